What follows belongs to an exercise in optimizing a design on an open flow for small area, a short achievable clock period and few clock cycles per item; a production flow would make more cautious choices. At most, simulation tests tie the RTL to the original design; equivalence was not proved. Runs are listed by start time; runs that overlapped did not see each other's results, and the first one shown may already differ from the original design. Not every run is shown, and edits may drop behaviour that the tests do not exercise. Function not checked in run 2: the RTL went through the layout flow alone.

**design/flow/design.v**
```verilog
module npnz_engine (
    input             clk,
    input             rst,           
    input             cmd_valid,
    output            cmd_ready,
    input      [31:0] cmd_data,
    output reg        rsp_valid,
    output reg [31:0] rsp_data,
    output reg        mem_req,
    output reg        mem_we,
    output reg [15:0] mem_addr,
    output reg [15:0] mem_wdata,
    input             mem_ack,
    input      [15:0] mem_rdata
);
    localparam integer P_N   = 2;
    localparam integer P_M   = 2;
    localparam integer NB    = P_M + 1;                
    localparam integer BLEN  = 12 + 2 * P_N + 2 * NB;  
    localparam integer NMAC  = NB + P_N;               
    localparam [3:0] OP_NOP    = 4'h0;
    localparam [3:0] OP_EVAL   = 4'h1;
    localparam [3:0] OP_EVALF  = 4'h2;
    localparam [3:0] OP_RSTH   = 4'h3;
    localparam [3:0] OP_CONFIG = 4'h4;
    localparam [3:0] OP_RDREG  = 4'h5;
    localparam [3:0] OP_WRREG  = 4'h6;
    localparam [3:0] RC_OK       = 4'd0;
    localparam [3:0] RC_ILLEGAL  = 4'd1;
    localparam [3:0] RC_ADDR     = 4'd2;
    localparam [3:0] RC_ACCESS   = 4'd3;
    localparam [3:0] RC_NOTCFG   = 4'd4;
    localparam [3:0] RC_CFGLEN   = 4'd5;
    localparam [3:0] RC_CFGBOUND = 4'd6;
    localparam [3:0] S_IDLE  = 4'd0;
    localparam [3:0] S_RDFB  = 4'd1;
    localparam [3:0] S_RDREF = 4'd2;
    localparam [3:0] S_ERR   = 4'd3;
    localparam [3:0] S_MAC   = 4'd4;
    localparam [3:0] S_PRE   = 4'd5;
    localparam [3:0] S_POST  = 4'd6;
    localparam [3:0] S_COMB  = 4'd7;
    localparam [3:0] S_SCALE = 4'd8;
    localparam [3:0] S_CLAMP = 4'd9;
    localparam [3:0] S_WRACT = 4'd10;
    localparam [3:0] S_CFG   = 4'd11;
    localparam signed [63:0] MAX64 = 64'sh7FFF_FFFF_FFFF_FFFF;
    localparam signed [63:0] MIN64 = 64'sh8000_0000_0000_0000;
    reg [31:0] coef_a [0:P_N-1];
    reg [31:0] coef_b [0:NB-1];
    reg [15:0] hist_e [0:NB-1];
    reg [15:0] hist_u [0:P_N-1];
    reg [15:0] preshift, postshift_a, postshift_b, postscaler;
    reg [15:0] out_min, out_max, in_offset;
    reg [15:0] ref_bind, fb_bind, act_bind;
    reg        ctrl_en;
    reg        st_configured, st_cfgerr, st_sat_err, st_sat_acc, st_sat_clamp;
    reg  [3:0]  state;
    reg  [15:0] sample;           
    reg  [15:0] ref_val;          
    reg  [7:0]  idx;              
    reg  signed [63:0] acc_b, acc_a;
    reg  signed [63:0] comb;      
    reg  signed [64:0] scaled;    
    reg         f_acc;            
    reg         f_err;            
    reg  [15:0] cfg_buf [0:BLEN-1];
    assign cmd_ready = (state == S_IDLE);
    wire [3:0]  c_op  = cmd_data[31:28];
    wire [11:0] c_ra  = cmd_data[27:16];
    wire [15:0] c_imm = cmd_data[15:0];
    reg c_illegal;
    always @* begin
        case (c_op)
            OP_NOP:    c_illegal = (c_ra != 12'd0) || (c_imm != 16'd0);
            OP_EVAL:   c_illegal = (c_ra != 12'd0);
            OP_EVALF:  c_illegal = (c_ra != 12'd0) || (c_imm != 16'd0);
            OP_RSTH:   c_illegal = (c_ra != 12'd0) || (c_imm != 16'd0);
            OP_CONFIG: c_illegal = (c_ra != 12'd0);
            OP_RDREG:  c_illegal = (c_imm != 16'd0);
            OP_WRREG:  c_illegal = 1'b0;
            default:   c_illegal = 1'b1;
        endcase
    end
    reg        rd_mapped;
    reg [15:0] rd_value;
    integer    k;
    always @* begin
        rd_mapped = 1'b1;
        rd_value  = 16'd0;
        case (c_ra)
            12'h000: rd_value = {15'd0, ctrl_en};
            12'h001: rd_value = {11'd0, st_sat_clamp, st_sat_acc, st_sat_err,
                                 st_cfgerr, st_configured};
            12'h002: rd_value = ref_bind;
            12'h003: rd_value = fb_bind;
            12'h004: rd_value = act_bind;
            12'h005: rd_value = out_min;
            12'h006: rd_value = out_max;
            12'h007: rd_value = in_offset;
            12'h008: rd_value = preshift;
            12'h009: rd_value = postshift_a;
            12'h00A: rd_value = postshift_b;
            12'h00B: rd_value = postscaler;
            12'h00C: rd_value = P_N;
            12'h00D: rd_value = NB;
            default: rd_mapped = 1'b0;
        endcase
        for (k = 0; k < P_N; k = k + 1) begin
            if (c_ra == 12'h100 + 2 * k) begin rd_mapped = 1'b1; rd_value = coef_a[k][15:0];  end
            if (c_ra == 12'h101 + 2 * k) begin rd_mapped = 1'b1; rd_value = coef_a[k][31:16]; end
            if (c_ra == 12'h380 + k)     begin rd_mapped = 1'b1; rd_value = hist_u[k];        end
        end
        for (k = 0; k < NB; k = k + 1) begin
            if (c_ra == 12'h200 + 2 * k) begin rd_mapped = 1'b1; rd_value = coef_b[k][15:0];  end
            if (c_ra == 12'h201 + 2 * k) begin rd_mapped = 1'b1; rd_value = coef_b[k][31:16]; end
            if (c_ra == 12'h300 + k)     begin rd_mapped = 1'b1; rd_value = hist_e[k];        end
        end
    end
    wire wr_writable = (c_ra <= 12'h004);
    wire signed [17:0] err_full = $signed({{2{ref_val[15]}}, ref_val})
                                - ($signed({{2{sample[15]}}, sample})
                                 - $signed({{2{in_offset[15]}}, in_offset}));
    wire err_hi = (err_full > 18'sd32767);
    wire err_lo = (err_full < -18'sd32768);
    wire [15:0] err_sat = err_hi ? 16'h7FFF : err_lo ? 16'h8000 : err_full[15:0];
    reg  [31:0] mac_coef;
    reg  [15:0] mac_hist;
    always @* begin
        mac_coef = 32'd0;
        mac_hist = 16'd0;
        for (k = 0; k < NB; k = k + 1)
            if (idx == k) begin mac_coef = coef_b[k]; mac_hist = hist_e[k]; end
        for (k = 0; k < P_N; k = k + 1)
            if (idx == NB + k) begin mac_coef = coef_a[k]; mac_hist = hist_u[k]; end
    end
    wire signed [47:0] mac_prod = $signed(mac_coef) * $signed(mac_hist);
    wire signed [63:0] mac_prod64 = {{16{mac_prod[47]}}, mac_prod};
    wire               pre_left = ~preshift[15];
    wire        [15:0] pre_ramt = -preshift;           
    wire               pre_big_l = (preshift[15:6] != 10'd0);   
    wire               pre_big_r = (pre_ramt[15:6] != 10'd0);   
    wire [127:0] shl_b_w = {{64{acc_b[63]}}, acc_b} << preshift[5:0];
    wire [127:0] shl_a_w = {{64{acc_a[63]}}, acc_a} << preshift[5:0];
    wire shl_b_ovf = pre_big_l ? (acc_b != 64'd0)
                   : !((&shl_b_w[127:63]) || (~|shl_b_w[127:63]));
    wire shl_a_ovf = pre_big_l ? (acc_a != 64'd0)
                   : !((&shl_a_w[127:63]) || (~|shl_a_w[127:63]));
    wire signed [63:0] shl_b = shl_b_ovf ? (acc_b[63] ? MIN64 : MAX64)
                             : (pre_big_l ? 64'd0 : shl_b_w[63:0]);
    wire signed [63:0] shl_a = shl_a_ovf ? (acc_a[63] ? MIN64 : MAX64)
                             : (pre_big_l ? 64'd0 : shl_a_w[63:0]);
    wire signed [63:0] asr_b = acc_b >>> pre_ramt[5:0];
    wire signed [63:0] asr_a = acc_a >>> pre_ramt[5:0];
    wire signed [63:0] shr_b = pre_big_r ? {64{acc_b[63]}} : asr_b;
    wire signed [63:0] shr_a = pre_big_r ? {64{acc_a[63]}} : asr_a;
    wire post_big_b = (postshift_b[15:6] != 10'd0);
    wire post_big_a = (postshift_a[15:6] != 10'd0);
    wire signed [63:0] psr_b  = acc_b >>> postshift_b[5:0];
    wire signed [63:0] psr_a  = acc_a >>> postshift_a[5:0];
    wire signed [63:0] post_b = post_big_b ? {64{acc_b[63]}} : psr_b;
    wire signed [63:0] post_a = post_big_a ? {64{acc_a[63]}} : psr_a;
    wire signed [64:0] sum65 = {acc_b[63], acc_b} + {acc_a[63], acc_a};
    wire sum_ovf = (sum65[64] != sum65[63]);
    wire signed [63:0] sum_sat = sum_ovf ? (sum65[64] ? MIN64 : MAX64) : sum65[63:0];
    wire signed [79:0] scale_prod = comb * $signed(postscaler);
    wire signed [64:0] scale_shr  = scale_prod[79:15];
    wire nar_hi = (scaled > 65'sd32767);
    wire nar_lo = (scaled < -65'sd32768);
    wire [15:0] y16 = nar_hi ? 16'h7FFF : nar_lo ? 16'h8000 : scaled[15:0];
    wire cl_hi = ($signed(y16) > $signed(out_max));
    wire cl_lo = ($signed(y16) < $signed(out_min));
    wire [15:0] y_out = cl_hi ? out_max : cl_lo ? out_min : y16;
    always @(posedge clk) begin
        rsp_valid <= 1'b0;
        if (rst) begin
            state         <= S_IDLE;
            mem_req       <= 1'b0;
            ctrl_en       <= 1'b0;
            st_configured <= 1'b0;
            st_cfgerr     <= 1'b0;
            st_sat_err    <= 1'b0;
            st_sat_acc    <= 1'b0;
            st_sat_clamp  <= 1'b0;
        end else begin
            case (state)
            S_IDLE: if (cmd_valid) begin
                if (c_illegal) begin
                    rsp_valid <= 1'b1;
                    rsp_data  <= {12'd0, RC_ILLEGAL, 16'd0};
                end else begin
                    case (c_op)
                    OP_NOP: begin
                        rsp_valid <= 1'b1;
                        rsp_data  <= 32'd0;
                    end
                    OP_EVAL, OP_EVALF: begin
                        sample <= c_imm;
                        if (!st_configured) begin
                            rsp_valid <= 1'b1;
                            rsp_data  <= {12'd0, RC_NOTCFG, 16'd0};
                        end else if (c_op == OP_EVALF) begin
                            mem_req  <= 1'b1;
                            mem_we   <= 1'b0;
                            mem_addr <= fb_bind;
                            state    <= S_RDFB;
                        end else if (ctrl_en) begin
                            mem_req  <= 1'b1;
                            mem_we   <= 1'b0;
                            mem_addr <= ref_bind;
                            state    <= S_RDREF;
                        end else begin
                            mem_req   <= 1'b1;
                            mem_we    <= 1'b1;
                            mem_addr  <= act_bind;
                            mem_wdata <= out_min;
                            state     <= S_WRACT;
                        end
                    end
                    OP_RSTH: begin
                        for (k = 0; k < NB; k = k + 1)  hist_e[k] <= 16'd0;
                        for (k = 0; k < P_N; k = k + 1) hist_u[k] <= 16'd0;
                        rsp_valid <= 1'b1;
                        rsp_data  <= 32'd0;
                    end
                    OP_CONFIG: begin
                        idx      <= 8'd0;
                        mem_req  <= 1'b1;
                        mem_we   <= 1'b0;
                        mem_addr <= c_imm;
                        state    <= S_CFG;
                    end
                    OP_RDREG: begin
                        rsp_valid <= 1'b1;
                        rsp_data  <= rd_mapped ? {16'd0, rd_value}
                                               : {12'd0, RC_ADDR, 16'd0};
                    end
                    default: begin  
                        rsp_valid <= 1'b1;
                        if (!rd_mapped)
                            rsp_data <= {12'd0, RC_ADDR, 16'd0};
                        else if (!wr_writable)
                            rsp_data <= {12'd0, RC_ACCESS, 16'd0};
                        else begin
                            rsp_data <= 32'd0;
                            case (c_ra[2:0])
                                3'd0: ctrl_en <= c_imm[0];
                                3'd1: begin
                                    if (c_imm[1]) st_cfgerr    <= 1'b0;
                                    if (c_imm[2]) st_sat_err   <= 1'b0;
                                    if (c_imm[3]) st_sat_acc   <= 1'b0;
                                    if (c_imm[4]) st_sat_clamp <= 1'b0;
                                end
                                3'd2: ref_bind <= c_imm;
                                3'd3: fb_bind  <= c_imm;
                                default: act_bind <= c_imm;
                            endcase
                        end
                    end
                    endcase
                end
            end
            S_RDFB: if (mem_ack) begin
                sample <= mem_rdata;
                if (ctrl_en) begin
                    mem_addr <= ref_bind;
                    state    <= S_RDREF;
                end else begin
                    mem_we    <= 1'b1;
                    mem_addr  <= act_bind;
                    mem_wdata <= out_min;
                    state     <= S_WRACT;
                end
            end
            S_RDREF: if (mem_ack) begin
                mem_req <= 1'b0;
                ref_val <= mem_rdata;
                state   <= S_ERR;
            end
            S_ERR: begin
                hist_e[0] <= err_sat;
                for (k = 1; k < NB; k = k + 1) hist_e[k] <= hist_e[k-1];
                f_err <= err_hi | err_lo;
                f_acc <= 1'b0;
                acc_b <= 64'sd0;
                acc_a <= 64'sd0;
                idx   <= 8'd0;
                state <= S_MAC;
            end
            S_MAC: begin
                if (idx < NB) acc_b <= acc_b + mac_prod64;
                else          acc_a <= acc_a + mac_prod64;
                idx <= idx + 8'd1;
                if (idx == NMAC - 1) state <= S_PRE;
            end
            S_PRE: begin
                if (pre_left) begin
                    acc_b <= shl_b;
                    acc_a <= shl_a;
                    f_acc <= shl_b_ovf | shl_a_ovf;
                end else begin
                    acc_b <= shr_b;
                    acc_a <= shr_a;
                end
                state <= S_POST;
            end
            S_POST: begin
                acc_b <= post_b;
                acc_a <= post_a;
                state <= S_COMB;
            end
            S_COMB: begin
                comb  <= sum_sat;
                if (sum_ovf) f_acc <= 1'b1;
                state <= S_SCALE;
            end
            S_SCALE: begin
                scaled <= scale_shr;
                state  <= S_CLAMP;
            end
            S_CLAMP: begin
                hist_u[0] <= y_out;
                for (k = 1; k < P_N; k = k + 1) hist_u[k] <= hist_u[k-1];
                if (f_err)                   st_sat_err   <= 1'b1;
                if (f_acc | nar_hi | nar_lo) st_sat_acc   <= 1'b1;
                if (cl_hi | cl_lo)           st_sat_clamp <= 1'b1;
                mem_req   <= 1'b1;
                mem_we    <= 1'b1;
                mem_addr  <= act_bind;
                mem_wdata <= y_out;
                state     <= S_WRACT;
            end
            S_WRACT: if (mem_ack) begin
                mem_req   <= 1'b0;
                mem_we    <= 1'b0;
                rsp_valid <= 1'b1;
                rsp_data  <= {16'd0, mem_wdata};
                state     <= S_IDLE;
            end
            S_CFG: if (mem_ack) begin
                cfg_buf[idx] <= mem_rdata;
                if (idx == 8'd1 &&
                    (cfg_buf[0] != P_N || mem_rdata != NB)) begin
                    mem_req   <= 1'b0;
                    st_cfgerr <= 1'b1;
                    rsp_valid <= 1'b1;
                    rsp_data  <= {12'd0, RC_CFGLEN, 16'd0};
                    state     <= S_IDLE;
                end else if (idx == 8'd11 &&
                             $signed(cfg_buf[6]) > $signed(cfg_buf[7])) begin
                    mem_req   <= 1'b0;
                    st_cfgerr <= 1'b1;
                    rsp_valid <= 1'b1;
                    rsp_data  <= {12'd0, RC_CFGBOUND, 16'd0};
                    state     <= S_IDLE;
                end else if (idx == BLEN - 1) begin
                    mem_req     <= 1'b0;
                    preshift    <= cfg_buf[2];
                    postshift_a <= cfg_buf[3];
                    postshift_b <= cfg_buf[4];
                    postscaler  <= cfg_buf[5];
                    out_min     <= cfg_buf[6];
                    out_max     <= cfg_buf[7];
                    in_offset   <= cfg_buf[8];
                    ref_bind    <= cfg_buf[9];
                    fb_bind     <= cfg_buf[10];
                    act_bind    <= cfg_buf[11];
                    for (k = 0; k < P_N; k = k + 1)
                        coef_a[k] <= {cfg_buf[13 + 2 * k], cfg_buf[12 + 2 * k]};
                    for (k = 0; k < NB - 1; k = k + 1)
                        coef_b[k] <= {cfg_buf[13 + 2 * P_N + 2 * k], cfg_buf[12 + 2 * P_N + 2 * k]};
                    coef_b[NB-1] <= {mem_rdata, cfg_buf[BLEN-2]};
                    st_configured <= 1'b1;
                    rsp_valid     <= 1'b1;
                    rsp_data      <= 32'd0;
                    state         <= S_IDLE;
                end else begin
                    idx      <= idx + 8'd1;
                    mem_addr <= mem_addr + 16'd1;
                end
            end
            default: state <= S_IDLE;
            endcase
        end
    end
endmodule
```
**design/flow/run.sh**
```bash
#!/bin/bash
# synth_recipe.tcl (not shown) runs the flow's synth.tcl, then flattens the netlist and writes it again
# the make line also repeats each setting of config.mk as NAME=value (left out here)
make -C /OpenROAD-flow-scripts/flow DESIGN_CONFIG=/design/flow/config.mk WORK_HOME=/design/flow/orfs CLKGATE_MAP_FILE= SYNTH_SCRIPT=/design/flow/synth_recipe.tcl finish
```
**design/flow/config.mk**
```make
export PLATFORM = sky130hd
export DESIGN_NAME = npnz_engine
export DESIGN_NICKNAME = npnz_engine
export VERILOG_FILES = /design/flow/design.v
export SDC_FILE = /design/flow/constraint.sdc
export NUM_CORES = 8
export LEC_CHECK = 0
export CAP_MARGIN = 20
export CORE_MARGIN = 2
export CORE_UTILIZATION = 25
export MIN_ROUTING_LAYER = met1
export PLACE_DENSITY = 0.4
export SLEW_MARGIN = 20
```
**design/flow/constraint.sdc**
```tcl
create_clock -name core_clock -period 13.0 [get_ports {clk}]
set_input_delay 2.6000 -clock core_clock [delete_from_list [all_inputs] [get_ports {clk}]]
set_output_delay 2.6000 -clock core_clock [all_outputs]
set_load 0.01 [all_outputs]
```
==> flow_metrics.env, run 1 <==
export IMPL_status="complete, no violations"
export IMPL_synth_top_area_share=0.235
export IMPL_max_freq_mhz=80.0
export IMPL_min_delay_path_class="reg -> reg"
export IMPL_rows=271
export IMPL_cts_root_buf="clkbuf_16"
export IMPL_antenna_found_initial=77
export IMPL_synth_ff_type="edfxtp_1"
export IMPL_synth_compound_area_frac=0.148
export IMPL_cts_made_buffers=145
export IMPL_path_common_cell="fa_1"
export IMPL_synth_top_cell_by_area="edfxtp_1"
export IMPL_worstPathMaxFanout=31
export IMPL_ctsHtreeMaxLevel=4
export IMPL_hold_violations=0
export IMPL_synthAdderAreaFrac=0.263
export IMPL_finalSetupTns_ns=0
export IMPL_place_ws_ns=-0.229
export IMPL_final_max_slew_viol_count=0
export IMPL_grt_pass1_wl_mm=982
export IMPL_maxCapViolCount=0
export IMPL_synth_async_reset_ratio=0
export IMPL_vias_per_cell=5.50
export IMPL_arrival_ns=13.06
export IMPL_path_delay_family="compound AO/OA/AOI/OAI gates"
export IMPL_first_iter_violations=15000
export IMPL_cp_required_ns=13.56
export IMPL_gr_usage_all_layers=0.249
export IMPL_synth_comb_area_leader="adder cells"
export IMPL_worstSetupPathType="reg -> reg"
export IMPL_synth_area_um2=137000
export IMPL_rsz0062_at_grt="false"
export IMPL_grt_max_degree=166
export IMPL_synth_top_cells_by_area="edfxtp_1, fa_1, nand2_1, mux4_2, ha_1"
export IMPL_worst_pin_slew_ns=1.33
export IMPL_ff_latch_area_um2=32400
export IMPL_synth_seq_cells=1083
export IMPL_grt_pass1_vias=121000
export IMPL_synth_xor_area_share=0.0214
export IMPL_dp_cells=21700
export IMPL_syn_to_final_growth_pct=11.7
export IMPL_setup_ws_ns=0.500
export IMPL_path_clk_slew_ns=0.07
export IMPL_synthMuxAreaShare=0.100
export IMPL_vias=121000
export IMPL_cts_num_sinks=1083
export IMPL_drtPass1Iterations=10
export IMPL_hpwl_mm=539
export IMPL_netlist_instances=14800
export IMPL_die_area_um2=552000
export IMPL_gr_total_overflow=0
export IMPL_cts_tree="done"
export IMPL_worstPathBufferInverterCount=8
export IMPL_wl_mm=704
export IMPL_fillers=58400
export IMPL_nNetsFinal=16700
export IMPL_wl_per_cell_um=32.0
export IMPL_hold_buffers=0
export IMPL_fin_skew_ns=0.0952
export IMPL_slew_limit_headroom=0.112
export IMPL_place_gp_congestion=1.01
export IMPL_slowest_delay_ns=0.60
export IMPL_final_util=0.280
export IMPL_fin_crit_ns=12.50
export IMPL_rrSetupSlack_ns=0.50
export IMPL_slowest_stage="fa_1"
export IMPL_io_pins=120
export IMPL_fin_crit_sh=0.962
export IMPL_core_area_um2=545000
export IMPL_drive_gt1_frac=0.102
export IMPL_crit_path_start_kind="flop"
export IMPL_io_buffer_count=106
export IMPL_multi_input_area_um2=94400
export IMPL_seq_area_frac_synth=0.237
export IMPL_synth_warnings=5
export IMPL_setup_viol=0
export IMPL_clk_path_buf_depth=4
export IMPL_ys_types=107
export IMPL_synth_edf_count=1071
export IMPL_drc=0
export IMPL_avgSynthCellArea_um2=9.20
export IMPL_end_kind="flop"
export IMPL_die_y_um=743
export IMPL_die_x_um=743
export IMPL_initial_core_util=0.251
export IMPL_fin_cells=22000
export IMPL_clk_latency_ns=0.89
export IMPL_synth_simple_gate_area_share=0.152
export IMPL_drtAntennaViolNets=0
==> per-stage QoR <==
stage | area (um2) | hold slack (ns)
4_1_cts | 152000 | 0.404
5_1_grt | 153000 | 0.407
6_report | 153000 | 0.412
3_5_place_dp | 147000 | 0.405
2_1_floorplan | 137000 | 0.400
3_3_place_gp | 147000 | 0.400
==> synth_stat cells, types with 21 or more instances <==
cell type and n:
a2111oi_0 25, a211o_1 24, a211oi_1 162, a21o_1 231, a21oi_1 795, a221o_1 71
a221oi_1 150, a222oi_1 95, a22o_1 22, a22oi_1 85, a31oi_1 89, and2_1 358
and3_1 84, and4_1 21, buf_1 115, buf_2 70, buf_4 35, clkbuf_1 819
edfxtp_1 1071, fa_1 1438, ha_1 562, inv_1 1678, mux2_2 148, mux2i_1 408
mux4_2 342, nand2_1 2236, nand2b_1 126, nand3_1 195, nand4_1 122, nor2_1 1051
nor2b_1 87, nor3_1 206, nor4_1 90, o211ai_1 139, o21a_1 69, o21ai_0 713
o21bai_1 55, o221ai_1 34, o22ai_1 74, o31ai_1 32, or2_2 25, xnor2_1 208
xor2_1 126
==> flip-flops by register name, summed over array words and instances, names as in the netlist, 19 cells and up <==
signal    count
acc_a        64
acc_b        64
cfg_buf     320
coef_a       64
coef_b       96
comb         64
hist_e       48
hist_u       32
rsp_data     19
scaled       65
==> layout make-up <==
cell class / instances / share of cell area
repair buffers: 694 / 0.0372
multi-input cells: 11000 / 0.619
flip-flops and latches: 1083 / 0.212
clock buffers: 182 / 0.0255
diodes: 24 / 0.000394
clock inverters: 77 / 0.00495
well taps: 7234 / 0.0593
inverters: 1686 / 0.0415
==> placed cells by master, fill, tap and decap left out, types with 85 or more instances in the layout <==
master / count
nand2_1: 2235
inv_1: 1674
fa_1: 1438
edfxtp_1: 1071
nor2_1: 1026
a21oi_1: 787
o21ai_0: 706
ha_1: 560
buf_4: 559
mux2i_1: 408
and2_1: 356
mux4_2: 342
a21o_1: 231
nand3_1: 193
xnor2_1: 193
nor3_1: 172
a211oi_1: 158
clkbuf_16: 150
mux2_2: 148
a221oi_1: 140
o211ai_1: 139
nand2b_1: 126
nand4_1: 122
xor2_1: 122
a222oi_1: 95
clkdlybuf4s50_1: 90
nor4_1: 89
nor2b_1: 87
a31oi_1: 87
a22oi_1: 85
==> kinds of logic after synthesis <==
family	Yosys count
XOR/XNOR	334
adder cells (fa/ha/maj)	2014
buffers and inverters	2742
other	1
AND/OR/NAND/NOR	4683
AO/OA/AOI/OAI	3081
flip-flops	1083
multiplexers	908
==> worst paths after layout <==
| check | start | endpoint | depth (start not counted) |
|---|---|---|---|
| worst max-delay path | idx[6] | acc_a[61] | 47 |
| worst min-delay path | cfg_buf[2][8] | preshift[8] | 0 |
| worst max register to register | idx[6] | acc_a[61] | 47 |
| worst min register to register | cfg_buf[2][8] | preshift[8] | 0 |
==> per-layer routing <==
layer	GRT usage	wire, um	up-vias
met5	0	96	-
met4	0.0938	31900	16
met3	0.0415	56100	1130
met2	0.385	310000	6103
met1	0.347	306000	62800
li1	-	-	51000
==> what timing repair did <==
action	in CTS	in global routing
endpoints found under the setup margin	12	29
setup buffers	1	11
gates cloned	0	0
resized for setup	17	49
pin swaps	0	2
Testbench counts, summed over its fixed seeds: cycles 50,080, items 3,352.
Power of run 1 is not shown: the default activity estimate is doubtful for this run.
==> run 2: changes to the inputs <==
==> design/flow/design.v (replaced) <==
module npnz_engine (
    input             clk,
    input             rst,           
    input             cmd_valid,
    output            cmd_ready,
    input      [31:0] cmd_data,
    output            rsp_valid,
    output     [31:0] rsp_data,
    output            mem_req,
    output            mem_we,
    output     [15:0] mem_addr,
    output     [15:0] mem_wdata,
    input             mem_ack,
    input      [15:0] mem_rdata
);
    localparam [3:0] OP_NOP    = 4'h0;
    localparam [3:0] OP_EVAL   = 4'h1;
    localparam [3:0] OP_EVALF  = 4'h2;
    localparam [3:0] OP_RSTH   = 4'h3;
    localparam [3:0] OP_CONFIG = 4'h4;
    localparam [3:0] OP_RDREG  = 4'h5;
    localparam [3:0] OP_WRREG  = 4'h6;
    localparam [3:0] RC_OK       = 4'd0;
    localparam [3:0] RC_ILLEGAL  = 4'd1;
    localparam [3:0] RC_ADDR     = 4'd2;
    localparam [3:0] RC_ACCESS   = 4'd3;
    localparam [3:0] RC_NOTCFG   = 4'd4;
    localparam [3:0] RC_CFGLEN   = 4'd5;
    localparam [3:0] RC_CFGBOUND = 4'd6;
    localparam [3:0] S_IDLE = 4'd0;
    localparam [3:0] S_E0W  = 4'd1;    
    localparam [3:0] S_K1   = 4'd2;
    localparam [3:0] S_K2   = 4'd3;
    localparam [3:0] S_K3   = 4'd4;
    localparam [3:0] S_K4   = 4'd5;
    localparam [3:0] S_K5   = 4'd6;    
    localparam [3:0] S_DIS  = 4'd7;    
    localparam [3:0] S_CFG  = 4'd8;
    localparam [3:0] S_P0   = 4'd9;
    localparam [3:0] S_P1   = 4'd10;
    localparam [3:0] S_P2   = 4'd11;
    localparam [3:0] S_RSP  = 4'd12;
    reg [31:0] coef_a0, coef_a1, coef_b0, coef_b1, coef_b2;
    reg [15:0] hist_e0, hist_e1, hist_e2, hist_u0, hist_u1;
    reg [15:0] preshift, postshift_a, postshift_b, postscaler;
    reg [15:0] out_min, out_max, in_offset;
    reg [15:0] ref_bind, fb_bind, act_bind;
    reg        ctrl_en;
    reg        st_configured, st_cfgerr, st_sat_err, st_sat_acc, st_sat_clamp;
    reg [3:0]  state;
    reg        fmode;         
    reg [48:0] mr;            
    reg [48:0] pb;            
    reg [47:0] t2;            
    reg [63:0] w;             
    reg [15:0] smp;           
    reg [3:0]  rcode;         
    reg [4:0]  idx;           
    reg        len_ok0;       
    reg        bad_bounds;    
    wire idle = (state == S_IDLE);
    assign cmd_ready = idle;
    wire [3:0]  c_op  = cmd_data[31:28];
    wire [11:0] c_ra  = cmd_data[27:16];
    wire [15:0] c_imm = cmd_data[15:0];
    wire ra_z  = (c_ra == 12'd0);
    wire imm_z = (c_imm == 16'd0);
    reg c_illegal;
    always @* begin
        case (c_op)
            OP_NOP:    c_illegal = !ra_z || !imm_z;
            OP_EVAL:   c_illegal = !ra_z;
            OP_EVALF:  c_illegal = !ra_z || !imm_z;
            OP_RSTH:   c_illegal = !ra_z || !imm_z;
            OP_CONFIG: c_illegal = !ra_z;
            OP_RDREG:  c_illegal = !imm_z;
            OP_WRREG:  c_illegal = 1'b0;
            default:   c_illegal = 1'b1;
        endcase
    end
    wire c_eval  = (c_op == OP_EVAL)  && ra_z;
    wire c_evalf = (c_op == OP_EVALF) && ra_z && imm_z;
    wire start_rd = idle && cmd_valid && st_configured &&
                    (c_evalf || (c_eval && ctrl_en));
    reg        rd_mapped;
    reg [15:0] rd_value;
    always @* begin
        rd_mapped = 1'b1;
        rd_value  = 16'd0;
        case (c_ra)
            12'h000: rd_value = {15'd0, ctrl_en};
            12'h001: rd_value = {11'd0, st_sat_clamp, st_sat_acc, st_sat_err,
                                 st_cfgerr, st_configured};
            12'h002: rd_value = ref_bind;
            12'h003: rd_value = fb_bind;
            12'h004: rd_value = act_bind;
            12'h005: rd_value = out_min;
            12'h006: rd_value = out_max;
            12'h007: rd_value = in_offset;
            12'h008: rd_value = preshift;
            12'h009: rd_value = postshift_a;
            12'h00A: rd_value = postshift_b;
            12'h00B: rd_value = postscaler;
            12'h00C: rd_value = 16'd2;
            12'h00D: rd_value = 16'd3;
            12'h100: rd_value = coef_a0[15:0];
            12'h101: rd_value = coef_a0[31:16];
            12'h102: rd_value = coef_a1[15:0];
            12'h103: rd_value = coef_a1[31:16];
            12'h200: rd_value = coef_b0[15:0];
            12'h201: rd_value = coef_b0[31:16];
            12'h202: rd_value = coef_b1[15:0];
            12'h203: rd_value = coef_b1[31:16];
            12'h204: rd_value = coef_b2[15:0];
            12'h205: rd_value = coef_b2[31:16];
            12'h300: rd_value = hist_e0;
            12'h301: rd_value = hist_e1;
            12'h302: rd_value = hist_e2;
            12'h380: rd_value = hist_u0;
            12'h381: rd_value = hist_u1;
            default: rd_mapped = 1'b0;
        endcase
    end
    wire wr_writable = (c_ra <= 12'h004);
    wire st_wr  = (state == S_K5) || (state == S_DIS);
    wire sel_fb = (idle && cmd_data[29]) || (state == S_E0W && fmode);
    assign mem_req  = start_rd || st_wr || (state == S_E0W) || (state == S_CFG) ||
                      (state == S_K1 && fmode);
    assign mem_we   = st_wr;
    assign mem_addr = st_wr ? act_bind :
                      (state == S_CFG) ? smp :
                      sel_fb ? fb_bind : ref_bind;
    wire stall = !idle && mem_req && !mem_ack;
    wire [15:0] e_s = idle ? c_imm : smp;
    wire signed [17:0] err_full = $signed({{2{mem_rdata[15]}}, mem_rdata})
                                - $signed({{2{e_s[15]}}, e_s})
                                + $signed({{2{in_offset[15]}}, in_offset});
    wire err_ok = (err_full[17:15] == 3'b000) || (err_full[17:15] == 3'b111);
    wire [15:0] err_sat = err_ok ? err_full[15:0] : (err_full[17] ? 16'h8000 : 16'h7FFF);
    reg  [31:0] ma;
    reg  [15:0] mb;
    reg  [48:0] mc;
    always @* begin
        ma = coef_a0; mb = hist_u0; mc = {t2[47], t2};
        case (state)
            S_K1: if (fmode) begin ma = coef_a1; mb = hist_u0; mc = 49'd0; end
                  else       begin ma = coef_b0; mb = hist_e0; mc = pb;    end
            S_K2: if (fmode) begin ma = coef_b0; mb = hist_e0; mc = pb;    end
                  else       begin ma = coef_b2; mb = hist_e1; mc = 49'd0; end
            S_K3: if (fmode) begin ma = coef_b2; mb = hist_e1; mc = 49'd0; end
                  else       begin ma = w[31:0]; mb = postscaler; mc = 49'd0; end
            S_K4: if (fmode) begin ma = w[31:0]; mb = postscaler; mc = 49'd0; end
                  else       begin ma = coef_b1; mb = hist_e0; mc = pb;    end
            S_K5: if (fmode) begin ma = coef_b1; mb = hist_e0; mc = pb;    end
                  else       begin ma = coef_a1; mb = hist_u0; mc = 49'd0; end
            S_P0: begin ma = coef_b2; mb = hist_e1; mc = 49'd0; end
            S_P1: begin ma = coef_b1; mb = hist_e0; mc = pb;    end
            S_P2: begin ma = coef_a1; mb = hist_u1; mc = 49'd0; end
            default: ;
        endcase
    end
    wire signed [47:0] m_prod = $signed(ma) * $signed(mb);
    wire [48:0] m_out = {m_prod[47], m_prod} + mc;
    wire op_p1  = (state == S_K1 && !fmode) || (state == S_K2 &&  fmode);
    wire op_pb2 = (state == S_K2 && !fmode) || (state == S_K3 &&  fmode) || (state == S_P0);
    wire op_pb1 = (state == S_K4 && !fmode) || (state == S_K5 &&  fmode) || (state == S_P1);
    wire op_t2  = (state == S_K5 && !fmode) || (state == S_K1 &&  fmode) || (state == S_P2);
    wire op_p2  = (state == S_K3 && !fmode) || (state == S_K4 &&  fmode);
    wire op_shb = (state == S_K2 && !fmode) || (state == S_K3 &&  fmode);
    reg  [6:0] r_a, r_b;
    reg  [5:0] pc_a, pc_b;
    function [6:0] r_of(input [15:0] p, input [15:0] ps);
        reg signed [17:0] rf;
        begin
            rf = 18'sd63 - ($signed({{2{p[15]}}, p}) - $signed({2'b00, ps}));
            r_of = rf[17] ? 7'd0 : (rf[16:7] != 10'd0) ? 7'd127 : rf[6:0];
        end
    endfunction
    always @(posedge clk) begin
        r_a  <= r_of(preshift, postshift_a);
        r_b  <= r_of(preshift, postshift_b);
        pc_a <= (postshift_a[15:6] != 10'd0) ? 6'd63 : postshift_a[5:0];
        pc_b <= (postshift_b[15:6] != 10'd0) ? 6'd63 : postshift_b[5:0];
    end
    wire        acc_s  = mr[48];
    wire        p_neg  = preshift[15];
    wire        p_big  = !p_neg && (preshift[14:6] != 9'd0);      
    wire [48:0] acc_x  = mr ^ {49{acc_s}};
    reg  [48:0] pmask;
    integer     k;
    always @* begin
        for (k = 0; k < 49; k = k + 1)
            pmask[k] = ({1'b0, preshift[5:0]} + k >= 63);
    end
    wire sh_sat = !p_neg && (p_big ? (mr != 49'd0) : (|(acc_x & pmask)));
    wire [6:0]   r_amt  = op_shb ? r_b : r_a;
    wire [190:0] sh_z   = {{79{acc_s}}, mr, 63'd0};
    wire [190:0] sh_zs  = sh_z >> r_amt;
    wire [5:0]   pc     = op_shb ? pc_b : pc_a;
    reg  [63:0]  sat_th;
    always @* begin
        for (k = 0; k < 64; k = k + 1)
            sat_th[k] = (k + pc < 63);
    end
    wire [63:0]  sh_out = sh_sat ? (sat_th ^ {64{acc_s}}) : sh_zs[63:0];
    wire [64:0] sum65 = {sh_out[63], sh_out} + {w[63], w};
    wire        sum_ovf = (sum65[64] != sum65[63]);
    wire        c32_ok  = (&sum65[64:31]) || (~|sum65[64:31]);
    wire [31:0] c32 = c32_ok ? sum65[31:0] : (sum65[64] ? 32'h8000_0000 : 32'h7FFF_FFFF);
    wire p2_ok = (&w[48:30]) || (~|w[48:30]);
    wire [15:0] y16 = p2_ok ? w[30:15] : (w[48] ? 16'h8000 : 16'h7FFF);
    wire dis   = (state == S_DIS);
    wire cl_hi = ($signed(y16) > $signed(out_max));
    wire cl_lo = ($signed(y16) < $signed(out_min));
    wire [15:0] y_out = (dis || cl_lo) ? out_min : cl_hi ? out_max : y16;
    assign mem_wdata = y_out;
    wire   rsp_reg   = (state == S_RSP);
    assign rsp_valid = rsp_reg || (st_wr && mem_ack);
    assign rsp_data  = {12'd0, rsp_reg ? rcode : 4'd0, rsp_reg ? smp : y_out};
    always @(posedge clk) begin
        if (rst) begin
            state         <= S_IDLE;
            ctrl_en       <= 1'b0;
            st_configured <= 1'b0;
            st_cfgerr     <= 1'b0;
            st_sat_err    <= 1'b0;
            st_sat_acc    <= 1'b0;
            st_sat_clamp  <= 1'b0;
        end else if (!stall) begin
            if (idle || state == S_E0W || op_p1) mr <= m_out;
            if (op_pb2 || op_pb1) pb <= m_out;
            if (op_t2) t2 <= m_out[47:0];
            if (op_p2) w[48:0] <= m_out;
            if (state == S_K1) begin
                w <= sh_out;
                if (sh_sat) st_sat_acc <= 1'b1;
            end
            if (op_shb) begin
                w[31:0] <= c32;
                if (sh_sat || sum_ovf) st_sat_acc <= 1'b1;
            end
            case (state)
            S_IDLE: if (cmd_valid) begin
                smp   <= 16'd0;
                rcode <= RC_OK;
                state <= S_RSP;
                if (c_illegal) begin
                    rcode <= RC_ILLEGAL;
                end else begin
                    case (c_op)
                    OP_EVAL, OP_EVALF: begin
                        fmode <= c_op[1];
                        if (!st_configured) begin
                            rcode <= RC_NOTCFG;
                        end else if (c_op[1]) begin
                            smp   <= mem_rdata;
                            state <= !mem_ack ? S_E0W : ctrl_en ? S_K1 : S_DIS;
                        end else if (ctrl_en) begin
                            smp   <= c_imm;
                            state <= mem_ack ? S_K1 : S_E0W;
                            if (mem_ack) begin
                                hist_e0 <= err_sat;
                                hist_e1 <= hist_e0;
                                hist_e2 <= hist_e1;
                                if (!err_ok) st_sat_err <= 1'b1;
                            end
                        end else begin
                            state <= S_DIS;
                        end
                    end
                    OP_RSTH: begin
                        hist_e0 <= 16'd0; hist_e1 <= 16'd0; hist_e2 <= 16'd0;
                        hist_u0 <= 16'd0; hist_u1 <= 16'd0;
                        pb <= 49'd0;
                        t2 <= 48'd0;
                    end
                    OP_CONFIG: begin
                        smp   <= c_imm;
                        idx   <= 5'd0;
                        state <= S_CFG;
                    end
                    OP_RDREG: begin
                        if (rd_mapped) smp <= rd_value;
                        else rcode <= RC_ADDR;
                    end
                    OP_WRREG: begin
                        if (!rd_mapped)
                            rcode <= RC_ADDR;
                        else if (!wr_writable)
                            rcode <= RC_ACCESS;
                        else begin
                            case (c_ra[2:0])
                                3'd0: ctrl_en <= c_imm[0];
                                3'd1: begin
                                    if (c_imm[1]) st_cfgerr    <= 1'b0;
                                    if (c_imm[2]) st_sat_err   <= 1'b0;
                                    if (c_imm[3]) st_sat_acc   <= 1'b0;
                                    if (c_imm[4]) st_sat_clamp <= 1'b0;
                                end
                                3'd2: ref_bind <= c_imm;
                                3'd3: fb_bind  <= c_imm;
                                default: act_bind <= c_imm;
                            endcase
                        end
                    end
                    default: ;  
                    endcase
                end
            end
            S_E0W: begin
                if (fmode) begin
                    smp   <= mem_rdata;
                    state <= ctrl_en ? S_K1 : S_DIS;
                end else begin
                    hist_e0 <= err_sat;
                    hist_e1 <= hist_e0;
                    hist_e2 <= hist_e1;
                    if (!err_ok) st_sat_err <= 1'b1;
                    state <= S_K1;
                end
            end
            S_K1: begin
                if (fmode) begin
                    hist_e0 <= err_sat;
                    hist_e1 <= hist_e0;
                    hist_e2 <= hist_e1;
                    if (!err_ok) st_sat_err <= 1'b1;
                end
                state <= S_K2;
            end
            S_K2: state <= S_K3;
            S_K3: state <= S_K4;
            S_K4: state <= S_K5;
            S_K5: begin
                hist_u0 <= y_out;
                hist_u1 <= hist_u0;
                if (cl_hi || cl_lo) st_sat_clamp <= 1'b1;
                if (!p2_ok) st_sat_acc <= 1'b1;
                state <= S_IDLE;
            end
            S_DIS: state <= S_IDLE;
            S_CFG: begin
                smp <= smp + 16'd1;
                idx <= idx + 5'd1;
                case (idx)
                5'd0: len_ok0 <= (mem_rdata == 16'd2);
                5'd1: if (!len_ok0 || mem_rdata != 16'd3) begin
                    st_cfgerr <= 1'b1;
                    rcode     <= RC_CFGLEN;
                    smp       <= 16'd0;
                    state     <= S_RSP;
                end
                5'd2, 5'd3, 5'd4: mr <= {mr[32:0], mem_rdata};
                5'd5, 5'd6: w[31:0] <= {w[15:0], mem_rdata};
                5'd7: begin
                    bad_bounds <= ($signed(w[15:0]) > $signed(mem_rdata));
                    if (!($signed(w[15:0]) > $signed(mem_rdata))) begin
                        preshift    <= mr[47:32];
                        postshift_a <= mr[31:16];
                        postshift_b <= mr[15:0];
                        postscaler  <= w[31:16];
                        out_min     <= w[15:0];
                        out_max     <= mem_rdata;
                    end
                end
                5'd8:  if (!bad_bounds) in_offset <= mem_rdata;
                5'd9:  if (!bad_bounds) ref_bind  <= mem_rdata;
                5'd10: if (!bad_bounds) fb_bind   <= mem_rdata;
                5'd11: if (!bad_bounds) act_bind  <= mem_rdata;
                       else begin
                           st_cfgerr <= 1'b1;
                           rcode     <= RC_CFGBOUND;
                           smp       <= 16'd0;
                           state     <= S_RSP;
                       end
                5'd12: coef_a0[15:0]  <= mem_rdata;
                5'd13: coef_a0[31:16] <= mem_rdata;
                5'd14: coef_a1[15:0]  <= mem_rdata;
                5'd15: coef_a1[31:16] <= mem_rdata;
                5'd16: coef_b0[15:0]  <= mem_rdata;
                5'd17: coef_b0[31:16] <= mem_rdata;
                5'd18: coef_b1[15:0]  <= mem_rdata;
                5'd19: coef_b1[31:16] <= mem_rdata;
                5'd20: coef_b2[15:0]  <= mem_rdata;
                default: begin
                    coef_b2[31:16] <= mem_rdata;
                    st_configured  <= 1'b1;
                    state          <= S_P0;
                end
                endcase
            end
            S_P0: state <= S_P1;
            S_P1: state <= S_P2;
            S_P2: begin
                smp   <= 16'd0;
                rcode <= RC_OK;
                state <= S_RSP;
            end
            S_RSP: state <= S_IDLE;
            default: state <= S_IDLE;
            endcase
        end
    end
endmodule
==> flow_metrics.env, run 2 <==
export IMPL_synth_ff_type="edfxtp_1"
export IMPL_avgSynthCellArea_um2=8.82
export IMPL_nNetsFinal=9300
export IMPL_mostFrequentLayoutCells="nand2_1, nor2_1, inv_1, edfxtp_1, a21oi_1"
export IMPL_layout_cells_most_common="nand2_1"
export IMPL_regMostFlops="w"
export IMPL_finalSetupTns_ns=0
export IMPL_rr_startpoint="fmode"
export IMPL_worstPathBufferInverterCount=8
export IMPL_path_clk_slew_ns=0.06
export IMPL_vias=69000
export IMPL_final_max_slew_viol_count=0
export IMPL_startpoint="fmode"
export IMPL_fin_crit_ns=12.53
export IMPL_ys_types=106
export IMPL_drive_gt1_frac=0.0888
export IMPL_cp_required_ns=13.61
export IMPL_initial_core_util=0.251
export IMPL_grt_pass1_wl_mm=531
export IMPL_worst_r2r_endpoint="w[45]"
export IMPL_gr_total_overflow=0
export IMPL_fin_crit_sh=0.964
export IMPL_synth_area_um2=72800
export IMPL_largestRegisters="w: 64 flops, mr: 49 flops, pb: 49 flops"
export IMPL_io_buffer_count=106
export IMPL_worstSetupPathType="reg -> reg"
export IMPL_io_pins=120
export IMPL_place_gp_congestion=1.01
export IMPL_crit_path_start_kind="flop"
export IMPL_rsz0062_at_grt="false"
export IMPL_synth_top_cell_by_area="edfxtp_1"
export IMPL_grt_max_degree=93
export IMPL_fin_skew_ns=0.0951
export IMPL_synth_top_area_share=0.263
export IMPL_holdPathStages=2
export IMPL_cts_made_buffers=87
export IMPL_die_x_um=544
export IMPL_synth_async_reset_ratio=0
export IMPL_max_freq_mhz=79.8
export IMPL_rows=198
export IMPL_min_delay_path_class="reg -> reg"
export IMPL_grt_pass1_vias=66300
export IMPL_fillers=31000
export IMPL_cts_num_sinks=673
export IMPL_clk_path_buf_depth=3
export IMPL_maxCapViolCount=0
export IMPL_drc=0
export IMPL_vias_per_cell=5.60
export IMPL_slew_limit_headroom=0.159
export IMPL_worstPathMaxFanout=32
export IMPL_end_kind="flop"
export IMPL_status="complete, no violations"
export IMPL_ctsHtreeMaxLevel=3
export IMPL_die_y_um=544
export IMPL_antenna_found_initial=21
export IMPL_wl_mm=382
export IMPL_synth_warnings=1
export IMPL_min_from="st_sat_clamp"
export IMPL_cts_tree="done"
export IMPL_hold_violations=0
export IMPL_rrSetupSlack_ns=0.47
export IMPL_drtPass1Iterations=11
export IMPL_hold_buffers=0
export IMPL_drtAntennaViolNets=0
export IMPL_path_delay_family="adder cells"
export IMPL_first_iter_violations=8940
export IMPL_netlist_instances=8257
export IMPL_seq_area_frac_synth=0.273
export IMPL_wl_per_cell_um=31.0
export IMPL_setup_viol=0
export IMPL_cts_root_buf="clkbuf_16"
export IMPL_yosys_top_cells_count="nand2_1, nor2_1, inv_1, edfxtp_1, a21oi_1"
export IMPL_hpwl_mm=300
export IMPL_die_area_um2=296000
export IMPL_path_common_cell="fa_1"
export IMPL_r2r_cells=40
export IMPL_slowest_stage="xor2_1"
export IMPL_largest_register_ffs=64
export IMPL_arrival_ns=13.14
export IMPL_synth_seq_cells=673
export IMPL_slowest_delay_ns=0.75
export IMPL_synth_edf_count=637
export IMPL_syn_to_final_growth_pct=14.3
export IMPL_gr_usage_all_layers=0.252
export IMPL_core_area_um2=290000
export IMPL_min_to="st_sat_clamp"
export IMPL_synth_top_cells_by_area="edfxtp_1, fa_1, ha_1, nand2_1, nor2_1"
export IMPL_synthMostInstantiatedCell="nand2_1"
export IMPL_clk_latency_ns=0.79
export IMPL_worst_pin_slew_ns=1.24
[run 2: cell count changes after synthesis, sizes merged, moves of 280 or more]
cell / before / now
nor2: 1052 / 772
and2: 359 / 52
inv: 1681 / 756
clkbuf: 820 / 375
o21ai: 726 / 381
fa: 1438 / 507
edfxtp: 1071 / 637
mux4: 348 / 3
nand2: 2241 / 925
[run 2: worst max-delay path by stage]
| stage | endpoint | slack (ns) | depth (start not counted) |
|---|---|---|---|
| 2_1_floorplan | mr[48] | 1.77 | 47 |
| 4_1_cts | mr[48] | 0.09 | 43 |
| 3_5_place_dp | mr[48] | 0.19 | 43 |
| 6_report | w[45] | 0.47 | 40 |
| 5_1_grt | mr[45] | 0.05 | 41 |
| 3_3_place_gp | mr[48] | 0.12 | 42 |
[run 2: worst min-delay path: stages, from the launching register on]
cell and delay, ns:
dfxtp_1 0.34, a21oi_1 0.12, a211oi_1 0.05
[run 2: cell families after synthesis]
| logic type | share of synthesized area |
|---|---|
| and+or+nand+nor | 0.159 |
| AOI/OAI and AO/OA | 0.210 |
| buffers and inverters | 0.0674 |
| adders and majority gates | 0.208 |
| DFF | 0.273 |
| muxes | 0.0460 |
| xor gates and xnor gates | 0.0369 |
| other | 0.0000515 |
[run 2: metrics by stage]
stage	worst slack [ns]	area, um2	utilization	hold WS, ns	cells
after detailed placement	0.193	80300	0.276	0.544	12100
after global placement	0.123	80200	0.276	0.540	12100
after floorplan	1.77	72900	-	0.421	8269
after global routing	0.0497	83200	0.287	0.582	12300
after CTS	0.0916	83200	0.286	0.552	12300
final	0.467	83300	0.287	0.555	12300
[run 2: final cells by class]
class,count,area [um2],share of cell area
tap,3900,4880,0.0586
clock inverter,49,577,0.00693
timing repair buffer,477,3950,0.0475
multi-input combinational,6344,48800,0.586
inverter,757,2850,0.0342
clock buffer,110,2310,0.0278
sequential,673,19900,0.238
antenna,9,22.5,0.000270
[run 2: what timing repair did]
item	4_1_cts	5_1_grt
setup buffers	0	3
setup endpoints to repair	0	21
gates resized for setup	0	11
[run 2: layer usage]
layer	vias to the layer above	wire length [um]	GRT usage
li1	29900	-	-
met1	35100	167000	0.351
met2	3323	164000	0.380
met3	648	31000	0.0454
met4	18	19600	0.110
met5	-	123	0
Power of run 2 is not shown: default switching activity piles up to over one toggle a cycle in this logic, so the estimate is an artifact.
==> run 3: changes to the inputs <==
==> design/flow/design.v (replaced) <==
module npnz_engine (
    input             clk,
    input             rst,           
    input             cmd_valid,
    output            cmd_ready,
    input      [31:0] cmd_data,
    output            rsp_valid,
    output     [31:0] rsp_data,
    output            mem_req,
    output            mem_we,
    output     [15:0] mem_addr,
    output     [15:0] mem_wdata,
    input             mem_ack,
    input      [15:0] mem_rdata
);
    localparam [3:0] OP_NOP    = 4'h0;
    localparam [3:0] OP_EVAL   = 4'h1;
    localparam [3:0] OP_EVALF  = 4'h2;
    localparam [3:0] OP_RSTH   = 4'h3;
    localparam [3:0] OP_CONFIG = 4'h4;
    localparam [3:0] OP_RDREG  = 4'h5;
    localparam [3:0] OP_WRREG  = 4'h6;
    localparam [3:0] RC_OK       = 4'd0;
    localparam [3:0] RC_ILLEGAL  = 4'd1;
    localparam [3:0] RC_ADDR     = 4'd2;
    localparam [3:0] RC_ACCESS   = 4'd3;
    localparam [3:0] RC_NOTCFG   = 4'd4;
    localparam [3:0] RC_CFGLEN   = 4'd5;
    localparam [3:0] RC_CFGBOUND = 4'd6;
    localparam [3:0] S_IDLE = 4'd0;
    localparam [3:0] S_E0W  = 4'd1;    
    localparam [3:0] S_K1   = 4'd2;
    localparam [3:0] S_K2   = 4'd3;
    localparam [3:0] S_K3   = 4'd4;
    localparam [3:0] S_K4   = 4'd5;
    localparam [3:0] S_K5   = 4'd6;    
    localparam [3:0] S_DIS  = 4'd7;    
    localparam [3:0] S_CFG  = 4'd8;
    localparam [3:0] S_P0   = 4'd9;
    localparam [3:0] S_P1   = 4'd10;
    localparam [3:0] S_P2   = 4'd11;
    localparam [3:0] S_RSP  = 4'd12;
    reg [31:0] coef_a0, coef_a1, coef_b0, coef_b1, coef_b2;
    reg [15:0] hist_e0, hist_e1, hist_e2, hist_u0, hist_u1;
    reg [15:0] preshift, postshift_a, postshift_b, postscaler;
    reg [15:0] out_min, out_max, in_offset;
    reg [15:0] ref_bind, fb_bind, act_bind;
    reg        ctrl_en;
    reg        st_configured, st_cfgerr, st_sat_err, st_sat_acc, st_sat_clamp;
    reg [3:0]  state;
    reg        fmode;         
    reg [48:0] mr;            
    reg [48:0] pb;            
    reg [47:0] t2;            
    reg [63:0] w;             
    reg [15:0] smp;           
    reg [3:0]  rcode;         
    reg [4:0]  idx;           
    reg        len_ok0;       
    reg        bad_bounds;    
    reg op_acca, op_p1, op_pb2, op_pb1, op_t2, op_t2u1, op_p2, op_sha, op_shb;
    wire idle = (state == S_IDLE);
    assign cmd_ready = idle;
    wire [3:0]  c_op  = cmd_data[31:28];
    wire [11:0] c_ra  = cmd_data[27:16];
    wire [15:0] c_imm = cmd_data[15:0];
    wire ra_z  = (c_ra == 12'd0);
    wire imm_z = (c_imm == 16'd0);
    reg c_illegal;
    always @* begin
        case (c_op)
            OP_NOP:    c_illegal = !ra_z || !imm_z;
            OP_EVAL:   c_illegal = !ra_z;
            OP_EVALF:  c_illegal = !ra_z || !imm_z;
            OP_RSTH:   c_illegal = !ra_z || !imm_z;
            OP_CONFIG: c_illegal = !ra_z;
            OP_RDREG:  c_illegal = !imm_z;
            OP_WRREG:  c_illegal = 1'b0;
            default:   c_illegal = 1'b1;
        endcase
    end
    wire c_eval  = (c_op == OP_EVAL)  && ra_z;
    wire c_evalf = (c_op == OP_EVALF) && ra_z && imm_z;
    wire start_rd = idle && cmd_valid && st_configured &&
                    (c_evalf || (c_eval && ctrl_en));
    reg        rd_mapped;
    reg [15:0] rd_value;
    always @* begin
        rd_mapped = 1'b1;
        rd_value  = 16'd0;
        case (c_ra)
            12'h000: rd_value = {15'd0, ctrl_en};
            12'h001: rd_value = {11'd0, st_sat_clamp, st_sat_acc, st_sat_err,
                                 st_cfgerr, st_configured};
            12'h002: rd_value = ref_bind;
            12'h003: rd_value = fb_bind;
            12'h004: rd_value = act_bind;
            12'h005: rd_value = out_min;
            12'h006: rd_value = out_max;
            12'h007: rd_value = in_offset;
            12'h008: rd_value = preshift;
            12'h009: rd_value = postshift_a;
            12'h00A: rd_value = postshift_b;
            12'h00B: rd_value = postscaler;
            12'h00C: rd_value = 16'd2;
            12'h00D: rd_value = 16'd3;
            12'h100: rd_value = coef_a0[15:0];
            12'h101: rd_value = coef_a0[31:16];
            12'h102: rd_value = coef_a1[15:0];
            12'h103: rd_value = coef_a1[31:16];
            12'h200: rd_value = coef_b0[15:0];
            12'h201: rd_value = coef_b0[31:16];
            12'h202: rd_value = coef_b1[15:0];
            12'h203: rd_value = coef_b1[31:16];
            12'h204: rd_value = coef_b2[15:0];
            12'h205: rd_value = coef_b2[31:16];
            12'h300: rd_value = hist_e0;
            12'h301: rd_value = hist_e1;
            12'h302: rd_value = hist_e2;
            12'h380: rd_value = hist_u0;
            12'h381: rd_value = hist_u1;
            default: rd_mapped = 1'b0;
        endcase
    end
    wire wr_writable = (c_ra <= 12'h004);
    wire st_wr  = (state == S_K5) || (state == S_DIS);
    wire sel_fb = (idle && cmd_data[29]) || (state == S_E0W && fmode);
    assign mem_req  = start_rd || st_wr || (state == S_E0W) || (state == S_CFG) ||
                      (state == S_K1 && fmode);
    assign mem_we   = st_wr;
    assign mem_addr = st_wr ? act_bind :
                      (state == S_CFG) ? smp :
                      sel_fb ? fb_bind : ref_bind;
    wire stall = !idle && mem_req && !mem_ack;
    wire cfg_len_bad = (idx == 5'd1) && (!len_ok0 || mem_rdata != 16'd3);
    wire cfg_bnd_bad = (idx == 5'd11) && bad_bounds;
    reg [3:0] nstate;
    reg       nfmode;
    always @* begin
        nstate = state;
        nfmode = fmode;
        if (rst) begin
            nstate = S_IDLE;
        end else if (!stall) begin
            case (state)
            S_IDLE: if (cmd_valid) begin
                nfmode = c_op[1];
                nstate = S_RSP;
                if (!c_illegal) begin
                    case (c_op)
                    OP_EVAL, OP_EVALF:
                        if (st_configured) begin
                            if (!ctrl_en && (!c_op[1] || mem_ack)) nstate = S_DIS;
                            else nstate = mem_ack ? S_K1 : S_E0W;
                        end
                    OP_CONFIG: nstate = S_CFG;
                    default: ;
                    endcase
                end
            end
            S_E0W:  nstate = (fmode && !ctrl_en) ? S_DIS : S_K1;
            S_K1:   nstate = S_K2;
            S_K2:   nstate = S_K3;
            S_K3:   nstate = S_K4;
            S_K4:   nstate = S_K5;
            S_K5:   nstate = S_IDLE;
            S_DIS:  nstate = S_IDLE;
            S_CFG:  nstate = (cfg_len_bad || cfg_bnd_bad) ? S_RSP :
                             (idx == 5'd21) ? S_P0 : S_CFG;
            S_P0:   nstate = S_P1;
            S_P1:   nstate = S_P2;
            S_P2:   nstate = S_RSP;
            default: nstate = S_IDLE;
            endcase
        end
    end
    always @(posedge clk) begin
        state   <= nstate;
        fmode   <= nfmode;
        op_acca <= (nstate == S_IDLE) || (nstate == S_E0W);
        op_sha  <= (nstate == S_K1);
        op_p1   <= (nstate == S_K1 && !nfmode) || (nstate == S_K2 &&  nfmode);
        op_pb2  <= (nstate == S_K2 && !nfmode) || (nstate == S_K3 &&  nfmode) || (nstate == S_P0);
        op_pb1  <= (nstate == S_K4 && !nfmode) || (nstate == S_K5 &&  nfmode) || (nstate == S_P1);
        op_t2   <= (nstate == S_K5 && !nfmode) || (nstate == S_K1 &&  nfmode) || (nstate == S_P2);
        op_t2u1 <= (nstate == S_P2);
        op_p2   <= (nstate == S_K3 && !nfmode) || (nstate == S_K4 &&  nfmode);
        op_shb  <= (nstate == S_K2 && !nfmode) || (nstate == S_K3 &&  nfmode);
    end
    wire [15:0] e_s = idle ? c_imm : smp;
    wire signed [17:0] err_full = $signed({{2{mem_rdata[15]}}, mem_rdata})
                                - $signed({{2{e_s[15]}}, e_s})
                                + $signed({{2{in_offset[15]}}, in_offset});
    wire err_ok = (err_full[17:15] == 3'b000) || (err_full[17:15] == 3'b111);
    wire [15:0] err_sat = err_ok ? err_full[15:0] : (err_full[17] ? 16'h8000 : 16'h7FFF);
    wire [31:0] ma = ({32{op_acca}} & coef_a0) |
                     ({32{op_p1}}   & coef_b0) |
                     ({32{op_pb2}}  & coef_b2) |
                     ({32{op_pb1}}  & coef_b1) |
                     ({32{op_t2}}   & coef_a1) |
                     ({32{op_p2}}   & w[31:0]);
    wire [15:0] mb = ({16{op_acca || (op_t2 && !op_t2u1)}} & hist_u0) |
                     ({16{op_p1 || op_pb1}} & hist_e0) |
                     ({16{op_pb2}}          & hist_e1) |
                     ({16{op_p2}}           & postscaler) |
                     ({16{op_t2u1}}         & hist_u1);
    wire [48:0] mc = ({49{op_acca}} & {t2[47], t2}) |
                     ({49{op_p1 || op_pb1}} & pb);
    wire [48:0] m_out;
    npnz_mac u_mac (.a(ma), .b(mb), .c(mc), .p(m_out));
    wire        nshb   = (nstate == S_K2 && !nfmode) || (nstate == S_K3 && nfmode);
    wire [15:0] ps_nx  = nshb ? postshift_b : postshift_a;
    wire signed [17:0] r_full = $signed({2'b00, ps_nx}) - $signed({{2{preshift[15]}}, preshift});
    reg  [6:0] r_ns, r_s;
    always @(posedge clk) begin
        r_ns <= (r_full < -18'sd63) ? 7'd0 : (r_full > 18'sd64) ? 7'd127 : r_full[6:0] + 7'd63;
        r_s  <= 7'd48 + ((ps_nx[15:6] != 10'd0) ? 7'd63 : {1'b0, ps_nx[5:0]});
    end
    wire        acc_s  = mr[48];
    wire        p_neg  = preshift[15];
    wire        p_big  = !p_neg && (preshift[14:6] != 9'd0);      
    wire [5:0]  m_lo   = ~preshift[5:0];                          
    reg  [63:0] pmask;
    integer     k;
    always @* begin
        for (k = 0; k < 64; k = k + 1)
            pmask[k] = p_big || (k[5:0] >= m_lo);
    end
    wire sh_sat = !p_neg && ((|((mr[47:0] ^ {48{acc_s}}) & pmask[47:0])) || (p_big && acc_s));
    wire [6:0]   r_amt  = sh_sat ? r_s : r_ns;
    wire [48:0]  sh_in  = sh_sat ? {acc_s, {48{~acc_s}}} : mr;
    wire         sh_fill = sh_sat & ~acc_s;
    wire [190:0] z0 = {{79{acc_s}}, sh_in, {63{sh_fill}}};
    wire [190:0] z1 = r_amt[0] ? {acc_s, z0[190:1]} : z0;
    wire [190:0] z2 = r_amt[1] ? {{2{acc_s}}, z1[190:2]} : z1;
    wire [190:0] z3 = r_amt[2] ? {{4{acc_s}}, z2[190:4]} : z2;
    wire [190:0] z4 = r_amt[3] ? {{8{acc_s}}, z3[190:8]} : z3;
    wire [190:0] z5 = r_amt[4] ? {{16{acc_s}}, z4[190:16]} : z4;
    wire [190:0] z6 = r_amt[5] ? {{32{acc_s}}, z5[190:32]} : z5;
    wire [190:0] z7 = r_amt[6] ? {{64{acc_s}}, z6[190:64]} : z6;
    wire [63:0]  sh_out = z7[63:0];
    wire [32:0] lo_sum = {1'b0, sh_out[31:0]} + {1'b0, w[31:0]};
    wire        c_lo   = lo_sum[32];
    wire [32:0] ha_ = {sh_out[63], sh_out[63:32]};
    wire [32:0] hb_ = {w[63], w[63:32]};
    wire [32:0] hx  = ha_ ^ hb_;
    wire hi_zero = (hx[0] == c_lo) && (hx[32:1] == (ha_[31:0] | hb_[31:0]));
    wire hi_ones = (hx[0] != c_lo) && (~hx[32:1] == (ha_[31:0] & hb_[31:0]));
    wire        c32_ok = lo_sum[31] ? hi_ones : hi_zero;
    reg  [31:0] cg, cp;
    integer     n;
    always @* begin
        cg = {1'b0, sh_out[62:32] & w[62:32]};
        cp = {1'b1, sh_out[62:32] | w[62:32]};
        for (n = 16; n >= 1; n = n / 2)
            for (k = 0; k < n; k = k + 1) begin
                cg[k] = cg[2*k+1] | (cp[2*k+1] & cg[2*k]);
                cp[k] = cp[2*k+1] & cp[2*k];
            end
    end
    wire        c63 = cg[0] | (cp[0] & c_lo);
    wire        c64 = (sh_out[63] & w[63]) | (c63 & (sh_out[63] ^ w[63]));
    wire        sum_sign = sh_out[63] ^ w[63] ^ c64;
    wire        sum_ovf  = c63 ^ c64;
    wire [31:0] c32 = c32_ok ? lo_sum[31:0] : (sum_sign ? 32'h8000_0000 : 32'h7FFF_FFFF);
    wire p2_ok = (&w[48:30]) || (~|w[48:30]);
    wire [15:0] y_raw = w[30:15];
    wire dis   = (state == S_DIS);
    wire cl_hi = ($signed(y_raw) > $signed(out_max));
    wire cl_lo = ($signed(y_raw) < $signed(out_min));
    wire y_min = dis || (p2_ok ? cl_lo : w[48]);
    wire y_max = p2_ok ? cl_hi : !w[48];
    wire [15:0] y_out = y_min ? out_min : y_max ? out_max : y_raw;
    wire f_clamp = p2_ok ? (cl_lo || cl_hi) :
                   w[48] ? (out_min != 16'h8000) : (out_max != 16'h7FFF);
    assign mem_wdata = y_out;
    wire   rsp_reg   = (state == S_RSP);
    assign rsp_valid = rsp_reg || (st_wr && mem_ack);
    assign rsp_data  = {12'd0, rsp_reg ? rcode : 4'd0, rsp_reg ? smp : y_out};
    wire push_e = !rst && mem_ack &&
                  ((idle && cmd_valid && !c_op[1] && start_rd) ||
                   (state == S_E0W && !fmode) ||
                   (state == S_K1 && fmode));
    always @(posedge clk) begin
        if (push_e) begin
            hist_e0 <= err_sat;
            hist_e1 <= hist_e0;
            hist_e2 <= hist_e1;
        end
        if (rst) begin
            ctrl_en       <= 1'b0;
            st_configured <= 1'b0;
            st_cfgerr     <= 1'b0;
            st_sat_err    <= 1'b0;
            st_sat_acc    <= 1'b0;
            st_sat_clamp  <= 1'b0;
        end else if (!stall) begin
            if (push_e && !err_ok) st_sat_err <= 1'b1;
            if (op_acca || op_p1) mr <= m_out;
            if (op_pb2 || op_pb1) pb <= m_out;
            if (op_t2) t2 <= m_out[47:0];
            if (op_p2) w[48:0] <= m_out;
            if (op_sha) begin
                w <= sh_out;
                if (sh_sat) st_sat_acc <= 1'b1;
            end
            if (op_shb) begin
                w[31:0] <= c32;
                if (sh_sat || sum_ovf) st_sat_acc <= 1'b1;
            end
            case (state)
            S_IDLE: if (cmd_valid) begin
                smp   <= 16'd0;
                rcode <= RC_OK;
                if (c_illegal) begin
                    rcode <= RC_ILLEGAL;
                end else begin
                    case (c_op)
                    OP_EVAL, OP_EVALF: begin
                        if (!st_configured) rcode <= RC_NOTCFG;
                        else smp <= c_op[1] ? mem_rdata : c_imm;
                    end
                    OP_RSTH: begin
                        hist_e0 <= 16'd0; hist_e1 <= 16'd0; hist_e2 <= 16'd0;
                        hist_u0 <= 16'd0; hist_u1 <= 16'd0;
                        pb <= 49'd0;
                        t2 <= 48'd0;
                    end
                    OP_CONFIG: begin
                        smp <= c_imm;
                        idx <= 5'd0;
                    end
                    OP_RDREG: begin
                        if (rd_mapped) smp <= rd_value;
                        else rcode <= RC_ADDR;
                    end
                    OP_WRREG: begin
                        if (!rd_mapped)
                            rcode <= RC_ADDR;
                        else if (!wr_writable)
                            rcode <= RC_ACCESS;
                        else begin
                            case (c_ra[2:0])
                                3'd0: ctrl_en <= c_imm[0];
                                3'd1: begin
                                    if (c_imm[1]) st_cfgerr    <= 1'b0;
                                    if (c_imm[2]) st_sat_err   <= 1'b0;
                                    if (c_imm[3]) st_sat_acc   <= 1'b0;
                                    if (c_imm[4]) st_sat_clamp <= 1'b0;
                                end
                                3'd2: ref_bind <= c_imm;
                                3'd3: fb_bind  <= c_imm;
                                default: act_bind <= c_imm;
                            endcase
                        end
                    end
                    default: ;  
                    endcase
                end
            end
            S_E0W: if (fmode) smp <= mem_rdata;
            S_K5: begin
                hist_u0 <= y_out;
                hist_u1 <= hist_u0;
                if (f_clamp) st_sat_clamp <= 1'b1;
                if (!p2_ok) st_sat_acc <= 1'b1;
            end
            S_CFG: begin
                smp <= smp + 16'd1;
                idx <= idx + 5'd1;
                case (idx)
                5'd0: len_ok0 <= (mem_rdata == 16'd2);
                5'd1: if (cfg_len_bad) begin
                    st_cfgerr <= 1'b1;
                    rcode     <= RC_CFGLEN;
                    smp       <= 16'd0;
                end
                5'd2, 5'd3, 5'd4: mr <= {mr[32:0], mem_rdata};
                5'd5, 5'd6: w[31:0] <= {w[15:0], mem_rdata};
                5'd7: begin
                    bad_bounds <= ($signed(w[15:0]) > $signed(mem_rdata));
                    if (!($signed(w[15:0]) > $signed(mem_rdata))) begin
                        preshift    <= mr[47:32];
                        postshift_a <= mr[31:16];
                        postshift_b <= mr[15:0];
                        postscaler  <= w[31:16];
                        out_min     <= w[15:0];
                        out_max     <= mem_rdata;
                    end
                end
                5'd8:  if (!bad_bounds) in_offset <= mem_rdata;
                5'd9:  if (!bad_bounds) ref_bind  <= mem_rdata;
                5'd10: if (!bad_bounds) fb_bind   <= mem_rdata;
                5'd11: if (!bad_bounds) act_bind  <= mem_rdata;
                       else begin
                           st_cfgerr <= 1'b1;
                           rcode     <= RC_CFGBOUND;
                           smp       <= 16'd0;
                       end
                5'd12: coef_a0[15:0]  <= mem_rdata;
                5'd13: coef_a0[31:16] <= mem_rdata;
                5'd14: coef_a1[15:0]  <= mem_rdata;
                5'd15: coef_a1[31:16] <= mem_rdata;
                5'd16: coef_b0[15:0]  <= mem_rdata;
                5'd17: coef_b0[31:16] <= mem_rdata;
                5'd18: coef_b1[15:0]  <= mem_rdata;
                5'd19: coef_b1[31:16] <= mem_rdata;
                5'd20: coef_b2[15:0]  <= mem_rdata;
                default: begin
                    coef_b2[31:16] <= mem_rdata;
                    st_configured  <= 1'b1;
                end
                endcase
            end
            S_P2: begin
                smp   <= 16'd0;
                rcode <= RC_OK;
            end
            default: ;
            endcase
        end
    end
endmodule
module npnz_mac(input [31:0] a, input [15:0] b, input [48:0] c, output [48:0] p);
    wire n0 = a[0] & b[0];
    wire n1 = a[0] & b[1];
    wire n2 = a[0] & b[2];
    wire n3 = a[0] & b[3];
    wire n4 = a[0] & b[4];
    wire n5 = a[0] & b[5];
    wire n6 = a[0] & b[6];
    wire n7 = a[0] & b[7];
    wire n8 = a[0] & b[8];
    wire n9 = a[0] & b[9];
    wire n10 = a[0] & b[10];
    wire n11 = a[0] & b[11];
    wire n12 = a[0] & b[12];
    wire n13 = a[0] & b[13];
    wire n14 = a[0] & b[14];
    wire n15 = ~(a[0] & b[15]);
    wire n16 = a[1] & b[0];
    wire n17 = a[1] & b[1];
    wire n18 = a[1] & b[2];
    wire n19 = a[1] & b[3];
    wire n20 = a[1] & b[4];
    wire n21 = a[1] & b[5];
    wire n22 = a[1] & b[6];
    wire n23 = a[1] & b[7];
    wire n24 = a[1] & b[8];
    wire n25 = a[1] & b[9];
    wire n26 = a[1] & b[10];
    wire n27 = a[1] & b[11];
    wire n28 = a[1] & b[12];
    wire n29 = a[1] & b[13];
    wire n30 = a[1] & b[14];
    wire n31 = ~(a[1] & b[15]);
    wire n32 = a[2] & b[0];
    wire n33 = a[2] & b[1];
    wire n34 = a[2] & b[2];
    wire n35 = a[2] & b[3];
    wire n36 = a[2] & b[4];
    wire n37 = a[2] & b[5];
    wire n38 = a[2] & b[6];
    wire n39 = a[2] & b[7];
    wire n40 = a[2] & b[8];
    wire n41 = a[2] & b[9];
    wire n42 = a[2] & b[10];
    wire n43 = a[2] & b[11];
    wire n44 = a[2] & b[12];
    wire n45 = a[2] & b[13];
    wire n46 = a[2] & b[14];
    wire n47 = ~(a[2] & b[15]);
    wire n48 = a[3] & b[0];
    wire n49 = a[3] & b[1];
    wire n50 = a[3] & b[2];
    wire n51 = a[3] & b[3];
    wire n52 = a[3] & b[4];
    wire n53 = a[3] & b[5];
    wire n54 = a[3] & b[6];
    wire n55 = a[3] & b[7];
    wire n56 = a[3] & b[8];
    wire n57 = a[3] & b[9];
    wire n58 = a[3] & b[10];
    wire n59 = a[3] & b[11];
    wire n60 = a[3] & b[12];
    wire n61 = a[3] & b[13];
    wire n62 = a[3] & b[14];
    wire n63 = ~(a[3] & b[15]);
    wire n64 = a[4] & b[0];
    wire n65 = a[4] & b[1];
    wire n66 = a[4] & b[2];
    wire n67 = a[4] & b[3];
    wire n68 = a[4] & b[4];
    wire n69 = a[4] & b[5];
    wire n70 = a[4] & b[6];
    wire n71 = a[4] & b[7];
    wire n72 = a[4] & b[8];
    wire n73 = a[4] & b[9];
    wire n74 = a[4] & b[10];
    wire n75 = a[4] & b[11];
    wire n76 = a[4] & b[12];
    wire n77 = a[4] & b[13];
    wire n78 = a[4] & b[14];
    wire n79 = ~(a[4] & b[15]);
    wire n80 = a[5] & b[0];
    wire n81 = a[5] & b[1];
    wire n82 = a[5] & b[2];
    wire n83 = a[5] & b[3];
    wire n84 = a[5] & b[4];
    wire n85 = a[5] & b[5];
    wire n86 = a[5] & b[6];
    wire n87 = a[5] & b[7];
    wire n88 = a[5] & b[8];
    wire n89 = a[5] & b[9];
    wire n90 = a[5] & b[10];
    wire n91 = a[5] & b[11];
    wire n92 = a[5] & b[12];
    wire n93 = a[5] & b[13];
    wire n94 = a[5] & b[14];
    wire n95 = ~(a[5] & b[15]);
    wire n96 = a[6] & b[0];
    wire n97 = a[6] & b[1];
    wire n98 = a[6] & b[2];
    wire n99 = a[6] & b[3];
    wire n100 = a[6] & b[4];
    wire n101 = a[6] & b[5];
    wire n102 = a[6] & b[6];
    wire n103 = a[6] & b[7];
    wire n104 = a[6] & b[8];
    wire n105 = a[6] & b[9];
    wire n106 = a[6] & b[10];
    wire n107 = a[6] & b[11];
    wire n108 = a[6] & b[12];
    wire n109 = a[6] & b[13];
    wire n110 = a[6] & b[14];
    wire n111 = ~(a[6] & b[15]);
    wire n112 = a[7] & b[0];
    wire n113 = a[7] & b[1];
    wire n114 = a[7] & b[2];
    wire n115 = a[7] & b[3];
    wire n116 = a[7] & b[4];
    wire n117 = a[7] & b[5];
    wire n118 = a[7] & b[6];
    wire n119 = a[7] & b[7];
    wire n120 = a[7] & b[8];
    wire n121 = a[7] & b[9];
    wire n122 = a[7] & b[10];
    wire n123 = a[7] & b[11];
    wire n124 = a[7] & b[12];
    wire n125 = a[7] & b[13];
    wire n126 = a[7] & b[14];
    wire n127 = ~(a[7] & b[15]);
    wire n128 = a[8] & b[0];
    wire n129 = a[8] & b[1];
    wire n130 = a[8] & b[2];
    wire n131 = a[8] & b[3];
    wire n132 = a[8] & b[4];
    wire n133 = a[8] & b[5];
    wire n134 = a[8] & b[6];
    wire n135 = a[8] & b[7];
    wire n136 = a[8] & b[8];
    wire n137 = a[8] & b[9];
    wire n138 = a[8] & b[10];
    wire n139 = a[8] & b[11];
    wire n140 = a[8] & b[12];
    wire n141 = a[8] & b[13];
    wire n142 = a[8] & b[14];
    wire n143 = ~(a[8] & b[15]);
    wire n144 = a[9] & b[0];
    wire n145 = a[9] & b[1];
    wire n146 = a[9] & b[2];
    wire n147 = a[9] & b[3];
    wire n148 = a[9] & b[4];
    wire n149 = a[9] & b[5];
    wire n150 = a[9] & b[6];
    wire n151 = a[9] & b[7];
    wire n152 = a[9] & b[8];
    wire n153 = a[9] & b[9];
    wire n154 = a[9] & b[10];
    wire n155 = a[9] & b[11];
    wire n156 = a[9] & b[12];
    wire n157 = a[9] & b[13];
    wire n158 = a[9] & b[14];
    wire n159 = ~(a[9] & b[15]);
    wire n160 = a[10] & b[0];
    wire n161 = a[10] & b[1];
    wire n162 = a[10] & b[2];
    wire n163 = a[10] & b[3];
    wire n164 = a[10] & b[4];
    wire n165 = a[10] & b[5];
    wire n166 = a[10] & b[6];
    wire n167 = a[10] & b[7];
    wire n168 = a[10] & b[8];
    wire n169 = a[10] & b[9];
    wire n170 = a[10] & b[10];
    wire n171 = a[10] & b[11];
    wire n172 = a[10] & b[12];
    wire n173 = a[10] & b[13];
    wire n174 = a[10] & b[14];
    wire n175 = ~(a[10] & b[15]);
    wire n176 = a[11] & b[0];
    wire n177 = a[11] & b[1];
    wire n178 = a[11] & b[2];
    wire n179 = a[11] & b[3];
    wire n180 = a[11] & b[4];
    wire n181 = a[11] & b[5];
    wire n182 = a[11] & b[6];
    wire n183 = a[11] & b[7];
    wire n184 = a[11] & b[8];
    wire n185 = a[11] & b[9];
    wire n186 = a[11] & b[10];
    wire n187 = a[11] & b[11];
    wire n188 = a[11] & b[12];
    wire n189 = a[11] & b[13];
    wire n190 = a[11] & b[14];
    wire n191 = ~(a[11] & b[15]);
    wire n192 = a[12] & b[0];
    wire n193 = a[12] & b[1];
    wire n194 = a[12] & b[2];
    wire n195 = a[12] & b[3];
    wire n196 = a[12] & b[4];
    wire n197 = a[12] & b[5];
    wire n198 = a[12] & b[6];
    wire n199 = a[12] & b[7];
    wire n200 = a[12] & b[8];
    wire n201 = a[12] & b[9];
    wire n202 = a[12] & b[10];
    wire n203 = a[12] & b[11];
    wire n204 = a[12] & b[12];
    wire n205 = a[12] & b[13];
    wire n206 = a[12] & b[14];
    wire n207 = ~(a[12] & b[15]);
    wire n208 = a[13] & b[0];
    wire n209 = a[13] & b[1];
    wire n210 = a[13] & b[2];
    wire n211 = a[13] & b[3];
    wire n212 = a[13] & b[4];
    wire n213 = a[13] & b[5];
    wire n214 = a[13] & b[6];
    wire n215 = a[13] & b[7];
    wire n216 = a[13] & b[8];
    wire n217 = a[13] & b[9];
    wire n218 = a[13] & b[10];
    wire n219 = a[13] & b[11];
    wire n220 = a[13] & b[12];
    wire n221 = a[13] & b[13];
    wire n222 = a[13] & b[14];
    wire n223 = ~(a[13] & b[15]);
    wire n224 = a[14] & b[0];
    wire n225 = a[14] & b[1];
    wire n226 = a[14] & b[2];
    wire n227 = a[14] & b[3];
    wire n228 = a[14] & b[4];
    wire n229 = a[14] & b[5];
    wire n230 = a[14] & b[6];
    wire n231 = a[14] & b[7];
    wire n232 = a[14] & b[8];
    wire n233 = a[14] & b[9];
    wire n234 = a[14] & b[10];
    wire n235 = a[14] & b[11];
    wire n236 = a[14] & b[12];
    wire n237 = a[14] & b[13];
    wire n238 = a[14] & b[14];
    wire n239 = ~(a[14] & b[15]);
    wire n240 = a[15] & b[0];
    wire n241 = a[15] & b[1];
    wire n242 = a[15] & b[2];
    wire n243 = a[15] & b[3];
    wire n244 = a[15] & b[4];
    wire n245 = a[15] & b[5];
    wire n246 = a[15] & b[6];
    wire n247 = a[15] & b[7];
    wire n248 = a[15] & b[8];
    wire n249 = a[15] & b[9];
    wire n250 = a[15] & b[10];
    wire n251 = a[15] & b[11];
    wire n252 = a[15] & b[12];
    wire n253 = a[15] & b[13];
    wire n254 = a[15] & b[14];
    wire n255 = ~(a[15] & b[15]);
    wire n256 = a[16] & b[0];
    wire n257 = a[16] & b[1];
    wire n258 = a[16] & b[2];
    wire n259 = a[16] & b[3];
    wire n260 = a[16] & b[4];
    wire n261 = a[16] & b[5];
    wire n262 = a[16] & b[6];
    wire n263 = a[16] & b[7];
    wire n264 = a[16] & b[8];
    wire n265 = a[16] & b[9];
    wire n266 = a[16] & b[10];
    wire n267 = a[16] & b[11];
    wire n268 = a[16] & b[12];
    wire n269 = a[16] & b[13];
    wire n270 = a[16] & b[14];
    wire n271 = ~(a[16] & b[15]);
    wire n272 = a[17] & b[0];
    wire n273 = a[17] & b[1];
    wire n274 = a[17] & b[2];
    wire n275 = a[17] & b[3];
    wire n276 = a[17] & b[4];
    wire n277 = a[17] & b[5];
    wire n278 = a[17] & b[6];
    wire n279 = a[17] & b[7];
    wire n280 = a[17] & b[8];
    wire n281 = a[17] & b[9];
    wire n282 = a[17] & b[10];
    wire n283 = a[17] & b[11];
    wire n284 = a[17] & b[12];
    wire n285 = a[17] & b[13];
    wire n286 = a[17] & b[14];
    wire n287 = ~(a[17] & b[15]);
    wire n288 = a[18] & b[0];
    wire n289 = a[18] & b[1];
    wire n290 = a[18] & b[2];
    wire n291 = a[18] & b[3];
    wire n292 = a[18] & b[4];
    wire n293 = a[18] & b[5];
    wire n294 = a[18] & b[6];
    wire n295 = a[18] & b[7];
    wire n296 = a[18] & b[8];
    wire n297 = a[18] & b[9];
    wire n298 = a[18] & b[10];
    wire n299 = a[18] & b[11];
    wire n300 = a[18] & b[12];
    wire n301 = a[18] & b[13];
    wire n302 = a[18] & b[14];
    wire n303 = ~(a[18] & b[15]);
    wire n304 = a[19] & b[0];
    wire n305 = a[19] & b[1];
    wire n306 = a[19] & b[2];
    wire n307 = a[19] & b[3];
    wire n308 = a[19] & b[4];
    wire n309 = a[19] & b[5];
    wire n310 = a[19] & b[6];
    wire n311 = a[19] & b[7];
    wire n312 = a[19] & b[8];
    wire n313 = a[19] & b[9];
    wire n314 = a[19] & b[10];
    wire n315 = a[19] & b[11];
    wire n316 = a[19] & b[12];
    wire n317 = a[19] & b[13];
    wire n318 = a[19] & b[14];
    wire n319 = ~(a[19] & b[15]);
    wire n320 = a[20] & b[0];
    wire n321 = a[20] & b[1];
    wire n322 = a[20] & b[2];
    wire n323 = a[20] & b[3];
    wire n324 = a[20] & b[4];
    wire n325 = a[20] & b[5];
    wire n326 = a[20] & b[6];
    wire n327 = a[20] & b[7];
    wire n328 = a[20] & b[8];
    wire n329 = a[20] & b[9];
    wire n330 = a[20] & b[10];
    wire n331 = a[20] & b[11];
    wire n332 = a[20] & b[12];
    wire n333 = a[20] & b[13];
    wire n334 = a[20] & b[14];
    wire n335 = ~(a[20] & b[15]);
    wire n336 = a[21] & b[0];
    wire n337 = a[21] & b[1];
    wire n338 = a[21] & b[2];
    wire n339 = a[21] & b[3];
    wire n340 = a[21] & b[4];
    wire n341 = a[21] & b[5];
    wire n342 = a[21] & b[6];
    wire n343 = a[21] & b[7];
    wire n344 = a[21] & b[8];
    wire n345 = a[21] & b[9];
    wire n346 = a[21] & b[10];
    wire n347 = a[21] & b[11];
    wire n348 = a[21] & b[12];
    wire n349 = a[21] & b[13];
    wire n350 = a[21] & b[14];
    wire n351 = ~(a[21] & b[15]);
    wire n352 = a[22] & b[0];
    wire n353 = a[22] & b[1];
    wire n354 = a[22] & b[2];
    wire n355 = a[22] & b[3];
    wire n356 = a[22] & b[4];
    wire n357 = a[22] & b[5];
    wire n358 = a[22] & b[6];
    wire n359 = a[22] & b[7];
    wire n360 = a[22] & b[8];
    wire n361 = a[22] & b[9];
    wire n362 = a[22] & b[10];
    wire n363 = a[22] & b[11];
    wire n364 = a[22] & b[12];
    wire n365 = a[22] & b[13];
    wire n366 = a[22] & b[14];
    wire n367 = ~(a[22] & b[15]);
    wire n368 = a[23] & b[0];
    wire n369 = a[23] & b[1];
    wire n370 = a[23] & b[2];
    wire n371 = a[23] & b[3];
    wire n372 = a[23] & b[4];
    wire n373 = a[23] & b[5];
    wire n374 = a[23] & b[6];
    wire n375 = a[23] & b[7];
    wire n376 = a[23] & b[8];
    wire n377 = a[23] & b[9];
    wire n378 = a[23] & b[10];
    wire n379 = a[23] & b[11];
    wire n380 = a[23] & b[12];
    wire n381 = a[23] & b[13];
    wire n382 = a[23] & b[14];
    wire n383 = ~(a[23] & b[15]);
    wire n384 = a[24] & b[0];
    wire n385 = a[24] & b[1];
    wire n386 = a[24] & b[2];
    wire n387 = a[24] & b[3];
    wire n388 = a[24] & b[4];
    wire n389 = a[24] & b[5];
    wire n390 = a[24] & b[6];
    wire n391 = a[24] & b[7];
    wire n392 = a[24] & b[8];
    wire n393 = a[24] & b[9];
    wire n394 = a[24] & b[10];
    wire n395 = a[24] & b[11];
    wire n396 = a[24] & b[12];
    wire n397 = a[24] & b[13];
    wire n398 = a[24] & b[14];
    wire n399 = ~(a[24] & b[15]);
    wire n400 = a[25] & b[0];
    wire n401 = a[25] & b[1];
    wire n402 = a[25] & b[2];
    wire n403 = a[25] & b[3];
    wire n404 = a[25] & b[4];
    wire n405 = a[25] & b[5];
    wire n406 = a[25] & b[6];
    wire n407 = a[25] & b[7];
    wire n408 = a[25] & b[8];
    wire n409 = a[25] & b[9];
    wire n410 = a[25] & b[10];
    wire n411 = a[25] & b[11];
    wire n412 = a[25] & b[12];
    wire n413 = a[25] & b[13];
    wire n414 = a[25] & b[14];
    wire n415 = ~(a[25] & b[15]);
    wire n416 = a[26] & b[0];
    wire n417 = a[26] & b[1];
    wire n418 = a[26] & b[2];
    wire n419 = a[26] & b[3];
    wire n420 = a[26] & b[4];
    wire n421 = a[26] & b[5];
    wire n422 = a[26] & b[6];
    wire n423 = a[26] & b[7];
    wire n424 = a[26] & b[8];
    wire n425 = a[26] & b[9];
    wire n426 = a[26] & b[10];
    wire n427 = a[26] & b[11];
    wire n428 = a[26] & b[12];
    wire n429 = a[26] & b[13];
    wire n430 = a[26] & b[14];
    wire n431 = ~(a[26] & b[15]);
    wire n432 = a[27] & b[0];
    wire n433 = a[27] & b[1];
    wire n434 = a[27] & b[2];
    wire n435 = a[27] & b[3];
    wire n436 = a[27] & b[4];
    wire n437 = a[27] & b[5];
    wire n438 = a[27] & b[6];
    wire n439 = a[27] & b[7];
    wire n440 = a[27] & b[8];
    wire n441 = a[27] & b[9];
    wire n442 = a[27] & b[10];
    wire n443 = a[27] & b[11];
    wire n444 = a[27] & b[12];
    wire n445 = a[27] & b[13];
    wire n446 = a[27] & b[14];
    wire n447 = ~(a[27] & b[15]);
    wire n448 = a[28] & b[0];
    wire n449 = a[28] & b[1];
    wire n450 = a[28] & b[2];
    wire n451 = a[28] & b[3];
    wire n452 = a[28] & b[4];
    wire n453 = a[28] & b[5];
    wire n454 = a[28] & b[6];
    wire n455 = a[28] & b[7];
    wire n456 = a[28] & b[8];
    wire n457 = a[28] & b[9];
    wire n458 = a[28] & b[10];
    wire n459 = a[28] & b[11];
    wire n460 = a[28] & b[12];
    wire n461 = a[28] & b[13];
    wire n462 = a[28] & b[14];
    wire n463 = ~(a[28] & b[15]);
    wire n464 = a[29] & b[0];
    wire n465 = a[29] & b[1];
    wire n466 = a[29] & b[2];
    wire n467 = a[29] & b[3];
    wire n468 = a[29] & b[4];
    wire n469 = a[29] & b[5];
    wire n470 = a[29] & b[6];
    wire n471 = a[29] & b[7];
    wire n472 = a[29] & b[8];
    wire n473 = a[29] & b[9];
    wire n474 = a[29] & b[10];
    wire n475 = a[29] & b[11];
    wire n476 = a[29] & b[12];
    wire n477 = a[29] & b[13];
    wire n478 = a[29] & b[14];
    wire n479 = ~(a[29] & b[15]);
    wire n480 = a[30] & b[0];
    wire n481 = a[30] & b[1];
    wire n482 = a[30] & b[2];
    wire n483 = a[30] & b[3];
    wire n484 = a[30] & b[4];
    wire n485 = a[30] & b[5];
    wire n486 = a[30] & b[6];
    wire n487 = a[30] & b[7];
    wire n488 = a[30] & b[8];
    wire n489 = a[30] & b[9];
    wire n490 = a[30] & b[10];
    wire n491 = a[30] & b[11];
    wire n492 = a[30] & b[12];
    wire n493 = a[30] & b[13];
    wire n494 = a[30] & b[14];
    wire n495 = ~(a[30] & b[15]);
    wire n496 = ~(a[31] & b[0]);
    wire n497 = ~(a[31] & b[1]);
    wire n498 = ~(a[31] & b[2]);
    wire n499 = ~(a[31] & b[3]);
    wire n500 = ~(a[31] & b[4]);
    wire n501 = ~(a[31] & b[5]);
    wire n502 = ~(a[31] & b[6]);
    wire n503 = ~(a[31] & b[7]);
    wire n504 = ~(a[31] & b[8]);
    wire n505 = ~(a[31] & b[9]);
    wire n506 = ~(a[31] & b[10]);
    wire n507 = ~(a[31] & b[11]);
    wire n508 = ~(a[31] & b[12]);
    wire n509 = ~(a[31] & b[13]);
    wire n510 = ~(a[31] & b[14]);
    wire n511 = a[31] & b[15];
    wire n512 = n12 ^ n27;
    wire n513 = n12 & n27;
    wire n514 = n13 ^ n28 ^ n43;
    wire n515 = (n13 & n28) | (n43 & (n13 ^ n28));
    wire n516 = n58 ^ n73;
    wire n517 = n58 & n73;
    wire n518 = n14 ^ n29 ^ n44;
    wire n519 = (n14 & n29) | (n44 & (n14 ^ n29));
    wire n520 = n59 ^ n74 ^ n89;
    wire n521 = (n59 & n74) | (n89 & (n59 ^ n74));
    wire n522 = n104 ^ n119;
    wire n523 = n104 & n119;
    wire n524 = n15 ^ n30 ^ n45;
    wire n525 = (n15 & n30) | (n45 & (n15 ^ n30));
    wire n526 = n60 ^ n75 ^ n90;
    wire n527 = (n60 & n75) | (n90 & (n60 ^ n75));
    wire n528 = n105 ^ n120 ^ n135;
    wire n529 = (n105 & n120) | (n135 & (n105 ^ n120));
    wire n530 = n150 ^ n165 ^ n180;
    wire n531 = (n150 & n165) | (n180 & (n150 ^ n165));
    wire n532 = n31 ^ n46 ^ n61;
    wire n533 = (n31 & n46) | (n61 & (n31 ^ n46));
    wire n534 = n76 ^ n91 ^ n106;
    wire n535 = (n76 & n91) | (n106 & (n76 ^ n91));
    wire n536 = n121 ^ n136 ^ n151;
    wire n537 = (n121 & n136) | (n151 & (n121 ^ n136));
    wire n538 = n166 ^ n181 ^ n196;
    wire n539 = (n166 & n181) | (n196 & (n166 ^ n181));
    wire n540 = n47 ^ n62 ^ n77;
    wire n541 = (n47 & n62) | (n77 & (n47 ^ n62));
    wire n542 = n92 ^ n107 ^ n122;
    wire n543 = (n92 & n107) | (n122 & (n92 ^ n107));
    wire n544 = n137 ^ n152 ^ n167;
    wire n545 = (n137 & n152) | (n167 & (n137 ^ n152));
    wire n546 = n182 ^ n197 ^ n212;
    wire n547 = (n182 & n197) | (n212 & (n182 ^ n197));
    wire n548 = n63 ^ n78 ^ n93;
    wire n549 = (n63 & n78) | (n93 & (n63 ^ n78));
    wire n550 = n108 ^ n123 ^ n138;
    wire n551 = (n108 & n123) | (n138 & (n108 ^ n123));
    wire n552 = n153 ^ n168 ^ n183;
    wire n553 = (n153 & n168) | (n183 & (n153 ^ n168));
    wire n554 = n198 ^ n213 ^ n228;
    wire n555 = (n198 & n213) | (n228 & (n198 ^ n213));
    wire n556 = n79 ^ n94 ^ n109;
    wire n557 = (n79 & n94) | (n109 & (n79 ^ n94));
    wire n558 = n124 ^ n139 ^ n154;
    wire n559 = (n124 & n139) | (n154 & (n124 ^ n139));
    wire n560 = n169 ^ n184 ^ n199;
    wire n561 = (n169 & n184) | (n199 & (n169 ^ n184));
    wire n562 = n214 ^ n229 ^ n244;
    wire n563 = (n214 & n229) | (n244 & (n214 ^ n229));
    wire n564 = n95 ^ n110 ^ n125;
    wire n565 = (n95 & n110) | (n125 & (n95 ^ n110));
    wire n566 = n140 ^ n155 ^ n170;
    wire n567 = (n140 & n155) | (n170 & (n140 ^ n155));
    wire n568 = n185 ^ n200 ^ n215;
    wire n569 = (n185 & n200) | (n215 & (n185 ^ n200));
    wire n570 = n230 ^ n245 ^ n260;
    wire n571 = (n230 & n245) | (n260 & (n230 ^ n245));
    wire n572 = n111 ^ n126 ^ n141;
    wire n573 = (n111 & n126) | (n141 & (n111 ^ n126));
    wire n574 = n156 ^ n171 ^ n186;
    wire n575 = (n156 & n171) | (n186 & (n156 ^ n171));
    wire n576 = n201 ^ n216 ^ n231;
    wire n577 = (n201 & n216) | (n231 & (n201 ^ n216));
    wire n578 = n246 ^ n261 ^ n276;
    wire n579 = (n246 & n261) | (n276 & (n246 ^ n261));
    wire n580 = n127 ^ n142 ^ n157;
    wire n581 = (n127 & n142) | (n157 & (n127 ^ n142));
    wire n582 = n172 ^ n187 ^ n202;
    wire n583 = (n172 & n187) | (n202 & (n172 ^ n187));
    wire n584 = n217 ^ n232 ^ n247;
    wire n585 = (n217 & n232) | (n247 & (n217 ^ n232));
    wire n586 = n262 ^ n277 ^ n292;
    wire n587 = (n262 & n277) | (n292 & (n262 ^ n277));
    wire n588 = n143 ^ n158 ^ n173;
    wire n589 = (n143 & n158) | (n173 & (n143 ^ n158));
    wire n590 = n188 ^ n203 ^ n218;
    wire n591 = (n188 & n203) | (n218 & (n188 ^ n203));
    wire n592 = n233 ^ n248 ^ n263;
    wire n593 = (n233 & n248) | (n263 & (n233 ^ n248));
    wire n594 = n278 ^ n293 ^ n308;
    wire n595 = (n278 & n293) | (n308 & (n278 ^ n293));
    wire n596 = n159 ^ n174 ^ n189;
    wire n597 = (n159 & n174) | (n189 & (n159 ^ n174));
    wire n598 = n204 ^ n219 ^ n234;
    wire n599 = (n204 & n219) | (n234 & (n204 ^ n219));
    wire n600 = n249 ^ n264 ^ n279;
    wire n601 = (n249 & n264) | (n279 & (n249 ^ n264));
    wire n602 = n294 ^ n309 ^ n324;
    wire n603 = (n294 & n309) | (n324 & (n294 ^ n309));
    wire n604 = n175 ^ n190 ^ n205;
    wire n605 = (n175 & n190) | (n205 & (n175 ^ n190));
    wire n606 = n220 ^ n235 ^ n250;
    wire n607 = (n220 & n235) | (n250 & (n220 ^ n235));
    wire n608 = n265 ^ n280 ^ n295;
    wire n609 = (n265 & n280) | (n295 & (n265 ^ n280));
    wire n610 = n310 ^ n325 ^ n340;
    wire n611 = (n310 & n325) | (n340 & (n310 ^ n325));
    wire n612 = n191 ^ n206 ^ n221;
    wire n613 = (n191 & n206) | (n221 & (n191 ^ n206));
    wire n614 = n236 ^ n251 ^ n266;
    wire n615 = (n236 & n251) | (n266 & (n236 ^ n251));
    wire n616 = n281 ^ n296 ^ n311;
    wire n617 = (n281 & n296) | (n311 & (n281 ^ n296));
    wire n618 = n326 ^ n341 ^ n356;
    wire n619 = (n326 & n341) | (n356 & (n326 ^ n341));
    wire n620 = n207 ^ n222 ^ n237;
    wire n621 = (n207 & n222) | (n237 & (n207 ^ n222));
    wire n622 = n252 ^ n267 ^ n282;
    wire n623 = (n252 & n267) | (n282 & (n252 ^ n267));
    wire n624 = n297 ^ n312 ^ n327;
    wire n625 = (n297 & n312) | (n327 & (n297 ^ n312));
    wire n626 = n342 ^ n357 ^ n372;
    wire n627 = (n342 & n357) | (n372 & (n342 ^ n357));
    wire n628 = n223 ^ n238 ^ n253;
    wire n629 = (n223 & n238) | (n253 & (n223 ^ n238));
    wire n630 = n268 ^ n283 ^ n298;
    wire n631 = (n268 & n283) | (n298 & (n268 ^ n283));
    wire n632 = n313 ^ n328 ^ n343;
    wire n633 = (n313 & n328) | (n343 & (n313 ^ n328));
    wire n634 = n358 ^ n373 ^ n388;
    wire n635 = (n358 & n373) | (n388 & (n358 ^ n373));
    wire n636 = n239 ^ n254 ^ n269;
    wire n637 = (n239 & n254) | (n269 & (n239 ^ n254));
    wire n638 = n284 ^ n299 ^ n314;
    wire n639 = (n284 & n299) | (n314 & (n284 ^ n299));
    wire n640 = n329 ^ n344 ^ n359;
    wire n641 = (n329 & n344) | (n359 & (n329 ^ n344));
    wire n642 = n374 ^ n389 ^ n404;
    wire n643 = (n374 & n389) | (n404 & (n374 ^ n389));
    wire n644 = n255 ^ n270 ^ n285;
    wire n645 = (n255 & n270) | (n285 & (n255 ^ n270));
    wire n646 = n300 ^ n315 ^ n330;
    wire n647 = (n300 & n315) | (n330 & (n300 ^ n315));
    wire n648 = n345 ^ n360 ^ n375;
    wire n649 = (n345 & n360) | (n375 & (n345 ^ n360));
    wire n650 = n390 ^ n405 ^ n420;
    wire n651 = (n390 & n405) | (n420 & (n390 ^ n405));
    wire n652 = n271 ^ n286 ^ n301;
    wire n653 = (n271 & n286) | (n301 & (n271 ^ n286));
    wire n654 = n316 ^ n331 ^ n346;
    wire n655 = (n316 & n331) | (n346 & (n316 ^ n331));
    wire n656 = n361 ^ n376 ^ n391;
    wire n657 = (n361 & n376) | (n391 & (n361 ^ n376));
    wire n658 = n406 ^ n421 ^ n436;
    wire n659 = (n406 & n421) | (n436 & (n406 ^ n421));
    wire n660 = n451 ^ n466;
    wire n661 = n451 & n466;
    wire n662 = n287 ^ n302 ^ n317;
    wire n663 = (n287 & n302) | (n317 & (n287 ^ n302));
    wire n664 = n332 ^ n347 ^ n362;
    wire n665 = (n332 & n347) | (n362 & (n332 ^ n347));
    wire n666 = n377 ^ n392 ^ n407;
    wire n667 = (n377 & n392) | (n407 & (n377 ^ n392));
    wire n668 = n422 ^ n437 ^ n452;
    wire n669 = (n422 & n437) | (n452 & (n422 ^ n437));
    wire n670 = n303 ^ n318 ^ n333;
    wire n671 = (n303 & n318) | (n333 & (n303 ^ n318));
    wire n672 = n348 ^ n363 ^ n378;
    wire n673 = (n348 & n363) | (n378 & (n348 ^ n363));
    wire n674 = n393 ^ n408 ^ n423;
    wire n675 = (n393 & n408) | (n423 & (n393 ^ n408));
    wire n676 = n319 ^ n334 ^ n349;
    wire n677 = (n319 & n334) | (n349 & (n319 ^ n334));
    wire n678 = n364 ^ n379 ^ n394;
    wire n679 = (n364 & n379) | (n394 & (n364 ^ n379));
    wire n680 = n335 ^ n350 ^ n365;
    wire n681 = (n335 & n350) | (n365 & (n335 ^ n350));
    wire n682 = n8 ^ n23;
    wire n683 = n8 & n23;
    wire n684 = n9 ^ n24 ^ n39;
    wire n685 = (n9 & n24) | (n39 & (n9 ^ n24));
    wire n686 = n54 ^ n69;
    wire n687 = n54 & n69;
    wire n688 = n10 ^ n25 ^ n40;
    wire n689 = (n10 & n25) | (n40 & (n10 ^ n25));
    wire n690 = n55 ^ n70 ^ n85;
    wire n691 = (n55 & n70) | (n85 & (n55 ^ n70));
    wire n692 = n100 ^ n115;
    wire n693 = n100 & n115;
    wire n694 = n11 ^ n26 ^ n41;
    wire n695 = (n11 & n26) | (n41 & (n11 ^ n26));
    wire n696 = n56 ^ n71 ^ n86;
    wire n697 = (n56 & n71) | (n86 & (n56 ^ n71));
    wire n698 = n101 ^ n116 ^ n131;
    wire n699 = (n101 & n116) | (n131 & (n101 ^ n116));
    wire n700 = n146 ^ n161;
    wire n701 = n146 & n161;
    wire n702 = n42 ^ n57 ^ n72;
    wire n703 = (n42 & n57) | (n72 & (n42 ^ n57));
    wire n704 = n87 ^ n102 ^ n117;
    wire n705 = (n87 & n102) | (n117 & (n87 ^ n102));
    wire n706 = n132 ^ n147 ^ n162;
    wire n707 = (n132 & n147) | (n162 & (n132 ^ n147));
    wire n708 = n177 ^ n192 ^ c[12];
    wire n709 = (n177 & n192) | (c[12] & (n177 ^ n192));
    wire n710 = n88 ^ n103 ^ n118;
    wire n711 = (n88 & n103) | (n118 & (n88 ^ n103));
    wire n712 = n133 ^ n148 ^ n163;
    wire n713 = (n133 & n148) | (n163 & (n133 ^ n148));
    wire n714 = n178 ^ n193 ^ n208;
    wire n715 = (n178 & n193) | (n208 & (n178 ^ n193));
    wire n716 = c[13] ^ n513 ^ n514;
    wire n717 = (c[13] & n513) | (n514 & (c[13] ^ n513));
    wire n718 = n134 ^ n149 ^ n164;
    wire n719 = (n134 & n149) | (n164 & (n134 ^ n149));
    wire n720 = n179 ^ n194 ^ n209;
    wire n721 = (n179 & n194) | (n209 & (n179 ^ n194));
    wire n722 = n224 ^ c[14] ^ n515;
    wire n723 = (n224 & c[14]) | (n515 & (n224 ^ c[14]));
    wire n724 = n517 ^ n518 ^ n520;
    wire n725 = (n517 & n518) | (n520 & (n517 ^ n518));
    wire n726 = n195 ^ n210 ^ n225;
    wire n727 = (n195 & n210) | (n225 & (n195 ^ n210));
    wire n728 = n240 ^ c[15] ^ 1'b1;
    wire n729 = (n240 & c[15]) | (1'b1 & (n240 ^ c[15]));
    wire n730 = n519 ^ n521 ^ n523;
    wire n731 = (n519 & n521) | (n523 & (n519 ^ n521));
    wire n732 = n524 ^ n526 ^ n528;
    wire n733 = (n524 & n526) | (n528 & (n524 ^ n526));
    wire n734 = n211 ^ n226 ^ n241;
    wire n735 = (n211 & n226) | (n241 & (n211 ^ n226));
    wire n736 = n256 ^ c[16] ^ n525;
    wire n737 = (n256 & c[16]) | (n525 & (n256 ^ c[16]));
    wire n738 = n527 ^ n529 ^ n531;
    wire n739 = (n527 & n529) | (n531 & (n527 ^ n529));
    wire n740 = n532 ^ n534 ^ n536;
    wire n741 = (n532 & n534) | (n536 & (n532 ^ n534));
    wire n742 = n227 ^ n242 ^ n257;
    wire n743 = (n227 & n242) | (n257 & (n227 ^ n242));
    wire n744 = n272 ^ c[17] ^ n533;
    wire n745 = (n272 & c[17]) | (n533 & (n272 ^ c[17]));
    wire n746 = n535 ^ n537 ^ n539;
    wire n747 = (n535 & n537) | (n539 & (n535 ^ n537));
    wire n748 = n540 ^ n542 ^ n544;
    wire n749 = (n540 & n542) | (n544 & (n540 ^ n542));
    wire n750 = n243 ^ n258 ^ n273;
    wire n751 = (n243 & n258) | (n273 & (n243 ^ n258));
    wire n752 = n288 ^ c[18] ^ n541;
    wire n753 = (n288 & c[18]) | (n541 & (n288 ^ c[18]));
    wire n754 = n543 ^ n545 ^ n547;
    wire n755 = (n543 & n545) | (n547 & (n543 ^ n545));
    wire n756 = n548 ^ n550 ^ n552;
    wire n757 = (n548 & n550) | (n552 & (n548 ^ n550));
    wire n758 = n259 ^ n274 ^ n289;
    wire n759 = (n259 & n274) | (n289 & (n259 ^ n274));
    wire n760 = n304 ^ c[19] ^ n549;
    wire n761 = (n304 & c[19]) | (n549 & (n304 ^ c[19]));
    wire n762 = n551 ^ n553 ^ n555;
    wire n763 = (n551 & n553) | (n555 & (n551 ^ n553));
    wire n764 = n556 ^ n558 ^ n560;
    wire n765 = (n556 & n558) | (n560 & (n556 ^ n558));
    wire n766 = n275 ^ n290 ^ n305;
    wire n767 = (n275 & n290) | (n305 & (n275 ^ n290));
    wire n768 = n320 ^ c[20] ^ n557;
    wire n769 = (n320 & c[20]) | (n557 & (n320 ^ c[20]));
    wire n770 = n559 ^ n561 ^ n563;
    wire n771 = (n559 & n561) | (n563 & (n559 ^ n561));
    wire n772 = n564 ^ n566 ^ n568;
    wire n773 = (n564 & n566) | (n568 & (n564 ^ n566));
    wire n774 = n291 ^ n306 ^ n321;
    wire n775 = (n291 & n306) | (n321 & (n291 ^ n306));
    wire n776 = n336 ^ c[21] ^ n565;
    wire n777 = (n336 & c[21]) | (n565 & (n336 ^ c[21]));
    wire n778 = n567 ^ n569 ^ n571;
    wire n779 = (n567 & n569) | (n571 & (n567 ^ n569));
    wire n780 = n572 ^ n574 ^ n576;
    wire n781 = (n572 & n574) | (n576 & (n572 ^ n574));
    wire n782 = n307 ^ n322 ^ n337;
    wire n783 = (n307 & n322) | (n337 & (n307 ^ n322));
    wire n784 = n352 ^ c[22] ^ n573;
    wire n785 = (n352 & c[22]) | (n573 & (n352 ^ c[22]));
    wire n786 = n575 ^ n577 ^ n579;
    wire n787 = (n575 & n577) | (n579 & (n575 ^ n577));
    wire n788 = n580 ^ n582 ^ n584;
    wire n789 = (n580 & n582) | (n584 & (n580 ^ n582));
    wire n790 = n323 ^ n338 ^ n353;
    wire n791 = (n323 & n338) | (n353 & (n323 ^ n338));
    wire n792 = n368 ^ c[23] ^ n581;
    wire n793 = (n368 & c[23]) | (n581 & (n368 ^ c[23]));
    wire n794 = n583 ^ n585 ^ n587;
    wire n795 = (n583 & n585) | (n587 & (n583 ^ n585));
    wire n796 = n588 ^ n590 ^ n592;
    wire n797 = (n588 & n590) | (n592 & (n588 ^ n590));
    wire n798 = n339 ^ n354 ^ n369;
    wire n799 = (n339 & n354) | (n369 & (n339 ^ n354));
    wire n800 = n384 ^ c[24] ^ n589;
    wire n801 = (n384 & c[24]) | (n589 & (n384 ^ c[24]));
    wire n802 = n591 ^ n593 ^ n595;
    wire n803 = (n591 & n593) | (n595 & (n591 ^ n593));
    wire n804 = n596 ^ n598 ^ n600;
    wire n805 = (n596 & n598) | (n600 & (n596 ^ n598));
    wire n806 = n355 ^ n370 ^ n385;
    wire n807 = (n355 & n370) | (n385 & (n355 ^ n370));
    wire n808 = n400 ^ c[25] ^ n597;
    wire n809 = (n400 & c[25]) | (n597 & (n400 ^ c[25]));
    wire n810 = n599 ^ n601 ^ n603;
    wire n811 = (n599 & n601) | (n603 & (n599 ^ n601));
    wire n812 = n604 ^ n606 ^ n608;
    wire n813 = (n604 & n606) | (n608 & (n604 ^ n606));
    wire n814 = n371 ^ n386 ^ n401;
    wire n815 = (n371 & n386) | (n401 & (n371 ^ n386));
    wire n816 = n416 ^ c[26] ^ n605;
    wire n817 = (n416 & c[26]) | (n605 & (n416 ^ c[26]));
    wire n818 = n607 ^ n609 ^ n611;
    wire n819 = (n607 & n609) | (n611 & (n607 ^ n609));
    wire n820 = n612 ^ n614 ^ n616;
    wire n821 = (n612 & n614) | (n616 & (n612 ^ n614));
    wire n822 = n387 ^ n402 ^ n417;
    wire n823 = (n387 & n402) | (n417 & (n387 ^ n402));
    wire n824 = n432 ^ c[27] ^ n613;
    wire n825 = (n432 & c[27]) | (n613 & (n432 ^ c[27]));
    wire n826 = n615 ^ n617 ^ n619;
    wire n827 = (n615 & n617) | (n619 & (n615 ^ n617));
    wire n828 = n620 ^ n622 ^ n624;
    wire n829 = (n620 & n622) | (n624 & (n620 ^ n622));
    wire n830 = n403 ^ n418 ^ n433;
    wire n831 = (n403 & n418) | (n433 & (n403 ^ n418));
    wire n832 = n448 ^ c[28] ^ n621;
    wire n833 = (n448 & c[28]) | (n621 & (n448 ^ c[28]));
    wire n834 = n623 ^ n625 ^ n627;
    wire n835 = (n623 & n625) | (n627 & (n623 ^ n625));
    wire n836 = n628 ^ n630 ^ n632;
    wire n837 = (n628 & n630) | (n632 & (n628 ^ n630));
    wire n838 = n419 ^ n434 ^ n449;
    wire n839 = (n419 & n434) | (n449 & (n419 ^ n434));
    wire n840 = n464 ^ c[29] ^ n629;
    wire n841 = (n464 & c[29]) | (n629 & (n464 ^ c[29]));
    wire n842 = n631 ^ n633 ^ n635;
    wire n843 = (n631 & n633) | (n635 & (n631 ^ n633));
    wire n844 = n636 ^ n638 ^ n640;
    wire n845 = (n636 & n638) | (n640 & (n636 ^ n638));
    wire n846 = n435 ^ n450 ^ n465;
    wire n847 = (n435 & n450) | (n465 & (n435 ^ n450));
    wire n848 = n480 ^ c[30] ^ n637;
    wire n849 = (n480 & c[30]) | (n637 & (n480 ^ c[30]));
    wire n850 = n639 ^ n641 ^ n643;
    wire n851 = (n639 & n641) | (n643 & (n639 ^ n641));
    wire n852 = n644 ^ n646 ^ n648;
    wire n853 = (n644 & n646) | (n648 & (n644 ^ n646));
    wire n854 = n481 ^ n496 ^ c[31];
    wire n855 = (n481 & n496) | (c[31] & (n481 ^ n496));
    wire n856 = 1'b1 ^ n645 ^ n647;
    wire n857 = (1'b1 & n645) | (n647 & (1'b1 ^ n645));
    wire n858 = n649 ^ n651 ^ n652;
    wire n859 = (n649 & n651) | (n652 & (n649 ^ n651));
    wire n860 = n654 ^ n656 ^ n658;
    wire n861 = (n654 & n656) | (n658 & (n654 ^ n656));
    wire n862 = n467 ^ n482 ^ n497;
    wire n863 = (n467 & n482) | (n497 & (n467 ^ n482));
    wire n864 = c[32] ^ n653 ^ n655;
    wire n865 = (c[32] & n653) | (n655 & (c[32] ^ n653));
    wire n866 = n657 ^ n659 ^ n661;
    wire n867 = (n657 & n659) | (n661 & (n657 ^ n659));
    wire n868 = n662 ^ n664 ^ n666;
    wire n869 = (n662 & n664) | (n666 & (n662 ^ n664));
    wire n870 = n438 ^ n453 ^ n468;
    wire n871 = (n438 & n453) | (n468 & (n438 ^ n453));
    wire n872 = n483 ^ n498 ^ c[33];
    wire n873 = (n483 & n498) | (c[33] & (n483 ^ n498));
    wire n874 = n663 ^ n665 ^ n667;
    wire n875 = (n663 & n665) | (n667 & (n663 ^ n665));
    wire n876 = n669 ^ n670 ^ n672;
    wire n877 = (n669 & n670) | (n672 & (n669 ^ n670));
    wire n878 = n409 ^ n424 ^ n439;
    wire n879 = (n409 & n424) | (n439 & (n409 ^ n424));
    wire n880 = n454 ^ n469 ^ n484;
    wire n881 = (n454 & n469) | (n484 & (n454 ^ n469));
    wire n882 = n499 ^ c[34] ^ n671;
    wire n883 = (n499 & c[34]) | (n671 & (n499 ^ c[34]));
    wire n884 = n673 ^ n675 ^ n676;
    wire n885 = (n673 & n675) | (n676 & (n673 ^ n675));
    wire n886 = n380 ^ n395 ^ n410;
    wire n887 = (n380 & n395) | (n410 & (n380 ^ n395));
    wire n888 = n425 ^ n440 ^ n455;
    wire n889 = (n425 & n440) | (n455 & (n425 ^ n440));
    wire n890 = n470 ^ n485 ^ n500;
    wire n891 = (n470 & n485) | (n500 & (n470 ^ n485));
    wire n892 = c[35] ^ n677 ^ n679;
    wire n893 = (c[35] & n677) | (n679 & (c[35] ^ n677));
    wire n894 = n351 ^ n366 ^ n381;
    wire n895 = (n351 & n366) | (n381 & (n351 ^ n366));
    wire n896 = n396 ^ n411 ^ n426;
    wire n897 = (n396 & n411) | (n426 & (n396 ^ n411));
    wire n898 = n441 ^ n456 ^ n471;
    wire n899 = (n441 & n456) | (n471 & (n441 ^ n456));
    wire n900 = n486 ^ n501 ^ c[36];
    wire n901 = (n486 & n501) | (c[36] & (n486 ^ n501));
    wire n902 = n367 ^ n382 ^ n397;
    wire n903 = (n367 & n382) | (n397 & (n367 ^ n382));
    wire n904 = n412 ^ n427 ^ n442;
    wire n905 = (n412 & n427) | (n442 & (n412 ^ n427));
    wire n906 = n457 ^ n472 ^ n487;
    wire n907 = (n457 & n472) | (n487 & (n457 ^ n472));
    wire n908 = n383 ^ n398 ^ n413;
    wire n909 = (n383 & n398) | (n413 & (n383 ^ n398));
    wire n910 = n428 ^ n443 ^ n458;
    wire n911 = (n428 & n443) | (n458 & (n428 ^ n443));
    wire n912 = n399 ^ n414 ^ n429;
    wire n913 = (n399 & n414) | (n429 & (n399 ^ n414));
    wire n914 = n5 ^ n20;
    wire n915 = n5 & n20;
    wire n916 = n6 ^ n21 ^ n36;
    wire n917 = (n6 & n21) | (n36 & (n6 ^ n21));
    wire n918 = n51 ^ n66;
    wire n919 = n51 & n66;
    wire n920 = n7 ^ n22 ^ n37;
    wire n921 = (n7 & n22) | (n37 & (n7 ^ n22));
    wire n922 = n52 ^ n67 ^ n82;
    wire n923 = (n52 & n67) | (n82 & (n52 ^ n67));
    wire n924 = n97 ^ n112;
    wire n925 = n97 & n112;
    wire n926 = n38 ^ n53 ^ n68;
    wire n927 = (n38 & n53) | (n68 & (n38 ^ n53));
    wire n928 = n83 ^ n98 ^ n113;
    wire n929 = (n83 & n98) | (n113 & (n83 ^ n98));
    wire n930 = n128 ^ c[8] ^ n682;
    wire n931 = (n128 & c[8]) | (n682 & (n128 ^ c[8]));
    wire n932 = n84 ^ n99 ^ n114;
    wire n933 = (n84 & n99) | (n114 & (n84 ^ n99));
    wire n934 = n129 ^ n144 ^ c[9];
    wire n935 = (n129 & n144) | (c[9] & (n129 ^ n144));
    wire n936 = n683 ^ n684 ^ n686;
    wire n937 = (n683 & n684) | (n686 & (n683 ^ n684));
    wire n938 = n130 ^ n145 ^ n160;
    wire n939 = (n130 & n145) | (n160 & (n130 ^ n145));
    wire n940 = c[10] ^ n685 ^ n687;
    wire n941 = (c[10] & n685) | (n687 & (c[10] ^ n685));
    wire n942 = n688 ^ n690 ^ n692;
    wire n943 = (n688 & n690) | (n692 & (n688 ^ n690));
    wire n944 = n176 ^ c[11] ^ n689;
    wire n945 = (n176 & c[11]) | (n689 & (n176 ^ c[11]));
    wire n946 = n691 ^ n693 ^ n694;
    wire n947 = (n691 & n693) | (n694 & (n691 ^ n693));
    wire n948 = n696 ^ n698 ^ n700;
    wire n949 = (n696 & n698) | (n700 & (n696 ^ n698));
    wire n950 = n512 ^ n695 ^ n697;
    wire n951 = (n512 & n695) | (n697 & (n512 ^ n695));
    wire n952 = n699 ^ n701 ^ n702;
    wire n953 = (n699 & n701) | (n702 & (n699 ^ n701));
    wire n954 = n704 ^ n706 ^ n708;
    wire n955 = (n704 & n706) | (n708 & (n704 ^ n706));
    wire n956 = n516 ^ n703 ^ n705;
    wire n957 = (n516 & n703) | (n705 & (n516 ^ n703));
    wire n958 = n707 ^ n709 ^ n710;
    wire n959 = (n707 & n709) | (n710 & (n707 ^ n709));
    wire n960 = n712 ^ n714 ^ n716;
    wire n961 = (n712 & n714) | (n716 & (n712 ^ n714));
    wire n962 = n522 ^ n711 ^ n713;
    wire n963 = (n522 & n711) | (n713 & (n522 ^ n711));
    wire n964 = n715 ^ n717 ^ n718;
    wire n965 = (n715 & n717) | (n718 & (n715 ^ n717));
    wire n966 = n720 ^ n722 ^ n724;
    wire n967 = (n720 & n722) | (n724 & (n720 ^ n722));
    wire n968 = n530 ^ n719 ^ n721;
    wire n969 = (n530 & n719) | (n721 & (n530 ^ n719));
    wire n970 = n723 ^ n725 ^ n726;
    wire n971 = (n723 & n725) | (n726 & (n723 ^ n725));
    wire n972 = n728 ^ n730 ^ n732;
    wire n973 = (n728 & n730) | (n732 & (n728 ^ n730));
    wire n974 = n538 ^ n727 ^ n729;
    wire n975 = (n538 & n727) | (n729 & (n538 ^ n727));
    wire n976 = n731 ^ n733 ^ n734;
    wire n977 = (n731 & n733) | (n734 & (n731 ^ n733));
    wire n978 = n736 ^ n738 ^ n740;
    wire n979 = (n736 & n738) | (n740 & (n736 ^ n738));
    wire n980 = n546 ^ n735 ^ n737;
    wire n981 = (n546 & n735) | (n737 & (n546 ^ n735));
    wire n982 = n739 ^ n741 ^ n742;
    wire n983 = (n739 & n741) | (n742 & (n739 ^ n741));
    wire n984 = n744 ^ n746 ^ n748;
    wire n985 = (n744 & n746) | (n748 & (n744 ^ n746));
    wire n986 = n554 ^ n743 ^ n745;
    wire n987 = (n554 & n743) | (n745 & (n554 ^ n743));
    wire n988 = n747 ^ n749 ^ n750;
    wire n989 = (n747 & n749) | (n750 & (n747 ^ n749));
    wire n990 = n752 ^ n754 ^ n756;
    wire n991 = (n752 & n754) | (n756 & (n752 ^ n754));
    wire n992 = n562 ^ n751 ^ n753;
    wire n993 = (n562 & n751) | (n753 & (n562 ^ n751));
    wire n994 = n755 ^ n757 ^ n758;
    wire n995 = (n755 & n757) | (n758 & (n755 ^ n757));
    wire n996 = n760 ^ n762 ^ n764;
    wire n997 = (n760 & n762) | (n764 & (n760 ^ n762));
    wire n998 = n570 ^ n759 ^ n761;
    wire n999 = (n570 & n759) | (n761 & (n570 ^ n759));
    wire n1000 = n763 ^ n765 ^ n766;
    wire n1001 = (n763 & n765) | (n766 & (n763 ^ n765));
    wire n1002 = n768 ^ n770 ^ n772;
    wire n1003 = (n768 & n770) | (n772 & (n768 ^ n770));
    wire n1004 = n578 ^ n767 ^ n769;
    wire n1005 = (n578 & n767) | (n769 & (n578 ^ n767));
    wire n1006 = n771 ^ n773 ^ n774;
    wire n1007 = (n771 & n773) | (n774 & (n771 ^ n773));
    wire n1008 = n776 ^ n778 ^ n780;
    wire n1009 = (n776 & n778) | (n780 & (n776 ^ n778));
    wire n1010 = n586 ^ n775 ^ n777;
    wire n1011 = (n586 & n775) | (n777 & (n586 ^ n775));
    wire n1012 = n779 ^ n781 ^ n782;
    wire n1013 = (n779 & n781) | (n782 & (n779 ^ n781));
    wire n1014 = n784 ^ n786 ^ n788;
    wire n1015 = (n784 & n786) | (n788 & (n784 ^ n786));
    wire n1016 = n594 ^ n783 ^ n785;
    wire n1017 = (n594 & n783) | (n785 & (n594 ^ n783));
    wire n1018 = n787 ^ n789 ^ n790;
    wire n1019 = (n787 & n789) | (n790 & (n787 ^ n789));
    wire n1020 = n792 ^ n794 ^ n796;
    wire n1021 = (n792 & n794) | (n796 & (n792 ^ n794));
    wire n1022 = n602 ^ n791 ^ n793;
    wire n1023 = (n602 & n791) | (n793 & (n602 ^ n791));
    wire n1024 = n795 ^ n797 ^ n798;
    wire n1025 = (n795 & n797) | (n798 & (n795 ^ n797));
    wire n1026 = n800 ^ n802 ^ n804;
    wire n1027 = (n800 & n802) | (n804 & (n800 ^ n802));
    wire n1028 = n610 ^ n799 ^ n801;
    wire n1029 = (n610 & n799) | (n801 & (n610 ^ n799));
    wire n1030 = n803 ^ n805 ^ n806;
    wire n1031 = (n803 & n805) | (n806 & (n803 ^ n805));
    wire n1032 = n808 ^ n810 ^ n812;
    wire n1033 = (n808 & n810) | (n812 & (n808 ^ n810));
    wire n1034 = n618 ^ n807 ^ n809;
    wire n1035 = (n618 & n807) | (n809 & (n618 ^ n807));
    wire n1036 = n811 ^ n813 ^ n814;
    wire n1037 = (n811 & n813) | (n814 & (n811 ^ n813));
    wire n1038 = n816 ^ n818 ^ n820;
    wire n1039 = (n816 & n818) | (n820 & (n816 ^ n818));
    wire n1040 = n626 ^ n815 ^ n817;
    wire n1041 = (n626 & n815) | (n817 & (n626 ^ n815));
    wire n1042 = n819 ^ n821 ^ n822;
    wire n1043 = (n819 & n821) | (n822 & (n819 ^ n821));
    wire n1044 = n824 ^ n826 ^ n828;
    wire n1045 = (n824 & n826) | (n828 & (n824 ^ n826));
    wire n1046 = n634 ^ n823 ^ n825;
    wire n1047 = (n634 & n823) | (n825 & (n634 ^ n823));
    wire n1048 = n827 ^ n829 ^ n830;
    wire n1049 = (n827 & n829) | (n830 & (n827 ^ n829));
    wire n1050 = n832 ^ n834 ^ n836;
    wire n1051 = (n832 & n834) | (n836 & (n832 ^ n834));
    wire n1052 = n642 ^ n831 ^ n833;
    wire n1053 = (n642 & n831) | (n833 & (n642 ^ n831));
    wire n1054 = n835 ^ n837 ^ n838;
    wire n1055 = (n835 & n837) | (n838 & (n835 ^ n837));
    wire n1056 = n840 ^ n842 ^ n844;
    wire n1057 = (n840 & n842) | (n844 & (n840 ^ n842));
    wire n1058 = n650 ^ n839 ^ n841;
    wire n1059 = (n650 & n839) | (n841 & (n650 ^ n839));
    wire n1060 = n843 ^ n845 ^ n846;
    wire n1061 = (n843 & n845) | (n846 & (n843 ^ n845));
    wire n1062 = n848 ^ n850 ^ n852;
    wire n1063 = (n848 & n850) | (n852 & (n848 ^ n850));
    wire n1064 = n660 ^ n847 ^ n849;
    wire n1065 = (n660 & n847) | (n849 & (n660 ^ n847));
    wire n1066 = n851 ^ n853 ^ n854;
    wire n1067 = (n851 & n853) | (n854 & (n851 ^ n853));
    wire n1068 = n856 ^ n858 ^ n860;
    wire n1069 = (n856 & n858) | (n860 & (n856 ^ n858));
    wire n1070 = n668 ^ n855 ^ n857;
    wire n1071 = (n668 & n855) | (n857 & (n668 ^ n855));
    wire n1072 = n859 ^ n861 ^ n862;
    wire n1073 = (n859 & n861) | (n862 & (n859 ^ n861));
    wire n1074 = n864 ^ n866 ^ n868;
    wire n1075 = (n864 & n866) | (n868 & (n864 ^ n866));
    wire n1076 = n674 ^ n863 ^ n865;
    wire n1077 = (n674 & n863) | (n865 & (n674 ^ n863));
    wire n1078 = n867 ^ n869 ^ n870;
    wire n1079 = (n867 & n869) | (n870 & (n867 ^ n869));
    wire n1080 = n872 ^ n874 ^ n876;
    wire n1081 = (n872 & n874) | (n876 & (n872 ^ n874));
    wire n1082 = n678 ^ n871 ^ n873;
    wire n1083 = (n678 & n871) | (n873 & (n678 ^ n871));
    wire n1084 = n875 ^ n877 ^ n878;
    wire n1085 = (n875 & n877) | (n878 & (n875 ^ n877));
    wire n1086 = n880 ^ n882 ^ n884;
    wire n1087 = (n880 & n882) | (n884 & (n880 ^ n882));
    wire n1088 = n680 ^ n879 ^ n881;
    wire n1089 = (n680 & n879) | (n881 & (n680 ^ n879));
    wire n1090 = n883 ^ n885 ^ n886;
    wire n1091 = (n883 & n885) | (n886 & (n883 ^ n885));
    wire n1092 = n888 ^ n890 ^ n892;
    wire n1093 = (n888 & n890) | (n892 & (n888 ^ n890));
    wire n1094 = n681 ^ n887 ^ n889;
    wire n1095 = (n681 & n887) | (n889 & (n681 ^ n887));
    wire n1096 = n891 ^ n893 ^ n894;
    wire n1097 = (n891 & n893) | (n894 & (n891 ^ n893));
    wire n1098 = n896 ^ n898 ^ n900;
    wire n1099 = (n896 & n898) | (n900 & (n896 ^ n898));
    wire n1100 = n502 ^ c[37] ^ n895;
    wire n1101 = (n502 & c[37]) | (n895 & (n502 ^ c[37]));
    wire n1102 = n897 ^ n899 ^ n901;
    wire n1103 = (n897 & n899) | (n901 & (n897 ^ n899));
    wire n1104 = n902 ^ n904 ^ n906;
    wire n1105 = (n902 & n904) | (n906 & (n902 ^ n904));
    wire n1106 = n473 ^ n488 ^ n503;
    wire n1107 = (n473 & n488) | (n503 & (n473 ^ n488));
    wire n1108 = c[38] ^ n903 ^ n905;
    wire n1109 = (c[38] & n903) | (n905 & (c[38] ^ n903));
    wire n1110 = n907 ^ n908 ^ n910;
    wire n1111 = (n907 & n908) | (n910 & (n907 ^ n908));
    wire n1112 = n444 ^ n459 ^ n474;
    wire n1113 = (n444 & n459) | (n474 & (n444 ^ n459));
    wire n1114 = n489 ^ n504 ^ c[39];
    wire n1115 = (n489 & n504) | (c[39] & (n489 ^ n504));
    wire n1116 = n909 ^ n911 ^ n912;
    wire n1117 = (n909 & n911) | (n912 & (n909 ^ n911));
    wire n1118 = n415 ^ n430 ^ n445;
    wire n1119 = (n415 & n430) | (n445 & (n415 ^ n430));
    wire n1120 = n460 ^ n475 ^ n490;
    wire n1121 = (n460 & n475) | (n490 & (n460 ^ n475));
    wire n1122 = n505 ^ c[40] ^ n913;
    wire n1123 = (n505 & c[40]) | (n913 & (n505 ^ c[40]));
    wire n1124 = n431 ^ n446 ^ n461;
    wire n1125 = (n431 & n446) | (n461 & (n431 ^ n446));
    wire n1126 = n476 ^ n491 ^ n506;
    wire n1127 = (n476 & n491) | (n506 & (n476 ^ n491));
    wire n1128 = n447 ^ n462 ^ n477;
    wire n1129 = (n447 & n462) | (n477 & (n447 ^ n462));
    wire n1130 = n3 ^ n18;
    wire n1131 = n3 & n18;
    wire n1132 = n4 ^ n19 ^ n34;
    wire n1133 = (n4 & n19) | (n34 & (n4 ^ n19));
    wire n1134 = n49 ^ n64;
    wire n1135 = n49 & n64;
    wire n1136 = n35 ^ n50 ^ n65;
    wire n1137 = (n35 & n50) | (n65 & (n35 ^ n50));
    wire n1138 = n80 ^ c[5] ^ n914;
    wire n1139 = (n80 & c[5]) | (n914 & (n80 ^ c[5]));
    wire n1140 = n81 ^ n96 ^ c[6];
    wire n1141 = (n81 & n96) | (c[6] & (n81 ^ n96));
    wire n1142 = n915 ^ n916 ^ n918;
    wire n1143 = (n915 & n916) | (n918 & (n915 ^ n916));
    wire n1144 = c[7] ^ n917 ^ n919;
    wire n1145 = (c[7] & n917) | (n919 & (c[7] ^ n917));
    wire n1146 = n920 ^ n922 ^ n924;
    wire n1147 = (n920 & n922) | (n924 & (n920 ^ n922));
    wire n1148 = n921 ^ n923 ^ n925;
    wire n1149 = (n921 & n923) | (n925 & (n921 ^ n923));
    wire n1150 = n926 ^ n928 ^ n930;
    wire n1151 = (n926 & n928) | (n930 & (n926 ^ n928));
    wire n1152 = n927 ^ n929 ^ n931;
    wire n1153 = (n927 & n929) | (n931 & (n927 ^ n929));
    wire n1154 = n932 ^ n934 ^ n936;
    wire n1155 = (n932 & n934) | (n936 & (n932 ^ n934));
    wire n1156 = n933 ^ n935 ^ n937;
    wire n1157 = (n933 & n935) | (n937 & (n933 ^ n935));
    wire n1158 = n938 ^ n940 ^ n942;
    wire n1159 = (n938 & n940) | (n942 & (n938 ^ n940));
    wire n1160 = n939 ^ n941 ^ n943;
    wire n1161 = (n939 & n941) | (n943 & (n939 ^ n941));
    wire n1162 = n944 ^ n946 ^ n948;
    wire n1163 = (n944 & n946) | (n948 & (n944 ^ n946));
    wire n1164 = n945 ^ n947 ^ n949;
    wire n1165 = (n945 & n947) | (n949 & (n945 ^ n947));
    wire n1166 = n950 ^ n952 ^ n954;
    wire n1167 = (n950 & n952) | (n954 & (n950 ^ n952));
    wire n1168 = n951 ^ n953 ^ n955;
    wire n1169 = (n951 & n953) | (n955 & (n951 ^ n953));
    wire n1170 = n956 ^ n958 ^ n960;
    wire n1171 = (n956 & n958) | (n960 & (n956 ^ n958));
    wire n1172 = n957 ^ n959 ^ n961;
    wire n1173 = (n957 & n959) | (n961 & (n957 ^ n959));
    wire n1174 = n962 ^ n964 ^ n966;
    wire n1175 = (n962 & n964) | (n966 & (n962 ^ n964));
    wire n1176 = n963 ^ n965 ^ n967;
    wire n1177 = (n963 & n965) | (n967 & (n963 ^ n965));
    wire n1178 = n968 ^ n970 ^ n972;
    wire n1179 = (n968 & n970) | (n972 & (n968 ^ n970));
    wire n1180 = n969 ^ n971 ^ n973;
    wire n1181 = (n969 & n971) | (n973 & (n969 ^ n971));
    wire n1182 = n974 ^ n976 ^ n978;
    wire n1183 = (n974 & n976) | (n978 & (n974 ^ n976));
    wire n1184 = n975 ^ n977 ^ n979;
    wire n1185 = (n975 & n977) | (n979 & (n975 ^ n977));
    wire n1186 = n980 ^ n982 ^ n984;
    wire n1187 = (n980 & n982) | (n984 & (n980 ^ n982));
    wire n1188 = n981 ^ n983 ^ n985;
    wire n1189 = (n981 & n983) | (n985 & (n981 ^ n983));
    wire n1190 = n986 ^ n988 ^ n990;
    wire n1191 = (n986 & n988) | (n990 & (n986 ^ n988));
    wire n1192 = n987 ^ n989 ^ n991;
    wire n1193 = (n987 & n989) | (n991 & (n987 ^ n989));
    wire n1194 = n992 ^ n994 ^ n996;
    wire n1195 = (n992 & n994) | (n996 & (n992 ^ n994));
    wire n1196 = n993 ^ n995 ^ n997;
    wire n1197 = (n993 & n995) | (n997 & (n993 ^ n995));
    wire n1198 = n998 ^ n1000 ^ n1002;
    wire n1199 = (n998 & n1000) | (n1002 & (n998 ^ n1000));
    wire n1200 = n999 ^ n1001 ^ n1003;
    wire n1201 = (n999 & n1001) | (n1003 & (n999 ^ n1001));
    wire n1202 = n1004 ^ n1006 ^ n1008;
    wire n1203 = (n1004 & n1006) | (n1008 & (n1004 ^ n1006));
    wire n1204 = n1005 ^ n1007 ^ n1009;
    wire n1205 = (n1005 & n1007) | (n1009 & (n1005 ^ n1007));
    wire n1206 = n1010 ^ n1012 ^ n1014;
    wire n1207 = (n1010 & n1012) | (n1014 & (n1010 ^ n1012));
    wire n1208 = n1011 ^ n1013 ^ n1015;
    wire n1209 = (n1011 & n1013) | (n1015 & (n1011 ^ n1013));
    wire n1210 = n1016 ^ n1018 ^ n1020;
    wire n1211 = (n1016 & n1018) | (n1020 & (n1016 ^ n1018));
    wire n1212 = n1017 ^ n1019 ^ n1021;
    wire n1213 = (n1017 & n1019) | (n1021 & (n1017 ^ n1019));
    wire n1214 = n1022 ^ n1024 ^ n1026;
    wire n1215 = (n1022 & n1024) | (n1026 & (n1022 ^ n1024));
    wire n1216 = n1023 ^ n1025 ^ n1027;
    wire n1217 = (n1023 & n1025) | (n1027 & (n1023 ^ n1025));
    wire n1218 = n1028 ^ n1030 ^ n1032;
    wire n1219 = (n1028 & n1030) | (n1032 & (n1028 ^ n1030));
    wire n1220 = n1029 ^ n1031 ^ n1033;
    wire n1221 = (n1029 & n1031) | (n1033 & (n1029 ^ n1031));
    wire n1222 = n1034 ^ n1036 ^ n1038;
    wire n1223 = (n1034 & n1036) | (n1038 & (n1034 ^ n1036));
    wire n1224 = n1035 ^ n1037 ^ n1039;
    wire n1225 = (n1035 & n1037) | (n1039 & (n1035 ^ n1037));
    wire n1226 = n1040 ^ n1042 ^ n1044;
    wire n1227 = (n1040 & n1042) | (n1044 & (n1040 ^ n1042));
    wire n1228 = n1041 ^ n1043 ^ n1045;
    wire n1229 = (n1041 & n1043) | (n1045 & (n1041 ^ n1043));
    wire n1230 = n1046 ^ n1048 ^ n1050;
    wire n1231 = (n1046 & n1048) | (n1050 & (n1046 ^ n1048));
    wire n1232 = n1047 ^ n1049 ^ n1051;
    wire n1233 = (n1047 & n1049) | (n1051 & (n1047 ^ n1049));
    wire n1234 = n1052 ^ n1054 ^ n1056;
    wire n1235 = (n1052 & n1054) | (n1056 & (n1052 ^ n1054));
    wire n1236 = n1053 ^ n1055 ^ n1057;
    wire n1237 = (n1053 & n1055) | (n1057 & (n1053 ^ n1055));
    wire n1238 = n1058 ^ n1060 ^ n1062;
    wire n1239 = (n1058 & n1060) | (n1062 & (n1058 ^ n1060));
    wire n1240 = n1059 ^ n1061 ^ n1063;
    wire n1241 = (n1059 & n1061) | (n1063 & (n1059 ^ n1061));
    wire n1242 = n1064 ^ n1066 ^ n1068;
    wire n1243 = (n1064 & n1066) | (n1068 & (n1064 ^ n1066));
    wire n1244 = n1065 ^ n1067 ^ n1069;
    wire n1245 = (n1065 & n1067) | (n1069 & (n1065 ^ n1067));
    wire n1246 = n1070 ^ n1072 ^ n1074;
    wire n1247 = (n1070 & n1072) | (n1074 & (n1070 ^ n1072));
    wire n1248 = n1071 ^ n1073 ^ n1075;
    wire n1249 = (n1071 & n1073) | (n1075 & (n1071 ^ n1073));
    wire n1250 = n1076 ^ n1078 ^ n1080;
    wire n1251 = (n1076 & n1078) | (n1080 & (n1076 ^ n1078));
    wire n1252 = n1077 ^ n1079 ^ n1081;
    wire n1253 = (n1077 & n1079) | (n1081 & (n1077 ^ n1079));
    wire n1254 = n1082 ^ n1084 ^ n1086;
    wire n1255 = (n1082 & n1084) | (n1086 & (n1082 ^ n1084));
    wire n1256 = n1083 ^ n1085 ^ n1087;
    wire n1257 = (n1083 & n1085) | (n1087 & (n1083 ^ n1085));
    wire n1258 = n1088 ^ n1090 ^ n1092;
    wire n1259 = (n1088 & n1090) | (n1092 & (n1088 ^ n1090));
    wire n1260 = n1089 ^ n1091 ^ n1093;
    wire n1261 = (n1089 & n1091) | (n1093 & (n1089 ^ n1091));
    wire n1262 = n1094 ^ n1096 ^ n1098;
    wire n1263 = (n1094 & n1096) | (n1098 & (n1094 ^ n1096));
    wire n1264 = n1095 ^ n1097 ^ n1099;
    wire n1265 = (n1095 & n1097) | (n1099 & (n1095 ^ n1097));
    wire n1266 = n1100 ^ n1102 ^ n1104;
    wire n1267 = (n1100 & n1102) | (n1104 & (n1100 ^ n1102));
    wire n1268 = n1101 ^ n1103 ^ n1105;
    wire n1269 = (n1101 & n1103) | (n1105 & (n1101 ^ n1103));
    wire n1270 = n1106 ^ n1108 ^ n1110;
    wire n1271 = (n1106 & n1108) | (n1110 & (n1106 ^ n1108));
    wire n1272 = n1107 ^ n1109 ^ n1111;
    wire n1273 = (n1107 & n1109) | (n1111 & (n1107 ^ n1109));
    wire n1274 = n1112 ^ n1114 ^ n1116;
    wire n1275 = (n1112 & n1114) | (n1116 & (n1112 ^ n1114));
    wire n1276 = n1113 ^ n1115 ^ n1117;
    wire n1277 = (n1113 & n1115) | (n1117 & (n1113 ^ n1115));
    wire n1278 = n1118 ^ n1120 ^ n1122;
    wire n1279 = (n1118 & n1120) | (n1122 & (n1118 ^ n1120));
    wire n1280 = c[41] ^ n1119 ^ n1121;
    wire n1281 = (c[41] & n1119) | (n1121 & (c[41] ^ n1119));
    wire n1282 = n1123 ^ n1124 ^ n1126;
    wire n1283 = (n1123 & n1124) | (n1126 & (n1123 ^ n1124));
    wire n1284 = n492 ^ n507 ^ c[42];
    wire n1285 = (n492 & n507) | (c[42] & (n492 ^ n507));
    wire n1286 = n1125 ^ n1127 ^ n1128;
    wire n1287 = (n1125 & n1127) | (n1128 & (n1125 ^ n1127));
    wire n1288 = n463 ^ n478 ^ n493;
    wire n1289 = (n463 & n478) | (n493 & (n463 ^ n478));
    wire n1290 = n508 ^ c[43] ^ n1129;
    wire n1291 = (n508 & c[43]) | (n1129 & (n508 ^ c[43]));
    wire n1292 = n479 ^ n494 ^ n509;
    wire n1293 = (n479 & n494) | (n509 & (n479 ^ n494));
    wire n1294 = n2 ^ n17;
    wire n1295 = n2 & n17;
    wire n1296 = n33 ^ n48 ^ c[3];
    wire n1297 = (n33 & n48) | (c[3] & (n33 ^ n48));
    wire n1298 = c[4] ^ n1131 ^ n1132;
    wire n1299 = (c[4] & n1131) | (n1132 & (c[4] ^ n1131));
    wire n1300 = n1133 ^ n1135 ^ n1136;
    wire n1301 = (n1133 & n1135) | (n1136 & (n1133 ^ n1135));
    wire n1302 = n1137 ^ n1139 ^ n1140;
    wire n1303 = (n1137 & n1139) | (n1140 & (n1137 ^ n1139));
    wire n1304 = n1141 ^ n1143 ^ n1144;
    wire n1305 = (n1141 & n1143) | (n1144 & (n1141 ^ n1143));
    wire n1306 = n1145 ^ n1147 ^ n1148;
    wire n1307 = (n1145 & n1147) | (n1148 & (n1145 ^ n1147));
    wire n1308 = n1149 ^ n1151 ^ n1152;
    wire n1309 = (n1149 & n1151) | (n1152 & (n1149 ^ n1151));
    wire n1310 = n1153 ^ n1155 ^ n1156;
    wire n1311 = (n1153 & n1155) | (n1156 & (n1153 ^ n1155));
    wire n1312 = n1157 ^ n1159 ^ n1160;
    wire n1313 = (n1157 & n1159) | (n1160 & (n1157 ^ n1159));
    wire n1314 = n1161 ^ n1163 ^ n1164;
    wire n1315 = (n1161 & n1163) | (n1164 & (n1161 ^ n1163));
    wire n1316 = n1165 ^ n1167 ^ n1168;
    wire n1317 = (n1165 & n1167) | (n1168 & (n1165 ^ n1167));
    wire n1318 = n1169 ^ n1171 ^ n1172;
    wire n1319 = (n1169 & n1171) | (n1172 & (n1169 ^ n1171));
    wire n1320 = n1173 ^ n1175 ^ n1176;
    wire n1321 = (n1173 & n1175) | (n1176 & (n1173 ^ n1175));
    wire n1322 = n1177 ^ n1179 ^ n1180;
    wire n1323 = (n1177 & n1179) | (n1180 & (n1177 ^ n1179));
    wire n1324 = n1181 ^ n1183 ^ n1184;
    wire n1325 = (n1181 & n1183) | (n1184 & (n1181 ^ n1183));
    wire n1326 = n1185 ^ n1187 ^ n1188;
    wire n1327 = (n1185 & n1187) | (n1188 & (n1185 ^ n1187));
    wire n1328 = n1189 ^ n1191 ^ n1192;
    wire n1329 = (n1189 & n1191) | (n1192 & (n1189 ^ n1191));
    wire n1330 = n1193 ^ n1195 ^ n1196;
    wire n1331 = (n1193 & n1195) | (n1196 & (n1193 ^ n1195));
    wire n1332 = n1197 ^ n1199 ^ n1200;
    wire n1333 = (n1197 & n1199) | (n1200 & (n1197 ^ n1199));
    wire n1334 = n1201 ^ n1203 ^ n1204;
    wire n1335 = (n1201 & n1203) | (n1204 & (n1201 ^ n1203));
    wire n1336 = n1205 ^ n1207 ^ n1208;
    wire n1337 = (n1205 & n1207) | (n1208 & (n1205 ^ n1207));
    wire n1338 = n1209 ^ n1211 ^ n1212;
    wire n1339 = (n1209 & n1211) | (n1212 & (n1209 ^ n1211));
    wire n1340 = n1213 ^ n1215 ^ n1216;
    wire n1341 = (n1213 & n1215) | (n1216 & (n1213 ^ n1215));
    wire n1342 = n1217 ^ n1219 ^ n1220;
    wire n1343 = (n1217 & n1219) | (n1220 & (n1217 ^ n1219));
    wire n1344 = n1221 ^ n1223 ^ n1224;
    wire n1345 = (n1221 & n1223) | (n1224 & (n1221 ^ n1223));
    wire n1346 = n1225 ^ n1227 ^ n1228;
    wire n1347 = (n1225 & n1227) | (n1228 & (n1225 ^ n1227));
    wire n1348 = n1229 ^ n1231 ^ n1232;
    wire n1349 = (n1229 & n1231) | (n1232 & (n1229 ^ n1231));
    wire n1350 = n1233 ^ n1235 ^ n1236;
    wire n1351 = (n1233 & n1235) | (n1236 & (n1233 ^ n1235));
    wire n1352 = n1237 ^ n1239 ^ n1240;
    wire n1353 = (n1237 & n1239) | (n1240 & (n1237 ^ n1239));
    wire n1354 = n1241 ^ n1243 ^ n1244;
    wire n1355 = (n1241 & n1243) | (n1244 & (n1241 ^ n1243));
    wire n1356 = n1245 ^ n1247 ^ n1248;
    wire n1357 = (n1245 & n1247) | (n1248 & (n1245 ^ n1247));
    wire n1358 = n1249 ^ n1251 ^ n1252;
    wire n1359 = (n1249 & n1251) | (n1252 & (n1249 ^ n1251));
    wire n1360 = n1253 ^ n1255 ^ n1256;
    wire n1361 = (n1253 & n1255) | (n1256 & (n1253 ^ n1255));
    wire n1362 = n1257 ^ n1259 ^ n1260;
    wire n1363 = (n1257 & n1259) | (n1260 & (n1257 ^ n1259));
    wire n1364 = n1261 ^ n1263 ^ n1264;
    wire n1365 = (n1261 & n1263) | (n1264 & (n1261 ^ n1263));
    wire n1366 = n1265 ^ n1267 ^ n1268;
    wire n1367 = (n1265 & n1267) | (n1268 & (n1265 ^ n1267));
    wire n1368 = n1269 ^ n1271 ^ n1272;
    wire n1369 = (n1269 & n1271) | (n1272 & (n1269 ^ n1271));
    wire n1370 = n1273 ^ n1275 ^ n1276;
    wire n1371 = (n1273 & n1275) | (n1276 & (n1273 ^ n1275));
    wire n1372 = n1277 ^ n1279 ^ n1280;
    wire n1373 = (n1277 & n1279) | (n1280 & (n1277 ^ n1279));
    wire n1374 = n1281 ^ n1283 ^ n1284;
    wire n1375 = (n1281 & n1283) | (n1284 & (n1281 ^ n1283));
    wire n1376 = n1285 ^ n1287 ^ n1288;
    wire n1377 = (n1285 & n1287) | (n1288 & (n1285 ^ n1287));
    wire n1378 = c[44] ^ n1289 ^ n1291;
    wire n1379 = (c[44] & n1289) | (n1291 & (c[44] ^ n1289));
    wire n1380 = n495 ^ n510 ^ c[45];
    wire n1381 = (n495 & n510) | (c[45] & (n495 ^ n510));
    wire n1382 = n1 ^ n16;
    wire n1383 = n1 & n16;
    wire n1384 = n32 ^ c[2] ^ n1294;
    wire n1385 = (n32 & c[2]) | (n1294 & (n32 ^ c[2]));
    wire n1386 = n1130 ^ n1295 ^ n1296;
    wire n1387 = (n1130 & n1295) | (n1296 & (n1130 ^ n1295));
    wire n1388 = n1134 ^ n1297 ^ n1298;
    wire n1389 = (n1134 & n1297) | (n1298 & (n1134 ^ n1297));
    wire n1390 = n1138 ^ n1299 ^ n1300;
    wire n1391 = (n1138 & n1299) | (n1300 & (n1138 ^ n1299));
    wire n1392 = n1142 ^ n1301 ^ n1302;
    wire n1393 = (n1142 & n1301) | (n1302 & (n1142 ^ n1301));
    wire n1394 = n1146 ^ n1303 ^ n1304;
    wire n1395 = (n1146 & n1303) | (n1304 & (n1146 ^ n1303));
    wire n1396 = n1150 ^ n1305 ^ n1306;
    wire n1397 = (n1150 & n1305) | (n1306 & (n1150 ^ n1305));
    wire n1398 = n1154 ^ n1307 ^ n1308;
    wire n1399 = (n1154 & n1307) | (n1308 & (n1154 ^ n1307));
    wire n1400 = n1158 ^ n1309 ^ n1310;
    wire n1401 = (n1158 & n1309) | (n1310 & (n1158 ^ n1309));
    wire n1402 = n1162 ^ n1311 ^ n1312;
    wire n1403 = (n1162 & n1311) | (n1312 & (n1162 ^ n1311));
    wire n1404 = n1166 ^ n1313 ^ n1314;
    wire n1405 = (n1166 & n1313) | (n1314 & (n1166 ^ n1313));
    wire n1406 = n1170 ^ n1315 ^ n1316;
    wire n1407 = (n1170 & n1315) | (n1316 & (n1170 ^ n1315));
    wire n1408 = n1174 ^ n1317 ^ n1318;
    wire n1409 = (n1174 & n1317) | (n1318 & (n1174 ^ n1317));
    wire n1410 = n1178 ^ n1319 ^ n1320;
    wire n1411 = (n1178 & n1319) | (n1320 & (n1178 ^ n1319));
    wire n1412 = n1182 ^ n1321 ^ n1322;
    wire n1413 = (n1182 & n1321) | (n1322 & (n1182 ^ n1321));
    wire n1414 = n1186 ^ n1323 ^ n1324;
    wire n1415 = (n1186 & n1323) | (n1324 & (n1186 ^ n1323));
    wire n1416 = n1190 ^ n1325 ^ n1326;
    wire n1417 = (n1190 & n1325) | (n1326 & (n1190 ^ n1325));
    wire n1418 = n1194 ^ n1327 ^ n1328;
    wire n1419 = (n1194 & n1327) | (n1328 & (n1194 ^ n1327));
    wire n1420 = n1198 ^ n1329 ^ n1330;
    wire n1421 = (n1198 & n1329) | (n1330 & (n1198 ^ n1329));
    wire n1422 = n1202 ^ n1331 ^ n1332;
    wire n1423 = (n1202 & n1331) | (n1332 & (n1202 ^ n1331));
    wire n1424 = n1206 ^ n1333 ^ n1334;
    wire n1425 = (n1206 & n1333) | (n1334 & (n1206 ^ n1333));
    wire n1426 = n1210 ^ n1335 ^ n1336;
    wire n1427 = (n1210 & n1335) | (n1336 & (n1210 ^ n1335));
    wire n1428 = n1214 ^ n1337 ^ n1338;
    wire n1429 = (n1214 & n1337) | (n1338 & (n1214 ^ n1337));
    wire n1430 = n1218 ^ n1339 ^ n1340;
    wire n1431 = (n1218 & n1339) | (n1340 & (n1218 ^ n1339));
    wire n1432 = n1222 ^ n1341 ^ n1342;
    wire n1433 = (n1222 & n1341) | (n1342 & (n1222 ^ n1341));
    wire n1434 = n1226 ^ n1343 ^ n1344;
    wire n1435 = (n1226 & n1343) | (n1344 & (n1226 ^ n1343));
    wire n1436 = n1230 ^ n1345 ^ n1346;
    wire n1437 = (n1230 & n1345) | (n1346 & (n1230 ^ n1345));
    wire n1438 = n1234 ^ n1347 ^ n1348;
    wire n1439 = (n1234 & n1347) | (n1348 & (n1234 ^ n1347));
    wire n1440 = n1238 ^ n1349 ^ n1350;
    wire n1441 = (n1238 & n1349) | (n1350 & (n1238 ^ n1349));
    wire n1442 = n1242 ^ n1351 ^ n1352;
    wire n1443 = (n1242 & n1351) | (n1352 & (n1242 ^ n1351));
    wire n1444 = n1246 ^ n1353 ^ n1354;
    wire n1445 = (n1246 & n1353) | (n1354 & (n1246 ^ n1353));
    wire n1446 = n1250 ^ n1355 ^ n1356;
    wire n1447 = (n1250 & n1355) | (n1356 & (n1250 ^ n1355));
    wire n1448 = n1254 ^ n1357 ^ n1358;
    wire n1449 = (n1254 & n1357) | (n1358 & (n1254 ^ n1357));
    wire n1450 = n1258 ^ n1359 ^ n1360;
    wire n1451 = (n1258 & n1359) | (n1360 & (n1258 ^ n1359));
    wire n1452 = n1262 ^ n1361 ^ n1362;
    wire n1453 = (n1262 & n1361) | (n1362 & (n1262 ^ n1361));
    wire n1454 = n1266 ^ n1363 ^ n1364;
    wire n1455 = (n1266 & n1363) | (n1364 & (n1266 ^ n1363));
    wire n1456 = n1270 ^ n1365 ^ n1366;
    wire n1457 = (n1270 & n1365) | (n1366 & (n1270 ^ n1365));
    wire n1458 = n1274 ^ n1367 ^ n1368;
    wire n1459 = (n1274 & n1367) | (n1368 & (n1274 ^ n1367));
    wire n1460 = n1278 ^ n1369 ^ n1370;
    wire n1461 = (n1278 & n1369) | (n1370 & (n1278 ^ n1369));
    wire n1462 = n1282 ^ n1371 ^ n1372;
    wire n1463 = (n1282 & n1371) | (n1372 & (n1282 ^ n1371));
    wire n1464 = n1286 ^ n1373 ^ n1374;
    wire n1465 = (n1286 & n1373) | (n1374 & (n1286 ^ n1373));
    wire n1466 = n1290 ^ n1375 ^ n1376;
    wire n1467 = (n1290 & n1375) | (n1376 & (n1290 ^ n1375));
    wire n1468 = n1292 ^ n1377 ^ n1378;
    wire n1469 = (n1292 & n1377) | (n1378 & (n1292 ^ n1377));
    wire n1470 = n1293 ^ n1379 ^ n1380;
    wire n1471 = (n1293 & n1379) | (n1380 & (n1293 ^ n1379));
    wire n1472 = n511 ^ c[46] ^ n1381;
    wire n1473 = (n511 & c[46]) | (n1381 & (n511 ^ c[46]));
    wire n1474 = c[47] ^ 1'b1;
    wire n1475 = c[47] & 1'b1;
    wire n1476 = c[48] ^ 1'b1;
    wire n1477 = c[48] & 1'b1;
    wire [48:0] r0 = {n1475, n1473, n1471, n1469, n1467, n1465, n1463, n1461, n1459, n1457, n1455, n1453, n1451, n1449, n1447, n1445, n1443, n1441, n1439, n1437, n1435, n1433, n1431, n1429, n1427, n1425, n1423, n1421, n1419, n1417, n1415, n1413, n1411, n1409, n1407, n1405, n1403, n1401, n1399, n1397, n1395, n1393, n1391, n1389, n1387, n1385, n1383, c[1], n0};
    wire [48:0] r1 = {n1476, n1474, n1472, n1470, n1468, n1466, n1464, n1462, n1460, n1458, n1456, n1454, n1452, n1450, n1448, n1446, n1444, n1442, n1440, n1438, n1436, n1434, n1432, n1430, n1428, n1426, n1424, n1422, n1420, n1418, n1416, n1414, n1412, n1410, n1408, n1406, n1404, n1402, n1400, n1398, n1396, n1394, n1392, n1390, n1388, n1386, n1384, n1382, c[0]};
    assign p = r0 + r1;
endmodule
--- a/design/flow/config.mk
+++ b/design/flow/config.mk
@@ -7,7 +7,8 @@
 export LEC_CHECK = 0
 export CAP_MARGIN = 20
 export CORE_MARGIN = 2
-export CORE_UTILIZATION = 25
+export CORE_UTILIZATION = 50
 export MIN_ROUTING_LAYER = met1
-export PLACE_DENSITY = 0.4
+export PLACE_DENSITY = 0.65
+export SETUP_SLACK_MARGIN = 5
 export SLEW_MARGIN = 20
==> flow_metrics.env, run 3 <==
export IMPL_synth_warnings=1
export IMPL_grt_pass1_vias=59600
export IMPL_largestRegisters="w: 64 flops, mr: 49 flops, pb: 49 flops"
export IMPL_synth_async_reset_ratio=0
export IMPL_synthMostInstantiatedCell="nand2_1"
export IMPL_clk_latency_ns=0.74
export IMPL_ctsHtreeMaxLevel=3
export IMPL_slowest_delay_ns=0.46
export IMPL_worst_r2r_endpoint="w[5]"
export IMPL_die_area_um2=130000
export IMPL_grt_max_degree=125
export IMPL_die_y_um=361
export IMPL_startpoint="mem_rdata[1]"
export IMPL_vias_per_cell=7.11
export IMPL_path_delay_family="compound AO/OA/AOI/OAI gates"
export IMPL_maxCapViolCount=0
export IMPL_wl_mm=331
export IMPL_gr_total_overflow=0
export IMPL_r2r_cells=30
export IMPL_avgSynthCellArea_um2=9.06
export IMPL_first_iter_violations=12100
export IMPL_endpoint="r_ns[3]"
export IMPL_cp_required_ns=13.59
export IMPL_setup_viol=0
export IMPL_regMostFlops="w"
export IMPL_clk_path_buf_depth=3
export IMPL_wl_per_cell_um=36.6
export IMPL_arrival_ns=9.33
export IMPL_finalSetupTns_ns=0
export IMPL_fillers=10900
export IMPL_worstPathMaxFanout=16
export IMPL_fin_crit_sh=0.672
export IMPL_ff_latch_area_um2=19300
export IMPL_hpwl_mm=238
export IMPL_rrSetupSlack_ns=4.82
export IMPL_fin_crit_ns=8.74
export IMPL_hold_violations=0
export IMPL_initial_core_util=0.505
export IMPL_worstPathBufferInverterCount=7
export IMPL_drtAntennaViolNets=0
export IMPL_nNetsFinal=8111
export IMPL_gr_usage_all_layers=0.490
export IMPL_worstSetupPathType="in -> reg"
export IMPL_path_clk_slew_ns=0.06
export IMPL_vias=64300
export IMPL_mostFrequentLayoutCells="nand2_1, nor2_1, inv_1, edfxtp_1, fa_1"
export IMPL_status="complete, no violations"
export IMPL_seq_area_frac_synth=0.303
export IMPL_synth_seq_cells=670
export IMPL_die_x_um=361
export IMPL_synth_area_um2=63700
export IMPL_hold_buffers=0
export IMPL_yosys_top_cells_count="nand2_1, nor2_1, inv_1, edfxtp_1, fa_1"
export IMPL_slowest_stage="clkdlybuf4s50_1"
export IMPL_layout_cells_most_common="nand2_1"
export IMPL_syn_to_final_growth_pct=19.5
export IMPL_io_buffer_count=106
export IMPL_largest_register_ffs=64
export IMPL_min_delay_path_class="reg -> reg"
export IMPL_rows=130
export IMPL_synth_top_cells_by_area="edfxtp_1, fa_1, ha_1, nand2_1, nor2_1"
export IMPL_final_max_slew_viol_count=0
export IMPL_crit_path_start_kind="primary input"
export IMPL_synth_edf_count=588
export IMPL_rsz0062_at_grt="true"
export IMPL_multi_input_area_um2=43300
export IMPL_drtPass1Iterations=12
export IMPL_core_area_um2=126000
export IMPL_synth_ff_type="edfxtp_1"
export IMPL_netlist_instances=7033
export IMPL_drive_gt1_frac=0.180
export IMPL_synth_top_area_share=0.277
export IMPL_cts_made_buffers=81
export IMPL_grt_pass1_wl_mm=452
export IMPL_cts_num_sinks=670
export IMPL_fin_skew_ns=0.0465
export IMPL_ys_types=118
export IMPL_synth_top_cell_by_area="edfxtp_1"
export IMPL_slew_limit_headroom=0.0777
export IMPL_rr_startpoint="mr[48]"
export IMPL_cts_tree="done"
export IMPL_path_common_cell="a21oi_2"
export IMPL_max_freq_mhz=114
export IMPL_cts_root_buf="clkbuf_16"
export IMPL_worst_pin_slew_ns=1.38
export IMPL_critical_path_depth=34
export IMPL_place_gp_congestion=1.09
export IMPL_end_kind="flop"
export IMPL_drc=0
export IMPL_antenna_found_initial=27
export IMPL_io_pins=120
export IMPL_min_from="hist_e2[13]"
run 3: how the worst min path moves through the flow:
stage                                 to  slack (ns)  depth (start not counted)
after global routing         hist_e2[13]        0.48                          2
final                        hist_e2[13]        0.47                          2
after global placement        hist_e2[7]        0.44                          2
after floorplan           postshift_a[0]        0.42                          0
after CTS                    hist_e2[13]        0.46                          2
after detailed placement     hist_e2[13]        0.45                          2
run 3: cell type report:
cell class	instances	area share
sequential	670	0.254
multi-input combinational	5248	0.569
clock buffer	109	0.0295
timing repair buffer	635	0.0799
inverter	674	0.0334
clock inverter	40	0.00598
tap	1650	0.0271
antenna	24	0.000789
run 3: cells by family after synthesis:
| kind of cell | count (synthesis) | synth area share |
|---|---|---|
| AOI/OAI and AO/OA | 1771 | 0.187 |
| other | 1 | 0.0000589 |
| and+or+nand+nor | 2223 | 0.154 |
| adders and majority gates | 749 | 0.206 |
| muxes | 293 | 0.0531 |
| xor gates and xnor gates | 189 | 0.0260 |
| DFF | 670 | 0.303 |
| buffers and inverters | 1137 | 0.0703 |
run 3: tightest hold or removal path: cells and delay by family, from the launching register on:
kind,cells,cell delay [ns]
AOI/OAI and AO/OA,1,0.05
and+or+nand+nor,1,0.05
DFF,1,0.31
run 3: repair_timing:
item,CTS,global route
cloned,18,7
pin swaps,79,197
gates resized for setup,388,437
setup endpoints to repair,171,151
setup buffers,151,139
run 3: per-layer routing:
| layer | up-vias | wire, um | GRT usage |
|---|---|---|---|
| met2 | 5836 | 128000 | 0.670 |
| li1 | 25500 | - | - |
| met5 | - | 1360 | 0.0326 |
| met3 | 1507 | 55700 | 0.225 |
| met4 | 44 | 28700 | 0.304 |
| met1 | 31400 | 117000 | 0.623 |
run 3: per-stage QoR:
| stage | util | hold WS, ns | instance area (um2) | cells | worst slack, ns |
|---|---|---|---|---|---|
| after floorplan | - | 0.424 | 63900 | 7045 | 3.75 |
| after global placement | 0.532 | 0.444 | 67100 | 8559 | 1.62 |
| after detailed placement | 0.532 | 0.450 | 67100 | 8560 | 1.93 |
| after CTS | 0.579 | 0.457 | 72900 | 8878 | 4.38 |
| after global routing | 0.603 | 0.479 | 76000 | 9029 | 4.09 |
| final | 0.604 | 0.465 | 76100 | 9050 | 4.26 |
Testbench counts for the RTL of run 3, summed over its fixed seeds: cycles 19,704, items 3,352.
Power of run 3 is left out for the same reason.
==> run 4: too many edits to list; what changed since run 3 <==
design/flow/design.v: 1906 -> 1908 lines; modules unchanged: 0
  npnz_engine: edited, 423 -> 421 lines
  npnz_mac: edited, 1483 -> 1483 lines, shown in part
  npnz_fa: new, 4 lines
==> module npnz_engine, changes in run 4 <==
@@ -145,7 +145,6 @@
             case (state)
             S_IDLE: if (cmd_valid) begin
                 nfmode = c_op[1];
-                nstate = S_RSP;
                 if (!c_illegal) begin
                     case (c_op)
                     OP_EVAL, OP_EVALF:
@@ -208,7 +207,7 @@
                      ({49{op_p1 || op_pb1}} & pb);
     wire [48:0] m_out;
     npnz_mac u_mac (.a(ma), .b(mb), .c(mc), .p(m_out));
-    wire        nshb   = (nstate == S_K2 && !nfmode) || (nstate == S_K3 && nfmode);
+    wire        nshb   = (state == S_K1 && !fmode) || (state == S_K2 && fmode);
     wire [15:0] ps_nx  = nshb ? postshift_b : postshift_a;
     wire signed [17:0] r_full = $signed({2'b00, ps_nx}) - $signed({{2{preshift[15]}}, preshift});
     reg  [6:0] r_ns, r_s;
@@ -274,9 +273,26 @@
     wire f_clamp = p2_ok ? (cl_lo || cl_hi) :
                    w[48] ? (out_min != 16'h8000) : (out_max != 16'h7FFF);
     assign mem_wdata = y_out;
+    wire   c_busy    = !c_illegal && ((c_op == OP_CONFIG) ||
+                                      ((c_op == OP_EVAL || c_op == OP_EVALF) && st_configured));
+    wire   rsp_now   = idle && cmd_valid && !c_busy;
+    reg [3:0]  now_code;
+    reg [15:0] now_data;
+    always @* begin
+        now_code = RC_OK;
+        now_data = 16'd0;
+        if (c_illegal) now_code = RC_ILLEGAL;
+        else case (c_op)
+            OP_EVAL, OP_EVALF: now_code = RC_NOTCFG;
+            OP_RDREG: if (rd_mapped) now_data = rd_value; else now_code = RC_ADDR;
+            OP_WRREG: now_code = !rd_mapped ? RC_ADDR : !wr_writable ? RC_ACCESS : RC_OK;
+            default: ;
+        endcase
+    end
     wire   rsp_reg   = (state == S_RSP);
-    assign rsp_valid = rsp_reg || (st_wr && mem_ack);
-    assign rsp_data  = {12'd0, rsp_reg ? rcode : 4'd0, rsp_reg ? smp : y_out};
+    assign rsp_valid = rsp_now || rsp_reg || (st_wr && mem_ack);
+    assign rsp_data  = {12'd0, idle ? now_code : rsp_reg ? rcode : 4'd0,
+                        idle ? now_data : rsp_reg ? 16'd0 : y_out};
     wire push_e = !rst && mem_ack &&
                   ((idle && cmd_valid && !c_op[1] && start_rd) ||
                    (state == S_E0W && !fmode) ||
@@ -310,15 +326,10 @@
             end
             case (state)
             S_IDLE: if (cmd_valid) begin
-                smp   <= 16'd0;
-                rcode <= RC_OK;
-                if (c_illegal) begin
-                    rcode <= RC_ILLEGAL;
-                end else begin
+                if (!c_illegal) begin
                     case (c_op)
                     OP_EVAL, OP_EVALF: begin
-                        if (!st_configured) rcode <= RC_NOTCFG;
-                        else smp <= c_op[1] ? mem_rdata : c_imm;
+                        smp <= c_op[1] ? mem_rdata : c_imm;
                     end
                     OP_RSTH: begin
                         hist_e0 <= 16'd0; hist_e1 <= 16'd0; hist_e2 <= 16'd0;
@@ -327,19 +338,12 @@
                         t2 <= 48'd0;
                     end
                     OP_CONFIG: begin
-                        smp <= c_imm;
-                        idx <= 5'd0;
-                    end
-                    OP_RDREG: begin
-                        if (rd_mapped) smp <= rd_value;
-                        else rcode <= RC_ADDR;
+                        smp   <= c_imm;
+                        idx   <= 5'd0;
+                        rcode <= RC_OK;
                     end
                     OP_WRREG: begin
-                        if (!rd_mapped)
-                            rcode <= RC_ADDR;
-                        else if (!wr_writable)
-                            rcode <= RC_ACCESS;
-                        else begin
+                        if (rd_mapped && wr_writable) begin
                             case (c_ra[2:0])
                                 3'd0: ctrl_en <= c_imm[0];
                                 3'd1: begin
@@ -373,7 +377,6 @@
                 5'd1: if (cfg_len_bad) begin
                     st_cfgerr <= 1'b1;
                     rcode     <= RC_CFGLEN;
-                    smp       <= 16'd0;
                 end
                 5'd2, 5'd3, 5'd4: mr <= {mr[32:0], mem_rdata};
                 5'd5, 5'd6: w[31:0] <= {w[15:0], mem_rdata};
@@ -395,7 +398,6 @@
                        else begin
                            st_cfgerr <= 1'b1;
                            rcode     <= RC_CFGBOUND;
-                           smp       <= 16'd0;
                        end
                 5'd12: coef_a0[15:0]  <= mem_rdata;
                 5'd13: coef_a0[31:16] <= mem_rdata;
@@ -412,10 +414,6 @@
                 end
                 endcase
             end
-            S_P2: begin
-                smp   <= 16'd0;
-                rcode <= RC_OK;
-            end
             default: ;
             endcase
         end
==> module npnz_mac, changes in run 4, first 43 of 1899 lines <==
@@ -513,966 +513,966 @@
     wire n511 = a[31] & b[15];
     wire n512 = n12 ^ n27;
     wire n513 = n12 & n27;
-    wire n514 = n13 ^ n28 ^ n43;
-    wire n515 = (n13 & n28) | (n43 & (n13 ^ n28));
+    wire n514, n515;
+    npnz_fa fn514 (.a(n13), .b(n28), .c(n43), .s(n514), .co(n515));
     wire n516 = n58 ^ n73;
     wire n517 = n58 & n73;
-    wire n518 = n14 ^ n29 ^ n44;
-    wire n519 = (n14 & n29) | (n44 & (n14 ^ n29));
-    wire n520 = n59 ^ n74 ^ n89;
-    wire n521 = (n59 & n74) | (n89 & (n59 ^ n74));
+    wire n518, n519;
+    npnz_fa fn518 (.a(n14), .b(n29), .c(n44), .s(n518), .co(n519));
+    wire n520, n521;
+    npnz_fa fn520 (.a(n59), .b(n74), .c(n89), .s(n520), .co(n521));
     wire n522 = n104 ^ n119;
     wire n523 = n104 & n119;
-    wire n524 = n15 ^ n30 ^ n45;
-    wire n525 = (n15 & n30) | (n45 & (n15 ^ n30));
-    wire n526 = n60 ^ n75 ^ n90;
-    wire n527 = (n60 & n75) | (n90 & (n60 ^ n75));
-    wire n528 = n105 ^ n120 ^ n135;
-    wire n529 = (n105 & n120) | (n135 & (n105 ^ n120));
-    wire n530 = n150 ^ n165 ^ n180;
-    wire n531 = (n150 & n165) | (n180 & (n150 ^ n165));
-    wire n532 = n31 ^ n46 ^ n61;
-    wire n533 = (n31 & n46) | (n61 & (n31 ^ n46));
-    wire n534 = n76 ^ n91 ^ n106;
-    wire n535 = (n76 & n91) | (n106 & (n76 ^ n91));
-    wire n536 = n121 ^ n136 ^ n151;
-    wire n537 = (n121 & n136) | (n151 & (n121 ^ n136));
-    wire n538 = n166 ^ n181 ^ n196;
-    wire n539 = (n166 & n181) | (n196 & (n166 ^ n181));
-    wire n540 = n47 ^ n62 ^ n77;
-    wire n541 = (n47 & n62) | (n77 & (n47 ^ n62));
-    wire n542 = n92 ^ n107 ^ n122;
-    wire n543 = (n92 & n107) | (n122 & (n92 ^ n107));
-    wire n544 = n137 ^ n152 ^ n167;
-    wire n545 = (n137 & n152) | (n167 & (n137 ^ n152));
-    wire n546 = n182 ^ n197 ^ n212;
==> module npnz_fa as of run 4 <==
module npnz_fa(input a, input b, input c, output s, output co);
    assign s = a ^ b ^ c;
    assign co = (a & b) | (c & (a ^ b));
endmodule
--- a/design/flow/config.mk
+++ b/design/flow/config.mk
@@ -7,8 +7,10 @@
 export LEC_CHECK = 0
 export CAP_MARGIN = 20
 export CORE_MARGIN = 2
-export CORE_UTILIZATION = 50
+export CORE_UTILIZATION = 60
 export MIN_ROUTING_LAYER = met1
-export PLACE_DENSITY = 0.65
+export PLACE_DENSITY = 0.75
 export SETUP_SLACK_MARGIN = 5
 export SLEW_MARGIN = 20
+export SYNTH_HIERARCHICAL = 1
+export SYNTH_MINIMUM_KEEP_SIZE = 0
==> flow_metrics.env, run 4 <==
export IMPL_setup_viol=0
export IMPL_wl_mm=286
export IMPL_die_area_um2=107000
export IMPL_clk_path_buf_depth=3
export IMPL_core_area_um2=103000
export IMPL_initial_core_util=0.605
export IMPL_arrival_ns=8.56
export IMPL_drtAntennaViolNets=0
export IMPL_netlist_instances=6496
export IMPL_synthMostInstantiatedCell="nand2_1"
export IMPL_status="complete, no violations"
export IMPL_worst_r2r_endpoint="mr[48]"
export IMPL_rows=118
export IMPL_vias=60100
export IMPL_gr_usage_all_layers=0.515
export IMPL_hold_violations=0
export IMPL_largestRegisters="w: 64 flops, mr: 49 flops, pb: 49 flops"
export IMPL_antenna_found_initial=27
export IMPL_worst_pin_slew_ns=1.23
export IMPL_gr_total_overflow=0
export IMPL_mostFrequentLayoutCells="nand2_1, edfxtp_1, fa_1, and2_1, nor2_1"
export IMPL_end_kind="flop"
export IMPL_maxCapViolCount=0
export IMPL_ff_latch_area_um2=19300
export IMPL_clk_latency_ns=0.71
export IMPL_final_util=0.698
export IMPL_synth_seq_cells=670
export IMPL_first_iter_violations=10900
export IMPL_fin_crit_sh=0.619
export IMPL_io_buffer_count=106
export IMPL_yosys_top_cells_count="nand2_1, edfxtp_1, fa_1, and2_1, nor2_1"
export IMPL_hpwl_mm=194
export IMPL_crit_path_start_kind="flop"
export IMPL_min_to="hist_e2[15]"
export IMPL_slew_limit_headroom=0.175
export IMPL_place_ws_ns=3.17
export IMPL_layout_cells_most_common="nand2_1"
export IMPL_cts_made_buffers=77
export IMPL_r2r_cells=25
export IMPL_cp_required_ns=13.51
export IMPL_cts_tree="done"
export IMPL_worstPathMaxFanout=18
export IMPL_wl_per_cell_um=35.4
export IMPL_rrSetupSlack_ns=4.96
export IMPL_seq_area_frac_synth=0.308
export IMPL_synth_top_cell_by_area="edfxtp_1"
export IMPL_place_gp_congestion=1.07
export IMPL_max_freq_mhz=124
export IMPL_path_clk_slew_ns=0.06
export IMPL_min_delay_path_class="reg -> reg"
export IMPL_fin_skew_ns=0.0762
export IMPL_drive_gt1_frac=0.148
export IMPL_ctsHtreeMaxLevel=3
export IMPL_synth_ff_type="edfxtp_1"
export IMPL_die_y_um=327
export IMPL_rsz0062_at_grt="true"
export IMPL_nNetsFinal=7432
export IMPL_final_max_slew_viol_count=0
export IMPL_worstSetupPathType="reg -> reg"
export IMPL_rr_startpoint="op_p1"
export IMPL_cts_num_sinks=670
export IMPL_grt_pass1_vias=56100
export IMPL_ys_types=107
export IMPL_synth_top_cells_by_area="edfxtp_1, fa_1, ha_1, and2_1, nand2_1"
export IMPL_syn_to_final_growth_pct=15.3
export IMPL_synth_async_reset_ratio=0
export IMPL_synth_top_area_share=0.282
export IMPL_drtPass1Iterations=14
export IMPL_cts_root_buf="clkbuf_16"
export IMPL_multi_input_area_um2=42900
export IMPL_holdPathStages=2
export IMPL_drc=0
export IMPL_die_x_um=327
export IMPL_fin_cells=8092
export IMPL_grt_pass1_wl_mm=396
export IMPL_synth_warnings=7
export IMPL_io_pins=120
export IMPL_synth_edf_count=588
export IMPL_dp_cells=7715
export IMPL_grt_max_degree=163
export IMPL_regMostFlops="w"
export IMPL_fin_crit_ns=8.04
export IMPL_avgSynthCellArea_um2=9.64
export IMPL_vias_per_cell=7.43
export IMPL_largest_register_ffs=64
export IMPL_fillers=7860
export IMPL_synth_area_um2=62600
export IMPL_setup_ws_ns=4.96
export IMPL_min_from="hist_e2[15]"
export IMPL_finalSetupTns_ns=0
run 4: worst max path at each step:
stage | depth (start not counted) | slack [ns] | startpoint | endpoint
6_report | 25 | 4.96 | op_p1 | mr[48]
5_1_grt | 33 | 4.82 | preshift[5] | w[18]
4_1_cts | 11 | 4.99 | cmd_data[19] | rsp_data[12]
3_5_place_dp | 10 | 3.17 | cmd_data[18] | rsp_data[7]
3_3_place_gp | 9 | 2.63 | cmd_data[18] | rsp_data[7]
2_1_floorplan | 13 | 3.50 | cmd_data[18] | out_max[0]
run 4: critical path, stage by stage, from the launching register on:
cell       delay [ns]
dfxtp_2          0.46
buf_12           0.23
or2_4            0.30
buf_4            0.16
nand2_2          0.27
nand3_4          0.21
buf_12           0.17
and2_1           0.15
fa_1             0.44
fa_1             0.57
fa_1             0.45
fa_1             0.41
fa_1             0.55
fa_1             0.46
ha_4             0.34
nand4_1          0.15
or3_1            0.42
a2111oi_2        0.32
nand2b_4         0.25
a31oi_4          0.17
o31ai_4          0.25
buf_4            0.20
a31oi_1          0.14
xnor2_2          0.40
mux2i_1          0.15
a21oi_1          0.18
run 4: logic make-up (layout without fill, tap and decap cells):
kind of cell | after synthesis | in the layout | share of synthesized area
AOI/OAI and AO/OA | 1609 | 1611 | 0.173
xor gates and xnor gates | 196 | 196 | 0.0274
and+or+nand+nor | 2197 | 2207 | 0.172
muxes | 342 | 345 | 0.0641
DFF | 670 | 670 | 0.308
other | 2 | 32 | 0.000120
buffers and inverters | 731 | 902 | 0.0463
adders and majority gates | 749 | 749 | 0.210
run 4: per-module statistics from Yosys, one instance, submodules excluded:
module	cells inside	times used
npnz_mac	1001	1
npnz_engine	5029	1
npnz_fa	1	466
run 4: area by class of cell:
cell class / count / area share
diodes: 17 / 0.000589
clock inverters: 37 / 0.00655
clock buffers: 106 / 0.0293
multi-input cells: 5123 / 0.594
inverters: 274 / 0.0142
well taps: 1380 / 0.0239
flip-flops and latches: 670 / 0.268
repair buffers: 485 / 0.0633
run 4: metal layers:
layer  up-vias  routed length (um)  track usage
met5         -                 345            0
met4        30               26600        0.371
met3      1510               46700        0.189
met2      5904              117000        0.729
met1     28900               96100        0.651
li1      23800                   -            -
run 4: stage by stage:
stage	hold WS [ns]	instance area (um2)
final	0.461	72200
after global placement	0.442	65300
after floorplan	0.424	62800
after global routing	0.483	72200
after detailed placement	0.448	65300
after CTS	0.456	70100
run 4: repair_timing:
item	CTS	global route
cloned	14	11
setup buffers	97	95
hold buffers	0	0
endpoints found under the setup margin	181	142
gates resized for setup	308	221
pin swaps	47	67
Testbench counts for the RTL of run 4, summed over its fixed seeds: cycles 19,560, items 3,352.
Power of run 4 is left out for the same reason.
==> run 5: changes to the inputs <==
--- a/design/flow/design.v
+++ b/design/flow/design.v
@@ -39,7 +39,12 @@
     localparam [3:0] S_P0   = 4'd9;
     localparam [3:0] S_P1   = 4'd10;
     localparam [3:0] S_P2   = 4'd11;
-    localparam [3:0] S_RSP  = 4'd12;
+    localparam [3:0] S_RSP  = 4'd12;   
+    localparam [3:0] S_RRD  = 4'd13;   
+    localparam [1:0] RD_SMP = 2'd0;    
+    localparam [1:0] RD_ALO = 2'd1;    
+    localparam [1:0] RD_AHI = 2'd2;    
+    localparam [1:0] RD_B   = 2'd3;    
     reg [31:0] coef_a0, coef_a1, coef_b0, coef_b1, coef_b2;
     reg [15:0] hist_e0, hist_e1, hist_e2, hist_u0, hist_u1;
     reg [15:0] preshift, postshift_a, postshift_b, postscaler;
@@ -58,6 +63,7 @@
     reg [4:0]  idx;           
     reg        len_ok0;       
     reg        bad_bounds;    
+    reg [1:0]  rd_kind;       
     reg op_acca, op_p1, op_pb2, op_pb1, op_t2, op_t2u1, op_p2, op_sha, op_shb;
     wire idle = (state == S_IDLE);
     assign cmd_ready = idle;
@@ -85,9 +91,13 @@
                     (c_evalf || (c_eval && ctrl_en));
     reg        rd_mapped;
     reg [15:0] rd_value;
+    reg [1:0]  rd_src;
+    reg [6:0]  rd_op;         
     always @* begin
         rd_mapped = 1'b1;
         rd_value  = 16'd0;
+        rd_src    = RD_SMP;
+        rd_op     = 7'd0;
         case (c_ra)
             12'h000: rd_value = {15'd0, ctrl_en};
             12'h001: rd_value = {11'd0, st_sat_clamp, st_sat_acc, st_sat_err,
@@ -101,24 +111,24 @@
             12'h008: rd_value = preshift;
             12'h009: rd_value = postshift_a;
             12'h00A: rd_value = postshift_b;
-            12'h00B: rd_value = postscaler;
+            12'h00B: begin rd_src = RD_B;   rd_op = 7'b0000001; end
             12'h00C: rd_value = 16'd2;
             12'h00D: rd_value = 16'd3;
-            12'h100: rd_value = coef_a0[15:0];
-            12'h101: rd_value = coef_a0[31:16];
-            12'h102: rd_value = coef_a1[15:0];
-            12'h103: rd_value = coef_a1[31:16];
-            12'h200: rd_value = coef_b0[15:0];
-            12'h201: rd_value = coef_b0[31:16];
-            12'h202: rd_value = coef_b1[15:0];
-            12'h203: rd_value = coef_b1[31:16];
-            12'h204: rd_value = coef_b2[15:0];
-            12'h205: rd_value = coef_b2[31:16];
-            12'h300: rd_value = hist_e0;
-            12'h301: rd_value = hist_e1;
+            12'h100: begin rd_src = RD_ALO; rd_op = 7'b1000000; end
+            12'h101: begin rd_src = RD_AHI; rd_op = 7'b1000000; end
+            12'h102: begin rd_src = RD_ALO; rd_op = 7'b0000100; end
+            12'h103: begin rd_src = RD_AHI; rd_op = 7'b0000100; end
+            12'h200: begin rd_src = RD_ALO; rd_op = 7'b0100000; end
+            12'h201: begin rd_src = RD_AHI; rd_op = 7'b0100000; end
+            12'h202: begin rd_src = RD_ALO; rd_op = 7'b0001000; end
+            12'h203: begin rd_src = RD_AHI; rd_op = 7'b0001000; end
+            12'h204: begin rd_src = RD_ALO; rd_op = 7'b0010000; end
+            12'h205: begin rd_src = RD_AHI; rd_op = 7'b0010000; end
+            12'h300: begin rd_src = RD_B;   rd_op = 7'b0100000; end
+            12'h301: begin rd_src = RD_B;   rd_op = 7'b0010000; end
             12'h302: rd_value = hist_e2;
-            12'h380: rd_value = hist_u0;
-            12'h381: rd_value = hist_u1;
+            12'h380: begin rd_src = RD_B;   rd_op = 7'b1000000; end
+            12'h381: begin rd_src = RD_B;   rd_op = 7'b0000110; end
             default: rd_mapped = 1'b0;
         endcase
     end
@@ -133,7 +143,6 @@
                       sel_fb ? fb_bind : ref_bind;
     wire stall = !idle && mem_req && !mem_ack;
     wire cfg_len_bad = (idx == 5'd1) && (!len_ok0 || mem_rdata != 16'd3);
-    wire cfg_bnd_bad = (idx == 5'd11) && bad_bounds;
     reg [3:0] nstate;
     reg       nfmode;
     always @* begin
@@ -153,6 +162,7 @@
                             else nstate = mem_ack ? S_K1 : S_E0W;
                         end
                     OP_CONFIG: nstate = S_CFG;
+                    OP_RDREG:  if (rd_mapped) nstate = S_RRD;
                     default: ;
                     endcase
                 end
@@ -164,8 +174,8 @@
             S_K4:   nstate = S_K5;
             S_K5:   nstate = S_IDLE;
             S_DIS:  nstate = S_IDLE;
-            S_CFG:  nstate = (cfg_len_bad || cfg_bnd_bad) ? S_RSP :
-                             (idx == 5'd21) ? S_P0 : S_CFG;
+            S_CFG:  nstate = cfg_len_bad ? S_RSP :
+                             ((idx == 5'd11 && bad_bounds) || idx == 5'd21) ? S_P0 : S_CFG;
             S_P0:   nstate = S_P1;
             S_P1:   nstate = S_P2;
             S_P2:   nstate = S_RSP;
@@ -173,17 +183,21 @@
             endcase
         end
     end
+    wire nrrd = (nstate == S_RRD);
     always @(posedge clk) begin
         state   <= nstate;
         fmode   <= nfmode;
-        op_acca <= (nstate == S_IDLE) || (nstate == S_E0W);
+        op_acca <= (nstate == S_IDLE) || (nstate == S_E0W) || (nrrd && rd_op[6]);
         op_sha  <= (nstate == S_K1);
-        op_p1   <= (nstate == S_K1 && !nfmode) || (nstate == S_K2 &&  nfmode);
-        op_pb2  <= (nstate == S_K2 && !nfmode) || (nstate == S_K3 &&  nfmode) || (nstate == S_P0);
-        op_pb1  <= (nstate == S_K4 && !nfmode) || (nstate == S_K5 &&  nfmode) || (nstate == S_P1);
-        op_t2   <= (nstate == S_K5 && !nfmode) || (nstate == S_K1 &&  nfmode) || (nstate == S_P2);
-        op_t2u1 <= (nstate == S_P2);
-        op_p2   <= (nstate == S_K3 && !nfmode) || (nstate == S_K4 &&  nfmode);
+        op_p1   <= (nstate == S_K1 && !nfmode) || (nstate == S_K2 &&  nfmode) || (nrrd && rd_op[5]);
+        op_pb2  <= (nstate == S_K2 && !nfmode) || (nstate == S_K3 &&  nfmode) || (nstate == S_P0) ||
+                   (nrrd && rd_op[4]);
+        op_pb1  <= (nstate == S_K4 && !nfmode) || (nstate == S_K5 &&  nfmode) || (nstate == S_P1) ||
+                   (nrrd && rd_op[3]);
+        op_t2   <= (nstate == S_K5 && !nfmode) || (nstate == S_K1 &&  nfmode) || (nstate == S_P2) ||
+                   (nrrd && rd_op[2]);
+        op_t2u1 <= (nstate == S_P2) || (nrrd && rd_op[1]);
+        op_p2   <= (nstate == S_K3 && !nfmode) || (nstate == S_K4 &&  nfmode) || (nrrd && rd_op[0]);
         op_shb  <= (nstate == S_K2 && !nfmode) || (nstate == S_K3 &&  nfmode);
     end
     wire [15:0] e_s = idle ? c_imm : smp;
@@ -197,7 +211,7 @@
                      ({32{op_pb2}}  & coef_b2) |
                      ({32{op_pb1}}  & coef_b1) |
                      ({32{op_t2}}   & coef_a1) |
-                     ({32{op_p2}}   & w[31:0]);
+                     ({32{op_p2}}   & mr[31:0]);
     wire [15:0] mb = ({16{op_acca || (op_t2 && !op_t2u1)}} & hist_u0) |
                      ({16{op_p1 || op_pb1}} & hist_e0) |
                      ({16{op_pb2}}          & hist_e1) |
@@ -262,41 +276,46 @@
     wire        sum_sign = sh_out[63] ^ w[63] ^ c64;
     wire        sum_ovf  = c63 ^ c64;
     wire [31:0] c32 = c32_ok ? lo_sum[31:0] : (sum_sign ? 32'h8000_0000 : 32'h7FFF_FFFF);
-    wire p2_ok = (&w[48:30]) || (~|w[48:30]);
-    wire [15:0] y_raw = w[30:15];
+    wire p2_ok = (&mr[48:30]) || (~|mr[48:30]);
+    wire [15:0] y_raw = mr[30:15];
     wire dis   = (state == S_DIS);
     wire cl_hi = ($signed(y_raw) > $signed(out_max));
     wire cl_lo = ($signed(y_raw) < $signed(out_min));
-    wire y_min = dis || (p2_ok ? cl_lo : w[48]);
-    wire y_max = p2_ok ? cl_hi : !w[48];
+    wire y_min = dis || (p2_ok ? cl_lo : mr[48]);
+    wire y_max = p2_ok ? cl_hi : !mr[48];
     wire [15:0] y_out = y_min ? out_min : y_max ? out_max : y_raw;
     wire f_clamp = p2_ok ? (cl_lo || cl_hi) :
-                   w[48] ? (out_min != 16'h8000) : (out_max != 16'h7FFF);
+                   mr[48] ? (out_min != 16'h8000) : (out_max != 16'h7FFF);
     assign mem_wdata = y_out;
-    wire   c_busy    = !c_illegal && ((c_op == OP_CONFIG) ||
+    wire   c_busy    = !c_illegal && ((c_op == OP_CONFIG) || (c_op == OP_RDREG && rd_mapped) ||
                                       ((c_op == OP_EVAL || c_op == OP_EVALF) && st_configured));
     wire   rsp_now   = idle && cmd_valid && !c_busy;
     reg [3:0]  now_code;
-    reg [15:0] now_data;
     always @* begin
         now_code = RC_OK;
-        now_data = 16'd0;
         if (c_illegal) now_code = RC_ILLEGAL;
         else case (c_op)
             OP_EVAL, OP_EVALF: now_code = RC_NOTCFG;
-            OP_RDREG: if (rd_mapped) now_data = rd_value; else now_code = RC_ADDR;
+            OP_RDREG: now_code = RC_ADDR;
             OP_WRREG: now_code = !rd_mapped ? RC_ADDR : !wr_writable ? RC_ACCESS : RC_OK;
             default: ;
         endcase
     end
-    wire   rsp_reg   = (state == S_RSP);
-    assign rsp_valid = rsp_now || rsp_reg || (st_wr && mem_ack);
-    assign rsp_data  = {12'd0, idle ? now_code : rsp_reg ? rcode : 4'd0,
-                        idle ? now_data : rsp_reg ? 16'd0 : y_out};
+    wire        rsp_cfg = (state == S_RSP);
+    wire        rsp_rd  = (state == S_RRD);
+    wire [15:0] rd_out  = (rd_kind == RD_ALO) ? ma[15:0] :
+                          (rd_kind == RD_AHI) ? ma[31:16] :
+                          (rd_kind == RD_B)   ? mb : smp;
+    assign rsp_valid = rsp_now || rsp_cfg || rsp_rd || (st_wr && mem_ack);
+    assign rsp_data  = {12'd0, idle ? now_code : rsp_cfg ? rcode : 4'd0,
+                        st_wr ? y_out : rsp_rd ? rd_out : 16'd0};
     wire push_e = !rst && mem_ack &&
                   ((idle && cmd_valid && !c_op[1] && start_rd) ||
                    (state == S_E0W && !fmode) ||
                    (state == S_K1 && fmode));
+    wire keep_pt = !rsp_rd;
+    always @(posedge clk)
+        w <= sh_out;
     always @(posedge clk) begin
         if (push_e) begin
             hist_e0 <= err_sat;
@@ -312,16 +331,12 @@
             st_sat_clamp  <= 1'b0;
         end else if (!stall) begin
             if (push_e && !err_ok) st_sat_err <= 1'b1;
-            if (op_acca || op_p1) mr <= m_out;
-            if (op_pb2 || op_pb1) pb <= m_out;
-            if (op_t2) t2 <= m_out[47:0];
-            if (op_p2) w[48:0] <= m_out;
-            if (op_sha) begin
-                w <= sh_out;
-                if (sh_sat) st_sat_acc <= 1'b1;
-            end
+            if (op_acca || op_p1 || op_p2) mr <= m_out;
+            if ((op_pb2 || op_pb1) && keep_pt) pb <= m_out;
+            if (op_t2 && keep_pt) t2 <= m_out[47:0];
+            if (op_sha && sh_sat) st_sat_acc <= 1'b1;
             if (op_shb) begin
-                w[31:0] <= c32;
+                mr[31:0] <= c32;
                 if (sh_sat || sum_ovf) st_sat_acc <= 1'b1;
             end
             case (state)
@@ -342,6 +357,10 @@
                         idx   <= 5'd0;
                         rcode <= RC_OK;
                     end
+                    OP_RDREG: begin
+                        smp     <= rd_value;
+                        rd_kind <= rd_src;
+                    end
                     OP_WRREG: begin
                         if (rd_mapped && wr_writable) begin
                             case (c_ra[2:0])
@@ -378,16 +397,16 @@
                     st_cfgerr <= 1'b1;
                     rcode     <= RC_CFGLEN;
                 end
-                5'd2, 5'd3, 5'd4: mr <= {mr[32:0], mem_rdata};
-                5'd5, 5'd6: w[31:0] <= {w[15:0], mem_rdata};
+                5'd2, 5'd3, 5'd4: pb[47:0] <= {pb[31:0], mem_rdata};
+                5'd5, 5'd6: t2[31:0] <= {t2[15:0], mem_rdata};
                 5'd7: begin
-                    bad_bounds <= ($signed(w[15:0]) > $signed(mem_rdata));
-                    if (!($signed(w[15:0]) > $signed(mem_rdata))) begin
-                        preshift    <= mr[47:32];
-                        postshift_a <= mr[31:16];
-                        postshift_b <= mr[15:0];
-                        postscaler  <= w[31:16];
-                        out_min     <= w[15:0];
+                    bad_bounds <= ($signed(t2[15:0]) > $signed(mem_rdata));
+                    if (!($signed(t2[15:0]) > $signed(mem_rdata))) begin
+                        preshift    <= pb[47:32];
+                        postshift_a <= pb[31:16];
+                        postshift_b <= pb[15:0];
+                        postscaler  <= t2[31:16];
+                        out_min     <= t2[15:0];
                         out_max     <= mem_rdata;
                     end
                 end
==> flow_metrics.env, run 5 <==
export IMPL_mostFrequentLayoutCells="nand2_1, edfxtp_1, fa_1, and2_1, a21oi_1"
export IMPL_synth_top_area_share=0.266
export IMPL_status="complete, no violations"
export IMPL_slew_limit_headroom=0.215
export IMPL_final_max_slew_viol_count=0
export IMPL_clk_latency_ns=0.73
export IMPL_seq_area_frac_synth=0.315
export IMPL_synth_top_cell_by_area="edfxtp_1"
export IMPL_drtPass1Iterations=11
export IMPL_hold_buffers=0
export IMPL_gr_total_overflow=0
export IMPL_die_x_um=319
export IMPL_ctsHtreeMaxLevel=3
export IMPL_die_y_um=319
export IMPL_grt_pass1_wl_mm=353
export IMPL_core_area_um2=98300
export IMPL_avgSynthCellArea_um2=10.0
export IMPL_worstSetupPathType="reg -> out"
export IMPL_r2r_cells=32
export IMPL_max_freq_mhz=126
export IMPL_layout_cells_most_common="nand2_1"
export IMPL_fin_crit_ns=7.95
export IMPL_nNetsFinal=6823
export IMPL_vias_per_cell=7.23
export IMPL_clk_path_buf_depth=3
export IMPL_first_iter_violations=8630
export IMPL_setup_viol=0
export IMPL_arrival_ns=5.35
export IMPL_drc=0
export IMPL_fin_crit_sh=0.612
export IMPL_io_pins=120
export IMPL_synth_area_um2=59400
export IMPL_io_buffer_count=106
export IMPL_min_delay_path_class="reg -> reg"
export IMPL_hold_violations=0
export IMPL_synth_edf_count=526
export IMPL_synth_seq_cells=672
export IMPL_drtAntennaViolNets=0
export IMPL_antenna_found_initial=17
export IMPL_finalSetupTns_ns=0
export IMPL_crit_path_start_kind="flop"
export IMPL_holdPathStages=2
export IMPL_dp_cells=7084
export IMPL_rsz0062_at_grt="true"
export IMPL_synth_async_reset_ratio=0
export IMPL_grt_pass1_vias=50500
export IMPL_regMostFlops="w"
export IMPL_die_area_um2=102000
export IMPL_fin_skew_ns=0.0785
export IMPL_largest_register_ffs=64
export IMPL_syn_to_final_growth_pct=13.7
export IMPL_synthMostInstantiatedCell="nand2_1"
export IMPL_grt_max_degree=78
export IMPL_worst_pin_slew_ns=1.18
export IMPL_worstPathMaxFanout=48
export IMPL_fin_cells=7382
export IMPL_initial_core_util=0.604
export IMPL_path_clk_slew_ns=0.06
export IMPL_cts_num_sinks=672
export IMPL_synth_warnings=7
export IMPL_hpwl_mm=178
export IMPL_cts_made_buffers=76
export IMPL_cts_root_buf="clkbuf_16"
export IMPL_ys_types=98
export IMPL_cts_tree="done"
export IMPL_drive_gt1_frac=0.129
export IMPL_netlist_instances=5921
export IMPL_synth_ff_type="edfxtp_1"
export IMPL_largestRegisters="w: 64 flops, mr: 49 flops, pb: 49 flops"
export IMPL_gr_usage_all_layers=0.479
export IMPL_cp_required_ns=10.40
export IMPL_maxCapViolCount=0
export IMPL_wl_per_cell_um=33.8
export IMPL_yosys_top_cells_count="nand2_1, edfxtp_1, and2_1, fa_1"
export IMPL_synth_top_cells_by_area="edfxtp_1, fa_1, and2_1, ha_1, dfxtp_1"
export IMPL_rows=115
export IMPL_place_gp_congestion=1.08
export IMPL_end_kind="output pin"
export IMPL_vias=53300
export IMPL_wl_mm=250
==> run 5: cell count changes after synthesis, sizes merged, moves of 62 or more <==
cell,previous run,this run
nor2,464,303
inv,271,207
a22oi,199,128
a21oi,421,340
dfxtp,82,146
edfxtp,588,526
nand2,647,551
==> run 5: path summary, 6_finish.rpt <==
| check | endpoint | slack, ns | start |
|---|---|---|---|
| worst min-delay path | hist_e2[1] | 0.46 | hist_e2[1] |
| worst max register to register | mr[25] | 5.06 | mr[3] |
| worst min register to register | hist_e2[1] | 0.46 | hist_e2[1] |
| worst max-delay path | mem_wdata[2] | 5.05 | mr[48] |
==> run 5: layer usage <==
layer | global-route usage | share of wire | routed length (um) | vias up
met4 | 0.309 | 0.082 | 20400 | 14
li1 | - | - | - | 21700
met5 | 0 | 0.00095 | 238 | -
met2 | 0.671 | 0.41 | 101000 | 4635
met1 | 0.625 | 0.35 | 88100 | 25900
met3 | 0.176 | 0.16 | 39500 | 1058
==> run 5: critical path, stage by stage (launching register included) <==
cell and delay (ns):
edfxtp_1 0.46, buf_12 0.17, buf_4 0.18, buf_16 0.19, nor4_1 0.27, nand4_1 0.12, o41ai_1 0.26, buf_4 0.31
a21boi_0 0.28, nand2_1 0.10, o21ai_2 0.57, a2bb2oi_4 0.17, buf_4 0.42, nor2_1 0.11, a21oi_1 0.42, clkdlybuf4s50_1 0.64
==> run 5: per-stage QoR <==
step / util / hold WS, ns / setup slack, ns / cell area (um2)
finish: 0.687 / 0.461 / 5.05 / 67500
global route: 0.687 / 0.475 / 4.84 / 67500
CTS: 0.668 / 0.458 / 4.93 / 65600
detailed placement: 0.631 / 0.449 / 3.25 / 62000
global placement: 0.631 / 0.445 / 3.44 / 62000
floorplan: - / 0.436 / 5.46 / 59400
==> run 5: cell families (layout without fill, tap and decap cells) <==
group | after synthesis | in the layout | synth area share
AOI/OAI and AO/OA | 1471 | 1473 | 0.167
xor gates and xnor gates | 183 | 183 | 0.0270
adders and majority gates | 749 | 749 | 0.221
buffers and inverters | 635 | 776 | 0.0419
DFF | 672 | 672 | 0.315
muxes | 316 | 323 | 0.0667
other | 2 | 25 | 0.000126
and+or+nand+nor | 1893 | 1894 | 0.161
==> run 5: timing repair <==
| item | 4_1_cts | 5_1_grt |
|---|---|---|
| setup endpoints to repair | 211 | 185 |
| cloned | 5 | 16 |
| setup buffers | 29 | 96 |
| pin swaps | 12 | 51 |
| gates resized for setup | 132 | 158 |
==> run 5: cell type report <==
type	count	area (um2)
Multi-Input combinational cell	4637	39600
Fill cell	7569	30700
Sequential cell	672	18700
Timing Repair Buffer	422	4030
Clock buffer	94	2060
Tap cell	1287	1610
Inverter	213	807
Clock inverter	47	667
Antenna cell	10	25.0
==> run 5: Yosys stat by module, one instance, submodules excluded <==
module | cells | flops+latches | area (um2)
npnz_mac | 1001 | 0 | 6250
npnz_fa | 1 | 0 | 20.0
npnz_engine | 4454 | 672 | 43800
Testbench counts for the RTL of run 5, summed over its fixed seeds: cycles 19,624, items 3,352.
Power of run 5 is left out for the same reason.
==> run 6: changes to the inputs <==
==> design/flow/design.v (replaced) <==
module npnz_engine (
    input             clk,
    input             rst,           
    input             cmd_valid,
    output            cmd_ready,
    input      [31:0] cmd_data,
    output            rsp_valid,
    output     [31:0] rsp_data,
    output            mem_req,
    output            mem_we,
    output     [15:0] mem_addr,
    output     [15:0] mem_wdata,
    input             mem_ack,
    input      [15:0] mem_rdata
);
    localparam [3:0] OP_NOP    = 4'h0;
    localparam [3:0] OP_EVAL   = 4'h1;
    localparam [3:0] OP_EVALF  = 4'h2;
    localparam [3:0] OP_RSTH   = 4'h3;
    localparam [3:0] OP_CONFIG = 4'h4;
    localparam [3:0] OP_RDREG  = 4'h5;
    localparam [3:0] OP_WRREG  = 4'h6;
    localparam [3:0] RC_OK       = 4'd0;
    localparam [3:0] RC_ILLEGAL  = 4'd1;
    localparam [3:0] RC_ADDR     = 4'd2;
    localparam [3:0] RC_ACCESS   = 4'd3;
    localparam [3:0] RC_NOTCFG   = 4'd4;
    localparam [3:0] RC_CFGLEN   = 4'd5;
    localparam [3:0] RC_CFGBOUND = 4'd6;
    localparam [3:0] S_IDLE = 4'd0;
    localparam [3:0] S_E0W  = 4'd1;    
    localparam [3:0] S_K1   = 4'd2;
    localparam [3:0] S_K2   = 4'd3;
    localparam [3:0] S_K3   = 4'd4;
    localparam [3:0] S_K4   = 4'd5;
    localparam [3:0] S_K5   = 4'd6;    
    localparam [3:0] S_DIS  = 4'd7;    
    localparam [3:0] S_CFG  = 4'd8;
    localparam [3:0] S_P0   = 4'd9;
    localparam [3:0] S_P1   = 4'd10;
    localparam [3:0] S_P2   = 4'd11;
    localparam [3:0] S_RSP  = 4'd12;   
    localparam [3:0] S_RRD  = 4'd13;   
    localparam [1:0] RD_SMP = 2'd0;    
    localparam [1:0] RD_ALO = 2'd1;    
    localparam [1:0] RD_AHI = 2'd2;    
    localparam [1:0] RD_B   = 2'd3;    
    reg [31:0] coef_a0, coef_a1, coef_b0, coef_b1, coef_b2;
    reg [15:0] hist_e0, hist_e1, hist_e2, hist_u0, hist_u1;
    reg [15:0] preshift, postshift_a, postshift_b, postscaler;
    reg [15:0] out_min, out_max, in_offset;
    reg [15:0] ref_bind, fb_bind, act_bind;
    reg        ctrl_en;
    reg        st_configured, st_cfgerr, st_sat_err, st_sat_acc, st_sat_clamp;
    reg [3:0]  state;
    reg        fmode;         
    reg [48:0] mr;            
    reg [48:0] pb;            
    reg [47:0] t2;            
    reg [63:0] w;             
    reg [15:0] smp;           
    reg [3:0]  rcode;         
    reg [4:0]  idx;           
    reg        len_ok0;       
    reg        bad_bounds;    
    reg [1:0]  rd_kind;       
    reg op_acca, op_p1, op_pb2, op_pb1, op_t2, op_t2u1, op_p2, op_sha, op_shb;
    wire idle = (state == S_IDLE);
    assign cmd_ready = idle;
    wire [3:0]  c_op  = cmd_data[31:28];
    wire [11:0] c_ra  = cmd_data[27:16];
    wire [15:0] c_imm = cmd_data[15:0];
    wire ra_z  = (c_ra == 12'd0);
    wire imm_z = (c_imm == 16'd0);
    reg c_illegal;
    always @* begin
        case (c_op)
            OP_NOP:    c_illegal = !ra_z || !imm_z;
            OP_EVAL:   c_illegal = !ra_z;
            OP_EVALF:  c_illegal = !ra_z || !imm_z;
            OP_RSTH:   c_illegal = !ra_z || !imm_z;
            OP_CONFIG: c_illegal = !ra_z;
            OP_RDREG:  c_illegal = !imm_z;
            OP_WRREG:  c_illegal = 1'b0;
            default:   c_illegal = 1'b1;
        endcase
    end
    wire c_eval  = (c_op == OP_EVAL)  && ra_z;
    wire c_evalf = (c_op == OP_EVALF) && ra_z && imm_z;
    wire start_rd = idle && cmd_valid && st_configured &&
                    (c_evalf || (c_eval && ctrl_en));
    reg        rd_mapped;
    reg [15:0] rd_value;
    reg [1:0]  rd_src;
    reg [6:0]  rd_op;         
    always @* begin
        rd_mapped = 1'b1;
        rd_value  = 16'd0;
        rd_src    = RD_SMP;
        rd_op     = 7'd0;
        case (c_ra)
            12'h000: rd_value = {15'd0, ctrl_en};
            12'h001: rd_value = {11'd0, st_sat_clamp, st_sat_acc, st_sat_err,
                                 st_cfgerr, st_configured};
            12'h002: rd_value = ref_bind;
            12'h003: rd_value = fb_bind;
            12'h004: rd_value = act_bind;
            12'h005: rd_value = out_min;
            12'h006: rd_value = out_max;
            12'h007: rd_value = in_offset;
            12'h008: rd_value = preshift;
            12'h009: rd_value = postshift_a;
            12'h00A: rd_value = postshift_b;
            12'h00B: begin rd_src = RD_B;   rd_op = 7'b0000001; end
            12'h00C: rd_value = 16'd2;
            12'h00D: rd_value = 16'd3;
            12'h100: begin rd_src = RD_ALO; rd_op = 7'b1000000; end
            12'h101: begin rd_src = RD_AHI; rd_op = 7'b1000000; end
            12'h102: begin rd_src = RD_ALO; rd_op = 7'b0000100; end
            12'h103: begin rd_src = RD_AHI; rd_op = 7'b0000100; end
            12'h200: begin rd_src = RD_ALO; rd_op = 7'b0100000; end
            12'h201: begin rd_src = RD_AHI; rd_op = 7'b0100000; end
            12'h202: begin rd_src = RD_ALO; rd_op = 7'b0001000; end
            12'h203: begin rd_src = RD_AHI; rd_op = 7'b0001000; end
            12'h204: begin rd_src = RD_ALO; rd_op = 7'b0010000; end
            12'h205: begin rd_src = RD_AHI; rd_op = 7'b0010000; end
            12'h300: begin rd_src = RD_B;   rd_op = 7'b0100000; end
            12'h301: begin rd_src = RD_B;   rd_op = 7'b0010000; end
            12'h302: rd_value = hist_e2;
            12'h380: begin rd_src = RD_B;   rd_op = 7'b1000000; end
            12'h381: begin rd_src = RD_B;   rd_op = 7'b0000110; end
            default: rd_mapped = 1'b0;
        endcase
    end
    wire wr_writable = (c_ra <= 12'h004);
    wire st_wr  = (state == S_K5) || (state == S_DIS);
    wire sel_fb = (idle && cmd_data[29]) || (state == S_E0W && fmode);
    assign mem_req  = start_rd || st_wr || (state == S_E0W) || (state == S_CFG) ||
                      (state == S_K1 && fmode);
    assign mem_we   = st_wr;
    assign mem_addr = st_wr ? act_bind :
                      (state == S_CFG) ? smp :
                      sel_fb ? fb_bind : ref_bind;
    wire stall = !idle && mem_req && !mem_ack;
    wire cfg_len_bad = (idx == 5'd1) && (!len_ok0 || mem_rdata != 16'd3);
    reg [3:0] nstate;
    reg       nfmode;
    always @* begin
        nstate = state;
        nfmode = fmode;
        if (rst) begin
            nstate = S_IDLE;
        end else if (!stall) begin
            case (state)
            S_IDLE: if (cmd_valid) begin
                nfmode = c_op[1];
                if (!c_illegal) begin
                    case (c_op)
                    OP_EVAL, OP_EVALF:
                        if (st_configured) begin
                            if (!ctrl_en && (!c_op[1] || mem_ack)) nstate = S_DIS;
                            else nstate = mem_ack ? S_K1 : S_E0W;
                        end
                    OP_CONFIG: nstate = S_CFG;
                    OP_RDREG:  nstate = S_RRD;
                    default: ;
                    endcase
                end
            end
            S_E0W:  nstate = (fmode && !ctrl_en) ? S_DIS : S_K1;
            S_K1:   nstate = S_K2;
            S_K2:   nstate = S_K3;
            S_K3:   nstate = S_K4;
            S_K4:   nstate = S_K5;
            S_K5:   nstate = S_IDLE;
            S_DIS:  nstate = S_IDLE;
            S_CFG:  nstate = cfg_len_bad ? S_RSP :
                             ((idx == 5'd11 && bad_bounds) || idx == 5'd21) ? S_P0 : S_CFG;
            S_P0:   nstate = S_P1;
            S_P1:   nstate = S_P2;
            S_P2:   nstate = S_RSP;
            default: nstate = S_IDLE;
            endcase
        end
    end
    wire nrrd = (nstate == S_RRD);
    always @(posedge clk) begin
        state   <= nstate;
        fmode   <= nfmode;
        op_acca <= (nstate == S_IDLE) || (nstate == S_E0W) || (nrrd && rd_op[6]);
        op_sha  <= (nstate == S_K1);
        op_p1   <= (nstate == S_K1 && !nfmode) || (nstate == S_K2 &&  nfmode) || (nrrd && rd_op[5]);
        op_pb2  <= (nstate == S_K2 && !nfmode) || (nstate == S_K3 &&  nfmode) || (nstate == S_P0) ||
                   (nrrd && rd_op[4]);
        op_pb1  <= (nstate == S_K4 && !nfmode) || (nstate == S_K5 &&  nfmode) || (nstate == S_P1) ||
                   (nrrd && rd_op[3]);
        op_t2   <= (nstate == S_K5 && !nfmode) || (nstate == S_K1 &&  nfmode) || (nstate == S_P2) ||
                   (nrrd && rd_op[2]);
        op_t2u1 <= (nstate == S_P2) || (nrrd && rd_op[1]);
        op_p2   <= (nstate == S_K3 && !nfmode) || (nstate == S_K4 &&  nfmode) || (nrrd && rd_op[0]);
        op_shb  <= (nstate == S_K2 && !nfmode) || (nstate == S_K3 &&  nfmode);
    end
    wire [15:0] e_s = idle ? c_imm : smp;
    wire signed [17:0] err_full = $signed({{2{mem_rdata[15]}}, mem_rdata})
                                - $signed({{2{e_s[15]}}, e_s})
                                + $signed({{2{in_offset[15]}}, in_offset});
    wire err_ok = (err_full[17:15] == 3'b000) || (err_full[17:15] == 3'b111);
    wire [15:0] err_sat = err_ok ? err_full[15:0] : (err_full[17] ? 16'h8000 : 16'h7FFF);
    wire [31:0] ma = ({32{op_acca}} & coef_a0) |
                     ({32{op_p1}}   & coef_b0) |
                     ({32{op_pb2}}  & coef_b2) |
                     ({32{op_pb1}}  & coef_b1) |
                     ({32{op_t2}}   & coef_a1) |
                     ({32{op_p2}}   & mr[31:0]);
    wire [15:0] mb = ({16{op_acca || (op_t2 && !op_t2u1)}} & hist_u0) |
                     ({16{op_p1 || op_pb1}} & hist_e0) |
                     ({16{op_pb2}}          & hist_e1) |
                     ({16{op_p2}}           & postscaler) |
                     ({16{op_t2u1}}         & hist_u1);
    wire [48:0] mc = ({49{op_acca}} & {t2[47], t2}) |
                     ({49{op_p1 || op_pb1}} & pb);
    wire [48:0] m_out;
    npnz_mac u_mac (.a(ma), .b(mb), .c(mc), .p(m_out));
    wire        nshb   = (state == S_K1 && !fmode) || (state == S_K2 && fmode);
    wire [15:0] ps_nx  = nshb ? postshift_b : postshift_a;
    wire signed [17:0] r_full = $signed({2'b00, ps_nx}) - $signed({{2{preshift[15]}}, preshift});
    reg  [6:0] r_ns, r_s;
    always @(posedge clk) begin
        r_ns <= (r_full < -18'sd63) ? 7'd0 : (r_full > 18'sd64) ? 7'd127 : r_full[6:0] + 7'd63;
        r_s  <= 7'd48 + ((ps_nx[15:6] != 10'd0) ? 7'd63 : {1'b0, ps_nx[5:0]});
    end
    wire        acc_s  = mr[48];
    wire        p_neg  = preshift[15];
    wire        p_big  = !p_neg && (preshift[14:6] != 9'd0);      
    wire [5:0]  m_lo   = ~preshift[5:0];                          
    reg  [63:0] pmask;
    integer     k;
    always @* begin
        for (k = 0; k < 64; k = k + 1)
            pmask[k] = p_big || (k[5:0] >= m_lo);
    end
    wire sh_sat = !p_neg && ((|((mr[47:0] ^ {48{acc_s}}) & pmask[47:0])) || (p_big && acc_s));
    wire [6:0]   r_amt  = sh_sat ? r_s : r_ns;
    wire [48:0]  sh_in  = sh_sat ? {acc_s, {48{~acc_s}}} : mr;
    wire         sh_fill = sh_sat & ~acc_s;
    wire [190:0] z0 = {{79{acc_s}}, sh_in, {63{sh_fill}}};
    wire [190:0] z1 = r_amt[0] ? {acc_s, z0[190:1]} : z0;
    wire [190:0] z2 = r_amt[1] ? {{2{acc_s}}, z1[190:2]} : z1;
    wire [190:0] z3 = r_amt[2] ? {{4{acc_s}}, z2[190:4]} : z2;
    wire [190:0] z4 = r_amt[3] ? {{8{acc_s}}, z3[190:8]} : z3;
    wire [190:0] z5 = r_amt[4] ? {{16{acc_s}}, z4[190:16]} : z4;
    wire [190:0] z6 = r_amt[5] ? {{32{acc_s}}, z5[190:32]} : z5;
    wire [190:0] z7 = r_amt[6] ? {{64{acc_s}}, z6[190:64]} : z6;
    wire [63:0]  sh_out = z7[63:0];
    wire [32:0] lo_sum = {1'b0, sh_out[31:0]} + {1'b0, w[31:0]};
    wire        c_lo   = lo_sum[32];
    wire [32:0] ha_ = {sh_out[63], sh_out[63:32]};
    wire [32:0] hb_ = {w[63], w[63:32]};
    wire [32:0] hx  = ha_ ^ hb_;
    wire hi_zero = (hx[0] == c_lo) && (hx[32:1] == (ha_[31:0] | hb_[31:0]));
    wire hi_ones = (hx[0] != c_lo) && (~hx[32:1] == (ha_[31:0] & hb_[31:0]));
    wire        c32_ok = lo_sum[31] ? hi_ones : hi_zero;
    reg  [31:0] cg, cp;
    integer     n;
    always @* begin
        cg = {1'b0, sh_out[62:32] & w[62:32]};
        cp = {1'b1, sh_out[62:32] | w[62:32]};
        for (n = 16; n >= 1; n = n / 2)
            for (k = 0; k < n; k = k + 1) begin
                cg[k] = cg[2*k+1] | (cp[2*k+1] & cg[2*k]);
                cp[k] = cp[2*k+1] & cp[2*k];
            end
    end
    wire        c63 = cg[0] | (cp[0] & c_lo);
    wire        c64 = (sh_out[63] & w[63]) | (c63 & (sh_out[63] ^ w[63]));
    wire        sum_sign = sh_out[63] ^ w[63] ^ c64;
    wire        sum_ovf  = c63 ^ c64;
    wire [31:0] c32 = c32_ok ? lo_sum[31:0] : (sum_sign ? 32'h8000_0000 : 32'h7FFF_FFFF);
    wire p2_ok = (&mr[48:30]) || (~|mr[48:30]);
    wire [15:0] y_raw = mr[30:15];
    wire dis   = (state == S_DIS);
    wire cl_hi = ($signed(y_raw) > $signed(out_max));
    wire cl_lo = ($signed(y_raw) < $signed(out_min));
    wire y_min = dis || (p2_ok ? cl_lo : mr[48]);
    wire y_max = p2_ok ? cl_hi : !mr[48];
    wire [15:0] y_out = y_min ? out_min : y_max ? out_max : y_raw;
    wire f_clamp = p2_ok ? (cl_lo || cl_hi) :
                   mr[48] ? (out_min != 16'h8000) : (out_max != 16'h7FFF);
    assign mem_wdata = y_out;
    wire   c_busy    = !c_illegal && ((c_op == OP_CONFIG) || (c_op == OP_RDREG) ||
                                      ((c_op == OP_EVAL || c_op == OP_EVALF) && st_configured));
    wire   rsp_now   = idle && cmd_valid && !c_busy;
    reg [3:0]  now_code;
    always @* begin
        now_code = RC_OK;
        if (c_illegal) now_code = RC_ILLEGAL;
        else case (c_op)
            OP_EVAL, OP_EVALF: now_code = RC_NOTCFG;
            OP_WRREG: now_code = !rd_mapped ? RC_ADDR : !wr_writable ? RC_ACCESS : RC_OK;
            default: ;
        endcase
    end
    wire        rsp_cfg = (state == S_RSP);
    wire        rsp_rd  = (state == S_RRD);
    wire [15:0] rd_out  = (rd_kind == RD_ALO) ? ma[15:0] :
                          (rd_kind == RD_AHI) ? ma[31:16] :
                          (rd_kind == RD_B)   ? mb : smp;
    assign rsp_valid = rsp_now || rsp_cfg || rsp_rd || (st_wr && mem_ack);
    assign rsp_data  = {12'd0, idle ? now_code : (rsp_cfg || rsp_rd) ? rcode : 4'd0,
                        st_wr ? y_out : rsp_rd ? rd_out : 16'd0};
    wire push_e = !rst && mem_ack &&
                  ((idle && cmd_valid && !c_op[1] && start_rd) ||
                   (state == S_E0W && !fmode) ||
                   (state == S_K1 && fmode));
    wire keep_pt = !rsp_rd;
    always @(posedge clk)
        w <= sh_out;
    always @(posedge clk) begin
        if (push_e) begin
            hist_e0 <= err_sat;
            hist_e1 <= hist_e0;
            hist_e2 <= hist_e1;
        end
        if (rst) begin
            ctrl_en       <= 1'b0;
            st_configured <= 1'b0;
            st_cfgerr     <= 1'b0;
            st_sat_err    <= 1'b0;
            st_sat_acc    <= 1'b0;
            st_sat_clamp  <= 1'b0;
        end else if (!stall) begin
            if (push_e && !err_ok) st_sat_err <= 1'b1;
            if (op_acca || op_p1 || op_p2) mr <= m_out;
            if ((op_pb2 || op_pb1) && keep_pt) pb <= m_out;
            if (op_t2 && keep_pt) t2 <= m_out[47:0];
            if (op_sha && sh_sat) st_sat_acc <= 1'b1;
            if (op_shb) begin
                mr[31:0] <= c32;
                if (sh_sat || sum_ovf) st_sat_acc <= 1'b1;
            end
            case (state)
            S_IDLE: if (cmd_valid) begin
                if (!c_illegal) begin
                    case (c_op)
                    OP_EVAL, OP_EVALF: begin
                        smp <= c_op[1] ? mem_rdata : c_imm;
                    end
                    OP_RSTH: begin
                        hist_e0 <= 16'd0; hist_e1 <= 16'd0; hist_e2 <= 16'd0;
                        hist_u0 <= 16'd0; hist_u1 <= 16'd0;
                        pb <= 49'd0;
                        t2 <= 48'd0;
                    end
                    OP_CONFIG: begin
                        smp   <= c_imm;
                        idx   <= 5'd0;
                        rcode <= RC_OK;
                    end
                    OP_RDREG: begin
                        smp     <= rd_value;
                        rd_kind <= rd_src;
                        rcode   <= rd_mapped ? RC_OK : RC_ADDR;
                    end
                    OP_WRREG: begin
                        if (rd_mapped && wr_writable) begin
                            case (c_ra[2:0])
                                3'd0: ctrl_en <= c_imm[0];
                                3'd1: begin
                                    if (c_imm[1]) st_cfgerr    <= 1'b0;
                                    if (c_imm[2]) st_sat_err   <= 1'b0;
                                    if (c_imm[3]) st_sat_acc   <= 1'b0;
                                    if (c_imm[4]) st_sat_clamp <= 1'b0;
                                end
                                3'd2: ref_bind <= c_imm;
                                3'd3: fb_bind  <= c_imm;
                                default: act_bind <= c_imm;
                            endcase
                        end
                    end
                    default: ;  
                    endcase
                end
            end
            S_E0W: if (fmode) smp <= mem_rdata;
            S_K5: begin
                hist_u0 <= y_out;
                hist_u1 <= hist_u0;
                if (f_clamp) st_sat_clamp <= 1'b1;
                if (!p2_ok) st_sat_acc <= 1'b1;
            end
            S_CFG: begin
                smp <= smp + 16'd1;
                idx <= idx + 5'd1;
                case (idx)
                5'd0: len_ok0 <= (mem_rdata == 16'd2);
                5'd1: if (cfg_len_bad) begin
                    st_cfgerr <= 1'b1;
                    rcode     <= RC_CFGLEN;
                end
                5'd2, 5'd3, 5'd4: pb[47:0] <= {pb[31:0], mem_rdata};
                5'd5, 5'd6: t2[31:0] <= {t2[15:0], mem_rdata};
                5'd7: begin
                    bad_bounds <= ($signed(t2[15:0]) > $signed(mem_rdata));
                    if (!($signed(t2[15:0]) > $signed(mem_rdata))) begin
                        preshift    <= pb[47:32];
                        postshift_a <= pb[31:16];
                        postshift_b <= pb[15:0];
                        postscaler  <= t2[31:16];
                        out_min     <= t2[15:0];
                        out_max     <= mem_rdata;
                    end
                end
                5'd8:  if (!bad_bounds) in_offset <= mem_rdata;
                5'd9:  if (!bad_bounds) ref_bind  <= mem_rdata;
                5'd10: if (!bad_bounds) fb_bind   <= mem_rdata;
                5'd11: if (!bad_bounds) act_bind  <= mem_rdata;
                       else begin
                           st_cfgerr <= 1'b1;
                           rcode     <= RC_CFGBOUND;
                       end
                5'd12: coef_a0[15:0]  <= mem_rdata;
                5'd13: coef_a0[31:16] <= mem_rdata;
                5'd14: coef_a1[15:0]  <= mem_rdata;
                5'd15: coef_a1[31:16] <= mem_rdata;
                5'd16: coef_b0[15:0]  <= mem_rdata;
                5'd17: coef_b0[31:16] <= mem_rdata;
                5'd18: coef_b1[15:0]  <= mem_rdata;
                5'd19: coef_b1[31:16] <= mem_rdata;
                5'd20: coef_b2[15:0]  <= mem_rdata;
                default: begin
                    coef_b2[31:16] <= mem_rdata;
                    st_configured  <= 1'b1;
                end
                endcase
            end
            default: ;
            endcase
        end
    end
endmodule
module npnz_mac(input [31:0] a, input [15:0] b, input [48:0] c, output [48:0] p);
    wire n0 = b[1];
    wire n1 = b[0] ^ 1'b0;
    wire n2 = (b[1] & ~b[0] & ~1'b0) | (~b[1] & b[0] & 1'b0);
    wire n3 = (((n1 & a[0])) ^ n0);
    wire n4;
    npnz_bsel sn4 (.a(a[1]), .am(a[0]), .one(n1), .two(n2), .neg(n0), .p(n4));
    wire n5;
    npnz_bsel sn5 (.a(a[2]), .am(a[1]), .one(n1), .two(n2), .neg(n0), .p(n5));
    wire n6;
    npnz_bsel sn6 (.a(a[3]), .am(a[2]), .one(n1), .two(n2), .neg(n0), .p(n6));
    wire n7;
    npnz_bsel sn7 (.a(a[4]), .am(a[3]), .one(n1), .two(n2), .neg(n0), .p(n7));
    wire n8;
    npnz_bsel sn8 (.a(a[5]), .am(a[4]), .one(n1), .two(n2), .neg(n0), .p(n8));
    wire n9;
    npnz_bsel sn9 (.a(a[6]), .am(a[5]), .one(n1), .two(n2), .neg(n0), .p(n9));
    wire n10;
    npnz_bsel sn10 (.a(a[7]), .am(a[6]), .one(n1), .two(n2), .neg(n0), .p(n10));
    wire n11;
    npnz_bsel sn11 (.a(a[8]), .am(a[7]), .one(n1), .two(n2), .neg(n0), .p(n11));
    wire n12;
    npnz_bsel sn12 (.a(a[9]), .am(a[8]), .one(n1), .two(n2), .neg(n0), .p(n12));
    wire n13;
    npnz_bsel sn13 (.a(a[10]), .am(a[9]), .one(n1), .two(n2), .neg(n0), .p(n13));
    wire n14;
    npnz_bsel sn14 (.a(a[11]), .am(a[10]), .one(n1), .two(n2), .neg(n0), .p(n14));
    wire n15;
    npnz_bsel sn15 (.a(a[12]), .am(a[11]), .one(n1), .two(n2), .neg(n0), .p(n15));
    wire n16;
    npnz_bsel sn16 (.a(a[13]), .am(a[12]), .one(n1), .two(n2), .neg(n0), .p(n16));
    wire n17;
    npnz_bsel sn17 (.a(a[14]), .am(a[13]), .one(n1), .two(n2), .neg(n0), .p(n17));
    wire n18;
    npnz_bsel sn18 (.a(a[15]), .am(a[14]), .one(n1), .two(n2), .neg(n0), .p(n18));
    wire n19;
    npnz_bsel sn19 (.a(a[16]), .am(a[15]), .one(n1), .two(n2), .neg(n0), .p(n19));
    wire n20;
    npnz_bsel sn20 (.a(a[17]), .am(a[16]), .one(n1), .two(n2), .neg(n0), .p(n20));
    wire n21;
    npnz_bsel sn21 (.a(a[18]), .am(a[17]), .one(n1), .two(n2), .neg(n0), .p(n21));
    wire n22;
    npnz_bsel sn22 (.a(a[19]), .am(a[18]), .one(n1), .two(n2), .neg(n0), .p(n22));
    wire n23;
    npnz_bsel sn23 (.a(a[20]), .am(a[19]), .one(n1), .two(n2), .neg(n0), .p(n23));
    wire n24;
    npnz_bsel sn24 (.a(a[21]), .am(a[20]), .one(n1), .two(n2), .neg(n0), .p(n24));
    wire n25;
    npnz_bsel sn25 (.a(a[22]), .am(a[21]), .one(n1), .two(n2), .neg(n0), .p(n25));
    wire n26;
    npnz_bsel sn26 (.a(a[23]), .am(a[22]), .one(n1), .two(n2), .neg(n0), .p(n26));
    wire n27;
    npnz_bsel sn27 (.a(a[24]), .am(a[23]), .one(n1), .two(n2), .neg(n0), .p(n27));
    wire n28;
    npnz_bsel sn28 (.a(a[25]), .am(a[24]), .one(n1), .two(n2), .neg(n0), .p(n28));
    wire n29;
    npnz_bsel sn29 (.a(a[26]), .am(a[25]), .one(n1), .two(n2), .neg(n0), .p(n29));
    wire n30;
    npnz_bsel sn30 (.a(a[27]), .am(a[26]), .one(n1), .two(n2), .neg(n0), .p(n30));
    wire n31;
    npnz_bsel sn31 (.a(a[28]), .am(a[27]), .one(n1), .two(n2), .neg(n0), .p(n31));
    wire n32;
    npnz_bsel sn32 (.a(a[29]), .am(a[28]), .one(n1), .two(n2), .neg(n0), .p(n32));
    wire n33;
    npnz_bsel sn33 (.a(a[30]), .am(a[29]), .one(n1), .two(n2), .neg(n0), .p(n33));
    wire n34;
    npnz_bsel sn34 (.a(a[31]), .am(a[30]), .one(n1), .two(n2), .neg(n0), .p(n34));
    wire n35;
    npnz_bsel sn35 (.a(a[31]), .am(a[31]), .one(n1), .two(n2), .neg(n0), .p(n35));
    wire n36;
    npnz_bsel sn36 (.a(a[31]), .am(a[31]), .one(n1), .two(n2), .neg(n0), .p(n36));
    wire n37 = ~n36;
    wire n38 = b[3];
    wire n39 = b[2] ^ b[1];
    wire n40 = (b[3] & ~b[2] & ~b[1]) | (~b[3] & b[2] & b[1]);
    wire n41 = (((n39 & a[0])) ^ n38);
    wire n42;
    npnz_bsel sn42 (.a(a[1]), .am(a[0]), .one(n39), .two(n40), .neg(n38), .p(n42));
    wire n43;
    npnz_bsel sn43 (.a(a[2]), .am(a[1]), .one(n39), .two(n40), .neg(n38), .p(n43));
    wire n44;
    npnz_bsel sn44 (.a(a[3]), .am(a[2]), .one(n39), .two(n40), .neg(n38), .p(n44));
    wire n45;
    npnz_bsel sn45 (.a(a[4]), .am(a[3]), .one(n39), .two(n40), .neg(n38), .p(n45));
    wire n46;
    npnz_bsel sn46 (.a(a[5]), .am(a[4]), .one(n39), .two(n40), .neg(n38), .p(n46));
    wire n47;
    npnz_bsel sn47 (.a(a[6]), .am(a[5]), .one(n39), .two(n40), .neg(n38), .p(n47));
    wire n48;
    npnz_bsel sn48 (.a(a[7]), .am(a[6]), .one(n39), .two(n40), .neg(n38), .p(n48));
    wire n49;
    npnz_bsel sn49 (.a(a[8]), .am(a[7]), .one(n39), .two(n40), .neg(n38), .p(n49));
    wire n50;
    npnz_bsel sn50 (.a(a[9]), .am(a[8]), .one(n39), .two(n40), .neg(n38), .p(n50));
    wire n51;
    npnz_bsel sn51 (.a(a[10]), .am(a[9]), .one(n39), .two(n40), .neg(n38), .p(n51));
    wire n52;
    npnz_bsel sn52 (.a(a[11]), .am(a[10]), .one(n39), .two(n40), .neg(n38), .p(n52));
    wire n53;
    npnz_bsel sn53 (.a(a[12]), .am(a[11]), .one(n39), .two(n40), .neg(n38), .p(n53));
    wire n54;
    npnz_bsel sn54 (.a(a[13]), .am(a[12]), .one(n39), .two(n40), .neg(n38), .p(n54));
    wire n55;
    npnz_bsel sn55 (.a(a[14]), .am(a[13]), .one(n39), .two(n40), .neg(n38), .p(n55));
    wire n56;
    npnz_bsel sn56 (.a(a[15]), .am(a[14]), .one(n39), .two(n40), .neg(n38), .p(n56));
    wire n57;
    npnz_bsel sn57 (.a(a[16]), .am(a[15]), .one(n39), .two(n40), .neg(n38), .p(n57));
    wire n58;
    npnz_bsel sn58 (.a(a[17]), .am(a[16]), .one(n39), .two(n40), .neg(n38), .p(n58));
    wire n59;
    npnz_bsel sn59 (.a(a[18]), .am(a[17]), .one(n39), .two(n40), .neg(n38), .p(n59));
    wire n60;
    npnz_bsel sn60 (.a(a[19]), .am(a[18]), .one(n39), .two(n40), .neg(n38), .p(n60));
    wire n61;
    npnz_bsel sn61 (.a(a[20]), .am(a[19]), .one(n39), .two(n40), .neg(n38), .p(n61));
    wire n62;
    npnz_bsel sn62 (.a(a[21]), .am(a[20]), .one(n39), .two(n40), .neg(n38), .p(n62));
    wire n63;
    npnz_bsel sn63 (.a(a[22]), .am(a[21]), .one(n39), .two(n40), .neg(n38), .p(n63));
    wire n64;
    npnz_bsel sn64 (.a(a[23]), .am(a[22]), .one(n39), .two(n40), .neg(n38), .p(n64));
    wire n65;
    npnz_bsel sn65 (.a(a[24]), .am(a[23]), .one(n39), .two(n40), .neg(n38), .p(n65));
    wire n66;
    npnz_bsel sn66 (.a(a[25]), .am(a[24]), .one(n39), .two(n40), .neg(n38), .p(n66));
    wire n67;
    npnz_bsel sn67 (.a(a[26]), .am(a[25]), .one(n39), .two(n40), .neg(n38), .p(n67));
    wire n68;
    npnz_bsel sn68 (.a(a[27]), .am(a[26]), .one(n39), .two(n40), .neg(n38), .p(n68));
    wire n69;
    npnz_bsel sn69 (.a(a[28]), .am(a[27]), .one(n39), .two(n40), .neg(n38), .p(n69));
    wire n70;
    npnz_bsel sn70 (.a(a[29]), .am(a[28]), .one(n39), .two(n40), .neg(n38), .p(n70));
    wire n71;
    npnz_bsel sn71 (.a(a[30]), .am(a[29]), .one(n39), .two(n40), .neg(n38), .p(n71));
    wire n72;
    npnz_bsel sn72 (.a(a[31]), .am(a[30]), .one(n39), .two(n40), .neg(n38), .p(n72));
    wire n73;
    npnz_bsel sn73 (.a(a[31]), .am(a[31]), .one(n39), .two(n40), .neg(n38), .p(n73));
    wire n74;
    npnz_bsel sn74 (.a(a[31]), .am(a[31]), .one(n39), .two(n40), .neg(n38), .p(n74));
    wire n75 = ~n74;
    wire n76 = b[5];
    wire n77 = b[4] ^ b[3];
    wire n78 = (b[5] & ~b[4] & ~b[3]) | (~b[5] & b[4] & b[3]);
    wire n79 = (((n77 & a[0])) ^ n76);
    wire n80;
    npnz_bsel sn80 (.a(a[1]), .am(a[0]), .one(n77), .two(n78), .neg(n76), .p(n80));
    wire n81;
    npnz_bsel sn81 (.a(a[2]), .am(a[1]), .one(n77), .two(n78), .neg(n76), .p(n81));
    wire n82;
    npnz_bsel sn82 (.a(a[3]), .am(a[2]), .one(n77), .two(n78), .neg(n76), .p(n82));
    wire n83;
    npnz_bsel sn83 (.a(a[4]), .am(a[3]), .one(n77), .two(n78), .neg(n76), .p(n83));
    wire n84;
    npnz_bsel sn84 (.a(a[5]), .am(a[4]), .one(n77), .two(n78), .neg(n76), .p(n84));
    wire n85;
    npnz_bsel sn85 (.a(a[6]), .am(a[5]), .one(n77), .two(n78), .neg(n76), .p(n85));
    wire n86;
    npnz_bsel sn86 (.a(a[7]), .am(a[6]), .one(n77), .two(n78), .neg(n76), .p(n86));
    wire n87;
    npnz_bsel sn87 (.a(a[8]), .am(a[7]), .one(n77), .two(n78), .neg(n76), .p(n87));
    wire n88;
    npnz_bsel sn88 (.a(a[9]), .am(a[8]), .one(n77), .two(n78), .neg(n76), .p(n88));
    wire n89;
    npnz_bsel sn89 (.a(a[10]), .am(a[9]), .one(n77), .two(n78), .neg(n76), .p(n89));
    wire n90;
    npnz_bsel sn90 (.a(a[11]), .am(a[10]), .one(n77), .two(n78), .neg(n76), .p(n90));
    wire n91;
    npnz_bsel sn91 (.a(a[12]), .am(a[11]), .one(n77), .two(n78), .neg(n76), .p(n91));
    wire n92;
    npnz_bsel sn92 (.a(a[13]), .am(a[12]), .one(n77), .two(n78), .neg(n76), .p(n92));
    wire n93;
    npnz_bsel sn93 (.a(a[14]), .am(a[13]), .one(n77), .two(n78), .neg(n76), .p(n93));
    wire n94;
    npnz_bsel sn94 (.a(a[15]), .am(a[14]), .one(n77), .two(n78), .neg(n76), .p(n94));
    wire n95;
    npnz_bsel sn95 (.a(a[16]), .am(a[15]), .one(n77), .two(n78), .neg(n76), .p(n95));
    wire n96;
    npnz_bsel sn96 (.a(a[17]), .am(a[16]), .one(n77), .two(n78), .neg(n76), .p(n96));
    wire n97;
    npnz_bsel sn97 (.a(a[18]), .am(a[17]), .one(n77), .two(n78), .neg(n76), .p(n97));
    wire n98;
    npnz_bsel sn98 (.a(a[19]), .am(a[18]), .one(n77), .two(n78), .neg(n76), .p(n98));
    wire n99;
    npnz_bsel sn99 (.a(a[20]), .am(a[19]), .one(n77), .two(n78), .neg(n76), .p(n99));
    wire n100;
    npnz_bsel sn100 (.a(a[21]), .am(a[20]), .one(n77), .two(n78), .neg(n76), .p(n100));
    wire n101;
    npnz_bsel sn101 (.a(a[22]), .am(a[21]), .one(n77), .two(n78), .neg(n76), .p(n101));
    wire n102;
    npnz_bsel sn102 (.a(a[23]), .am(a[22]), .one(n77), .two(n78), .neg(n76), .p(n102));
    wire n103;
    npnz_bsel sn103 (.a(a[24]), .am(a[23]), .one(n77), .two(n78), .neg(n76), .p(n103));
    wire n104;
    npnz_bsel sn104 (.a(a[25]), .am(a[24]), .one(n77), .two(n78), .neg(n76), .p(n104));
    wire n105;
    npnz_bsel sn105 (.a(a[26]), .am(a[25]), .one(n77), .two(n78), .neg(n76), .p(n105));
    wire n106;
    npnz_bsel sn106 (.a(a[27]), .am(a[26]), .one(n77), .two(n78), .neg(n76), .p(n106));
    wire n107;
    npnz_bsel sn107 (.a(a[28]), .am(a[27]), .one(n77), .two(n78), .neg(n76), .p(n107));
    wire n108;
    npnz_bsel sn108 (.a(a[29]), .am(a[28]), .one(n77), .two(n78), .neg(n76), .p(n108));
    wire n109;
    npnz_bsel sn109 (.a(a[30]), .am(a[29]), .one(n77), .two(n78), .neg(n76), .p(n109));
    wire n110;
    npnz_bsel sn110 (.a(a[31]), .am(a[30]), .one(n77), .two(n78), .neg(n76), .p(n110));
    wire n111;
    npnz_bsel sn111 (.a(a[31]), .am(a[31]), .one(n77), .two(n78), .neg(n76), .p(n111));
    wire n112;
    npnz_bsel sn112 (.a(a[31]), .am(a[31]), .one(n77), .two(n78), .neg(n76), .p(n112));
    wire n113 = ~n112;
    wire n114 = b[7];
    wire n115 = b[6] ^ b[5];
    wire n116 = (b[7] & ~b[6] & ~b[5]) | (~b[7] & b[6] & b[5]);
    wire n117 = (((n115 & a[0])) ^ n114);
    wire n118;
    npnz_bsel sn118 (.a(a[1]), .am(a[0]), .one(n115), .two(n116), .neg(n114), .p(n118));
    wire n119;
    npnz_bsel sn119 (.a(a[2]), .am(a[1]), .one(n115), .two(n116), .neg(n114), .p(n119));
    wire n120;
    npnz_bsel sn120 (.a(a[3]), .am(a[2]), .one(n115), .two(n116), .neg(n114), .p(n120));
    wire n121;
    npnz_bsel sn121 (.a(a[4]), .am(a[3]), .one(n115), .two(n116), .neg(n114), .p(n121));
    wire n122;
    npnz_bsel sn122 (.a(a[5]), .am(a[4]), .one(n115), .two(n116), .neg(n114), .p(n122));
    wire n123;
    npnz_bsel sn123 (.a(a[6]), .am(a[5]), .one(n115), .two(n116), .neg(n114), .p(n123));
    wire n124;
    npnz_bsel sn124 (.a(a[7]), .am(a[6]), .one(n115), .two(n116), .neg(n114), .p(n124));
    wire n125;
    npnz_bsel sn125 (.a(a[8]), .am(a[7]), .one(n115), .two(n116), .neg(n114), .p(n125));
    wire n126;
    npnz_bsel sn126 (.a(a[9]), .am(a[8]), .one(n115), .two(n116), .neg(n114), .p(n126));
    wire n127;
    npnz_bsel sn127 (.a(a[10]), .am(a[9]), .one(n115), .two(n116), .neg(n114), .p(n127));
    wire n128;
    npnz_bsel sn128 (.a(a[11]), .am(a[10]), .one(n115), .two(n116), .neg(n114), .p(n128));
    wire n129;
    npnz_bsel sn129 (.a(a[12]), .am(a[11]), .one(n115), .two(n116), .neg(n114), .p(n129));
    wire n130;
    npnz_bsel sn130 (.a(a[13]), .am(a[12]), .one(n115), .two(n116), .neg(n114), .p(n130));
    wire n131;
    npnz_bsel sn131 (.a(a[14]), .am(a[13]), .one(n115), .two(n116), .neg(n114), .p(n131));
    wire n132;
    npnz_bsel sn132 (.a(a[15]), .am(a[14]), .one(n115), .two(n116), .neg(n114), .p(n132));
    wire n133;
    npnz_bsel sn133 (.a(a[16]), .am(a[15]), .one(n115), .two(n116), .neg(n114), .p(n133));
    wire n134;
    npnz_bsel sn134 (.a(a[17]), .am(a[16]), .one(n115), .two(n116), .neg(n114), .p(n134));
    wire n135;
    npnz_bsel sn135 (.a(a[18]), .am(a[17]), .one(n115), .two(n116), .neg(n114), .p(n135));
    wire n136;
    npnz_bsel sn136 (.a(a[19]), .am(a[18]), .one(n115), .two(n116), .neg(n114), .p(n136));
    wire n137;
    npnz_bsel sn137 (.a(a[20]), .am(a[19]), .one(n115), .two(n116), .neg(n114), .p(n137));
    wire n138;
    npnz_bsel sn138 (.a(a[21]), .am(a[20]), .one(n115), .two(n116), .neg(n114), .p(n138));
    wire n139;
    npnz_bsel sn139 (.a(a[22]), .am(a[21]), .one(n115), .two(n116), .neg(n114), .p(n139));
    wire n140;
    npnz_bsel sn140 (.a(a[23]), .am(a[22]), .one(n115), .two(n116), .neg(n114), .p(n140));
    wire n141;
    npnz_bsel sn141 (.a(a[24]), .am(a[23]), .one(n115), .two(n116), .neg(n114), .p(n141));
    wire n142;
    npnz_bsel sn142 (.a(a[25]), .am(a[24]), .one(n115), .two(n116), .neg(n114), .p(n142));
    wire n143;
    npnz_bsel sn143 (.a(a[26]), .am(a[25]), .one(n115), .two(n116), .neg(n114), .p(n143));
    wire n144;
    npnz_bsel sn144 (.a(a[27]), .am(a[26]), .one(n115), .two(n116), .neg(n114), .p(n144));
    wire n145;
    npnz_bsel sn145 (.a(a[28]), .am(a[27]), .one(n115), .two(n116), .neg(n114), .p(n145));
    wire n146;
    npnz_bsel sn146 (.a(a[29]), .am(a[28]), .one(n115), .two(n116), .neg(n114), .p(n146));
    wire n147;
    npnz_bsel sn147 (.a(a[30]), .am(a[29]), .one(n115), .two(n116), .neg(n114), .p(n147));
    wire n148;
    npnz_bsel sn148 (.a(a[31]), .am(a[30]), .one(n115), .two(n116), .neg(n114), .p(n148));
    wire n149;
    npnz_bsel sn149 (.a(a[31]), .am(a[31]), .one(n115), .two(n116), .neg(n114), .p(n149));
    wire n150;
    npnz_bsel sn150 (.a(a[31]), .am(a[31]), .one(n115), .two(n116), .neg(n114), .p(n150));
    wire n151 = ~n150;
    wire n152 = b[9];
    wire n153 = b[8] ^ b[7];
    wire n154 = (b[9] & ~b[8] & ~b[7]) | (~b[9] & b[8] & b[7]);
    wire n155 = (((n153 & a[0])) ^ n152);
    wire n156;
    npnz_bsel sn156 (.a(a[1]), .am(a[0]), .one(n153), .two(n154), .neg(n152), .p(n156));
    wire n157;
    npnz_bsel sn157 (.a(a[2]), .am(a[1]), .one(n153), .two(n154), .neg(n152), .p(n157));
    wire n158;
    npnz_bsel sn158 (.a(a[3]), .am(a[2]), .one(n153), .two(n154), .neg(n152), .p(n158));
    wire n159;
    npnz_bsel sn159 (.a(a[4]), .am(a[3]), .one(n153), .two(n154), .neg(n152), .p(n159));
    wire n160;
    npnz_bsel sn160 (.a(a[5]), .am(a[4]), .one(n153), .two(n154), .neg(n152), .p(n160));
    wire n161;
    npnz_bsel sn161 (.a(a[6]), .am(a[5]), .one(n153), .two(n154), .neg(n152), .p(n161));
    wire n162;
    npnz_bsel sn162 (.a(a[7]), .am(a[6]), .one(n153), .two(n154), .neg(n152), .p(n162));
    wire n163;
    npnz_bsel sn163 (.a(a[8]), .am(a[7]), .one(n153), .two(n154), .neg(n152), .p(n163));
    wire n164;
    npnz_bsel sn164 (.a(a[9]), .am(a[8]), .one(n153), .two(n154), .neg(n152), .p(n164));
    wire n165;
    npnz_bsel sn165 (.a(a[10]), .am(a[9]), .one(n153), .two(n154), .neg(n152), .p(n165));
    wire n166;
    npnz_bsel sn166 (.a(a[11]), .am(a[10]), .one(n153), .two(n154), .neg(n152), .p(n166));
    wire n167;
    npnz_bsel sn167 (.a(a[12]), .am(a[11]), .one(n153), .two(n154), .neg(n152), .p(n167));
    wire n168;
    npnz_bsel sn168 (.a(a[13]), .am(a[12]), .one(n153), .two(n154), .neg(n152), .p(n168));
    wire n169;
    npnz_bsel sn169 (.a(a[14]), .am(a[13]), .one(n153), .two(n154), .neg(n152), .p(n169));
    wire n170;
    npnz_bsel sn170 (.a(a[15]), .am(a[14]), .one(n153), .two(n154), .neg(n152), .p(n170));
    wire n171;
    npnz_bsel sn171 (.a(a[16]), .am(a[15]), .one(n153), .two(n154), .neg(n152), .p(n171));
    wire n172;
    npnz_bsel sn172 (.a(a[17]), .am(a[16]), .one(n153), .two(n154), .neg(n152), .p(n172));
    wire n173;
    npnz_bsel sn173 (.a(a[18]), .am(a[17]), .one(n153), .two(n154), .neg(n152), .p(n173));
    wire n174;
    npnz_bsel sn174 (.a(a[19]), .am(a[18]), .one(n153), .two(n154), .neg(n152), .p(n174));
    wire n175;
    npnz_bsel sn175 (.a(a[20]), .am(a[19]), .one(n153), .two(n154), .neg(n152), .p(n175));
    wire n176;
    npnz_bsel sn176 (.a(a[21]), .am(a[20]), .one(n153), .two(n154), .neg(n152), .p(n176));
    wire n177;
    npnz_bsel sn177 (.a(a[22]), .am(a[21]), .one(n153), .two(n154), .neg(n152), .p(n177));
    wire n178;
    npnz_bsel sn178 (.a(a[23]), .am(a[22]), .one(n153), .two(n154), .neg(n152), .p(n178));
    wire n179;
    npnz_bsel sn179 (.a(a[24]), .am(a[23]), .one(n153), .two(n154), .neg(n152), .p(n179));
    wire n180;
    npnz_bsel sn180 (.a(a[25]), .am(a[24]), .one(n153), .two(n154), .neg(n152), .p(n180));
    wire n181;
    npnz_bsel sn181 (.a(a[26]), .am(a[25]), .one(n153), .two(n154), .neg(n152), .p(n181));
    wire n182;
    npnz_bsel sn182 (.a(a[27]), .am(a[26]), .one(n153), .two(n154), .neg(n152), .p(n182));
    wire n183;
    npnz_bsel sn183 (.a(a[28]), .am(a[27]), .one(n153), .two(n154), .neg(n152), .p(n183));
    wire n184;
    npnz_bsel sn184 (.a(a[29]), .am(a[28]), .one(n153), .two(n154), .neg(n152), .p(n184));
    wire n185;
    npnz_bsel sn185 (.a(a[30]), .am(a[29]), .one(n153), .two(n154), .neg(n152), .p(n185));
    wire n186;
    npnz_bsel sn186 (.a(a[31]), .am(a[30]), .one(n153), .two(n154), .neg(n152), .p(n186));
    wire n187;
    npnz_bsel sn187 (.a(a[31]), .am(a[31]), .one(n153), .two(n154), .neg(n152), .p(n187));
    wire n188;
    npnz_bsel sn188 (.a(a[31]), .am(a[31]), .one(n153), .two(n154), .neg(n152), .p(n188));
    wire n189 = ~n188;
    wire n190 = b[11];
    wire n191 = b[10] ^ b[9];
    wire n192 = (b[11] & ~b[10] & ~b[9]) | (~b[11] & b[10] & b[9]);
    wire n193 = (((n191 & a[0])) ^ n190);
    wire n194;
    npnz_bsel sn194 (.a(a[1]), .am(a[0]), .one(n191), .two(n192), .neg(n190), .p(n194));
    wire n195;
    npnz_bsel sn195 (.a(a[2]), .am(a[1]), .one(n191), .two(n192), .neg(n190), .p(n195));
    wire n196;
    npnz_bsel sn196 (.a(a[3]), .am(a[2]), .one(n191), .two(n192), .neg(n190), .p(n196));
    wire n197;
    npnz_bsel sn197 (.a(a[4]), .am(a[3]), .one(n191), .two(n192), .neg(n190), .p(n197));
    wire n198;
    npnz_bsel sn198 (.a(a[5]), .am(a[4]), .one(n191), .two(n192), .neg(n190), .p(n198));
    wire n199;
    npnz_bsel sn199 (.a(a[6]), .am(a[5]), .one(n191), .two(n192), .neg(n190), .p(n199));
    wire n200;
    npnz_bsel sn200 (.a(a[7]), .am(a[6]), .one(n191), .two(n192), .neg(n190), .p(n200));
    wire n201;
    npnz_bsel sn201 (.a(a[8]), .am(a[7]), .one(n191), .two(n192), .neg(n190), .p(n201));
    wire n202;
    npnz_bsel sn202 (.a(a[9]), .am(a[8]), .one(n191), .two(n192), .neg(n190), .p(n202));
    wire n203;
    npnz_bsel sn203 (.a(a[10]), .am(a[9]), .one(n191), .two(n192), .neg(n190), .p(n203));
    wire n204;
    npnz_bsel sn204 (.a(a[11]), .am(a[10]), .one(n191), .two(n192), .neg(n190), .p(n204));
    wire n205;
    npnz_bsel sn205 (.a(a[12]), .am(a[11]), .one(n191), .two(n192), .neg(n190), .p(n205));
    wire n206;
    npnz_bsel sn206 (.a(a[13]), .am(a[12]), .one(n191), .two(n192), .neg(n190), .p(n206));
    wire n207;
    npnz_bsel sn207 (.a(a[14]), .am(a[13]), .one(n191), .two(n192), .neg(n190), .p(n207));
    wire n208;
    npnz_bsel sn208 (.a(a[15]), .am(a[14]), .one(n191), .two(n192), .neg(n190), .p(n208));
    wire n209;
    npnz_bsel sn209 (.a(a[16]), .am(a[15]), .one(n191), .two(n192), .neg(n190), .p(n209));
    wire n210;
    npnz_bsel sn210 (.a(a[17]), .am(a[16]), .one(n191), .two(n192), .neg(n190), .p(n210));
    wire n211;
    npnz_bsel sn211 (.a(a[18]), .am(a[17]), .one(n191), .two(n192), .neg(n190), .p(n211));
    wire n212;
    npnz_bsel sn212 (.a(a[19]), .am(a[18]), .one(n191), .two(n192), .neg(n190), .p(n212));
    wire n213;
    npnz_bsel sn213 (.a(a[20]), .am(a[19]), .one(n191), .two(n192), .neg(n190), .p(n213));
    wire n214;
    npnz_bsel sn214 (.a(a[21]), .am(a[20]), .one(n191), .two(n192), .neg(n190), .p(n214));
    wire n215;
    npnz_bsel sn215 (.a(a[22]), .am(a[21]), .one(n191), .two(n192), .neg(n190), .p(n215));
    wire n216;
    npnz_bsel sn216 (.a(a[23]), .am(a[22]), .one(n191), .two(n192), .neg(n190), .p(n216));
    wire n217;
    npnz_bsel sn217 (.a(a[24]), .am(a[23]), .one(n191), .two(n192), .neg(n190), .p(n217));
    wire n218;
    npnz_bsel sn218 (.a(a[25]), .am(a[24]), .one(n191), .two(n192), .neg(n190), .p(n218));
    wire n219;
    npnz_bsel sn219 (.a(a[26]), .am(a[25]), .one(n191), .two(n192), .neg(n190), .p(n219));
    wire n220;
    npnz_bsel sn220 (.a(a[27]), .am(a[26]), .one(n191), .two(n192), .neg(n190), .p(n220));
    wire n221;
    npnz_bsel sn221 (.a(a[28]), .am(a[27]), .one(n191), .two(n192), .neg(n190), .p(n221));
    wire n222;
    npnz_bsel sn222 (.a(a[29]), .am(a[28]), .one(n191), .two(n192), .neg(n190), .p(n222));
    wire n223;
    npnz_bsel sn223 (.a(a[30]), .am(a[29]), .one(n191), .two(n192), .neg(n190), .p(n223));
    wire n224;
    npnz_bsel sn224 (.a(a[31]), .am(a[30]), .one(n191), .two(n192), .neg(n190), .p(n224));
    wire n225;
    npnz_bsel sn225 (.a(a[31]), .am(a[31]), .one(n191), .two(n192), .neg(n190), .p(n225));
    wire n226;
    npnz_bsel sn226 (.a(a[31]), .am(a[31]), .one(n191), .two(n192), .neg(n190), .p(n226));
    wire n227 = ~n226;
    wire n228 = b[13];
    wire n229 = b[12] ^ b[11];
    wire n230 = (b[13] & ~b[12] & ~b[11]) | (~b[13] & b[12] & b[11]);
    wire n231 = (((n229 & a[0])) ^ n228);
    wire n232;
    npnz_bsel sn232 (.a(a[1]), .am(a[0]), .one(n229), .two(n230), .neg(n228), .p(n232));
    wire n233;
    npnz_bsel sn233 (.a(a[2]), .am(a[1]), .one(n229), .two(n230), .neg(n228), .p(n233));
    wire n234;
    npnz_bsel sn234 (.a(a[3]), .am(a[2]), .one(n229), .two(n230), .neg(n228), .p(n234));
    wire n235;
    npnz_bsel sn235 (.a(a[4]), .am(a[3]), .one(n229), .two(n230), .neg(n228), .p(n235));
    wire n236;
    npnz_bsel sn236 (.a(a[5]), .am(a[4]), .one(n229), .two(n230), .neg(n228), .p(n236));
    wire n237;
    npnz_bsel sn237 (.a(a[6]), .am(a[5]), .one(n229), .two(n230), .neg(n228), .p(n237));
    wire n238;
    npnz_bsel sn238 (.a(a[7]), .am(a[6]), .one(n229), .two(n230), .neg(n228), .p(n238));
    wire n239;
    npnz_bsel sn239 (.a(a[8]), .am(a[7]), .one(n229), .two(n230), .neg(n228), .p(n239));
    wire n240;
    npnz_bsel sn240 (.a(a[9]), .am(a[8]), .one(n229), .two(n230), .neg(n228), .p(n240));
    wire n241;
    npnz_bsel sn241 (.a(a[10]), .am(a[9]), .one(n229), .two(n230), .neg(n228), .p(n241));
    wire n242;
    npnz_bsel sn242 (.a(a[11]), .am(a[10]), .one(n229), .two(n230), .neg(n228), .p(n242));
    wire n243;
    npnz_bsel sn243 (.a(a[12]), .am(a[11]), .one(n229), .two(n230), .neg(n228), .p(n243));
    wire n244;
    npnz_bsel sn244 (.a(a[13]), .am(a[12]), .one(n229), .two(n230), .neg(n228), .p(n244));
    wire n245;
    npnz_bsel sn245 (.a(a[14]), .am(a[13]), .one(n229), .two(n230), .neg(n228), .p(n245));
    wire n246;
    npnz_bsel sn246 (.a(a[15]), .am(a[14]), .one(n229), .two(n230), .neg(n228), .p(n246));
    wire n247;
    npnz_bsel sn247 (.a(a[16]), .am(a[15]), .one(n229), .two(n230), .neg(n228), .p(n247));
    wire n248;
    npnz_bsel sn248 (.a(a[17]), .am(a[16]), .one(n229), .two(n230), .neg(n228), .p(n248));
    wire n249;
    npnz_bsel sn249 (.a(a[18]), .am(a[17]), .one(n229), .two(n230), .neg(n228), .p(n249));
    wire n250;
    npnz_bsel sn250 (.a(a[19]), .am(a[18]), .one(n229), .two(n230), .neg(n228), .p(n250));
    wire n251;
    npnz_bsel sn251 (.a(a[20]), .am(a[19]), .one(n229), .two(n230), .neg(n228), .p(n251));
    wire n252;
    npnz_bsel sn252 (.a(a[21]), .am(a[20]), .one(n229), .two(n230), .neg(n228), .p(n252));
    wire n253;
    npnz_bsel sn253 (.a(a[22]), .am(a[21]), .one(n229), .two(n230), .neg(n228), .p(n253));
    wire n254;
    npnz_bsel sn254 (.a(a[23]), .am(a[22]), .one(n229), .two(n230), .neg(n228), .p(n254));
    wire n255;
    npnz_bsel sn255 (.a(a[24]), .am(a[23]), .one(n229), .two(n230), .neg(n228), .p(n255));
    wire n256;
    npnz_bsel sn256 (.a(a[25]), .am(a[24]), .one(n229), .two(n230), .neg(n228), .p(n256));
    wire n257;
    npnz_bsel sn257 (.a(a[26]), .am(a[25]), .one(n229), .two(n230), .neg(n228), .p(n257));
    wire n258;
    npnz_bsel sn258 (.a(a[27]), .am(a[26]), .one(n229), .two(n230), .neg(n228), .p(n258));
    wire n259;
    npnz_bsel sn259 (.a(a[28]), .am(a[27]), .one(n229), .two(n230), .neg(n228), .p(n259));
    wire n260;
    npnz_bsel sn260 (.a(a[29]), .am(a[28]), .one(n229), .two(n230), .neg(n228), .p(n260));
    wire n261;
    npnz_bsel sn261 (.a(a[30]), .am(a[29]), .one(n229), .two(n230), .neg(n228), .p(n261));
    wire n262;
    npnz_bsel sn262 (.a(a[31]), .am(a[30]), .one(n229), .two(n230), .neg(n228), .p(n262));
    wire n263;
    npnz_bsel sn263 (.a(a[31]), .am(a[31]), .one(n229), .two(n230), .neg(n228), .p(n263));
    wire n264;
    npnz_bsel sn264 (.a(a[31]), .am(a[31]), .one(n229), .two(n230), .neg(n228), .p(n264));
    wire n265 = ~n264;
    wire n266 = b[15];
    wire n267 = b[14] ^ b[13];
    wire n268 = (b[15] & ~b[14] & ~b[13]) | (~b[15] & b[14] & b[13]);
    wire n269 = (((n267 & a[0])) ^ n266);
    wire n270;
    npnz_bsel sn270 (.a(a[1]), .am(a[0]), .one(n267), .two(n268), .neg(n266), .p(n270));
    wire n271;
    npnz_bsel sn271 (.a(a[2]), .am(a[1]), .one(n267), .two(n268), .neg(n266), .p(n271));
    wire n272;
    npnz_bsel sn272 (.a(a[3]), .am(a[2]), .one(n267), .two(n268), .neg(n266), .p(n272));
    wire n273;
    npnz_bsel sn273 (.a(a[4]), .am(a[3]), .one(n267), .two(n268), .neg(n266), .p(n273));
    wire n274;
    npnz_bsel sn274 (.a(a[5]), .am(a[4]), .one(n267), .two(n268), .neg(n266), .p(n274));
    wire n275;
    npnz_bsel sn275 (.a(a[6]), .am(a[5]), .one(n267), .two(n268), .neg(n266), .p(n275));
    wire n276;
    npnz_bsel sn276 (.a(a[7]), .am(a[6]), .one(n267), .two(n268), .neg(n266), .p(n276));
    wire n277;
    npnz_bsel sn277 (.a(a[8]), .am(a[7]), .one(n267), .two(n268), .neg(n266), .p(n277));
    wire n278;
    npnz_bsel sn278 (.a(a[9]), .am(a[8]), .one(n267), .two(n268), .neg(n266), .p(n278));
    wire n279;
    npnz_bsel sn279 (.a(a[10]), .am(a[9]), .one(n267), .two(n268), .neg(n266), .p(n279));
    wire n280;
    npnz_bsel sn280 (.a(a[11]), .am(a[10]), .one(n267), .two(n268), .neg(n266), .p(n280));
    wire n281;
    npnz_bsel sn281 (.a(a[12]), .am(a[11]), .one(n267), .two(n268), .neg(n266), .p(n281));
    wire n282;
    npnz_bsel sn282 (.a(a[13]), .am(a[12]), .one(n267), .two(n268), .neg(n266), .p(n282));
    wire n283;
    npnz_bsel sn283 (.a(a[14]), .am(a[13]), .one(n267), .two(n268), .neg(n266), .p(n283));
    wire n284;
    npnz_bsel sn284 (.a(a[15]), .am(a[14]), .one(n267), .two(n268), .neg(n266), .p(n284));
    wire n285;
    npnz_bsel sn285 (.a(a[16]), .am(a[15]), .one(n267), .two(n268), .neg(n266), .p(n285));
    wire n286;
    npnz_bsel sn286 (.a(a[17]), .am(a[16]), .one(n267), .two(n268), .neg(n266), .p(n286));
    wire n287;
    npnz_bsel sn287 (.a(a[18]), .am(a[17]), .one(n267), .two(n268), .neg(n266), .p(n287));
    wire n288;
    npnz_bsel sn288 (.a(a[19]), .am(a[18]), .one(n267), .two(n268), .neg(n266), .p(n288));
    wire n289;
    npnz_bsel sn289 (.a(a[20]), .am(a[19]), .one(n267), .two(n268), .neg(n266), .p(n289));
    wire n290;
    npnz_bsel sn290 (.a(a[21]), .am(a[20]), .one(n267), .two(n268), .neg(n266), .p(n290));
    wire n291;
    npnz_bsel sn291 (.a(a[22]), .am(a[21]), .one(n267), .two(n268), .neg(n266), .p(n291));
    wire n292;
    npnz_bsel sn292 (.a(a[23]), .am(a[22]), .one(n267), .two(n268), .neg(n266), .p(n292));
    wire n293;
    npnz_bsel sn293 (.a(a[24]), .am(a[23]), .one(n267), .two(n268), .neg(n266), .p(n293));
    wire n294;
    npnz_bsel sn294 (.a(a[25]), .am(a[24]), .one(n267), .two(n268), .neg(n266), .p(n294));
    wire n295;
    npnz_bsel sn295 (.a(a[26]), .am(a[25]), .one(n267), .two(n268), .neg(n266), .p(n295));
    wire n296;
    npnz_bsel sn296 (.a(a[27]), .am(a[26]), .one(n267), .two(n268), .neg(n266), .p(n296));
    wire n297;
    npnz_bsel sn297 (.a(a[28]), .am(a[27]), .one(n267), .two(n268), .neg(n266), .p(n297));
    wire n298;
    npnz_bsel sn298 (.a(a[29]), .am(a[28]), .one(n267), .two(n268), .neg(n266), .p(n298));
    wire n299;
    npnz_bsel sn299 (.a(a[30]), .am(a[29]), .one(n267), .two(n268), .neg(n266), .p(n299));
    wire n300;
    npnz_bsel sn300 (.a(a[31]), .am(a[30]), .one(n267), .two(n268), .neg(n266), .p(n300));
    wire n301;
    npnz_bsel sn301 (.a(a[31]), .am(a[31]), .one(n267), .two(n268), .neg(n266), .p(n301));
    wire n302;
    npnz_bsel sn302 (.a(a[31]), .am(a[31]), .one(n267), .two(n268), .neg(n266), .p(n302));
    wire n303 = ~n302;
    wire n304 = n17 ^ n53;
    wire n305 = n17 & n53;
    wire n306 = n18 ^ n54;
    wire n307 = n18 & n54;
    wire n308 = n19 ^ n55;
    wire n309 = n19 & n55;
    wire n310 = n20 ^ n56;
    wire n311 = n20 & n56;
    wire n312 = n21 ^ n57;
    wire n313 = n21 & n57;
    wire n314 = n22 ^ n58;
    wire n315 = n22 & n58;
    wire n316 = n23 ^ n59;
    wire n317 = n23 & n59;
    wire n318 = n24 ^ n60;
    wire n319 = n24 & n60;
    wire n320 = n25 ^ n61;
    wire n321 = n25 & n61;
    wire n322 = n26 ^ n62;
    wire n323 = n26 & n62;
    wire n324 = n27 ^ n63;
    wire n325 = n27 & n63;
    wire n326 = n28 ^ n64;
    wire n327 = n28 & n64;
    wire n328 = n29 ^ n65;
    wire n329 = n29 & n65;
    wire n330 = n30 ^ n66;
    wire n331 = n30 & n66;
    wire n332 = n31 ^ n67;
    wire n333 = n31 & n67;
    wire n334 = n32 ^ n68;
    wire n335 = n32 & n68;
    wire n336 = n33 ^ n69;
    wire n337 = n33 & n69;
    wire n338 = n34 ^ n70;
    wire n339 = n34 & n70;
    wire n340 = n35 ^ n71;
    wire n341 = n35 & n71;
    wire n342, n343;
    npnz_fa fn342 (.a(n37), .b(n72), .c(n108), .s(n342), .co(n343));
    wire n344 = n73 ^ n109;
    wire n345 = n73 & n109;
    wire n346 = n11 ^ n47;
    wire n347 = n11 & n47;
    wire n348 = n12 ^ n48;
    wire n349 = n12 & n48;
    wire n350, n351;
    npnz_fa fn350 (.a(n13), .b(n49), .c(n85), .s(n350), .co(n351));
    wire n352 = n121 ^ n157;
    wire n353 = n121 & n157;
    wire n354, n355;
    npnz_fa fn354 (.a(n14), .b(n50), .c(n86), .s(n354), .co(n355));
    wire n356 = n122 ^ n158;
    wire n357 = n122 & n158;
    wire n358, n359;
    npnz_fa fn358 (.a(n15), .b(n51), .c(n87), .s(n358), .co(n359));
    wire n360, n361;
    npnz_fa fn360 (.a(n123), .b(n159), .c(n195), .s(n360), .co(n361));
    wire n362 = n231 ^ n228;
    wire n363 = n231 & n228;
    wire n364, n365;
    npnz_fa fn364 (.a(n16), .b(n52), .c(n88), .s(n364), .co(n365));
    wire n366, n367;
    npnz_fa fn366 (.a(n124), .b(n160), .c(n196), .s(n366), .co(n367));
    wire n368 = n232 ^ c[13];
    wire n369 = n232 & c[13];
    wire n370, n371;
    npnz_fa fn370 (.a(n89), .b(n125), .c(n161), .s(n370), .co(n371));
    wire n372, n373;
    npnz_fa fn372 (.a(n197), .b(n233), .c(n269), .s(n372), .co(n373));
    wire n374, n375;
    npnz_fa fn374 (.a(n266), .b(c[14]), .c(n304), .s(n374), .co(n375));
    wire n376, n377;
    npnz_fa fn376 (.a(n90), .b(n126), .c(n162), .s(n376), .co(n377));
    wire n378, n379;
    npnz_fa fn378 (.a(n198), .b(n234), .c(n270), .s(n378), .co(n379));
    wire n380, n381;
    npnz_fa fn380 (.a(c[15]), .b(n305), .c(n306), .s(n380), .co(n381));
    wire n382, n383;
    npnz_fa fn382 (.a(n91), .b(n127), .c(n163), .s(n382), .co(n383));
    wire n384, n385;
    npnz_fa fn384 (.a(n199), .b(n235), .c(n271), .s(n384), .co(n385));
    wire n386, n387;
    npnz_fa fn386 (.a(c[16]), .b(n307), .c(n308), .s(n386), .co(n387));
    wire n388, n389;
    npnz_fa fn388 (.a(n92), .b(n128), .c(n164), .s(n388), .co(n389));
    wire n390, n391;
    npnz_fa fn390 (.a(n200), .b(n236), .c(n272), .s(n390), .co(n391));
    wire n392, n393;
    npnz_fa fn392 (.a(c[17]), .b(n309), .c(n310), .s(n392), .co(n393));
    wire n394, n395;
    npnz_fa fn394 (.a(n93), .b(n129), .c(n165), .s(n394), .co(n395));
    wire n396, n397;
    npnz_fa fn396 (.a(n201), .b(n237), .c(n273), .s(n396), .co(n397));
    wire n398, n399;
    npnz_fa fn398 (.a(c[18]), .b(n311), .c(n312), .s(n398), .co(n399));
    wire n400, n401;
    npnz_fa fn400 (.a(n94), .b(n130), .c(n166), .s(n400), .co(n401));
    wire n402, n403;
    npnz_fa fn402 (.a(n202), .b(n238), .c(n274), .s(n402), .co(n403));
    wire n404, n405;
    npnz_fa fn404 (.a(c[19]), .b(n313), .c(n314), .s(n404), .co(n405));
    wire n406, n407;
    npnz_fa fn406 (.a(n95), .b(n131), .c(n167), .s(n406), .co(n407));
    wire n408, n409;
    npnz_fa fn408 (.a(n203), .b(n239), .c(n275), .s(n408), .co(n409));
    wire n410, n411;
    npnz_fa fn410 (.a(c[20]), .b(n315), .c(n316), .s(n410), .co(n411));
    wire n412, n413;
    npnz_fa fn412 (.a(n96), .b(n132), .c(n168), .s(n412), .co(n413));
    wire n414, n415;
    npnz_fa fn414 (.a(n204), .b(n240), .c(n276), .s(n414), .co(n415));
    wire n416, n417;
    npnz_fa fn416 (.a(c[21]), .b(n317), .c(n318), .s(n416), .co(n417));
    wire n418, n419;
    npnz_fa fn418 (.a(n97), .b(n133), .c(n169), .s(n418), .co(n419));
    wire n420, n421;
    npnz_fa fn420 (.a(n205), .b(n241), .c(n277), .s(n420), .co(n421));
    wire n422, n423;
    npnz_fa fn422 (.a(c[22]), .b(n319), .c(n320), .s(n422), .co(n423));
    wire n424, n425;
    npnz_fa fn424 (.a(n98), .b(n134), .c(n170), .s(n424), .co(n425));
    wire n426, n427;
    npnz_fa fn426 (.a(n206), .b(n242), .c(n278), .s(n426), .co(n427));
    wire n428, n429;
    npnz_fa fn428 (.a(c[23]), .b(n321), .c(n322), .s(n428), .co(n429));
    wire n430, n431;
    npnz_fa fn430 (.a(n99), .b(n135), .c(n171), .s(n430), .co(n431));
    wire n432, n433;
    npnz_fa fn432 (.a(n207), .b(n243), .c(n279), .s(n432), .co(n433));
    wire n434, n435;
    npnz_fa fn434 (.a(c[24]), .b(n323), .c(n324), .s(n434), .co(n435));
    wire n436, n437;
    npnz_fa fn436 (.a(n100), .b(n136), .c(n172), .s(n436), .co(n437));
    wire n438, n439;
    npnz_fa fn438 (.a(n208), .b(n244), .c(n280), .s(n438), .co(n439));
    wire n440, n441;
    npnz_fa fn440 (.a(c[25]), .b(n325), .c(n326), .s(n440), .co(n441));
    wire n442, n443;
    npnz_fa fn442 (.a(n101), .b(n137), .c(n173), .s(n442), .co(n443));
    wire n444, n445;
    npnz_fa fn444 (.a(n209), .b(n245), .c(n281), .s(n444), .co(n445));
    wire n446, n447;
    npnz_fa fn446 (.a(c[26]), .b(n327), .c(n328), .s(n446), .co(n447));
    wire n448, n449;
    npnz_fa fn448 (.a(n102), .b(n138), .c(n174), .s(n448), .co(n449));
    wire n450, n451;
    npnz_fa fn450 (.a(n210), .b(n246), .c(n282), .s(n450), .co(n451));
    wire n452, n453;
    npnz_fa fn452 (.a(c[27]), .b(n329), .c(n330), .s(n452), .co(n453));
    wire n454, n455;
    npnz_fa fn454 (.a(n103), .b(n139), .c(n175), .s(n454), .co(n455));
    wire n456, n457;
    npnz_fa fn456 (.a(n211), .b(n247), .c(n283), .s(n456), .co(n457));
    wire n458, n459;
    npnz_fa fn458 (.a(c[28]), .b(n331), .c(n332), .s(n458), .co(n459));
    wire n460, n461;
    npnz_fa fn460 (.a(n104), .b(n140), .c(n176), .s(n460), .co(n461));
    wire n462, n463;
    npnz_fa fn462 (.a(n212), .b(n248), .c(n284), .s(n462), .co(n463));
    wire n464, n465;
    npnz_fa fn464 (.a(c[29]), .b(n333), .c(n334), .s(n464), .co(n465));
    wire n466, n467;
    npnz_fa fn466 (.a(n105), .b(n141), .c(n177), .s(n466), .co(n467));
    wire n468, n469;
    npnz_fa fn468 (.a(n213), .b(n249), .c(n285), .s(n468), .co(n469));
    wire n470, n471;
    npnz_fa fn470 (.a(c[30]), .b(n335), .c(n336), .s(n470), .co(n471));
    wire n472, n473;
    npnz_fa fn472 (.a(n106), .b(n142), .c(n178), .s(n472), .co(n473));
    wire n474, n475;
    npnz_fa fn474 (.a(n214), .b(n250), .c(n286), .s(n474), .co(n475));
    wire n476, n477;
    npnz_fa fn476 (.a(c[31]), .b(n337), .c(n338), .s(n476), .co(n477));
    wire n478, n479;
    npnz_fa fn478 (.a(n107), .b(n143), .c(n179), .s(n478), .co(n479));
    wire n480, n481;
    npnz_fa fn480 (.a(n215), .b(n251), .c(n287), .s(n480), .co(n481));
    wire n482, n483;
    npnz_fa fn482 (.a(c[32]), .b(n339), .c(n340), .s(n482), .co(n483));
    wire n484, n485;
    npnz_fa fn484 (.a(n144), .b(n180), .c(n216), .s(n484), .co(n485));
    wire n486, n487;
    npnz_fa fn486 (.a(n252), .b(n288), .c(c[33]), .s(n486), .co(n487));
    wire n488, n489;
    npnz_fa fn488 (.a(1'b1), .b(n341), .c(n342), .s(n488), .co(n489));
    wire n490, n491;
    npnz_fa fn490 (.a(n145), .b(n181), .c(n217), .s(n490), .co(n491));
    wire n492, n493;
    npnz_fa fn492 (.a(n253), .b(n289), .c(c[34]), .s(n492), .co(n493));
    wire n494, n495;
    npnz_fa fn494 (.a(1'b1), .b(n343), .c(n344), .s(n494), .co(n495));
    wire n496, n497;
    npnz_fa fn496 (.a(n75), .b(n110), .c(n146), .s(n496), .co(n497));
    wire n498, n499;
    npnz_fa fn498 (.a(n182), .b(n218), .c(n254), .s(n498), .co(n499));
    wire n500, n501;
    npnz_fa fn500 (.a(n290), .b(c[35]), .c(n345), .s(n500), .co(n501));
    wire n502, n503;
    npnz_fa fn502 (.a(n111), .b(n147), .c(n183), .s(n502), .co(n503));
    wire n504, n505;
    npnz_fa fn504 (.a(n219), .b(n255), .c(n291), .s(n504), .co(n505));
    wire n506 = c[36] ^ 1'b1;
    wire n507 = c[36] & 1'b1;
    wire n508, n509;
    npnz_fa fn508 (.a(n113), .b(n148), .c(n184), .s(n508), .co(n509));
    wire n510, n511;
    npnz_fa fn510 (.a(n220), .b(n256), .c(n292), .s(n510), .co(n511));
    wire n512, n513;
    npnz_fa fn512 (.a(n149), .b(n185), .c(n221), .s(n512), .co(n513));
    wire n514 = n257 ^ n293;
    wire n515 = n257 & n293;
    wire n516, n517;
    npnz_fa fn516 (.a(n151), .b(n186), .c(n222), .s(n516), .co(n517));
    wire n518 = n187 ^ n223;
    wire n519 = n187 & n223;
    wire n520 = n7 ^ n43;
    wire n521 = n7 & n43;
    wire n522 = n8 ^ n44;
    wire n523 = n8 & n44;
    wire n524, n525;
    npnz_fa fn524 (.a(n9), .b(n45), .c(n81), .s(n524), .co(n525));
    wire n526 = n117 ^ n114;
    wire n527 = n117 & n114;
    wire n528, n529;
    npnz_fa fn528 (.a(n10), .b(n46), .c(n82), .s(n528), .co(n529));
    wire n530 = n118 ^ c[7];
    wire n531 = n118 & c[7];
    wire n532, n533;
    npnz_fa fn532 (.a(n83), .b(n119), .c(n155), .s(n532), .co(n533));
    wire n534, n535;
    npnz_fa fn534 (.a(n152), .b(c[8]), .c(n346), .s(n534), .co(n535));
    wire n536, n537;
    npnz_fa fn536 (.a(n84), .b(n120), .c(n156), .s(n536), .co(n537));
    wire n538, n539;
    npnz_fa fn538 (.a(c[9]), .b(n347), .c(n348), .s(n538), .co(n539));
    wire n540, n541;
    npnz_fa fn540 (.a(n193), .b(n190), .c(c[10]), .s(n540), .co(n541));
    wire n542, n543;
    npnz_fa fn542 (.a(n349), .b(n350), .c(n352), .s(n542), .co(n543));
    wire n544, n545;
    npnz_fa fn544 (.a(n194), .b(c[11]), .c(n351), .s(n544), .co(n545));
    wire n546, n547;
    npnz_fa fn546 (.a(n353), .b(n354), .c(n356), .s(n546), .co(n547));
    wire n548, n549;
    npnz_fa fn548 (.a(c[12]), .b(n355), .c(n357), .s(n548), .co(n549));
    wire n550, n551;
    npnz_fa fn550 (.a(n358), .b(n360), .c(n362), .s(n550), .co(n551));
    wire n552, n553;
    npnz_fa fn552 (.a(n359), .b(n361), .c(n363), .s(n552), .co(n553));
    wire n554, n555;
    npnz_fa fn554 (.a(n364), .b(n366), .c(n368), .s(n554), .co(n555));
    wire n556, n557;
    npnz_fa fn556 (.a(n365), .b(n367), .c(n369), .s(n556), .co(n557));
    wire n558, n559;
    npnz_fa fn558 (.a(n370), .b(n372), .c(n374), .s(n558), .co(n559));
    wire n560, n561;
    npnz_fa fn560 (.a(n371), .b(n373), .c(n375), .s(n560), .co(n561));
    wire n562, n563;
    npnz_fa fn562 (.a(n376), .b(n378), .c(n380), .s(n562), .co(n563));
    wire n564, n565;
    npnz_fa fn564 (.a(n377), .b(n379), .c(n381), .s(n564), .co(n565));
    wire n566, n567;
    npnz_fa fn566 (.a(n382), .b(n384), .c(n386), .s(n566), .co(n567));
    wire n568, n569;
    npnz_fa fn568 (.a(n383), .b(n385), .c(n387), .s(n568), .co(n569));
    wire n570, n571;
    npnz_fa fn570 (.a(n388), .b(n390), .c(n392), .s(n570), .co(n571));
    wire n572, n573;
    npnz_fa fn572 (.a(n389), .b(n391), .c(n393), .s(n572), .co(n573));
    wire n574, n575;
    npnz_fa fn574 (.a(n394), .b(n396), .c(n398), .s(n574), .co(n575));
    wire n576, n577;
    npnz_fa fn576 (.a(n395), .b(n397), .c(n399), .s(n576), .co(n577));
    wire n578, n579;
    npnz_fa fn578 (.a(n400), .b(n402), .c(n404), .s(n578), .co(n579));
    wire n580, n581;
    npnz_fa fn580 (.a(n401), .b(n403), .c(n405), .s(n580), .co(n581));
    wire n582, n583;
    npnz_fa fn582 (.a(n406), .b(n408), .c(n410), .s(n582), .co(n583));
    wire n584, n585;
    npnz_fa fn584 (.a(n407), .b(n409), .c(n411), .s(n584), .co(n585));
    wire n586, n587;
    npnz_fa fn586 (.a(n412), .b(n414), .c(n416), .s(n586), .co(n587));
    wire n588, n589;
    npnz_fa fn588 (.a(n413), .b(n415), .c(n417), .s(n588), .co(n589));
    wire n590, n591;
    npnz_fa fn590 (.a(n418), .b(n420), .c(n422), .s(n590), .co(n591));
    wire n592, n593;
    npnz_fa fn592 (.a(n419), .b(n421), .c(n423), .s(n592), .co(n593));
    wire n594, n595;
    npnz_fa fn594 (.a(n424), .b(n426), .c(n428), .s(n594), .co(n595));
    wire n596, n597;
    npnz_fa fn596 (.a(n425), .b(n427), .c(n429), .s(n596), .co(n597));
    wire n598, n599;
    npnz_fa fn598 (.a(n430), .b(n432), .c(n434), .s(n598), .co(n599));
    wire n600, n601;
    npnz_fa fn600 (.a(n431), .b(n433), .c(n435), .s(n600), .co(n601));
    wire n602, n603;
    npnz_fa fn602 (.a(n436), .b(n438), .c(n440), .s(n602), .co(n603));
    wire n604, n605;
    npnz_fa fn604 (.a(n437), .b(n439), .c(n441), .s(n604), .co(n605));
    wire n606, n607;
    npnz_fa fn606 (.a(n442), .b(n444), .c(n446), .s(n606), .co(n607));
    wire n608, n609;
    npnz_fa fn608 (.a(n443), .b(n445), .c(n447), .s(n608), .co(n609));
    wire n610, n611;
    npnz_fa fn610 (.a(n448), .b(n450), .c(n452), .s(n610), .co(n611));
    wire n612, n613;
    npnz_fa fn612 (.a(n449), .b(n451), .c(n453), .s(n612), .co(n613));
    wire n614, n615;
    npnz_fa fn614 (.a(n454), .b(n456), .c(n458), .s(n614), .co(n615));
    wire n616, n617;
    npnz_fa fn616 (.a(n455), .b(n457), .c(n459), .s(n616), .co(n617));
    wire n618, n619;
    npnz_fa fn618 (.a(n460), .b(n462), .c(n464), .s(n618), .co(n619));
    wire n620, n621;
    npnz_fa fn620 (.a(n461), .b(n463), .c(n465), .s(n620), .co(n621));
    wire n622, n623;
    npnz_fa fn622 (.a(n466), .b(n468), .c(n470), .s(n622), .co(n623));
    wire n624, n625;
    npnz_fa fn624 (.a(n467), .b(n469), .c(n471), .s(n624), .co(n625));
    wire n626, n627;
    npnz_fa fn626 (.a(n472), .b(n474), .c(n476), .s(n626), .co(n627));
    wire n628, n629;
    npnz_fa fn628 (.a(n473), .b(n475), .c(n477), .s(n628), .co(n629));
    wire n630, n631;
    npnz_fa fn630 (.a(n478), .b(n480), .c(n482), .s(n630), .co(n631));
    wire n632, n633;
    npnz_fa fn632 (.a(n479), .b(n481), .c(n483), .s(n632), .co(n633));
    wire n634, n635;
    npnz_fa fn634 (.a(n484), .b(n486), .c(n488), .s(n634), .co(n635));
    wire n636, n637;
    npnz_fa fn636 (.a(n485), .b(n487), .c(n489), .s(n636), .co(n637));
    wire n638, n639;
    npnz_fa fn638 (.a(n490), .b(n492), .c(n494), .s(n638), .co(n639));
    wire n640, n641;
    npnz_fa fn640 (.a(n491), .b(n493), .c(n495), .s(n640), .co(n641));
    wire n642, n643;
    npnz_fa fn642 (.a(n496), .b(n498), .c(n500), .s(n642), .co(n643));
    wire n644, n645;
    npnz_fa fn644 (.a(n497), .b(n499), .c(n501), .s(n644), .co(n645));
    wire n646, n647;
    npnz_fa fn646 (.a(n502), .b(n504), .c(n506), .s(n646), .co(n647));
    wire n648, n649;
    npnz_fa fn648 (.a(c[37]), .b(n503), .c(n505), .s(n648), .co(n649));
    wire n650, n651;
    npnz_fa fn650 (.a(n507), .b(n508), .c(n510), .s(n650), .co(n651));
    wire n652, n653;
    npnz_fa fn652 (.a(c[38]), .b(1'b1), .c(n509), .s(n652), .co(n653));
    wire n654, n655;
    npnz_fa fn654 (.a(n511), .b(n512), .c(n514), .s(n654), .co(n655));
    wire n656, n657;
    npnz_fa fn656 (.a(n258), .b(n294), .c(c[39]), .s(n656), .co(n657));
    wire n658, n659;
    npnz_fa fn658 (.a(n513), .b(n515), .c(n516), .s(n658), .co(n659));
    wire n660, n661;
    npnz_fa fn660 (.a(n259), .b(n295), .c(c[40]), .s(n660), .co(n661));
    wire n662, n663;
    npnz_fa fn662 (.a(1'b1), .b(n517), .c(n518), .s(n662), .co(n663));
    wire n664, n665;
    npnz_fa fn664 (.a(n189), .b(n224), .c(n260), .s(n664), .co(n665));
    wire n666, n667;
    npnz_fa fn666 (.a(n296), .b(c[41]), .c(n519), .s(n666), .co(n667));
    wire n668, n669;
    npnz_fa fn668 (.a(n225), .b(n261), .c(n297), .s(n668), .co(n669));
    wire n670 = c[42] ^ 1'b1;
    wire n671 = c[42] & 1'b1;
    wire n672, n673;
    npnz_fa fn672 (.a(n227), .b(n262), .c(n298), .s(n672), .co(n673));
    wire n674 = n263 ^ n299;
    wire n675 = n263 & n299;
    wire n676 = n5 ^ n41;
    wire n677 = n5 & n41;
    wire n678 = n6 ^ n42;
    wire n679 = n6 & n42;
    wire n680, n681;
    npnz_fa fn680 (.a(n79), .b(n76), .c(c[4]), .s(n680), .co(n681));
    wire n682, n683;
    npnz_fa fn682 (.a(n80), .b(c[5]), .c(n521), .s(n682), .co(n683));
    wire n684, n685;
    npnz_fa fn684 (.a(c[6]), .b(n523), .c(n524), .s(n684), .co(n685));
    wire n686, n687;
    npnz_fa fn686 (.a(n525), .b(n527), .c(n528), .s(n686), .co(n687));
    wire n688, n689;
    npnz_fa fn688 (.a(n529), .b(n531), .c(n532), .s(n688), .co(n689));
    wire n690, n691;
    npnz_fa fn690 (.a(n533), .b(n535), .c(n536), .s(n690), .co(n691));
    wire n692, n693;
    npnz_fa fn692 (.a(n537), .b(n539), .c(n540), .s(n692), .co(n693));
    wire n694, n695;
    npnz_fa fn694 (.a(n541), .b(n543), .c(n544), .s(n694), .co(n695));
    wire n696, n697;
    npnz_fa fn696 (.a(n545), .b(n547), .c(n548), .s(n696), .co(n697));
    wire n698, n699;
    npnz_fa fn698 (.a(n549), .b(n551), .c(n552), .s(n698), .co(n699));
    wire n700, n701;
    npnz_fa fn700 (.a(n553), .b(n555), .c(n556), .s(n700), .co(n701));
    wire n702, n703;
    npnz_fa fn702 (.a(n557), .b(n559), .c(n560), .s(n702), .co(n703));
    wire n704, n705;
    npnz_fa fn704 (.a(n561), .b(n563), .c(n564), .s(n704), .co(n705));
    wire n706, n707;
    npnz_fa fn706 (.a(n565), .b(n567), .c(n568), .s(n706), .co(n707));
    wire n708, n709;
    npnz_fa fn708 (.a(n569), .b(n571), .c(n572), .s(n708), .co(n709));
    wire n710, n711;
    npnz_fa fn710 (.a(n573), .b(n575), .c(n576), .s(n710), .co(n711));
    wire n712, n713;
    npnz_fa fn712 (.a(n577), .b(n579), .c(n580), .s(n712), .co(n713));
    wire n714, n715;
    npnz_fa fn714 (.a(n581), .b(n583), .c(n584), .s(n714), .co(n715));
    wire n716, n717;
    npnz_fa fn716 (.a(n585), .b(n587), .c(n588), .s(n716), .co(n717));
    wire n718, n719;
    npnz_fa fn718 (.a(n589), .b(n591), .c(n592), .s(n718), .co(n719));
    wire n720, n721;
    npnz_fa fn720 (.a(n593), .b(n595), .c(n596), .s(n720), .co(n721));
    wire n722, n723;
    npnz_fa fn722 (.a(n597), .b(n599), .c(n600), .s(n722), .co(n723));
    wire n724, n725;
    npnz_fa fn724 (.a(n601), .b(n603), .c(n604), .s(n724), .co(n725));
    wire n726, n727;
    npnz_fa fn726 (.a(n605), .b(n607), .c(n608), .s(n726), .co(n727));
    wire n728, n729;
    npnz_fa fn728 (.a(n609), .b(n611), .c(n612), .s(n728), .co(n729));
    wire n730, n731;
    npnz_fa fn730 (.a(n613), .b(n615), .c(n616), .s(n730), .co(n731));
    wire n732, n733;
    npnz_fa fn732 (.a(n617), .b(n619), .c(n620), .s(n732), .co(n733));
    wire n734, n735;
    npnz_fa fn734 (.a(n621), .b(n623), .c(n624), .s(n734), .co(n735));
    wire n736, n737;
    npnz_fa fn736 (.a(n625), .b(n627), .c(n628), .s(n736), .co(n737));
    wire n738, n739;
    npnz_fa fn738 (.a(n629), .b(n631), .c(n632), .s(n738), .co(n739));
    wire n740, n741;
    npnz_fa fn740 (.a(n633), .b(n635), .c(n636), .s(n740), .co(n741));
    wire n742, n743;
    npnz_fa fn742 (.a(n637), .b(n639), .c(n640), .s(n742), .co(n743));
    wire n744, n745;
    npnz_fa fn744 (.a(n641), .b(n643), .c(n644), .s(n744), .co(n745));
    wire n746, n747;
    npnz_fa fn746 (.a(n645), .b(n647), .c(n648), .s(n746), .co(n747));
    wire n748, n749;
    npnz_fa fn748 (.a(n649), .b(n651), .c(n652), .s(n748), .co(n749));
    wire n750, n751;
    npnz_fa fn750 (.a(n653), .b(n655), .c(n656), .s(n750), .co(n751));
    wire n752, n753;
    npnz_fa fn752 (.a(n657), .b(n659), .c(n660), .s(n752), .co(n753));
    wire n754, n755;
    npnz_fa fn754 (.a(n661), .b(n663), .c(n664), .s(n754), .co(n755));
    wire n756, n757;
    npnz_fa fn756 (.a(n665), .b(n667), .c(n668), .s(n756), .co(n757));
    wire n758, n759;
    npnz_fa fn758 (.a(c[43]), .b(n669), .c(n671), .s(n758), .co(n759));
    wire n760, n761;
    npnz_fa fn760 (.a(c[44]), .b(1'b1), .c(n673), .s(n760), .co(n761));
    wire n762, n763;
    npnz_fa fn762 (.a(n265), .b(n300), .c(c[45]), .s(n762), .co(n763));
    wire n764 = n301 ^ c[46];
    wire n765 = n301 & c[46];
    wire n766 = n3 ^ n0;
    wire n767 = n3 & n0;
    wire n768 = n4 ^ c[1];
    wire n769 = n4 & c[1];
    wire n770, n771;
    npnz_fa fn770 (.a(n38), .b(c[2]), .c(n676), .s(n770), .co(n771));
    wire n772, n773;
    npnz_fa fn772 (.a(c[3]), .b(n677), .c(n678), .s(n772), .co(n773));
    wire n774, n775;
    npnz_fa fn774 (.a(n520), .b(n679), .c(n680), .s(n774), .co(n775));
    wire n776, n777;
    npnz_fa fn776 (.a(n522), .b(n681), .c(n682), .s(n776), .co(n777));
    wire n778, n779;
    npnz_fa fn778 (.a(n526), .b(n683), .c(n684), .s(n778), .co(n779));
    wire n780, n781;
    npnz_fa fn780 (.a(n530), .b(n685), .c(n686), .s(n780), .co(n781));
    wire n782, n783;
    npnz_fa fn782 (.a(n534), .b(n687), .c(n688), .s(n782), .co(n783));
    wire n784, n785;
    npnz_fa fn784 (.a(n538), .b(n689), .c(n690), .s(n784), .co(n785));
    wire n786, n787;
    npnz_fa fn786 (.a(n542), .b(n691), .c(n692), .s(n786), .co(n787));
    wire n788, n789;
    npnz_fa fn788 (.a(n546), .b(n693), .c(n694), .s(n788), .co(n789));
    wire n790, n791;
    npnz_fa fn790 (.a(n550), .b(n695), .c(n696), .s(n790), .co(n791));
    wire n792, n793;
    npnz_fa fn792 (.a(n554), .b(n697), .c(n698), .s(n792), .co(n793));
    wire n794, n795;
    npnz_fa fn794 (.a(n558), .b(n699), .c(n700), .s(n794), .co(n795));
    wire n796, n797;
    npnz_fa fn796 (.a(n562), .b(n701), .c(n702), .s(n796), .co(n797));
    wire n798, n799;
    npnz_fa fn798 (.a(n566), .b(n703), .c(n704), .s(n798), .co(n799));
    wire n800, n801;
    npnz_fa fn800 (.a(n570), .b(n705), .c(n706), .s(n800), .co(n801));
    wire n802, n803;
    npnz_fa fn802 (.a(n574), .b(n707), .c(n708), .s(n802), .co(n803));
    wire n804, n805;
    npnz_fa fn804 (.a(n578), .b(n709), .c(n710), .s(n804), .co(n805));
    wire n806, n807;
    npnz_fa fn806 (.a(n582), .b(n711), .c(n712), .s(n806), .co(n807));
    wire n808, n809;
    npnz_fa fn808 (.a(n586), .b(n713), .c(n714), .s(n808), .co(n809));
    wire n810, n811;
    npnz_fa fn810 (.a(n590), .b(n715), .c(n716), .s(n810), .co(n811));
    wire n812, n813;
    npnz_fa fn812 (.a(n594), .b(n717), .c(n718), .s(n812), .co(n813));
    wire n814, n815;
    npnz_fa fn814 (.a(n598), .b(n719), .c(n720), .s(n814), .co(n815));
    wire n816, n817;
    npnz_fa fn816 (.a(n602), .b(n721), .c(n722), .s(n816), .co(n817));
    wire n818, n819;
    npnz_fa fn818 (.a(n606), .b(n723), .c(n724), .s(n818), .co(n819));
    wire n820, n821;
    npnz_fa fn820 (.a(n610), .b(n725), .c(n726), .s(n820), .co(n821));
    wire n822, n823;
    npnz_fa fn822 (.a(n614), .b(n727), .c(n728), .s(n822), .co(n823));
    wire n824, n825;
    npnz_fa fn824 (.a(n618), .b(n729), .c(n730), .s(n824), .co(n825));
    wire n826, n827;
    npnz_fa fn826 (.a(n622), .b(n731), .c(n732), .s(n826), .co(n827));
    wire n828, n829;
    npnz_fa fn828 (.a(n626), .b(n733), .c(n734), .s(n828), .co(n829));
    wire n830, n831;
    npnz_fa fn830 (.a(n630), .b(n735), .c(n736), .s(n830), .co(n831));
    wire n832, n833;
    npnz_fa fn832 (.a(n634), .b(n737), .c(n738), .s(n832), .co(n833));
    wire n834, n835;
    npnz_fa fn834 (.a(n638), .b(n739), .c(n740), .s(n834), .co(n835));
    wire n836, n837;
    npnz_fa fn836 (.a(n642), .b(n741), .c(n742), .s(n836), .co(n837));
    wire n838, n839;
    npnz_fa fn838 (.a(n646), .b(n743), .c(n744), .s(n838), .co(n839));
    wire n840, n841;
    npnz_fa fn840 (.a(n650), .b(n745), .c(n746), .s(n840), .co(n841));
    wire n842, n843;
    npnz_fa fn842 (.a(n654), .b(n747), .c(n748), .s(n842), .co(n843));
    wire n844, n845;
    npnz_fa fn844 (.a(n658), .b(n749), .c(n750), .s(n844), .co(n845));
    wire n846, n847;
    npnz_fa fn846 (.a(n662), .b(n751), .c(n752), .s(n846), .co(n847));
    wire n848, n849;
    npnz_fa fn848 (.a(n666), .b(n753), .c(n754), .s(n848), .co(n849));
    wire n850, n851;
    npnz_fa fn850 (.a(n670), .b(n755), .c(n756), .s(n850), .co(n851));
    wire n852, n853;
    npnz_fa fn852 (.a(n672), .b(n757), .c(n758), .s(n852), .co(n853));
    wire n854, n855;
    npnz_fa fn854 (.a(n674), .b(n759), .c(n760), .s(n854), .co(n855));
    wire n856, n857;
    npnz_fa fn856 (.a(n675), .b(n761), .c(n762), .s(n856), .co(n857));
    wire n858, n859;
    npnz_fa fn858 (.a(1'b1), .b(n763), .c(n764), .s(n858), .co(n859));
    wire n860, n861;
    npnz_fa fn860 (.a(n303), .b(c[47]), .c(n765), .s(n860), .co(n861));
    wire n862 = c[48] ^ 1'b1;
    wire n863 = c[48] & 1'b1;
    wire [48:0] r0 = {n861, n859, n857, n855, n853, n851, n849, n847, n845, n843, n841, n839, n837, n835, n833, n831, n829, n827, n825, n823, n821, n819, n817, n815, n813, n811, n809, n807, n805, n803, n801, n799, n797, n795, n793, n791, n789, n787, n785, n783, n781, n779, n777, n775, n773, n771, n769, n767, c[0]};
    wire [48:0] r1 = {n862, n860, n858, n856, n854, n852, n850, n848, n846, n844, n842, n840, n838, n836, n834, n832, n830, n828, n826, n824, n822, n820, n818, n816, n814, n812, n810, n808, n806, n804, n802, n800, n798, n796, n794, n792, n790, n788, n786, n784, n782, n780, n778, n776, n774, n772, n770, n768, n766};
    assign p = r0 + r1;
endmodule
module npnz_fa(input a, input b, input c, output s, output co);
    assign s = a ^ b ^ c;
    assign co = (a & b) | (c & (a ^ b));
endmodule
module npnz_bsel(input a, input am, input one, input two, input neg, output p);
    assign p = ((one & a) | (two & am)) ^ neg;
endmodule
--- a/design/flow/config.mk
+++ b/design/flow/config.mk
@@ -8,6 +8,9 @@
 export CAP_MARGIN = 20
 export CORE_MARGIN = 2
 export CORE_UTILIZATION = 60
+export CTS_BUF_LIST = sky130_fd_sc_hd__clkbuf_8 sky130_fd_sc_hd__clkbuf_16
+export CTS_CLUSTER_DIAMETER = 80
+export CTS_CLUSTER_SIZE = 25
 export MIN_ROUTING_LAYER = met1
 export PLACE_DENSITY = 0.75
 export SETUP_SLACK_MARGIN = 5
==> flow_metrics.env, run 6 <==
export IMPL_cts_num_sinks=672
export IMPL_hold_violations=0
export IMPL_gr_total_overflow=0
export IMPL_ys_types=104
export IMPL_clk_path_buf_depth=3
export IMPL_ctsHtreeMaxLevel=2
export IMPL_first_iter_violations=9372
export IMPL_clk_latency_ns=0.71
export IMPL_initial_core_util=0.604
export IMPL_vias_per_cell=7.50
export IMPL_drc=0
export IMPL_min_delay_path_class="reg -> reg"
export IMPL_status="complete, no violations"
export IMPL_cts_tree="done"
export IMPL_wl_per_cell_um=35.0
export IMPL_worstPathMaxFanout=7
export IMPL_slowest_delay_ns=0.59
export IMPL_drive_gt1_frac=0.185
export IMPL_io_pins=120
export IMPL_rows=114
export IMPL_hpwl_mm=180
export IMPL_die_area_um2=99500
export IMPL_grt_max_degree=74
export IMPL_drtAntennaViolNets=0
export IMPL_synth_ff_type="edfxtp_1"
export IMPL_fin_crit_ns=8.16
export IMPL_grt_pass1_wl_mm=355
export IMPL_worst_pin_slew_ns=1.17
export IMPL_grt_pass1_vias=50200
export IMPL_maxCapViolCount=0
export IMPL_largestRegisters="w: 64 flops, mr: 49 flops, pb: 49 flops"
export IMPL_multi_input_area_um2=39300
export IMPL_seq_area_frac_synth=0.322
export IMPL_rsz0062_at_grt="true"
export IMPL_slowest_stage="or4_4"
export IMPL_arrival_ns=8.61
export IMPL_path_clk_slew_ns=0.10
export IMPL_crit_path_start_kind="flop"
export IMPL_place_gp_congestion=1.04
export IMPL_fillers=7306
export IMPL_max_freq_mhz=123
export IMPL_netlist_instances=5780
export IMPL_vias=54400
export IMPL_synth_top_area_share=0.271
export IMPL_synthMostInstantiatedCell="nand2_1"
export IMPL_io_buffer_count=106
export IMPL_mostFrequentLayoutCells="edfxtp_1, nand2_1, xnor2_1, a21oi_1, o21ai_0"
export IMPL_antenna_found_initial=16
export IMPL_ff_latch_area_um2=18700
export IMPL_synth_top_cells_by_area="edfxtp_1, fa_1, xnor2_1, ha_1, a22oi_2"
export IMPL_final_max_slew_viol_count=0
export IMPL_avgSynthCellArea_um2=10.1
export IMPL_drtPass1Iterations=15
export IMPL_cts_made_buffers=43
export IMPL_end_kind="flop"
export IMPL_fin_skew_ns=0.0570
export IMPL_cp_required_ns=13.45
export IMPL_path_common_cell="buf_6"
export IMPL_nNetsFinal=6518
export IMPL_syn_to_final_growth_pct=13.7
export IMPL_regMostFlops="w"
export IMPL_synth_warnings=7
export IMPL_synth_seq_cells=672
export IMPL_synth_top_cell_by_area="edfxtp_1"
export IMPL_synth_async_reset_ratio=0
export IMPL_yosys_top_cells_count="nand2_1, edfxtp_1, xnor2_1, a21oi_1, o21ai_0"
export IMPL_layout_cells_most_common="edfxtp_1"
export IMPL_cts_root_buf="clkbuf_16"
export IMPL_fin_crit_sh=0.628
export IMPL_wl_mm=254
export IMPL_gr_usage_all_layers=0.494
export IMPL_slew_limit_headroom=0.218
export IMPL_finalSetupTns_ns=0
export IMPL_setup_viol=0
export IMPL_die_y_um=315
export IMPL_rrSetupSlack_ns=4.84
export IMPL_die_x_um=315
export IMPL_largest_register_ffs=64
export IMPL_synth_edf_count=526
export IMPL_synth_area_um2=58200
export IMPL_worstSetupPathType="reg -> reg"
export IMPL_core_area_um2=96400
run 6: cell types whose count changed in the layout (fill, tap and decap cells not counted), sizes merged, moves of 26 or more:
| cell | delta |
|---|---|
| a31oi | +26 |
| and2 | -438 |
| fa | -227 |
| a22oi | +280 |
| mux2i | +59 |
| clkinv | -26 |
| xnor2 | +262 |
| a221o | +31 |
| inv | +46 |
| a221oi | -35 |
| nand3 | +46 |
| a211o | -41 |
| clkbuf | -58 |
run 6: modules after synthesis, one instance, submodules excluded:
module	copies in the design	cells
npnz_fa	239	1
npnz_bsel	264	2
npnz_engine	1	4520
npnz_mac	1	493
run 6: cells by family after synthesis:
family                     share of synthesized area
DFF                                            0.322
and+or+nand+nor                                0.110
other                                       0.000129
xor gates and xnor gates                      0.0698
muxes                                         0.0736
AOI/OAI and AO/OA                              0.232
buffers and inverters                         0.0410
adders and majority gates                      0.152
run 6: timing repair:
item                       4_1_cts  5_1_grt
hold endpoints to repair         0        0
setup buffers                  103       30
cloned                          20        2
hold buffers                     0        0
gates resized for setup        233      150
pin swaps                       66       50
setup endpoints to repair      157      124
run 6: final cells by class:
cell class                      instances  area share
Timing Repair Buffer                  418      0.0621
Multi-Input combinational cell       4555       0.594
Tap cell                             1276      0.0241
Clock inverter                         36     0.00614
Inverter                              231      0.0132
Clock buffer                           43      0.0163
Sequential cell                       672       0.283
Antenna cell                           24    0.000908
run 6: metrics by stage:
step	util	worst slack [ns]	hold slack [ns]	area, um2	cells
2_1_floorplan	-	4.96	0.436	58600	5797
3_3_place_gp	0.635	2.34	0.448	61200	6993
3_5_place_dp	0.635	2.25	0.457	61200	6994
4_1_cts	0.675	4.98	0.469	65100	7196
5_1_grt	0.686	4.75	0.491	66100	7234
6_report	0.686	4.84	0.468	66200	7255
run 6: worst max-delay path: cells and delay by family (launching register included):
kind | cells | cell delay [ns]
buffers and inverters | 7 | 1.16
AO/OA/AOI/OAI | 16 | 3.65
adder cells (fa/ha/maj) | 1 | 0.26
multiplexers | 2 | 0.43
AND/OR/NAND/NOR | 5 | 1.91
flip-flops | 1 | 0.48
run 6: worst paths after layout:
| check | start | to | depth (start not counted) |
|---|---|---|---|
| hold reg to reg | hist_e2[1] | hist_e2[1] | 2 |
| hold / removal | hist_e2[1] | hist_e2[1] | 2 |
| setup / recovery | mr[48] | mr[23] | 31 |
| setup reg to reg | mr[48] | mr[23] | 31 |
run 6: routing by layer:
layer / GRT usage / wire [um] / part of all wire / up-vias
met3: 0.203 / 41900 / 0.17 / 1101
met1: 0.642 / 89800 / 0.35 / 26400
li1: - / - / - / 22000
met5: 0 / 186 / 0.00073 / -
met2: 0.694 / 102000 / 0.40 / 4952
met4: 0.284 / 19400 / 0.077 / 10
Testbench counts for the RTL of run 6, summed over its fixed seeds: cycles 19,624, items 3,352.
Power of run 6 is left out for the same reason.
==> run 7: changes to the inputs <==
==> design/flow/design.v: back to that of run 5 <==
==> flow_metrics.env, run 7 <==
export IMPL_status="complete, no violations"
export IMPL_synth_xor_area_share=0.0270
export IMPL_antenna_found_initial=19
export IMPL_rsz0062_at_grt="true"
export IMPL_ys_types=98
export IMPL_fin_crit_sh=0.617
export IMPL_vias_per_cell=7.23
export IMPL_synth_warnings=7
export IMPL_mostFrequentLayoutCells="nand2_1, edfxtp_1, fa_1, and2_1, a21oi_1"
export IMPL_rrSetupSlack_ns=4.98
export IMPL_drive_gt1_frac=0.122
export IMPL_worstSetupPathType="reg -> reg"
export IMPL_synth_simple_gate_area_share=0.161
export IMPL_synth_seq_cells=672
export IMPL_place_gp_congestion=1.08
export IMPL_seq_area_frac_synth=0.315
export IMPL_synthMuxAreaShare=0.0667
export IMPL_arrival_ns=8.54
export IMPL_syn_to_final_growth_pct=11.9
export IMPL_final_max_slew_viol_count=0
export IMPL_slowest_delay_ns=0.77
export IMPL_first_iter_violations=8507
export IMPL_gr_usage_all_layers=0.477
export IMPL_core_area_um2=98300
export IMPL_rows=115
export IMPL_synth_edf_count=526
export IMPL_setup_viol=0
export IMPL_regMostFlops="w"
export IMPL_gr_total_overflow=0
export IMPL_finalSetupTns_ns=0
export IMPL_largestRegisters="w: 64 flops, mr: 49 flops, pb: 49 flops"
export IMPL_initial_core_util=0.604
export IMPL_end_kind="flop"
export IMPL_cts_made_buffers=44
export IMPL_synth_compound_area_frac=0.167
export IMPL_synth_top_cells_by_area="edfxtp_1, fa_1, and2_1, ha_1, dfxtp_1"
export IMPL_netlist_instances=5921
export IMPL_slew_limit_headroom=0.198
export IMPL_cts_root_buf="clkbuf_16"
export IMPL_drtPass1Iterations=11
export IMPL_synth_area_um2=59400
export IMPL_min_from="hist_e2[1]"
export IMPL_min_delay_path_class="reg -> reg"
export IMPL_synth_top_area_share=0.266
export IMPL_nNetsFinal=6789
export IMPL_grt_pass1_vias=50100
export IMPL_drtAntennaViolNets=0
export IMPL_vias=53000
export IMPL_grt_max_degree=78
export IMPL_yosys_top_cells_count="nand2_1, edfxtp_1, and2_1, fa_1"
export IMPL_layout_cells_most_common="nand2_1"
export IMPL_hpwl_mm=178
export IMPL_largest_register_ffs=64
export IMPL_die_x_um=319
export IMPL_synthMostInstantiatedCell="nand2_1"
export IMPL_path_common_cell="fa_1"
export IMPL_wl_per_cell_um=33.8
export IMPL_worstPathMaxFanout=16
export IMPL_crit_path_start_kind="flop"
export IMPL_synth_top_cell_by_area="edfxtp_1"
export IMPL_startpoint="mr[14]"
export IMPL_cts_num_sinks=672
export IMPL_slowest_stage="edfxtp_1"
export IMPL_wl_mm=248
export IMPL_fin_skew_ns=0.0707
export IMPL_max_freq_mhz=125
export IMPL_hold_violations=0
export IMPL_path_clk_slew_ns=0.10
export IMPL_avgSynthCellArea_um2=10.0
export IMPL_clk_latency_ns=0.72
export IMPL_drc=0
export IMPL_maxCapViolCount=0
export IMPL_synthAdderAreaFrac=0.221
export IMPL_ctsHtreeMaxLevel=2
export IMPL_die_y_um=319
export IMPL_die_area_um2=102000
export IMPL_io_buffer_count=106
export IMPL_clk_path_buf_depth=3
export IMPL_synth_async_reset_ratio=0
export IMPL_cp_required_ns=13.52
export IMPL_io_pins=120
export IMPL_cts_tree="done"
export IMPL_synth_comb_area_leader="adder cells"
export IMPL_worst_pin_slew_ns=1.20
export IMPL_fin_crit_ns=8.02
export IMPL_grt_pass1_wl_mm=351
export IMPL_path_cells="a22oi_1, nand3_1, buf_4, and2_1, fa_1, fa_1, fa_1, fa_1, fa_1, fa_1, ha_1, a21o_1, a21o_1, a21oi_1, o2111ai_1, o211ai_1, o21ai_0, xnor2_1, mux2i_1, o21ai_0"
export IMPL_rr_startpoint="mr[14]"
export IMPL_synth_ff_type="edfxtp_1"
-- run 7: worst max-delay path: cells and delay by family (launching register included) --
family	cells	cell delay [ns]
AO/OA/AOI/OAI	8	2.16
XOR/XNOR	1	0.61
adder cells (fa/ha/maj)	7	3.37
buffers and inverters	1	0.29
flip-flops	1	0.77
multiplexers	1	0.16
AND/OR/NAND/NOR	2	0.47
-- run 7: per-module statistics from Yosys, one instance, submodules excluded --
module / cells inside / flip-flops and latches
npnz_fa: 1 / 0
npnz_mac: 1001 / 0
npnz_engine: 4454 / 672
-- run 7: path summary, 6_finish.rpt --
| path | depth (start not counted) | endpoint |
|---|---|---|
| max reg2reg | 20 | pb[43] |
| min | 2 | hist_e2[1] |
| max | 20 | pb[43] |
| min reg2reg | 2 | hist_e2[1] |
-- run 7: routing by layer --
layer	wire length, um	GRT usage	vias to the layer above
met1	87400	0.620	25800
met3	39600	0.183	988
met5	130	0	-
met2	101000	0.664	4590
li1	-	-	21600
met4	19800	0.309	16
-- run 7: cell families after synthesis --
logic type,Yosys count
mux,316
flops,672
fa+ha+maj,749
buf+inv,635
other cells,2
xor+xnor,183
simple gates,1893
compound gates,1471
-- run 7: cell type report --
cell class / instances / area [um2]
flip-flops and latches: 672 / 18700
clock buffers: 44 / 1100
multi-input cells: 4635 / 39600
well taps: 1287 / 1610
repair buffers: 422 / 4020
fillers: 7736 / 31800
diodes: 17 / 42.5
clock inverters: 37 / 470
inverters: 213 / 807
-- run 7: repair_timing --
action	CTS	global route
endpoints found under the setup margin	214	177
gates resized for setup	139	155
pin swaps	14	53
hold buffers	0	0
gates cloned	5	17
setup buffers	34	88
-- run 7: stage by stage --
stage | utilization | instance area [um2] | instances | worst slack [ns] | hold slack [ns]
2_1_floorplan | - | 59400 | 5934 | 5.46 | 0.436
3_3_place_gp | 0.631 | 62000 | 7084 | 3.44 | 0.445
3_5_place_dp | 0.631 | 62000 | 7084 | 3.25 | 0.449
4_1_cts | 0.657 | 64500 | 7204 | 4.90 | 0.464
5_1_grt | 0.676 | 66400 | 7314 | 4.90 | 0.481
6_report | 0.676 | 66400 | 7327 | 4.98 | 0.466
Testbench counts for the RTL of run 7, summed over its fixed seeds: cycles 19,624, items 3,352.
Power of run 7 is left out for the same reason.
==> run 8: too many edits to list; what changed since run 7 <==
design/flow/design.v: 1927 -> 1587 lines; modules unchanged: 1
  npnz_engine: edited, 440 -> 447 lines
  npnz_mac: edited, 1483 -> 1133 lines, shown in part
  npnz_bsel: new, 3 lines
==> module npnz_engine, changes in run 8 <==
@@ -143,6 +143,13 @@
                       sel_fb ? fb_bind : ref_bind;
     wire stall = !idle && mem_req && !mem_ack;
     wire cfg_len_bad = (idx == 5'd1) && (!len_ok0 || mem_rdata != 16'd3);
+    reg  [15:0] smp_carry;
+    integer     q;
+    always @* begin
+        smp_carry[0] = 1'b1;
+        for (q = 1; q < 16; q = q + 1)
+            smp_carry[q] = smp_carry[q-1] & smp[q-1];
+    end
     reg [3:0] nstate;
     reg       nfmode;
     always @* begin
@@ -162,7 +169,7 @@
                             else nstate = mem_ack ? S_K1 : S_E0W;
                         end
                     OP_CONFIG: nstate = S_CFG;
-                    OP_RDREG:  if (rd_mapped) nstate = S_RRD;
+                    OP_RDREG:  nstate = S_RRD;
                     default: ;
                     endcase
                 end
@@ -223,10 +230,10 @@
     npnz_mac u_mac (.a(ma), .b(mb), .c(mc), .p(m_out));
     wire        nshb   = (state == S_K1 && !fmode) || (state == S_K2 && fmode);
     wire [15:0] ps_nx  = nshb ? postshift_b : postshift_a;
-    wire signed [17:0] r_full = $signed({2'b00, ps_nx}) - $signed({{2{preshift[15]}}, preshift});
+    wire [17:0] r_full = {2'b00, ps_nx} + {~{2{preshift[15]}}, ~preshift} + 18'd64;
     reg  [6:0] r_ns, r_s;
     always @(posedge clk) begin
-        r_ns <= (r_full < -18'sd63) ? 7'd0 : (r_full > 18'sd64) ? 7'd127 : r_full[6:0] + 7'd63;
+        r_ns <= r_full[17] ? 7'd0 : (r_full[16:7] != 10'd0) ? 7'd127 : r_full[6:0];
         r_s  <= 7'd48 + ((ps_nx[15:6] != 10'd0) ? 7'd63 : {1'b0, ps_nx[5:0]});
     end
     wire        acc_s  = mr[48];
@@ -287,7 +294,7 @@
     wire f_clamp = p2_ok ? (cl_lo || cl_hi) :
                    mr[48] ? (out_min != 16'h8000) : (out_max != 16'h7FFF);
     assign mem_wdata = y_out;
-    wire   c_busy    = !c_illegal && ((c_op == OP_CONFIG) || (c_op == OP_RDREG && rd_mapped) ||
+    wire   c_busy    = !c_illegal && ((c_op == OP_CONFIG) || (c_op == OP_RDREG) ||
                                       ((c_op == OP_EVAL || c_op == OP_EVALF) && st_configured));
     wire   rsp_now   = idle && cmd_valid && !c_busy;
     reg [3:0]  now_code;
@@ -296,7 +303,6 @@
         if (c_illegal) now_code = RC_ILLEGAL;
         else case (c_op)
             OP_EVAL, OP_EVALF: now_code = RC_NOTCFG;
-            OP_RDREG: now_code = RC_ADDR;
             OP_WRREG: now_code = !rd_mapped ? RC_ADDR : !wr_writable ? RC_ACCESS : RC_OK;
             default: ;
         endcase
@@ -307,7 +313,7 @@
                           (rd_kind == RD_AHI) ? ma[31:16] :
                           (rd_kind == RD_B)   ? mb : smp;
     assign rsp_valid = rsp_now || rsp_cfg || rsp_rd || (st_wr && mem_ack);
-    assign rsp_data  = {12'd0, idle ? now_code : rsp_cfg ? rcode : 4'd0,
+    assign rsp_data  = {12'd0, idle ? now_code : (rsp_cfg || rsp_rd) ? rcode : 4'd0,
                         st_wr ? y_out : rsp_rd ? rd_out : 16'd0};
     wire push_e = !rst && mem_ack &&
                   ((idle && cmd_valid && !c_op[1] && start_rd) ||
@@ -360,6 +366,7 @@
                     OP_RDREG: begin
                         smp     <= rd_value;
                         rd_kind <= rd_src;
+                        rcode   <= rd_mapped ? RC_OK : RC_ADDR;
                     end
                     OP_WRREG: begin
                         if (rd_mapped && wr_writable) begin
@@ -389,7 +396,7 @@
                 if (!p2_ok) st_sat_acc <= 1'b1;
             end
             S_CFG: begin
-                smp <= smp + 16'd1;
+                smp <= smp ^ smp_carry;
                 idx <= idx + 5'd1;
                 case (idx)
                 5'd0: len_ok0 <= (mem_rdata == 16'd2);
==> module npnz_mac as of run 8, first 38 of 1133 lines <==
module npnz_mac(input [31:0] a, input [15:0] b, input [48:0] c, output [48:0] p);
    wire n0 = b[1];
    wire n1 = b[0] ^ 1'b0;
    wire n2 = (b[1] & ~b[0] & ~1'b0) | (~b[1] & b[0] & 1'b0);
    wire n3 = (((n1 & a[0])) ^ n0);
    wire n4;
    npnz_bsel sn4 (.a(a[1]), .am(a[0]), .one(n1), .two(n2), .neg(n0), .p(n4));
    wire n5;
    npnz_bsel sn5 (.a(a[2]), .am(a[1]), .one(n1), .two(n2), .neg(n0), .p(n5));
    wire n6;
    npnz_bsel sn6 (.a(a[3]), .am(a[2]), .one(n1), .two(n2), .neg(n0), .p(n6));
    wire n7;
    npnz_bsel sn7 (.a(a[4]), .am(a[3]), .one(n1), .two(n2), .neg(n0), .p(n7));
    wire n8;
    npnz_bsel sn8 (.a(a[5]), .am(a[4]), .one(n1), .two(n2), .neg(n0), .p(n8));
    wire n9;
    npnz_bsel sn9 (.a(a[6]), .am(a[5]), .one(n1), .two(n2), .neg(n0), .p(n9));
    wire n10;
    npnz_bsel sn10 (.a(a[7]), .am(a[6]), .one(n1), .two(n2), .neg(n0), .p(n10));
    wire n11;
    npnz_bsel sn11 (.a(a[8]), .am(a[7]), .one(n1), .two(n2), .neg(n0), .p(n11));
    wire n12;
    npnz_bsel sn12 (.a(a[9]), .am(a[8]), .one(n1), .two(n2), .neg(n0), .p(n12));
    wire n13;
    npnz_bsel sn13 (.a(a[10]), .am(a[9]), .one(n1), .two(n2), .neg(n0), .p(n13));
    wire n14;
    npnz_bsel sn14 (.a(a[11]), .am(a[10]), .one(n1), .two(n2), .neg(n0), .p(n14));
    wire n15;
    npnz_bsel sn15 (.a(a[12]), .am(a[11]), .one(n1), .two(n2), .neg(n0), .p(n15));
    wire n16;
    npnz_bsel sn16 (.a(a[13]), .am(a[12]), .one(n1), .two(n2), .neg(n0), .p(n16));
    wire n17;
    npnz_bsel sn17 (.a(a[14]), .am(a[13]), .one(n1), .two(n2), .neg(n0), .p(n17));
    wire n18;
    npnz_bsel sn18 (.a(a[15]), .am(a[14]), .one(n1), .two(n2), .neg(n0), .p(n18));
    wire n19;
    npnz_bsel sn19 (.a(a[16]), .am(a[15]), .one(n1), .two(n2), .neg(n0), .p(n19));
    wire n20;
==> module npnz_bsel as of run 8 <==
module npnz_bsel(input a, input am, input one, input two, input neg, output p);
    assign p = ((one & a) | (two & am)) ^ neg;
endmodule
--- a/design/flow/config.mk
+++ b/design/flow/config.mk
@@ -8,9 +8,6 @@
 export CAP_MARGIN = 20
 export CORE_MARGIN = 2
 export CORE_UTILIZATION = 60
-export CTS_BUF_LIST = sky130_fd_sc_hd__clkbuf_8 sky130_fd_sc_hd__clkbuf_16
-export CTS_CLUSTER_DIAMETER = 80
-export CTS_CLUSTER_SIZE = 25
 export MIN_ROUTING_LAYER = met1
 export PLACE_DENSITY = 0.75
 export SETUP_SLACK_MARGIN = 5
==> flow_metrics.env, run 8 <==
export IMPL_r2r_cells=28
export IMPL_die_area_um2=99600
export IMPL_io_pins=120
export IMPL_first_iter_violations=9555
export IMPL_synthMostInstantiatedCell="nand2_1"
export IMPL_largestRegisters="w: 64 flops, mr: 49 flops, pb: 49 flops"
export IMPL_cts_made_buffers=76
export IMPL_rrSetupSlack_ns=5.04
export IMPL_startpoint="mr[17]"
export IMPL_fin_crit_sh=0.615
export IMPL_yosys_top_cells_count="nand2_1, edfxtp_1, xnor2_1, a21oi_1, o21ai_0"
export IMPL_fin_skew_ns=0.0977
export IMPL_drc=0
export IMPL_nNetsFinal=6513
export IMPL_fin_crit_ns=8.00
export IMPL_rsz0062_at_grt="true"
export IMPL_hpwl_mm=181
export IMPL_worstPathBufferInverterCount=1
export IMPL_regMostFlops="w"
export IMPL_synth_top_cell_by_area="edfxtp_1"
export IMPL_drtAntennaViolNets=0
export IMPL_initial_core_util=0.604
export IMPL_clk_path_buf_depth=3
export IMPL_crit_path_start_kind="flop"
export IMPL_synth_edf_count=526
export IMPL_vias_per_cell=7.48
export IMPL_slowest_delay_ns=0.74
export IMPL_gr_usage_all_layers=0.494
export IMPL_synth_async_reset_ratio=0
export IMPL_path_delay_family="compound AO/OA/AOI/OAI gates"
export IMPL_mostFrequentLayoutCells="nand2_1, edfxtp_1, xnor2_1, a21oi_1, ha_1"
export IMPL_worstSetupPathType="reg -> out"
export IMPL_synth_warnings=7
export IMPL_path_clk_slew_ns=0.06
export IMPL_drtPass1Iterations=10
export IMPL_finalSetupTns_ns=0
export IMPL_wl_per_cell_um=35.1
export IMPL_gr_total_overflow=0
export IMPL_seq_area_frac_synth=0.321
export IMPL_hold_buffers=0
export IMPL_hold_violations=0
export IMPL_grt_max_degree=66
export IMPL_core_area_um2=96400
export IMPL_slowest_stage="edfxtp_1"
export IMPL_worstPathMaxFanout=16
export IMPL_final_max_slew_viol_count=0
export IMPL_largest_register_ffs=64
export IMPL_cts_root_buf="clkbuf_16"
export IMPL_synth_area_um2=58200
export IMPL_synth_top_area_share=0.271
export IMPL_die_y_um=316
export IMPL_netlist_instances=5778
export IMPL_synth_top_cells_by_area="edfxtp_1, fa_1, ha_1, a22oi_2, xnor2_1"
export IMPL_max_freq_mhz=125
export IMPL_endpoint="rsp_data[8]"
export IMPL_antenna_found_initial=23
export IMPL_avgSynthCellArea_um2=10.1
export IMPL_rr_startpoint="preshift[3]"
export IMPL_syn_to_final_growth_pct=13.0
export IMPL_grt_pass1_vias=50000
export IMPL_hold_ws_ns=0.459
export IMPL_path_cells="ha_1, a21oi_1, o22ai_1, o21a_1, o21a_1, o21a_1, o21ai_0, a21oi_1, o21ai_0, mux2_4, mux2i_2, mux2i_1, o21ai_0, clkdlybuf4s50_1"
export IMPL_die_x_um=316
export IMPL_layout_cells_most_common="nand2_1"
export IMPL_arrival_ns=5.40
export IMPL_vias=54100
export IMPL_ctsHtreeMaxLevel=3
export IMPL_status="complete, no violations"
export IMPL_wl_mm=254
export IMPL_rows=114
export IMPL_setup_viol=0
export IMPL_synth_seq_cells=672
export IMPL_drive_gt1_frac=0.168
export IMPL_holdPathStages=2
export IMPL_end_kind="output pin"
export IMPL_ys_types=106
export IMPL_slew_limit_headroom=0.201
export IMPL_worst_r2r_endpoint="mr[13]"
export IMPL_io_buffer_count=106
export IMPL_worst_pin_slew_ns=1.19
export IMPL_critical_path_depth=14
export IMPL_synth_ff_type="edfxtp_1"
export IMPL_fillers=7455
export IMPL_grt_pass1_wl_mm=355
export IMPL_clk_latency_ns=0.73
export IMPL_cts_tree="done"
export IMPL_cts_num_sinks=672
export IMPL_place_gp_congestion=1.11
export IMPL_maxCapViolCount=0
export IMPL_cp_required_ns=10.40
export IMPL_min_delay_path_class="reg -> reg"
[run 8: through the flow]
step	cells	setup slack [ns]	util	instance area, um2
5_1_grt	7227	4.86	0.682	65800
6_report	7239	5.00	0.683	65800
3_3_place_gp	6991	2.54	0.635	61200
2_1_floorplan	5795	5.05	-	58600
4_1_cts	7176	5.01	0.672	64800
3_5_place_dp	6991	2.47	0.635	61200
[run 8: per-layer routing]
metal / track usage / routed length [um] / part of all wire
met1: 0.633 / 87100 / 0.34
met2: 0.691 / 102000 / 0.40
met3: 0.210 / 42500 / 0.17
met4: 0.297 / 21100 / 0.083
met5: 0.0161 / 640 / 0.0025
[run 8: Yosys stat by module (local to each module, per instance)]
module	cells inside	area (um2)
npnz_mac	493	3490
npnz_bsel	2	21.3
npnz_fa	1	20.0
npnz_engine	4518	44300
[run 8: worst min-delay path by stage]
stage | slack, ns | startpoint | to
after global placement | 0.44 | hist_e2[3] | hist_e2[3]
final | 0.46 | hist_e2[3] | hist_e2[3]
after detailed placement | 0.45 | hist_e2[3] | hist_e2[3]
after global routing | 0.48 | hist_e2[1] | hist_e2[1]
after CTS | 0.46 | hist_e2[3] | hist_e2[3]
after floorplan | 0.44 | hist_e2[0] | hist_e2[0]
[run 8: area by class of cell]
cell class	count	area, um2	area share
multi-input cells	4575	38800	0.589
clock inverters	41	589	0.00895
well taps	1276	1600	0.0243
clock buffers	98	1990	0.0303
diodes	13	32.5	0.000494
repair buffers	353	3280	0.0498
flip-flops and latches	672	18700	0.285
inverters	211	792	0.0120
[run 8: repair_timing]
item                       in CTS  in global routing
setup endpoints to repair     135                101
gates resized for setup       119                126
setup buffers                  41                 41
cloned                          5                  7
pin swaps                       9                 19
[run 8: worst register-to-register path, delay by kind of cell (launching register included)]
family | cells | cell delay [ns]
flops | 1 | 0.42
fa+ha+maj | 2 | 0.61
compound gates | 8 | 2.36
simple gates | 11 | 3.06
mux | 2 | 0.48
buf+inv | 5 | 0.90
[run 8: cell families (layout without fill, tap and decap cells)]
logic type                 Yosys count  in the layout  share of synthesized area
other                                2             32                   0.000129
AOI/OAI and AO/OA                 1708           1709                      0.224
and+or+nand+nor                   1464           1468                      0.116
muxes                              345            349                     0.0731
DFF                                672            672                      0.321
adders and majority gates          572            572                      0.158
buffers and inverters              557            703                     0.0384
xor gates and xnor gates           458            458                     0.0689
Testbench counts for the RTL of run 8, summed over its fixed seeds: cycles 19,624, items 3,352.
Power of run 8 is left out for the same reason.
==> run 9: changes to the inputs <==
--- a/design/flow/config.mk
+++ b/design/flow/config.mk
@@ -7,9 +7,9 @@
 export LEC_CHECK = 0
 export CAP_MARGIN = 20
 export CORE_MARGIN = 2
-export CORE_UTILIZATION = 60
+export CORE_UTILIZATION = 65
 export MIN_ROUTING_LAYER = met1
-export PLACE_DENSITY = 0.75
+export PLACE_DENSITY = 0.8
 export SETUP_SLACK_MARGIN = 5
 export SLEW_MARGIN = 20
 export SYNTH_HIERARCHICAL = 1
==> flow_metrics.env, run 9 <==
export IMPL_cts_root_buf="clkbuf_16"
export IMPL_slew_limit_headroom=0.105
export IMPL_worstPathBufferInverterCount=2
export IMPL_startpoint="op_p2"
export IMPL_first_iter_violations=11100
export IMPL_endpoint="pb[37]"
export IMPL_regMostFlops="w"
export IMPL_grt_pass1_vias=52500
export IMPL_rrSetupSlack_ns=4.83
export IMPL_grt_pass1_wl_mm=364
export IMPL_ys_types=106
export IMPL_synth_top_area_share=0.271
export IMPL_critical_path_depth=22
export IMPL_ctsHtreeMaxLevel=3
export IMPL_setup_viol=0
export IMPL_wl_mm=260
export IMPL_hold_buffers=0
export IMPL_rows=109
export IMPL_gr_total_overflow=0
export IMPL_rsz0062_at_grt="true"
export IMPL_rr_startpoint="op_p2"
export IMPL_mostFrequentLayoutCells="nand2_1, edfxtp_1, xnor2_1, a21oi_1, ha_1"
export IMPL_synth_edf_count=526
export IMPL_fin_crit_sh=0.628
export IMPL_drtPass1Iterations=12
export IMPL_die_x_um=303
export IMPL_die_y_um=303
export IMPL_cts_tree="done"
export IMPL_hold_violations=0
export IMPL_syn_to_final_growth_pct=13.1
export IMPL_wl_per_cell_um=36.4
export IMPL_fin_skew_ns=0.0879
export IMPL_status="complete, no violations"
export IMPL_io_buffer_count=106
export IMPL_seq_area_frac_synth=0.321
export IMPL_finalSetupTns_ns=0
export IMPL_worst_r2r_endpoint="pb[37]"
export IMPL_path_clk_slew_ns=0.06
export IMPL_path_cells="buf_4, a22oi_1, nand3_1, buf_4, a22oi_2, xnor2_1, ha_1, fa_1, fa_1, fa_1, fa_1, ha_1, a21oi_1, o21ai_0, a32oi_1, a21oi_1, nor3_2, o221ai_2, a221o_2, xor2_1, mux2i_1, o21ai_0"
export IMPL_cp_required_ns=13.50
export IMPL_core_area_um2=88600
export IMPL_synthMostInstantiatedCell="nand2_1"
export IMPL_final_max_slew_viol_count=0
export IMPL_largest_register_ffs=64
export IMPL_synth_top_cell_by_area="edfxtp_1"
export IMPL_synth_warnings=7
export IMPL_cts_made_buffers=75
export IMPL_vias_per_cell=7.89
export IMPL_worstSetupPathType="reg -> reg"
export IMPL_max_freq_mhz=122
export IMPL_clk_latency_ns=0.72
export IMPL_synth_area_um2=58200
export IMPL_yosys_top_cells_count="nand2_1, edfxtp_1, xnor2_1, a21oi_1, o21ai_0"
export IMPL_layout_cells_most_common="nand2_1"
export IMPL_slowest_stage="a22oi_1"
export IMPL_drc=0
export IMPL_fin_crit_ns=8.17
export IMPL_worst_pin_slew_ns=1.33
export IMPL_initial_core_util=0.657
export IMPL_largestRegisters="w: 64 flops, mr: 49 flops, pb: 49 flops"
export IMPL_die_area_um2=92000
export IMPL_clk_path_buf_depth=3
export IMPL_grt_max_degree=66
export IMPL_drive_gt1_frac=0.170
export IMPL_io_pins=120
export IMPL_hpwl_mm=178
export IMPL_arrival_ns=8.66
export IMPL_slowest_delay_ns=0.73
export IMPL_nNetsFinal=6536
export IMPL_avgSynthCellArea_um2=10.1
export IMPL_r2r_cells=22
export IMPL_worstPathMaxFanout=26
export IMPL_crit_path_start_kind="flop"
export IMPL_path_common_cell="fa_1"
export IMPL_min_delay_path_class="reg -> reg"
export IMPL_end_kind="flop"
export IMPL_place_gp_congestion=1.12
export IMPL_synth_top_cells_by_area="edfxtp_1, fa_1, ha_1, a22oi_2, xnor2_1"
export IMPL_drtAntennaViolNets=0
export IMPL_netlist_instances=5778
export IMPL_antenna_found_initial=23
export IMPL_synth_async_reset_ratio=0
export IMPL_synth_seq_cells=672
export IMPL_synth_ff_type="edfxtp_1"
export IMPL_cts_num_sinks=672
export IMPL_vias=56400
export IMPL_maxCapViolCount=0
export IMPL_path_delay_family="adder cells"
export IMPL_gr_usage_all_layers=0.548
export IMPL_fillers=5938
==> run 9: cell counts after synthesis <==
Identical to the previous run, type by type.
==> run 9: worst min-delay path by stage <==
stage	startpoint	end	cells past startpoint
2_1_floorplan	hist_e2[0]	hist_e2[0]	2
3_3_place_gp	hist_e1[4]	hist_e2[4]	2
3_5_place_dp	hist_e1[5]	hist_e2[5]	2
4_1_cts	hist_e2[3]	hist_e2[3]	2
5_1_grt	hist_e2[3]	hist_e2[3]	2
6_report	hist_e0[4]	hist_e1[4]	2
==> run 9: per-stage QoR <==
stage          worst slack (ns)  instances  cell area [um2]  utilization  hold slack (ns)
6_report                   4.83       7154            65900        0.743            0.471
5_1_grt                    4.74       7138            65800        0.743            0.482
4_1_cts                    4.99       7071            64600        0.729            0.471
3_5_place_dp               2.84       6876            61100        0.689            0.460
3_3_place_gp               2.94       6876            61100        0.689            0.456
2_1_floorplan              5.05       5795            58600            -            0.436
==> run 9: cell families (layout without fill, tap and decap cells) <==
| kind of cell | Yosys count | count (layout) | share of synthesized area |
|---|---|---|---|
| flops | 672 | 672 | 0.321 |
| simple gates | 1464 | 1470 | 0.116 |
| compound gates | 1708 | 1710 | 0.224 |
| buf+inv | 557 | 726 | 0.0384 |
| other cells | 2 | 36 | 0.000129 |
| xor+xnor | 458 | 458 | 0.0689 |
| mux | 345 | 345 | 0.0731 |
| fa+ha+maj | 572 | 572 | 0.158 |
==> run 9: worst register-to-register path, delay by kind of cell, from the launching register on <==
kind,cells,cell delay [ns]
mux,1,0.15
compound gates,9,2.57
fa+ha+maj,6,2.58
buf+inv,2,0.75
xor+xnor,2,0.70
flops,1,0.47
simple gates,2,0.79
==> run 9: area by class of cell <==
class	count	area, um2	share of cell area
antenna	17	42.5	0.000646
clock buffer	90	2000	0.0303
clock inverter	47	624	0.00948
inverter	211	796	0.0121
multi-input combinational	4574	38700	0.588
sequential	672	18700	0.284
tap	1165	1460	0.0221
timing repair buffer	377	3480	0.0528
timing repair inverter	1	5.00	0.0000760
==> run 9: repair_timing <==
action / in CTS / in global routing
setup buffers: 51 / 57
resized for setup: 105 / 159
pin swaps: 17 / 36
endpoints found under the setup margin: 140 / 116
cloned: 7 / 6
==> run 9: routing by layer <==
layer  up-vias  GRT usage  routed length [um]
li1      22000          -                   -
met1     26600      0.674               84900
met2      6052      0.748              102000
met3      1740      0.271               48500
met4        16      0.382               25000
met5         -     0.0104                 106
==> run 9: per-module statistics from Yosys, one instance, submodules excluded <==
module / times used / flops+latches / cells / cell area [um2]
npnz_fa: 239 / 0 / 1 / 20.0
npnz_engine: 1 / 672 / 4518 / 44300
npnz_bsel: 264 / 0 / 2 / 21.3
npnz_mac: 1 / 0 / 493 / 3490
Power of run 9 is left out for the same reason.
==> run 10: changes to the inputs <==
--- a/design/flow/design.v
+++ b/design/flow/design.v
@@ -450,70 +450,38 @@
     wire n1 = b[0] ^ 1'b0;
     wire n2 = (b[1] & ~b[0] & ~1'b0) | (~b[1] & b[0] & 1'b0);
     wire n3 = (((n1 & a[0])) ^ n0);
-    wire n4;
-    npnz_bsel sn4 (.a(a[1]), .am(a[0]), .one(n1), .two(n2), .neg(n0), .p(n4));
-    wire n5;
-    npnz_bsel sn5 (.a(a[2]), .am(a[1]), .one(n1), .two(n2), .neg(n0), .p(n5));
-    wire n6;
-    npnz_bsel sn6 (.a(a[3]), .am(a[2]), .one(n1), .two(n2), .neg(n0), .p(n6));
-    wire n7;
-    npnz_bsel sn7 (.a(a[4]), .am(a[3]), .one(n1), .two(n2), .neg(n0), .p(n7));
-    wire n8;
-    npnz_bsel sn8 (.a(a[5]), .am(a[4]), .one(n1), .two(n2), .neg(n0), .p(n8));
-    wire n9;
-    npnz_bsel sn9 (.a(a[6]), .am(a[5]), .one(n1), .two(n2), .neg(n0), .p(n9));
-    wire n10;
-    npnz_bsel sn10 (.a(a[7]), .am(a[6]), .one(n1), .two(n2), .neg(n0), .p(n10));
-    wire n11;
-    npnz_bsel sn11 (.a(a[8]), .am(a[7]), .one(n1), .two(n2), .neg(n0), .p(n11));
-    wire n12;
-    npnz_bsel sn12 (.a(a[9]), .am(a[8]), .one(n1), .two(n2), .neg(n0), .p(n12));
-    wire n13;
-    npnz_bsel sn13 (.a(a[10]), .am(a[9]), .one(n1), .two(n2), .neg(n0), .p(n13));
-    wire n14;
-    npnz_bsel sn14 (.a(a[11]), .am(a[10]), .one(n1), .two(n2), .neg(n0), .p(n14));
-    wire n15;
-    npnz_bsel sn15 (.a(a[12]), .am(a[11]), .one(n1), .two(n2), .neg(n0), .p(n15));
-    wire n16;
-    npnz_bsel sn16 (.a(a[13]), .am(a[12]), .one(n1), .two(n2), .neg(n0), .p(n16));
-    wire n17;
-    npnz_bsel sn17 (.a(a[14]), .am(a[13]), .one(n1), .two(n2), .neg(n0), .p(n17));
-    wire n18;
-    npnz_bsel sn18 (.a(a[15]), .am(a[14]), .one(n1), .two(n2), .neg(n0), .p(n18));
-    wire n19;
-    npnz_bsel sn19 (.a(a[16]), .am(a[15]), .one(n1), .two(n2), .neg(n0), .p(n19));
-    wire n20;
-    npnz_bsel sn20 (.a(a[17]), .am(a[16]), .one(n1), .two(n2), .neg(n0), .p(n20));
-    wire n21;
-    npnz_bsel sn21 (.a(a[18]), .am(a[17]), .one(n1), .two(n2), .neg(n0), .p(n21));
-    wire n22;
-    npnz_bsel sn22 (.a(a[19]), .am(a[18]), .one(n1), .two(n2), .neg(n0), .p(n22));
-    wire n23;
-    npnz_bsel sn23 (.a(a[20]), .am(a[19]), .one(n1), .two(n2), .neg(n0), .p(n23));
-    wire n24;
-    npnz_bsel sn24 (.a(a[21]), .am(a[20]), .one(n1), .two(n2), .neg(n0), .p(n24));
-    wire n25;
-    npnz_bsel sn25 (.a(a[22]), .am(a[21]), .one(n1), .two(n2), .neg(n0), .p(n25));
-    wire n26;
-    npnz_bsel sn26 (.a(a[23]), .am(a[22]), .one(n1), .two(n2), .neg(n0), .p(n26));
-    wire n27;
-    npnz_bsel sn27 (.a(a[24]), .am(a[23]), .one(n1), .two(n2), .neg(n0), .p(n27));
-    wire n28;
-    npnz_bsel sn28 (.a(a[25]), .am(a[24]), .one(n1), .two(n2), .neg(n0), .p(n28));
-    wire n29;
-    npnz_bsel sn29 (.a(a[26]), .am(a[25]), .one(n1), .two(n2), .neg(n0), .p(n29));
-    wire n30;
-    npnz_bsel sn30 (.a(a[27]), .am(a[26]), .one(n1), .two(n2), .neg(n0), .p(n30));
-    wire n31;
-    npnz_bsel sn31 (.a(a[28]), .am(a[27]), .one(n1), .two(n2), .neg(n0), .p(n31));
-    wire n32;
-    npnz_bsel sn32 (.a(a[29]), .am(a[28]), .one(n1), .two(n2), .neg(n0), .p(n32));
-    wire n33;
-    npnz_bsel sn33 (.a(a[30]), .am(a[29]), .one(n1), .two(n2), .neg(n0), .p(n33));
-    wire n34;
-    npnz_bsel sn34 (.a(a[31]), .am(a[30]), .one(n1), .two(n2), .neg(n0), .p(n34));
-    wire n35;
-    npnz_bsel sn35 (.a(a[31]), .am(a[31]), .one(n1), .two(n2), .neg(n0), .p(n35));
+    wire n4, n5;
+    npnz_bsel2 sn4 (.a1(a[2]), .a0(a[1]), .am(a[0]), .one(n1), .two(n2), .neg(n0), .p0(n4), .p1(n5));
+    wire n6, n7;
+    npnz_bsel2 sn6 (.a1(a[4]), .a0(a[3]), .am(a[2]), .one(n1), .two(n2), .neg(n0), .p0(n6), .p1(n7));
+    wire n8, n9;
+    npnz_bsel2 sn8 (.a1(a[6]), .a0(a[5]), .am(a[4]), .one(n1), .two(n2), .neg(n0), .p0(n8), .p1(n9));
+    wire n10, n11;
+    npnz_bsel2 sn10 (.a1(a[8]), .a0(a[7]), .am(a[6]), .one(n1), .two(n2), .neg(n0), .p0(n10), .p1(n11));
+    wire n12, n13;
+    npnz_bsel2 sn12 (.a1(a[10]), .a0(a[9]), .am(a[8]), .one(n1), .two(n2), .neg(n0), .p0(n12), .p1(n13));
+    wire n14, n15;
+    npnz_bsel2 sn14 (.a1(a[12]), .a0(a[11]), .am(a[10]), .one(n1), .two(n2), .neg(n0), .p0(n14), .p1(n15));
+    wire n16, n17;
+    npnz_bsel2 sn16 (.a1(a[14]), .a0(a[13]), .am(a[12]), .one(n1), .two(n2), .neg(n0), .p0(n16), .p1(n17));
+    wire n18, n19;
+    npnz_bsel2 sn18 (.a1(a[16]), .a0(a[15]), .am(a[14]), .one(n1), .two(n2), .neg(n0), .p0(n18), .p1(n19));
+    wire n20, n21;
+    npnz_bsel2 sn20 (.a1(a[18]), .a0(a[17]), .am(a[16]), .one(n1), .two(n2), .neg(n0), .p0(n20), .p1(n21));
+    wire n22, n23;
+    npnz_bsel2 sn22 (.a1(a[20]), .a0(a[19]), .am(a[18]), .one(n1), .two(n2), .neg(n0), .p0(n22), .p1(n23));
+    wire n24, n25;
+    npnz_bsel2 sn24 (.a1(a[22]), .a0(a[21]), .am(a[20]), .one(n1), .two(n2), .neg(n0), .p0(n24), .p1(n25));
+    wire n26, n27;
+    npnz_bsel2 sn26 (.a1(a[24]), .a0(a[23]), .am(a[22]), .one(n1), .two(n2), .neg(n0), .p0(n26), .p1(n27));
+    wire n28, n29;
+    npnz_bsel2 sn28 (.a1(a[26]), .a0(a[25]), .am(a[24]), .one(n1), .two(n2), .neg(n0), .p0(n28), .p1(n29));
+    wire n30, n31;
+    npnz_bsel2 sn30 (.a1(a[28]), .a0(a[27]), .am(a[26]), .one(n1), .two(n2), .neg(n0), .p0(n30), .p1(n31));
+    wire n32, n33;
+    npnz_bsel2 sn32 (.a1(a[30]), .a0(a[29]), .am(a[28]), .one(n1), .two(n2), .neg(n0), .p0(n32), .p1(n33));
+    wire n34, n35;
+    npnz_bsel2 sn34 (.a1(a[31]), .a0(a[31]), .am(a[30]), .one(n1), .two(n2), .neg(n0), .p0(n34), .p1(n35));
     wire n36;
     npnz_bsel sn36 (.a(a[31]), .am(a[31]), .one(n1), .two(n2), .neg(n0), .p(n36));
     wire n37 = ~n36;
@@ -521,70 +489,38 @@
     wire n39 = b[2] ^ b[1];
     wire n40 = (b[3] & ~b[2] & ~b[1]) | (~b[3] & b[2] & b[1]);
     wire n41 = (((n39 & a[0])) ^ n38);
-    wire n42;
-    npnz_bsel sn42 (.a(a[1]), .am(a[0]), .one(n39), .two(n40), .neg(n38), .p(n42));
-    wire n43;
-    npnz_bsel sn43 (.a(a[2]), .am(a[1]), .one(n39), .two(n40), .neg(n38), .p(n43));
-    wire n44;
-    npnz_bsel sn44 (.a(a[3]), .am(a[2]), .one(n39), .two(n40), .neg(n38), .p(n44));
-    wire n45;
-    npnz_bsel sn45 (.a(a[4]), .am(a[3]), .one(n39), .two(n40), .neg(n38), .p(n45));
-    wire n46;
-    npnz_bsel sn46 (.a(a[5]), .am(a[4]), .one(n39), .two(n40), .neg(n38), .p(n46));
-    wire n47;
-    npnz_bsel sn47 (.a(a[6]), .am(a[5]), .one(n39), .two(n40), .neg(n38), .p(n47));
-    wire n48;
-    npnz_bsel sn48 (.a(a[7]), .am(a[6]), .one(n39), .two(n40), .neg(n38), .p(n48));
-    wire n49;
-    npnz_bsel sn49 (.a(a[8]), .am(a[7]), .one(n39), .two(n40), .neg(n38), .p(n49));
-    wire n50;
-    npnz_bsel sn50 (.a(a[9]), .am(a[8]), .one(n39), .two(n40), .neg(n38), .p(n50));
-    wire n51;
-    npnz_bsel sn51 (.a(a[10]), .am(a[9]), .one(n39), .two(n40), .neg(n38), .p(n51));
-    wire n52;
-    npnz_bsel sn52 (.a(a[11]), .am(a[10]), .one(n39), .two(n40), .neg(n38), .p(n52));
-    wire n53;
-    npnz_bsel sn53 (.a(a[12]), .am(a[11]), .one(n39), .two(n40), .neg(n38), .p(n53));
-    wire n54;
-    npnz_bsel sn54 (.a(a[13]), .am(a[12]), .one(n39), .two(n40), .neg(n38), .p(n54));
-    wire n55;
-    npnz_bsel sn55 (.a(a[14]), .am(a[13]), .one(n39), .two(n40), .neg(n38), .p(n55));
-    wire n56;
-    npnz_bsel sn56 (.a(a[15]), .am(a[14]), .one(n39), .two(n40), .neg(n38), .p(n56));
-    wire n57;
-    npnz_bsel sn57 (.a(a[16]), .am(a[15]), .one(n39), .two(n40), .neg(n38), .p(n57));
-    wire n58;
-    npnz_bsel sn58 (.a(a[17]), .am(a[16]), .one(n39), .two(n40), .neg(n38), .p(n58));
-    wire n59;
-    npnz_bsel sn59 (.a(a[18]), .am(a[17]), .one(n39), .two(n40), .neg(n38), .p(n59));
-    wire n60;
-    npnz_bsel sn60 (.a(a[19]), .am(a[18]), .one(n39), .two(n40), .neg(n38), .p(n60));
-    wire n61;
-    npnz_bsel sn61 (.a(a[20]), .am(a[19]), .one(n39), .two(n40), .neg(n38), .p(n61));
-    wire n62;
-    npnz_bsel sn62 (.a(a[21]), .am(a[20]), .one(n39), .two(n40), .neg(n38), .p(n62));
-    wire n63;
-    npnz_bsel sn63 (.a(a[22]), .am(a[21]), .one(n39), .two(n40), .neg(n38), .p(n63));
-    wire n64;
-    npnz_bsel sn64 (.a(a[23]), .am(a[22]), .one(n39), .two(n40), .neg(n38), .p(n64));
-    wire n65;
-    npnz_bsel sn65 (.a(a[24]), .am(a[23]), .one(n39), .two(n40), .neg(n38), .p(n65));
-    wire n66;
-    npnz_bsel sn66 (.a(a[25]), .am(a[24]), .one(n39), .two(n40), .neg(n38), .p(n66));
-    wire n67;
-    npnz_bsel sn67 (.a(a[26]), .am(a[25]), .one(n39), .two(n40), .neg(n38), .p(n67));
-    wire n68;
-    npnz_bsel sn68 (.a(a[27]), .am(a[26]), .one(n39), .two(n40), .neg(n38), .p(n68));
-    wire n69;
-    npnz_bsel sn69 (.a(a[28]), .am(a[27]), .one(n39), .two(n40), .neg(n38), .p(n69));
-    wire n70;
-    npnz_bsel sn70 (.a(a[29]), .am(a[28]), .one(n39), .two(n40), .neg(n38), .p(n70));
-    wire n71;
-    npnz_bsel sn71 (.a(a[30]), .am(a[29]), .one(n39), .two(n40), .neg(n38), .p(n71));
-    wire n72;
-    npnz_bsel sn72 (.a(a[31]), .am(a[30]), .one(n39), .two(n40), .neg(n38), .p(n72));
-    wire n73;
-    npnz_bsel sn73 (.a(a[31]), .am(a[31]), .one(n39), .two(n40), .neg(n38), .p(n73));
+    wire n42, n43;
+    npnz_bsel2 sn42 (.a1(a[2]), .a0(a[1]), .am(a[0]), .one(n39), .two(n40), .neg(n38), .p0(n42), .p1(n43));
+    wire n44, n45;
+    npnz_bsel2 sn44 (.a1(a[4]), .a0(a[3]), .am(a[2]), .one(n39), .two(n40), .neg(n38), .p0(n44), .p1(n45));
+    wire n46, n47;
+    npnz_bsel2 sn46 (.a1(a[6]), .a0(a[5]), .am(a[4]), .one(n39), .two(n40), .neg(n38), .p0(n46), .p1(n47));
+    wire n48, n49;
+    npnz_bsel2 sn48 (.a1(a[8]), .a0(a[7]), .am(a[6]), .one(n39), .two(n40), .neg(n38), .p0(n48), .p1(n49));
+    wire n50, n51;
+    npnz_bsel2 sn50 (.a1(a[10]), .a0(a[9]), .am(a[8]), .one(n39), .two(n40), .neg(n38), .p0(n50), .p1(n51));
+    wire n52, n53;
+    npnz_bsel2 sn52 (.a1(a[12]), .a0(a[11]), .am(a[10]), .one(n39), .two(n40), .neg(n38), .p0(n52), .p1(n53));
+    wire n54, n55;
+    npnz_bsel2 sn54 (.a1(a[14]), .a0(a[13]), .am(a[12]), .one(n39), .two(n40), .neg(n38), .p0(n54), .p1(n55));
+    wire n56, n57;
+    npnz_bsel2 sn56 (.a1(a[16]), .a0(a[15]), .am(a[14]), .one(n39), .two(n40), .neg(n38), .p0(n56), .p1(n57));
+    wire n58, n59;
+    npnz_bsel2 sn58 (.a1(a[18]), .a0(a[17]), .am(a[16]), .one(n39), .two(n40), .neg(n38), .p0(n58), .p1(n59));
+    wire n60, n61;
+    npnz_bsel2 sn60 (.a1(a[20]), .a0(a[19]), .am(a[18]), .one(n39), .two(n40), .neg(n38), .p0(n60), .p1(n61));
+    wire n62, n63;
+    npnz_bsel2 sn62 (.a1(a[22]), .a0(a[21]), .am(a[20]), .one(n39), .two(n40), .neg(n38), .p0(n62), .p1(n63));
+    wire n64, n65;
+    npnz_bsel2 sn64 (.a1(a[24]), .a0(a[23]), .am(a[22]), .one(n39), .two(n40), .neg(n38), .p0(n64), .p1(n65));
+    wire n66, n67;
+    npnz_bsel2 sn66 (.a1(a[26]), .a0(a[25]), .am(a[24]), .one(n39), .two(n40), .neg(n38), .p0(n66), .p1(n67));
+    wire n68, n69;
+    npnz_bsel2 sn68 (.a1(a[28]), .a0(a[27]), .am(a[26]), .one(n39), .two(n40), .neg(n38), .p0(n68), .p1(n69));
+    wire n70, n71;
+    npnz_bsel2 sn70 (.a1(a[30]), .a0(a[29]), .am(a[28]), .one(n39), .two(n40), .neg(n38), .p0(n70), .p1(n71));
+    wire n72, n73;
+    npnz_bsel2 sn72 (.a1(a[31]), .a0(a[31]), .am(a[30]), .one(n39), .two(n40), .neg(n38), .p0(n72), .p1(n73));
     wire n74;
     npnz_bsel sn74 (.a(a[31]), .am(a[31]), .one(n39), .two(n40), .neg(n38), .p(n74));
     wire n75 = ~n74;
@@ -592,70 +528,38 @@
     wire n77 = b[4] ^ b[3];
     wire n78 = (b[5] & ~b[4] & ~b[3]) | (~b[5] & b[4] & b[3]);
     wire n79 = (((n77 & a[0])) ^ n76);
-    wire n80;
-    npnz_bsel sn80 (.a(a[1]), .am(a[0]), .one(n77), .two(n78), .neg(n76), .p(n80));
-    wire n81;
-    npnz_bsel sn81 (.a(a[2]), .am(a[1]), .one(n77), .two(n78), .neg(n76), .p(n81));
-    wire n82;
-    npnz_bsel sn82 (.a(a[3]), .am(a[2]), .one(n77), .two(n78), .neg(n76), .p(n82));
-    wire n83;
-    npnz_bsel sn83 (.a(a[4]), .am(a[3]), .one(n77), .two(n78), .neg(n76), .p(n83));
-    wire n84;
-    npnz_bsel sn84 (.a(a[5]), .am(a[4]), .one(n77), .two(n78), .neg(n76), .p(n84));
-    wire n85;
-    npnz_bsel sn85 (.a(a[6]), .am(a[5]), .one(n77), .two(n78), .neg(n76), .p(n85));
-    wire n86;
-    npnz_bsel sn86 (.a(a[7]), .am(a[6]), .one(n77), .two(n78), .neg(n76), .p(n86));
-    wire n87;
-    npnz_bsel sn87 (.a(a[8]), .am(a[7]), .one(n77), .two(n78), .neg(n76), .p(n87));
-    wire n88;
-    npnz_bsel sn88 (.a(a[9]), .am(a[8]), .one(n77), .two(n78), .neg(n76), .p(n88));
-    wire n89;
-    npnz_bsel sn89 (.a(a[10]), .am(a[9]), .one(n77), .two(n78), .neg(n76), .p(n89));
-    wire n90;
-    npnz_bsel sn90 (.a(a[11]), .am(a[10]), .one(n77), .two(n78), .neg(n76), .p(n90));
-    wire n91;
-    npnz_bsel sn91 (.a(a[12]), .am(a[11]), .one(n77), .two(n78), .neg(n76), .p(n91));
-    wire n92;
-    npnz_bsel sn92 (.a(a[13]), .am(a[12]), .one(n77), .two(n78), .neg(n76), .p(n92));
-    wire n93;
-    npnz_bsel sn93 (.a(a[14]), .am(a[13]), .one(n77), .two(n78), .neg(n76), .p(n93));
-    wire n94;
-    npnz_bsel sn94 (.a(a[15]), .am(a[14]), .one(n77), .two(n78), .neg(n76), .p(n94));
-    wire n95;
-    npnz_bsel sn95 (.a(a[16]), .am(a[15]), .one(n77), .two(n78), .neg(n76), .p(n95));
-    wire n96;
-    npnz_bsel sn96 (.a(a[17]), .am(a[16]), .one(n77), .two(n78), .neg(n76), .p(n96));
-    wire n97;
-    npnz_bsel sn97 (.a(a[18]), .am(a[17]), .one(n77), .two(n78), .neg(n76), .p(n97));
-    wire n98;
-    npnz_bsel sn98 (.a(a[19]), .am(a[18]), .one(n77), .two(n78), .neg(n76), .p(n98));
-    wire n99;
-    npnz_bsel sn99 (.a(a[20]), .am(a[19]), .one(n77), .two(n78), .neg(n76), .p(n99));
-    wire n100;
-    npnz_bsel sn100 (.a(a[21]), .am(a[20]), .one(n77), .two(n78), .neg(n76), .p(n100));
-    wire n101;
-    npnz_bsel sn101 (.a(a[22]), .am(a[21]), .one(n77), .two(n78), .neg(n76), .p(n101));
-    wire n102;
-    npnz_bsel sn102 (.a(a[23]), .am(a[22]), .one(n77), .two(n78), .neg(n76), .p(n102));
-    wire n103;
-    npnz_bsel sn103 (.a(a[24]), .am(a[23]), .one(n77), .two(n78), .neg(n76), .p(n103));
-    wire n104;
-    npnz_bsel sn104 (.a(a[25]), .am(a[24]), .one(n77), .two(n78), .neg(n76), .p(n104));
-    wire n105;
-    npnz_bsel sn105 (.a(a[26]), .am(a[25]), .one(n77), .two(n78), .neg(n76), .p(n105));
-    wire n106;
-    npnz_bsel sn106 (.a(a[27]), .am(a[26]), .one(n77), .two(n78), .neg(n76), .p(n106));
-    wire n107;
-    npnz_bsel sn107 (.a(a[28]), .am(a[27]), .one(n77), .two(n78), .neg(n76), .p(n107));
-    wire n108;
-    npnz_bsel sn108 (.a(a[29]), .am(a[28]), .one(n77), .two(n78), .neg(n76), .p(n108));
-    wire n109;
-    npnz_bsel sn109 (.a(a[30]), .am(a[29]), .one(n77), .two(n78), .neg(n76), .p(n109));
-    wire n110;
-    npnz_bsel sn110 (.a(a[31]), .am(a[30]), .one(n77), .two(n78), .neg(n76), .p(n110));
-    wire n111;
-    npnz_bsel sn111 (.a(a[31]), .am(a[31]), .one(n77), .two(n78), .neg(n76), .p(n111));
+    wire n80, n81;
+    npnz_bsel2 sn80 (.a1(a[2]), .a0(a[1]), .am(a[0]), .one(n77), .two(n78), .neg(n76), .p0(n80), .p1(n81));
+    wire n82, n83;
+    npnz_bsel2 sn82 (.a1(a[4]), .a0(a[3]), .am(a[2]), .one(n77), .two(n78), .neg(n76), .p0(n82), .p1(n83));
+    wire n84, n85;
+    npnz_bsel2 sn84 (.a1(a[6]), .a0(a[5]), .am(a[4]), .one(n77), .two(n78), .neg(n76), .p0(n84), .p1(n85));
+    wire n86, n87;
+    npnz_bsel2 sn86 (.a1(a[8]), .a0(a[7]), .am(a[6]), .one(n77), .two(n78), .neg(n76), .p0(n86), .p1(n87));
+    wire n88, n89;
+    npnz_bsel2 sn88 (.a1(a[10]), .a0(a[9]), .am(a[8]), .one(n77), .two(n78), .neg(n76), .p0(n88), .p1(n89));
+    wire n90, n91;
+    npnz_bsel2 sn90 (.a1(a[12]), .a0(a[11]), .am(a[10]), .one(n77), .two(n78), .neg(n76), .p0(n90), .p1(n91));
+    wire n92, n93;
+    npnz_bsel2 sn92 (.a1(a[14]), .a0(a[13]), .am(a[12]), .one(n77), .two(n78), .neg(n76), .p0(n92), .p1(n93));
+    wire n94, n95;
+    npnz_bsel2 sn94 (.a1(a[16]), .a0(a[15]), .am(a[14]), .one(n77), .two(n78), .neg(n76), .p0(n94), .p1(n95));
+    wire n96, n97;
+    npnz_bsel2 sn96 (.a1(a[18]), .a0(a[17]), .am(a[16]), .one(n77), .two(n78), .neg(n76), .p0(n96), .p1(n97));
+    wire n98, n99;
+    npnz_bsel2 sn98 (.a1(a[20]), .a0(a[19]), .am(a[18]), .one(n77), .two(n78), .neg(n76), .p0(n98), .p1(n99));
+    wire n100, n101;
+    npnz_bsel2 sn100 (.a1(a[22]), .a0(a[21]), .am(a[20]), .one(n77), .two(n78), .neg(n76), .p0(n100), .p1(n101));
+    wire n102, n103;
+    npnz_bsel2 sn102 (.a1(a[24]), .a0(a[23]), .am(a[22]), .one(n77), .two(n78), .neg(n76), .p0(n102), .p1(n103));
+    wire n104, n105;
+    npnz_bsel2 sn104 (.a1(a[26]), .a0(a[25]), .am(a[24]), .one(n77), .two(n78), .neg(n76), .p0(n104), .p1(n105));
+    wire n106, n107;
+    npnz_bsel2 sn106 (.a1(a[28]), .a0(a[27]), .am(a[26]), .one(n77), .two(n78), .neg(n76), .p0(n106), .p1(n107));
+    wire n108, n109;
+    npnz_bsel2 sn108 (.a1(a[30]), .a0(a[29]), .am(a[28]), .one(n77), .two(n78), .neg(n76), .p0(n108), .p1(n109));
+    wire n110, n111;
+    npnz_bsel2 sn110 (.a1(a[31]), .a0(a[31]), .am(a[30]), .one(n77), .two(n78), .neg(n76), .p0(n110), .p1(n111));
     wire n112;
     npnz_bsel sn112 (.a(a[31]), .am(a[31]), .one(n77), .two(n78), .neg(n76), .p(n112));
     wire n113 = ~n112;
@@ -663,70 +567,38 @@
     wire n115 = b[6] ^ b[5];
     wire n116 = (b[7] & ~b[6] & ~b[5]) | (~b[7] & b[6] & b[5]);
     wire n117 = (((n115 & a[0])) ^ n114);
-    wire n118;
-    npnz_bsel sn118 (.a(a[1]), .am(a[0]), .one(n115), .two(n116), .neg(n114), .p(n118));
-    wire n119;
-    npnz_bsel sn119 (.a(a[2]), .am(a[1]), .one(n115), .two(n116), .neg(n114), .p(n119));
-    wire n120;
-    npnz_bsel sn120 (.a(a[3]), .am(a[2]), .one(n115), .two(n116), .neg(n114), .p(n120));
-    wire n121;
-    npnz_bsel sn121 (.a(a[4]), .am(a[3]), .one(n115), .two(n116), .neg(n114), .p(n121));
-    wire n122;
-    npnz_bsel sn122 (.a(a[5]), .am(a[4]), .one(n115), .two(n116), .neg(n114), .p(n122));
-    wire n123;
-    npnz_bsel sn123 (.a(a[6]), .am(a[5]), .one(n115), .two(n116), .neg(n114), .p(n123));
-    wire n124;
-    npnz_bsel sn124 (.a(a[7]), .am(a[6]), .one(n115), .two(n116), .neg(n114), .p(n124));
-    wire n125;
-    npnz_bsel sn125 (.a(a[8]), .am(a[7]), .one(n115), .two(n116), .neg(n114), .p(n125));
-    wire n126;
-    npnz_bsel sn126 (.a(a[9]), .am(a[8]), .one(n115), .two(n116), .neg(n114), .p(n126));
-    wire n127;
-    npnz_bsel sn127 (.a(a[10]), .am(a[9]), .one(n115), .two(n116), .neg(n114), .p(n127));
-    wire n128;
-    npnz_bsel sn128 (.a(a[11]), .am(a[10]), .one(n115), .two(n116), .neg(n114), .p(n128));
-    wire n129;
-    npnz_bsel sn129 (.a(a[12]), .am(a[11]), .one(n115), .two(n116), .neg(n114), .p(n129));
-    wire n130;
-    npnz_bsel sn130 (.a(a[13]), .am(a[12]), .one(n115), .two(n116), .neg(n114), .p(n130));
-    wire n131;
-    npnz_bsel sn131 (.a(a[14]), .am(a[13]), .one(n115), .two(n116), .neg(n114), .p(n131));
-    wire n132;
-    npnz_bsel sn132 (.a(a[15]), .am(a[14]), .one(n115), .two(n116), .neg(n114), .p(n132));
-    wire n133;
-    npnz_bsel sn133 (.a(a[16]), .am(a[15]), .one(n115), .two(n116), .neg(n114), .p(n133));
-    wire n134;
-    npnz_bsel sn134 (.a(a[17]), .am(a[16]), .one(n115), .two(n116), .neg(n114), .p(n134));
-    wire n135;
-    npnz_bsel sn135 (.a(a[18]), .am(a[17]), .one(n115), .two(n116), .neg(n114), .p(n135));
-    wire n136;
-    npnz_bsel sn136 (.a(a[19]), .am(a[18]), .one(n115), .two(n116), .neg(n114), .p(n136));
-    wire n137;
-    npnz_bsel sn137 (.a(a[20]), .am(a[19]), .one(n115), .two(n116), .neg(n114), .p(n137));
-    wire n138;
-    npnz_bsel sn138 (.a(a[21]), .am(a[20]), .one(n115), .two(n116), .neg(n114), .p(n138));
-    wire n139;
-    npnz_bsel sn139 (.a(a[22]), .am(a[21]), .one(n115), .two(n116), .neg(n114), .p(n139));
-    wire n140;
-    npnz_bsel sn140 (.a(a[23]), .am(a[22]), .one(n115), .two(n116), .neg(n114), .p(n140));
-    wire n141;
-    npnz_bsel sn141 (.a(a[24]), .am(a[23]), .one(n115), .two(n116), .neg(n114), .p(n141));
-    wire n142;
-    npnz_bsel sn142 (.a(a[25]), .am(a[24]), .one(n115), .two(n116), .neg(n114), .p(n142));
-    wire n143;
-    npnz_bsel sn143 (.a(a[26]), .am(a[25]), .one(n115), .two(n116), .neg(n114), .p(n143));
-    wire n144;
-    npnz_bsel sn144 (.a(a[27]), .am(a[26]), .one(n115), .two(n116), .neg(n114), .p(n144));
-    wire n145;
-    npnz_bsel sn145 (.a(a[28]), .am(a[27]), .one(n115), .two(n116), .neg(n114), .p(n145));
-    wire n146;
-    npnz_bsel sn146 (.a(a[29]), .am(a[28]), .one(n115), .two(n116), .neg(n114), .p(n146));
-    wire n147;
-    npnz_bsel sn147 (.a(a[30]), .am(a[29]), .one(n115), .two(n116), .neg(n114), .p(n147));
-    wire n148;
-    npnz_bsel sn148 (.a(a[31]), .am(a[30]), .one(n115), .two(n116), .neg(n114), .p(n148));
-    wire n149;
-    npnz_bsel sn149 (.a(a[31]), .am(a[31]), .one(n115), .two(n116), .neg(n114), .p(n149));
+    wire n118, n119;
+    npnz_bsel2 sn118 (.a1(a[2]), .a0(a[1]), .am(a[0]), .one(n115), .two(n116), .neg(n114), .p0(n118), .p1(n119));
+    wire n120, n121;
+    npnz_bsel2 sn120 (.a1(a[4]), .a0(a[3]), .am(a[2]), .one(n115), .two(n116), .neg(n114), .p0(n120), .p1(n121));
+    wire n122, n123;
+    npnz_bsel2 sn122 (.a1(a[6]), .a0(a[5]), .am(a[4]), .one(n115), .two(n116), .neg(n114), .p0(n122), .p1(n123));
+    wire n124, n125;
+    npnz_bsel2 sn124 (.a1(a[8]), .a0(a[7]), .am(a[6]), .one(n115), .two(n116), .neg(n114), .p0(n124), .p1(n125));
+    wire n126, n127;
+    npnz_bsel2 sn126 (.a1(a[10]), .a0(a[9]), .am(a[8]), .one(n115), .two(n116), .neg(n114), .p0(n126), .p1(n127));
+    wire n128, n129;
+    npnz_bsel2 sn128 (.a1(a[12]), .a0(a[11]), .am(a[10]), .one(n115), .two(n116), .neg(n114), .p0(n128), .p1(n129));
+    wire n130, n131;
+    npnz_bsel2 sn130 (.a1(a[14]), .a0(a[13]), .am(a[12]), .one(n115), .two(n116), .neg(n114), .p0(n130), .p1(n131));
+    wire n132, n133;
+    npnz_bsel2 sn132 (.a1(a[16]), .a0(a[15]), .am(a[14]), .one(n115), .two(n116), .neg(n114), .p0(n132), .p1(n133));
+    wire n134, n135;
+    npnz_bsel2 sn134 (.a1(a[18]), .a0(a[17]), .am(a[16]), .one(n115), .two(n116), .neg(n114), .p0(n134), .p1(n135));
+    wire n136, n137;
+    npnz_bsel2 sn136 (.a1(a[20]), .a0(a[19]), .am(a[18]), .one(n115), .two(n116), .neg(n114), .p0(n136), .p1(n137));
+    wire n138, n139;
+    npnz_bsel2 sn138 (.a1(a[22]), .a0(a[21]), .am(a[20]), .one(n115), .two(n116), .neg(n114), .p0(n138), .p1(n139));
+    wire n140, n141;
+    npnz_bsel2 sn140 (.a1(a[24]), .a0(a[23]), .am(a[22]), .one(n115), .two(n116), .neg(n114), .p0(n140), .p1(n141));
+    wire n142, n143;
+    npnz_bsel2 sn142 (.a1(a[26]), .a0(a[25]), .am(a[24]), .one(n115), .two(n116), .neg(n114), .p0(n142), .p1(n143));
+    wire n144, n145;
+    npnz_bsel2 sn144 (.a1(a[28]), .a0(a[27]), .am(a[26]), .one(n115), .two(n116), .neg(n114), .p0(n144), .p1(n145));
+    wire n146, n147;
+    npnz_bsel2 sn146 (.a1(a[30]), .a0(a[29]), .am(a[28]), .one(n115), .two(n116), .neg(n114), .p0(n146), .p1(n147));
+    wire n148, n149;
+    npnz_bsel2 sn148 (.a1(a[31]), .a0(a[31]), .am(a[30]), .one(n115), .two(n116), .neg(n114), .p0(n148), .p1(n149));
     wire n150;
     npnz_bsel sn150 (.a(a[31]), .am(a[31]), .one(n115), .two(n116), .neg(n114), .p(n150));
     wire n151 = ~n150;
@@ -734,70 +606,38 @@
     wire n153 = b[8] ^ b[7];
     wire n154 = (b[9] & ~b[8] & ~b[7]) | (~b[9] & b[8] & b[7]);
     wire n155 = (((n153 & a[0])) ^ n152);
-    wire n156;
-    npnz_bsel sn156 (.a(a[1]), .am(a[0]), .one(n153), .two(n154), .neg(n152), .p(n156));
-    wire n157;
-    npnz_bsel sn157 (.a(a[2]), .am(a[1]), .one(n153), .two(n154), .neg(n152), .p(n157));
-    wire n158;
-    npnz_bsel sn158 (.a(a[3]), .am(a[2]), .one(n153), .two(n154), .neg(n152), .p(n158));
-    wire n159;
-    npnz_bsel sn159 (.a(a[4]), .am(a[3]), .one(n153), .two(n154), .neg(n152), .p(n159));
-    wire n160;
-    npnz_bsel sn160 (.a(a[5]), .am(a[4]), .one(n153), .two(n154), .neg(n152), .p(n160));
-    wire n161;
-    npnz_bsel sn161 (.a(a[6]), .am(a[5]), .one(n153), .two(n154), .neg(n152), .p(n161));
-    wire n162;
-    npnz_bsel sn162 (.a(a[7]), .am(a[6]), .one(n153), .two(n154), .neg(n152), .p(n162));
-    wire n163;
-    npnz_bsel sn163 (.a(a[8]), .am(a[7]), .one(n153), .two(n154), .neg(n152), .p(n163));
-    wire n164;
-    npnz_bsel sn164 (.a(a[9]), .am(a[8]), .one(n153), .two(n154), .neg(n152), .p(n164));
-    wire n165;
-    npnz_bsel sn165 (.a(a[10]), .am(a[9]), .one(n153), .two(n154), .neg(n152), .p(n165));
-    wire n166;
-    npnz_bsel sn166 (.a(a[11]), .am(a[10]), .one(n153), .two(n154), .neg(n152), .p(n166));
-    wire n167;
-    npnz_bsel sn167 (.a(a[12]), .am(a[11]), .one(n153), .two(n154), .neg(n152), .p(n167));
-    wire n168;
-    npnz_bsel sn168 (.a(a[13]), .am(a[12]), .one(n153), .two(n154), .neg(n152), .p(n168));
-    wire n169;
-    npnz_bsel sn169 (.a(a[14]), .am(a[13]), .one(n153), .two(n154), .neg(n152), .p(n169));
-    wire n170;
-    npnz_bsel sn170 (.a(a[15]), .am(a[14]), .one(n153), .two(n154), .neg(n152), .p(n170));
-    wire n171;
-    npnz_bsel sn171 (.a(a[16]), .am(a[15]), .one(n153), .two(n154), .neg(n152), .p(n171));
-    wire n172;
-    npnz_bsel sn172 (.a(a[17]), .am(a[16]), .one(n153), .two(n154), .neg(n152), .p(n172));
-    wire n173;
-    npnz_bsel sn173 (.a(a[18]), .am(a[17]), .one(n153), .two(n154), .neg(n152), .p(n173));
-    wire n174;
-    npnz_bsel sn174 (.a(a[19]), .am(a[18]), .one(n153), .two(n154), .neg(n152), .p(n174));
-    wire n175;
-    npnz_bsel sn175 (.a(a[20]), .am(a[19]), .one(n153), .two(n154), .neg(n152), .p(n175));
-    wire n176;
-    npnz_bsel sn176 (.a(a[21]), .am(a[20]), .one(n153), .two(n154), .neg(n152), .p(n176));
-    wire n177;
-    npnz_bsel sn177 (.a(a[22]), .am(a[21]), .one(n153), .two(n154), .neg(n152), .p(n177));
-    wire n178;
-    npnz_bsel sn178 (.a(a[23]), .am(a[22]), .one(n153), .two(n154), .neg(n152), .p(n178));
-    wire n179;
-    npnz_bsel sn179 (.a(a[24]), .am(a[23]), .one(n153), .two(n154), .neg(n152), .p(n179));
-    wire n180;
-    npnz_bsel sn180 (.a(a[25]), .am(a[24]), .one(n153), .two(n154), .neg(n152), .p(n180));
-    wire n181;
-    npnz_bsel sn181 (.a(a[26]), .am(a[25]), .one(n153), .two(n154), .neg(n152), .p(n181));
-    wire n182;
-    npnz_bsel sn182 (.a(a[27]), .am(a[26]), .one(n153), .two(n154), .neg(n152), .p(n182));
-    wire n183;
-    npnz_bsel sn183 (.a(a[28]), .am(a[27]), .one(n153), .two(n154), .neg(n152), .p(n183));
-    wire n184;
-    npnz_bsel sn184 (.a(a[29]), .am(a[28]), .one(n153), .two(n154), .neg(n152), .p(n184));
-    wire n185;
-    npnz_bsel sn185 (.a(a[30]), .am(a[29]), .one(n153), .two(n154), .neg(n152), .p(n185));
-    wire n186;
-    npnz_bsel sn186 (.a(a[31]), .am(a[30]), .one(n153), .two(n154), .neg(n152), .p(n186));
-    wire n187;
-    npnz_bsel sn187 (.a(a[31]), .am(a[31]), .one(n153), .two(n154), .neg(n152), .p(n187));
+    wire n156, n157;
+    npnz_bsel2 sn156 (.a1(a[2]), .a0(a[1]), .am(a[0]), .one(n153), .two(n154), .neg(n152), .p0(n156), .p1(n157));
+    wire n158, n159;
+    npnz_bsel2 sn158 (.a1(a[4]), .a0(a[3]), .am(a[2]), .one(n153), .two(n154), .neg(n152), .p0(n158), .p1(n159));
+    wire n160, n161;
+    npnz_bsel2 sn160 (.a1(a[6]), .a0(a[5]), .am(a[4]), .one(n153), .two(n154), .neg(n152), .p0(n160), .p1(n161));
+    wire n162, n163;
+    npnz_bsel2 sn162 (.a1(a[8]), .a0(a[7]), .am(a[6]), .one(n153), .two(n154), .neg(n152), .p0(n162), .p1(n163));
+    wire n164, n165;
+    npnz_bsel2 sn164 (.a1(a[10]), .a0(a[9]), .am(a[8]), .one(n153), .two(n154), .neg(n152), .p0(n164), .p1(n165));
+    wire n166, n167;
+    npnz_bsel2 sn166 (.a1(a[12]), .a0(a[11]), .am(a[10]), .one(n153), .two(n154), .neg(n152), .p0(n166), .p1(n167));
+    wire n168, n169;
+    npnz_bsel2 sn168 (.a1(a[14]), .a0(a[13]), .am(a[12]), .one(n153), .two(n154), .neg(n152), .p0(n168), .p1(n169));
+    wire n170, n171;
+    npnz_bsel2 sn170 (.a1(a[16]), .a0(a[15]), .am(a[14]), .one(n153), .two(n154), .neg(n152), .p0(n170), .p1(n171));
+    wire n172, n173;
+    npnz_bsel2 sn172 (.a1(a[18]), .a0(a[17]), .am(a[16]), .one(n153), .two(n154), .neg(n152), .p0(n172), .p1(n173));
+    wire n174, n175;
+    npnz_bsel2 sn174 (.a1(a[20]), .a0(a[19]), .am(a[18]), .one(n153), .two(n154), .neg(n152), .p0(n174), .p1(n175));
+    wire n176, n177;
+    npnz_bsel2 sn176 (.a1(a[22]), .a0(a[21]), .am(a[20]), .one(n153), .two(n154), .neg(n152), .p0(n176), .p1(n177));
+    wire n178, n179;
+    npnz_bsel2 sn178 (.a1(a[24]), .a0(a[23]), .am(a[22]), .one(n153), .two(n154), .neg(n152), .p0(n178), .p1(n179));
+    wire n180, n181;
+    npnz_bsel2 sn180 (.a1(a[26]), .a0(a[25]), .am(a[24]), .one(n153), .two(n154), .neg(n152), .p0(n180), .p1(n181));
+    wire n182, n183;
+    npnz_bsel2 sn182 (.a1(a[28]), .a0(a[27]), .am(a[26]), .one(n153), .two(n154), .neg(n152), .p0(n182), .p1(n183));
+    wire n184, n185;
+    npnz_bsel2 sn184 (.a1(a[30]), .a0(a[29]), .am(a[28]), .one(n153), .two(n154), .neg(n152), .p0(n184), .p1(n185));
+    wire n186, n187;
+    npnz_bsel2 sn186 (.a1(a[31]), .a0(a[31]), .am(a[30]), .one(n153), .two(n154), .neg(n152), .p0(n186), .p1(n187));
     wire n188;
     npnz_bsel sn188 (.a(a[31]), .am(a[31]), .one(n153), .two(n154), .neg(n152), .p(n188));
     wire n189 = ~n188;
@@ -805,70 +645,38 @@
     wire n191 = b[10] ^ b[9];
     wire n192 = (b[11] & ~b[10] & ~b[9]) | (~b[11] & b[10] & b[9]);
     wire n193 = (((n191 & a[0])) ^ n190);
-    wire n194;
-    npnz_bsel sn194 (.a(a[1]), .am(a[0]), .one(n191), .two(n192), .neg(n190), .p(n194));
-    wire n195;
-    npnz_bsel sn195 (.a(a[2]), .am(a[1]), .one(n191), .two(n192), .neg(n190), .p(n195));
-    wire n196;
-    npnz_bsel sn196 (.a(a[3]), .am(a[2]), .one(n191), .two(n192), .neg(n190), .p(n196));
-    wire n197;
-    npnz_bsel sn197 (.a(a[4]), .am(a[3]), .one(n191), .two(n192), .neg(n190), .p(n197));
-    wire n198;
-    npnz_bsel sn198 (.a(a[5]), .am(a[4]), .one(n191), .two(n192), .neg(n190), .p(n198));
-    wire n199;
-    npnz_bsel sn199 (.a(a[6]), .am(a[5]), .one(n191), .two(n192), .neg(n190), .p(n199));
-    wire n200;
-    npnz_bsel sn200 (.a(a[7]), .am(a[6]), .one(n191), .two(n192), .neg(n190), .p(n200));
-    wire n201;
-    npnz_bsel sn201 (.a(a[8]), .am(a[7]), .one(n191), .two(n192), .neg(n190), .p(n201));
-    wire n202;
-    npnz_bsel sn202 (.a(a[9]), .am(a[8]), .one(n191), .two(n192), .neg(n190), .p(n202));
-    wire n203;
-    npnz_bsel sn203 (.a(a[10]), .am(a[9]), .one(n191), .two(n192), .neg(n190), .p(n203));
-    wire n204;
-    npnz_bsel sn204 (.a(a[11]), .am(a[10]), .one(n191), .two(n192), .neg(n190), .p(n204));
-    wire n205;
-    npnz_bsel sn205 (.a(a[12]), .am(a[11]), .one(n191), .two(n192), .neg(n190), .p(n205));
-    wire n206;
-    npnz_bsel sn206 (.a(a[13]), .am(a[12]), .one(n191), .two(n192), .neg(n190), .p(n206));
-    wire n207;
-    npnz_bsel sn207 (.a(a[14]), .am(a[13]), .one(n191), .two(n192), .neg(n190), .p(n207));
-    wire n208;
-    npnz_bsel sn208 (.a(a[15]), .am(a[14]), .one(n191), .two(n192), .neg(n190), .p(n208));
-    wire n209;
-    npnz_bsel sn209 (.a(a[16]), .am(a[15]), .one(n191), .two(n192), .neg(n190), .p(n209));
-    wire n210;
-    npnz_bsel sn210 (.a(a[17]), .am(a[16]), .one(n191), .two(n192), .neg(n190), .p(n210));
-    wire n211;
-    npnz_bsel sn211 (.a(a[18]), .am(a[17]), .one(n191), .two(n192), .neg(n190), .p(n211));
-    wire n212;
-    npnz_bsel sn212 (.a(a[19]), .am(a[18]), .one(n191), .two(n192), .neg(n190), .p(n212));
-    wire n213;
-    npnz_bsel sn213 (.a(a[20]), .am(a[19]), .one(n191), .two(n192), .neg(n190), .p(n213));
-    wire n214;
-    npnz_bsel sn214 (.a(a[21]), .am(a[20]), .one(n191), .two(n192), .neg(n190), .p(n214));
-    wire n215;
-    npnz_bsel sn215 (.a(a[22]), .am(a[21]), .one(n191), .two(n192), .neg(n190), .p(n215));
-    wire n216;
-    npnz_bsel sn216 (.a(a[23]), .am(a[22]), .one(n191), .two(n192), .neg(n190), .p(n216));
-    wire n217;
-    npnz_bsel sn217 (.a(a[24]), .am(a[23]), .one(n191), .two(n192), .neg(n190), .p(n217));
-    wire n218;
-    npnz_bsel sn218 (.a(a[25]), .am(a[24]), .one(n191), .two(n192), .neg(n190), .p(n218));
-    wire n219;
-    npnz_bsel sn219 (.a(a[26]), .am(a[25]), .one(n191), .two(n192), .neg(n190), .p(n219));
-    wire n220;
-    npnz_bsel sn220 (.a(a[27]), .am(a[26]), .one(n191), .two(n192), .neg(n190), .p(n220));
-    wire n221;
-    npnz_bsel sn221 (.a(a[28]), .am(a[27]), .one(n191), .two(n192), .neg(n190), .p(n221));
-    wire n222;
-    npnz_bsel sn222 (.a(a[29]), .am(a[28]), .one(n191), .two(n192), .neg(n190), .p(n222));
-    wire n223;
-    npnz_bsel sn223 (.a(a[30]), .am(a[29]), .one(n191), .two(n192), .neg(n190), .p(n223));
-    wire n224;
-    npnz_bsel sn224 (.a(a[31]), .am(a[30]), .one(n191), .two(n192), .neg(n190), .p(n224));
-    wire n225;
-    npnz_bsel sn225 (.a(a[31]), .am(a[31]), .one(n191), .two(n192), .neg(n190), .p(n225));
+    wire n194, n195;
+    npnz_bsel2 sn194 (.a1(a[2]), .a0(a[1]), .am(a[0]), .one(n191), .two(n192), .neg(n190), .p0(n194), .p1(n195));
+    wire n196, n197;
+    npnz_bsel2 sn196 (.a1(a[4]), .a0(a[3]), .am(a[2]), .one(n191), .two(n192), .neg(n190), .p0(n196), .p1(n197));
+    wire n198, n199;
+    npnz_bsel2 sn198 (.a1(a[6]), .a0(a[5]), .am(a[4]), .one(n191), .two(n192), .neg(n190), .p0(n198), .p1(n199));
+    wire n200, n201;
+    npnz_bsel2 sn200 (.a1(a[8]), .a0(a[7]), .am(a[6]), .one(n191), .two(n192), .neg(n190), .p0(n200), .p1(n201));
+    wire n202, n203;
+    npnz_bsel2 sn202 (.a1(a[10]), .a0(a[9]), .am(a[8]), .one(n191), .two(n192), .neg(n190), .p0(n202), .p1(n203));
+    wire n204, n205;
+    npnz_bsel2 sn204 (.a1(a[12]), .a0(a[11]), .am(a[10]), .one(n191), .two(n192), .neg(n190), .p0(n204), .p1(n205));
+    wire n206, n207;
+    npnz_bsel2 sn206 (.a1(a[14]), .a0(a[13]), .am(a[12]), .one(n191), .two(n192), .neg(n190), .p0(n206), .p1(n207));
+    wire n208, n209;
+    npnz_bsel2 sn208 (.a1(a[16]), .a0(a[15]), .am(a[14]), .one(n191), .two(n192), .neg(n190), .p0(n208), .p1(n209));
+    wire n210, n211;
+    npnz_bsel2 sn210 (.a1(a[18]), .a0(a[17]), .am(a[16]), .one(n191), .two(n192), .neg(n190), .p0(n210), .p1(n211));
+    wire n212, n213;
+    npnz_bsel2 sn212 (.a1(a[20]), .a0(a[19]), .am(a[18]), .one(n191), .two(n192), .neg(n190), .p0(n212), .p1(n213));
+    wire n214, n215;
+    npnz_bsel2 sn214 (.a1(a[22]), .a0(a[21]), .am(a[20]), .one(n191), .two(n192), .neg(n190), .p0(n214), .p1(n215));
+    wire n216, n217;
+    npnz_bsel2 sn216 (.a1(a[24]), .a0(a[23]), .am(a[22]), .one(n191), .two(n192), .neg(n190), .p0(n216), .p1(n217));
+    wire n218, n219;
+    npnz_bsel2 sn218 (.a1(a[26]), .a0(a[25]), .am(a[24]), .one(n191), .two(n192), .neg(n190), .p0(n218), .p1(n219));
+    wire n220, n221;
+    npnz_bsel2 sn220 (.a1(a[28]), .a0(a[27]), .am(a[26]), .one(n191), .two(n192), .neg(n190), .p0(n220), .p1(n221));
+    wire n222, n223;
+    npnz_bsel2 sn222 (.a1(a[30]), .a0(a[29]), .am(a[28]), .one(n191), .two(n192), .neg(n190), .p0(n222), .p1(n223));
+    wire n224, n225;
+    npnz_bsel2 sn224 (.a1(a[31]), .a0(a[31]), .am(a[30]), .one(n191), .two(n192), .neg(n190), .p0(n224), .p1(n225));
     wire n226;
     npnz_bsel sn226 (.a(a[31]), .am(a[31]), .one(n191), .two(n192), .neg(n190), .p(n226));
     wire n227 = ~n226;
@@ -876,70 +684,38 @@
     wire n229 = b[12] ^ b[11];
     wire n230 = (b[13] & ~b[12] & ~b[11]) | (~b[13] & b[12] & b[11]);
     wire n231 = (((n229 & a[0])) ^ n228);
-    wire n232;
-    npnz_bsel sn232 (.a(a[1]), .am(a[0]), .one(n229), .two(n230), .neg(n228), .p(n232));
-    wire n233;
-    npnz_bsel sn233 (.a(a[2]), .am(a[1]), .one(n229), .two(n230), .neg(n228), .p(n233));
-    wire n234;
-    npnz_bsel sn234 (.a(a[3]), .am(a[2]), .one(n229), .two(n230), .neg(n228), .p(n234));
-    wire n235;
-    npnz_bsel sn235 (.a(a[4]), .am(a[3]), .one(n229), .two(n230), .neg(n228), .p(n235));
-    wire n236;
-    npnz_bsel sn236 (.a(a[5]), .am(a[4]), .one(n229), .two(n230), .neg(n228), .p(n236));
-    wire n237;
-    npnz_bsel sn237 (.a(a[6]), .am(a[5]), .one(n229), .two(n230), .neg(n228), .p(n237));
-    wire n238;
-    npnz_bsel sn238 (.a(a[7]), .am(a[6]), .one(n229), .two(n230), .neg(n228), .p(n238));
-    wire n239;
-    npnz_bsel sn239 (.a(a[8]), .am(a[7]), .one(n229), .two(n230), .neg(n228), .p(n239));
-    wire n240;
-    npnz_bsel sn240 (.a(a[9]), .am(a[8]), .one(n229), .two(n230), .neg(n228), .p(n240));
-    wire n241;
-    npnz_bsel sn241 (.a(a[10]), .am(a[9]), .one(n229), .two(n230), .neg(n228), .p(n241));
-    wire n242;
-    npnz_bsel sn242 (.a(a[11]), .am(a[10]), .one(n229), .two(n230), .neg(n228), .p(n242));
-    wire n243;
-    npnz_bsel sn243 (.a(a[12]), .am(a[11]), .one(n229), .two(n230), .neg(n228), .p(n243));
-    wire n244;
-    npnz_bsel sn244 (.a(a[13]), .am(a[12]), .one(n229), .two(n230), .neg(n228), .p(n244));
-    wire n245;
-    npnz_bsel sn245 (.a(a[14]), .am(a[13]), .one(n229), .two(n230), .neg(n228), .p(n245));
-    wire n246;
-    npnz_bsel sn246 (.a(a[15]), .am(a[14]), .one(n229), .two(n230), .neg(n228), .p(n246));
-    wire n247;
-    npnz_bsel sn247 (.a(a[16]), .am(a[15]), .one(n229), .two(n230), .neg(n228), .p(n247));
-    wire n248;
-    npnz_bsel sn248 (.a(a[17]), .am(a[16]), .one(n229), .two(n230), .neg(n228), .p(n248));
-    wire n249;
-    npnz_bsel sn249 (.a(a[18]), .am(a[17]), .one(n229), .two(n230), .neg(n228), .p(n249));
-    wire n250;
-    npnz_bsel sn250 (.a(a[19]), .am(a[18]), .one(n229), .two(n230), .neg(n228), .p(n250));
-    wire n251;
-    npnz_bsel sn251 (.a(a[20]), .am(a[19]), .one(n229), .two(n230), .neg(n228), .p(n251));
-    wire n252;
-    npnz_bsel sn252 (.a(a[21]), .am(a[20]), .one(n229), .two(n230), .neg(n228), .p(n252));
-    wire n253;
-    npnz_bsel sn253 (.a(a[22]), .am(a[21]), .one(n229), .two(n230), .neg(n228), .p(n253));
-    wire n254;
-    npnz_bsel sn254 (.a(a[23]), .am(a[22]), .one(n229), .two(n230), .neg(n228), .p(n254));
-    wire n255;
-    npnz_bsel sn255 (.a(a[24]), .am(a[23]), .one(n229), .two(n230), .neg(n228), .p(n255));
-    wire n256;
-    npnz_bsel sn256 (.a(a[25]), .am(a[24]), .one(n229), .two(n230), .neg(n228), .p(n256));
-    wire n257;
-    npnz_bsel sn257 (.a(a[26]), .am(a[25]), .one(n229), .two(n230), .neg(n228), .p(n257));
-    wire n258;
-    npnz_bsel sn258 (.a(a[27]), .am(a[26]), .one(n229), .two(n230), .neg(n228), .p(n258));
-    wire n259;
-    npnz_bsel sn259 (.a(a[28]), .am(a[27]), .one(n229), .two(n230), .neg(n228), .p(n259));
-    wire n260;
-    npnz_bsel sn260 (.a(a[29]), .am(a[28]), .one(n229), .two(n230), .neg(n228), .p(n260));
-    wire n261;
-    npnz_bsel sn261 (.a(a[30]), .am(a[29]), .one(n229), .two(n230), .neg(n228), .p(n261));
-    wire n262;
-    npnz_bsel sn262 (.a(a[31]), .am(a[30]), .one(n229), .two(n230), .neg(n228), .p(n262));
-    wire n263;
-    npnz_bsel sn263 (.a(a[31]), .am(a[31]), .one(n229), .two(n230), .neg(n228), .p(n263));
+    wire n232, n233;
+    npnz_bsel2 sn232 (.a1(a[2]), .a0(a[1]), .am(a[0]), .one(n229), .two(n230), .neg(n228), .p0(n232), .p1(n233));
+    wire n234, n235;
+    npnz_bsel2 sn234 (.a1(a[4]), .a0(a[3]), .am(a[2]), .one(n229), .two(n230), .neg(n228), .p0(n234), .p1(n235));
+    wire n236, n237;
+    npnz_bsel2 sn236 (.a1(a[6]), .a0(a[5]), .am(a[4]), .one(n229), .two(n230), .neg(n228), .p0(n236), .p1(n237));
+    wire n238, n239;
+    npnz_bsel2 sn238 (.a1(a[8]), .a0(a[7]), .am(a[6]), .one(n229), .two(n230), .neg(n228), .p0(n238), .p1(n239));
+    wire n240, n241;
+    npnz_bsel2 sn240 (.a1(a[10]), .a0(a[9]), .am(a[8]), .one(n229), .two(n230), .neg(n228), .p0(n240), .p1(n241));
+    wire n242, n243;
+    npnz_bsel2 sn242 (.a1(a[12]), .a0(a[11]), .am(a[10]), .one(n229), .two(n230), .neg(n228), .p0(n242), .p1(n243));
+    wire n244, n245;
+    npnz_bsel2 sn244 (.a1(a[14]), .a0(a[13]), .am(a[12]), .one(n229), .two(n230), .neg(n228), .p0(n244), .p1(n245));
+    wire n246, n247;
+    npnz_bsel2 sn246 (.a1(a[16]), .a0(a[15]), .am(a[14]), .one(n229), .two(n230), .neg(n228), .p0(n246), .p1(n247));
+    wire n248, n249;
+    npnz_bsel2 sn248 (.a1(a[18]), .a0(a[17]), .am(a[16]), .one(n229), .two(n230), .neg(n228), .p0(n248), .p1(n249));
+    wire n250, n251;
+    npnz_bsel2 sn250 (.a1(a[20]), .a0(a[19]), .am(a[18]), .one(n229), .two(n230), .neg(n228), .p0(n250), .p1(n251));
+    wire n252, n253;
+    npnz_bsel2 sn252 (.a1(a[22]), .a0(a[21]), .am(a[20]), .one(n229), .two(n230), .neg(n228), .p0(n252), .p1(n253));
+    wire n254, n255;
+    npnz_bsel2 sn254 (.a1(a[24]), .a0(a[23]), .am(a[22]), .one(n229), .two(n230), .neg(n228), .p0(n254), .p1(n255));
+    wire n256, n257;
+    npnz_bsel2 sn256 (.a1(a[26]), .a0(a[25]), .am(a[24]), .one(n229), .two(n230), .neg(n228), .p0(n256), .p1(n257));
+    wire n258, n259;
+    npnz_bsel2 sn258 (.a1(a[28]), .a0(a[27]), .am(a[26]), .one(n229), .two(n230), .neg(n228), .p0(n258), .p1(n259));
+    wire n260, n261;
+    npnz_bsel2 sn260 (.a1(a[30]), .a0(a[29]), .am(a[28]), .one(n229), .two(n230), .neg(n228), .p0(n260), .p1(n261));
+    wire n262, n263;
+    npnz_bsel2 sn262 (.a1(a[31]), .a0(a[31]), .am(a[30]), .one(n229), .two(n230), .neg(n228), .p0(n262), .p1(n263));
     wire n264;
     npnz_bsel sn264 (.a(a[31]), .am(a[31]), .one(n229), .two(n230), .neg(n228), .p(n264));
     wire n265 = ~n264;
@@ -947,70 +723,38 @@
     wire n267 = b[14] ^ b[13];
     wire n268 = (b[15] & ~b[14] & ~b[13]) | (~b[15] & b[14] & b[13]);
     wire n269 = (((n267 & a[0])) ^ n266);
-    wire n270;
-    npnz_bsel sn270 (.a(a[1]), .am(a[0]), .one(n267), .two(n268), .neg(n266), .p(n270));
-    wire n271;
-    npnz_bsel sn271 (.a(a[2]), .am(a[1]), .one(n267), .two(n268), .neg(n266), .p(n271));
-    wire n272;
-    npnz_bsel sn272 (.a(a[3]), .am(a[2]), .one(n267), .two(n268), .neg(n266), .p(n272));
-    wire n273;
-    npnz_bsel sn273 (.a(a[4]), .am(a[3]), .one(n267), .two(n268), .neg(n266), .p(n273));
-    wire n274;
-    npnz_bsel sn274 (.a(a[5]), .am(a[4]), .one(n267), .two(n268), .neg(n266), .p(n274));
-    wire n275;
-    npnz_bsel sn275 (.a(a[6]), .am(a[5]), .one(n267), .two(n268), .neg(n266), .p(n275));
-    wire n276;
-    npnz_bsel sn276 (.a(a[7]), .am(a[6]), .one(n267), .two(n268), .neg(n266), .p(n276));
-    wire n277;
-    npnz_bsel sn277 (.a(a[8]), .am(a[7]), .one(n267), .two(n268), .neg(n266), .p(n277));
-    wire n278;
-    npnz_bsel sn278 (.a(a[9]), .am(a[8]), .one(n267), .two(n268), .neg(n266), .p(n278));
-    wire n279;
-    npnz_bsel sn279 (.a(a[10]), .am(a[9]), .one(n267), .two(n268), .neg(n266), .p(n279));
-    wire n280;
-    npnz_bsel sn280 (.a(a[11]), .am(a[10]), .one(n267), .two(n268), .neg(n266), .p(n280));
-    wire n281;
-    npnz_bsel sn281 (.a(a[12]), .am(a[11]), .one(n267), .two(n268), .neg(n266), .p(n281));
-    wire n282;
-    npnz_bsel sn282 (.a(a[13]), .am(a[12]), .one(n267), .two(n268), .neg(n266), .p(n282));
-    wire n283;
-    npnz_bsel sn283 (.a(a[14]), .am(a[13]), .one(n267), .two(n268), .neg(n266), .p(n283));
-    wire n284;
-    npnz_bsel sn284 (.a(a[15]), .am(a[14]), .one(n267), .two(n268), .neg(n266), .p(n284));
-    wire n285;
-    npnz_bsel sn285 (.a(a[16]), .am(a[15]), .one(n267), .two(n268), .neg(n266), .p(n285));
-    wire n286;
-    npnz_bsel sn286 (.a(a[17]), .am(a[16]), .one(n267), .two(n268), .neg(n266), .p(n286));
-    wire n287;
-    npnz_bsel sn287 (.a(a[18]), .am(a[17]), .one(n267), .two(n268), .neg(n266), .p(n287));
-    wire n288;
-    npnz_bsel sn288 (.a(a[19]), .am(a[18]), .one(n267), .two(n268), .neg(n266), .p(n288));
-    wire n289;
-    npnz_bsel sn289 (.a(a[20]), .am(a[19]), .one(n267), .two(n268), .neg(n266), .p(n289));
-    wire n290;
-    npnz_bsel sn290 (.a(a[21]), .am(a[20]), .one(n267), .two(n268), .neg(n266), .p(n290));
-    wire n291;
-    npnz_bsel sn291 (.a(a[22]), .am(a[21]), .one(n267), .two(n268), .neg(n266), .p(n291));
-    wire n292;
-    npnz_bsel sn292 (.a(a[23]), .am(a[22]), .one(n267), .two(n268), .neg(n266), .p(n292));
-    wire n293;
-    npnz_bsel sn293 (.a(a[24]), .am(a[23]), .one(n267), .two(n268), .neg(n266), .p(n293));
-    wire n294;
-    npnz_bsel sn294 (.a(a[25]), .am(a[24]), .one(n267), .two(n268), .neg(n266), .p(n294));
-    wire n295;
-    npnz_bsel sn295 (.a(a[26]), .am(a[25]), .one(n267), .two(n268), .neg(n266), .p(n295));
-    wire n296;
-    npnz_bsel sn296 (.a(a[27]), .am(a[26]), .one(n267), .two(n268), .neg(n266), .p(n296));
-    wire n297;
-    npnz_bsel sn297 (.a(a[28]), .am(a[27]), .one(n267), .two(n268), .neg(n266), .p(n297));
-    wire n298;
-    npnz_bsel sn298 (.a(a[29]), .am(a[28]), .one(n267), .two(n268), .neg(n266), .p(n298));
-    wire n299;
-    npnz_bsel sn299 (.a(a[30]), .am(a[29]), .one(n267), .two(n268), .neg(n266), .p(n299));
-    wire n300;
-    npnz_bsel sn300 (.a(a[31]), .am(a[30]), .one(n267), .two(n268), .neg(n266), .p(n300));
-    wire n301;
-    npnz_bsel sn301 (.a(a[31]), .am(a[31]), .one(n267), .two(n268), .neg(n266), .p(n301));
+    wire n270, n271;
+    npnz_bsel2 sn270 (.a1(a[2]), .a0(a[1]), .am(a[0]), .one(n267), .two(n268), .neg(n266), .p0(n270), .p1(n271));
+    wire n272, n273;
+    npnz_bsel2 sn272 (.a1(a[4]), .a0(a[3]), .am(a[2]), .one(n267), .two(n268), .neg(n266), .p0(n272), .p1(n273));
+    wire n274, n275;
+    npnz_bsel2 sn274 (.a1(a[6]), .a0(a[5]), .am(a[4]), .one(n267), .two(n268), .neg(n266), .p0(n274), .p1(n275));
+    wire n276, n277;
+    npnz_bsel2 sn276 (.a1(a[8]), .a0(a[7]), .am(a[6]), .one(n267), .two(n268), .neg(n266), .p0(n276), .p1(n277));
+    wire n278, n279;
+    npnz_bsel2 sn278 (.a1(a[10]), .a0(a[9]), .am(a[8]), .one(n267), .two(n268), .neg(n266), .p0(n278), .p1(n279));
+    wire n280, n281;
+    npnz_bsel2 sn280 (.a1(a[12]), .a0(a[11]), .am(a[10]), .one(n267), .two(n268), .neg(n266), .p0(n280), .p1(n281));
+    wire n282, n283;
+    npnz_bsel2 sn282 (.a1(a[14]), .a0(a[13]), .am(a[12]), .one(n267), .two(n268), .neg(n266), .p0(n282), .p1(n283));
+    wire n284, n285;
+    npnz_bsel2 sn284 (.a1(a[16]), .a0(a[15]), .am(a[14]), .one(n267), .two(n268), .neg(n266), .p0(n284), .p1(n285));
+    wire n286, n287;
+    npnz_bsel2 sn286 (.a1(a[18]), .a0(a[17]), .am(a[16]), .one(n267), .two(n268), .neg(n266), .p0(n286), .p1(n287));
+    wire n288, n289;
+    npnz_bsel2 sn288 (.a1(a[20]), .a0(a[19]), .am(a[18]), .one(n267), .two(n268), .neg(n266), .p0(n288), .p1(n289));
+    wire n290, n291;
+    npnz_bsel2 sn290 (.a1(a[22]), .a0(a[21]), .am(a[20]), .one(n267), .two(n268), .neg(n266), .p0(n290), .p1(n291));
+    wire n292, n293;
+    npnz_bsel2 sn292 (.a1(a[24]), .a0(a[23]), .am(a[22]), .one(n267), .two(n268), .neg(n266), .p0(n292), .p1(n293));
+    wire n294, n295;
+    npnz_bsel2 sn294 (.a1(a[26]), .a0(a[25]), .am(a[24]), .one(n267), .two(n268), .neg(n266), .p0(n294), .p1(n295));
+    wire n296, n297;
+    npnz_bsel2 sn296 (.a1(a[28]), .a0(a[27]), .am(a[26]), .one(n267), .two(n268), .neg(n266), .p0(n296), .p1(n297));
+    wire n298, n299;
+    npnz_bsel2 sn298 (.a1(a[30]), .a0(a[29]), .am(a[28]), .one(n267), .two(n268), .neg(n266), .p0(n298), .p1(n299));
+    wire n300, n301;
+    npnz_bsel2 sn300 (.a1(a[31]), .a0(a[31]), .am(a[30]), .one(n267), .two(n268), .neg(n266), .p0(n300), .p1(n301));
     wire n302;
     npnz_bsel sn302 (.a(a[31]), .am(a[31]), .one(n267), .two(n268), .neg(n266), .p(n302));
     wire n303 = ~n302;
@@ -1582,6 +1326,10 @@
     assign s = a ^ b ^ c;
     assign co = (a & b) | (c & (a ^ b));
 endmodule
+module npnz_bsel2(input a1, input a0, input am, input one, input two, input neg, output p0, output p1);
+    assign p0 = ((one & a0) | (two & am)) ^ neg;
+    assign p1 = ((one & a1) | (two & a0)) ^ neg;
+endmodule
 module npnz_bsel(input a, input am, input one, input two, input neg, output p);
     assign p = ((one & a) | (two & am)) ^ neg;
 endmodule
--- a/design/flow/config.mk
+++ b/design/flow/config.mk
@@ -7,9 +7,9 @@
 export LEC_CHECK = 0
 export CAP_MARGIN = 20
 export CORE_MARGIN = 2
-export CORE_UTILIZATION = 65
+export CORE_UTILIZATION = 60
 export MIN_ROUTING_LAYER = met1
-export PLACE_DENSITY = 0.8
+export PLACE_DENSITY = 0.75
 export SETUP_SLACK_MARGIN = 5
 export SLEW_MARGIN = 20
 export SYNTH_HIERARCHICAL = 1
==> flow_metrics.env, run 10 <==
export IMPL_status="complete, no violations"
export IMPL_cts_tree="done"
export IMPL_synth_top_cells_by_area="edfxtp_1, fa_1, ha_1, xnor2_1, dfxtp_1"
export IMPL_initial_core_util=0.602
export IMPL_arrival_ns=5.38
export IMPL_io_buffer_count=106
export IMPL_finalSetupTns_ns=0
export IMPL_gr_usage_all_layers=0.492
export IMPL_wl_mm=249
export IMPL_clk_latency_ns=0.71
export IMPL_drive_gt1_frac=0.116
export IMPL_drc=0
export IMPL_final_util=0.678
export IMPL_die_x_um=312
export IMPL_synth_warnings=7
export IMPL_drtPass1Iterations=8
export IMPL_maxCapViolCount=0
export IMPL_layout_cells_most_common="nand2_1"
export IMPL_grt_max_degree=77
export IMPL_vias=54100
export IMPL_dp_cells=6982
export IMPL_end_kind="output pin"
export IMPL_synth_async_reset_ratio=0
export IMPL_setup_viol=0
export IMPL_fin_cells=7238
export IMPL_synth_top_area_share=0.277
export IMPL_path_clk_slew_ns=0.06
export IMPL_cts_root_buf="clkbuf_16"
export IMPL_slew_limit_headroom=0.132
export IMPL_hpwl_mm=176
export IMPL_worstSetupPathType="reg -> out"
export IMPL_final_max_slew_viol_count=0
export IMPL_synthMostInstantiatedCell="nand2_1"
export IMPL_antenna_found_initial=29
export IMPL_first_iter_violations=9318
export IMPL_grt_pass1_wl_mm=350
export IMPL_fin_crit_sh=0.614
export IMPL_fin_skew_ns=0.0592
export IMPL_worstPathMaxFanout=16
export IMPL_wl_per_cell_um=34.4
export IMPL_largestRegisters="w: 64 flops, mr: 49 flops, pb: 49 flops"
export IMPL_vias_per_cell=7.47
export IMPL_crit_path_start_kind="flop"
export IMPL_ctsHtreeMaxLevel=3
export IMPL_hold_violations=0
export IMPL_seq_area_frac_synth=0.329
export IMPL_core_area_um2=94600
export IMPL_drtAntennaViolNets=0
export IMPL_place_gp_congestion=1.10
export IMPL_hold_buffers=0
export IMPL_ys_types=106
export IMPL_synth_edf_count=526
export IMPL_largest_register_ffs=64
export IMPL_synth_ff_type="edfxtp_1"
export IMPL_avgSynthCellArea_um2=9.86
export IMPL_synth_seq_cells=672
export IMPL_cp_required_ns=10.40
export IMPL_netlist_instances=5778
export IMPL_yosys_top_cells_count="nand2_1, edfxtp_1, a22oi_1, xnor2_1, a21oi_1"
export IMPL_worst_pin_slew_ns=1.30
export IMPL_syn_to_final_growth_pct=12.5
export IMPL_regMostFlops="w"
export IMPL_synth_area_um2=57000
export IMPL_cts_num_sinks=672
export IMPL_fin_crit_ns=7.98
export IMPL_synth_top_cell_by_area="edfxtp_1"
export IMPL_max_freq_mhz=125
export IMPL_nNetsFinal=6512
export IMPL_min_delay_path_class="reg -> reg"
export IMPL_grt_pass1_vias=49600
export IMPL_gr_total_overflow=0
export IMPL_rows=113
export IMPL_clk_path_buf_depth=3
export IMPL_mostFrequentLayoutCells="nand2_1, edfxtp_1, a22oi_1, xnor2_1, a21oi_1"
export IMPL_die_area_um2=97400
export IMPL_io_pins=120
export IMPL_cts_made_buffers=76
export IMPL_die_y_um=312
export IMPL_rsz0062_at_grt="true"
[run 10: worst paths after layout]
kind                    from     endpoint  slack (ns)  depth (start not counted)
hold / removal    hist_e2[3]   hist_e2[3]        0.47                          2
setup reg to reg       op_p2       pb[29]        5.04                         20
hold reg to reg   hist_e2[3]   hist_e2[3]        0.47                          2
setup / recovery      mr[18]  rsp_data[9]        5.02                         15
[run 10: final cells by class]
| cell class | instances | area (um2) |
|---|---|---|
| well taps | 1265 | 1580 |
| fillers | 7279 | 30500 |
| repair buffers | 353 | 3300 |
| flip-flops and latches | 672 | 18700 |
| multi-input cells | 4574 | 37100 |
| diodes | 25 | 62.6 |
| clock buffers | 99 | 2100 |
| clock inverters | 39 | 449 |
| inverters | 211 | 792 |
[run 10: timing repair]
| action | in CTS | in global routing |
|---|---|---|
| endpoints found under the setup margin | 133 | 123 |
| gates resized for setup | 103 | 102 |
| endpoints found under the hold margin | 0 | 0 |
| gates cloned | 6 | 7 |
| setup buffers | 30 | 46 |
| pin swaps | 9 | 20 |
[run 10: per-module statistics from Yosys (local to each module, per instance)]
module	cell area, um2	flops+latches	times used
npnz_engine	44300	672	1
npnz_mac	3490	0	1
npnz_bsel2	32.5	0	128
npnz_bsel	21.3	0	8
npnz_fa	20.0	0	239
[run 10: worst max-delay path, stage by stage (launching register included)]
cell             delay, ns
edfxtp_1              0.33
buf_4                 0.35
ha_1                  0.32
nand3_1               0.10
o22ai_1               0.10
o21a_1                0.17
o21a_1                0.16
o21a_1                0.16
o21ai_0               0.15
a21oi_1               0.09
o21ai_0               0.40
mux2_2                0.62
mux2i_2               0.58
mux2i_1               0.16
o21ai_0               0.37
clkdlybuf4s50_1       0.62
[run 10: logic make-up after synthesis]
family                     count (synthesis)  synth area share
AOI/OAI and AO/OA                       1708             0.207
buffers and inverters                    557            0.0392
and+or+nand+nor                         1464             0.119
adders and majority gates                572             0.162
xor gates and xnor gates                 458            0.0704
DFF                                      672             0.329
muxes                                    345            0.0747
other                                      2          0.000132
[run 10: per-stage QoR]
step	area [um2]	setup slack [ns]	hold slack (ns)
floorplan	57200	5.03	0.436
global placement	59800	3.23	0.450
detailed placement	59800	3.04	0.458
CTS	63100	5.01	0.466
global route	64100	4.95	0.494
finish	64100	5.02	0.466
[run 10: layer usage]
metal	wire length, um	global-route usage
met2	101000	0.692
met5	654	0.0237
met1	86100	0.628
met3	41300	0.209
met4	19500	0.292
Testbench counts for the RTL of run 10, summed over its fixed seeds: cycles 19,624, items 3,352.
Power of run 10 is left out for the same reason.
==> run 11: changes to the inputs <==
--- a/design/flow/design.v
+++ b/design/flow/design.v
@@ -1320,7 +1320,8 @@
     wire n863 = c[48] & 1'b1;
     wire [48:0] r0 = {n861, n859, n857, n855, n853, n851, n849, n847, n845, n843, n841, n839, n837, n835, n833, n831, n829, n827, n825, n823, n821, n819, n817, n815, n813, n811, n809, n807, n805, n803, n801, n799, n797, n795, n793, n791, n789, n787, n785, n783, n781, n779, n777, n775, n773, n771, n769, n767, c[0]};
     wire [48:0] r1 = {n862, n860, n858, n856, n854, n852, n850, n848, n846, n844, n842, n840, n838, n836, n834, n832, n830, n828, n826, n824, n822, n820, n818, n816, n814, n812, n810, n808, n806, n804, n802, n800, n798, n796, n794, n792, n790, n788, n786, n784, n782, n780, n778, n776, n774, n772, n770, n768, n766};
-    assign p = r0 + r1;
+    wire co_unused;
+    npnz_add49 u_add (.a(r0), .b(r1), .cin(1'b0), .s(p), .cout(co_unused));
 endmodule
 module npnz_fa(input a, input b, input c, output s, output co);
     assign s = a ^ b ^ c;
@@ -1333,3 +1334,223 @@
 module npnz_bsel(input a, input am, input one, input two, input neg, output p);
     assign p = ((one & a) | (two & am)) ^ neg;
 endmodule
+module npnz_add49(input [48:0] a, input [48:0] b, input cin, output [48:0] s, output cout);
+    wire [48:0] p = a ^ b;
+    wire [48:0] g0 = a & b;
+    wire G_0_0 = g0[0] | (p[0] & cin);
+    wire g_1 = g0[1] | (p[1] & G_0_0);
+    wire g_2 = g0[3] | (p[3] & g0[2]);
+    wire p_2 = p[3] & p[2];
+    wire g_3 = g0[5] | (p[5] & g0[4]);
+    wire p_3 = p[5] & p[4];
+    wire g_4 = g0[7] | (p[7] & g0[6]);
+    wire p_4 = p[7] & p[6];
+    wire g_5 = g0[9] | (p[9] & g0[8]);
+    wire p_5 = p[9] & p[8];
+    wire g_6 = g0[11] | (p[11] & g0[10]);
+    wire p_6 = p[11] & p[10];
+    wire g_7 = g0[13] | (p[13] & g0[12]);
+    wire p_7 = p[13] & p[12];
+    wire g_8 = g0[15] | (p[15] & g0[14]);
+    wire p_8 = p[15] & p[14];
+    wire g_9 = g0[17] | (p[17] & g0[16]);
+    wire p_9 = p[17] & p[16];
+    wire g_10 = g0[19] | (p[19] & g0[18]);
+    wire p_10 = p[19] & p[18];
+    wire g_11 = g0[21] | (p[21] & g0[20]);
+    wire p_11 = p[21] & p[20];
+    wire g_12 = g0[23] | (p[23] & g0[22]);
+    wire p_12 = p[23] & p[22];
+    wire g_13 = g0[25] | (p[25] & g0[24]);
+    wire p_13 = p[25] & p[24];
+    wire g_14 = g0[27] | (p[27] & g0[26]);
+    wire p_14 = p[27] & p[26];
+    wire g_15 = g0[29] | (p[29] & g0[28]);
+    wire p_15 = p[29] & p[28];
+    wire g_16 = g0[31] | (p[31] & g0[30]);
+    wire p_16 = p[31] & p[30];
+    wire g_17 = g0[33] | (p[33] & g0[32]);
+    wire p_17 = p[33] & p[32];
+    wire g_18 = g0[35] | (p[35] & g0[34]);
+    wire p_18 = p[35] & p[34];
+    wire g_19 = g0[37] | (p[37] & g0[36]);
+    wire p_19 = p[37] & p[36];
+    wire g_20 = g0[39] | (p[39] & g0[38]);
+    wire p_20 = p[39] & p[38];
+    wire g_21 = g0[41] | (p[41] & g0[40]);
+    wire p_21 = p[41] & p[40];
+    wire g_22 = g0[43] | (p[43] & g0[42]);
+    wire p_22 = p[43] & p[42];
+    wire g_23 = g0[45] | (p[45] & g0[44]);
+    wire p_23 = p[45] & p[44];
+    wire g_24 = g0[47] | (p[47] & g0[46]);
+    wire p_24 = p[47] & p[46];
+    wire g_25 = g0[2] | (p[2] & g_1);
+    wire g_26 = g_2 | (p_2 & g_1);
+    wire g_27 = g0[6] | (p[6] & g_3);
+    wire p_27 = p[6] & p_3;
+    wire g_28 = g_4 | (p_4 & g_3);
+    wire p_28 = p_4 & p_3;
+    wire g_29 = g0[10] | (p[10] & g_5);
+    wire p_29 = p[10] & p_5;
+    wire g_30 = g_6 | (p_6 & g_5);
+    wire p_30 = p_6 & p_5;
+    wire g_31 = g0[14] | (p[14] & g_7);
+    wire p_31 = p[14] & p_7;
+    wire g_32 = g_8 | (p_8 & g_7);
+    wire p_32 = p_8 & p_7;
+    wire g_33 = g0[18] | (p[18] & g_9);
+    wire p_33 = p[18] & p_9;
+    wire g_34 = g_10 | (p_10 & g_9);
+    wire p_34 = p_10 & p_9;
+    wire g_35 = g0[22] | (p[22] & g_11);
+    wire p_35 = p[22] & p_11;
+    wire g_36 = g_12 | (p_12 & g_11);
+    wire p_36 = p_12 & p_11;
+    wire g_37 = g0[26] | (p[26] & g_13);
+    wire p_37 = p[26] & p_13;
+    wire g_38 = g_14 | (p_14 & g_13);
+    wire p_38 = p_14 & p_13;
+    wire g_39 = g0[30] | (p[30] & g_15);
+    wire p_39 = p[30] & p_15;
+    wire g_40 = g_16 | (p_16 & g_15);
+    wire p_40 = p_16 & p_15;
+    wire g_41 = g0[34] | (p[34] & g_17);
+    wire p_41 = p[34] & p_17;
+    wire g_42 = g_18 | (p_18 & g_17);
+    wire p_42 = p_18 & p_17;
+    wire g_43 = g0[38] | (p[38] & g_19);
+    wire p_43 = p[38] & p_19;
+    wire g_44 = g_20 | (p_20 & g_19);
+    wire p_44 = p_20 & p_19;
+    wire g_45 = g0[42] | (p[42] & g_21);
+    wire p_45 = p[42] & p_21;
+    wire g_46 = g_22 | (p_22 & g_21);
+    wire p_46 = p_22 & p_21;
+    wire g_47 = g0[46] | (p[46] & g_23);
+    wire p_47 = p[46] & p_23;
+    wire g_48 = g_24 | (p_24 & g_23);
+    wire p_48 = p_24 & p_23;
+    wire g_49 = g0[4] | (p[4] & g_26);
+    wire g_50 = g_3 | (p_3 & g_26);
+    wire g_51 = g_27 | (p_27 & g_26);
+    wire g_52 = g_28 | (p_28 & g_26);
+    wire g_53 = g0[12] | (p[12] & g_30);
+    wire p_53 = p[12] & p_30;
+    wire g_54 = g_7 | (p_7 & g_30);
+    wire p_54 = p_7 & p_30;
+    wire g_55 = g_31 | (p_31 & g_30);
+    wire p_55 = p_31 & p_30;
+    wire g_56 = g_32 | (p_32 & g_30);
+    wire p_56 = p_32 & p_30;
+    wire g_57 = g0[20] | (p[20] & g_34);
+    wire p_57 = p[20] & p_34;
+    wire g_58 = g_11 | (p_11 & g_34);
+    wire p_58 = p_11 & p_34;
+    wire g_59 = g_35 | (p_35 & g_34);
+    wire p_59 = p_35 & p_34;
+    wire g_60 = g_36 | (p_36 & g_34);
+    wire p_60 = p_36 & p_34;
+    wire g_61 = g0[28] | (p[28] & g_38);
+    wire p_61 = p[28] & p_38;
+    wire g_62 = g_15 | (p_15 & g_38);
+    wire p_62 = p_15 & p_38;
+    wire g_63 = g_39 | (p_39 & g_38);
+    wire p_63 = p_39 & p_38;
+    wire g_64 = g_40 | (p_40 & g_38);
+    wire p_64 = p_40 & p_38;
+    wire g_65 = g0[36] | (p[36] & g_42);
+    wire p_65 = p[36] & p_42;
+    wire g_66 = g_19 | (p_19 & g_42);
+    wire p_66 = p_19 & p_42;
+    wire g_67 = g_43 | (p_43 & g_42);
+    wire p_67 = p_43 & p_42;
+    wire g_68 = g_44 | (p_44 & g_42);
+    wire p_68 = p_44 & p_42;
+    wire g_69 = g0[44] | (p[44] & g_46);
+    wire p_69 = p[44] & p_46;
+    wire g_70 = g_23 | (p_23 & g_46);
+    wire p_70 = p_23 & p_46;
+    wire g_71 = g_47 | (p_47 & g_46);
+    wire p_71 = p_47 & p_46;
+    wire g_72 = g_48 | (p_48 & g_46);
+    wire p_72 = p_48 & p_46;
+    wire g_73 = g0[8] | (p[8] & g_52);
+    wire g_74 = g_5 | (p_5 & g_52);
+    wire g_75 = g_29 | (p_29 & g_52);
+    wire g_76 = g_30 | (p_30 & g_52);
+    wire g_77 = g_53 | (p_53 & g_52);
+    wire g_78 = g_54 | (p_54 & g_52);
+    wire g_79 = g_55 | (p_55 & g_52);
+    wire g_80 = g_56 | (p_56 & g_52);
+    wire g_81 = g0[24] | (p[24] & g_60);
+    wire p_81 = p[24] & p_60;
+    wire g_82 = g_13 | (p_13 & g_60);
+    wire p_82 = p_13 & p_60;
+    wire g_83 = g_37 | (p_37 & g_60);
+    wire p_83 = p_37 & p_60;
+    wire g_84 = g_38 | (p_38 & g_60);
+    wire p_84 = p_38 & p_60;
+    wire g_85 = g_61 | (p_61 & g_60);
+    wire p_85 = p_61 & p_60;
+    wire g_86 = g_62 | (p_62 & g_60);
+    wire p_86 = p_62 & p_60;
+    wire g_87 = g_63 | (p_63 & g_60);
+    wire p_87 = p_63 & p_60;
+    wire g_88 = g_64 | (p_64 & g_60);
+    wire p_88 = p_64 & p_60;
+    wire g_89 = g0[40] | (p[40] & g_68);
+    wire p_89 = p[40] & p_68;
+    wire g_90 = g_21 | (p_21 & g_68);
+    wire p_90 = p_21 & p_68;
+    wire g_91 = g_45 | (p_45 & g_68);
+    wire p_91 = p_45 & p_68;
+    wire g_92 = g_46 | (p_46 & g_68);
+    wire p_92 = p_46 & p_68;
+    wire g_93 = g_69 | (p_69 & g_68);
+    wire p_93 = p_69 & p_68;
+    wire g_94 = g_70 | (p_70 & g_68);
+    wire p_94 = p_70 & p_68;
+    wire g_95 = g_71 | (p_71 & g_68);
+    wire p_95 = p_71 & p_68;
+    wire g_96 = g_72 | (p_72 & g_68);
+    wire p_96 = p_72 & p_68;
+    wire g_97 = g0[16] | (p[16] & g_80);
+    wire g_98 = g_9 | (p_9 & g_80);
+    wire g_99 = g_33 | (p_33 & g_80);
+    wire g_100 = g_34 | (p_34 & g_80);
+    wire g_101 = g_57 | (p_57 & g_80);
+    wire g_102 = g_58 | (p_58 & g_80);
+    wire g_103 = g_59 | (p_59 & g_80);
+    wire g_104 = g_60 | (p_60 & g_80);
+    wire g_105 = g_81 | (p_81 & g_80);
+    wire g_106 = g_82 | (p_82 & g_80);
+    wire g_107 = g_83 | (p_83 & g_80);
+    wire g_108 = g_84 | (p_84 & g_80);
+    wire g_109 = g_85 | (p_85 & g_80);
+    wire g_110 = g_86 | (p_86 & g_80);
+    wire g_111 = g_87 | (p_87 & g_80);
+    wire g_112 = g_88 | (p_88 & g_80);
+    wire g_113 = g0[48] | (p[48] & g_96);
+    wire p_113 = p[48] & p_96;
+    wire g_114 = g0[32] | (p[32] & g_112);
+    wire g_115 = g_17 | (p_17 & g_112);
+    wire g_116 = g_41 | (p_41 & g_112);
+    wire g_117 = g_42 | (p_42 & g_112);
+    wire g_118 = g_65 | (p_65 & g_112);
+    wire g_119 = g_66 | (p_66 & g_112);
+    wire g_120 = g_67 | (p_67 & g_112);
+    wire g_121 = g_68 | (p_68 & g_112);
+    wire g_122 = g_89 | (p_89 & g_112);
+    wire g_123 = g_90 | (p_90 & g_112);
+    wire g_124 = g_91 | (p_91 & g_112);
+    wire g_125 = g_92 | (p_92 & g_112);
+    wire g_126 = g_93 | (p_93 & g_112);
+    wire g_127 = g_94 | (p_94 & g_112);
+    wire g_128 = g_95 | (p_95 & g_112);
+    wire g_129 = g_96 | (p_96 & g_112);
+    wire g_130 = g_113 | (p_113 & g_112);
+    wire [48:0] c = {g_129, g_128, g_127, g_126, g_125, g_124, g_123, g_122, g_121, g_120, g_119, g_118, g_117, g_116, g_115, g_114, g_112, g_111, g_110, g_109, g_108, g_107, g_106, g_105, g_104, g_103, g_102, g_101, g_100, g_99, g_98, g_97, g_80, g_79, g_78, g_77, g_76, g_75, g_74, g_73, g_52, g_51, g_50, g_49, g_26, g_25, g_1, G_0_0, cin};
+    assign s = p ^ c;
+    assign cout = g_130;
+endmodule
==> flow_metrics.env, run 11 <==
export IMPL_die_y_um=312
export IMPL_io_buffer_count=106
export IMPL_cts_num_sinks=672
export IMPL_initial_core_util=0.607
export IMPL_core_area_um2=93600
export IMPL_nNetsFinal=6421
export IMPL_path_cells="ha_1, nand4_1, nor3_1, o21ai_0, a21o_1, nand3_1, o22a_2, mux2i_1, o2111ai_1, o211ai_1, clkdlybuf4s50_1"
export IMPL_setup_viol=0
export IMPL_rows=112
export IMPL_synth_area_um2=56800
export IMPL_mostFrequentLayoutCells="nand2_1, edfxtp_1, xnor2_1, a22oi_1, ha_1"
export IMPL_io_pins=120
export IMPL_grt_most_used_layer="met2"
export IMPL_die_area_um2=97100
export IMPL_hpwl_mm=174
export IMPL_finalInstanceArea_um2=63600
export IMPL_holdPathStages=2
export IMPL_wl_mm=247
export IMPL_ctsHtreeMaxLevel=3
export IMPL_hold_ws_ns=0.469
export IMPL_cts_tree="done"
export IMPL_maxCapViolCount=0
export IMPL_status="complete, no violations"
export IMPL_wl_per_cell_um=34.7
export IMPL_r2r_cells=26
export IMPL_post_dp_cell_area_um2=59600
export IMPL_fillers=7433
export IMPL_antenna_found_initial=21
export IMPL_finalSetupTns_ns=0
export IMPL_end_kind="output pin"
export IMPL_vias=53400
export IMPL_drive_gt1_frac=0.112
export IMPL_slew_limit_headroom=0.161
export IMPL_vias_per_cell=7.50
export IMPL_worstPathMaxFanout=16
export IMPL_place_gp_congestion=1.07
export IMPL_met3_usage=0.216
export IMPL_slowest_stage="edfxtp_1"
export IMPL_slowest_delay_ns=0.85
export IMPL_use_met2=0.674
export IMPL_grt_pass1_wl_mm=346
export IMPL_largest_register_ffs=64
export IMPL_rsz0062_at_grt="true"
export IMPL_die_x_um=312
export IMPL_layout_cells_most_common="nand2_1"
export IMPL_worst_pin_slew_ns=1.26
export IMPL_arrival_ns=5.40
export IMPL_netlist_instances=5709
export IMPL_crit_path_start_kind="flop"
export IMPL_final_max_slew_viol_count=0
export IMPL_max_freq_mhz=125
export IMPL_clk_latency_ns=0.70
export IMPL_fin_crit_ns=8.00
export IMPL_cts_root_buf="clkbuf_16"
export IMPL_gr_total_overflow=0
export IMPL_grt_pass1_vias=48800
export IMPL_path_clk_slew_ns=0.06
export IMPL_grt_max_degree=77
export IMPL_syn_to_final_growth_pct=12.0
export IMPL_largestRegisters="w: 64 flops, mr: 49 flops, pb: 49 flops"
export IMPL_regMostFlops="w"
export IMPL_drtPass1Iterations=19
export IMPL_avgSynthCellArea_um2=9.94
export IMPL_first_iter_violations=9785
export IMPL_fin_skew_ns=0.0411
export IMPL_drc=0
export IMPL_fin_crit_sh=0.615
export IMPL_cts_made_buffers=76
export IMPL_min_delay_path_class="reg -> reg"
export IMPL_gr_usage_all_layers=0.489
export IMPL_cp_required_ns=10.40
export IMPL_worstSetupPathType="reg -> out"
export IMPL_hold_violations=0
export IMPL_synth_warnings=7
export IMPL_drtAntennaViolNets=0
export IMPL_clk_path_buf_depth=3
export IMPL_use_met1=0.640
export IMPL_ff_latch_area_um2=18700
export IMPL_multi_input_area_um2=36700
==> run 11: changes by cell type in the layout (fill, tap and decap cells not counted), moves of 19 or more <==
cell,delta
o21ai_0,-45
nand3_1,+75
a221oi_1,+19
nand2_1,-64
xor2_1,-34
nand2b_1,+24
a31oi_1,-46
o2111ai_1,+21
nor3_1,-19
a21oi_1,-47
buf_4,-31
a221o_1,-29
==> run 11: repair_timing <==
| item | 4_1_cts | 5_1_grt |
|---|---|---|
| pin swaps | 5 | 16 |
| gates cloned | 3 | 5 |
| setup endpoints to repair | 120 | 126 |
| hold buffers | 0 | 0 |
| setup buffers | 25 | 29 |
| gates resized for setup | 68 | 102 |
==> run 11: path summary, 6_finish.rpt <==
check / startpoint / to / slack (ns)
max: mr[25] / rsp_data[5] / 5.00
min: hist_e2[14] / hist_e2[14] / 0.47
max reg2reg: preshift[14] / mr[19] / 5.05
min reg2reg: hist_e2[14] / hist_e2[14] / 0.47
==> run 11: worst max-delay path: cells and delay by family (launching register included) <==
kind                       cells  cell delay [ns]
buffers and inverters          1             0.63
muxes                          1             0.51
adders and majority gates      1             0.53
DFF                            1             0.85
AOI/OAI and AO/OA              5             1.62
and+or+nand+nor                3             0.55
==> run 11: layout make-up <==
| cell class | count | area share |
|---|---|---|
| inverter | 226 | 0.0133 |
| clock buffer | 94 | 0.0317 |
| timing repair buffer | 321 | 0.0484 |
| clock inverter | 44 | 0.00980 |
| antenna | 16 | 0.000629 |
| tap | 1254 | 0.0247 |
| multi-input combinational | 4495 | 0.577 |
| sequential | 672 | 0.294 |
==> run 11: metal layers <==
| layer | vias up | wire, um |
|---|---|---|
| li1 | 21600 | - |
| met1 | 25700 | 86500 |
| met2 | 4972 | 97900 |
| met3 | 1146 | 44000 |
| met4 | 20 | 18500 |
| met5 | - | 336 |
==> run 11: through the flow <==
stage	worst slack (ns)	utilization	std cells
after CTS	5.00	0.670	7070
after detailed placement	3.61	0.636	6904
after global routing	4.93	0.679	7109
after floorplan	5.00	-	5726
after global placement	3.76	0.636	6902
final	5.00	0.680	7122
Testbench counts for the RTL of run 11, summed over its fixed seeds: cycles 19,624, items 3,352.
Power of run 11 is left out for the same reason.
==> run 12: changes to the inputs <==
--- a/design/flow/config.mk
+++ b/design/flow/config.mk
@@ -8,6 +8,8 @@
 export CAP_MARGIN = 20
 export CORE_MARGIN = 2
 export CORE_UTILIZATION = 60
+export CTS_CLUSTER_DIAMETER = 70
+export CTS_CLUSTER_SIZE = 24
 export MIN_ROUTING_LAYER = met1
 export PLACE_DENSITY = 0.75
 export SETUP_SLACK_MARGIN = 5
==> flow_metrics.env, run 12 <==
export IMPL_end_kind="output pin"
export IMPL_synth_area_um2=56800
export IMPL_avgSynthCellArea_um2=9.94
export IMPL_die_y_um=312
export IMPL_place_gp_congestion=1.07
export IMPL_gr_usage_all_layers=0.485
export IMPL_regMostFlops="w"
export IMPL_crit_path_start_kind="flop"
export IMPL_rsz0062_at_grt="true"
export IMPL_die_x_um=312
export IMPL_fin_crit_ns=8.03
export IMPL_fillers=7549
export IMPL_mostFrequentLayoutCells="nand2_1, edfxtp_1, xnor2_1, a22oi_1, ha_1"
export IMPL_post_dp_cell_area_um2=59600
export IMPL_cts_root_buf="clkbuf_16"
export IMPL_grt_pass1_wl_mm=343
export IMPL_fin_skew_ns=0.0456
export IMPL_arrival_ns=5.43
export IMPL_gr_total_overflow=0
export IMPL_core_area_um2=93600
export IMPL_status="complete, no violations"
export IMPL_netlist_instances=5709
export IMPL_grt_pass1_vias=48500
export IMPL_slew_limit_headroom=0.160
export IMPL_max_freq_mhz=124
export IMPL_ctsHtreeMaxLevel=2
export IMPL_rows=112
export IMPL_min_delay_path_class="reg -> reg"
export IMPL_worst_pin_slew_ns=1.26
export IMPL_drive_gt1_frac=0.108
export IMPL_clk_latency_ns=0.71
export IMPL_grt_max_degree=77
export IMPL_drc=0
export IMPL_drtPass1Iterations=10
export IMPL_cts_tree="done"
export IMPL_cts_made_buffers=50
export IMPL_cts_num_sinks=672
export IMPL_largestRegisters="w: 64 flops, mr: 49 flops, pb: 49 flops"
export IMPL_clk_path_buf_depth=3
export IMPL_wl_per_cell_um=34.6
export IMPL_worstPathMaxFanout=16
export IMPL_setup_viol=0
export IMPL_antenna_found_initial=18
export IMPL_nNetsFinal=6390
export IMPL_finalInstanceArea_um2=62800
export IMPL_drtAntennaViolNets=0
export IMPL_wl_mm=245
export IMPL_initial_core_util=0.607
export IMPL_path_clk_slew_ns=0.09
export IMPL_vias=53100
export IMPL_vias_per_cell=7.50
export IMPL_layout_cells_most_common="nand2_1"
export IMPL_cp_required_ns=10.40
export IMPL_worstSetupPathType="reg -> out"
export IMPL_fin_crit_sh=0.618
export IMPL_syn_to_final_growth_pct=10.5
export IMPL_synth_warnings=7
export IMPL_hold_violations=0
export IMPL_hpwl_mm=174
export IMPL_io_pins=120
export IMPL_finalSetupTns_ns=0
export IMPL_final_max_slew_viol_count=0
export IMPL_first_iter_violations=9847
export IMPL_die_area_um2=97100
export IMPL_io_buffer_count=106
export IMPL_largest_register_ffs=64
export IMPL_maxCapViolCount=0
[run 12: changes by cell type in the layout (fill, tap and decap cells not counted), moves of 4 or more]
| cell | delta |
|---|---|
| buf_12 | -4 |
| inv_16 | +5 |
| clkbuf_16 | -27 |
| clkinv_16 | -4 |
| inv_12 | +6 |
| clkinv_2 | -9 |
| clkinv_1 | -8 |
| bufinv_16 | -8 |
| clkbuf_1 | -10 |
| clkbuf_8 | -4 |
| clkinv_8 | +10 |
| inv_8 | +4 |
[run 12: worst paths after layout]
kind            endpoint  slack (ns)  cells after the start   startpoint
min reg2reg  hist_e2[14]        0.47                      2  hist_e2[14]
max reg2reg       pb[42]        5.07                     27        op_t2
min          hist_e2[14]        0.47                      2  hist_e2[14]
max          rsp_data[5]        4.97                     11       mr[25]
[run 12: critical path, cell delays in order (launching register included)]
cell	delay [ns]
edfxtp_1	0.87
ha_1	0.53
nand4_1	0.13
nor3_1	0.29
o21ai_0	0.21
a21o_1	0.21
nand3_1	0.16
o22a_2	0.47
mux2i_1	0.49
o2111ai_1	0.41
o211ai_1	0.33
clkdlybuf4s50_1	0.62
[run 12: cell type report]
cell class	count	area [um2]	area share
clock buffer	54	1280	0.0203
tap	1254	1570	0.0250
sequential	672	18700	0.299
clock inverter	38	576	0.00917
timing repair buffer	316	3000	0.0478
multi-input combinational	4495	36700	0.585
inverter	226	848	0.0135
antenna	15	37.5	0.000598
[run 12: layer usage]
metal / routed length [um] / part of all wire / GRT usage / vias to the layer above
li1: - / - / - / 21500
met1: 85900 / 0.35 / 0.634 / 25500
met2: 97400 / 0.40 / 0.669 / 4929
met3: 43800 / 0.18 / 0.216 / 1089
met4: 17500 / 0.071 / 0.262 / 14
met5: 288 / 0.0012 / 0.0128 / -
[run 12: per-stage QoR]
step	cells	hold WS, ns	utilization	worst slack [ns]
detailed placement	6904	0.456	0.636	3.61
finish	7070	0.474	0.670	4.97
floorplan	5726	0.436	-	5.00
CTS	7022	0.468	0.662	5.01
global placement	6902	0.454	0.636	3.76
global route	7057	0.488	0.670	4.88
[run 12: timing repair]
item / in CTS / in global routing
cloned: 3 / 4
gates resized for setup: 70 / 93
setup buffers: 23 / 24
setup endpoints to repair: 121 / 120
pin swaps: 4 / 15
hold buffers: 0 / 0
Power of run 12 is left out for the same reason.

-- re-timing with driven ports --
Ports are ideal in the flow. The routed layouts listed here were re-timed in OpenROAD. Step 1 assumes that a clkbuf_16 drives the clock port and a buf_2 every other input. Step 2 times the ports against the registers' clock, not the clock port: input delays grow and output delays shrink by t, the midpoint of the rising clock arrivals with the driver on. a / b / c = ideal ports / drivers / drivers and shift; a / b = the first two.
run | t (ns) | setup slack, ns | latest minus earliest clock arrival (ns) | slew at the worst register clock pin (ns) | pins driven straight from the clock port
run 1 | 0.962 | 0.500 / 0.500 / 0.500 | 0.097 / 0.097 | 0.07 / 0.07 | 1
run 2 | 0.828 | 0.467 / 0.467 / 0.467 | 0.095 / 0.096 | 0.07 / 0.07 | 1
run 3 | 0.805 | 4.258 / 4.316 / 3.511 | 0.046 / 0.047 | 0.07 / 0.07 | 1
run 4 | 0.752 | 4.956 / 4.938 / 4.601 | 0.077 / 0.077 | 0.07 / 0.07 | 1
run 5 | 0.764 | 5.047 / 4.968 / 4.476 | 0.085 / 0.085 | 0.08 / 0.08 | 1
run 6 | 0.758 | 4.838 / 4.838 / 4.688 | 0.063 / 0.062 | 0.11 / 0.11 | 1
run 7 | 0.766 | 4.983 / 4.957 / 4.364 | 0.070 / 0.071 | 0.11 / 0.11 | 1
run 8 | 0.758 | 5.000 / 4.921 / 4.459 | 0.098 / 0.098 | 0.07 / 0.07 | 1
run 9 | 0.758 | 4.833 / 4.833 / 4.380 | 0.090 / 0.089 | 0.11 / 0.11 | 1
run 10 | 0.762 | 5.020 / 4.936 / 4.515 | 0.060 / 0.060 | 0.07 / 0.07 | 1
run 11 | 0.752 | 5.000 / 4.923 / 4.377 | 0.041 / 0.041 | 0.07 / 0.07 | 1
run 12 | 0.766 | 4.966 / 4.886 / 4.455 | 0.045 / 0.045 | 0.10 / 0.10 | 1
After both steps setup and hold are still met in every run listed. For run 3, which loses most, drivers alone change the setup slack by +0.058 ns; drivers and shift together by -0.747 ns.
